Background: an optimization exercise with open tools, aiming at small area, a short achievable clock period and few clock cycles. Do not read the settings as production practice.
At most, simulation tests tie the RTL to the original design; equivalence was not proved.
Runs are listed by start time; runs that overlapped did not see each other's results, and the first one shown may already differ from the original design.
The series may have gaps, and a smaller design here may also do less where the tests do not look.
The RTL of runs 3 to 10, 13, 15 to 17, 21 to 25, 29 to 31, 34 and 35 was laid out without a check of its function.

--- flow/run.sh ---
#!/bin/bash
# synth_recipe.tcl (not shown) runs the flow's synth.tcl, then flattens the netlist and writes it again
# the make line also repeats each setting of config.mk as NAME=value (left out here)
make -C /OpenROAD-flow-scripts/flow DESIGN_CONFIG=/design/flow/config.mk WORK_HOME=/design/flow/orfs CLKGATE_MAP_FILE= SYNTH_SCRIPT=/design/flow/synth_recipe.tcl finish
--- flow/config.mk ---
export PLATFORM = sky130hd
export DESIGN_NAME = jkbus_io
export DESIGN_NICKNAME = jkbus_io
export VERILOG_FILES = /design/flow/design.v
export SDC_FILE = /design/flow/constraint.sdc
export NUM_CORES = 4
export LEC_CHECK = 0
export CAP_MARGIN = 20
export CORE_MARGIN = 2
export CORE_UTILIZATION = 35
export PLACE_DENSITY = 0.6
export SLEW_MARGIN = 20
--- flow/constraint.sdc ---
create_clock -name core_clock -period 8.0 [get_ports {clk}]
set_input_delay 1.6000 -clock core_clock [delete_from_list [all_inputs] [get_ports {clk}]]
set_output_delay 1.6000 -clock core_clock [all_outputs]
set_load 0.01 [all_outputs]
--- flow/design.v ---
module jk_uart #(
    parameter integer P           = 248,    
    parameter integer BUSY        = 0,      
    parameter [0:0]   RESET_LEVEL = 1'b1    
) (
    input  wire        clk,
    input  wire        clr,         
    input  wire        tick,        
    input  wire [31:0] tstamp,      
    input  wire        wr,          
    input  wire        new_level,   
    output reg         pb_valid,    
    output reg  [7:0]  pb_data,
    output reg  [31:0] pb_time
);
    localparam integer ARM = P + P / 2;
    localparam integer CDW = $clog2(ARM + 1);
    reg  [3:0]     br;      
    reg  [CDW-1:0] cd;      
    reg  [7:0]     acc;     
    reg            level;   
    reg            pend;    
    reg  [CDW-1:0] pcd;     
    wire falling = wr && level && !new_level;
    always @(posedge clk) begin
        pb_valid <= 1'b0;
        if (clr) begin
            br    <= 4'd0;
            cd    <= {CDW{1'b0}};
            acc   <= 8'h00;
            level <= RESET_LEVEL;
            pend  <= 1'b0;
            pcd   <= {CDW{1'b0}};
        end else if (wr) begin
            level <= new_level;
            if (falling) begin
                if (br == 4'd0 || (br == 4'd1 && BUSY == 1)) begin
                    br  <= 4'd9;
                    cd  <= ARM[CDW-1:0];
                    acc <= 8'h00;
                end else if (br == 4'd1 && BUSY == 2 && !pend) begin
                    pend <= 1'b1;
                    pcd  <= ARM[CDW-1:0];
                end
            end
        end else if (tick && br != 4'd0) begin
            if (pend)
                pcd <= pcd - 1'b1;
            if (cd != {CDW{1'b0}}) begin
                cd <= cd - 1'b1;
            end else if (br >= 4'd2) begin
                acc <= {level, acc[7:1]};
                br  <= br - 1'b1;
                cd  <= P[CDW-1:0] - 1'b1;
            end else begin
                pb_valid <= 1'b1;
                pb_data  <= acc;
                pb_time  <= tstamp;
                if (pend) begin
                    pend <= 1'b0;
                    br   <= 4'd9;
                    cd   <= pcd - 1'b1;
                    acc  <= 8'h00;
                    pcd  <= {CDW{1'b0}};
                end else begin
                    br <= 4'd0;
                    cd <= {CDW{1'b0}};
                end
            end
        end
    end
endmodule
module jk_kbd #(
    parameter integer T_START     = 36,
    parameter integer T_ZERO      = 10,
    parameter integer T_ONE       = 22,
    parameter integer T_BYTEPAUSE = 50,
    parameter integer T_WORDPAUSE = 120
) (
    input  wire        clk,
    input  wire        clr,         
    input  wire        tick,        
    input  wire [31:0] tstamp,      
    input  wire [17:0] keylatch,    
    input  wire        setkey,      
    input  wire [17:0] setkey_code,
    output reg         stb_valid,   
    output reg  [31:0] stb_time
);
    localparam [2:0] IDLE       = 3'd0,
                     START_WAIT = 3'd1,
                     BIT_WAIT   = 3'd2,
                     BYTE_PAUSE = 3'd3,
                     WORD_PAUSE = 3'd4;
    localparam integer CDW = 8;
    reg  [2:0]     phase;
    reg  [17:0]    code;
    reg            widx;
    reg  [3:0]     bidx;
    reg  [CDW-1:0] cd;
    reg  [17:0]    pend;
    wire [1:0] code_len = code[17:16];
    wire [7:0] word     = widx ? code[7:0] : code[15:8];
    function [CDW-1:0] spacing_m1;
        input [7:0] w;
        input [3:0] j;
        begin
            spacing_m1 = w[3'd7 - j[2:0]] ? T_ONE - 1 : T_ZERO - 1;
        end
    endfunction
    wire       poll_pend  = pend[17:16] != 2'd0;
    wire       poll_latch = keylatch[17:16] != 2'd0;
    wire [17:0] poll_code = poll_pend ? pend : keylatch;
    always @(posedge clk) begin
        stb_valid <= 1'b0;
        if (clr) begin
            phase <= IDLE;
            code  <= 18'd0;
            widx  <= 1'b0;
            bidx  <= 4'd0;
            cd    <= {CDW{1'b0}};
            pend  <= 18'd0;
        end else if (setkey) begin
            if (phase != IDLE && setkey_code[17:16] != 2'd0 && setkey_code != code
                && !poll_pend)
                pend <= setkey_code;
        end else if (tick) begin
            if (phase == IDLE || (phase == WORD_PAUSE && cd == {CDW{1'b0}})) begin
                if (poll_pend || poll_latch) begin
                    code  <= poll_code;
                    widx  <= 1'b0;
                    bidx  <= 4'd0;
                    phase <= START_WAIT;
                    cd    <= T_START - 1;
                    if (poll_pend)
                        pend <= 18'd0;
                end else begin
                    phase <= IDLE;
                    code  <= 18'd0;
                    widx  <= 1'b0;
                    bidx  <= 4'd0;
                    cd    <= {CDW{1'b0}};
                end
            end else if (cd != {CDW{1'b0}}) begin
                cd <= cd - 1'b1;
            end else begin
                case (phase)
                    START_WAIT: begin
                        stb_valid <= 1'b1;
                        stb_time  <= tstamp;
                        phase     <= BIT_WAIT;
                        bidx      <= 4'd0;
                        cd        <= spacing_m1(word, 4'd0);
                    end
                    BIT_WAIT: begin
                        stb_valid <= 1'b1;
                        stb_time  <= tstamp;
                        bidx      <= bidx + 1'b1;
                        if (bidx + 1'b1 < 4'd8) begin
                            cd <= spacing_m1(word, bidx + 1'b1);
                        end else if (code_len == 2'd2 && !widx) begin
                            phase <= BYTE_PAUSE;
                            cd    <= T_BYTEPAUSE - 1;
                        end else begin
                            phase <= WORD_PAUSE;
                            cd    <= T_WORDPAUSE - 1;
                        end
                    end
                    BYTE_PAUSE: begin
                        widx  <= 1'b1;
                        bidx  <= 4'd0;
                        phase <= START_WAIT;
                        cd    <= T_START - 1;
                    end
                    default: phase <= IDLE;
                endcase
            end
        end
    end
endmodule
module jkbus_io (
    input  wire         clk,
    input  wire         rst,           
    input  wire         cmd_valid,
    output wire         cmd_ready,
    input  wire [31:0]  cmd,
    input  wire [7:0]   ext_rdata,     
    output reg          rsp_valid,     
    output reg  [7:0]   rsp_data,
    output reg          ext_valid,     
    output reg          ext_we,
    output reg  [1:0]   ext_dev,
    output reg  [15:0]  ext_port,
    output reg  [7:0]   ext_data,
    output reg          xtick_valid,   
    output reg  [27:0]  xtick_count,
    output reg          reset_ev,      
    output wire [3:0]   pb_valid,      
    output wire [31:0]  pb_data,
    output wire [127:0] pb_time,
    output wire         stb_valid,     
    output wire [31:0]  stb_time
);
    localparam [7:0] PORT_IDLE = 8'hFF;
    localparam [7:0] CR0_RESET = 8'hFF;
    localparam [7:0] CR1_RESET = 8'h80;
    localparam [7:0] CR2_RESET = 8'h05;
    localparam [7:0] CR3_RESET = 8'h00;
    wire [3:0]  op   = cmd[31:28];
    wire [15:0] addr = cmd[23:8];
    wire [7:0]  dat  = cmd[7:0];
    wire [1:0]  k_len = cmd[25:24];
    wire [7:0]  k_w0  = cmd[15:8];
    wire [7:0]  k_w1  = cmd[7:0];
    wire is_ioread   = (cmd & 32'hFF0000FF) == 32'h20000000;
    wire is_iowrite  = (cmd & 32'hFF000000) == 32'h30000000;
    wire is_advance  = op == 4'h4;
    wire is_setkey   = (cmd & 32'hFCFF0000) == 32'h80000000 && k_len != 2'd3
                       && !(k_len == 2'd0 && (k_w0 != 8'd0 || k_w1 != 8'd0))
                       && !(k_len == 2'd1 && k_w1 != 8'd0);
    wire is_setinput = (cmd & 32'hFFFFFF00) == 32'h90000000;
    wire is_reset    = cmd == 32'hF0000000;
    reg  [7:0]  cr0, cr1, cr2, cr3;
    reg  [7:0]  inlatch;
    reg  [17:0] keylatch;
    reg  [31:0] tnow;
    reg         ticking;
    reg  [27:0] remaining;
    assign cmd_ready = !ticking;
    wire accept = cmd_valid && cmd_ready;
    wire m0 = (addr & 16'h00FF) == 16'h0004;
    wire m1 = (addr & 16'h00F8) == 16'h00E0;
    wire m2 = (addr & 16'h0004) == 16'h0000;
    wire m3 = addr == 16'h0085;
    wire m4 = (addr & 16'h00FE) == 16'h0046;
    wire m5 = (addr & 16'h00FF) == 16'h004C;
    wire m6 = (addr & 16'hFF0F) == 16'h120D;
    wire m7 = (addr & 16'h000F) == 16'h0005;
    wire w0 = m0;
    wire w1 = !m0 && m1;
    wire w2 = !m0 && !m1 && m2;
    wire w3 = !m0 && !m1 && !m2 && m3;
    wire w4 = !m0 && !m1 && !m2 && !m3 && m4;
    wire w5 = !m0 && !m1 && !m2 && !m3 && !m4 && m5;
    wire w6 = !m0 && !m1 && !m2 && !m3 && !m4 && !m5 && m6;
    wire r0 = m0;
    wire r1 = !m0 && m1;
    wire r2 = !m0 && !m1 && m2;
    wire r4 = !m0 && !m1 && !m2 && m4;
    wire r6 = !m0 && !m1 && !m2 && !m4 && m6;
    wire r7 = !m0 && !m1 && !m2 && !m4 && !m6 && m7;
    wire do_wr = accept && is_iowrite;
    wire do_rd = accept && is_ioread;
    wire [7:0] cr0_new = dat;
    wire [7:0] cr1_new = dat;
    wire [7:0] cr2_new = w4 ? ((cr2 & 8'hF0) | (dat & 8'h0F))
                            : ((cr2 & 8'h0F) | (dat & 8'hF0));
    wire [7:0] cr3_new = (cr3 & 8'hC3) | (dat & 8'h3C);
    wire cr0_wr = do_wr && w0;
    wire cr1_wr = do_wr && w3;
    wire cr2_wr = do_wr && (w4 || w5);
    wire cr3_wr = do_wr && w6;
    wire do_reset = accept && is_reset;
    wire clr      = rst || do_reset;
    always @(posedge clk) begin
        rsp_valid   <= 1'b0;
        ext_valid   <= 1'b0;
        xtick_valid <= 1'b0;
        reset_ev    <= 1'b0;
        if (rst) begin
            cr0       <= CR0_RESET;
            cr1       <= CR1_RESET;
            cr2       <= CR2_RESET;
            cr3       <= CR3_RESET;
            inlatch   <= 8'h00;
            keylatch  <= 18'd0;
            tnow      <= 32'd0;
            ticking   <= 1'b0;
            remaining <= 28'd0;
        end else if (ticking) begin
            tnow      <= tnow + 1'b1;
            remaining <= remaining - 1'b1;
            if (remaining == 28'd1)
                ticking <= 1'b0;
        end else if (accept) begin
            if (is_iowrite) begin
                if (cr0_wr) cr0 <= cr0_new;
                if (cr1_wr) cr1 <= cr1_new;
                if (cr2_wr) cr2 <= cr2_new;
                if (cr3_wr) cr3 <= cr3_new;
                if (w1 || w2 || w4) begin
                    ext_valid <= 1'b1;
                    ext_we    <= 1'b1;
                    ext_dev   <= w1 ? 2'd1 : w2 ? 2'd0 : 2'd2;
                    ext_port  <= addr;
                    ext_data  <= dat;
                end
            end
            if (is_ioread) begin
                rsp_valid <= 1'b1;
                if (r1 || r2 || r4) begin
                    rsp_data  <= ext_rdata;
                    ext_valid <= 1'b1;
                    ext_we    <= 1'b0;
                    ext_dev   <= r1 ? 2'd1 : r2 ? 2'd0 : 2'd2;
                    ext_port  <= addr;
                    ext_data  <= ext_rdata;
                end else if (r0)
                    rsp_data <= cr0;
                else if (r6)
                    rsp_data <= cr3;
                else if (r7)
                    rsp_data <= inlatch;
                else
                    rsp_data <= PORT_IDLE;
            end
            if (is_advance) begin
                xtick_valid <= 1'b1;
                xtick_count <= cmd[27:0];
                if (cmd[27:0] != 28'd0) begin
                    ticking   <= 1'b1;
                    remaining <= cmd[27:0];
                end
            end
            if (is_setkey)
                keylatch <= {k_len, k_w0, k_w1};
            if (is_setinput)
                inlatch <= dat;
            if (is_reset) begin
                cr0      <= CR0_RESET;
                cr1      <= CR1_RESET;
                cr2      <= CR2_RESET;
                cr3      <= CR3_RESET;
                reset_ev <= 1'b1;
            end
        end
    end
    wire [31:0] tick_time = tnow + 1'b1;
    jk_uart #(.P(248), .BUSY(0), .RESET_LEVEL(CR0_RESET[1])) u_uart0 (
        .clk(clk), .clr(clr), .tick(ticking), .tstamp(tick_time),
        .wr(cr0_wr), .new_level(cr0_new[1]),
        .pb_valid(pb_valid[0]), .pb_data(pb_data[7:0]), .pb_time(pb_time[31:0]));
    jk_uart #(.P(337), .BUSY(2), .RESET_LEVEL(CR1_RESET[7])) u_uart1 (
        .clk(clk), .clr(clr), .tick(ticking), .tstamp(tick_time),
        .wr(cr1_wr), .new_level(cr1_new[7]),
        .pb_valid(pb_valid[1]), .pb_data(pb_data[15:8]), .pb_time(pb_time[63:32]));
    jk_uart #(.P(29), .BUSY(1), .RESET_LEVEL(CR2_RESET[0])) u_uart2 (
        .clk(clk), .clr(clr), .tick(ticking), .tstamp(tick_time),
        .wr(cr2_wr), .new_level(cr2_new[0]),
        .pb_valid(pb_valid[2]), .pb_data(pb_data[23:16]), .pb_time(pb_time[95:64]));
    jk_uart #(.P(13), .BUSY(2), .RESET_LEVEL(CR2_RESET[2])) u_uart3 (
        .clk(clk), .clr(clr), .tick(ticking), .tstamp(tick_time),
        .wr(cr2_wr), .new_level(cr2_new[2]),
        .pb_valid(pb_valid[3]), .pb_data(pb_data[31:24]), .pb_time(pb_time[127:96]));
    jk_kbd #(.T_START(36), .T_ZERO(10), .T_ONE(22), .T_BYTEPAUSE(50), .T_WORDPAUSE(120)) u_kbd (
        .clk(clk), .clr(clr), .tick(ticking), .tstamp(tick_time),
        .keylatch(keylatch),
        .setkey(accept && is_setkey), .setkey_code({k_len, k_w0, k_w1}),
        .stb_valid(stb_valid), .stb_time(stb_time));
endmodule
==> run summary, run 1 <==
drt drc=0; count of flip-flops with a built-in enable after synthesis=~260; # diodes=0; first drt pass iteration count=5; syn avg cell area=around 11 um2; final setup violation count=0; initial core utilization=0.352; GRT Overall Usage=0.174; Min-Delay Path Class=reg2reg; most used flip-flop cell after synthesis=dfxtp_1; core area=62900 um2; Area contributors post-synth=edfxtp_1 35%, dfxtp_1 23%, mux2i_1 3.9%, nor2_1 3.7%, a21oi_1 2.5%; RSZ-0062 raised after global routing=false; critical path cell sequence=clkdlybuf4s50_1, nor4_1, nand4_1, or4_4, nand2b_4, nor3_2, buf_4; Via Count=~17000; num ports=308; P&R area growth vs syn=26.1%; Chip Height=approximately 260 um; clk latency of the worst-skew pair=0.61 ns; die area=65300 um2; post-CTS setup buffer count=0; Crit. Startpoint=cmd[16]; Final Max Slew Viols=0; CTS tree=done; clock sinks=514; DR vias/cell=between 5 and 6; critical path type=in2reg; Slew headroom=0.274; cell accounting for the most synthesized area=edfxtp_1; clock skew=between 0.02 and 0.03 ns; I/O Buffers=307; #FFs+latches synth=514; Worst setup SP type=input port; Die X=roughly 260 um; Min-Delay Startpoint=u_uart2.acc[0]; cts repair resizes=0; DP HPWL=between 40 and 50 mm; CP peak stage delay=about 0.71 ns; fin crit share=0.596; post-synth top area share=0.346; clk buf depth=3; Routed Wire Length=~59 mm; most frequent cells in the layout=306 x clkdlybuf4s50_1, 259 x dfxtp_1, 255 x edfxtp_1; status=finished clean; R2R depth=10; hold buffers post-CTS=0; Worst-path clk slew=roughly 0.060 ns; largest net degree at the start of global routing=72; commonest non-fill, non-tap cell in the layout=clkdlybuf4s50_1; CP arrival=between 5 and 6 ns; Cell Area, Synth=around 22000 um2; DR WL/cell=approximately 18 um; max cap viols=0; Critical-path top delay cell=nor4_1; ys async rst share=0; reg2reg start=ticking; Yosys cell types=85; total negative slack=0 ns; final antenna-violating net count=0; Final GP Congestion=~0.82; synth warn=6; nets@finish=approximately 2400; fmax=between 200 and 250 MHz; Worst-Margin Slew=around 1.1 ns; root buffer cell=clkbuf_16; CTS buffer count=55; num rows=92; first-pass GRT wire length=around 90 mm; Crit path required time=8.28 ns; crit path time final=4.76 ns; share of cells above drive strength 1=0.0844; crit path capture type=flip-flop; vias in the first global route=16182; CTS H-Tree Depth=2; initial DRC count=~940; Seq/Total Area, Yosys=0.580; Final Hold Violating Endpoints=0; hold path depth=0; worst-path fanout max=59; cells after synthesis=~2000; grt total ovfl=0; initial antenna violation count=0
[sequential cells by signal, summed over array words and instances (netlist names), 9 cells and up]
| name | cells |
|---|---|
| tnow | 32 |
| u_kbd.stb_time | 32 |
| u_uart0.pb_time | 32 |
| u_uart1.pb_time | 32 |
| u_uart2.pb_time | 32 |
| u_uart3.pb_time | 32 |
| remaining | 28 |
| xtick_count | 28 |
| keylatch | 18 |
| u_kbd.code | 18 |
| u_kbd.pend | 18 |
| ext_port | 16 |
| u_uart0.cd | 9 |
| u_uart1.cd | 9 |
| u_uart1.pcd | 9 |
[critical path: cells and delay by family]
family	cells	cell delay, ns
buffers and inverters	2	0.82
AND/OR/NAND/NOR	5	2.53
[stage by stage]
stage           util  worst slack [ns]  area, um2  hold WS [ns]  std cells
6_report       0.444              3.24      27900         0.431       3191
3_5_place_dp   0.415              2.58      26100         0.420       3088
2_1_floorplan      -              2.11      22100         0.408       2022
5_1_grt        0.444              3.15      27900         0.446       3191
4_1_cts        0.444              3.21      27900         0.436       3191
3_3_place_gp   0.414              2.53      26000         0.417       3086
[routing by layer]
layer	part of all wire	track usage
met5	0	0
met3	0.061	0.0333
met2	0.47	0.294
met1	0.44	0.229
met4	0.020	0.0432
[worst paths after layout]
check	end	slack [ns]
worst max-delay path	u_uart3.pb_time[25]	3.24
worst min-delay path	u_uart2.pb_data[0]	0.43
worst max register to register	u_kbd.pend[1]	3.95
worst min register to register	u_uart2.pb_data[0]	0.43
[cells in the mapped netlist (17+ instances only)]
cell	number
dfxtp_1	259
edfxtp_1	255
nor2_1	216
nand2_1	115
a21oi_1	112
nand3_1	87
mux2i_1	86
o21ai_0	84
clkbuf_1	73
xor2_1	64
nor3_1	61
xnor2_1	51
inv_1	43
nor4_1	32
a22oi_1	29
ha_1	28
buf_2	27
or3_1	23
a31oi_1	21
nand4_1	21
mux2_2	18
and3_1	17
nand2b_1	17
nor3b_1	17
[cell type report]
class | instances | area, um2
multi-input combinational | 1347 | 8700
timing repair buffer | 337 | 3320
inverter | 44 | 165
tap | 846 | 1060
clock buffer | 69 | 1500
clock inverter | 34 | 348
sequential | 514 | 12800
fill | 5832 | 34900
[cell families (layout without fill, tap and decap cells)]
| logic type | Yosys count | in the layout | share of synthesized area |
|---|---|---|---|
| DFF | 514 | 514 | 0.580 |
| AOI/OAI and AO/OA | 382 | 382 | 0.109 |
| xor gates and xnor gates | 115 | 115 | 0.0455 |
| and+or+nand+nor | 714 | 714 | 0.166 |
| buffers and inverters | 161 | 484 | 0.0310 |
| muxes | 108 | 108 | 0.0521 |
| adders and majority gates | 28 | 28 | 0.0158 |
Testbench counts, summed over its fixed seeds: cycles 1,205,727.
Power of run 1 is not shown: the default activity estimate is doubtful for this run.
==> inputs of run 2 (changes only) <==
==> flow/design.v (replaced) <==
module jk_uart #(
    parameter integer P    = 248,    
    parameter integer BUSY = 0       
) (
    input  wire          clk,
    input  wire          clr,         
    input  wire          wr,          
    input  wire          fall,        
    input  wire          level,       
    input  wire          stp,         
    input  wire          ev,          
    input  wire [8:0]    s,           
    output wire          act,         
    output wire [8:0]    n_out,
    output reg           pb_valid,
    output wire [7:0]    pb_data
);
    localparam integer ARMN = P + P / 2 + 1;
    localparam integer NW   = $clog2(ARMN + 1);
    reg  [3:0]    br;      
    reg  [NW-1:0] n;       
    reg  [7:0]    acc;     
    reg           pend;    
    reg  [NW-1:0] pn;      
    assign act     = br != 4'd0;
    assign n_out   = n;
    assign pb_data = acc;
    always @(posedge clk) begin
        pb_valid <= 1'b0;
        if (clr) begin
            br   <= 4'd0;
            pend <= 1'b0;
        end else if (wr) begin
            if (fall) begin
                if (br == 4'd0 || (br == 4'd1 && BUSY == 1)) begin
                    br <= 4'd9;
                    n  <= ARMN[NW-1:0];
                end else if (br == 4'd1 && BUSY == 2 && !pend) begin
                    pend <= 1'b1;
                    pn   <= ARMN[NW-1:0];
                end
            end
        end else if (stp && act) begin
            if (!ev) begin
                n <= n - s[NW-1:0];
                if (BUSY == 2) pn <= pn - s[NW-1:0];
            end else if (br != 4'd1) begin
                acc <= {level, acc[7:1]};
                br  <= br - 1'b1;
                n   <= P[NW-1:0];
            end else begin
                pb_valid <= 1'b1;
                if (BUSY == 2 && pend) begin
                    pend <= 1'b0;
                    br   <= 4'd9;
                    n    <= pn - n;
                end else begin
                    br <= 4'd0;
                end
            end
        end
    end
endmodule
module jk_kbd #(
    parameter integer T_START     = 36,
    parameter integer T_ZERO      = 10,
    parameter integer T_ONE       = 22,
    parameter integer T_BYTEPAUSE = 50,
    parameter integer T_WORDPAUSE = 120
) (
    input  wire        clk,
    input  wire        clr,
    input  wire [17:0] keylatch,    
    input  wire        setkey,      
    input  wire [17:0] setkey_code,
    input  wire        stp,
    input  wire        ev,
    input  wire [8:0]  s,
    output wire        act,
    output wire [8:0]  n_out,
    output reg         stb_valid
);
    localparam [2:0] IDLE       = 3'd0,
                     START_WAIT = 3'd1,
                     BIT_WAIT   = 3'd2,
                     BYTE_PAUSE = 3'd3,
                     WORD_PAUSE = 3'd4;
    reg  [2:0]  phase;
    reg  [17:0] code;
    reg         widx;
    reg  [2:0]  bidx;
    reg  [6:0]  n;
    reg  [17:0] pend;
    wire [7:0]  word       = widx ? code[7:0] : code[15:8];
    wire [2:0]  nbidx      = bidx + 1'b1;
    wire        bit0       = word[7];
    wire        nbit       = word[3'd7 - nbidx];
    wire        poll_pend  = pend[17:16] != 2'd0;
    wire        poll_latch = keylatch[17:16] != 2'd0;
    wire [17:0] poll_code  = poll_pend ? pend : keylatch;
    wire        idle       = phase == IDLE;
    assign act   = !idle || poll_pend || poll_latch;
    assign n_out = idle ? 9'd1 : {2'b00, n};
    always @(posedge clk) begin
        stb_valid <= 1'b0;
        if (clr) begin
            phase <= IDLE;
            pend  <= 18'd0;
        end else if (setkey) begin
            if (!idle && setkey_code[17:16] != 2'd0 && setkey_code != code && !poll_pend)
                pend <= setkey_code;
        end else if (stp && act) begin
            if (!ev) begin
                n <= n - s[6:0];
            end else begin
                case (phase)
                    START_WAIT: begin
                        stb_valid <= 1'b1;
                        phase     <= BIT_WAIT;
                        bidx      <= 3'd0;
                        n         <= bit0 ? T_ONE : T_ZERO;
                    end
                    BIT_WAIT: begin
                        stb_valid <= 1'b1;
                        bidx      <= nbidx;
                        if (bidx != 3'd7) begin
                            n <= nbit ? T_ONE : T_ZERO;
                        end else if (code[17:16] == 2'd2 && !widx) begin
                            phase <= BYTE_PAUSE;
                            n     <= T_BYTEPAUSE;
                        end else begin
                            phase <= WORD_PAUSE;
                            n     <= T_WORDPAUSE;
                        end
                    end
                    BYTE_PAUSE: begin
                        widx  <= 1'b1;
                        bidx  <= 3'd0;
                        phase <= START_WAIT;
                        n     <= T_START;
                    end
                    default: begin    
                        if (poll_pend || poll_latch) begin
                            code  <= poll_code;
                            widx  <= 1'b0;
                            bidx  <= 3'd0;
                            phase <= START_WAIT;
                            n     <= T_START;
                            if (poll_pend)
                                pend <= 18'd0;
                        end else begin
                            phase <= IDLE;
                        end
                    end
                endcase
            end
        end
    end
endmodule
module jkbus_io (
    input  wire         clk,
    input  wire         rst,           
    input  wire         cmd_valid,
    output wire         cmd_ready,
    input  wire [31:0]  cmd,
    input  wire [7:0]   ext_rdata,     
    output reg          rsp_valid,     
    output wire [7:0]   rsp_data,
    output reg          ext_valid,     
    output wire         ext_we,
    output wire [1:0]   ext_dev,
    output wire [15:0]  ext_port,
    output wire [7:0]   ext_data,
    output reg          xtick_valid,   
    output wire [27:0]  xtick_count,
    output reg          reset_ev,      
    output wire [3:0]   pb_valid,      
    output wire [31:0]  pb_data,
    output wire [127:0] pb_time,
    output wire         stb_valid,     
    output wire [31:0]  stb_time
);
    localparam [7:0] PORT_IDLE = 8'hFF;
    reg  [31:0] c;
    reg  [7:0]  cx;        
    reg         cv;        
    reg         st;        
    reg  [7:0]  cr0;
    reg         cr1_7, cr2_0, cr2_2;
    reg  [3:0]  cr3_52;    
    reg  [7:0]  inlatch;
    reg  [17:0] keylatch;
    reg  [31:0] tnow;
    wire [15:0] addr = c[23:8];
    wire [7:0]  dat  = c[7:0];
    wire [1:0]  k_len = c[25:24];
    wire [7:0]  k_w0  = c[15:8];
    wire [7:0]  k_w1  = c[7:0];
    wire is_ioread   = c[31:24] == 8'h20 && c[7:0] == 8'h00;
    wire is_iowrite  = c[31:24] == 8'h30;
    wire is_setkey   = c[31:26] == 6'b100000 && c[23:16] == 8'h00 && k_len != 2'd3
                       && !(k_len == 2'd0 && (k_w0 != 8'd0 || k_w1 != 8'd0))
                       && !(k_len == 2'd1 && k_w1 != 8'd0);
    wire is_setinput = c[31:8] == 24'h900000;
    wire is_reset    = c == 32'hF0000000;
    wire m0 = addr[7:0] == 8'h04;
    wire m1 = addr[7:3] == 5'b11100;
    wire m2 = !addr[2];
    wire m3 = addr == 16'h0085;
    wire m4 = addr[7:1] == 7'b0100011;
    wire m6 = addr[15:8] == 8'h12 && addr[3:0] == 4'hD;
    wire m7 = addr[3:0] == 4'h5;
    wire w0 = m0;
    wire w1 = !m0 && m1;
    wire w2 = !m0 && !m1 && m2;
    wire w3 = !m0 && !m1 && !m2 && m3;
    wire w4 = !m0 && !m1 && !m2 && !m3 && m4;
    wire w6 = !m0 && !m1 && !m2 && !m3 && !m4 && addr[7:0] != 8'h4C && m6;
    wire r4 = !m0 && !m1 && !m2 && m4;
    wire r6 = !m0 && !m1 && !m2 && !m4 && m6;
    wire r7 = !m0 && !m1 && !m2 && !m4 && !m6 && m7;
    wire rx = !m0 && (m1 || m2 || m4);       
    wire wx = !m0 && (m1 || m2 || (!m3 && m4));
    wire do_wr  = cv && is_iowrite;
    wire do_rd  = cv && is_ioread;
    wire do_rst = cv && is_reset;
    wire clr    = rst || do_rst;
    wire wr0  = do_wr && w0;
    wire wr1  = do_wr && w3;
    wire wr2  = do_wr && w4;
    wire [27:0] rem = c[27:0];
    wire        rem_big = rem[27:9] != 19'd0;
    wire [4:0]  act;
    wire [8:0]  n0, n1, n2, n3, n4;
    wire [8:0]  nn [0:4];
    assign nn[0] = n0; assign nn[1] = n1; assign nn[2] = n2; assign nn[3] = n3; assign nn[4] = n4;
    reg  [4:0]  hit, ev;
    reg         fin;
    reg  [8:0]  nmin;
    integer i, j;
    always @* begin
        for (i = 0; i < 5; i = i + 1)
            hit[i] = act[i] && (rem_big || nn[i] <= rem[8:0]);
        for (i = 0; i < 5; i = i + 1) begin
            ev[i] = hit[i];
            for (j = 0; j < 5; j = j + 1)
                if (j != i && hit[j] && nn[j] < nn[i]) ev[i] = 1'b0;
        end
        nmin = 9'd0;
        fin  = hit == 5'd0;
        for (i = 0; i < 5; i = i + 1) begin
            if (ev[i]) nmin = nmin | nn[i];
            if (ev[i] && !rem_big && nn[i] == rem[8:0]) fin = 1'b1;
        end
    end
    wire        any_hit = hit != 5'd0;
    wire [27:0] s       = any_hit ? {19'd0, nmin} : rem;
    wire [4:0]  evs     = st ? ev : 5'd0;
    assign cmd_ready = !cv && !(st && any_hit);
    wire accept = cmd_valid && cmd_ready;
    always @(posedge clk) begin
        rsp_valid   <= 1'b0;
        ext_valid   <= 1'b0;
        xtick_valid <= 1'b0;
        reset_ev    <= 1'b0;
        if (accept) begin
            c  <= cmd;
            cx <= ext_rdata;
        end else if (st && !fin) begin
            c[27:0] <= rem - {19'd0, nmin};
        end
        if (rst) begin
            cv       <= 1'b0;
            st       <= 1'b0;
            cr0      <= 8'hFF;
            cr1_7    <= 1'b1;
            cr2_0    <= 1'b1;
            cr2_2    <= 1'b1;
            cr3_52   <= 4'd0;
            inlatch  <= 8'h00;
            keylatch <= 18'd0;
            tnow     <= 32'd0;
        end else begin
            cv <= accept && cmd[31:28] != 4'h4;
            if (accept)
                st <= cmd[31:28] == 4'h4 && cmd[27:0] != 28'd0;
            else if (st && fin)
                st <= 1'b0;
            if (accept && cmd[31:28] == 4'h4)
                xtick_valid <= 1'b1;
            if (st)
                tnow <= tnow + s;
            if (do_wr) begin
                if (w0) cr0 <= dat;
                if (w3) cr1_7 <= dat[7];
                if (w4) begin cr2_0 <= dat[0]; cr2_2 <= dat[2]; end
                if (w6) cr3_52 <= dat[5:2];
                if (wx) ext_valid <= 1'b1;
            end
            if (do_rd) begin
                rsp_valid <= 1'b1;
                if (rx) ext_valid <= 1'b1;
            end
            if (cv && is_setkey)
                keylatch <= {k_len, k_w0, k_w1};
            if (cv && is_setinput)
                inlatch <= dat;
            if (do_rst) begin
                cr0      <= 8'hFF;
                cr1_7    <= 1'b1;
                cr2_0    <= 1'b1;
                cr2_2    <= 1'b1;
                cr3_52   <= 4'd0;
                reset_ev <= 1'b1;
            end
        end
    end
    assign xtick_count = c[27:0];
    assign ext_we      = c[28];
    assign ext_port    = addr;
    assign ext_data    = c[28] ? dat : cx;
    assign ext_dev     = (c[28] ? w1 : !m0 && m1) ? 2'd1 : m2 ? 2'd0 : 2'd2;
    assign rsp_data    = rx ? cx : m0 ? cr0 : r6 ? {2'b00, cr3_52, 2'b00} : r7 ? inlatch : PORT_IDLE;
    assign pb_time     = {tnow, tnow, tnow, tnow};
    assign stb_time    = tnow;
    jk_uart #(.P(248), .BUSY(0)) u_uart0 (
        .clk(clk), .clr(clr), .wr(wr0), .fall(cr0[1] && !dat[1]), .level(cr0[1]),
        .stp(st), .ev(evs[0]), .s(s[8:0]), .act(act[0]), .n_out(n0),
        .pb_valid(pb_valid[0]), .pb_data(pb_data[7:0]));
    jk_uart #(.P(337), .BUSY(2)) u_uart1 (
        .clk(clk), .clr(clr), .wr(wr1), .fall(cr1_7 && !dat[7]), .level(cr1_7),
        .stp(st), .ev(evs[1]), .s(s[8:0]), .act(act[1]), .n_out(n1),
        .pb_valid(pb_valid[1]), .pb_data(pb_data[15:8]));
    jk_uart #(.P(29), .BUSY(1)) u_uart2 (
        .clk(clk), .clr(clr), .wr(wr2), .fall(cr2_0 && !dat[0]), .level(cr2_0),
        .stp(st), .ev(evs[2]), .s(s[8:0]), .act(act[2]), .n_out(n2),
        .pb_valid(pb_valid[2]), .pb_data(pb_data[23:16]));
    jk_uart #(.P(13), .BUSY(2)) u_uart3 (
        .clk(clk), .clr(clr), .wr(wr2), .fall(cr2_2 && !dat[2]), .level(cr2_2),
        .stp(st), .ev(evs[3]), .s(s[8:0]), .act(act[3]), .n_out(n3),
        .pb_valid(pb_valid[3]), .pb_data(pb_data[31:24]));
    jk_kbd #(.T_START(36), .T_ZERO(10), .T_ONE(22), .T_BYTEPAUSE(50), .T_WORDPAUSE(120)) u_kbd (
        .clk(clk), .clr(clr), .keylatch(keylatch),
        .setkey(cv && is_setkey), .setkey_code({k_len, k_w0, k_w1}),
        .stp(st), .ev(evs[4]), .s(s[8:0]), .act(act[4]), .n_out(n4),
        .stb_valid(stb_valid));
endmodule
==> run 2 against run 1 <==
Effect of this change: setup slack worse by 2.4 ns; cell area down 15%; still clean; worst hold slack gained 0.016 ns.
==> run summary, run 2 <==
crit path time final=7.16 ns (+2.39 ns); Final GP Congestion=0.979 (+20%); critical path type=reg2reg; clock skew=0.0279 ns (+0.000273 ns); Final Hold Violating Endpoints=0 (unchanged); Worst setup SP type=flip-flop; Via Count=16857 (+1.2%); RSZ-0062 raised after global routing=false; ys async rst share=0 (unchanged); Chip Height=242 um (-5.3%); P&R area growth vs syn=19.5%; final antenna-violating net count=0 (unchanged); status=finished clean; Min-Delay Path Class=reg2reg; Yosys cell types=89 (+4.7%); Die X=242 um (-5.3%); Critical-path top delay cell=edfxtp_1; fin crit share=0.895 (+0.299); largest net degree at the start of global routing=66 (-8.3%); num ports=308 (unchanged); worst-path fanout max=14 (-76%); Routed Wire Length=67.4 mm (+14%); first-pass GRT wire length=101 mm (+9.2%); DP HPWL=50.6 mm (+24%); Worst-Margin Slew=1.07 ns (-0.0151 ns); Seq/Total Area, Yosys=0.342 (-0.238); initial DRC count=1517 (+61%); cell accounting for the most synthesized area=edfxtp_1; Area contributors post-synth=edfxtp_1 22%, ha_1 13%, dfxtp_1 12%, buf_4 6.7%, a21oi_1 3.8%; Placed Area=22500 um2 (-14%); nets@finish=2545 (+7.4%); Crit path required time=8.45 ns (+0.17 ns); vias in the first global route=16303 (+0.75%); GRT Overall Usage=0.222 (+0.0486); grt total ovfl=0 (unchanged); Layout Cell Area excl Fill=23700 um2 (-15%); Worst-path clk slew=0.06 ns (about the same); most frequent cells in the layout=306 x clkdlybuf4s50_1, 202 x ha_1, 200 x nor2_1; die area=58500 um2 (-10%); clk buf depth=3 (unchanged); #FFs+latches synth=267 (-48%); commonest non-fill, non-tap cell in the layout=clkdlybuf4s50_1; cells after synthesis=2165 (+7.1%); total negative slack=0 ns (unchanged); CTS buffer count=34 (-38%); largest registers=c (32), tnow (32); syn avg cell area=9.15 um2 (-16%); # diodes=0 (unchanged); root buffer cell=clkbuf_16; Post-synth top cells=202 x ha_1, 202 x nor2_1, 177 x buf_4; critical path cell sequence=inv_1, ha_1, and4_1, and3b_1, a2111o_1, a32oi_1, a32oi_1, and4b_1, a22oi_1, o211ai_1, a21oi_1, inv_1, ha_1, a21o_1, a21o_1, a2111o_1, a221o_1, a221o_1, a21oi_1, o31ai_1, a221oi_2, nor2_1, mux2_2; crit path capture type=flip-flop; CTS tree=done; initial core utilization=0.353 (+0.000581); CP arrival=7.61 ns (+2.57 ns); Cell Area, Synth=19800 um2 (-10%); clk latency of the worst-skew pair=0.58 ns (-0.03 ns); DR WL/cell=21.9 um (+19%); final setup violation count=0 (unchanged); most used flip-flop cell after synthesis=edfxtp_1; clock sinks=267 (-48%); core area=56200 um2 (-11%); drt drc=0 (unchanged); initial antenna violation count=2 (+2); Final Max Slew Viols=0 (unchanged); fmax=140 MHz (-33%); CP peak stage delay=0.64 ns (-0.07 ns); Worst Hold Slack=0.448 ns (+0.0163 ns); max cap viols=0 (unchanged); share of cells above drive strength 1=0.0691 (-0.0153); post-CTS setup buffer count=0 (unchanged); synth warn=6 (unchanged); first drt pass iteration count=5 (unchanged); CTS H-Tree Depth=2 (unchanged); hold buffers post-CTS=0 (unchanged); cts repair resizes=0 (unchanged); I/O Buffers=307 (unchanged); num rows=87 (-5.4%); post-synth top area share=0.218 (-0.128); count of flip-flops with a built-in enable after synthesis=144 (-44%); Slew headroom=0.284 (+0.0105); DR vias/cell=5.49 (+5.2%)
==> run 2: path summary, 6_finish.rpt <==
path,start,endpoint,slack [ns],depth (start not counted)
worst max-delay path,c[2],tnow[31],0.84,23
worst min register to register,u_uart2.acc[5],u_uart2.acc[4],0.45,0
worst min-delay path,u_uart2.acc[5],u_uart2.acc[4],0.45,0
worst max register to register,c[2],tnow[31],0.84,23
==> run 2: routing by layer <==
| metal | wire, um | vias to the layer above | GRT usage |
|---|---|---|---|
| li1 | - | 7841 | - |
| met1 | 29700 | 8165 | 0.299 |
| met2 | 30000 | 693 | 0.349 |
| met3 | 5030 | 154 | 0.0487 |
| met4 | 2520 | 4 | 0.0832 |
| met5 | 32 | - | 0 |
==> run 2: logic make-up after synthesis <==
kind of cell / count (synthesis) / share of synthesized area
buffers and inverters: 375 / 0.106
AO/OA/AOI/OAI: 487 / 0.159
adder cells (fa/ha/maj): 213 / 0.139
multiplexers: 67 / 0.0382
AND/OR/NAND/NOR: 637 / 0.163
XOR/XNOR: 119 / 0.0526
flip-flops: 267 / 0.342
==> run 2: cell type report <==
| cell class | count | area (um2) |
|---|---|---|
| inverter | 117 | 439 |
| clock buffer | 49 | 987 |
| clock inverter | 13 | 215 |
| sequential | 267 | 6790 |
| timing repair buffer | 346 | 3360 |
| multi-input combinational | 1523 | 10900 |
| fill | 5513 | 32500 |
| tap | 756 | 946 |
==> run 2: through the flow <==
step	setup slack [ns]	util	cells
6_report	0.841	0.422	3071
2_1_floorplan	0.942	-	2165
3_3_place_gp	1.06	0.400	3009
4_1_cts	0.920	0.422	3071
3_5_place_dp	0.960	0.400	3009
5_1_grt	0.457	0.422	3071
==> run 2: worst max-delay path: cells and delay by family (launching register included) <==
family / cells / cell delay, ns
AO/OA/AOI/OAI: 14 / 4.02
AND/OR/NAND/NOR: 4 / 0.92
adder cells (fa/ha/maj): 2 / 0.69
flip-flops: 1 / 0.64
buffers and inverters: 2 / 0.47
multiplexers: 1 / 0.27
Testbench counts for the RTL of run 2, summed over its fixed seeds: cycles 316,818.
Power of run 2 is not shown: the default activity estimate is doubtful for this run.
==> inputs of run 3 (changes only) <==
--- a/flow/design.v
+++ b/flow/design.v
@@ -1,5 +1,6 @@
 module jk_uart #(
     parameter integer P    = 248,    
-    parameter integer BUSY = 0       
+    parameter integer BUSY = 0,      
+    parameter integer SW   = 5       
 ) (
     input  wire          clk,
@@ -10,5 +11,5 @@
     input  wire          stp,         
     input  wire          ev,          
-    input  wire [8:0]    s,           
+    input  wire [SW-1:0] s,           
     output wire          act,         
     output wire [8:0]    n_out,
@@ -22,5 +23,5 @@
     reg  [7:0]    acc;     
     reg           pend;    
-    reg  [NW-1:0] pn;      
+    reg  [NW-1:0] pr;      
     assign act     = br != 4'd0;
     assign n_out   = n;
@@ -38,11 +39,10 @@
                 end else if (br == 4'd1 && BUSY == 2 && !pend) begin
                     pend <= 1'b1;
-                    pn   <= ARMN[NW-1:0];
+                    pr   <= ARMN[NW-1:0] - n;
                 end
             end
         end else if (stp && act) begin
             if (!ev) begin
-                n <= n - s[NW-1:0];
-                if (BUSY == 2) pn <= pn - s[NW-1:0];
+                n <= n - s;
             end else if (br != 4'd1) begin
                 acc <= {level, acc[7:1]};
@@ -54,5 +54,5 @@
                     pend <= 1'b0;
                     br   <= 4'd9;
-                    n    <= pn - n;
+                    n    <= pr;
                 end else begin
                     br <= 4'd0;
@@ -67,5 +67,6 @@
     parameter integer T_ONE       = 22,
     parameter integer T_BYTEPAUSE = 50,
-    parameter integer T_WORDPAUSE = 120
+    parameter integer T_WORDPAUSE = 120,
+    parameter integer SW          = 5
 ) (
     input  wire        clk,
@@ -76,5 +77,5 @@
     input  wire        stp,
     input  wire        ev,
-    input  wire [8:0]  s,
+    input  wire [SW-1:0] s,
     output wire        act,
     output wire [8:0]  n_out,
@@ -112,5 +113,5 @@
         end else if (stp && act) begin
             if (!ev) begin
-                n <= n - s[6:0];
+                n <= n - s;
             end else begin
                 case (phase)
@@ -212,14 +213,13 @@
     wire m7 = addr[3:0] == 4'h5;
     wire w0 = m0;
-    wire w1 = !m0 && m1;
-    wire w2 = !m0 && !m1 && m2;
-    wire w3 = !m0 && !m1 && !m2 && m3;
-    wire w4 = !m0 && !m1 && !m2 && !m3 && m4;
-    wire w6 = !m0 && !m1 && !m2 && !m3 && !m4 && addr[7:0] != 8'h4C && m6;
-    wire r4 = !m0 && !m1 && !m2 && m4;
-    wire r6 = !m0 && !m1 && !m2 && !m4 && m6;
-    wire r7 = !m0 && !m1 && !m2 && !m4 && !m6 && m7;
-    wire rx = !m0 && (m1 || m2 || m4);       
-    wire wx = !m0 && (m1 || m2 || (!m3 && m4));
+    wire w1 = m1;
+    wire w2 = !m1 && m2;
+    wire w3 = m3;
+    wire w4 = m4;
+    wire w6 = m6;
+    wire r6 = m6;
+    wire r7 = !m1 && m7;
+    wire rx = m1 || m2 || m4;       
+    wire wx = rx;
     wire do_wr  = cv && is_iowrite;
     wire do_rd  = cv && is_ioread;
@@ -229,33 +229,33 @@
     wire wr1  = do_wr && w3;
     wire wr2  = do_wr && w4;
-    wire [27:0] rem = c[27:0];
-    wire        rem_big = rem[27:9] != 19'd0;
+    localparam integer SW   = 5;
+    localparam [SW-1:0] SMAX = {SW{1'b1}};
+    wire [27:0]   rem     = c[27:0];
+    wire          rem_big = rem[27:SW] != 0;
+    wire [SW-1:0] r       = rem_big ? SMAX : rem[SW-1:0];
     wire [4:0]  act;
     wire [8:0]  n0, n1, n2, n3, n4;
     wire [8:0]  nn [0:4];
     assign nn[0] = n0; assign nn[1] = n1; assign nn[2] = n2; assign nn[3] = n3; assign nn[4] = n4;
-    reg  [4:0]  hit, ev;
-    reg         fin;
-    reg  [8:0]  nmin;
+    reg  [4:0]    hit, ev;
+    reg  [SW-1:0] nmin;
     integer i, j;
     always @* begin
         for (i = 0; i < 5; i = i + 1)
-            hit[i] = act[i] && (rem_big || nn[i] <= rem[8:0]);
+            hit[i] = act[i] && nn[i][8:SW] == 0 && nn[i][SW-1:0] <= r;
         for (i = 0; i < 5; i = i + 1) begin
             ev[i] = hit[i];
             for (j = 0; j < 5; j = j + 1)
-                if (j != i && hit[j] && nn[j] < nn[i]) ev[i] = 1'b0;
-        end
-        nmin = 9'd0;
-        fin  = hit == 5'd0;
-        for (i = 0; i < 5; i = i + 1) begin
-            if (ev[i]) nmin = nmin | nn[i];
-            if (ev[i] && !rem_big && nn[i] == rem[8:0]) fin = 1'b1;
+                if (j != i && hit[j] && nn[j][SW-1:0] < nn[i][SW-1:0]) ev[i] = 1'b0;
         end
+        nmin = 0;
+        for (i = 0; i < 5; i = i + 1)
+            if (ev[i]) nmin = nmin | nn[i][SW-1:0];
     end
-    wire        any_hit = hit != 5'd0;
-    wire [27:0] s       = any_hit ? {19'd0, nmin} : rem;
-    wire [4:0]  evs     = st ? ev : 5'd0;
-    assign cmd_ready = !cv && !(st && any_hit);
+    wire          any_hit = hit != 5'd0;
+    wire [SW-1:0] s       = any_hit ? nmin : r;
+    wire          fin     = !rem_big && s == rem[SW-1:0];
+    wire [4:0]    evs     = st ? ev : 5'd0;
+    assign cmd_ready = !cv && !(st && (any_hit || rem_big));
     wire accept = cmd_valid && cmd_ready;
     always @(posedge clk) begin
@@ -268,5 +268,5 @@
             cx <= ext_rdata;
         end else if (st && !fin) begin
-            c[27:0] <= rem - {19'd0, nmin};
+            c[27:0] <= rem - s;
         end
         if (rst) begin
@@ -320,28 +320,28 @@
     assign ext_port    = addr;
     assign ext_data    = c[28] ? dat : cx;
-    assign ext_dev     = (c[28] ? w1 : !m0 && m1) ? 2'd1 : m2 ? 2'd0 : 2'd2;
+    assign ext_dev     = m1 ? 2'd1 : m2 ? 2'd0 : 2'd2;
     assign rsp_data    = rx ? cx : m0 ? cr0 : r6 ? {2'b00, cr3_52, 2'b00} : r7 ? inlatch : PORT_IDLE;
     assign pb_time     = {tnow, tnow, tnow, tnow};
     assign stb_time    = tnow;
-    jk_uart #(.P(248), .BUSY(0)) u_uart0 (
+    jk_uart #(.P(248), .BUSY(0), .SW(SW)) u_uart0 (
         .clk(clk), .clr(clr), .wr(wr0), .fall(cr0[1] && !dat[1]), .level(cr0[1]),
-        .stp(st), .ev(evs[0]), .s(s[8:0]), .act(act[0]), .n_out(n0),
+        .stp(st), .ev(evs[0]), .s(s), .act(act[0]), .n_out(n0),
         .pb_valid(pb_valid[0]), .pb_data(pb_data[7:0]));
-    jk_uart #(.P(337), .BUSY(2)) u_uart1 (
+    jk_uart #(.P(337), .BUSY(2), .SW(SW)) u_uart1 (
         .clk(clk), .clr(clr), .wr(wr1), .fall(cr1_7 && !dat[7]), .level(cr1_7),
-        .stp(st), .ev(evs[1]), .s(s[8:0]), .act(act[1]), .n_out(n1),
+        .stp(st), .ev(evs[1]), .s(s), .act(act[1]), .n_out(n1),
         .pb_valid(pb_valid[1]), .pb_data(pb_data[15:8]));
-    jk_uart #(.P(29), .BUSY(1)) u_uart2 (
+    jk_uart #(.P(29), .BUSY(1), .SW(SW)) u_uart2 (
         .clk(clk), .clr(clr), .wr(wr2), .fall(cr2_0 && !dat[0]), .level(cr2_0),
-        .stp(st), .ev(evs[2]), .s(s[8:0]), .act(act[2]), .n_out(n2),
+        .stp(st), .ev(evs[2]), .s(s), .act(act[2]), .n_out(n2),
         .pb_valid(pb_valid[2]), .pb_data(pb_data[23:16]));
-    jk_uart #(.P(13), .BUSY(2)) u_uart3 (
+    jk_uart #(.P(13), .BUSY(2), .SW(SW)) u_uart3 (
         .clk(clk), .clr(clr), .wr(wr2), .fall(cr2_2 && !dat[2]), .level(cr2_2),
-        .stp(st), .ev(evs[3]), .s(s[8:0]), .act(act[3]), .n_out(n3),
+        .stp(st), .ev(evs[3]), .s(s), .act(act[3]), .n_out(n3),
         .pb_valid(pb_valid[3]), .pb_data(pb_data[31:24]));
-    jk_kbd #(.T_START(36), .T_ZERO(10), .T_ONE(22), .T_BYTEPAUSE(50), .T_WORDPAUSE(120)) u_kbd (
+    jk_kbd #(.T_START(36), .T_ZERO(10), .T_ONE(22), .T_BYTEPAUSE(50), .T_WORDPAUSE(120), .SW(SW)) u_kbd (
         .clk(clk), .clr(clr), .keylatch(keylatch),
         .setkey(cv && is_setkey), .setkey_code({k_len, k_w0, k_w1}),
-        .stp(st), .ev(evs[4]), .s(s[8:0]), .act(act[4]), .n_out(n4),
+        .stp(st), .ev(evs[4]), .s(s), .act(act[4]), .n_out(n4),
         .stb_valid(stb_valid));
 endmodule
==> run 3 against run 2 <==
Effect of this change: still clean; clock skew shrank 0.012 ns; via count shrank 16%; synthesized cell count shrank 15%; setup slack lost 0.36 ns; flip-flop and latch count is the same; clock-buffer cell count shrank 5; area after synthesis shrank 12%; largest cell class unchanged.
==> run summary, run 3 <==
synth warn=6 (unchanged); Via Count=14193 (-16%); final setup violation count=0 (unchanged); Post-synth top cells=179 x buf_4, 176 x nor2_1, 144 x edfxtp_1; fin crit share=0.939 (+0.0446); most used flip-flop cell after synthesis=edfxtp_1; vias in the first global route=13642 (-16%); Min-Delay Startpoint=u_uart0.acc[1]; Cell Area, Synth=17400 um2 (-12%); Yosys cell types=86 (-3.4%); share of cells above drive strength 1=0.0900 (+0.0208); clock sinks=267 (unchanged); crit path time final=7.52 ns (+0.357 ns); final antenna-violating net count=0 (unchanged); cell accounting for the most synthesized area=edfxtp_1; #FFs+latches synth=267 (unchanged); Worst-Margin Slew=1.01 ns (-0.0550 ns); Min-Delay Path Class=reg2reg; post-CTS setup buffer count=0 (unchanged); # diodes=0 (unchanged); DR vias/cell=5.33 (-3.0%); GRT Overall Usage=0.203 (-0.0193); grt total ovfl=0 (unchanged); largest net degree at the start of global routing=67 (+1.5%); fmax=133 MHz (-4.8%); cells after synthesis=1838 (-15%); P&R area growth vs syn=22.0%; Chip Height=227 um (-6.3%); Area contributors post-synth=edfxtp_1 25%, dfxtp_1 14%, ha_1 8.0%, buf_4 7.7%, nor2_1 3.8%; Slew headroom=0.323 (+0.0389); CP most frequent cell=nand2_1; num ports=308 (unchanged); Critical-path top delay cell=or4_1; Crit path required time=8.31 ns (-0.14 ns); critical path type=reg2reg; drt drc=0 (unchanged); first-pass GRT wire length=81.1 mm (-19%); die area=51400 um2 (-12%); Final Hold Violating Endpoints=0 (unchanged); clock skew=0.0160 ns (-0.0119 ns); I/O Buffers=307 (unchanged); post-synth top area share=0.249 (+0.0308); syn avg cell area=9.45 um2 (+3.2%); commonest non-fill, non-tap cell in the layout=clkdlybuf4s50_1; most frequent cells in the layout=306 x clkdlybuf4s50_1, 175 x nor2_1, 144 x edfxtp_1; Worst-path clk slew=0.06 ns (about the same); total negative slack=0 ns (unchanged); Crit. Startpoint=c[26]; R2R Setup Slk=0.48 ns (-0.36 ns); RSZ-0062 raised after global routing=false; initial antenna violation count=0 (-2); CTS tree=done; status=finished clean; clk buf depth=3 (unchanged); nets@finish=2137 (-16%); CP peak stage delay=0.65 ns (about the same); DP HPWL=39.7 mm (-22%); ys async rst share=0 (unchanged); Routed Wire Length=53.7 mm (-20%); core area=49000 um2 (-13%); crit path capture type=flip-flop; initial DRC count=945 (-38%); Final Max Slew Viols=0 (unchanged); count of flip-flops with a built-in enable after synthesis=144 (unchanged); largest registers=c (32), tnow (32); root buffer cell=clkbuf_16; top-count cell post-synth=buf_4; clk latency of the worst-skew pair=0.59 ns (about the same); Die X=227 um (-6.3%); CP arrival=7.83 ns (+0.22 ns); first drt pass iteration count=5 (unchanged); DR WL/cell=20.2 um (-8.1%); reg2reg start=c[26]; num rows=81 (-6.9%); worst-path fanout max=8 (-6); Final GP Congestion=0.934 (-4.6%); Seq/Total Area, Yosys=0.391 (+0.0483); initial core utilization=0.355 (+0.00196); max cap viols=0 (unchanged); Worst setup SP type=flip-flop; CTS buffer count=31 (-8.8%); CTS H-Tree Depth=1 (-1)
==> run 3: cell count changes after synthesis, moves of 13 or more <==
cell	change
a21o_1	-15
a21oi_1	-71
a22o_1	+15
a22oi_1	-37
and2_1	-25
ha_1	-91
inv_1	-58
nand2_1	-14
nor2_1	-26
nor3_1	+18
o21ai_0	-19
o21bai_1	-13
==> run 3: logic make-up after synthesis <==
logic type | Yosys count | synth area share
simple gates | 607 | 0.178
flops | 267 | 0.391
compound gates | 344 | 0.132
buf+inv | 319 | 0.109
mux | 68 | 0.0440
fa+ha+maj | 119 | 0.0886
xor+xnor | 114 | 0.0575
==> run 3: layer usage <==
layer / up-vias / wire [um] / GRT usage / part of all wire
met3: 100 / 3240 / 0.0315 / 0.060
met4: 0 / 1830 / 0.0683 / 0.034
li1: 6749 / - / - / -
met1: 6851 / 23500 / 0.275 / 0.44
met2: 493 / 25100 / 0.329 / 0.47
met5: - / 0 / 0 / 0
==> run 3: stage by stage <==
step | area, um2 | utilization | hold slack (ns) | cells | setup WS (ns)
6_report | 21200 | 0.433 | 0.448 | 2665 | 0.484
3_5_place_dp | 20000 | 0.410 | 0.436 | 2607 | 0.439
4_1_cts | 21200 | 0.433 | 0.451 | 2665 | 0.400
5_1_grt | 21200 | 0.433 | 0.457 | 2665 | 0.00633
2_1_floorplan | 17400 | - | 0.422 | 1838 | 0.531
3_3_place_gp | 20000 | 0.410 | 0.430 | 2607 | 0.613
==> run 3: cell type report <==
cell class	count	area [um2]
fillers	4686	27800
clock buffers	44	981
flip-flops and latches	267	6790
repair buffers	363	3490
well taps	664	831
clock inverters	14	141
inverters	61	229
multi-input cells	1252	8720
==> run 3: what timing repair did <==
item / CTS / global route
gates resized for setup: 0 / 1
hold buffers: 0 / 0
setup endpoints to repair: 0 / 2
==> run 3: critical path: cells and delay by family, from the launching register on <==
family                   cells  cell delay [ns]
AO/OA/AOI/OAI                8             1.41
XOR/XNOR                     1             0.15
adder cells (fa/ha/maj)      3             0.83
buffers and inverters        2             0.25
flip-flops                   1             0.45
multiplexers                 1             0.17
AND/OR/NAND/NOR             14             3.98
==> run 3: path summary, 6_finish.rpt <==
check,endpoint,cells past startpoint
max,c[22],29
min reg2reg,u_uart0.acc[0],0
max reg2reg,c[22],29
min,u_uart0.acc[0],0
Power of run 3 is not shown: the default activity estimate is doubtful for this run.
==> inputs of run 4 (changes only) <==
--- a/flow/design.v
+++ b/flow/design.v
@@ -14,4 +14,6 @@
     output wire          act,         
     output wire [8:0]    n_out,
+    output wire [8:0]    gn,          
+    output wire          ginf,        
     output reg           pb_valid,
     output wire [7:0]    pb_data
@@ -24,6 +26,10 @@
     reg           pend;    
     reg  [NW-1:0] pr;      
+    wire last = br == 4'd1;
+    wire qd   = BUSY == 2 && pend;
     assign act     = br != 4'd0;
     assign n_out   = n;
+    assign gn      = last ? pr : P;
+    assign ginf    = last && !qd;
     assign pb_data = acc;
     always @(posedge clk) begin
@@ -34,8 +40,8 @@
         end else if (wr) begin
             if (fall) begin
-                if (br == 4'd0 || (br == 4'd1 && BUSY == 1)) begin
+                if (br == 4'd0 || (last && BUSY == 1)) begin
                     br <= 4'd9;
                     n  <= ARMN[NW-1:0];
-                end else if (br == 4'd1 && BUSY == 2 && !pend) begin
+                end else if (last && BUSY == 2 && !pend) begin
                     pend <= 1'b1;
                     pr   <= ARMN[NW-1:0] - n;
@@ -45,5 +51,5 @@
             if (!ev) begin
                 n <= n - s;
-            end else if (br != 4'd1) begin
+            end else if (!last) begin
                 acc <= {level, acc[7:1]};
                 br  <= br - 1'b1;
@@ -51,5 +57,5 @@
             end else begin
                 pb_valid <= 1'b1;
-                if (BUSY == 2 && pend) begin
+                if (qd) begin
                     pend <= 1'b0;
                     br   <= 4'd9;
@@ -70,15 +76,17 @@
     parameter integer SW          = 5
 ) (
-    input  wire        clk,
-    input  wire        clr,
-    input  wire [17:0] keylatch,    
-    input  wire        setkey,      
-    input  wire [17:0] setkey_code,
-    input  wire        stp,
-    input  wire        ev,
+    input  wire          clk,
+    input  wire          clr,
+    input  wire [17:0]   keylatch,    
+    input  wire          setkey,      
+    input  wire [17:0]   setkey_code,
+    input  wire          stp,
+    input  wire          ev,
     input  wire [SW-1:0] s,
-    output wire        act,
-    output wire [8:0]  n_out,
-    output reg         stb_valid
+    output wire          act,
+    output wire [8:0]    n_out,
+    output wire [8:0]    gn,          
+    output wire          ginf,        
+    output reg           stb_valid
 );
     localparam [2:0] IDLE       = 3'd0,
@@ -99,8 +107,21 @@
     wire        poll_pend  = pend[17:16] != 2'd0;
     wire        poll_latch = keylatch[17:16] != 2'd0;
+    wire        poll       = poll_pend || poll_latch;
     wire [17:0] poll_code  = poll_pend ? pend : keylatch;
     wire        idle       = phase == IDLE;
-    assign act   = !idle || poll_pend || poll_latch;
+    wire        byte2      = code[17:16] == 2'd2 && !widx;
+    reg  [6:0]  n_ev;
+    always @* begin
+        case (phase)
+            START_WAIT: n_ev = bit0 ? T_ONE : T_ZERO;
+            BIT_WAIT:   n_ev = bidx != 3'd7 ? (nbit ? T_ONE : T_ZERO)
+                             : byte2 ? T_BYTEPAUSE : T_WORDPAUSE;
+            default:    n_ev = T_START;
+        endcase
+    end
+    assign act   = !idle || poll;
     assign n_out = idle ? 9'd1 : {2'b00, n};
+    assign gn    = {2'b00, n_ev};
+    assign ginf  = (idle || phase == WORD_PAUSE) && !poll;
     always @(posedge clk) begin
         stb_valid <= 1'b0;
@@ -115,4 +136,5 @@
                 n <= n - s;
             end else begin
+                n <= n_ev;
                 case (phase)
                     START_WAIT: begin
@@ -120,18 +142,10 @@
                         phase     <= BIT_WAIT;
                         bidx      <= 3'd0;
-                        n         <= bit0 ? T_ONE : T_ZERO;
                     end
                     BIT_WAIT: begin
                         stb_valid <= 1'b1;
                         bidx      <= nbidx;
-                        if (bidx != 3'd7) begin
-                            n <= nbit ? T_ONE : T_ZERO;
-                        end else if (code[17:16] == 2'd2 && !widx) begin
-                            phase <= BYTE_PAUSE;
-                            n     <= T_BYTEPAUSE;
-                        end else begin
-                            phase <= WORD_PAUSE;
-                            n     <= T_WORDPAUSE;
-                        end
+                        if (bidx == 3'd7)
+                            phase <= byte2 ? BYTE_PAUSE : WORD_PAUSE;
                     end
                     BYTE_PAUSE: begin
@@ -139,13 +153,11 @@
                         bidx  <= 3'd0;
                         phase <= START_WAIT;
-                        n     <= T_START;
                     end
                     default: begin    
-                        if (poll_pend || poll_latch) begin
+                        if (poll) begin
                             code  <= poll_code;
                             widx  <= 1'b0;
                             bidx  <= 3'd0;
                             phase <= START_WAIT;
-                            n     <= T_START;
                             if (poll_pend)
                                 pend <= 18'd0;
@@ -231,11 +243,16 @@
     localparam integer SW   = 5;
     localparam [SW-1:0] SMAX = {SW{1'b1}};
-    wire [27:0]   rem     = c[27:0];
-    wire          rem_big = rem[27:SW] != 0;
-    wire [SW-1:0] r       = rem_big ? SMAX : rem[SW-1:0];
-    wire [4:0]  act;
+    reg           rb;                  
+    reg           rdy;                 
+    wire [27:0]   rem = c[27:0];
+    wire [SW-1:0] rlo = rem[SW-1:0];
+    wire [27-SW:0] rhi = rem[27:SW];
+    wire [4:0]  act, ginf;
     wire [8:0]  n0, n1, n2, n3, n4;
+    wire [8:0]  g0, g1, g2, g3, g4;
     wire [8:0]  nn [0:4];
+    wire [8:0]  gg [0:4];
     assign nn[0] = n0; assign nn[1] = n1; assign nn[2] = n2; assign nn[3] = n3; assign nn[4] = n4;
+    assign gg[0] = g0; assign gg[1] = g1; assign gg[2] = g2; assign gg[3] = g3; assign gg[4] = g4;
     reg  [4:0]    hit, ev;
     reg  [SW-1:0] nmin;
@@ -243,5 +260,5 @@
     always @* begin
         for (i = 0; i < 5; i = i + 1)
-            hit[i] = act[i] && nn[i][8:SW] == 0 && nn[i][SW-1:0] <= r;
+            hit[i] = act[i] && nn[i][8:SW] == 0 && (rb || nn[i][SW-1:0] <= rlo);
         for (i = 0; i < 5; i = i + 1) begin
             ev[i] = hit[i];
@@ -254,9 +271,26 @@
     end
     wire          any_hit = hit != 5'd0;
-    wire [SW-1:0] s       = any_hit ? nmin : r;
-    wire          fin     = !rem_big && s == rem[SW-1:0];
+    wire [SW-1:0] s       = any_hit ? nmin : rb ? SMAX : rlo;
     wire [4:0]    evs     = st ? ev : 5'd0;
-    assign cmd_ready = !cv && !(st && (any_hit || rem_big));
-    wire accept = cmd_valid && cmd_ready;
+    wire [SW:0]    lo_d   = {1'b0, rlo} - {1'b0, s};
+    wire           bor    = lo_d[SW];
+    wire [27-SW:0] rhi_m1 = rhi - 1'b1;
+    wire [27:0]    rem_n  = {bor ? rhi_m1 : rhi, lo_d[SW-1:0]};
+    wire           rhi_ge2 = rhi[27-SW:1] != 0;
+    wire           rhi_eq1 = rhi == 1;
+    wire           rb_n   = rhi_ge2 || (rhi_eq1 && !bor);
+    wire           fin    = !rb && s == rlo;
+    wire [SW:0]    t_lo   = {1'b0, tnow[SW-1:0]} + {1'b0, s};
+    wire [31-SW:0] thi    = tnow[31:SW];
+    wire [31-SW:0] thi_p1 = thi + 1'b1;
+    wire [31:0]    tnow_n = {t_lo[SW] ? thi_p1 : thi, t_lo[SW-1:0]};
+    reg free_next;
+    always @* begin
+        free_next = !rb && (hit & ~ev) == 5'd0;
+        for (i = 0; i < 5; i = i + 1)
+            if (ev[i] && !ginf[i] && gg[i] <= {{(9-SW){1'b0}}, lo_d[SW-1:0]}) free_next = 1'b0;
+    end
+    assign cmd_ready = rdy;
+    wire accept = cmd_valid && rdy;
     always @(posedge clk) begin
         rsp_valid   <= 1'b0;
@@ -267,10 +301,13 @@
             c  <= cmd;
             cx <= ext_rdata;
+            rb <= cmd[27:SW] != 0;
         end else if (st && !fin) begin
-            c[27:0] <= rem - s;
+            c[27:0] <= rem_n;
+            rb      <= rb_n;
         end
         if (rst) begin
             cv       <= 1'b0;
             st       <= 1'b0;
+            rdy      <= 1'b1;
             cr0      <= 8'hFF;
             cr1_7    <= 1'b1;
@@ -287,8 +324,14 @@
             else if (st && fin)
                 st <= 1'b0;
+            if (accept)
+                rdy <= 1'b0;
+            else if (st)
+                rdy <= fin || free_next;
+            else
+                rdy <= 1'b1;
             if (accept && cmd[31:28] == 4'h4)
                 xtick_valid <= 1'b1;
             if (st)
-                tnow <= tnow + s;
+                tnow <= tnow_n;
             if (do_wr) begin
                 if (w0) cr0 <= dat;
@@ -326,22 +369,22 @@
     jk_uart #(.P(248), .BUSY(0), .SW(SW)) u_uart0 (
         .clk(clk), .clr(clr), .wr(wr0), .fall(cr0[1] && !dat[1]), .level(cr0[1]),
-        .stp(st), .ev(evs[0]), .s(s), .act(act[0]), .n_out(n0),
+        .stp(st), .ev(evs[0]), .s(s), .act(act[0]), .n_out(n0), .gn(g0), .ginf(ginf[0]),
         .pb_valid(pb_valid[0]), .pb_data(pb_data[7:0]));
     jk_uart #(.P(337), .BUSY(2), .SW(SW)) u_uart1 (
         .clk(clk), .clr(clr), .wr(wr1), .fall(cr1_7 && !dat[7]), .level(cr1_7),
-        .stp(st), .ev(evs[1]), .s(s), .act(act[1]), .n_out(n1),
+        .stp(st), .ev(evs[1]), .s(s), .act(act[1]), .n_out(n1), .gn(g1), .ginf(ginf[1]),
         .pb_valid(pb_valid[1]), .pb_data(pb_data[15:8]));
     jk_uart #(.P(29), .BUSY(1), .SW(SW)) u_uart2 (
         .clk(clk), .clr(clr), .wr(wr2), .fall(cr2_0 && !dat[0]), .level(cr2_0),
-        .stp(st), .ev(evs[2]), .s(s), .act(act[2]), .n_out(n2),
+        .stp(st), .ev(evs[2]), .s(s), .act(act[2]), .n_out(n2), .gn(g2), .ginf(ginf[2]),
         .pb_valid(pb_valid[2]), .pb_data(pb_data[23:16]));
     jk_uart #(.P(13), .BUSY(2), .SW(SW)) u_uart3 (
         .clk(clk), .clr(clr), .wr(wr2), .fall(cr2_2 && !dat[2]), .level(cr2_2),
-        .stp(st), .ev(evs[3]), .s(s), .act(act[3]), .n_out(n3),
+        .stp(st), .ev(evs[3]), .s(s), .act(act[3]), .n_out(n3), .gn(g3), .ginf(ginf[3]),
         .pb_valid(pb_valid[3]), .pb_data(pb_data[31:24]));
     jk_kbd #(.T_START(36), .T_ZERO(10), .T_ONE(22), .T_BYTEPAUSE(50), .T_WORDPAUSE(120), .SW(SW)) u_kbd (
         .clk(clk), .clr(clr), .keylatch(keylatch),
         .setkey(cv && is_setkey), .setkey_code({k_len, k_w0, k_w1}),
-        .stp(st), .ev(evs[4]), .s(s), .act(act[4]), .n_out(n4),
+        .stp(st), .ev(evs[4]), .s(s), .act(act[4]), .n_out(n4), .gn(g4), .ginf(ginf[4]),
         .stb_valid(stb_valid));
 endmodule
==> run 4 against run 3 <==
Effect of this change: clock skew down 0.0059 ns; synthesized cell count up 2.6%; critical path type unchanged; non-clock buffer count down 30; highest routed layer unchanged.
==> run summary, run 4 <==
clock sinks=269 (+0.75%); DP HPWL=41.4 mm (+4.3%); I/O Buffers=307 (unchanged); combinational family with the most area after synthesis=simple AND/OR/NAND/NOR gates; Critical-path top delay cell=or3_1; cells after synthesis=1885 (+2.6%); initial antenna violation count=0 (unchanged); P&R area growth vs syn=20.2%; DR vias/cell=5.41 (+1.6%); Via Count=14540 (+2.4%); M1 WL=24.9 mm (+5.7%); Worst-path clk slew=0.07 ns (about the same); nets@finish=2184 (+2.2%); Worst setup SP type=flip-flop; Routed Wire Length=56.2 mm (+4.6%); Post-synth top cells=193 x nand2_1, 177 x buf_4, 145 x edfxtp_1; hold buffers post-CTS=0 (unchanged); final antenna-violating net count=0 (unchanged); Min-Delay Path Class=reg2reg; Die X=227 um (+0.26%); mux contribution to synthesized area=0.0317 (-0.0123); Yosys cell types=81 (-5.8%); Cell Area, Synth=17500 um2 (+0.53%); CTS buffer count=31 (unchanged); top-count cell post-synth=nand2_1; final setup violation count=0 (unchanged); synth warn=6 (unchanged); CTS H-Tree Depth=1 (unchanged); commonest non-fill, non-tap cell in the layout=clkdlybuf4s50_1; clk buf depth=3 (unchanged); first drt pass iteration count=6 (+1); clk latency of the worst-skew pair=0.59 ns (about the same); Layout Cell Area excl Fill=21000 um2 (-0.95%); Chip Height=227 um (+0.26%); core area=49100 um2 (+0.21%); cell accounting for the most synthesized area=edfxtp_1; max cap viols=0 (unchanged); Compound-Gate Fraction of Synth Area=0.133 (+0.000454); syn avg cell area=9.26 um2 (-2.0%); CP arrival=7.42 ns (-0.41 ns); initial DRC count=1343 (+42%); fmax=144 MHz (+8.4%); count of flip-flops with a built-in enable after synthesis=145 (+0.69%); Worst Hold Slack=0.450 ns (+0.00161 ns); total negative slack=0 ns (unchanged); critical path type=reg2reg; share of cells above drive strength 1=0.0673 (-0.0227); first-pass GRT wire length=85.4 mm (+5.3%); fin cells=2686 (+0.79%); Placed Area=20000 um2 (-0.44%); post-synth top area share=0.249 (+0.000417); largest registers=c (32), tnow (32); most used flip-flop cell after synthesis=edfxtp_1; Slew headroom=0.308 (-0.0157); adder-cell share of the synthesized area=0.107 (+0.0182); Final GP Congestion=0.914 (-2.1%); drt drc=0 (unchanged); most frequent cells in the layout=306 x clkdlybuf4s50_1, 193 x nand2_1, 145 x edfxtp_1; DR WL/cell=20.9 um (+3.8%); GRT Overall Usage=0.213 (+0.00995); post-CTS setup buffer count=0 (unchanged); Placed Cells=2628 (+0.81%); largest net degree at the start of global routing=69 (+3.0%); #FFs+latches synth=269 (+0.75%); crit path capture type=flip-flop; XOR/XNOR share of the synthesized area=0.0472 (-0.0103); Final Hold Violating Endpoints=0 (unchanged); num rows=81 (unchanged); ys async rst share=0 (unchanged); die area=51700 um2 (+0.52%); clock skew=0.0101 ns (-0.00588 ns); RSZ-0062 raised after global routing=false; met2 wire len=25.9 mm (+3.2%); grt total ovfl=0 (unchanged); fin crit share=0.867 (-0.0724); # diodes=0 (unchanged); root buffer cell=clkbuf_16; highest metal used=met4; cts repair resizes=0 (unchanged); simple logic cell fraction of the synthesized area=0.180 (+0.00222); num ports=308 (unchanged); Final Max Slew Viols=0 (unchanged); met3 wire len=4.04 mm (+25%); CTS tree=done; status=finished clean; Crit path required time=8.48 ns (+0.17 ns); Worst-Margin Slew=1.04 ns (+0.0224 ns); Seq/Total Area, Yosys=0.392 (+0.000822); vias in the first global route=14254 (+4.5%); CP peak stage delay=0.51 ns (-0.14 ns); initial core utilization=0.356 (+0.00113); worst-path fanout max=15 (+7); Area contributors post-synth=edfxtp_1 25%, dfxtp_1 14%, ha_1 9.8%, buf_4 7.6%, nand2_1 4.1%; crit path time final=6.94 ns (-0.579 ns)
## run 4: kinds of logic (layout without fill, tap and decap cells)
kind of cell | count (synthesis) | in the layout
mux | 47 | 47
flops | 269 | 269
compound gates | 371 | 371
simple gates | 625 | 625
xor+xnor | 94 | 94
buf+inv | 334 | 471
fa+ha+maj | 145 | 145
## run 4: worst max-delay path, delay by kind of cell (launching register included)
family	cells	cell delay [ns]
AO/OA/AOI/OAI	11	2.51
XOR/XNOR	1	0.44
adder cells (fa/ha/maj)	4	1.37
buffers and inverters	2	0.30
flip-flops	1	0.45
AND/OR/NAND/NOR	8	1.76
## run 4: worst paths after layout
path	from	endpoint	slack, ns	depth (start not counted)
worst max-delay path	u_kbd.phase[2]	rdy	1.06	26
worst min-delay path	u_uart3.acc[4]	u_uart3.acc[3]	0.45	0
worst max register to register	u_kbd.phase[2]	rdy	1.06	26
worst min register to register	u_uart3.acc[4]	u_uart3.acc[3]	0.45	0
## run 4: final cells by class
cell class,instances,area [um2]
repair buffers,333,3260
clock inverters,14,119
multi-input cells,1282,8730
flip-flops and latches,269,6840
inverters,80,302
fillers,4753,28100
well taps,664,831
clock buffers,44,896
## run 4: routing by layer
layer | vias up | global-route usage
met5 | - | 0
met4 | 0 | 0.0555
met3 | 106 | 0.0386
met2 | 614 | 0.348
met1 | 7002 | 0.290
li1 | 6818 | -
## run 4: through the flow
step | utilization | setup slack, ns
after global placement | 0.407 | 1.44
after global routing | 0.428 | 0.738
after floorplan | - | 1.76
final | 0.428 | 1.06
after detailed placement | 0.407 | 1.30
after CTS | 0.428 | 1.20
Power of run 4 is not shown: the default activity estimate is doubtful for this run.
==> inputs of run 5 (changes only) <==
--- a/flow/config.mk
+++ b/flow/config.mk
@@ -10,3 +10,4 @@
 export CORE_UTILIZATION = 35
 export PLACE_DENSITY = 0.6
+export SETUP_SLACK_MARGIN = 3.5
 export SLEW_MARGIN = 20
==> run 5 against run 4 <==
Effect of this change: still clean; area after synthesis unchanged; cell area increased by 14%; cell count increased by 6.6%; clock-buffer cell count increased by 11.
==> run summary, run 5 <==
status=finished clean; CTS H-Tree Depth=2 (+1); most frequent cells in the layout=303 x clkdlybuf4s50_1, 179 x nand2_1, 150 x buf_4; CTS buffer count=34 (+9.7%); simple logic cell fraction of the synthesized area=0.180 (unchanged); cells after synthesis=1885 (unchanged); cell accounting for the most synthesized area=edfxtp_1; root buffer cell=clkbuf_16; CTS tree=done; I/O Buffers=307 (unchanged); Chip Height=227 um (unchanged); combinational family with the most area after synthesis=simple AND/OR/NAND/NOR gates; Die X=227 um (unchanged); Worst setup SP type=flip-flop; ys async rst share=0 (unchanged); largest net degree at the start of global routing=69 (unchanged); clk latency of the worst-skew pair=0.56 ns (-0.03 ns); initial DRC count=1234 (-8.1%); post-synth top area share=0.249 (unchanged); GRT Overall Usage=0.226 (+0.0130); Via Count=15739 (+8.2%); die area=51700 um2 (unchanged); crit path capture type=flip-flop; Worst-Margin Slew=1.07 ns (+0.0344 ns); clock sinks=269 (unchanged); total negative slack=0 ns (unchanged); Final Max Slew Viols=0 (unchanged); final setup violation count=0 (unchanged); DP HPWL=40.9 mm (-1.1%); hold buffers post-CTS=0 (unchanged); RSZ-0062 raised after global routing=true; Post-synth top cells=193 x nand2_1, 177 x buf_4, 145 x edfxtp_1; CP arrival=5.83 ns (-1.59 ns); Cell Area, Synth=17500 um2 (unchanged); Routed Wire Length=61.6 mm (+9.7%); DR vias/cell=5.50 (+1.5%); syn avg cell area=9.26 um2 (unchanged); commonest non-fill, non-tap cell in the layout=clkdlybuf4s50_1; vias in the first global route=15129 (+6.1%); drt drc=0 (unchanged); XOR/XNOR share of the synthesized area=0.0472 (unchanged); top-count cell post-synth=nand2_1; largest registers=c (32), tnow (32); max cap viols=0 (unchanged); num rows=81 (unchanged); P&R area growth vs syn=37.4%; Slew headroom=0.284 (-0.0239); first-pass GRT wire length=89.5 mm (+4.9%); final antenna-violating net count=0 (unchanged); Crit path required time=8.45 ns (-0.03 ns); critical path type=reg2reg; clk buf depth=3 (unchanged); crit path time final=5.38 ns (-1.55 ns); fin crit share=0.673 (-0.194); DR WL/cell=21.5 um (+2.8%); grt total ovfl=0 (unchanged); Compound-Gate Fraction of Synth Area=0.133 (unchanged); Seq/Total Area, Yosys=0.392 (unchanged); Layout Cell Area excl Fill=24000 um2 (+14%); nets@finish=2360 (+8.1%); #FFs+latches synth=269 (unchanged); share of cells above drive strength 1=0.229 (+0.161); Final Hold Violating Endpoints=0 (unchanged); Area contributors post-synth=edfxtp_1 25%, dfxtp_1 14%, ha_1 9.8%, buf_4 7.6%, nand2_1 4.1%; worst-path fanout max=6 (-9); num ports=308 (unchanged); Placed Area=20100 um2 (+0.61%); most used flip-flop cell after synthesis=edfxtp_1; Final GP Congestion=0.879 (-3.9%); adder-cell share of the synthesized area=0.107 (unchanged); initial antenna violation count=2 (+2); core area=49100 um2 (unchanged); Final Util=0.489 (+0.0613); clock skew=0.0251 ns (+0.0149 ns); Worst-path clk slew=0.07 ns (about the same); count of flip-flops with a built-in enable after synthesis=145 (unchanged); first drt pass iteration count=5 (-1); initial core utilization=0.356 (unchanged); synth warn=6 (unchanged); fmax=186 MHz (+29%); Yosys cell types=81 (unchanged); mux contribution to synthesized area=0.0317 (unchanged); Min-Delay Path Class=reg2reg
-- run 5: worst paths after layout --
path                  start        endpoint  slack [ns]  cells after the start
min          u_uart2.acc[1]  u_uart2.acc[0]        0.45                      0
min reg2reg  u_uart2.acc[1]  u_uart2.acc[0]        0.45                      0
max reg2reg  u_kbd.phase[0]             rdy        2.62                     26
max          u_kbd.phase[0]             rdy        2.62                     26
-- run 5: cells by family (layout without fill, tap and decap cells) --
group,after synthesis,after routing
xor+xnor,94,94
fa+ha+maj,145,145
compound gates,371,372
simple gates,625,628
flops,269,269
buf+inv,334,644
mux,47,47
other cells,0,1
-- run 5: cell type report --
type                       instances  area, um2
clock buffer                      55       1040
clock inverter                     7       58.8
inverter                          80        318
multi-input combinational       1286      10100
tap                              664        831
fill                            4530      25100
timing repair buffer             502       4810
sequential                       269       6850
antenna                            1       2.50
-- run 5: per-stage QoR --
step,cells,hold slack (ns),worst slack [ns]
floorplan,1885,0.422,2.74
global placement,2619,0.431,1.82
detailed placement,2619,0.434,1.59
CTS,2808,0.448,2.77
global route,2864,0.464,2.43
finish,2864,0.451,2.62
-- run 5: timing repair --
action,CTS,global route
setup buffers,124,54
pin swaps,79,107
gates cloned,3,1
endpoints found under the setup margin,139,105
resized for setup,142,142
-- run 5: worst max-delay path, cell delays in order, from the launching register on --
cell and delay (ns):
dfxtp_4 0.34, or3_4 0.47, nand2_4 0.12, inv_4 0.04, ha_4 0.21, a21o_1 0.15, o21ai_1 0.15, a221o_1 0.26
nand2_4 0.11, a311oi_4 0.35, nor3_4 0.08, buf_4 0.14, buf_6 0.11, a222oi_1 0.35, and3_4 0.27, a21o_4 0.14
ha_4 0.23, o21ai_2 0.10, nand2_2 0.12, buf_4 0.16, xnor2_1 0.19, ha_1 0.28, a21oi_1 0.16, a41oi_1 0.09
o21ai_1 0.17, nand4_1 0.15, a31o_2 0.28
-- run 5: routing by layer --
metal | vias up | GRT usage | share of wire
li1 | 7184 | - | -
met1 | 7776 | 0.294 | 0.42
met2 | 630 | 0.370 | 0.47
met3 | 147 | 0.0422 | 0.067
met4 | 2 | 0.0909 | 0.038
met5 | - | 0 | 0.00021
Power of run 5 is not shown: the default activity estimate is doubtful for this run.
==> inputs of run 6 (changes only) <==
--- a/flow/config.mk
+++ b/flow/config.mk
@@ -10,4 +10,4 @@
 export CORE_UTILIZATION = 35
 export PLACE_DENSITY = 0.6
-export SETUP_SLACK_MARGIN = 3.5
+export SETUP_SLACK_MARGIN = 4.5
 export SLEW_MARGIN = 20
==> run 6 against run 5 <==
Effect of this change: still clean on timing, DRC and antenna; sequential share of layout area fell by 3.1 points; utilization is 5.9 points higher; worst hold slack got worse by 0.0035 ns; critical path depth is 4 lower; flip-flop and latch count is the same; routed wire length up 16%; cell count increased by 6.0%; highest routed layer is now met4.
==> run summary, run 6 <==
status=finished clean; crit path capture type=flip-flop; Worst-Margin Slew=1.22 ns (+0.146 ns); critical path cell sequence=nor4_1, o211ai_1, o22ai_2, buf_4, nand2_1, o211ai_4, nor3_4, a222oi_1, a41oi_2, buf_6, ha_4, fa_2, ha_4, nor2b_1, o21ai_1, nand2b_1, a21oi_2, a41oi_2, maj3_2, o21ai_2, a22oi_1, a31o_2; Placed Area=20100 um2 (+0.24%); Min-Delay Startpoint=u_kbd.pend[8]; core area=49100 um2 (unchanged); DR vias/cell=5.57 (+1.4%); Area contributors post-synth=edfxtp_1 25%, dfxtp_1 14%, ha_1 9.8%, buf_4 7.6%, nand2_1 4.1%; initial antenna violation count=1 (-1); cells after synthesis=1885 (unchanged); Yosys cell types=81 (unchanged); Final GP Congestion=0.894 (+1.7%); CTS buffer count=30 (-12%); root buffer cell=clkbuf_16; clk latency of the worst-skew pair=0.58 ns (+0.02 ns); Compound-Gate Fraction of Synth Area=0.133 (unchanged); most frequent cells in the layout=279 x clkdlybuf4s50_1, 172 x buf_4, 164 x nand2_1; Chip Height=227 um (unchanged); hold path depth=2 (+2); Worst setup SP type=flip-flop; share of cells above drive strength 1=0.329 (+0.100); Routed Wire Length=71.2 mm (+16%); R2R Setup Slk=2.47 ns (-0.14 ns); Final Max Slew Viols=0 (unchanged); reg2reg start=u_uart1.n[5]; #FFs+latches synth=269 (unchanged); grt total ovfl=0 (unchanged); nets@finish=2533 (+7.3%); combinational family with the most area after synthesis=simple AND/OR/NAND/NOR gates; Final Util=0.548 (+0.0586); first drt pass iteration count=6 (+1); fin crit share=0.691 (+0.0180); cell accounting for the most synthesized area=edfxtp_1; Via Count=16918 (+7.5%); mux contribution to synthesized area=0.0317 (unchanged); Filler cells=4166 (-8.0%); Final Hold Violating Endpoints=0 (unchanged); Crit path required time=8.47 ns (+0.02 ns); P&R area growth vs syn=53.8%; count of flip-flops with a built-in enable after synthesis=145 (unchanged); top-count cell post-synth=nand2_1; largest net degree at the start of global routing=70 (+1.4%); crit path time final=5.53 ns (+0.144 ns); I/O Buffers=307 (unchanged); CTS tree=done; first-pass GRT wire length=99.8 mm (+11%); XOR/XNOR share of the synthesized area=0.0472 (unchanged); critical path type=reg2reg; vias in the first global route=16568 (+9.5%); num rows=81 (unchanged); hold buffers post-CTS=0 (unchanged); CTS H-Tree Depth=1 (-1); Critical-path top delay cell=nor4_1; ys async rst share=0 (unchanged); worst-path fanout max=7 (+1); final antenna-violating net count=0 (unchanged); CP arrival=6.00 ns (+0.17 ns); num ports=308 (unchanged); DP HPWL=43.1 mm (+5.2%); Min-Delay Path Class=reg2reg; most used flip-flop cell after synthesis=edfxtp_1; register area=6850 um2 (unchanged); Post-synth top cells=193 x nand2_1, 177 x buf_4, 145 x edfxtp_1; Cell Area, Synth=17500 um2 (unchanged); Seq/Total Area, Yosys=0.392 (unchanged); Die X=227 um (unchanged); synth warn=6 (unchanged); adder-cell share of the synthesized area=0.107 (unchanged); area of the multi-input gates=10700 um2 (+6.6%); clock skew=0.0226 ns (-0.00245 ns); CP peak stage delay=0.83 ns (+0.36 ns); GRT Overall Usage=0.255 (+0.0288); max cap viols=0 (unchanged); syn avg cell area=9.26 um2 (unchanged); commonest non-fill, non-tap cell in the layout=clkdlybuf4s50_1; initial DRC count=1404 (+14%); Worst-path clk slew=0.07 ns (about the same); simple logic cell fraction of the synthesized area=0.180 (unchanged); largest registers=c (32), tnow (32); total negative slack=0 ns (unchanged); DR WL/cell=23.5 um (+9.0%); Hold EP=u_kbd.pend[8]; die area=51700 um2 (unchanged); Slew headroom=0.182 (-0.102); initial core utilization=0.356 (unchanged); RSZ-0062 raised after global routing=true; post-synth top area share=0.249 (unchanged); Layout Cell Area excl Fill=26900 um2 (+12%); R2R depth=22 (-15%); clock sinks=269 (unchanged); fmax=181 MHz (-2.6%); drt drc=0 (unchanged); final setup violation count=0 (unchanged); reg2reg end=rdy; clk buf depth=3 (unchanged)
[run 6: cell counts after synthesis]
No cell type changed its count.
[run 6: how the worst max path moves through the flow]
stage,slack [ns],from,depth (start not counted),endpoint
2_1_floorplan,2.75,u_kbd.phase[1],25,rdy
5_1_grt,2.37,u_kbd.phase[0],31,rb
3_5_place_dp,1.48,c[3],23,rdy
6_report,2.47,u_uart1.n[5],22,rdy
3_3_place_gp,1.54,c[4],23,rdy
4_1_cts,2.56,u_kbd.phase[2],25,rdy
[run 6: metrics by stage]
stage | hold slack, ns | worst slack (ns) | instances
final | 0.448 | 2.47 | 3035
after global routing | 0.464 | 2.37 | 3035
after CTS | 0.448 | 2.56 | 2949
after detailed placement | 0.434 | 1.48 | 2620
after global placement | 0.437 | 1.54 | 2620
after floorplan | 0.422 | 2.75 | 1885
[run 6: per-layer routing]
layer | wire length [um] | GRT usage | share of wire | vias up
li1 | - | - | - | 7538
met1 | 28600 | 0.317 | 0.40 | 8270
met2 | 33700 | 0.438 | 0.47 | 879
met3 | 5320 | 0.0448 | 0.075 | 231
met4 | 3620 | 0.0987 | 0.051 | 0
met5 | 0 | 0 | 0 | -
[run 6: cell families after synthesis]
logic type      after synthesis
mux                          47
simple gates                625
flops                       269
buf+inv                     334
fa+ha+maj                   145
xor+xnor                     94
compound gates              371
[run 6: critical path, delay by kind of cell, from the launching register on]
family	cells	cell delay, ns
AOI/OAI and AO/OA	11	1.93
adders and majority gates	4	1.37
buffers and inverters	2	0.35
DFF	1	0.55
and+or+nand+nor	5	1.22
[run 6: layout make-up]
type / instances / area share
well taps: 664 / 0.0309
diodes: 1 / 0.0000932
inverters: 80 / 0.0122
flip-flops and latches: 269 / 0.255
multi-input cells: 1287 / 0.400
repair buffers: 678 / 0.264
clock inverters: 5 / 0.00121
clock buffers: 51 / 0.0363
[run 6: what timing repair did]
action                                  4_1_cts  5_1_grt
gates resized for setup                     370      319
cloned                                       16        8
pin swaps                                   137      188
endpoints found under the setup margin      288      350
setup buffers                               257       77
Power of run 6 is not shown: the default activity estimate is doubtful for this run.
==> inputs of run 7 (changes only) <==
--- a/flow/design.v
+++ b/flow/design.v
@@ -121,5 +121,5 @@
     end
     assign act   = !idle || poll;
-    assign n_out = idle ? 9'd1 : {2'b00, n};
+    assign n_out = {2'b00, n};    
     assign gn    = {2'b00, n_ev};
     assign ginf  = (idle || phase == WORD_PAUSE) && !poll;
@@ -128,4 +128,5 @@
         if (clr) begin
             phase <= IDLE;
+            n     <= 7'd1;
             pend  <= 18'd0;
         end else if (setkey) begin
@@ -164,4 +165,5 @@
                         end else begin
                             phase <= IDLE;
+                            n     <= 7'd1;
                         end
                     end
@@ -255,14 +257,41 @@
     assign nn[0] = n0; assign nn[1] = n1; assign nn[2] = n2; assign nn[3] = n3; assign nn[4] = n4;
     assign gg[0] = g0; assign gg[1] = g1; assign gg[2] = g2; assign gg[3] = g3; assign gg[4] = g4;
-    reg  [4:0]    hit, ev;
+    function lt_f;
+        input [SW-1:0] a, b;
+        integer k;
+        reg r;
+        begin
+            r = 1'b0;
+            for (k = 0; k < SW; k = k + 1)
+                r = (!a[k] && b[k]) || (!(a[k] && !b[k]) && r);
+            lt_f = r;
+        end
+    endfunction
+    function eq_f;
+        input [SW-1:0] a, b;
+        integer k;
+        reg r;
+        begin
+            r = 1'b1;
+            for (k = 0; k < SW; k = k + 1)
+                r = r && !(a[k] && !b[k]) && !(!a[k] && b[k]);
+            eq_f = r;
+        end
+    endfunction
+    reg  [4:0]    hit, ev, eqr, hz;
     reg  [SW-1:0] nmin;
+    reg  [9:0]    h;
     integer i, j;
     always @* begin
-        for (i = 0; i < 5; i = i + 1)
-            hit[i] = act[i] && nn[i][8:SW] == 0 && (rb || nn[i][SW-1:0] <= rlo);
+        for (i = 0; i < 5; i = i + 1) begin
+            hit[i] = act[i] && nn[i][8:SW] == 0 && (rb || !lt_f(rlo, nn[i][SW-1:0]));
+            eqr[i] = nn[i][8:SW] == 0 && eq_f(rlo, nn[i][SW-1:0]);
+            h      = {1'b0, nn[i]} + {1'b0, gg[i]};
+            hz[i]  = ginf[i] || h[9:SW] != 0 || lt_f(rlo, h[SW-1:0]);
+        end
         for (i = 0; i < 5; i = i + 1) begin
             ev[i] = hit[i];
             for (j = 0; j < 5; j = j + 1)
-                if (j != i && hit[j] && nn[j][SW-1:0] < nn[i][SW-1:0]) ev[i] = 1'b0;
+                if (j != i && hit[j] && lt_f(nn[j][SW-1:0], nn[i][SW-1:0])) ev[i] = 1'b0;
         end
         nmin = 0;
@@ -280,15 +309,10 @@
     wire           rhi_eq1 = rhi == 1;
     wire           rb_n   = rhi_ge2 || (rhi_eq1 && !bor);
-    wire           fin    = !rb && s == rlo;
+    wire           fin    = !rb && (!any_hit || (ev & eqr) != 5'd0);
     wire [SW:0]    t_lo   = {1'b0, tnow[SW-1:0]} + {1'b0, s};
     wire [31-SW:0] thi    = tnow[31:SW];
     wire [31-SW:0] thi_p1 = thi + 1'b1;
     wire [31:0]    tnow_n = {t_lo[SW] ? thi_p1 : thi, t_lo[SW-1:0]};
-    reg free_next;
-    always @* begin
-        free_next = !rb && (hit & ~ev) == 5'd0;
-        for (i = 0; i < 5; i = i + 1)
-            if (ev[i] && !ginf[i] && gg[i] <= {{(9-SW){1'b0}}, lo_d[SW-1:0]}) free_next = 1'b0;
-    end
+    wire free_next = !rb && (hit & ~ev) == 5'd0 && (ev & ~hz) == 5'd0;
     assign cmd_ready = rdy;
     wire accept = cmd_valid && rdy;
--- a/flow/config.mk
+++ b/flow/config.mk
@@ -10,4 +10,4 @@
 export CORE_UTILIZATION = 35
 export PLACE_DENSITY = 0.6
-export SETUP_SLACK_MARGIN = 4.5
+export SETUP_SLACK_MARGIN = 3.5
 export SLEW_MARGIN = 20
==> run 7 against run 6 <==
Effect of this change: setup slack improved by 0.90 ns; synthesized cell count up 4.4%; flip-flop and latch count did not move; maximum frequency is 20% higher; critical path type unchanged; cell area decreased by 11%.
==> run summary, run 7 <==
status=finished clean; core area=51100 um2 (+4.2%); GRT Overall Usage=0.227 (-0.0275); syn avg cell area=9.17 um2 (-0.96%); vias in the first global route=15717 (-5.1%); R2R depth=21 (-4.5%); Hold EP=u_uart0.acc[5]; Worst setup SP type=flip-flop; hold path depth=0 (-2); CTS H-Tree Depth=1 (unchanged); die area=53400 um2 (+3.3%); I/O Buffers=307 (unchanged); largest registers=c (32), tnow (32); Cell Area, Synth=18000 um2 (+3.3%); top-count cell post-synth=nor2_1; Seq/Total Area, Yosys=0.375 (-0.0166); fmax=216 MHz (+20%); Yosys cell types=106 (+31%); P&R area growth vs syn=33.1%; count of flip-flops with a built-in enable after synthesis=138 (-4.8%); reg2reg start=c[4]; Die X=231 um (+1.6%); clock skew=0.0207 ns (-0.00197 ns); Final Hold Violating Endpoints=0 (unchanged); Routed Wire Length=64.1 mm (-10%); cell accounting for the most synthesized area=edfxtp_1; CTS tree=done; reg2reg end=tnow[30]; initial antenna violation count=0 (-1); worst-path fanout max=6 (-1); num ports=308 (unchanged); num rows=83 (+2.5%); Chip Height=231 um (+1.6%); R2R Setup Slk=3.38 ns (+0.90 ns); nets@finish=2374 (-6.3%); ys async rst share=0 (unchanged); grt total ovfl=0 (unchanged); crit path capture type=flip-flop; Placed Cells=2706 (+3.3%); #FFs+latches synth=269 (unchanged); share of cells above drive strength 1=0.207 (-0.122); max cap viols=0 (unchanged); crit path time final=4.62 ns (-0.904 ns); initial core utilization=0.353 (-0.00279); final setup violation count=0 (unchanged); DP HPWL=42.7 mm (-0.72%); most used flip-flop cell after synthesis=edfxtp_1; Final Max Slew Viols=0 (unchanged); Via Count=16345 (-3.4%); clk latency of the worst-skew pair=0.62 ns (+0.04 ns); CTS buffer count=31 (+3.3%); Slew headroom=0.230 (+0.0477); Worst-Margin Slew=1.16 ns (-0.0621 ns); Min-Delay Path Class=reg2reg; Min-Delay Startpoint=u_uart0.acc[6]; Post-synth top cells=194 x nor2_1, 181 x buf_4, 154 x nand2_1; post-synth top area share=0.230 (-0.0197); Crit path required time=8.46 ns (about the same); fin crit share=0.578 (-0.113); Worst-path clk slew=0.07 ns (about the same); total negative slack=0 ns (unchanged); critical path type=reg2reg; clock sinks=269 (unchanged); drt drc=0 (unchanged); root buffer cell=clkbuf_16; fin cells=2947 (-2.9%); RSZ-0062 raised after global routing=true; synth warn=6 (unchanged); commonest non-fill, non-tap cell in the layout=clkdlybuf4s50_1; first-pass GRT wire length=95.0 mm (-4.8%); largest net degree at the start of global routing=68 (-2.9%); CP arrival=5.08 ns (-0.92 ns); DR vias/cell=5.55 (-0.50%); most frequent cells in the layout=300 x clkdlybuf4s50_1, 183 x nor2_1, 182 x buf_4; initial DRC count=1242 (-12%); final antenna-violating net count=0 (unchanged); first drt pass iteration count=6 (unchanged); Area contributors post-synth=edfxtp_1 23%, dfxtp_1 15%, buf_4 7.5%, ha_1 5.5%, nor2_1 4.0%; # diodes=0 (-1); DR WL/cell=21.7 um (-7.3%); Final GP Congestion=0.915 (+2.4%); cells after synthesis=1967 (+4.4%); clk buf depth=3 (unchanged)
==> run 7: changes by cell type after synthesis, sizes merged, moves of 18 or more <==
| cell | delta |
|---|---|
| maj3 | +23 |
| buf | +33 |
| nor2 | +75 |
| o21ai | -36 |
| ha | -58 |
| a22o | +18 |
| nand2b | +28 |
| nand2 | -38 |
| a21oi | -22 |
==> run 7: stage by stage <==
stage	utilization	hold slack [ns]	setup slack [ns]	area, um2
after global routing	0.470	0.459	3.21	24000
after floorplan	-	0.422	3.53	18100
final	0.470	0.443	3.38	24000
after CTS	0.451	0.449	3.42	23000
after global placement	0.400	0.432	2.46	20400
after detailed placement	0.400	0.433	2.29	20400
==> run 7: area by class of cell <==
class / count / area, um2
fill: 4870 / 27100
inverter: 72 / 293
timing repair buffer: 514 / 4830
sequential: 269 / 6790
clock buffer: 47 / 897
clock inverter: 11 / 100
tap: 680 / 851
multi-input combinational: 1354 / 10300
==> run 7: how the worst max path moves through the flow <==
stage                 startpoint            to  slack [ns]  cells past startpoint
floorplan           u_uart3.n[1]  u_uart0.n[8]        3.53                     18
global route                c[4]      tnow[30]        3.21                     21
CTS                         c[0]      tnow[30]        3.42                     22
finish                      c[4]      tnow[30]        3.38                     21
global placement            c[0]         c[12]        2.46                     17
detailed placement          c[0]         c[17]        2.29                     17
==> run 7: kinds of logic after synthesis <==
logic type | after synthesis | synth area share
compound gates | 403 | 0.154
flops | 269 | 0.375
mux | 59 | 0.0380
simple gates | 657 | 0.183
buf+inv | 346 | 0.113
xor+xnor | 120 | 0.0582
fa+ha+maj | 113 | 0.0794
==> run 7: timing repair <==
item	4_1_cts	5_1_grt
cloned	3	1
pin swaps	48	62
hold buffers	0	0
setup buffers	123	56
setup endpoints to repair	99	70
gates resized for setup	134	105
==> run 7: worst max-delay path: stages, from the launching register on <==
cell	delay, ns
edfxtp_1	0.43
buf_4	0.17
buf_4	0.15
nor2b_2	0.17
nor4_2	0.40
a21oi_4	0.16
o211ai_1	0.18
o32ai_4	0.16
a211oi_4	0.34
a222oi_1	0.20
a21oi_4	0.23
buf_12	0.15
ha_4	0.14
a21o_1	0.12
a21oi_2	0.07
o21bai_1	0.14
a21o_1	0.22
or4b_4	0.52
nor3_4	0.16
nand4_1	0.13
xor2_1	0.16
nor2_1	0.05
==> run 7: per-layer routing <==
layer  vias up  share of wire  track usage
li1       7471              -            -
met1      8010           0.42        0.299
met2       675           0.46        0.368
met3       189          0.065       0.0353
met4         0          0.050        0.102
met5         -              0            0
Power of run 7 is not shown: the default activity estimate is doubtful for this run.
==> inputs of run 8 (changes only) <==
--- a/flow/config.mk
+++ b/flow/config.mk
@@ -10,4 +10,4 @@
 export CORE_UTILIZATION = 35
 export PLACE_DENSITY = 0.6
-export SETUP_SLACK_MARGIN = 3.5
+export SETUP_SLACK_MARGIN = 2.5
 export SLEW_MARGIN = 20
==> run 8 against run 7 <==
Effect of this change: highest routed layer unchanged; cell area shrank 7.7%; worst hold slack better by 0.0036 ns; critical path type unchanged; first-iteration DRC count increased by 3.4%; still clean; clock-buffer cell count is 6 lower.
==> run summary, run 8 <==
status=finished clean; cell accounting for the most synthesized area=edfxtp_1; core area=51100 um2 (unchanged); DR WL/cell=21.1 um (-3.2%); Hold EP=u_uart3.acc[6]; clock skew=0.0358 ns (+0.0151 ns); Die X=231 um (unchanged); max cap viols=0 (unchanged); final setup violation count=0 (unchanged); Worst-Margin Slew=0.975 ns (-0.180 ns); cells after synthesis=1967 (unchanged); Final Hold Violating Endpoints=0 (unchanged); initial DRC count=1284 (+3.4%); Area contributors post-synth=edfxtp_1 23%, dfxtp_1 15%, buf_4 7.5%, ha_1 5.5%, nor2_1 4.0%; first drt pass iteration count=8 (+2); root buffer cell=clkbuf_16; commonest non-fill, non-tap cell in the layout=clkdlybuf4s50_1; DP HPWL=42.9 mm (+0.38%); Via Count=15481 (-5.3%); largest net degree at the start of global routing=68 (unchanged); Post-synth top cells=194 x nor2_1, 181 x buf_4, 154 x nand2_1; GRT Overall Usage=0.216 (-0.0110); grt total ovfl=0 (unchanged); combinational family with the most area after synthesis=simple AND/OR/NAND/NOR gates; initial core utilization=0.353 (unchanged); num rows=83 (unchanged); total negative slack=0 ns (unchanged); syn avg cell area=9.17 um2 (unchanged); synth warn=6 (unchanged); post-synth top area share=0.230 (unchanged); Final Max Slew Viols=0 (unchanged); Final GP Congestion=0.952 (+4.0%); clk buf depth=3 (unchanged); clk latency of the worst-skew pair=0.58 ns (-0.04 ns); die area=53400 um2 (unchanged); critical path type=reg2reg; share of cells above drive strength 1=0.109 (-0.0977); drt drc=0 (unchanged); register area=6770 um2 (-0.26%); fin crit share=0.669 (+0.0908); Chip Height=231 um (unchanged); RSZ-0062 raised after global routing=false; top-count cell post-synth=nor2_1; P&R area growth vs syn=22.9%; count of flip-flops with a built-in enable after synthesis=138 (unchanged); initial antenna violation count=0 (unchanged); CTS H-Tree Depth=2 (+1); nets@finish=2259 (-4.8%); crit path capture type=flip-flop; first-pass GRT wire length=90.2 mm (-5.1%); clock sinks=269 (unchanged); Filler cells=4991 (+2.5%); I/O Buffers=307 (unchanged); reg2reg start=u_uart2.n[2]; Worst setup SP type=flip-flop; R2R Setup Slk=2.65 ns (-0.73 ns); Slew headroom=0.350 (+0.120); Crit path required time=8.24 ns (-0.22 ns); Compound-Gate Fraction of Synth Area=0.154 (unchanged); hold buffers post-CTS=0 (unchanged); reg2reg end=c[10]; fmax=187 MHz (-14%); Crit. Startpoint=u_uart2.n[2]; num ports=308 (unchanged); CP peak stage delay=0.75 ns (+0.23 ns); #FFs+latches synth=269 (unchanged); Min-Delay Startpoint=u_uart3.acc[7]; CTS tree=done; mux contribution to synthesized area=0.0380 (unchanged); # diodes=0 (unchanged); Routed Wire Length=59.7 mm (-6.9%); final antenna-violating net count=0 (unchanged); R2R depth=17 (-19%); area of the multi-input gates=9350 um2 (-8.8%); Yosys cell types=106 (unchanged); largest registers=c (32), tnow (32); adder-cell share of the synthesized area=0.0794 (unchanged); Seq/Total Area, Yosys=0.375 (unchanged); hold path depth=0 (unchanged); simple logic cell fraction of the synthesized area=0.183 (unchanged); ys async rst share=0 (unchanged); critical path cell sequence=inv_1, maj3_2, maj3_2, maj3_2, a211oi_4, buf_4, a22oi_1, nand3_1, o21ai_0, buf_4, ha_1, o21ai_0, nand2b_1, a21o_1, a21o_1, o21ai_2, buf_4; Min-Delay Path Class=reg2reg; worst-path fanout max=23 (+17); Final Util=0.434 (-0.0360); most used flip-flop cell after synthesis=edfxtp_1; Critical-path top delay cell=edfxtp_1; Worst-path clk slew=0.06 ns (about the same); most frequent cells in the layout=306 x clkdlybuf4s50_1, 190 x nor2_1, 153 x nand2_1; Cell Area, Synth=18000 um2 (unchanged); XOR/XNOR share of the synthesized area=0.0582 (unchanged); vias in the first global route=15086 (-4.0%); crit path time final=5.35 ns (+0.726 ns); DR vias/cell=5.46 (-1.5%); CTS buffer count=34 (+9.7%); CP arrival=5.59 ns (+0.51 ns)
run 8: cell count changes in the layout (fill, tap and decap cells not counted), sizes merged, moves of 2 or more:
cell,delta
inv,+5
clkinv,+6
dlymetal6s2s,-6
clkinvlp,-3
bufinv,+2
clkdlybuf4s50,+6
clkbuf,-6
buf,-115
run 8: final cells by class:
class,instances,area share
timing repair buffer,398,0.170
multi-input combinational,1352,0.422
inverter,72,0.0122
clock inverter,21,0.0104
clock buffer,41,0.0424
sequential,269,0.305
tap,680,0.0384
run 8: cell families (layout without fill, tap and decap cells):
group                    after synthesis  in the layout
XOR/XNOR                             120            120
buffers and inverters                346            532
multiplexers                          59             59
AO/OA/AOI/OAI                        403            403
AND/OR/NAND/NOR                      657            657
flip-flops                           269            269
adder cells (fa/ha/maj)              113            113
run 8: worst max path at each step:
stage / slack, ns / cells past startpoint / to
4_1_cts: 2.50 / 19 / tnow[30]
2_1_floorplan: 2.52 / 18 / c[10]
5_1_grt: 2.50 / 23 / tnow[30]
6_report: 2.65 / 17 / c[10]
3_5_place_dp: 1.63 / 22 / tnow[30]
3_3_place_gp: 1.79 / 22 / tnow[30]
run 8: critical path, delay by kind of cell, from the launching register on:
family	cells	cell delay, ns
AOI/OAI and AO/OA	7	1.41
adders and majority gates	4	1.39
and+or+nand+nor	2	0.26
DFF	1	0.75
buffers and inverters	4	1.19
run 8: timing repair:
item | CTS | global route
endpoints found under the setup margin | 61 | 49
setup buffers | 19 | 37
gates resized for setup | 12 | 8
pin swaps | 2 | 3
run 8: per-stage QoR:
stage	hold WS, ns	setup slack (ns)	area [um2]	std cells
after floorplan	0.422	2.52	18000	1967
after global placement	0.430	1.79	20500	2715
after detailed placement	0.433	1.63	20500	2715
after CTS	0.447	2.50	21900	2796
after global routing	0.457	2.50	22200	2833
final	0.446	2.65	22200	2833
run 8: layer usage:
metal	up-vias	global-route usage	share of wire
met3	97	0.0252	0.053
met1	7634	0.290	0.44
met2	534	0.356	0.48
met5	-	0	0
li1	7216	-	-
met4	0	0.0829	0.033
Power of run 8 is not shown: the default activity estimate is doubtful for this run.
==> inputs of run 9 (changes only) <==
--- a/flow/design.v
+++ b/flow/design.v
@@ -304,5 +304,6 @@
     wire [SW:0]    lo_d   = {1'b0, rlo} - {1'b0, s};
     wire           bor    = lo_d[SW];
-    wire [27-SW:0] rhi_m1 = rhi - 1'b1;
+    wire [27-SW:0] rhi_m1;
+    jk_incdec #(.W(28-SW), .DEC(1)) u_rdec (.a(rhi), .y(rhi_m1));
     wire [27:0]    rem_n  = {bor ? rhi_m1 : rhi, lo_d[SW-1:0]};
     wire           rhi_ge2 = rhi[27-SW:1] != 0;
@@ -312,5 +313,6 @@
     wire [SW:0]    t_lo   = {1'b0, tnow[SW-1:0]} + {1'b0, s};
     wire [31-SW:0] thi    = tnow[31:SW];
-    wire [31-SW:0] thi_p1 = thi + 1'b1;
+    wire [31-SW:0] thi_p1;
+    jk_incdec #(.W(32-SW), .DEC(0)) u_tinc (.a(thi), .y(thi_p1));
     wire [31:0]    tnow_n = {t_lo[SW] ? thi_p1 : thi, t_lo[SW-1:0]};
     wire free_next = !rb && (hit & ~ev) == 5'd0 && (ev & ~hz) == 5'd0;
@@ -413,2 +415,11 @@
         .stb_valid(stb_valid));
 endmodule
+module jk_incdec #(
+    parameter integer W   = 8,
+    parameter integer DEC = 0
+) (
+    input  wire [W-1:0] a,
+    output wire [W-1:0] y
+);
+    assign y = DEC ? a - 1'b1 : a + 1'b1;
+endmodule
--- a/flow/config.mk
+++ b/flow/config.mk
@@ -10,4 +10,5 @@
 export CORE_UTILIZATION = 35
 export PLACE_DENSITY = 0.6
-export SETUP_SLACK_MARGIN = 2.5
+export SETUP_SLACK_MARGIN = 3.5
 export SLEW_MARGIN = 20
+export SYNTH_HIERARCHICAL = 1
==> run 9 against run 8 <==
Effect of this change: cell area up 14%; synthesized cell count up 13%; worst hold slack better by 0.0020 ns; largest cell class unchanged; highest routed layer unchanged.
==> run summary, run 9 <==
status=finished clean; CTS buffer count=31 (-8.8%); drt drc=0 (unchanged); Chip Height=242 um (+4.8%); Via Count=17610 (+14%); clock sinks=269 (unchanged); syn avg cell area=8.93 um2 (-2.6%); post-synth top area share=0.209 (-0.0208); ys async rst share=0 (unchanged); mux contribution to synthesized area=0.0459 (+0.00792); largest net degree at the start of global routing=66 (-2.9%); #FFs+latches synth=269 (unchanged); crit path capture type=flip-flop; cells after synthesis=2221 (+13%); combinational family with the most area after synthesis=simple AND/OR/NAND/NOR gates; fmax=218 MHz (+16%); largest registers=c (32), tnow (32); RSZ-0062 raised after global routing=true; XOR/XNOR share of the synthesized area=0.0481 (-0.0102); P&R area growth vs syn=27.2%; share of cells above drive strength 1=0.165 (+0.0557); Crit path required time=8.41 ns (+0.17 ns); adder-cell share of the synthesized area=0.0855 (+0.00606); Worst setup SP type=flip-flop; fin crit share=0.574 (-0.0947); clk latency of the worst-skew pair=0.60 ns (+0.02 ns); num rows=87 (+4.8%); Worst-Margin Slew=1.08 ns (+0.101 ns); DR vias/cell=5.45 (-0.26%); max cap viols=0 (unchanged); initial DRC count=1168 (-9.0%); Post-synth top cells=218 x nand2_1, 214 x buf_4, 167 x nor2_1; Die X=242 um (+4.8%); first-pass GRT wire length=98.9 mm (+9.7%); # diodes=0 (unchanged); top-count cell post-synth=nand2_1; I/O Buffers=307 (unchanged); Compound-Gate Fraction of Synth Area=0.150 (-0.00352); DR WL/cell=20.1 um (-4.3%); crit path time final=4.59 ns (-0.758 ns); initial core utilization=0.353 (about the same); most frequent cells in the layout=298 x clkdlybuf4s50_1, 215 x nand2_1, 163 x nor2_1; die area=58600 um2 (+9.8%); root buffer cell=clkbuf_16; Slew headroom=0.283 (-0.0671); first drt pass iteration count=5 (-3); hold buffers post-CTS=0 (unchanged); Area contributors post-synth=edfxtp_1 21%, dfxtp_1 13%, buf_4 8.1%, ha_1 6.2%, nand2_1 4.1%; Routed Wire Length=65.1 mm (+9.1%); commonest non-fill, non-tap cell in the layout=clkdlybuf4s50_1; num ports=308 (unchanged); final setup violation count=0 (unchanged); Worst-path clk slew=0.06 ns (about the same); critical path type=reg2reg; worst-path fanout max=5 (-78%); R2R Setup Slk=3.41 ns (+0.76 ns); nets@finish=2603 (+15%); initial antenna violation count=0 (unchanged); CTS tree=done; GRT Overall Usage=0.210 (-0.00625); total negative slack=0 ns (unchanged); final antenna-violating net count=0 (unchanged); CP arrival=5.00 ns (-0.59 ns); Cell Area, Synth=19800 um2 (+9.9%); Final GP Congestion=0.905 (-5.0%); Seq/Total Area, Yosys=0.341 (-0.0339); simple logic cell fraction of the synthesized area=0.207 (+0.0243); synth warn=12 (+6); core area=56200 um2 (+9.9%); vias in the first global route=17117 (+13%); Min-Delay Path Class=reg2reg; most used flip-flop cell after synthesis=edfxtp_1; clock skew=0.0335 ns (-0.00227 ns); count of flip-flops with a built-in enable after synthesis=138 (unchanged); Yosys cell types=113 (+6.6%); grt total ovfl=0 (unchanged); CTS H-Tree Depth=1 (-1); Final Max Slew Viols=0 (unchanged); Final Hold Violating Endpoints=0 (unchanged); DP HPWL=44.1 mm (+2.8%); cell accounting for the most synthesized area=edfxtp_1; clk buf depth=3 (unchanged)
run 9: changes by cell type in the layout (fill, tap and decap cells not counted), moves of 16 or more:
cell	before	now
nor3_1	36	52
nand2_1	153	215
mux2i_1	28	55
mux2_1	0	16
a21oi_1	88	105
conb_1	0	34
nor2_1	190	163
inv_1	66	95
mux2_2	26	7
o21ai_0	72	54
buf_4	90	134
run 9: area by class of cell:
type	count	area, um2
multi-input cells	1572	11600
clock buffers	39	847
repair buffers	462	4390
well taps	756	946
fillers	5408	30900
inverters	114	442
flip-flops and latches	269	6780
clock inverters	19	260
run 9: kinds of logic after synthesis:
| group | count (synthesis) |
|---|---|
| AOI/OAI and AO/OA | 426 |
| xor gates and xnor gates | 108 |
| adders and majority gates | 132 |
| buffers and inverters | 411 |
| DFF | 269 |
| muxes | 82 |
| other | 6 |
| and+or+nand+nor | 787 |
run 9: layer usage:
metal | wire length, um | vias up | track usage
met1 | 28100 | 8532 | 0.278
met2 | 30900 | 742 | 0.360
li1 | - | 8206 | -
met4 | 1980 | 0 | 0.0597
met3 | 4130 | 130 | 0.0251
met5 | 0 | - | 0
run 9: through the flow:
step                instances  hold slack (ns)  cell area (um2)  utilization  setup WS (ns)
floorplan                2249            0.422            20000            -           3.52
detailed placement       3040            0.434            22200        0.396           2.08
global route             3231            0.457            25200        0.449           3.31
CTS                      3192            0.451            24400        0.434           3.40
global placement         3040            0.427            22200        0.396           2.28
finish                   3231            0.448            25200        0.449           3.41
run 9: timing repair:
item	CTS	global route
cloned	3	3
pin swaps	14	35
gates resized for setup	74	115
setup buffers	91	36
endpoints found under the setup margin	185	123
run 9: final timing paths:
check / from / endpoint / cells after the start
max: c[4] / u_uart1.n[5] / 21
min: u_uart1.acc[7] / u_uart1.acc[6] / 0
max reg2reg: c[4] / u_uart1.n[5] / 21
min reg2reg: u_uart1.acc[7] / u_uart1.acc[6] / 0
run 9: critical path: stages (launching register included):
cell and delay, ns:
edfxtp_1 0.51, buf_4 0.18, inv_4 0.05, maj3_2 0.33
a31oi_4 0.17, buf_6 0.13, o21ai_4 0.09, o32ai_4 0.33
a211oi_4 0.07, buf_4 0.15, buf_4 0.13, a221oi_2 0.24
o31ai_2 0.13, o22a_2 0.24, buf_4 0.15, buf_12 0.12
inv_2 0.09, ha_4 0.21, nor2b_4 0.13, o2111a_2 0.27
or4_1 0.47, a32oi_1 0.19
Power of run 9 is not shown: the default activity estimate is doubtful for this run.
==> inputs of run 10 (changes only) <==
--- a/flow/config.mk
+++ b/flow/config.mk
@@ -12,3 +12,2 @@
 export SETUP_SLACK_MARGIN = 3.5
 export SLEW_MARGIN = 20
-export SYNTH_HIERARCHICAL = 1
==> run 10 against run 9 <==
Effect of this change: clock-buffer cell count up 8; die area decreased by 8.8%; clock skew shrank 0.013 ns; worst hold slack gained 0.0014 ns; non-clock buffer count is 59 higher; critical path type unchanged.
==> run summary, run 10 <==
GRT Overall Usage=0.224 (+0.0144); I/O Buffers=307 (unchanged); Final Util=0.471 (+0.0214); clk latency of the worst-skew pair=0.59 ns (about the same); Place WS=2.08 ns (-0.00588 ns); Crit path required time=8.52 ns (+0.11 ns); most used flip-flop cell after synthesis=edfxtp_1; die area=53400 um2 (-8.8%); Worst setup SP type=flip-flop; critical path type=reg2reg; Seq/Total Area, Yosys=0.375 (+0.0335); post-synth top area share=0.229 (+0.0205); fin crit share=0.600 (+0.0259); initial DRC count=1335 (+14%); Via Count=16246 (-7.7%); DR vias/cell=5.48 (+0.63%); synth warn=6 (-6); cell accounting for the most synthesized area=edfxtp_1; Yosys cell types=98 (-13%); Final Hold Violating Endpoints=0 (unchanged); top-count cell post-synth=nor2_1; num rows=83 (-4.6%); DR WL/cell=21.4 um (+6.1%); commonest non-fill, non-tap cell in the layout=clkdlybuf4s50_1; Final Max Slew Viols=0 (unchanged); Post-synth top cells=186 x nor2_1, 184 x buf_4, 145 x nand2_1; status=finished clean; Routed Wire Length=63.3 mm (-2.7%); ys async rst share=0 (unchanged); final setup violation count=0 (unchanged); nets@finish=2390 (-8.2%); worst-path fanout max=7 (+2); CTS tree=done; syn avg cell area=9.13 um2 (+2.2%); share of cells above drive strength 1=0.209 (+0.0437); CP arrival=5.32 ns (+0.32 ns); first-pass GRT wire length=94.2 mm (-4.7%); initial antenna violation count=0 (unchanged); cells after synthesis=1979 (-11%); Slew headroom=0.338 (+0.0545); crit path time final=4.80 ns (+0.207 ns); Worst Hold Slack=0.450 ns (+0.00142 ns); Chip Height=231 um (-4.5%); #FFs+latches synth=269 (unchanged); initial core utilization=0.353 (-0.000362); core area=51200 um2 (-8.9%); count of flip-flops with a built-in enable after synthesis=138 (unchanged); clock skew=0.0202 ns (-0.0134 ns); Final GP Congestion=0.911 (+0.69%); root buffer cell=clkbuf_16; DP HPWL=42.4 mm (-3.8%); largest net degree at the start of global routing=67 (+1.5%); setup ws final=3.20 ns (-0.207 ns); clk buf depth=3 (unchanged); Filler cells=4721 (-13%); grt total ovfl=0 (unchanged); num ports=308 (unchanged); P&R area growth vs syn=33.4%; final antenna-violating net count=0 (unchanged); Die X=231 um (-4.5%); CTS H-Tree Depth=1 (unchanged); CTS buffer count=31 (unchanged); Cell Area, Synth=18100 um2 (-8.9%); RSZ-0062 raised after global routing=true; first drt pass iteration count=5 (unchanged); Area contributors post-synth=edfxtp_1 23%, dfxtp_1 15%, buf_4 7.6%, ha_1 5.5%, nor2_1 3.9%; largest registers=c (32), tnow (32); Worst-path clk slew=0.06 ns (about the same); crit path capture type=flip-flop; clock sinks=269 (unchanged); fmax=208 MHz (-4.3%); max cap viols=0 (unchanged); # diodes=0 (unchanged); Min-Delay Path Class=reg2reg; total negative slack=0 ns (unchanged); drt drc=0 (unchanged); Worst-Margin Slew=0.986 ns (-0.0893 ns); most frequent cells in the layout=306 x clkdlybuf4s50_1, 181 x nor2_1, 176 x buf_4; vias in the first global route=15735 (-8.1%)
run 10: worst max-delay path, stage by stage (launching register included):
cell      delay [ns]
dfxtp_4         0.34
or4_4           0.54
or4_4           0.47
and2_4          0.18
nand4_1         0.17
o211ai_1        0.19
nor3_4          0.28
a22o_1          0.25
a221oi_4        0.05
a31oi_4         0.33
ha_2            0.24
a21o_1          0.13
a21oi_2         0.07
o21bai_1        0.16
a21oi_2         0.11
or4_4           0.43
or2_4           0.28
or3_4           0.37
a21oi_2         0.12
run 10: kinds of logic (layout without fill, tap and decap cells):
family / count (synthesis) / count (layout) / synth area share
multiplexers: 61 / 61 / 0.0391
AND/OR/NAND/NOR: 661 / 662 / 0.184
buffers and inverters: 352 / 653 / 0.113
XOR/XNOR: 111 / 111 / 0.0538
AO/OA/AOI/OAI: 414 / 415 / 0.157
adder cells (fa/ha/maj): 111 / 111 / 0.0785
flip-flops: 269 / 269 / 0.375
run 10: timing repair:
action	4_1_cts	5_1_grt
cloned	3	2
endpoints found under the hold margin	0	0
hold buffers	0	0
setup buffers	135	50
pin swaps	62	59
endpoints found under the setup margin	103	89
gates resized for setup	140	73
run 10: final cells by class:
class | instances | area, um2 | area share
clock buffers | 47 | 928 | 0.0385
clock inverters | 11 | 116 | 0.00483
inverters | 74 | 314 | 0.0130
multi-input cells | 1360 | 10100 | 0.421
flip-flops and latches | 269 | 6780 | 0.281
well taps | 680 | 851 | 0.0353
repair buffers | 521 | 4970 | 0.206
run 10: metrics by stage:
stage,cell area (um2),std cells
after global placement,20500,2714
after CTS,23300,2910
after detailed placement,20500,2714
after global routing,24100,2962
after floorplan,18200,1979
final,24100,2962
run 10: path summary, 6_finish.rpt:
path              cells after the start           start              to  slack [ns]
setup / recovery                     18  u_kbd.pend[17]        tnow[26]        3.20
hold / removal                        0  u_uart1.acc[4]  u_uart1.acc[3]        0.45
setup reg to reg                     18  u_kbd.pend[17]        tnow[26]        3.20
hold reg to reg                       0  u_uart1.acc[4]  u_uart1.acc[3]        0.45
run 10: per-layer routing:
layer	vias to the layer above	part of all wire	GRT usage
met4	0	0.039	0.0853
met3	138	0.070	0.0351
li1	7517	-	-
met1	7873	0.42	0.292
met2	718	0.47	0.374
met5	-	0	0
Power of run 10 is not shown: the default activity estimate is doubtful for this run.
==> inputs of run 11 (changes only) <==
--- a/flow/design.v
+++ b/flow/design.v
@@ -181,5 +181,5 @@
     input  wire [7:0]   ext_rdata,     
     output reg          rsp_valid,     
-    output wire [7:0]   rsp_data,
+    output reg  [7:0]   rsp_data,
     output reg          ext_valid,     
     output wire         ext_we,
@@ -279,12 +279,13 @@
         end
     endfunction
-    reg  [4:0]    hit, ev, eqr, hz;
-    reg  [SW-1:0] nmin;
+    reg  [4:0]    nlo, hit, ev, eqr, hz;
+    reg  [SW-1:0] s;
     reg  [9:0]    h;
     integer i, j;
     always @* begin
         for (i = 0; i < 5; i = i + 1) begin
-            hit[i] = act[i] && nn[i][8:SW] == 0 && (rb || !lt_f(rlo, nn[i][SW-1:0]));
-            eqr[i] = nn[i][8:SW] == 0 && eq_f(rlo, nn[i][SW-1:0]);
+            nlo[i] = nn[i][8:SW] == 0;
+            hit[i] = act[i] && nlo[i] && (rb || !lt_f(rlo, nn[i][SW-1:0]));
+            eqr[i] = nlo[i] && eq_f(rlo, nn[i][SW-1:0]);
             h      = {1'b0, nn[i]} + {1'b0, gg[i]};
             hz[i]  = ginf[i] || h[9:SW] != 0 || lt_f(rlo, h[SW-1:0]);
@@ -293,17 +294,15 @@
             ev[i] = hit[i];
             for (j = 0; j < 5; j = j + 1)
-                if (j != i && hit[j] && lt_f(nn[j][SW-1:0], nn[i][SW-1:0])) ev[i] = 1'b0;
+                if (j != i && act[j] && nlo[j] && lt_f(nn[j][SW-1:0], nn[i][SW-1:0])) ev[i] = 1'b0;
         end
-        nmin = 0;
+        s = hit == 5'd0 ? (rb ? SMAX : rlo) : {SW{1'b0}};
         for (i = 0; i < 5; i = i + 1)
-            if (ev[i]) nmin = nmin | nn[i][SW-1:0];
+            if (ev[i]) s = s | nn[i][SW-1:0];
     end
     wire          any_hit = hit != 5'd0;
-    wire [SW-1:0] s       = any_hit ? nmin : rb ? SMAX : rlo;
     wire [4:0]    evs     = st ? ev : 5'd0;
     wire [SW:0]    lo_d   = {1'b0, rlo} - {1'b0, s};
     wire           bor    = lo_d[SW];
-    wire [27-SW:0] rhi_m1;
-    jk_incdec #(.W(28-SW), .DEC(1)) u_rdec (.a(rhi), .y(rhi_m1));
+    wire [27-SW:0] rhi_m1 = rhi - 1'b1;
     wire [27:0]    rem_n  = {bor ? rhi_m1 : rhi, lo_d[SW-1:0]};
     wire           rhi_ge2 = rhi[27-SW:1] != 0;
@@ -313,6 +312,5 @@
     wire [SW:0]    t_lo   = {1'b0, tnow[SW-1:0]} + {1'b0, s};
     wire [31-SW:0] thi    = tnow[31:SW];
-    wire [31-SW:0] thi_p1;
-    jk_incdec #(.W(32-SW), .DEC(0)) u_tinc (.a(thi), .y(thi_p1));
+    wire [31-SW:0] thi_p1 = thi + 1'b1;
     wire [31:0]    tnow_n = {t_lo[SW] ? thi_p1 : thi, t_lo[SW-1:0]};
     wire free_next = !rb && (hit & ~ev) == 5'd0 && (ev & ~hz) == 5'd0;
@@ -321,4 +319,5 @@
     always @(posedge clk) begin
         rsp_valid   <= 1'b0;
+        rsp_data    <= rx ? cx : m0 ? cr0 : r6 ? {2'b00, cr3_52, 2'b00} : r7 ? inlatch : PORT_IDLE;
         ext_valid   <= 1'b0;
         xtick_valid <= 1'b0;
@@ -390,5 +389,4 @@
     assign ext_data    = c[28] ? dat : cx;
     assign ext_dev     = m1 ? 2'd1 : m2 ? 2'd0 : 2'd2;
-    assign rsp_data    = rx ? cx : m0 ? cr0 : r6 ? {2'b00, cr3_52, 2'b00} : r7 ? inlatch : PORT_IDLE;
     assign pb_time     = {tnow, tnow, tnow, tnow};
     assign stb_time    = tnow;
@@ -415,11 +413,2 @@
         .stb_valid(stb_valid));
 endmodule
-module jk_incdec #(
-    parameter integer W   = 8,
-    parameter integer DEC = 0
-) (
-    input  wire [W-1:0] a,
-    output wire [W-1:0] y
-);
-    assign y = DEC ? a - 1'b1 : a + 1'b1;
-endmodule
--- a/flow/config.mk
+++ b/flow/config.mk
@@ -10,4 +10,4 @@
 export CORE_UTILIZATION = 35
 export PLACE_DENSITY = 0.6
-export SETUP_SLACK_MARGIN = 3.5
+export SETUP_SLACK_MARGIN = 4.5
 export SLEW_MARGIN = 20
==> run 11 against run 10 <==
Effect of this change: non-clock buffer count is 20 higher; cell count grew 3.7%; flip-flop and latch count increased by 8; cell area is 3.8% higher; critical path type unchanged.
==> run summary, run 11 <==
fin crit share=0.570 (-0.0299); CP most frequent cell=a21o_1; crit path time final=4.56 ns (-0.239 ns); CTS H-Tree Depth=1 (unchanged); DR vias/cell=5.55 (+1.1%); cells after synthesis=2060 (+4.1%); max cap viols=0 (unchanged); Final Max Slew Viols=0 (unchanged); Routed Wire Length=65.2 mm (+3.0%); Yosys cell types=96 (-2.0%); hold buffers post-CTS=0 (unchanged); CP peak stage delay=0.57 ns (+0.03 ns); fmax=219 MHz (+5.2%); initial DRC count=1310 (-1.9%); Area contributors post-synth=edfxtp_1 23%, dfxtp_1 15%, buf_4 7.3%, ha_1 5.4%, nand2_1 4.0%; syn avg cell area=8.93 um2 (-2.1%); final setup violation count=0 (unchanged); num ports=308 (unchanged); share of cells above drive strength 1=0.226 (+0.0172); total negative slack=0 ns (unchanged); RSZ-0062 raised after global routing=true; Final Hold Violating Endpoints=0 (unchanged); Worst setup SP type=flip-flop; final antenna-violating net count=0 (unchanged); most frequent cells in the layout=294 x clkdlybuf4s50_1, 190 x nand2_1, 172 x buf_4; first-pass GRT wire length=98.1 mm (+4.1%); Post-synth top cells=196 x nand2_1, 179 x buf_4, 170 x nor2_1; root buffer cell=clkbuf_16; Placed Cells=2802 (+3.2%); grt total ovfl=0 (unchanged); initial antenna violation count=2 (+2); cell accounting for the most synthesized area=edfxtp_1; die area=54400 um2 (+1.8%); Filler cells=4734 (+0.28%); P&R area growth vs syn=35.9%; Via Count=17029 (+4.8%); CTS buffer count=31 (unchanged); clock skew=0.0345 ns (+0.0144 ns); critical path type=reg2reg; clk latency of the worst-skew pair=0.59 ns (about the same); Slew headroom=0.450 (+0.112); first drt pass iteration count=5 (unchanged); Crit path required time=8.34 ns (-0.18 ns); critical path cell sequence=or4_4, a21oi_4, buf_6, nand3_1, o21bai_4, o2111ai_4, nor3_1, a221o_1, a2111oi_4, buf_4, buf_12, ha_4, nor2b_4, o21ai_2, nand2b_1, a21o_1, a21o_1, or3_1, xnor2_1, nor2_1, o21ai_1; post-synth top area share=0.225 (-0.00420); count of flip-flops with a built-in enable after synthesis=138 (unchanged); Seq/Total Area, Yosys=0.376 (+0.00185); synth warn=6 (unchanged); Cell Area, Synth=18400 um2 (+1.9%); worst-path fanout max=5 (-2); most used flip-flop cell after synthesis=dfxtp_1; ys async rst share=0 (unchanged); Die X=233 um (+0.91%); Worst-Margin Slew=0.822 ns (-0.164 ns); R2R Setup Slk=3.44 ns (+0.24 ns); commonest non-fill, non-tap cell in the layout=clkdlybuf4s50_1; Final GP Congestion=0.941 (+3.4%); CTS tree=done; DR WL/cell=21.2 um (-0.64%); status=finished clean; clk buf depth=3 (unchanged); Final Util=0.479 (+0.00802); largest registers=c (32), tnow (32); nets@finish=2491 (+4.2%); CP arrival=4.90 ns (-0.42 ns); Worst-path clk slew=0.07 ns (about the same); Critical-path top delay cell=or4_4; Chip Height=233 um (+0.91%); GRT Overall Usage=0.230 (+0.00604); clock sinks=277 (+3.0%); drt drc=0 (unchanged); Layout Cell Area excl Fill=25000 um2 (+3.8%); core area=52200 um2 (+2.0%); initial core utilization=0.352 (-0.000563); I/O Buffers=307 (unchanged); Min-Delay Path Class=reg2reg; top-count cell post-synth=nand2_1; num rows=84 (+1.2%); vias in the first global route=16716 (+6.2%); # diodes=0 (unchanged); DP HPWL=43.3 mm (+1.9%); #FFs+latches synth=277 (+3.0%); crit path capture type=flip-flop; fin cells=3071 (+3.7%); Placed Area=21000 um2 (+2.0%); largest net degree at the start of global routing=66 (-1.5%)
run 11: cell types whose count changed in the layout (fill, tap and decap cells not counted), sizes merged, moves of 14 or more:
cell and change:
nand2 +49, nor2 -15, a21oi +44, buf +23, a22o -19, xor2 +14, o21ai +14
run 11: area by class of cell:
| class | instances | area [um2] | area share |
|---|---|---|---|
| Clock buffer | 44 | 916 | 0.0366 |
| Clock inverter | 14 | 83.8 | 0.00335 |
| Inverter | 85 | 359 | 0.0144 |
| Multi-Input combinational cell | 1422 | 10600 | 0.425 |
| Sequential cell | 277 | 6940 | 0.277 |
| Tap cell | 688 | 861 | 0.0344 |
| Timing Repair Buffer | 541 | 5220 | 0.209 |
run 11: layer usage:
layer,track usage,vias up,share of wire
li1,-,7795,-
met1,0.309,8306,0.43
met2,0.378,774,0.47
met3,0.0355,152,0.071
met4,0.0772,2,0.034
met5,0,-,0.00021
run 11: repair_timing:
| item | 4_1_cts | 5_1_grt |
|---|---|---|
| cloned | 2 | 0 |
| setup buffers | 169 | 40 |
| setup endpoints to repair | 262 | 231 |
| endpoints found under the hold margin | 0 | 0 |
| pin swaps | 83 | 77 |
| gates resized for setup | 189 | 90 |
run 11: final timing paths:
path                startpoint              to  depth (start not counted)
setup reg to reg  u_uart1.n[6]    u_uart1.n[7]                         21
hold reg to reg          cr1_7  u_uart1.acc[7]                          0
hold / removal           cr1_7  u_uart1.acc[7]                          0
setup / recovery  u_uart1.n[6]    u_uart1.n[7]                         21
run 11: kinds of logic (layout without fill, tap and decap cells):
group / Yosys count / count (layout) / share of synthesized area
AO/OA/AOI/OAI: 438 / 438 / 0.156
XOR/XNOR: 114 / 114 / 0.0543
multiplexers: 53 / 53 / 0.0333
buffers and inverters: 362 / 684 / 0.113
adder cells (fa/ha/maj): 112 / 112 / 0.0774
flip-flops: 277 / 277 / 0.376
AND/OR/NAND/NOR: 704 / 705 / 0.189
run 11: per-stage QoR:
step	hold WS [ns]	worst slack [ns]
global route	0.449	3.30
finish	0.437	3.44
global placement	0.428	2.19
CTS	0.442	3.62
detailed placement	0.426	2.09
floorplan	0.408	3.31
run 11: critical path: cells and delay by family (launching register included):
kind                       cells  cell delay [ns]
AOI/OAI and AO/OA              9             1.79
xor gates and xnor gates       1             0.13
adders and majority gates      1             0.20
buffers and inverters          3             0.44
DFF                            1             0.40
and+or+nand+nor                7             1.36
Testbench counts for the RTL of run 11, summed over its fixed seeds: cycles 317,289.
Power of run 11 is not shown: the default activity estimate is doubtful for this run.
==> inputs of run 12 (changes only) <==
--- a/flow/config.mk
+++ b/flow/config.mk
@@ -10,4 +10,4 @@
 export CORE_UTILIZATION = 35
 export PLACE_DENSITY = 0.6
-export SETUP_SLACK_MARGIN = 4.5
+export SETUP_SLACK_MARGIN = 3.5
 export SLEW_MARGIN = 20
==> run 12 against run 11 <==
Effect of this change: synthesized cell count did not move; highest routed layer is now met4; register-to-register slack improved by 0.10 ns; critical path depth shrank 1; utilization shrank 2.8 points; largest cell class unchanged; maximum frequency is 2.3% higher.
==> run summary, run 12 <==
status=finished clean; CTS buffer count=35 (+13%); clk latency of the worst-skew pair=0.56 ns (-0.03 ns); DR vias/cell=5.50 (-0.80%); count of flip-flops with a built-in enable after synthesis=138 (unchanged); worst-path fanout max=6 (+1); DP HPWL=44.0 mm (+1.7%); drt drc=0 (unchanged); most used flip-flop cell after synthesis=dfxtp_1; #FFs+latches synth=277 (unchanged); vias in the first global route=15612 (-6.6%); Final GP Congestion=0.915 (-2.8%); grt total ovfl=0 (unchanged); share of cells above drive strength 1=0.158 (-0.0681); Post-synth top cells=196 x nand2_1, 179 x buf_4, 170 x nor2_1; Seq/Total Area, Yosys=0.376 (unchanged); max cap viols=0 (unchanged); clock skew=0.0315 ns (-0.00303 ns); Final Hold Violating Endpoints=0 (unchanged); post-synth top area share=0.225 (unchanged); Crit path required time=8.27 ns (-0.07 ns); final setup violation count=0 (unchanged); die area=54400 um2 (unchanged); Critical-path top delay cell=edfxtp_1; nets@finish=2408 (-3.3%); ys async rst share=0 (unchanged); total negative slack=0 ns (unchanged); initial DRC count=1309 (-0.076%); first drt pass iteration count=6 (+1); num rows=84 (unchanged); Cell Area, Synth=18400 um2 (unchanged); Area contributors post-synth=edfxtp_1 23%, dfxtp_1 15%, buf_4 7.3%, ha_1 5.4%, nand2_1 4.0%; fmax=224 MHz (+2.3%); top-count cell post-synth=nand2_1; Chip Height=233 um (unchanged); largest net degree at the start of global routing=66 (unchanged); most frequent cells in the layout=306 x clkdlybuf4s50_1, 193 x nand2_1, 164 x nor2_1; CTS H-Tree Depth=2 (+1); Worst-Margin Slew=1.11 ns (+0.289 ns); CP arrival=4.73 ns (-0.17 ns); I/O Buffers=307 (unchanged); DR WL/cell=21.2 um (-0.33%); first-pass GRT wire length=93.8 mm (-4.4%); Final Util=0.451 (-0.0280); CP peak stage delay=0.41 ns (-0.16 ns); num ports=308 (unchanged); synth warn=6 (unchanged); root buffer cell=clkbuf_16; initial core utilization=0.352 (unchanged); Worst setup SP type=flip-flop; clk buf depth=3 (unchanged); crit path time final=4.46 ns (-0.102 ns); cell accounting for the most synthesized area=edfxtp_1; R2R Setup Slk=3.54 ns (+0.10 ns); crit path capture type=flip-flop; fin crit share=0.557 (-0.0128); Slew headroom=0.254 (-0.196); # diodes=0 (unchanged); CTS tree=done; RSZ-0062 raised after global routing=true; clock sinks=277 (unchanged); Final Max Slew Viols=0 (unchanged); syn avg cell area=8.93 um2 (unchanged); Worst-path clk slew=0.06 ns (about the same); P&R area growth vs syn=27.9%; core area=52200 um2 (unchanged); Worst Hold Slack=0.449 ns (+0.0123 ns); largest registers=c (32), tnow (32); critical path type=reg2reg; final antenna-violating net count=0 (unchanged); initial antenna violation count=0 (-2); GRT Overall Usage=0.223 (-0.00796); hold buffers post-CTS=0 (unchanged); commonest non-fill, non-tap cell in the layout=clkdlybuf4s50_1; Die X=233 um (unchanged); Routed Wire Length=63.3 mm (-3.0%); critical path cell sequence=buf_12, nor2b_4, nand3b_1, o221a_1, o32ai_2, a211oi_2, and3_4, a221o_1, a2111oi_4, buf_6, ha_1, nor2b_1, o21ai_1, nand2b_1, a21o_1, a21o_1, or3_1, xnor2_1, nor2_1, o21ai_0; CP most frequent cell=a21o_1; Min-Delay Path Class=reg2reg; Via Count=16447 (-3.4%); cells after synthesis=2060 (unchanged); Yosys cell types=96 (unchanged)
run 12: cell counts after synthesis:
No cell type changed its count.
run 12: worst paths after layout:
path             startpoint             end  cells past startpoint
min          u_uart0.acc[4]  u_uart0.acc[3]                      0
max            u_uart0.n[3]    u_uart1.n[7]                     20
min reg2reg  u_uart0.acc[4]  u_uart0.acc[3]                      0
max reg2reg    u_uart0.n[3]    u_uart1.n[7]                     20
run 12: stage by stage:
stage / worst slack (ns) / instance area, um2 / cells
floorplan: 3.27 / 18500 / 2060
global placement: 2.10 / 20900 / 2809
detailed placement: 1.94 / 20900 / 2809
CTS: 3.51 / 22800 / 2957
global route: 3.37 / 23500 / 2990
finish: 3.54 / 23500 / 2990
run 12: layer usage:
| layer | share of wire | wire, um | GRT usage |
|---|---|---|---|
| met1 | 0.44 | 28100 | 0.310 |
| met2 | 0.46 | 29000 | 0.352 |
| met3 | 0.068 | 4330 | 0.0382 |
| met4 | 0.028 | 1790 | 0.0669 |
| met5 | 0 | 0 | 0 |
run 12: logic make-up after synthesis:
group / synth area share
simple gates: 0.189
compound gates: 0.156
buf+inv: 0.113
flops: 0.376
xor+xnor: 0.0543
fa+ha+maj: 0.0774
mux: 0.0333
run 12: cell type report:
cell class / instances / area [um2]
Fill cell: 4964 / 28700
Multi-Input combinational cell: 1422 / 9970
Sequential cell: 277 / 6940
Timing Repair Buffer: 454 / 4280
Clock buffer: 51 / 1030
Tap cell: 688 / 861
Inverter: 85 / 355
Clock inverter: 13 / 111
run 12: timing repair:
item | 4_1_cts | 5_1_grt
endpoints found under the setup margin | 91 | 67
resized for setup | 40 | 84
endpoints found under the hold margin | 0 | 0
gates cloned | 1 | 0
setup buffers | 83 | 33
pin swaps | 14 | 30
run 12: worst max-delay path: cells and delay by family (launching register included):
| family | cells | cell delay [ns] |
|---|---|---|
| adder cells (fa/ha/maj) | 1 | 0.22 |
| XOR/XNOR | 1 | 0.14 |
| flip-flops | 1 | 0.41 |
| AO/OA/AOI/OAI | 9 | 1.85 |
| buffers and inverters | 2 | 0.36 |
| AND/OR/NAND/NOR | 7 | 1.20 |
Power of run 12 is not shown: the default activity estimate is doubtful for this run.
==> inputs of run 13 (changes only) <==
--- a/flow/design.v
+++ b/flow/design.v
@@ -11,5 +11,5 @@
     input  wire          stp,         
     input  wire          ev,          
-    input  wire [SW-1:0] s,           
+    input  wire [8:0]    n_nx,        
     output wire          act,         
     output wire [8:0]    n_out,
@@ -50,5 +50,5 @@
         end else if (stp && act) begin
             if (!ev) begin
-                n <= n - s;
+                n <= n_nx[NW-1:0];
             end else if (!last) begin
                 acc <= {level, acc[7:1]};
@@ -83,5 +83,5 @@
     input  wire          stp,
     input  wire          ev,
-    input  wire [SW-1:0] s,
+    input  wire [8:0]    n_nx,        
     output wire          act,
     output wire [8:0]    n_out,
@@ -135,5 +135,5 @@
         end else if (stp && act) begin
             if (!ev) begin
-                n <= n - s;
+                n <= n_nx[6:0];
             end else begin
                 n <= n_ev;
@@ -279,13 +279,26 @@
         end
     endfunction
+    wire [SW-1:0] r = rb ? SMAX : rlo;
+    reg  [SW:0]   dif [0:4][0:4];
+    reg  [SW:0]   dfr [0:4];
+    reg  [SW:0]   tpk [0:4];
+    reg  [SW:0]   rmk [0:4];
+    wire [SW:0]   tpr = {1'b0, tnow[SW-1:0]} + {1'b0, r};
+    wire [SW:0]   rmr = {1'b0, rlo} - {1'b0, r};
     reg  [4:0]    nlo, hit, ev, eqr, hz;
-    reg  [SW-1:0] s;
     reg  [9:0]    h;
+    reg  [SW:0]   t_sel, r_sel, n_sel;
+    reg  [8:0]    n_nx [0:4];
     integer i, j;
     always @* begin
         for (i = 0; i < 5; i = i + 1) begin
             nlo[i] = nn[i][8:SW] == 0;
-            hit[i] = act[i] && nlo[i] && (rb || !lt_f(rlo, nn[i][SW-1:0]));
-            eqr[i] = nlo[i] && eq_f(rlo, nn[i][SW-1:0]);
+            for (j = 0; j < 5; j = j + 1)
+                dif[j][i] = {1'b0, nn[j][SW-1:0]} - {1'b0, nn[i][SW-1:0]};
+            dfr[i] = {1'b0, nn[i][SW-1:0]} - {1'b0, r};
+            tpk[i] = {1'b0, tnow[SW-1:0]} + {1'b0, nn[i][SW-1:0]};
+            rmk[i] = {1'b0, rlo} - {1'b0, nn[i][SW-1:0]};
+            hit[i] = act[i] && nlo[i] && (rb || !rmk[i][SW]);
+            eqr[i] = nlo[i] && rmk[i] == 0;
             h      = {1'b0, nn[i]} + {1'b0, gg[i]};
             hz[i]  = ginf[i] || h[9:SW] != 0 || lt_f(rlo, h[SW-1:0]);
@@ -294,24 +307,31 @@
             ev[i] = hit[i];
             for (j = 0; j < 5; j = j + 1)
-                if (j != i && act[j] && nlo[j] && lt_f(nn[j][SW-1:0], nn[i][SW-1:0])) ev[i] = 1'b0;
+                if (j != i && act[j] && nlo[j] && dif[j][i][SW]) ev[i] = 1'b0;
+        end
+        t_sel = hit == 5'd0 ? tpr : {(SW+1){1'b0}};
+        r_sel = hit == 5'd0 ? rmr : {(SW+1){1'b0}};
+        for (i = 0; i < 5; i = i + 1) begin
+            if (ev[i]) t_sel = t_sel | tpk[i];
+            if (ev[i]) r_sel = r_sel | rmk[i];
+        end
+        for (j = 0; j < 5; j = j + 1) begin
+            n_sel = hit == 5'd0 ? dfr[j] : {(SW+1){1'b0}};
+            for (i = 0; i < 5; i = i + 1)
+                if (i != j && ev[i]) n_sel = n_sel | dif[j][i];
+            n_nx[j] = {n_sel[SW] ? nn[j][8:SW] - 1'b1 : nn[j][8:SW], n_sel[SW-1:0]};
         end
-        s = hit == 5'd0 ? (rb ? SMAX : rlo) : {SW{1'b0}};
-        for (i = 0; i < 5; i = i + 1)
-            if (ev[i]) s = s | nn[i][SW-1:0];
     end
     wire          any_hit = hit != 5'd0;
     wire [4:0]    evs     = st ? ev : 5'd0;
-    wire [SW:0]    lo_d   = {1'b0, rlo} - {1'b0, s};
-    wire           bor    = lo_d[SW];
+    wire           bor    = r_sel[SW];
     wire [27-SW:0] rhi_m1 = rhi - 1'b1;
-    wire [27:0]    rem_n  = {bor ? rhi_m1 : rhi, lo_d[SW-1:0]};
+    wire [27:0]    rem_n  = {bor ? rhi_m1 : rhi, r_sel[SW-1:0]};
     wire           rhi_ge2 = rhi[27-SW:1] != 0;
     wire           rhi_eq1 = rhi == 1;
     wire           rb_n   = rhi_ge2 || (rhi_eq1 && !bor);
     wire           fin    = !rb && (!any_hit || (ev & eqr) != 5'd0);
-    wire [SW:0]    t_lo   = {1'b0, tnow[SW-1:0]} + {1'b0, s};
     wire [31-SW:0] thi    = tnow[31:SW];
     wire [31-SW:0] thi_p1 = thi + 1'b1;
-    wire [31:0]    tnow_n = {t_lo[SW] ? thi_p1 : thi, t_lo[SW-1:0]};
+    wire [31:0]    tnow_n = {t_sel[SW] ? thi_p1 : thi, t_sel[SW-1:0]};
     wire free_next = !rb && (hit & ~ev) == 5'd0 && (ev & ~hz) == 5'd0;
     assign cmd_ready = rdy;
@@ -393,22 +413,22 @@
     jk_uart #(.P(248), .BUSY(0), .SW(SW)) u_uart0 (
         .clk(clk), .clr(clr), .wr(wr0), .fall(cr0[1] && !dat[1]), .level(cr0[1]),
-        .stp(st), .ev(evs[0]), .s(s), .act(act[0]), .n_out(n0), .gn(g0), .ginf(ginf[0]),
+        .stp(st), .ev(evs[0]), .n_nx(n_nx[0]), .act(act[0]), .n_out(n0), .gn(g0), .ginf(ginf[0]),
         .pb_valid(pb_valid[0]), .pb_data(pb_data[7:0]));
     jk_uart #(.P(337), .BUSY(2), .SW(SW)) u_uart1 (
         .clk(clk), .clr(clr), .wr(wr1), .fall(cr1_7 && !dat[7]), .level(cr1_7),
-        .stp(st), .ev(evs[1]), .s(s), .act(act[1]), .n_out(n1), .gn(g1), .ginf(ginf[1]),
+        .stp(st), .ev(evs[1]), .n_nx(n_nx[1]), .act(act[1]), .n_out(n1), .gn(g1), .ginf(ginf[1]),
         .pb_valid(pb_valid[1]), .pb_data(pb_data[15:8]));
     jk_uart #(.P(29), .BUSY(1), .SW(SW)) u_uart2 (
         .clk(clk), .clr(clr), .wr(wr2), .fall(cr2_0 && !dat[0]), .level(cr2_0),
-        .stp(st), .ev(evs[2]), .s(s), .act(act[2]), .n_out(n2), .gn(g2), .ginf(ginf[2]),
+        .stp(st), .ev(evs[2]), .n_nx(n_nx[2]), .act(act[2]), .n_out(n2), .gn(g2), .ginf(ginf[2]),
         .pb_valid(pb_valid[2]), .pb_data(pb_data[23:16]));
     jk_uart #(.P(13), .BUSY(2), .SW(SW)) u_uart3 (
         .clk(clk), .clr(clr), .wr(wr2), .fall(cr2_2 && !dat[2]), .level(cr2_2),
-        .stp(st), .ev(evs[3]), .s(s), .act(act[3]), .n_out(n3), .gn(g3), .ginf(ginf[3]),
+        .stp(st), .ev(evs[3]), .n_nx(n_nx[3]), .act(act[3]), .n_out(n3), .gn(g3), .ginf(ginf[3]),
         .pb_valid(pb_valid[3]), .pb_data(pb_data[31:24]));
     jk_kbd #(.T_START(36), .T_ZERO(10), .T_ONE(22), .T_BYTEPAUSE(50), .T_WORDPAUSE(120), .SW(SW)) u_kbd (
         .clk(clk), .clr(clr), .keylatch(keylatch),
         .setkey(cv && is_setkey), .setkey_code({k_len, k_w0, k_w1}),
-        .stp(st), .ev(evs[4]), .s(s), .act(act[4]), .n_out(n4), .gn(g4), .ginf(ginf[4]),
+        .stp(st), .ev(evs[4]), .n_nx(n_nx[4]), .act(act[4]), .n_out(n4), .gn(g4), .ginf(ginf[4]),
         .stb_valid(stb_valid));
 endmodule
--- a/flow/config.mk
+++ b/flow/config.mk
@@ -10,4 +10,4 @@
 export CORE_UTILIZATION = 35
 export PLACE_DENSITY = 0.6
-export SETUP_SLACK_MARGIN = 3.5
+export SETUP_SLACK_MARGIN = 4.5
 export SLEW_MARGIN = 20
==> run 13 against run 12 <==
Effect of this change: still clean; routed wire length rose by 50%; synthesized cell count rose by 23%; flip-flop and latch count did not move; register-to-register slack improved by 0.65 ns; critical endpoint is now rdy.
==> run summary, run 13 <==
clk buf depth=3 (unchanged); first-pass GRT wire length=136 mm (+45%); num rows=93 (+11%); most used flip-flop cell after synthesis=dfxtp_1; fmax=263 MHz (+17%); reg2reg start=u_uart1.br[2]; top-count cell post-synth=ha_1; initial antenna violation count=3 (+3); die area=66500 um2 (+22%); Routed Wire Length=95.1 mm (+50%); R2R depth=12 (-40%); R2R Setup Slk=4.20 ns (+0.65 ns); #FFs+latches synth=277 (unchanged); vias in the first global route=20948 (+34%); I/O Buffers=307 (unchanged); status=finished clean; crit path time final=3.80 ns (-0.654 ns); Worst-path clk slew=0.06 ns (about the same); root buffer cell=clkbuf_16; critical path type=reg2reg; cell accounting for the most synthesized area=edfxtp_1; cells after synthesis=2544 (+23%); drt drc=0 (unchanged); M1 WL=39.6 mm (+41%); fin crit share=0.475 (-0.0818); crit path capture type=flip-flop; Chip Height=258 um (+11%); largest registers=c (32), tnow (32); Placed Cells=3453 (+23%); DR vias/cell=5.78 (+5.2%); CTS tree=done; # diodes=0 (unchanged); count of flip-flops with a built-in enable after synthesis=138 (unchanged); Crit. Startpoint=u_uart1.br[2]; nets@finish=3204 (+33%); Yosys cell types=86 (-10%); commonest non-fill, non-tap cell in the layout=clkdlybuf4s50_1; highest metal used=met5; Final Hold Violating Endpoints=0 (unchanged); Area contributors post-synth=edfxtp_1 18%, ha_1 13%, dfxtp_1 12%, buf_4 5.9%, a21oi_1 4.1%; core area=64100 um2 (+23%); Slew headroom=0.214 (-0.0404); CTS H-Tree Depth=2 (unchanged); Min-Delay Path Class=reg2reg; grt total ovfl=0 (unchanged); first drt pass iteration count=5 (-1); post-synth top area share=0.184 (-0.0415); Worst-Margin Slew=1.17 ns (+0.0573 ns); fin cells=3774 (+26%); Worst setup SP type=flip-flop; initial core utilization=0.352 (-0.000364); most frequent cells in the layout=295 x clkdlybuf4s50_1, 230 x buf_4, 200 x ha_1; num ports=308 (unchanged); Post-synth top cells=230 x ha_1, 192 x nor2_1, 183 x a21oi_1; syn avg cell area=8.87 um2 (-0.71%); Seq/Total Area, Yosys=0.307 (-0.0694); Via Count=21832 (+33%); initial DRC count=2200 (+68%); clock sinks=277 (unchanged); P&R area growth vs syn=34.5%; Die X=258 um (+11%); CTS buffer count=35 (unchanged); Final Max Slew Viols=0 (unchanged); CP arrival=4.23 ns (-0.50 ns); GRT Overall Usage=0.272 (+0.0490); RSZ-0062 raised after global routing=true; Min-Delay Startpoint=u_uart0.acc[1]; Crit path required time=8.42 ns (+0.15 ns); clock skew=0.0187 ns (-0.0128 ns); met3 wire len=7.56 mm (+75%); reg2reg end=rdy; ys async rst share=0 (unchanged); Final GP Congestion=1.03 (+12%); largest net degree at the start of global routing=55 (-17%); clk latency of the worst-skew pair=0.56 ns (about the same); Filler cells=5928 (+19%); Cell Area, Synth=22600 um2 (+23%); worst-path fanout max=10 (+4); synth warn=16 (+10); final setup violation count=0 (unchanged); crit path to=rdy; max cap viols=0 (unchanged); DR WL/cell=25.2 um (+19%); DP HPWL=64.6 mm (+47%); total negative slack=0 ns (unchanged); met2 wire len=43.1 mm (+49%); share of cells above drive strength 1=0.212 (+0.0547); final antenna-violating net count=0 (unchanged)
[run 13: cell types whose count changed after synthesis, sizes merged, moves of 15 or more]
cell / delta
a22oi: +18
fa: +29
buf: -26
clkbuf: +46
a21o: +50
ha: +150
nand2b: -15
nand2: -16
xor2: +31
nor2: +21
xnor2: +22
a21oi: +47
o22ai: +43
inv: +40
[run 13: through the flow]
step                      instance area (um2)  setup WS (ns)  hold WS (ns)  utilization
after floorplan                         22900           4.10         0.422            -
after global placement                  25500           3.04         0.437        0.398
after detailed placement                25500           2.84         0.439        0.398
after CTS                               28900           4.27         0.452        0.451
after global routing                    30300           4.06         0.475        0.473
final                                   30300           4.20         0.450        0.473
[run 13: area by class of cell]
cell class | instances | area, um2 | share of cell area
clock buffer | 51 | 1020 | 0.0336
clock inverter | 13 | 141 | 0.00466
inverter | 127 | 561 | 0.0185
multi-input combinational | 1849 | 14800 | 0.487
sequential | 277 | 6940 | 0.229
tap | 855 | 1070 | 0.0353
timing repair buffer | 602 | 5820 | 0.192
[run 13: metal layers]
| layer | global-route usage | up-vias |
|---|---|---|
| met5 | 0 | - |
| met2 | 0.438 | 1163 |
| met4 | 0.120 | 2 |
| met1 | 0.356 | 10679 |
| met3 | 0.0490 | 268 |
| li1 | - | 9720 |
[run 13: what timing repair did]
action | 4_1_cts | 5_1_grt
hold buffers | 0 | 0
setup buffers | 156 | 90
gates cloned | 6 | 5
endpoints found under the setup margin | 302 | 175
resized for setup | 210 | 133
pin swaps | 38 | 47
[run 13: worst max-delay path, stage by stage, from the launching register on]
cell	delay [ns]
dfxtp_1	0.36
nor2_1	0.42
and2_1	0.48
nand2b_1	0.19
ha_1	0.25
fa_1	0.45
maj3_1	0.34
maj3_1	0.37
o21ai_0	0.15
a22oi_1	0.10
o21ai_0	0.18
a22o_1	0.27
o41ai_2	0.12
[run 13: worst min-delay path by stage]
| stage | endpoint | slack [ns] | cells after the start |
|---|---|---|---|
| global placement | u_uart0.acc[2] | 0.44 | 0 |
| global route | u_uart1.acc[3] | 0.48 | 0 |
| finish | u_uart0.acc[0] | 0.45 | 0 |
| detailed placement | u_uart0.acc[0] | 0.44 | 0 |
| CTS | keylatch[7] | 0.45 | 2 |
| floorplan | u_uart1.acc[7] | 0.42 | 0 |
[run 13: kinds of logic (layout without fill, tap and decap cells)]
kind of cell               count (synthesis)  count (layout)  share of synthesized area
AOI/OAI and AO/OA                        637             639                      0.182
xor gates and xnor gates                 167             167                     0.0648
adders and majority gates                278             278                      0.166
buffers and inverters                    424             793                      0.100
DFF                                      277             277                      0.307
muxes                                     42              42                     0.0222
and+or+nand+nor                          719             723                      0.157
Power of run 13 is not shown: the default activity estimate is doubtful for this run.
==> inputs of run 14 (changes only) <==
==> flow/design.v: back to that of run 11 <==
==> flow/flow/run.sh (new file) <==
#!/bin/bash
# Standard layout, with the smallest buffer on each port.
export BUFFER_PORTS_ARGS="-buffer_cell sky130_fd_sc_hd__buf_1"
bash standard.sh > standard.log 2>&1
==> flow/standard.sh (new file) <==
#!/bin/bash
# synth_recipe.tcl (not shown) runs the flow's synth.tcl, then flattens the netlist and writes it again
# the make line also repeats each setting of config.mk as NAME=value (left out here)
make -C /OpenROAD-flow-scripts/flow DESIGN_CONFIG=/design/flow/config.mk WORK_HOME=/design/flow/orfs CLKGATE_MAP_FILE= SYNTH_SCRIPT=/design/flow/synth_recipe.tcl "${@:-finish}"
--- a/flow/config.mk
+++ b/flow/config.mk
@@ -10,4 +10,4 @@
 export CORE_UTILIZATION = 35
 export PLACE_DENSITY = 0.6
-export SETUP_SLACK_MARGIN = 4.5
+export SETUP_SLACK_MARGIN = 3.5
 export SLEW_MARGIN = 20
removed: flow/run.sh
==> run 14 against run 13 <==
Effect of this change: first-iteration DRC count shrank 23%; highest routed layer unchanged; flip-flop and latch count is the same; routed wire length shrank 37%; still clean; cell area shrank 29%; worst hold slack lost 0.0025 ns; via count shrank 25%; maximum frequency shrank 18%; clock skew grew 0.020 ns; clock-buffer cell count grew 2; critical path depth grew 6; synthesized cell count shrank 19%.
==> run summary, run 14 <==
Area contributors post-synth=edfxtp_1 23%, dfxtp_1 15%, buf_4 7.3%, ha_1 5.4%, nand2_1 4.0%; CP top delay family=compound AO/OA/AOI/OAI gates; area of the multi-input gates=9860 um2 (-33%); DR WL/cell=20.0 um (-21%); most frequent cells in the layout=306 x buf_1, 190 x nand2_1, 162 x nor2_1; final antenna-violating net count=0 (unchanged); Worst-Margin Slew=1.13 ns (-0.0362 ns); RSZ-0062 raised after global routing=true; initial antenna violation count=1 (-2); post-synth top area share=0.225 (+0.0415); Slew headroom=0.242 (+0.0278); fmax=217 MHz (-18%); P&R area growth vs syn=16.3%; clock sinks=277 (unchanged); Seq/Total Area, Yosys=0.376 (+0.0694); Critical-path top delay cell=edfxtp_1; Worst setup SP type=flip-flop; Worst Hold Slack=0.448 ns (-0.00252 ns); Crit path required time=8.27 ns (-0.15 ns); share of cells above drive strength 1=0.147 (-0.0650); count of flip-flops with a built-in enable after synthesis=138 (unchanged); Chip Height=233 um (-9.5%); nets@finish=2399 (-25%); cells after synthesis=2060 (-19%); Min-Delay Path Class=reg2reg; clock skew=0.0385 ns (+0.0198 ns); root buffer cell=clkbuf_16; commonest non-fill, non-tap cell in the layout=buf_1; Yosys cell types=96 (+12%); status=finished clean; num rows=84 (-9.7%); top-count cell post-synth=nand2_1; #FFs+latches synth=277 (unchanged); initial DRC count=1697 (-23%); max cap viols=0 (unchanged); cell accounting for the most synthesized area=edfxtp_1; crit path capture type=flip-flop; Final Hold Violating Endpoints=0 (unchanged); clk buf depth=3 (unchanged); num ports=308 (unchanged); first-pass GRT wire length=89.1 mm (-35%); register area=6940 um2 (-0.11%); CTS H-Tree Depth=2 (unchanged); Worst-path clk slew=0.06 ns (about the same); clk latency of the worst-skew pair=0.56 ns (about the same); largest net degree at the start of global routing=66 (+20%); Post-synth top cells=196 x nand2_1, 179 x buf_4, 170 x nor2_1; DP HPWL=41.2 mm (-36%); Final Util=0.410 (-0.0636); worst-path fanout max=6 (-4); most used flip-flop cell after synthesis=dfxtp_1; hold buffers post-CTS=0 (unchanged); fin crit share=0.576 (+0.101); Final GP Congestion=0.932 (-9.3%); core area=52200 um2 (-19%); CTS tree=done; vias in the first global route=15200 (-27%); GRT Overall Usage=0.211 (-0.0609); CTS buffer count=35 (unchanged); Via Count=16390 (-25%); Buf+Inv Stages, Crit Path=3 (+3); CP most frequent cell=buf_6; total negative slack=0 ns (unchanged); ys async rst share=0 (unchanged); final setup violation count=0 (unchanged); synth warn=6 (-10); Final Max Slew Viols=0 (unchanged); Filler cells=5143 (-13%); drt drc=0 (unchanged); initial core utilization=0.352 (+0.000364); Die X=233 um (-9.5%); fin cells=2981 (-21%); I/O Buffers=307 (unchanged); DR vias/cell=5.50 (-5.0%); critical path type=reg2reg; CP arrival=4.88 ns (+0.65 ns); Placed Cells=2804 (-19%); largest registers=c (32), tnow (32); critical path cell sequence=nor4_4, nand2_2, o32ai_2, a211oi_4, and3_4, a221o_1, a2111oi_4, buf_6, buf_6, ha_1, nor2b_1, o21ai_1, nand2b_1, a21o_1, a21oi_2, a21oi_4, nor2_4, clkbuf_16; die area=54400 um2 (-18%); Cell Area, Synth=18400 um2 (-18%); grt total ovfl=0 (unchanged); crit path time final=4.61 ns (+0.809 ns); # diodes=0 (unchanged); CP peak stage delay=0.50 ns (+0.02 ns); Routed Wire Length=59.7 mm (-37%); first drt pass iteration count=6 (+1); syn avg cell area=8.93 um2 (+0.72%)
-- run 14: changes by cell type in the layout (fill, tap and decap cells not counted), sizes merged, moves of 29 or more --
cell	previous run	this run
o22ai	54	11
a21oi	184	137
ha	230	80
inv	112	82
buf	294	443
a21o	73	23
clkdlybuf4s50	295	0
fa	39	10
xor2	91	60
-- run 14: path summary, 6_finish.rpt --
path,cells after the start,to,start,slack (ns)
worst max-delay path,18,c[16],u_uart0.n[5],3.39
worst min register to register,0,u_uart2.acc[4],u_uart2.acc[5],0.45
worst max register to register,18,c[16],u_uart0.n[5],3.39
worst min-delay path,0,u_uart2.acc[4],u_uart2.acc[5],0.45
-- run 14: final cells by class --
type	instances	share of cell area
timing repair buffer	445	0.107
inverter	85	0.0160
sequential	277	0.324
clock buffer	53	0.0480
multi-input combinational	1422	0.461
clock inverter	11	0.00386
tap	688	0.0402
-- run 14: cells by family (layout without fill, tap and decap cells) --
kind of cell,count (synthesis),count (layout),synth area share
buffers and inverters,362,594,0.113
AO/OA/AOI/OAI,438,438,0.156
adder cells (fa/ha/maj),112,112,0.0774
multiplexers,53,53,0.0333
XOR/XNOR,114,114,0.0543
flip-flops,277,277,0.376
AND/OR/NAND/NOR,704,705,0.189
-- run 14: worst register-to-register path: stages, from the launching register on --
cell	delay [ns]
edfxtp_1	0.50
nor4_4	0.39
nand2_2	0.21
o32ai_2	0.37
a211oi_4	0.10
and3_4	0.23
a221o_1	0.39
a2111oi_4	0.37
buf_6	0.18
buf_6	0.11
ha_1	0.21
nor2b_1	0.13
o21ai_1	0.12
nand2b_1	0.11
a21o_1	0.21
a21oi_2	0.21
a21oi_4	0.12
nor2_4	0.20
clkbuf_16	0.19
-- run 14: timing repair --
item	in CTS	in global routing
pin swaps	12	29
resized for setup	38	61
setup buffers	91	20
cloned	1	1
setup endpoints to repair	91	62
-- run 14: metal layers --
| layer | vias up | global-route usage | part of all wire |
|---|---|---|---|
| li1 | 7604 | - | - |
| met1 | 7946 | 0.283 | 0.43 |
| met2 | 703 | 0.343 | 0.47 |
| met3 | 135 | 0.0331 | 0.071 |
| met4 | 2 | 0.0727 | 0.032 |
| met5 | - | 0 | 0.00028 |
-- run 14: per-stage QoR --
| step | instance area, um2 | setup slack, ns |
|---|---|---|
| CTS | 20900 | 3.50 |
| floorplan | 18500 | 3.27 |
| global placement | 18900 | 2.11 |
| detailed placement | 18900 | 2.03 |
| global route | 21400 | 3.27 |
| finish | 21400 | 3.39 |
Testbench counts for the RTL of run 14, summed over its fixed seeds: cycles 317,289.
Power of run 14 is not shown: the default activity estimate is doubtful for this run.
==> inputs of run 15 (changes only) <==
==> flow/design.v (replaced) <==
module jk_uart #(
    parameter integer P    = 248,    
    parameter integer BUSY = 0,      
    parameter integer SW   = 5       
) (
    input  wire          clk,
    input  wire          clr,         
    input  wire          wr,          
    input  wire          fall,        
    input  wire          level,       
    input  wire [SW-1:0] o,           
    input  wire          stp,         
    input  wire          ev,          
    output wire          act,         
    output wire [9:0]    m_out,       
    output wire [9:0]    n_out,       
    output wire [9:0]    h_out,       
    output wire          ginf,        
    output reg           pb_valid,
    output wire [7:0]    pb_data
);
    localparam integer ARMN = P + P / 2 + 1;
    localparam integer HMAX = (BUSY == 2 ? ARMN : P) + (1 << SW);
    localparam integer NW   = $clog2((ARMN > HMAX ? ARMN : HMAX) + 1);
    reg  [3:0]    br;      
    reg  [NW-1:0] m;       
    reg  [7:0]    acc;     
    reg           pend;    
    reg  [NW-1:0] pr;      
    wire          last = br == 4'd1;
    wire          qd   = BUSY == 2 && pend;
    wire [NW-1:0] n    = m - o;                     
    wire [NW-1:0] g    = last ? pr : P[NW-1:0];     
    wire [NW-1:0] h    = n + g;
    assign act     = br != 4'd0;
    assign m_out   = m;
    assign n_out   = n;
    assign h_out   = h;
    assign ginf    = last && !qd;
    assign pb_data = acc;
    always @(posedge clk) begin
        pb_valid <= 1'b0;
        m <= n;
        if (clr) begin
            br   <= 4'd0;
            pend <= 1'b0;
        end else if (wr) begin
            if (fall) begin
                if (br == 4'd0 || (last && BUSY == 1)) begin
                    br <= 4'd9;
                    m  <= ARMN[NW-1:0];
                end else if (last && BUSY == 2 && !pend) begin
                    pend <= 1'b1;
                    pr   <= ARMN[NW-1:0] - n;
                end
            end
        end else if (stp && act && ev) begin
            m <= h;
            if (!last) begin
                acc <= {level, acc[7:1]};
                br  <= br - 1'b1;
            end else begin
                pb_valid <= 1'b1;
                if (qd) begin
                    pend <= 1'b0;
                    br   <= 4'd9;
                end else begin
                    br <= 4'd0;
                end
            end
        end
    end
endmodule
module jk_kbd #(
    parameter integer T_START     = 36,
    parameter integer T_ZERO      = 10,
    parameter integer T_ONE       = 22,
    parameter integer T_BYTEPAUSE = 50,
    parameter integer T_WORDPAUSE = 120,
    parameter integer SW          = 5
) (
    input  wire          clk,
    input  wire          clr,
    input  wire [17:0]   keylatch,    
    input  wire          setkey,      
    input  wire [17:0]   setkey_code,
    input  wire [SW-1:0] o,
    input  wire          stp,
    input  wire          ev,
    output wire          act,
    output wire [9:0]    m_out,
    output wire [9:0]    n_out,
    output wire [9:0]    h_out,
    output wire          ginf,
    output reg           stb_valid
);
    localparam [2:0] IDLE       = 3'd0,
                     START_WAIT = 3'd1,
                     BIT_WAIT   = 3'd2,
                     BYTE_PAUSE = 3'd3,
                     WORD_PAUSE = 3'd4;
    reg  [2:0]  phase;
    reg  [17:0] code;
    reg         widx;
    reg  [2:0]  bidx;
    reg  [7:0]  m;
    reg  [17:0] pend;
    wire [7:0]  word       = widx ? code[7:0] : code[15:8];
    wire [2:0]  nbidx      = bidx + 1'b1;
    wire        bit0       = word[7];
    wire        nbit       = word[3'd7 - nbidx];
    wire        poll_pend  = pend[17:16] != 2'd0;
    wire        poll_latch = keylatch[17:16] != 2'd0;
    wire        poll       = poll_pend || poll_latch;
    wire [17:0] poll_code  = poll_pend ? pend : keylatch;
    wire        idle       = phase == IDLE;
    wire        byte2      = code[17:16] == 2'd2 && !widx;
    reg  [7:0]  g;
    always @* begin
        case (phase)
            START_WAIT: g = bit0 ? T_ONE : T_ZERO;
            BIT_WAIT:   g = bidx != 3'd7 ? (nbit ? T_ONE : T_ZERO)
                          : byte2 ? T_BYTEPAUSE : T_WORDPAUSE;
            default:    g = T_START;
        endcase
    end
    wire [SW:0] o1 = {1'b0, o} + 1'b1;
    wire [7:0]  me = idle ? {{(7-SW){1'b0}}, o1} : m;    
    wire [7:0]  n  = idle ? 8'd1 : m - o;
    wire [7:0]  h  = n + g;
    assign act   = !idle || poll;
    assign m_out = {2'b00, me};
    assign n_out = {2'b00, n};
    assign h_out = {2'b00, h};
    assign ginf  = (idle || phase == WORD_PAUSE) && !poll;
    always @(posedge clk) begin
        stb_valid <= 1'b0;
        m <= n;
        if (clr) begin
            phase <= IDLE;
            pend  <= 18'd0;
        end else if (setkey) begin
            if (!idle && setkey_code[17:16] != 2'd0 && setkey_code != code && !poll_pend)
                pend <= setkey_code;
        end else if (stp && act && ev) begin
            m <= h;
            case (phase)
                START_WAIT: begin
                    stb_valid <= 1'b1;
                    phase     <= BIT_WAIT;
                    bidx      <= 3'd0;
                end
                BIT_WAIT: begin
                    stb_valid <= 1'b1;
                    bidx      <= nbidx;
                    if (bidx == 3'd7)
                        phase <= byte2 ? BYTE_PAUSE : WORD_PAUSE;
                end
                BYTE_PAUSE: begin
                    widx  <= 1'b1;
                    bidx  <= 3'd0;
                    phase <= START_WAIT;
                end
                default: begin    
                    if (poll) begin
                        code  <= poll_code;
                        widx  <= 1'b0;
                        bidx  <= 3'd0;
                        phase <= START_WAIT;
                        if (poll_pend)
                            pend <= 18'd0;
                    end else begin
                        phase <= IDLE;
                    end
                end
            endcase
        end
    end
endmodule
module jkbus_io (
    input  wire         clk,
    input  wire         rst,           
    input  wire         cmd_valid,
    output wire         cmd_ready,
    input  wire [31:0]  cmd,
    input  wire [7:0]   ext_rdata,     
    output reg          rsp_valid,     
    output reg  [7:0]   rsp_data,
    output reg          ext_valid,     
    output wire         ext_we,
    output wire [1:0]   ext_dev,
    output wire [15:0]  ext_port,
    output wire [7:0]   ext_data,
    output reg          xtick_valid,   
    output wire [27:0]  xtick_count,
    output reg          reset_ev,      
    output wire [3:0]   pb_valid,      
    output wire [31:0]  pb_data,
    output wire [127:0] pb_time,
    output wire         stb_valid,     
    output wire [31:0]  stb_time
);
    localparam [7:0] PORT_IDLE = 8'hFF;
    reg  [31:0] c;
    reg  [7:0]  cx;        
    reg         cv;        
    reg         st;        
    reg  [7:0]  cr0;
    reg         cr1_7, cr2_0, cr2_2;
    reg  [3:0]  cr3_52;    
    reg  [7:0]  inlatch;
    reg  [17:0] keylatch;
    reg  [31:0] tnow;
    wire [15:0] addr = c[23:8];
    wire [7:0]  dat  = c[7:0];
    wire [1:0]  k_len = c[25:24];
    wire [7:0]  k_w0  = c[15:8];
    wire [7:0]  k_w1  = c[7:0];
    wire is_ioread   = c[31:24] == 8'h20 && c[7:0] == 8'h00;
    wire is_iowrite  = c[31:24] == 8'h30;
    wire is_setkey   = c[31:26] == 6'b100000 && c[23:16] == 8'h00 && k_len != 2'd3
                       && !(k_len == 2'd0 && (k_w0 != 8'd0 || k_w1 != 8'd0))
                       && !(k_len == 2'd1 && k_w1 != 8'd0);
    wire is_setinput = c[31:8] == 24'h900000;
    wire is_reset    = c == 32'hF0000000;
    wire rt0 = addr[7:0] == 8'h04;
    wire rt1 = addr[7:3] == 5'b11100;
    wire rt2 = !addr[2];
    wire rt3 = addr == 16'h0085;
    wire rt4 = addr[7:1] == 7'b0100011;
    wire rt6 = addr[15:8] == 8'h12 && addr[3:0] == 4'hD;
    wire rt7 = addr[3:0] == 4'h5;
    wire w0 = rt0;
    wire w1 = rt1;
    wire w2 = !rt1 && rt2;
    wire w3 = rt3;
    wire w4 = rt4;
    wire w6 = rt6;
    wire r6 = rt6;
    wire r7 = !rt1 && rt7;
    wire rx = rt1 || rt2 || rt4;       
    wire wx = rx;
    wire do_wr  = cv && is_iowrite;
    wire do_rd  = cv && is_ioread;
    wire do_rst = cv && is_reset;
    wire clr    = rst || do_rst;
    wire wr0  = do_wr && w0;
    wire wr1  = do_wr && w3;
    wire wr2  = do_wr && w4;
    localparam integer SW   = 5;
    localparam [SW-1:0] SMAX = {SW{1'b1}};
    reg           rb;                  
    reg           rdy;                 
    reg  [SW-1:0] o;                   
    reg  [SW:0]   thr;
    wire [27:0]   rem = c[27:0];
    wire [SW-1:0] rlo = rem[SW-1:0];
    wire [27-SW:0] rhi = rem[27:SW];
    wire [SW-1:0] r   = rb ? SMAX : rlo;
    wire [4:0]  act, ginf;
    wire [9:0]  me0, me1, me2, me3, me4;
    wire [9:0]  n0, n1, n2, n3, n4;
    wire [9:0]  h0, h1, h2, h3, h4;
    wire [9:0]  mm [0:4];
    wire [9:0]  nn [0:4];
    wire [9:0]  hh [0:4];
    assign mm[0] = me0; assign mm[1] = me1; assign mm[2] = me2; assign mm[3] = me3; assign mm[4] = me4;
    assign nn[0] = n0; assign nn[1] = n1; assign nn[2] = n2; assign nn[3] = n3; assign nn[4] = n4;
    assign hh[0] = h0; assign hh[1] = h1; assign hh[2] = h2; assign hh[3] = h3; assign hh[4] = h4;
    function lt_f;
        input [SW:0] a, b;
        integer k, q;
        reg rr, t;
        begin
            rr = 1'b0;
            for (k = 0; k <= SW; k = k + 1) begin
                t = !a[k] && b[k];
                for (q = k + 1; q <= SW; q = q + 1)
                    t = t && !(a[q] && !b[q]);
                rr = rr || t;
            end
            lt_f = rr;
        end
    endfunction
    reg  [SW:0]   tpk [0:4];
    reg  [SW:0]   rmk [0:4];
    wire [SW:0]   tpr = {1'b0, tnow[SW-1:0]} + {1'b0, r};
    wire [SW:0]   rmr = {1'b0, rlo} - {1'b0, r};
    reg  [4:0]    mlo, hit, ev, eqr, hz;
    reg  [SW-1:0] s;
    reg  [SW:0]   t_sel, r_sel;
    integer i, j;
    always @* begin
        for (i = 0; i < 5; i = i + 1) begin
            mlo[i] = mm[i][9:SW+1] == 0;
            hit[i] = act[i] && mlo[i] && !lt_f(thr, mm[i][SW:0]);
            tpk[i] = {1'b0, tnow[SW-1:0]} + {1'b0, nn[i][SW-1:0]};
            rmk[i] = {1'b0, rlo} - {1'b0, nn[i][SW-1:0]};
            eqr[i] = nn[i][9:SW] == 0 && rmk[i] == 0;
            hz[i]  = ginf[i] || hh[i][9:SW] != 0 || lt_f({1'b0, rlo}, {1'b0, hh[i][SW-1:0]});
        end
        for (i = 0; i < 5; i = i + 1) begin
            ev[i] = hit[i];
            for (j = 0; j < 5; j = j + 1)
                if (j != i && act[j] && mlo[j] && lt_f(mm[j][SW:0], mm[i][SW:0])) ev[i] = 1'b0;
        end
        s     = hit == 5'd0 ? r   : {SW{1'b0}};
        t_sel = hit == 5'd0 ? tpr : {(SW+1){1'b0}};
        r_sel = hit == 5'd0 ? rmr : {(SW+1){1'b0}};
        for (i = 0; i < 5; i = i + 1) begin
            if (ev[i]) s     = s     | nn[i][SW-1:0];
            if (ev[i]) t_sel = t_sel | tpk[i];
            if (ev[i]) r_sel = r_sel | rmk[i];
        end
    end
    wire          any_hit = hit != 5'd0;
    wire [4:0]    evs     = st ? ev : 5'd0;
    wire           bor    = r_sel[SW];
    wire [27-SW:0] rhi_m1 = rhi - 1'b1;
    wire [27:0]    rem_n  = {bor ? rhi_m1 : rhi, r_sel[SW-1:0]};
    wire           rhi_ge2 = rhi[27-SW:1] != 0;
    wire           rhi_eq1 = rhi == 1;
    wire           rb_n   = rhi_ge2 || (rhi_eq1 && !bor);
    wire           fin    = !rb && (!any_hit || (ev & eqr) != 5'd0);
    wire [31-SW:0] thi    = tnow[31:SW];
    wire [31-SW:0] thi_p1 = thi + 1'b1;
    wire [31:0]    tnow_n = {t_sel[SW] ? thi_p1 : thi, t_sel[SW-1:0]};
    wire [SW:0]    s_smax = {1'b0, s} + {1'b0, SMAX};
    wire           rem_ge = rhi_ge2 || (rhi_eq1 && !lt_f({1'b0, rlo}, {1'b0, s}));    
    wire [SW:0]    thr_st = (rem_ge || rem[SW:0] > s_smax) ? s_smax : rem[SW:0];
    wire [SW-1:0]  o_n    = st ? s : {SW{1'b0}};
    wire [SW-1:0]  t_min  = cmd[27:SW] != 0 ? SMAX : cmd[SW-1:0];
    wire [SW:0]    thr_ac = {1'b0, o_n} + {1'b0, t_min};
    wire free_next = !rb && (hit & ~ev) == 5'd0 && (ev & ~hz) == 5'd0;
    assign cmd_ready = rdy;
    wire accept = cmd_valid && rdy;
    always @(posedge clk) begin
        rsp_valid   <= 1'b0;
        rsp_data    <= rx ? cx : rt0 ? cr0 : r6 ? {2'b00, cr3_52, 2'b00} : r7 ? inlatch : PORT_IDLE;
        ext_valid   <= 1'b0;
        xtick_valid <= 1'b0;
        reset_ev    <= 1'b0;
        if (accept) begin
            c  <= cmd;
            cx <= ext_rdata;
            rb <= cmd[27:SW] != 0;
        end else if (st) begin
            c[27:0] <= rem_n;
            rb      <= rb_n;
        end
        o   <= o_n;
        thr <= accept ? thr_ac : thr_st;
        if (rst) begin
            cv       <= 1'b0;
            st       <= 1'b0;
            rdy      <= 1'b1;
            cr0      <= 8'hFF;
            cr1_7    <= 1'b1;
            cr2_0    <= 1'b1;
            cr2_2    <= 1'b1;
            cr3_52   <= 4'd0;
            inlatch  <= 8'h00;
            keylatch <= 18'd0;
            tnow     <= 32'd0;
        end else begin
            cv <= accept && cmd[31:28] != 4'h4;
            if (accept)
                st <= cmd[31:28] == 4'h4 && cmd[27:0] != 28'd0;
            else if (st && fin)
                st <= 1'b0;
            if (accept)
                rdy <= 1'b0;
            else if (st)
                rdy <= fin || free_next;
            else
                rdy <= 1'b1;
            if (accept && cmd[31:28] == 4'h4)
                xtick_valid <= 1'b1;
            if (st)
                tnow <= tnow_n;
            if (do_wr) begin
                if (w0) cr0 <= dat;
                if (w3) cr1_7 <= dat[7];
                if (w4) begin cr2_0 <= dat[0]; cr2_2 <= dat[2]; end
                if (w6) cr3_52 <= dat[5:2];
                if (wx) ext_valid <= 1'b1;
            end
            if (do_rd) begin
                rsp_valid <= 1'b1;
                if (rx) ext_valid <= 1'b1;
            end
            if (cv && is_setkey)
                keylatch <= {k_len, k_w0, k_w1};
            if (cv && is_setinput)
                inlatch <= dat;
            if (do_rst) begin
                cr0      <= 8'hFF;
                cr1_7    <= 1'b1;
                cr2_0    <= 1'b1;
                cr2_2    <= 1'b1;
                cr3_52   <= 4'd0;
                reset_ev <= 1'b1;
            end
        end
    end
    assign xtick_count = c[27:0];
    assign ext_we      = c[28];
    assign ext_port    = addr;
    assign ext_data    = c[28] ? dat : cx;
    assign ext_dev     = rt1 ? 2'd1 : rt2 ? 2'd0 : 2'd2;
    assign pb_time     = {tnow, tnow, tnow, tnow};
    assign stb_time    = tnow;
    jk_uart #(.P(248), .BUSY(0), .SW(SW)) u_uart0 (
        .clk(clk), .clr(clr), .wr(wr0), .fall(cr0[1] && !dat[1]), .level(cr0[1]),
        .o(o), .stp(st), .ev(evs[0]), .act(act[0]), .m_out(me0), .n_out(n0), .h_out(h0), .ginf(ginf[0]),
        .pb_valid(pb_valid[0]), .pb_data(pb_data[7:0]));
    jk_uart #(.P(337), .BUSY(2), .SW(SW)) u_uart1 (
        .clk(clk), .clr(clr), .wr(wr1), .fall(cr1_7 && !dat[7]), .level(cr1_7),
        .o(o), .stp(st), .ev(evs[1]), .act(act[1]), .m_out(me1), .n_out(n1), .h_out(h1), .ginf(ginf[1]),
        .pb_valid(pb_valid[1]), .pb_data(pb_data[15:8]));
    jk_uart #(.P(29), .BUSY(1), .SW(SW)) u_uart2 (
        .clk(clk), .clr(clr), .wr(wr2), .fall(cr2_0 && !dat[0]), .level(cr2_0),
        .o(o), .stp(st), .ev(evs[2]), .act(act[2]), .m_out(me2), .n_out(n2), .h_out(h2), .ginf(ginf[2]),
        .pb_valid(pb_valid[2]), .pb_data(pb_data[23:16]));
    jk_uart #(.P(13), .BUSY(2), .SW(SW)) u_uart3 (
        .clk(clk), .clr(clr), .wr(wr2), .fall(cr2_2 && !dat[2]), .level(cr2_2),
        .o(o), .stp(st), .ev(evs[3]), .act(act[3]), .m_out(me3), .n_out(n3), .h_out(h3), .ginf(ginf[3]),
        .pb_valid(pb_valid[3]), .pb_data(pb_data[31:24]));
    jk_kbd #(.T_START(36), .T_ZERO(10), .T_ONE(22), .T_BYTEPAUSE(50), .T_WORDPAUSE(120), .SW(SW)) u_kbd (
        .clk(clk), .clr(clr), .keylatch(keylatch),
        .setkey(cv && is_setkey), .setkey_code({k_len, k_w0, k_w1}),
        .o(o), .stp(st), .ev(evs[4]), .act(act[4]), .m_out(me4), .n_out(n4), .h_out(h4), .ginf(ginf[4]),
        .stb_valid(stb_valid));
endmodule
==> flow/flow/run.sh (replaced) <==
#!/bin/bash
# The standard layout (standard.sh runs ORFS from the standard synthesis to the
# final layout), with the smallest buffer, sky130_fd_sc_hd__buf_1, on each port.
export BUFFER_PORTS_ARGS="-buffer_cell sky130_fd_sc_hd__buf_1"
bash standard.sh > standard.log 2>&1
--- a/flow/config.mk
+++ b/flow/config.mk
@@ -10,4 +10,4 @@
 export CORE_UTILIZATION = 35
 export PLACE_DENSITY = 0.6
-export SETUP_SLACK_MARGIN = 3.5
+export SETUP_SLACK_MARGIN = 4.5
 export SLEW_MARGIN = 20
==> run 15 against run 14 <==
Effect of this change: non-clock buffer count is 100 higher; cell count up 21%; flip-flop and latch count rose by 16; global-route usage increased by 4.0 points; utilization rose by 4.7 points; die area increased by 17%; highest routed layer unchanged.
==> run summary, run 15 <==
status=finished clean; Final Max Slew Viols=0 (unchanged); Worst-path clk slew=0.06 ns (about the same); most used flip-flop cell after synthesis=dfxtp_1; ys async rst share=0 (unchanged); Filler cells=5831 (+13%); final setup violation count=0 (unchanged); CTS tree=done; first drt pass iteration count=7 (+1); share of cells above drive strength 1=0.261 (+0.114); Routed Wire Length=83.7 mm (+40%); Cell Area, Synth=21600 um2 (+17%); final antenna-violating net count=0 (unchanged); initial core utilization=0.352 (-0.000649); P&R area growth vs syn=30.0%; vias in the first global route=20226 (+33%); Chip Height=252 um (+8.2%); cells after synthesis=2497 (+21%); fmax=199 MHz (-8.0%); clk latency of the worst-skew pair=0.58 ns (+0.02 ns); Buf+Inv Stages, Crit Path=4 (+1); max cap viols=0 (unchanged); initial DRC count=1694 (-0.18%); R2R depth=21 (+3); CP arrival=5.50 ns (+0.62 ns); Seq/Total Area, Yosys=0.323 (-0.0531); DR vias/cell=5.75 (+4.6%); initial antenna violation count=4 (+3); Via Count=20826 (+27%); I/O Buffers=307 (unchanged); largest net degree at the start of global routing=68 (+3.0%); root buffer cell=clkbuf_16; syn avg cell area=8.64 um2 (-3.3%); Crit path required time=8.48 ns (+0.21 ns); nets@finish=3005 (+25%); die area=63700 um2 (+17%); CTS H-Tree Depth=2 (unchanged); largest registers=c (32), tnow (32); top-count cell post-synth=nor2_1; most frequent cells in the layout=306 x buf_1, 190 x nor2_1, 172 x nand2_1, 172 x buf_4, 141 x dfxtp_1; post-synth top area share=0.169 (-0.0564); CP peak stage delay=0.60 ns (+0.10 ns); Post-synth top cells=218 x nor2_1, 193 x nand2_1, 182 x dfxtp_1; Slew headroom=0.367 (+0.125); reg2reg end=thr[2]; fin crit share=0.627 (+0.0504); register area=7070 um2 (+1.9%); Hold EP=u_uart2.acc[3]; R2R Setup Slk=2.99 ns (-0.40 ns); DP HPWL=58.1 mm (+41%); num rows=91 (+8.3%); Area contributors post-synth=dfxtp_1 17%, edfxtp_1 15%, ha_1 8.2%, buf_4 6.2%, xnor2_1 4.4%; DR WL/cell=23.1 um (+16%); reg2reg start=u_uart0.br[1]; RSZ-0062 raised after global routing=true; commonest non-fill, non-tap cell in the layout=buf_1; count of flip-flops with a built-in enable after synthesis=111 (-20%); Final Hold Violating Endpoints=0 (unchanged); met3 wire len=6.46 mm (+53%); Min-Delay Startpoint=u_uart2.acc[4]; Min-Delay Path Class=reg2reg; Die X=252 um (+8.2%); Worst setup SP type=flip-flop; clock skew=0.0319 ns (-0.00662 ns); hold path depth=0 (unchanged); fin cells=3621 (+21%); crit path time final=5.01 ns (+0.403 ns); Critical-path top delay cell=a222oi_1; met2 wire len=38.6 mm (+39%); CP most frequent cell=ha_1; total negative slack=0 ns (unchanged); crit path capture type=flip-flop; Worst-Margin Slew=0.949 ns (-0.183 ns); clock sinks=293 (+5.8%); core area=61400 um2 (+17%); highest metal used=met5; Place WS=1.73 ns (-0.305 ns); GRT Overall Usage=0.251 (+0.0405); critical path type=reg2reg; #FFs+latches synth=293 (+5.8%); M1 WL=34.5 mm (+34%); drt drc=0 (unchanged); area of the multi-input gates=14600 um2 (+48%); first-pass GRT wire length=123 mm (+38%); Placed Cells=3335 (+19%); grt total ovfl=0 (unchanged); CTS buffer count=37 (+5.7%); CP top delay family=compound AO/OA/AOI/OAI gates; critical path cell sequence=inv_1, ha_1, and2_4, or4_4, a211o_1, nand4b_1, a2111oi_4, buf_6, buf_4, a222oi_1, o2111a_2, xor2_2, ha_1, o21a_1, o21ai_2, nand2b_1, a21oi_2, o21ai_4, buf_12, or3_4, a31oi_4; clk buf depth=3 (unchanged); Final GP Congestion=0.954 (+2.3%); setup ws final=2.99 ns (-0.403 ns); worst-path fanout max=8 (+2); Yosys cell types=92 (-4.2%); num ports=308 (unchanged); cell accounting for the most synthesized area=dfxtp_1; synth warn=8 (+2)
==> run 15: changes by cell type in the layout (fill, tap and decap cells not counted), moves of 22 or more <==
cell | previous run | this run
a22oi_2 | 2 | 27
buf_6 | 8 | 38
xnor2_1 | 54 | 93
dfxtp_2 | 4 | 26
a21o_1 | 23 | 62
edfxtp_1 | 138 | 111
inv_1 | 73 | 102
a21oi_2 | 4 | 27
buf_4 | 125 | 172
nor2_1 | 162 | 190
ha_1 | 78 | 124
==> run 15: metrics by stage <==
step / hold slack (ns) / utilization / instance area (um2)
2_1_floorplan: 0.422 / - / 22000
3_3_place_gp: 0.430 / 0.367 / 22500
3_5_place_dp: 0.432 / 0.367 / 22500
4_1_cts: 0.450 / 0.433 / 26600
5_1_grt: 0.464 / 0.457 / 28000
6_report: 0.447 / 0.457 / 28000
==> run 15: worst max path at each step <==
stage          endpoint  slack [ns]  cells past startpoint           start
2_1_floorplan    thr[4]        3.30                     24  u_kbd.phase[2]
3_3_place_gp     thr[4]        1.79                     20  u_kbd.phase[2]
3_5_place_dp     thr[4]        1.73                     20  u_kbd.phase[2]
4_1_cts          thr[2]        3.06                     20  u_kbd.phase[2]
5_1_grt          thr[2]        2.85                     20  u_kbd.phase[1]
6_report         thr[2]        2.99                     21   u_uart0.br[1]
==> run 15: metal layers <==
metal,vias up,global-route usage
met4,6,0.113
met1,10193,0.324
met2,966,0.409
met3,266,0.0469
met5,-,0
li1,9395,-
==> run 15: layout make-up <==
cell class,instances,share of cell area
sequential,293,0.252
multi-input combinational,1793,0.522
antenna,1,0.0000892
clock buffer,43,0.0346
inverter,131,0.0190
clock inverter,25,0.0146
timing repair buffer,545,0.123
tap,790,0.0352
==> run 15: timing repair <==
action | CTS | global route
gates resized for setup | 298 | 205
hold buffers | 0 | 0
pin swaps | 95 | 135
setup buffers | 144 | 59
hold endpoints to repair | 0 | 0
cloned | 11 | 3
endpoints found under the setup margin | 235 | 229
==> run 15: kinds of logic (layout without fill, tap and decap cells) <==
kind of cell / count (synthesis) / after routing / share of synthesized area
xor+xnor: 164 / 164 / 0.0666
mux: 54 / 55 / 0.0296
fa+ha+maj: 190 / 190 / 0.114
compound gates: 594 / 598 / 0.184
flops: 293 / 293 / 0.323
simple gates: 784 / 786 / 0.178
buf+inv: 418 / 744 / 0.105
other cells: 0 / 1 / 0
Power of run 15 is not shown: the default activity estimate is doubtful for this run.
==> inputs of run 16 (changes only) <==
--- a/flow/config.mk
+++ b/flow/config.mk
@@ -10,4 +10,4 @@
 export CORE_UTILIZATION = 35
 export PLACE_DENSITY = 0.6
-export SETUP_SLACK_MARGIN = 4.5
+export SETUP_SLACK_MARGIN = 4.0
 export SLEW_MARGIN = 20
==> run 16 against run 15 <==
Effect of this change: still clean on timing, DRC and antenna; utilization fell by 3.7 points; register-to-register slack got worse by 0.06 ns; area after synthesis did not move; synthesized cell count did not move; clock-buffer cell count rose by 3; cell count fell by 2.4%.
==> run summary, run 16 <==
status=finished clean; final antenna-violating net count=0 (unchanged); CTS tree=done; core area=61400 um2 (unchanged); # diodes=0 (-1); clock sinks=293 (unchanged); CP peak stage delay=0.51 ns (-0.09 ns); reg2reg start=u_uart0.m[2]; root buffer cell=clkbuf_16; Seq/Total Area, Yosys=0.323 (unchanged); CTS H-Tree Depth=2 (unchanged); Die X=252 um (unchanged); Area contributors post-synth=dfxtp_1 17%, edfxtp_1 15%, ha_1 8.2%, buf_4 6.2%, xnor2_1 4.4%; Worst-path clk slew=0.06 ns (about the same); vias in the first global route=19262 (-4.8%); largest registers=c (32), tnow (32); drt drc=0 (unchanged); clk latency of the worst-skew pair=0.57 ns (about the same); initial antenna violation count=1 (-3); hold buffers post-CTS=0 (unchanged); Cell Area, Synth=21600 um2 (unchanged); Final Max Slew Viols=0 (unchanged); total negative slack=0 ns (unchanged); Post-synth top cells=218 x nor2_1, 193 x nand2_1, 182 x dfxtp_1; Via Count=19993 (-4.0%); hold path depth=0 (unchanged); Hold EP=u_uart0.acc[1]; share of cells above drive strength 1=0.176 (-0.0855); Min-Delay Startpoint=u_uart0.acc[2]; Buf+Inv Stages, Crit Path=3 (-1); Layout Cell Area excl Fill=25700 um2 (-8.2%); I/O Buffers=307 (unchanged); num ports=308 (unchanged); num rows=91 (unchanged); largest net degree at the start of global routing=67 (-1.5%); critical path cell sequence=nor2b_1, a211oi_1, o31ai_1, maj3_1, a221oi_1, nand3_2, nor2_1, a2111oi_4, buf_4, buf_4, inv_1, ha_1, maj3_1, nor4_4, o41ai_4, a31oi_4, or3_1, a31oi_1; nets@finish=2921 (-2.8%); Worst-Margin Slew=1.03 ns (+0.0842 ns); setup ws final=2.93 ns (-0.0598 ns); worst-path fanout max=9 (+1); final setup violation count=0 (unchanged); Slew headroom=0.310 (-0.0564); CTS buffer count=36 (-2.7%); Critical-path top delay cell=dfxtp_1; most used flip-flop cell after synthesis=dfxtp_1; Place WS=1.61 ns (-0.113 ns); Yosys cell types=92 (unchanged); R2R Setup Slk=2.93 ns (-0.06 ns); reg2reg end=thr[3]; grt total ovfl=0 (unchanged); CP arrival=5.54 ns (+0.04 ns); syn avg cell area=8.64 um2 (unchanged); #FFs+latches synth=293 (unchanged); DP HPWL=57.9 mm (-0.26%); die area=63700 um2 (unchanged); ys async rst share=0 (unchanged); Worst setup SP type=flip-flop; DR WL/cell=22.6 um (-2.3%); Final GP Congestion=0.986 (+3.3%); P&R area growth vs syn=19.3%; initial core utilization=0.352 (unchanged); Placed Area=22300 um2 (-0.85%); Routed Wire Length=79.8 mm (-4.7%); first-pass GRT wire length=118 mm (-4.4%); Chip Height=252 um (unchanged); Crit path required time=8.46 ns (-0.02 ns); crit path capture type=flip-flop; RSZ-0062 raised after global routing=true; Final Hold Violating Endpoints=0 (unchanged); post-synth top area share=0.169 (unchanged); GRT Overall Usage=0.240 (-0.0112); Min-Delay Path Class=reg2reg; count of flip-flops with a built-in enable after synthesis=111 (unchanged); clock skew=0.0205 ns (-0.0114 ns); CP top delay family=compound AO/OA/AOI/OAI gates; first drt pass iteration count=6 (-1); DR vias/cell=5.66 (-1.6%); initial DRC count=1754 (+3.5%); fin crit share=0.634 (+0.00748); R2R depth=18 (-14%); crit path time final=5.07 ns (+0.0598 ns); commonest non-fill, non-tap cell in the layout=buf_1; Final Util=0.420 (-0.0374); critical path type=reg2reg; synth warn=8 (unchanged); top-count cell post-synth=nor2_1; cell accounting for the most synthesized area=dfxtp_1; cells after synthesis=2497 (unchanged); most frequent cells in the layout=306 x buf_1, 203 x nor2_1, 189 x nand2_1; clk buf depth=3 (unchanged); Crit. Startpoint=u_uart0.m[2]; max cap viols=0 (unchanged); fmax=197 MHz (-1.2%)
## run 16: repair_timing
| item | in CTS | in global routing |
|---|---|---|
| setup buffers | 65 | 61 |
| gates cloned | 2 | 2 |
| endpoints found under the setup margin | 205 | 162 |
| resized for setup | 129 | 137 |
| pin swaps | 50 | 51 |
## run 16: area by class of cell
type	instances	area, um2
clock buffers	46	952
clock inverters	19	189
fillers	6025	35600
inverters	131	515
multi-input cells	1789	13500
flip-flops and latches	293	7040
well taps	790	988
repair buffers	466	2550
## run 16: cells by family after synthesis
family	count (synthesis)	synth area share
AO/OA/AOI/OAI	594	0.184
XOR/XNOR	164	0.0666
adder cells (fa/ha/maj)	190	0.114
buffers and inverters	418	0.105
flip-flops	293	0.323
multiplexers	54	0.0296
AND/OR/NAND/NOR	784	0.178
## run 16: worst max path at each step
stage | slack (ns) | depth (start not counted) | endpoint
5_1_grt | 2.82 | 22 | thr[4]
3_5_place_dp | 1.61 | 20 | thr[4]
2_1_floorplan | 3.30 | 24 | thr[4]
6_report | 2.93 | 18 | thr[3]
4_1_cts | 2.88 | 24 | thr[4]
3_3_place_gp | 1.72 | 20 | thr[4]
## run 16: metal layers
metal	part of all wire	up-vias	GRT usage	wire (um)
met5	0	-	0	0
met1	0.42	9796	0.319	33900
li1	-	9196	-	-
met4	0.041	0	0.101	3260
met3	0.067	179	0.0365	5350
met2	0.47	822	0.389	37300
## run 16: through the flow
stage               hold WS (ns)  std cells
floorplan                  0.422       2497
global placement           0.426       3339
detailed placement         0.432       3339
CTS                        0.439       3471
global route               0.447       3534
finish                     0.441       3534
Power of run 16 is not shown: the default activity estimate is doubtful for this run.
==> inputs of run 17 (changes only) <==
--- a/flow/design.v
+++ b/flow/design.v
@@ -253,5 +253,6 @@
     reg           rdy;                 
     reg  [SW-1:0] o;                   
-    reg  [SW:0]   thr;
+    reg  [SW:0]   remo;
+    wire [SW:0]   o_smax = {1'b0, o} + {1'b0, SMAX};
     wire [27:0]   rem = c[27:0];
     wire [SW-1:0] rlo = rem[SW-1:0];
@@ -294,5 +295,5 @@
         for (i = 0; i < 5; i = i + 1) begin
             mlo[i] = mm[i][9:SW+1] == 0;
-            hit[i] = act[i] && mlo[i] && !lt_f(thr, mm[i][SW:0]);
+            hit[i] = act[i] && mlo[i] && !lt_f(remo, mm[i][SW:0]) && !lt_f(o_smax, mm[i][SW:0]);
             tpk[i] = {1'b0, tnow[SW-1:0]} + {1'b0, nn[i][SW-1:0]};
             rmk[i] = {1'b0, rlo} - {1'b0, nn[i][SW-1:0]};
@@ -326,10 +327,9 @@
     wire [31-SW:0] thi_p1 = thi + 1'b1;
     wire [31:0]    tnow_n = {t_sel[SW] ? thi_p1 : thi, t_sel[SW-1:0]};
-    wire [SW:0]    s_smax = {1'b0, s} + {1'b0, SMAX};
-    wire           rem_ge = rhi_ge2 || (rhi_eq1 && !lt_f({1'b0, rlo}, {1'b0, s}));    
-    wire [SW:0]    thr_st = (rem_ge || rem[SW:0] > s_smax) ? s_smax : rem[SW:0];
     wire [SW-1:0]  o_n    = st ? s : {SW{1'b0}};
-    wire [SW-1:0]  t_min  = cmd[27:SW] != 0 ? SMAX : cmd[SW-1:0];
-    wire [SW:0]    thr_ac = {1'b0, o_n} + {1'b0, t_min};
+    wire [SW:0]    rem_st = rem[27:SW+1] != 0 ? {(SW+1){1'b1}} : rem[SW:0];
+    wire [SW:0]    t_sat  = cmd[27:SW+1] != 0 ? {(SW+1){1'b1}} : cmd[SW:0];
+    wire [SW+1:0]  t_o    = {1'b0, t_sat} + {2'b00, o_n};
+    wire [SW:0]    rem_ac = t_o[SW+1] ? {(SW+1){1'b1}} : t_o[SW:0];
     wire free_next = !rb && (hit & ~ev) == 5'd0 && (ev & ~hz) == 5'd0;
     assign cmd_ready = rdy;
@@ -350,5 +350,5 @@
         end
         o   <= o_n;
-        thr <= accept ? thr_ac : thr_st;
+        remo <= accept ? rem_ac : rem_st;
         if (rst) begin
             cv       <= 1'b0;
==> run 17 against run 16 <==
Effect of this change: cell count grew 2.8%; critical path type unchanged; highest routed layer is now met5; critical path depth rose by 3; sequential share of layout area fell by 1.2 points; via count up 3.8%; flip-flop and latch count did not move; synthesized cell count rose by 1.2%.
==> run summary, run 17 <==
status=finished clean; Yosys cell types=110 (+20%); DR vias/cell=5.71 (+1.0%); I/O Buffers=307 (unchanged); clk latency of the worst-skew pair=0.59 ns (+0.02 ns); CP arrival=4.93 ns (-0.61 ns); crit path time final=4.46 ns (-0.618 ns); count of flip-flops with a built-in enable after synthesis=111 (unchanged); largest registers=c (32), tnow (32); Worst Hold Slack=0.448 ns (+0.00665 ns); initial core utilization=0.353 (+0.00128); total negative slack=0 ns (unchanged); initial DRC count=1895 (+8.0%); commonest non-fill, non-tap cell in the layout=buf_1; Worst-path clk slew=0.06 ns (about the same); Routed Wire Length=82.1 mm (+2.8%); Cell Area, Synth=22200 um2 (+2.8%); ys async rst share=0 (unchanged); Slew headroom=0.347 (+0.0367); most frequent cells in the layout=306 x buf_1, 185 x nand2_1, 181 x nor2_1; Final Hold Violating Endpoints=0 (unchanged); syn avg cell area=8.78 um2 (+1.6%); Final Util=0.429 (+0.00931); final setup violation count=0 (unchanged); CTS H-Tree Depth=2 (unchanged); num ports=308 (unchanged); top-count cell post-synth=nand2_1; DP HPWL=57.7 mm (-0.46%); CTS tree=done; cells after synthesis=2527 (+1.2%); Final Max Slew Viols=0 (unchanged); fmax=224 MHz (+14%); num rows=92 (+1.1%); drt drc=0 (unchanged); CTS buffer count=39 (+8.3%); clk buf depth=3 (unchanged); P&R area growth vs syn=21.5%; Final GP Congestion=0.990 (+0.47%); crit path capture type=flip-flop; Via Count=20761 (+3.8%); RSZ-0062 raised after global routing=true; core area=62900 um2 (+2.4%); final antenna-violating net count=0 (unchanged); Post-synth top cells=193 x nand2_1, 188 x nor2_1, 182 x buf_4, 182 x dfxtp_1, 145 x a21oi_1; first-pass GRT wire length=124 mm (+5.1%); clock sinks=293 (unchanged); Worst-Margin Slew=0.972 ns (-0.0612 ns); post-synth top area share=0.164 (-0.00457); Area contributors post-synth=dfxtp_1 16%, edfxtp_1 15%, ha_1 7.8%, buf_4 6.2%, xnor2_1 3.8%; most used flip-flop cell after synthesis=dfxtp_1; synth warn=8 (unchanged); Die X=256 um (+1.4%); root buffer cell=clkbuf_16; clock skew=0.0258 ns (+0.00533 ns); max cap viols=0 (unchanged); die area=65400 um2 (+2.7%); critical path type=reg2reg; vias in the first global route=20228 (+5.0%); Crit path required time=8.48 ns (+0.02 ns); grt total ovfl=0 (unchanged); worst-path fanout max=5 (-4); Min-Delay Path Class=reg2reg; Seq/Total Area, Yosys=0.315 (-0.00876); nets@finish=2957 (+1.2%); Layout Cell Area excl Fill=27000 um2 (+4.7%); cell accounting for the most synthesized area=dfxtp_1; # diodes=0 (unchanged); largest net degree at the start of global routing=66 (-1.5%); Worst setup SP type=flip-flop; initial antenna violation count=3 (+2); Chip Height=256 um (+1.4%); first drt pass iteration count=5 (-1); fin crit share=0.557 (-0.0773); GRT Overall Usage=0.242 (+0.00169); #FFs+latches synth=293 (unchanged); DR WL/cell=22.6 um (about the same); Placed Area=22800 um2 (+2.3%); share of cells above drive strength 1=0.202 (+0.0260)
## run 17: per-layer routing
| metal | GRT usage | share of wire | wire (um) | vias to the layer above |
|---|---|---|---|---|
| met5 | 0 | 0.00049 | 40 | - |
| met4 | 0.126 | 0.053 | 4390 | 6 |
| met3 | 0.0480 | 0.080 | 6580 | 256 |
| met2 | 0.388 | 0.45 | 37200 | 966 |
| met1 | 0.307 | 0.41 | 33900 | 10051 |
| li1 | - | - | - | 9482 |
## run 17: final timing paths
path,from,endpoint,slack [ns],cells past startpoint
hold reg to reg,u_uart3.acc[5],u_uart3.acc[4],0.45,0
setup / recovery,o[1],remo[0],3.54,21
setup reg to reg,o[1],remo[0],3.54,21
hold / removal,u_uart3.acc[5],u_uart3.acc[4],0.45,0
## run 17: critical path, stage by stage, from the launching register on
cell and delay [ns]:
dfxtp_4 0.37, clkinvlp_4 0.14, ha_4 0.33, or4b_4 0.55, a21oi_4 0.19, o211ai_1 0.13
a2111oi_2 0.42, a211oi_1 0.10, nand4_1 0.14, buf_6 0.14, nor2_4 0.06, buf_6 0.15
buf_4 0.14, a22oi_2 0.19, a31oi_4 0.16, ha_4 0.31, a21oi_2 0.15, o21bai_2 0.10
a21oi_2 0.15, o21ai_2 0.09, buf_4 0.17, o22a_1 0.17
## run 17: final cells by class
type                       count  area [um2]
timing repair buffer         477        2720
clock inverter                23         327
multi-input combinational   1802       14200
tap                          846        1060
inverter                     143         576
fill                        6209       35900
sequential                   293        7040
clock buffer                  49        1070
## run 17: stage by stage
step                cells  setup WS, ns
floorplan            2527          3.44
global placement     3414          2.50
global route         3633          3.39
CTS                  3601          3.64
finish               3633          3.54
detailed placement   3414          2.29
## run 17: kinds of logic (layout without fill, tap and decap cells)
family	Yosys count	count (layout)	share of synthesized area
buffers and inverters	438	692	0.108
DFF	293	293	0.315
adders and majority gates	186	186	0.109
and+or+nand+nor	765	770	0.178
AOI/OAI and AO/OA	634	634	0.199
muxes	66	66	0.0338
xor gates and xnor gates	145	146	0.0579
## run 17: repair_timing
action,CTS,global route
setup endpoints to repair,199,142
resized for setup,241,82
hold buffers,0,0
gates cloned,10,2
setup buffers,105,30
pin swaps,108,65
Power of run 17 is not shown: the default activity estimate is doubtful for this run.
==> inputs of run 18 (changes only) <==
==> flow/design.v: back to that of run 11 <==
--- a/flow/config.mk
+++ b/flow/config.mk
@@ -9,5 +9,6 @@
 export CORE_MARGIN = 2
 export CORE_UTILIZATION = 35
+export CTS_BUF_LIST = sky130_fd_sc_hd__clkbuf_4
 export PLACE_DENSITY = 0.6
-export SETUP_SLACK_MARGIN = 4.0
+export SETUP_SLACK_MARGIN = 3.5
 export SLEW_MARGIN = 20
==> run 18 against run 17 <==
Effect of this change: first-iteration DRC count shrank 13%; worst hold slack lost 0.0085 ns; clock skew grew 0.055 ns; non-clock buffer count shrank 15; synthesized cell count shrank 18%; sequential share of layout area grew 5.8 points; cell count shrank 15%; global-route usage shrank 3.0 points; area after synthesis shrank 17%; routed wire length shrank 27%; still clean on timing, DRC and antenna.
==> run summary, run 18 <==
fmax=218 MHz (-3.1%); Via Count=16767 (-19%); I/O Buffers=307 (unchanged); cell accounting for the most synthesized area=edfxtp_1; clk buf depth=3 (unchanged); RSZ-0062 raised after global routing=true; Slew headroom=0.214 (-0.133); crit path to=c[27]; first drt pass iteration count=6 (+1); reg2reg end=c[27]; Area contributors post-synth=edfxtp_1 23%, dfxtp_1 15%, buf_4 7.3%, ha_1 5.4%, nand2_1 4.0%; Seq/Total Area, Yosys=0.376 (+0.0619); count of flip-flops with a built-in enable after synthesis=138 (+24%); CP arrival=5.10 ns (+0.17 ns); top-count cell post-synth=nand2_1; hold buffers post-CTS=0 (unchanged); initial DRC count=1653 (-13%); die area=54400 um2 (-17%); num rows=84 (-8.7%); vias in the first global route=15533 (-23%); share of cells above drive strength 1=0.196 (-0.00600); drt drc=0 (unchanged); root buffer cell=clkbuf_4; CTS tree=done; Routed Wire Length=60.3 mm (-27%); largest net degree at the start of global routing=66 (unchanged); final antenna-violating net count=0 (unchanged); nets@finish=2462 (-17%); DR vias/cell=5.44 (-4.8%); critical path type=reg2reg; commonest non-fill, non-tap cell in the layout=buf_1; clock skew=0.0809 ns (+0.0551 ns); Filler cells=5145 (-17%); Post-synth top cells=196 x nand2_1, 179 x buf_4, 170 x nor2_1; Final Max Slew Viols=0 (unchanged); Worst-Margin Slew=1.17 ns (+0.202 ns); most used flip-flop cell after synthesis=dfxtp_1; status=finished clean; Chip Height=233 um (-8.8%); ys async rst share=0 (unchanged); Worst-path clk slew=0.07 ns (about the same); crit path capture type=flip-flop; num ports=308 (unchanged); cells after synthesis=2060 (-18%); worst-path fanout max=12 (+7); GRT Overall Usage=0.211 (-0.0303); Final GP Congestion=0.932 (-5.9%); Min-Delay Path Class=reg2reg; core area=52200 um2 (-17%); R2R Setup Slk=3.40 ns (-0.14 ns); fin crit share=0.575 (+0.0177); most frequent cells in the layout=306 x buf_1, 189 x nand2_1, 162 x nor2_1; Final Hold Violating Endpoints=0 (unchanged); syn avg cell area=8.93 um2 (+1.8%); DR WL/cell=19.6 um (-13%); R2R depth=18 (-14%); Cell Area, Synth=18400 um2 (-17%); total negative slack=0 ns (unchanged); clock sinks=277 (-5.5%); CTS buffer count=81 (+110%); synth warn=6 (-2); initial core utilization=0.352 (-0.000626); grt total ovfl=0 (unchanged); largest registers=c (32), tnow (32); Crit. Startpoint=u_kbd.n[4]; Die X=233 um (-8.8%); final setup violation count=0 (unchanged); #FFs+latches synth=277 (-5.5%); Crit path required time=8.51 ns (+0.03 ns); initial antenna violation count=1 (-2); crit path time final=4.60 ns (+0.142 ns); clk latency of the worst-skew pair=0.83 ns (+0.24 ns); reg2reg start=u_kbd.n[4]; Worst setup SP type=flip-flop; P&R area growth vs syn=18.2%; DP HPWL=41.2 mm (-29%); CTS H-Tree Depth=3 (+1); max cap viols=0 (unchanged); first-pass GRT wire length=88.9 mm (-28%); post-synth top area share=0.225 (+0.0609); Yosys cell types=96 (-13%)
-- run 18: critical path: stages (launching register included) --
cell,delay [ns]
dfxtp_1,0.70
inv_1,0.24
nor2_1,0.24
a311oi_2,0.10
o32ai_4,0.19
a211oi_4,0.09
and3_4,0.23
a221o_1,0.39
a2111oi_4,0.36
buf_4,0.24
ha_1,0.24
nor2b_1,0.13
o21ai_2,0.10
nand2b_1,0.10
a21o_1,0.21
a21oi_2,0.19
a21oi_4,0.12
nor2_4,0.20
clkbuf_16,0.20
-- run 18: how the worst min path moves through the flow --
stage               slack, ns            from        endpoint  cells after the start
floorplan                0.41           cr1_7  u_uart1.acc[7]                      0
CTS                      0.43  u_uart0.acc[2]  u_uart0.acc[1]                      0
global placement         0.43  u_uart2.acc[5]  u_uart2.acc[4]                      0
global route             0.43  u_uart0.acc[2]  u_uart0.acc[1]                      0
finish                   0.44  u_uart0.acc[3]  u_uart0.acc[2]                      0
detailed placement       0.43  u_uart0.acc[6]  u_uart0.acc[5]                      0
-- run 18: logic make-up after synthesis --
family,synth area share
AOI/OAI and AO/OA,0.156
xor gates and xnor gates,0.0543
adders and majority gates,0.0774
buffers and inverters,0.113
DFF,0.376
muxes,0.0333
and+or+nand+nor,0.189
-- run 18: metrics by stage --
step | utilization | area (um2) | setup WS [ns] | cells | hold WS (ns)
finish | 0.416 | 21700 | 3.40 | 3081 | 0.439
global route | 0.416 | 21700 | 3.25 | 3081 | 0.431
CTS | 0.401 | 20900 | 3.47 | 3044 | 0.431
detailed placement | 0.363 | 18900 | 2.03 | 2804 | 0.433
global placement | 0.363 | 18900 | 2.11 | 2804 | 0.425
floorplan | - | 18500 | 3.27 | 2060 | 0.408
-- run 18: final cells by class --
cell class | instances | area [um2] | share of cell area
diodes | 1 | 2.50 | 0.000115
clock buffers | 129 | 968 | 0.0445
clock inverters | 17 | 131 | 0.00604
inverters | 85 | 350 | 0.0161
multi-input cells | 1422 | 10100 | 0.462
flip-flops and latches | 277 | 6930 | 0.319
well taps | 688 | 861 | 0.0396
repair buffers | 462 | 2440 | 0.112
-- run 18: repair_timing --
item                       CTS  global route
pin swaps                   13            53
gates cloned                 1             1
setup endpoints to repair   91            61
setup buffers               93            35
resized for setup           39           102
-- run 18: layer usage --
metal / vias to the layer above / GRT usage / share of wire
met5: - / 0 / 0
li1: 7787 / - / -
met4: 0 / 0.0943 / 0.039
met1: 8099 / 0.278 / 0.43
met2: 723 / 0.336 / 0.46
met3: 158 / 0.0405 / 0.071
Testbench counts for the RTL of run 18, summed over its fixed seeds: cycles 317,289.
Power of run 18 is not shown: the default activity estimate is doubtful for this run.
==> inputs of run 19 (changes only) <==
--- a/flow/config.mk
+++ b/flow/config.mk
@@ -9,5 +9,5 @@
 export CORE_MARGIN = 2
 export CORE_UTILIZATION = 35
-export CTS_BUF_LIST = sky130_fd_sc_hd__clkbuf_4
+export CTS_BUF_LIST = sky130_fd_sc_hd__clkbuf_8
 export PLACE_DENSITY = 0.6
 export SETUP_SLACK_MARGIN = 3.5
==> run 19 against run 18 <==
Effect of this change: global-route usage down 0.062 points; clock-buffer cell count down 64; worst hold slack better by 0.0069 ns; cell area down 0.49%; clock skew down 0.050 ns; register-to-register slack better by 0.16 ns; first-iteration DRC count down 9.5%; area after synthesis unchanged; setup slack better by 0.16 ns; synthesized cell count unchanged; non-clock buffer count down 5; critical path type unchanged; critical endpoint is now u_uart1.n[7]; highest routed layer unchanged.
==> run summary, run 19 <==
drt drc=0 (unchanged); root buffer cell=clkbuf_8; clock sinks=277 (unchanged); largest net degree at the start of global routing=66 (unchanged); count of flip-flops with a built-in enable after synthesis=138 (unchanged); Hold EP=u_uart2.acc[4]; Cell Area, Synth=18400 um2 (unchanged); Yosys cell types=96 (unchanged); P&R area growth vs syn=17.6%; Area contributors post-synth=edfxtp_1 23%, dfxtp_1 15%, buf_4 7.3%, ha_1 5.4%, nand2_1 4.0%; total negative slack=0 ns (unchanged); hold path depth=0 (unchanged); ys async rst share=0 (unchanged); final antenna-violating net count=0 (unchanged); crit path capture type=flip-flop; initial core utilization=0.352 (unchanged); largest registers=c (32), tnow (32); CTS buffer count=51 (-37%); fin crit share=0.555 (-0.0201); # diodes=0 (-1); synth warn=6 (unchanged); syn avg cell area=8.93 um2 (unchanged); Placed Cells=2804 (unchanged); fin cells=3024 (-1.9%); Chip Height=233 um (unchanged); reg2reg start=u_uart3.n[1]; Final Max Slew Viols=0 (unchanged); Min-Delay Path Class=reg2reg; num ports=308 (unchanged); clock skew=0.0311 ns (-0.0498 ns); status=finished clean; share of cells above drive strength 1=0.168 (-0.0278); DR WL/cell=19.9 um (+1.9%); CTS H-Tree Depth=2 (-1); Final Hold Violating Endpoints=0 (unchanged); Seq/Total Area, Yosys=0.376 (unchanged); CTS tree=done; #FFs+latches synth=277 (unchanged); Worst-path clk slew=0.06 ns (about the same); hold buffers post-CTS=0 (unchanged); post-synth top area share=0.225 (unchanged); R2R Setup Slk=3.56 ns (+0.16 ns); GRT Overall Usage=0.211 (-0.000617); reg2reg end=u_uart1.n[7]; worst-path fanout max=7 (-5); final setup violation count=0 (unchanged); I/O Buffers=307 (unchanged); top-count cell post-synth=nand2_1; Via Count=16510 (-1.5%); Post-synth top cells=196 x nand2_1, 179 x buf_4, 170 x nor2_1; most used flip-flop cell after synthesis=dfxtp_1; critical path type=reg2reg; Min-Delay Startpoint=u_uart2.acc[5]; Routed Wire Length=60.3 mm (about the same); nets@finish=2427 (-1.4%); clk buf depth=3 (unchanged); grt total ovfl=0 (unchanged); num rows=84 (unchanged); initial antenna violation count=0 (-1); core area=52200 um2 (unchanged); initial DRC count=1496 (-9.5%); cell accounting for the most synthesized area=edfxtp_1; Slew headroom=0.236 (+0.0220); clk latency of the worst-skew pair=0.64 ns (-0.19 ns); Worst-Margin Slew=1.14 ns (-0.0328 ns); cells after synthesis=2060 (unchanged); DR vias/cell=5.46 (+0.32%); first drt pass iteration count=5 (-1); Crit path required time=8.36 ns (-0.15 ns); Worst setup SP type=flip-flop; max cap viols=0 (unchanged); die area=54400 um2 (unchanged); R2R depth=20 (+2); Final GP Congestion=0.932 (unchanged); DP HPWL=41.2 mm (unchanged); fmax=225 MHz (+3.6%); most frequent cells in the layout=306 x buf_1, 192 x nand2_1, 163 x nor2_1; vias in the first global route=15247 (-1.8%); first-pass GRT wire length=88.8 mm (about the same); CP arrival=4.80 ns (-0.30 ns); Die X=233 um (unchanged); RSZ-0062 raised after global routing=true; crit path time final=4.44 ns (-0.161 ns); commonest non-fill, non-tap cell in the layout=buf_1
==> run 19: stage by stage <==
step           utilization  worst slack [ns]  cell area, um2  hold WS [ns]
2_1_floorplan            -              3.27           18500         0.408
3_3_place_gp         0.363              2.11           18900         0.425
3_5_place_dp         0.363              2.03           18900         0.433
4_1_cts              0.400              3.50           20900         0.448
5_1_grt              0.414              3.33           21600         0.456
6_report             0.414              3.56           21600         0.446
==> run 19: worst max-delay path: stages, from the launching register on <==
cell and delay (ns):
edfxtp_1 0.50, buf_4 0.20, nor2_1 0.23, a211oi_1 0.14, nor4_2 0.44, nor3_1 0.13, o311ai_1 0.11, buf_4 0.23
nor3_1 0.10, a2111oi_4 0.33, buf_6 0.19, ha_1 0.22, nor2b_1 0.13, o21ai_1 0.12, nand2b_1 0.10, a21o_1 0.18
a21o_1 0.20, or3_4 0.33, xnor2_1 0.13, nor2_1 0.08, o21ai_0 0.07
==> run 19: how the worst max path moves through the flow <==
stage	endpoint	cells after the start	slack [ns]	from
detailed placement	tnow[29]	20	2.03	c[0]
global placement	tnow[29]	20	2.11	c[0]
finish	u_uart1.n[7]	20	3.56	u_uart3.n[1]
global route	tnow[18]	22	3.33	u_uart3.n[1]
floorplan	tnow[29]	20	3.27	u_uart1.n[6]
CTS	u_uart1.n[8]	20	3.50	c[4]
==> run 19: metal layers <==
metal / wire length, um / GRT usage
met5: 0 / 0
met1: 25800 / 0.282
met4: 2180 / 0.0822
met2: 27600 / 0.337
met3: 4680 / 0.0386
==> run 19: logic make-up after synthesis <==
kind of cell,after synthesis,synth area share
XOR/XNOR,114,0.0543
buffers and inverters,362,0.113
AND/OR/NAND/NOR,704,0.189
flip-flops,277,0.376
AO/OA/AOI/OAI,438,0.156
adder cells (fa/ha/maj),112,0.0774
multiplexers,53,0.0333
==> run 19: layout make-up <==
| class | count | area (um2) |
|---|---|---|
| repair buffers | 457 | 2410 |
| fillers | 5121 | 30600 |
| clock buffers | 65 | 895 |
| multi-input cells | 1422 | 10000 |
| clock inverters | 30 | 186 |
| flip-flops and latches | 277 | 6940 |
| well taps | 688 | 861 |
| inverters | 85 | 338 |
==> run 19: what timing repair did <==
item / in CTS / in global routing
pin swaps: 11 / 36
resized for setup: 40 / 88
setup buffers: 86 / 37
endpoints found under the setup margin: 91 / 60
gates cloned: 1 / 1
Power of run 19 is not shown: the default activity estimate is doubtful for this run.
==> inputs of run 20 (changes only) <==
--- a/flow/design.v
+++ b/flow/design.v
@@ -181,5 +181,5 @@
     input  wire [7:0]   ext_rdata,     
     output reg          rsp_valid,     
-    output reg  [7:0]   rsp_data,
+    output wire [7:0]   rsp_data,
     output reg          ext_valid,     
     output wire         ext_we,
@@ -319,5 +319,4 @@
     always @(posedge clk) begin
         rsp_valid   <= 1'b0;
-        rsp_data    <= rx ? cx : m0 ? cr0 : r6 ? {2'b00, cr3_52, 2'b00} : r7 ? inlatch : PORT_IDLE;
         ext_valid   <= 1'b0;
         xtick_valid <= 1'b0;
@@ -385,4 +384,5 @@
     end
     assign xtick_count = c[27:0];
+    assign rsp_data    = rx ? cx : m0 ? cr0 : r6 ? {2'b00, cr3_52, 2'b00} : r7 ? inlatch : PORT_IDLE;
     assign ext_we      = c[28];
     assign ext_port    = addr;
--- a/flow/config.mk
+++ b/flow/config.mk
@@ -8,7 +8,7 @@
 export CAP_MARGIN = 20
 export CORE_MARGIN = 2
-export CORE_UTILIZATION = 35
+export CORE_UTILIZATION = 60
 export CTS_BUF_LIST = sky130_fd_sc_hd__clkbuf_8
-export PLACE_DENSITY = 0.6
+export PLACE_DENSITY = 0.75
 export SETUP_SLACK_MARGIN = 3.5
 export SLEW_MARGIN = 20
==> run 20 against run 19 <==
Effect of this change: flip-flop and latch count fell by 8; worst hold slack got worse by 0.0036 ns; synthesized cell count fell by 3.7%; die area fell by 42%; largest cell class unchanged; highest routed layer unchanged.
==> run summary, run 20 <==
initial core utilization=0.608 (+0.256); clock skew=0.0364 ns (+0.00526 ns); I/O Buffers=307 (unchanged); # diodes=0 (unchanged); Worst-Margin Slew=1.09 ns (-0.0512 ns); num rows=63 (-25%); status=finished clean; grt total ovfl=0 (unchanged); core area=29600 um2 (-43%); crit path capture type=flip-flop; CTS buffer count=47 (-7.8%); fmax=220 MHz (-2.6%); met1 Usage GRT=0.465 (+0.183); fin crit share=0.569 (+0.0148); count of flip-flops with a built-in enable after synthesis=138 (unchanged); met2 Use GR=0.545 (+0.208); first drt pass iteration count=6 (+1); M3 GR Usage=0.0573 (+0.0188); Final GP Congestion=0.990 (+6.2%); Final Max Slew Viols=0 (unchanged); commonest non-fill, non-tap cell in the layout=buf_1; P&R area growth vs syn=14.0%; top-count cell post-synth=nor2_1; Area contributors post-synth=edfxtp_1 23%, dfxtp_1 15%, buf_4 7.4%, ha_1 5.5%, nor2_1 3.9%; CTS H-Tree Depth=2 (unchanged); num ports=308 (unchanged); Chip Height=177 um (-24%); Die X=177 um (-24%); Worst setup SP type=flip-flop; Post-synth top cells=186 x nor2_1, 178 x buf_4, 167 x nand2_1; CTS tree=done; Via Count=16282 (-1.4%); DR WL/cell=21.3 um (+6.7%); #FFs+latches synth=269 (-2.9%); die area=31400 um2 (-42%); largest registers=c (32), tnow (32); clk latency of the worst-skew pair=0.59 ns (-0.05 ns); Worst-path clk slew=0.06 ns (about the same); critical path type=reg2reg; share of cells above drive strength 1=0.155 (-0.0131); Cell Area, Synth=18000 um2 (-2.3%); largest net degree at the start of global routing=67 (+1.5%); synth warn=6 (unchanged); first-pass GRT wire length=84.2 mm (-5.2%); ys async rst share=0 (unchanged); most used flip-flop cell after synthesis=edfxtp_1; Routed Wire Length=56.0 mm (-7.1%); crit path time final=4.56 ns (+0.119 ns); Slew headroom=0.270 (+0.0343); DP HPWL=37.3 mm (-9.5%); syn avg cell area=9.06 um2 (+1.5%); initial antenna violation count=0 (unchanged); initial DRC count=1881 (+26%); vias in the first global route=15076 (-1.1%); Min-Delay Path Class=reg2reg; DR vias/cell=6.18 (+13%); RSZ-0062 raised after global routing=true; Yosys cell types=89 (-7.3%); layer with the highest usage=met2; max cap viols=0 (unchanged); final setup violation count=0 (unchanged); clk buf depth=3 (unchanged); GRT Overall Usage=0.344 (+0.134); cells after synthesis=1983 (-3.7%); hold buffers post-CTS=0 (unchanged); Seq/Total Area, Yosys=0.376 (about the same); Final Hold Violating Endpoints=0 (unchanged); cell accounting for the most synthesized area=edfxtp_1; worst-path fanout max=4 (-3); Crit path required time=8.51 ns (+0.15 ns); total negative slack=0 ns (unchanged); drt drc=0 (unchanged); clock sinks=269 (-2.9%); nets@finish=2336 (-3.7%); post-synth top area share=0.231 (+0.00535); final antenna-violating net count=0 (unchanged); CP arrival=5.06 ns (+0.26 ns); root buffer cell=clkbuf_8; most frequent cells in the layout=306 x buf_1, 183 x nor2_1, 160 x nand2_1
run 20: changes by cell type after synthesis, sizes merged, moves of 10 or more:
cell and change:
nand2b +10, a22o +17, a21oi -39, mux2i +21, nand2 -29, inv -21
nor2 +17
run 20: path summary, 6_finish.rpt:
path                                startpoint             end  slack, ns  cells past startpoint
worst max register to register            c[0]        tnow[30]       3.44                     20
worst min-delay path            u_uart2.acc[4]  u_uart2.acc[3]       0.44                      0
worst max-delay path                      c[0]        tnow[30]       3.44                     20
worst min register to register  u_uart2.acc[4]  u_uart2.acc[3]       0.44                      0
run 20: routing by layer:
metal | wire length (um) | part of all wire
met1 | 22600 | 0.40
met2 | 25500 | 0.45
met3 | 5460 | 0.097
met4 | 2480 | 0.044
met5 | 0 | 0
run 20: per-stage QoR:
stage                     setup WS (ns)  hold WS [ns]  instances  cell area (um2)  utilization
after CTS                          3.48         0.443       2598            19900        0.674
after floorplan                    3.50         0.422       1983            18000            -
after global placement             2.25         0.426       2425            18100        0.612
after global routing               3.26         0.453       2633            20500        0.693
after detailed placement           2.12         0.430       2426            18100        0.612
final                              3.44         0.442       2633            20500        0.693
run 20: cell families (layout without fill, tap and decap cells):
logic type	after synthesis	after routing	synth area share
AOI/OAI and AO/OA	388	389	0.140
xor gates and xnor gates	114	114	0.0556
adders and majority gates	111	111	0.0784
buffers and inverters	340	599	0.110
DFF	269	269	0.376
muxes	74	74	0.0458
and+or+nand+nor	687	687	0.193
run 20: timing repair:
| action | 4_1_cts | 5_1_grt |
|---|---|---|
| cloned | 1 | 0 |
| setup buffers | 83 | 35 |
| pin swaps | 19 | 40 |
| gates resized for setup | 54 | 74 |
| endpoints found under the setup margin | 113 | 68 |
run 20: worst max-delay path, cell delays in order, from the launching register on:
cell and delay [ns]:
edfxtp_1 0.48, inv_4 0.13, ha_4 0.13, inv_2 0.03, maj3_2 0.31, a2111oi_4 0.35
a211o_1 0.21, buf_6 0.13, a211oi_2 0.04, and4_4 0.18, and2_4 0.17, or3_4 0.42
ha_4 0.27, a21o_1 0.13, a21oi_2 0.08, nor2b_1 0.20, o21a_2 0.25, o2111ai_4 0.14
or2_4 0.32, or3_1 0.35, a21oi_1 0.13
run 20: final cells by class:
class,instances,area [um2]
fillers,2329,9060
multi-input cells,1375,9740
clock buffers,55,757
clock inverters,33,180
repair buffers,444,2280
well taps,390,488
inverters,67,270
flip-flops and latches,269,6780
Testbench counts for the RTL of run 20, summed over its fixed seeds: cycles 317,289.
Power of run 20 is not shown: the default activity estimate is doubtful for this run.
==> inputs of run 21 (changes only) <==
--- a/flow/design.v
+++ b/flow/design.v
@@ -12,4 +12,5 @@
     input  wire          ev,          
     input  wire [SW-1:0] s,           
+    input  wire          sb,          
     output wire          act,         
     output wire [8:0]    n_out,
@@ -27,4 +28,14 @@
     reg  [NW-1:0] pr;      
     wire last = br == 4'd1;
+    wire [NW-1:0] n_st;
+    generate
+        if (NW > SW) begin : g_hi
+            wire [NW-SW-1:0] n_hi = n[NW-1:SW];
+            wire [NW-SW-1:0] n_hm1 = n_hi - 1'b1;
+            assign n_st = {sb ? n_hm1 : n_hi, n[SW-1:0] - s};
+        end else begin : g_lo
+            assign n_st = n - s;
+        end
+    endgenerate
     wire qd   = BUSY == 2 && pend;
     assign act     = br != 4'd0;
@@ -50,5 +61,5 @@
         end else if (stp && act) begin
             if (!ev) begin
-                n <= n - s;
+                n <= n_st;
             end else if (!last) begin
                 acc <= {level, acc[7:1]};
@@ -84,4 +95,5 @@
     input  wire          ev,
     input  wire [SW-1:0] s,
+    input  wire          sb,          
     output wire          act,
     output wire [8:0]    n_out,
@@ -110,4 +122,5 @@
     wire [17:0] poll_code  = poll_pend ? pend : keylatch;
     wire        idle       = phase == IDLE;
+    wire [6-SW:0] n_hm1    = n[6:SW] - 1'b1;
     wire        byte2      = code[17:16] == 2'd2 && !widx;
     reg  [6:0]  n_ev;
@@ -135,5 +148,6 @@
         end else if (stp && act) begin
             if (!ev) begin
-                n <= n - s;
+                n[SW-1:0] <= n[SW-1:0] - s;
+                n[6:SW]   <= sb ? n_hm1 : n[6:SW];
             end else begin
                 n <= n_ev;
@@ -301,17 +315,38 @@
     end
     wire          any_hit = hit != 5'd0;
+    wire [SW-1:0] r = rb ? SMAX : rlo;
+    wire [4:0]    tck, sb, rbk, evt, evb;
+    wire [4:0]    sbe [0:4];
+    genvar gp, gq;
+    generate
+        for (gp = 0; gp < 5; gp = gp + 1) begin : g_cb
+            assign tck[gp] = lt_f(~tnow[SW-1:0], nn[gp][SW-1:0]);
+            assign rbk[gp] = lt_f(rlo, nn[gp][SW-1:0]);
+            assign evt[gp] = ev[gp] && tck[gp];
+            assign evb[gp] = ev[gp] && rbk[gp];
+            for (gq = 0; gq < 5; gq = gq + 1) begin : g_sb
+                if (gq == gp) begin : g_self
+                    assign sbe[gp][gq] = 1'b0;
+                end else begin : g_other
+                    assign sbe[gp][gq] = ev[gq] && lt_f(nn[gp][SW-1:0], nn[gq][SW-1:0]);
+                end
+            end
+            assign sb[gp] = (!any_hit && lt_f(nn[gp][SW-1:0], r)) || sbe[gp] != 5'd0;
+        end
+    endgenerate
+    wire          tcr = (!any_hit && lt_f(~tnow[SW-1:0], r)) || evt != 5'd0;
+    wire          bor = (!any_hit && lt_f(rlo, r)) || evb != 5'd0;
     wire [4:0]    evs     = st ? ev : 5'd0;
-    wire [SW:0]    lo_d   = {1'b0, rlo} - {1'b0, s};
-    wire           bor    = lo_d[SW];
+    wire [SW-1:0]  lo_d   = rlo - s;
     wire [27-SW:0] rhi_m1 = rhi - 1'b1;
-    wire [27:0]    rem_n  = {bor ? rhi_m1 : rhi, lo_d[SW-1:0]};
+    wire [27:0]    rem_n  = {bor ? rhi_m1 : rhi, lo_d};
     wire           rhi_ge2 = rhi[27-SW:1] != 0;
     wire           rhi_eq1 = rhi == 1;
     wire           rb_n   = rhi_ge2 || (rhi_eq1 && !bor);
     wire           fin    = !rb && (!any_hit || (ev & eqr) != 5'd0);
-    wire [SW:0]    t_lo   = {1'b0, tnow[SW-1:0]} + {1'b0, s};
+    wire [SW-1:0]  t_lo   = tnow[SW-1:0] + s;
     wire [31-SW:0] thi    = tnow[31:SW];
     wire [31-SW:0] thi_p1 = thi + 1'b1;
-    wire [31:0]    tnow_n = {t_lo[SW] ? thi_p1 : thi, t_lo[SW-1:0]};
+    wire [31:0]    tnow_n = {tcr ? thi_p1 : thi, t_lo};
     wire free_next = !rb && (hit & ~ev) == 5'd0 && (ev & ~hz) == 5'd0;
     assign cmd_ready = rdy;
@@ -393,22 +428,22 @@
     jk_uart #(.P(248), .BUSY(0), .SW(SW)) u_uart0 (
         .clk(clk), .clr(clr), .wr(wr0), .fall(cr0[1] && !dat[1]), .level(cr0[1]),
-        .stp(st), .ev(evs[0]), .s(s), .act(act[0]), .n_out(n0), .gn(g0), .ginf(ginf[0]),
+        .stp(st), .ev(evs[0]), .s(s), .sb(sb[0]), .act(act[0]), .n_out(n0), .gn(g0), .ginf(ginf[0]),
         .pb_valid(pb_valid[0]), .pb_data(pb_data[7:0]));
     jk_uart #(.P(337), .BUSY(2), .SW(SW)) u_uart1 (
         .clk(clk), .clr(clr), .wr(wr1), .fall(cr1_7 && !dat[7]), .level(cr1_7),
-        .stp(st), .ev(evs[1]), .s(s), .act(act[1]), .n_out(n1), .gn(g1), .ginf(ginf[1]),
+        .stp(st), .ev(evs[1]), .s(s), .sb(sb[1]), .act(act[1]), .n_out(n1), .gn(g1), .ginf(ginf[1]),
         .pb_valid(pb_valid[1]), .pb_data(pb_data[15:8]));
     jk_uart #(.P(29), .BUSY(1), .SW(SW)) u_uart2 (
         .clk(clk), .clr(clr), .wr(wr2), .fall(cr2_0 && !dat[0]), .level(cr2_0),
-        .stp(st), .ev(evs[2]), .s(s), .act(act[2]), .n_out(n2), .gn(g2), .ginf(ginf[2]),
+        .stp(st), .ev(evs[2]), .s(s), .sb(sb[2]), .act(act[2]), .n_out(n2), .gn(g2), .ginf(ginf[2]),
         .pb_valid(pb_valid[2]), .pb_data(pb_data[23:16]));
     jk_uart #(.P(13), .BUSY(2), .SW(SW)) u_uart3 (
         .clk(clk), .clr(clr), .wr(wr2), .fall(cr2_2 && !dat[2]), .level(cr2_2),
-        .stp(st), .ev(evs[3]), .s(s), .act(act[3]), .n_out(n3), .gn(g3), .ginf(ginf[3]),
+        .stp(st), .ev(evs[3]), .s(s), .sb(sb[3]), .act(act[3]), .n_out(n3), .gn(g3), .ginf(ginf[3]),
         .pb_valid(pb_valid[3]), .pb_data(pb_data[31:24]));
     jk_kbd #(.T_START(36), .T_ZERO(10), .T_ONE(22), .T_BYTEPAUSE(50), .T_WORDPAUSE(120), .SW(SW)) u_kbd (
         .clk(clk), .clr(clr), .keylatch(keylatch),
         .setkey(cv && is_setkey), .setkey_code({k_len, k_w0, k_w1}),
-        .stp(st), .ev(evs[4]), .s(s), .act(act[4]), .n_out(n4), .gn(g4), .ginf(ginf[4]),
+        .stp(st), .ev(evs[4]), .s(s), .sb(sb[4]), .act(act[4]), .n_out(n4), .gn(g4), .ginf(ginf[4]),
         .stb_valid(stb_valid));
 endmodule
--- a/flow/config.mk
+++ b/flow/config.mk
@@ -8,7 +8,8 @@
 export CAP_MARGIN = 20
 export CORE_MARGIN = 2
-export CORE_UTILIZATION = 60
+export CORE_UTILIZATION = 35
 export CTS_BUF_LIST = sky130_fd_sc_hd__clkbuf_8
-export PLACE_DENSITY = 0.75
-export SETUP_SLACK_MARGIN = 3.5
+export PLACE_DENSITY = 0.6
+export SETUP_SLACK_MARGIN = 4.0
 export SLEW_MARGIN = 20
+export TNS_END_PERCENT = 10
==> run 21 against run 20 <==
Effect of this change: still clean on timing, DRC and antenna; non-clock buffer count increased by 49; critical path depth increased by 2; via count increased by 9.0%; setup slack improved by 0.31 ns; clock-buffer cell count increased by 6; flip-flop and latch count unchanged; synthesized cell count increased by 8.0%; critical path type unchanged.
==> run summary, run 21 <==
Worst setup SP type=flip-flop; reg2reg end=u_uart1.n[4]; critical path cell sequence=buf_12, clkinv_16, ha_2, a21boi_1, o21a_1, o21bai_2, a31o_4, buf_12, nor4bb_2, buf_4, buf_4, o21ai_0, o2111ai_2, a221oi_4, buf_4, ha_1, a21o_1, a21oi_2, xnor2_1, xnor2_1, mux2i_1, o21ai_1; I/O Buffers=307 (unchanged); root buffer cell=clkbuf_8; status=finished clean; largest net degree at the start of global routing=54 (-19%); P&R area growth vs syn=19.0%; GRT Overall Usage=0.234 (-0.110); final antenna-violating net count=0 (unchanged); hold buffers post-CTS=0 (unchanged); fmax=236 MHz (+7.3%); #FFs+latches synth=269 (unchanged); share of cells above drive strength 1=0.187 (+0.0322); clock skew=0.0733 ns (+0.0369 ns); Layout Cell Area excl Fill=22400 um2 (+9.3%); Crit path required time=8.42 ns (-0.09 ns); DR vias/cell=5.66 (-8.5%); CP peak stage delay=0.38 ns (-0.10 ns); Worst-Margin Slew=1.04 ns (-0.0468 ns); post-synth top area share=0.220 (-0.0105); Final GP Congestion=0.962 (-2.7%); Slew headroom=0.304 (+0.0339); count of flip-flops with a built-in enable after synthesis=138 (unchanged); initial DRC count=1604 (-15%); die area=55700 um2 (+78%); worst-path fanout max=6 (+2); nets@finish=2528 (+8.2%); crit path time final=4.24 ns (-0.311 ns); num rows=85 (+35%); Area contributors post-synth=edfxtp_1 22%, dfxtp_1 14%, buf_4 7.3%, ha_1 5.2%, nor2_1 4.2%; num ports=308 (unchanged); CP arrival=4.67 ns (-0.39 ns); Buf+Inv Stages, Crit Path=6 (+3); fin crit share=0.531 (-0.0389); Place WS=2.67 ns (+0.552 ns); Final Hold Violating Endpoints=0 (unchanged); R2R depth=22 (+10%); final setup violation count=0 (unchanged); clk latency of the worst-skew pair=0.71 ns (+0.12 ns); DR WL/cell=21.7 um (+1.9%); RSZ-0062 raised after global routing=true; reg2reg start=c[0]; Chip Height=236 um (+33%); CP top delay family=compound AO/OA/AOI/OAI gates; setup ws final=3.76 ns (+0.311 ns); most frequent cells in the layout=305 x buf_1, 204 x nor2_1, 170 x nand2_1; Cell Area, Synth=18800 um2 (+4.8%); Min-Delay Path Class=reg2reg; clk buf depth=3 (unchanged); Routed Wire Length=67.9 mm (+21%); Crit. Startpoint=c[0]; top-count cell post-synth=nor2_1; clock sinks=269 (unchanged); cell accounting for the most synthesized area=edfxtp_1; Seq/Total Area, Yosys=0.359 (-0.0172); # diodes=0 (unchanged); R2R Setup Slk=3.76 ns (+0.31 ns); synth warn=6 (unchanged); critical path depth=22 (+10%); grt total ovfl=0 (unchanged); ys async rst share=0 (unchanged); crit path to=u_uart1.n[4]; CP most frequent cell=buf_4; first-pass GRT wire length=102 mm (+21%); Min-Delay Startpoint=u_uart2.acc[7]; cells after synthesis=2141 (+8.0%); Critical-path top delay cell=edfxtp_1; CTS tree=done; core area=53500 um2 (+81%); total negative slack=0 ns (unchanged); first drt pass iteration count=8 (+2); initial antenna violation count=0 (unchanged); drt drc=0 (unchanged); DP HPWL=45.1 mm (+21%); Filler cells=5310 (+130%); most used flip-flop cell after synthesis=edfxtp_1; Placed Area=19400 um2 (+7.0%); Via Count=17750 (+9.0%); initial core utilization=0.352 (-0.256); Worst-path clk slew=0.07 ns (about the same); critical path type=reg2reg; crit path capture type=flip-flop; max cap viols=0 (unchanged); CTS buffer count=51 (+8.5%); commonest non-fill, non-tap cell in the layout=buf_1; Final Max Slew Viols=0 (unchanged); vias in the first global route=16812 (+12%); CTS H-Tree Depth=2 (unchanged); largest registers=c (32), tnow (32); Post-synth top cells=213 x nor2_1, 182 x buf_4, 173 x nand2_1; Die X=236 um (+33%); syn avg cell area=8.80 um2 (-2.9%); Yosys cell types=100 (+12%)
## run 21: changes by cell type after synthesis, sizes merged, moves of 11 or more
cell    change
xor2       -40
a21oi      +33
nor2       +25
xnor2      +22
a22oi      +21
o21ai      +15
a22o       -14
a31oi      +14
maj3       +14
clkbuf     +13
inv        +13
mux2i      -11
## run 21: worst register-to-register path, delay by kind of cell, from the launching register on
family          cells  cell delay [ns]
compound gates     10             1.70
xor+xnor            2             0.25
fa+ha+maj           2             0.48
buf+inv             6             0.88
flops               1             0.38
mux                 1             0.12
simple gates        1             0.16
## run 21: worst min-delay path by stage
stage / end / slack, ns / depth (start not counted)
floorplan: u_uart1.acc[7] / 0.42 / 0
global placement: u_uart1.acc[2] / 0.43 / 0
detailed placement: u_uart2.acc[6] / 0.43 / 0
CTS: u_uart2.acc[6] / 0.45 / 0
global route: u_uart1.acc[1] / 0.46 / 0
finish: u_uart2.acc[6] / 0.44 / 0
## run 21: logic make-up (layout without fill, tap and decap cells)
group	after synthesis	after routing	synth area share
compound gates	493	493	0.170
xor+xnor	96	96	0.0446
fa+ha+maj	124	124	0.0820
buf+inv	370	669	0.113
flops	269	269	0.359
mux	63	63	0.0379
simple gates	726	726	0.193
## run 21: stage by stage
stage                     hold slack [ns]  instances  utilization
after floorplan                     0.422       2141            -
after global placement              0.433       2885        0.362
after detailed placement            0.432       2885        0.362
after CTS                           0.446       3115        0.411
after global routing                0.465       3136        0.419
final                               0.444       3136        0.419
## run 21: area by class of cell
type,instances,area [um2],share of cell area
well taps,696,871,0.0389
inverters,80,344,0.0154
repair buffers,493,2720,0.122
multi-input cells,1502,10600,0.475
clock inverters,35,216,0.00966
clock buffers,61,840,0.0375
flip-flops and latches,269,6780,0.302
## run 21: timing repair
action                     4_1_cts  5_1_grt
pin swaps                       58       51
gates cloned                     0        0
resized for setup              121       49
setup buffers                  134       20
setup endpoints to repair      146      137
## run 21: per-layer routing
metal / wire length [um] / track usage
met3: 6000 / 0.0539
met5: 0 / 0
met4: 2900 / 0.0965
met1: 28700 / 0.312
met2: 30400 / 0.364
Power of run 21 is not shown: the default activity estimate is doubtful for this run.
==> inputs of run 22 (changes only) <==
--- a/flow/config.mk
+++ b/flow/config.mk
@@ -11,5 +11,5 @@
 export CTS_BUF_LIST = sky130_fd_sc_hd__clkbuf_8
 export PLACE_DENSITY = 0.6
-export SETUP_SLACK_MARGIN = 4.0
+export SETUP_SLACK_MARGIN = 3.5
 export SLEW_MARGIN = 20
 export TNS_END_PERCENT = 10
==> run 22 against run 21 <==
Effect of this change: critical path type unchanged; first-iteration DRC count is 15% lower; register-to-register slack worse by 0.17 ns; flip-flop and latch count stayed put; via count is 1.9% lower; largest cell class unchanged; still clean on timing, DRC and antenna; critical endpoint is now c[2]; highest routed layer unchanged; critical path depth is 10 lower; sequential share of layout area is 1.3 points higher.
==> run summary, run 22 <==
status=finished clean; CP arrival=4.77 ns (+0.10 ns); DR WL/cell=21.7 um (+0.32%); initial antenna violation count=0 (unchanged); clock sinks=269 (unchanged); most frequent cells in the layout=306 x buf_1, 208 x nor2_1, 172 x nand2_1; grt total ovfl=0 (unchanged); first drt pass iteration count=6 (-2); DR vias/cell=5.66 (about the same); CTS buffer count=51 (unchanged); critical path cell sequence=buf_4, inv_1, a21oi_1, o32ai_1, o21ai_0, and3_1, nor3_4, buf_4, nand4_1, and4_1, a221oi_1, inv_1; final setup violation count=0 (unchanged); #FFs+latches synth=269 (unchanged); num ports=308 (unchanged); GRT Overall Usage=0.228 (-0.00662); total negative slack=0 ns (unchanged); largest registers=c (32), tnow (32); crit path time final=4.42 ns (+0.173 ns); Chip Height=236 um (unchanged); Final GP Congestion=0.923 (-4.1%); RSZ-0062 raised after global routing=true; die area=55700 um2 (unchanged); DP HPWL=46.0 mm (+1.9%); P&R area growth vs syn=14.1%; share of cells above drive strength 1=0.136 (-0.0509); final antenna-violating net count=0 (unchanged); largest net degree at the start of global routing=54 (unchanged); Final Max Slew Viols=0 (unchanged); hold path depth=0 (unchanged); post-synth top area share=0.220 (unchanged); drt drc=0 (unchanged); root buffer cell=clkbuf_8; # diodes=0 (unchanged); cells after synthesis=2141 (unchanged); cell accounting for the most synthesized area=edfxtp_1; count of flip-flops with a built-in enable after synthesis=138 (unchanged); Post-synth top cells=213 x nor2_1, 182 x buf_4, 173 x nand2_1; most used flip-flop cell after synthesis=edfxtp_1; vias in the first global route=16489 (-1.9%); Crit path required time=8.35 ns (-0.07 ns); Area contributors post-synth=edfxtp_1 22%, dfxtp_1 14%, buf_4 7.3%, ha_1 5.2%, nor2_1 4.2%; Placed Area=19300 um2 (-0.26%); Final Hold Violating Endpoints=0 (unchanged); Via Count=17410 (-1.9%); Routed Wire Length=66.9 mm (-1.5%); Worst-Margin Slew=1.05 ns (+0.00596 ns); Worst-path clk slew=0.06 ns (about the same); Filler cells=5382 (+1.4%); Layout Cell Area excl Fill=21500 um2 (-4.1%); crit path capture type=flip-flop; Seq/Total Area, Yosys=0.359 (unchanged); Min-Delay Path Class=reg2reg; fmax=226 MHz (-3.9%); clk latency of the worst-skew pair=0.69 ns (-0.02 ns); synth warn=6 (unchanged); syn avg cell area=8.80 um2 (unchanged); commonest non-fill, non-tap cell in the layout=buf_1; Critical-path top delay cell=a221oi_1; CTS tree=done; CTS H-Tree Depth=2 (unchanged); critical path type=reg2reg; hold buffers post-CTS=0 (unchanged); Worst setup SP type=flip-flop; clk buf depth=3 (unchanged); Cell Area, Synth=18800 um2 (unchanged); first-pass GRT wire length=99.1 mm (-2.6%); core area=53500 um2 (unchanged); clock skew=0.0568 ns (-0.0165 ns); Yosys cell types=100 (unchanged); I/O Buffers=307 (unchanged); top-count cell post-synth=nor2_1; Die X=236 um (unchanged); nets@finish=2470 (-2.3%); fin crit share=0.552 (+0.0216); initial DRC count=1363 (-15%); worst-path fanout max=17 (+11); initial core utilization=0.352 (unchanged); num rows=85 (unchanged); R2R depth=12 (-45%); max cap viols=0 (unchanged); Slew headroom=0.297 (-0.00703); CP peak stage delay=0.82 ns (+0.44 ns); ys async rst share=0 (unchanged)
==> run 22: cell types whose count changed in the layout (fill, tap and decap cells not counted), moves of 7 or more <==
cell,previous run,this run
ha_4,14,0
buf_4,161,113
a21oi_2,16,5
buf_12,10,3
a21oi_1,112,124
inv_1,73,88
ha_1,61,76
inv_2,14,6
==> run 22: stage by stage <==
step                      hold WS, ns  setup slack, ns   util  cells
after floorplan                 0.422             3.53      -   2141
after global placement          0.432             2.18  0.361   2887
after detailed placement        0.433             2.00  0.361   2888
after CTS                       0.439             3.38  0.391   3030
after global routing            0.447             3.35  0.402   3078
final                           0.425             3.58  0.402   3078
==> run 22: final timing paths <==
kind / startpoint / to / slack (ns)
max: u_uart3.n[2] / c[2] / 3.58
min: u_uart1.acc[2] / u_uart1.acc[1] / 0.42
max reg2reg: u_uart3.n[2] / c[2] / 3.58
min reg2reg: u_uart1.acc[2] / u_uart1.acc[1] / 0.42
==> run 22: critical path: cells and delay by family, from the launching register on <==
kind                   cells  cell delay [ns]
buffers and inverters      4             1.16
AO/OA/AOI/OAI              4             1.62
AND/OR/NAND/NOR            4             0.93
flip-flops                 1             0.37
==> run 22: timing repair <==
action,4_1_cts,5_1_grt
gates resized for setup,28,46
gates cloned,0,1
setup endpoints to repair,170,61
pin swaps,3,14
setup buffers,46,46
==> run 22: cell families (layout without fill, tap and decap cells) <==
logic type | after synthesis | count (layout) | share of synthesized area
and+or+nand+nor | 726 | 726 | 0.193
adders and majority gates | 124 | 124 | 0.0820
buffers and inverters | 370 | 611 | 0.113
xor gates and xnor gates | 96 | 96 | 0.0446
DFF | 269 | 269 | 0.359
AOI/OAI and AO/OA | 493 | 493 | 0.170
muxes | 63 | 63 | 0.0379
==> run 22: layout make-up <==
class                           instances  area (um2)  share of cell area
Clock inverter                         32         221              0.0103
Timing Repair inverter                  1        5.00            0.000233
Clock buffer                           64         881              0.0410
Sequential cell                       269        6780               0.315
Inverter                               80         320              0.0149
Tap cell                              696         871              0.0405
Timing Repair Buffer                  434        2180               0.101
Multi-Input combinational cell       1502       10200               0.476
==> run 22: layer usage <==
| metal | routed length, um | part of all wire | GRT usage | up-vias |
|---|---|---|---|---|
| li1 | - | - | - | 7965 |
| met1 | 28300 | 0.42 | 0.304 | 8463 |
| met2 | 30900 | 0.46 | 0.370 | 811 |
| met3 | 5290 | 0.079 | 0.0365 | 171 |
| met4 | 2390 | 0.036 | 0.0855 | 0 |
| met5 | 0 | 0 | 0 | - |
Power of run 22 is not shown: the default activity estimate is doubtful for this run.
==> inputs of run 23 (changes only) <==
--- a/flow/design.v
+++ b/flow/design.v
@@ -295,5 +295,5 @@
     reg  [4:0]    nlo, hit, ev, eqr, hz;
     reg  [SW-1:0] s;
-    reg  [9:0]    h;
+    reg  [SW:0]   h;
     integer i, j;
     always @* begin
@@ -302,6 +302,6 @@
             hit[i] = act[i] && nlo[i] && (rb || !lt_f(rlo, nn[i][SW-1:0]));
             eqr[i] = nlo[i] && eq_f(rlo, nn[i][SW-1:0]);
-            h      = {1'b0, nn[i]} + {1'b0, gg[i]};
-            hz[i]  = ginf[i] || h[9:SW] != 0 || lt_f(rlo, h[SW-1:0]);
+            h      = {1'b0, nn[i][SW-1:0]} + {1'b0, gg[i][SW-1:0]};
+            hz[i]  = ginf[i] || gg[i][8:SW] != 0 || h[SW] || lt_f(rlo, h[SW-1:0]);
         end
         for (i = 0; i < 5; i = i + 1) begin
--- a/flow/config.mk
+++ b/flow/config.mk
@@ -8,8 +8,8 @@
 export CAP_MARGIN = 20
 export CORE_MARGIN = 2
-export CORE_UTILIZATION = 35
+export CORE_UTILIZATION = 50
 export CTS_BUF_LIST = sky130_fd_sc_hd__clkbuf_8
-export PLACE_DENSITY = 0.6
-export SETUP_SLACK_MARGIN = 3.5
+export PLACE_DENSITY = 0.7
+export SETUP_SLACK_MARGIN = 3.8
 export SLEW_MARGIN = 20
 export TNS_END_PERCENT = 10
==> run 23 against run 22 <==
Effect of this change: routed wire length shrank 3.2%; first-iteration DRC count grew 47%; still clean; critical path type unchanged; flip-flop and latch count is the same.
==> run summary, run 23 <==
status=finished clean; critical path cell sequence=buf_6, buf_6, nand2b_4, a211oi_2, a211oi_2, buf_4, a311o_1, or3_4, a2bb2oi_4, nand3_4, buf_12, ha_4, inv_4, fa_2, a21o_1, a21oi_2, xnor2_2, a221o_1, o21ai_1, a311o_1; Via Count=17793 (+2.2%); reg2reg end=u_uart3.n[4]; top-count cell post-synth=nor2_1; max cap viols=0 (unchanged); Filler cells=3351 (-38%); crit path capture type=flip-flop; Crit path required time=8.41 ns (+0.06 ns); largest registers=c (32), tnow (32); GRT Overall Usage=0.324 (+0.0961); most frequent cells in the layout=306 x buf_1, 204 x nor2_1, 152 x buf_4; CP peak stage delay=0.43 ns (-0.39 ns); initial core utilization=0.504 (+0.152); R2R Setup Slk=3.60 ns (about the same); clk buf depth=3 (unchanged); core area=37300 um2 (-30%); crit path time final=4.40 ns (-0.0139 ns); M3 GR Usage=0.0763 (+0.0398); count of flip-flops with a built-in enable after synthesis=138 (unchanged); I/O Buffers=307 (unchanged); post-synth top area share=0.220 (+0.000439); final setup violation count=0 (unchanged); Area contributors post-synth=edfxtp_1 22%, dfxtp_1 14%, buf_4 7.1%, ha_1 4.9%, nor2_1 4.1%; DR WL/cell=22.5 um (+3.7%); Crit. Startpoint=c[4]; final antenna-violating net count=0 (unchanged); crit path to=u_uart3.n[4]; met1 Usage GRT=0.417 (+0.113); ys async rst share=0 (unchanged); commonest non-fill, non-tap cell in the layout=buf_1; Slew headroom=0.311 (+0.0137); CTS tree=done; first-pass GRT wire length=97.2 mm (-1.9%); CTS H-Tree Depth=2 (unchanged); worst-path fanout max=4 (-13); most used flip-flop cell after synthesis=edfxtp_1; Placed Area=19000 um2 (-1.5%); die area=39200 um2 (-30%); RSZ-0062 raised after global routing=true; clk latency of the worst-skew pair=0.65 ns (-0.04 ns); share of cells above drive strength 1=0.162 (+0.0258); critical path type=reg2reg; grt total ovfl=0 (unchanged); drt drc=0 (unchanged); Routed Wire Length=64.7 mm (-3.2%); Worst setup SP type=flip-flop; Final Hold Violating Endpoints=0 (unchanged); Critical-path top delay cell=edfxtp_1; first drt pass iteration count=6 (unchanged); R2R depth=20 (+8); Worst-path clk slew=0.08 ns (+0.02 ns); cell accounting for the most synthesized area=edfxtp_1; Final GP Congestion=1.01 (+9.5%); clock sinks=269 (unchanged); met2 Use GR=0.519 (+0.149); cells after synthesis=2132 (-0.42%); Min-Delay Path Class=reg2reg; Seq/Total Area, Yosys=0.360 (+0.000717); Die X=198 um (-16%); total negative slack=0 ns (unchanged); fin crit share=0.550 (-0.00174); Final Max Slew Viols=0 (unchanged); Cell Area, Synth=18800 um2 (-0.20%); num ports=308 (unchanged); largest net degree at the start of global routing=61 (+13%); critical path depth=20 (+8); Buf+Inv Stages, Crit Path=5 (+1); Chip Height=198 um (-16%); root buffer cell=clkbuf_8; #FFs+latches synth=269 (unchanged); syn avg cell area=8.82 um2 (+0.22%); hold buffers post-CTS=0 (unchanged); synth warn=6 (unchanged); Yosys cell types=95 (-5.0%); DR vias/cell=6.19 (+9.5%); fmax=227 MHz (+0.31%); DP HPWL=43.6 mm (-5.1%); Layout Cell Area excl Fill=21600 um2 (+0.29%); CP top delay family=compound AO/OA/AOI/OAI gates; P&R area growth vs syn=14.7%; vias in the first global route=16791 (+1.8%); clock skew=0.0520 ns (-0.00476 ns); CP arrival=4.81 ns (+0.04 ns); reg2reg start=c[4]; Post-synth top cells=207 x nor2_1, 179 x buf_4, 149 x nand2_1; Worst-Margin Slew=1.03 ns (-0.0210 ns); layer with the highest usage=met2; num rows=71 (-16%); initial antenna violation count=2 (+2); initial DRC count=2002 (+47%); nets@finish=2484 (+0.57%); CTS buffer count=48 (-5.9%)
-- run 23: cell count changes in the layout (fill, tap and decap cells not counted), sizes merged, moves of 8 or more --
cell and change:
buf +42, nand2 -22, nand3 +13, a211oi +12, a21oi -12, clkbuf -12
xnor2 -12, nand2b +11, nor2b +10, xor2 +9, clkinv +8
-- run 23: final cells by class --
| type | instances | area (um2) | area share |
|---|---|---|---|
| clock inverter | 37 | 229 | 0.0106 |
| tap | 474 | 593 | 0.0275 |
| multi-input combinational | 1489 | 10400 | 0.484 |
| sequential | 269 | 6770 | 0.314 |
| clock buffer | 53 | 729 | 0.0338 |
| timing repair buffer | 475 | 2500 | 0.116 |
| antenna | 1 | 2.50 | 0.000116 |
| inverter | 75 | 298 | 0.0138 |
-- run 23: worst reg2reg max path, delay by kind of cell (launching register included) --
family	cells	cell delay (ns)
buf+inv	5	0.59
xor+xnor	1	0.15
simple gates	3	0.70
fa+ha+maj	2	0.48
compound gates	9	1.78
flops	1	0.43
-- run 23: per-layer routing --
metal / wire length (um) / vias up
li1: - / 8009
met1: 25900 / 8596
met2: 29500 / 992
met3: 6580 / 196
met4: 2800 / 0
met5: 0 / -
-- run 23: kinds of logic (layout without fill, tap and decap cells) --
| family | after synthesis | after routing | share of synthesized area |
|---|---|---|---|
| buffers and inverters | 374 | 640 | 0.112 |
| adders and majority gates | 112 | 112 | 0.0748 |
| other | 0 | 1 | 0 |
| AOI/OAI and AO/OA | 491 | 491 | 0.175 |
| and+or+nand+nor | 724 | 724 | 0.194 |
| muxes | 69 | 69 | 0.0412 |
| xor gates and xnor gates | 93 | 93 | 0.0433 |
| DFF | 269 | 269 | 0.360 |
-- run 23: per-stage QoR --
stage | std cells | util | worst slack [ns] | hold WS (ns)
2_1_floorplan | 2132 | - | 3.63 | 0.422
3_3_place_gp | 2645 | 0.510 | 2.27 | 0.430
3_5_place_dp | 2645 | 0.510 | 2.24 | 0.435
4_1_cts | 2852 | 0.568 | 3.76 | 0.452
5_1_grt | 2872 | 0.578 | 3.46 | 0.455
6_report | 2873 | 0.578 | 3.60 | 0.447
-- run 23: worst min-delay path by stage --
stage	from	endpoint	slack [ns]	cells past startpoint
after floorplan	cr1_7	u_uart1.acc[7]	0.42	0
after global placement	u_uart0.acc[4]	u_uart0.acc[3]	0.43	0
after detailed placement	u_uart2.acc[2]	u_uart2.acc[1]	0.44	0
after CTS	u_uart2.acc[3]	u_uart2.acc[2]	0.45	0
after global routing	u_uart1.acc[2]	u_uart1.acc[1]	0.45	0
final	u_uart2.acc[3]	u_uart2.acc[2]	0.45	0
-- run 23: repair_timing --
action | 4_1_cts | 5_1_grt
setup buffers | 117 | 20
pin swaps | 25 | 22
hold endpoints to repair | 0 | 0
resized for setup | 75 | 41
setup endpoints to repair | 145 | 39
Power of run 23 is not shown: the default activity estimate is doubtful for this run.
==> inputs of run 24 (changes only) <==
--- a/flow/config.mk
+++ b/flow/config.mk
@@ -8,7 +8,7 @@
 export CAP_MARGIN = 20
 export CORE_MARGIN = 2
-export CORE_UTILIZATION = 50
+export CORE_UTILIZATION = 35
 export CTS_BUF_LIST = sky130_fd_sc_hd__clkbuf_8
-export PLACE_DENSITY = 0.7
+export PLACE_DENSITY = 0.6
 export SETUP_SLACK_MARGIN = 3.8
 export SLEW_MARGIN = 20
==> run 24 against run 23 <==
Effect of this change: highest routed layer is now met5; area after synthesis unchanged; setup slack improved by 0.074 ns; synthesized cell count unchanged; register-to-register slack gained 0.07 ns.
==> run summary, run 24 <==
Worst-path clk slew=0.06 ns (-0.02 ns); Worst setup SP type=flip-flop; max cap viols=0 (unchanged); # diodes=0 (-1); most used flip-flop cell after synthesis=edfxtp_1; initial DRC count=1610 (-20%); die area=55600 um2 (+42%); root buffer cell=clkbuf_8; DR WL/cell=22.2 um (-1.5%); Routed Wire Length=69.0 mm (+6.5%); Min-Delay Path Class=reg2reg; vias in the first global route=16649 (-0.85%); DP HPWL=46.3 mm (+6.1%); top-count cell post-synth=nor2_1; post-synth top area share=0.220 (unchanged); worst-path fanout max=5 (+1); final antenna-violating net count=0 (unchanged); Cell Area, Synth=18800 um2 (unchanged); Crit path required time=8.60 ns (+0.19 ns); most frequent cells in the layout=306 x buf_1, 204 x nor2_1, 164 x buf_4; CTS tree=done; reg2reg end=u_kbd.n[4]; Final Max Slew Viols=0 (unchanged); first-pass GRT wire length=102 mm (+4.6%); crit path time final=4.33 ns (-0.0737 ns); core area=52900 um2 (+42%); initial core utilization=0.356 (-0.148); Seq/Total Area, Yosys=0.360 (unchanged); synth warn=6 (unchanged); largest registers=c (32), tnow (32); Worst Hold Slack=0.436 ns (-0.0111 ns); fin crit share=0.541 (-0.00921); nets@finish=2505 (+0.85%); hold path depth=0 (unchanged); cells after synthesis=2132 (unchanged); clk latency of the worst-skew pair=0.66 ns (about the same); P&R area growth vs syn=18.3%; RSZ-0062 raised after global routing=true; Final GP Congestion=0.975 (-3.5%); Chip Height=236 um (+19%); Post-synth top cells=207 x nor2_1, 179 x buf_4, 149 x nand2_1; DR vias/cell=5.72 (-7.7%); CP arrival=4.93 ns (+0.12 ns); critical path type=reg2reg; num ports=308 (unchanged); num rows=84 (+18%); share of cells above drive strength 1=0.178 (+0.0164); Hold EP=u_uart1.acc[0]; Yosys cell types=95 (unchanged); fmax=231 MHz (+1.7%); total negative slack=0 ns (unchanged); #FFs+latches synth=269 (unchanged); clk buf depth=3 (unchanged); Final Hold Violating Endpoints=0 (unchanged); reg2reg start=c[4]; CTS buffer count=52 (+8.3%); Worst-Margin Slew=1.07 ns (+0.0400 ns); Slew headroom=0.287 (-0.0235); R2R Setup Slk=3.67 ns (+0.07 ns); grt total ovfl=0 (unchanged); cell accounting for the most synthesized area=edfxtp_1; Die X=236 um (+19%); status=finished clean; commonest non-fill, non-tap cell in the layout=buf_1; count of flip-flops with a built-in enable after synthesis=138 (unchanged); clock sinks=269 (unchanged); hold buffers post-CTS=0 (unchanged); largest net degree at the start of global routing=63 (+3.3%); CTS H-Tree Depth=2 (unchanged); drt drc=0 (unchanged); crit path capture type=flip-flop; ys async rst share=0 (unchanged); I/O Buffers=307 (unchanged); Via Count=17762 (-0.17%); R2R depth=19 (-5.0%); clock skew=0.0460 ns (-0.00598 ns); initial antenna violation count=1 (-1); Area contributors post-synth=edfxtp_1 22%, dfxtp_1 14%, buf_4 7.1%, ha_1 4.9%, nor2_1 4.1%; syn avg cell area=8.82 um2 (unchanged); GRT Overall Usage=0.235 (-0.0886); first drt pass iteration count=8 (+2); final setup violation count=0 (unchanged); Min-Delay Startpoint=u_uart1.acc[1]
## run 24: through the flow
step                 util  setup slack (ns)  instances  area (um2)
floorplan               -              3.63       2132       18900
global placement    0.365              2.17       2860       19300
detailed placement  0.365              2.14       2860       19300
CTS                 0.409              3.71       3062       21600
global route        0.421              3.51       3107       22200
finish              0.421              3.67       3107       22200
## run 24: kinds of logic after synthesis
logic type	share of synthesized area
AO/OA/AOI/OAI	0.175
XOR/XNOR	0.0433
adder cells (fa/ha/maj)	0.0748
buffers and inverters	0.112
flip-flops	0.360
multiplexers	0.0412
AND/OR/NAND/NOR	0.194
## run 24: metal layers
| layer | up-vias | wire length [um] | track usage |
|---|---|---|---|
| met5 | - | 14 | 0 |
| met4 | 2 | 2610 | 0.0994 |
| met3 | 187 | 6280 | 0.0457 |
| met2 | 891 | 31500 | 0.374 |
| met1 | 8618 | 28600 | 0.311 |
| li1 | 8064 | - | - |
## run 24: timing repair
item | in CTS | in global routing
setup buffers | 108 | 44
gates cloned | 0 | 1
gates resized for setup | 104 | 59
pin swaps | 24 | 23
setup endpoints to repair | 171 | 40
## run 24: worst max-delay path by stage
stage	from	end	slack, ns	cells past startpoint
2_1_floorplan	u_uart3.n[1]	u_uart3.n[4]	3.63	19
3_3_place_gp	c[0]	u_uart3.n[4]	2.17	17
3_5_place_dp	c[0]	u_uart3.n[4]	2.14	17
4_1_cts	c[3]	u_uart3.n[4]	3.71	19
5_1_grt	u_kbd.bidx[0]	rdy	3.51	16
6_report	c[4]	u_kbd.n[4]	3.67	19
## run 24: critical path: stages (launching register included)
cell       delay (ns)
edfxtp_1         0.56
nor2b_2          0.27
a2111oi_4        0.35
a211oi_2         0.11
buf_4            0.18
a311o_1          0.34
or3_4            0.41
a2bb2oi_4        0.16
nand3_4          0.11
buf_12           0.13
buf_6            0.10
ha_4             0.12
inv_2            0.04
fa_2             0.36
a21o_1           0.17
a21oi_2          0.17
xnor2_2          0.09
or3_1            0.40
o22ai_2          0.10
a41o_1           0.11
## run 24: final cells by class
class | instances | area (um2)
Multi-Input combinational cell | 1489 | 10600
Clock buffer | 59 | 812
Sequential cell | 269 | 6780
Tap cell | 688 | 861
Timing Repair Buffer | 492 | 2680
Inverter | 75 | 304
Clock inverter | 35 | 189
Fill cell | 5248 | 30600
Power of run 24 is not shown: the default activity estimate is doubtful for this run.
==> inputs of run 25 (changes only) <==
--- a/flow/design.v
+++ b/flow/design.v
@@ -293,4 +293,5 @@
         end
     endfunction
+    reg  [4:0]    hit_r;               
     reg  [4:0]    nlo, hit, ev, eqr, hz;
     reg  [SW-1:0] s;
@@ -300,5 +301,5 @@
         for (i = 0; i < 5; i = i + 1) begin
             nlo[i] = nn[i][8:SW] == 0;
-            hit[i] = act[i] && nlo[i] && (rb || !lt_f(rlo, nn[i][SW-1:0]));
+            hit[i] = hit_r[i];
             eqr[i] = nlo[i] && eq_f(rlo, nn[i][SW-1:0]);
             h      = {1'b0, nn[i][SW-1:0]} + {1'b0, gg[i][SW-1:0]};
@@ -337,4 +338,18 @@
     wire          tcr = (!any_hit && lt_f(~tnow[SW-1:0], r)) || evt != 5'd0;
     wire          bor = (!any_hit && lt_f(rlo, r)) || evb != 5'd0;
+    wire [SW-1:0] t_min = cmd[27:SW] != 0 ? SMAX : cmd[SW-1:0];
+    wire [4:0]    hit_st, hit_ac;
+    generate
+        for (gp = 0; gp < 5; gp = gp + 1) begin : g_hn
+            wire [8:0]  n_i    = nn[gp];
+            wire [8:0]  n_x    = st ? n_i - {4'd0, rlo} : n_i;
+            wire        le_rem = rem[27:9] != 0 || n_i <= rem[8:0];
+            wire [SW:0] h_i    = {1'b0, n_i[SW-1:0]} + {1'b0, gg[gp][SW-1:0]};
+            wire        h_le   = rem[27:SW+1] != 0 || h_i <= rem[SW:0];
+            assign hit_st[gp] = ev[gp] ? !ginf[gp] && gg[gp][8:SW] == 0 && h_le
+                              : act[gp] && le_rem && (n_i[8:SW] == 0 || (n_i[8:SW] == 1 && sb[gp]));
+            assign hit_ac[gp] = act[gp] && n_x[8:SW] == 0 && !lt_f(t_min, n_x[SW-1:0]);
+        end
+    endgenerate
     wire [4:0]    evs     = st ? ev : 5'd0;
     wire [SW-1:0]  lo_d   = rlo - s;
@@ -365,4 +380,5 @@
             rb      <= rb_n;
         end
+        hit_r <= accept ? hit_ac : hit_st;
         if (rst) begin
             cv       <= 1'b0;
--- a/flow/config.mk
+++ b/flow/config.mk
@@ -11,5 +11,5 @@
 export CTS_BUF_LIST = sky130_fd_sc_hd__clkbuf_8
 export PLACE_DENSITY = 0.6
-export SETUP_SLACK_MARGIN = 3.8
+export SETUP_SLACK_MARGIN = 4.2
 export SLEW_MARGIN = 20
 export TNS_END_PERCENT = 10
==> run 25 against run 24 <==
Effect of this change: area after synthesis is 16% higher; still clean on timing, DRC and antenna; critical endpoint unchanged; critical path depth is 5 higher; via count is 18% higher; register-to-register slack better by 0.17 ns; setup slack better by 0.17 ns; synthesized cell count is 19% higher; utilization is 0.14 points lower; worst hold slack better by 0.0080 ns; cell area is 17% higher.
==> run summary, run 25 <==
status=finished clean; num ports=308 (unchanged); M3 GR Usage=0.0519 (+0.00620); Critical-path top delay cell=edfxtp_1; DR WL/cell=23.7 um (+6.8%); Slew headroom=0.239 (-0.0484); clock skew=0.0853 ns (+0.0393 ns); cell accounting for the most synthesized area=edfxtp_1; first-pass GRT wire length=126 mm (+24%); CP arrival=4.72 ns (-0.21 ns); most used flip-flop cell after synthesis=edfxtp_1; critical path cell sequence=buf_6, and2b_2, buf_4, o21bai_4, o211ai_1, buf_4, a31oi_4, nor4_4, buf_6, a22oi_2, nand3_1, a221o_2, buf_12, ha_2, inv_2, fa_2, a21o_1, a21oi_2, buf_4, buf_4, a211oi_2, nand4_1, o2111ai_2, a41oi_2; layer with the highest usage=met2; critical path type=reg2reg; vias in the first global route=20196 (+21%); die area=64600 um2 (+16%); met1 Usage GRT=0.343 (+0.0317); CTS buffer count=53 (+1.9%); Filler cells=6145 (+17%); synth warn=6 (unchanged); count of flip-flops with a built-in enable after synthesis=138 (unchanged); met2 Use GR=0.402 (+0.0273); clk buf depth=3 (unchanged); total negative slack=0 ns (unchanged); Crit path required time=8.56 ns (-0.04 ns); num rows=91 (+8.3%); final antenna-violating net count=0 (unchanged); #FFs+latches synth=274 (+1.9%); CTS tree=done; R2R depth=24 (+5); CP peak stage delay=0.39 ns (-0.17 ns); fmax=240 MHz (+4.1%); initial DRC count=2142 (+33%); top-count cell post-synth=nand2_1; worst-path fanout max=3 (-2); Yosys cell types=101 (+6.3%); hold path depth=0 (unchanged); Chip Height=254 um (+7.8%); P&R area growth vs syn=18.4% (about the same); clk latency of the worst-skew pair=0.70 ns (+0.04 ns); largest net degree at the start of global routing=68 (+7.9%); RSZ-0062 raised after global routing=true; I/O Buffers=307 (unchanged); most frequent cells in the layout=302 x buf_1, 220 x nand2_1, 199 x nor2_1; initial core utilization=0.354 (-0.00146); cells after synthesis=2528 (+19%); Post-synth top cells=224 x nand2_1, 203 x nor2_1, 180 x buf_4; commonest non-fill, non-tap cell in the layout=buf_1; drt drc=0 (unchanged); fin crit share=0.520 (-0.0214); Die X=254 um (+7.8%); nets@finish=3018 (+20%); largest registers=c (32), tnow (32); Area contributors post-synth=edfxtp_1 19%, dfxtp_1 12%, ha_1 9.9%, buf_4 6.2%, nand2_1 3.8%; Seq/Total Area, Yosys=0.314 (-0.0463); Via Count=21038 (+18%); grt total ovfl=0 (unchanged); Worst-path clk slew=0.06 ns (about the same); core area=61800 um2 (+17%); Final Max Slew Viols=0 (unchanged); post-synth top area share=0.189 (-0.0312); initial antenna violation count=2 (+1); syn avg cell area=8.66 um2 (-1.8%); first drt pass iteration count=7 (-1); Final Hold Violating Endpoints=0 (unchanged); Min-Delay Path Class=reg2reg; Worst-Margin Slew=1.14 ns (+0.0698 ns); Final GP Congestion=0.971 (-0.37%); root buffer cell=clkbuf_8; Worst setup SP type=flip-flop; Routed Wire Length=87.0 mm (+26%); max cap viols=0 (unchanged); DP HPWL=58.9 mm (+27%); share of cells above drive strength 1=0.175 (-0.00297); Cell Area, Synth=21900 um2 (+16%); DR vias/cell=5.73 (+0.25%); ys async rst share=0 (unchanged); GRT Overall Usage=0.259 (+0.0236); hold buffers post-CTS=0 (unchanged); crit path time final=4.16 ns (-0.171 ns); CTS H-Tree Depth=2 (unchanged); crit path capture type=flip-flop; CP most frequent cell=buf_4; clock sinks=274 (+1.9%); final setup violation count=0 (unchanged)
==> run 25: cell types whose count changed after synthesis, sizes merged, moves of 14 or more <==
| cell | previous run | this run |
|---|---|---|
| clkbuf | 96 | 82 |
| nor4 | 27 | 49 |
| buf | 203 | 228 |
| inv | 71 | 124 |
| ha | 73 | 174 |
| and3 | 17 | 32 |
| xnor2 | 58 | 73 |
| nand2 | 151 | 224 |
| nand4 | 16 | 32 |
| a21oi | 119 | 152 |
==> run 25: final timing paths <==
path | slack [ns] | from | endpoint
min | 0.44 | u_uart0.acc[6] | u_uart0.acc[5]
min reg2reg | 0.44 | u_uart0.acc[6] | u_uart0.acc[5]
max | 3.84 | u_uart3.n[2] | u_kbd.n[4]
max reg2reg | 3.84 | u_uart3.n[2] | u_kbd.n[4]
==> run 25: cell type report <==
cell class,instances,area (um2),share of cell area
inverter,126,492,0.0190
timing repair buffer,511,2870,0.111
clock buffer,62,853,0.0329
antenna,3,7.51,0.000290
sequential,274,6880,0.265
clock inverter,38,287,0.0111
multi-input combinational,1820,13500,0.520
tap,837,1050,0.0404
==> run 25: metal layers <==
| layer | share of wire | vias to the layer above |
|---|---|---|
| li1 | - | 9487 |
| met4 | 0.049 | 0 |
| met2 | 0.44 | 1116 |
| met1 | 0.42 | 10196 |
| met5 | 0 | - |
| met3 | 0.092 | 239 |
==> run 25: stage by stage <==
step / util / setup slack (ns) / instances / hold WS (ns) / instance area (um2)
finish: 0.419 / 3.84 / 3671 / 0.444 / 25900
global route: 0.419 / 3.67 / 3668 / 0.452 / 25900
CTS: 0.414 / 3.87 / 3649 / 0.445 / 25600
detailed placement: 0.368 / 2.77 / 3417 / 0.432 / 22800
global placement: 0.368 / 2.85 / 3417 / 0.429 / 22800
floorplan: - / 3.95 / 2528 / 0.422 / 22000
==> run 25: kinds of logic (layout without fill, tap and decap cells) <==
| kind of cell | Yosys count | in the layout | share of synthesized area |
|---|---|---|---|
| simple gates | 838 | 840 | 0.193 |
| compound gates | 583 | 583 | 0.178 |
| buf+inv | 436 | 737 | 0.108 |
| flops | 274 | 274 | 0.314 |
| fa+ha+maj | 224 | 224 | 0.129 |
| xor+xnor | 103 | 103 | 0.0412 |
| mux | 70 | 70 | 0.0360 |
| other cells | 0 | 3 | 0 |
==> run 25: worst max-delay path, delay by kind of cell (launching register included) <==
| family | cells | cell delay [ns] |
|---|---|---|
| AOI/OAI and AO/OA | 10 | 1.63 |
| adders and majority gates | 2 | 0.40 |
| buffers and inverters | 8 | 1.07 |
| DFF | 1 | 0.39 |
| and+or+nand+nor | 4 | 0.57 |
==> run 25: timing repair <==
item	CTS	global route
pin swaps	49	39
resized for setup	134	45
gates cloned	3	0
setup endpoints to repair	183	175
setup buffers	129	19
Power of run 25 is not shown: the default activity estimate is doubtful for this run.
==> inputs of run 26 (changes only) <==
==> flow/design.v: back to that of run 20 <==
--- a/flow/config.mk
+++ b/flow/config.mk
@@ -11,5 +11,5 @@
 export CTS_BUF_LIST = sky130_fd_sc_hd__clkbuf_8
 export PLACE_DENSITY = 0.6
-export SETUP_SLACK_MARGIN = 4.2
+export SETUP_SLACK_MARGIN = 4.0
 export SLEW_MARGIN = 20
 export TNS_END_PERCENT = 10
==> run 26 against run 25 <==
Effect of this change: clock skew shrank 0.041 ns; first-iteration DRC count shrank 29%; cell area shrank 17%; worst hold slack gained 0.0035 ns; cell count shrank 19%; flip-flop and latch count shrank 5; critical path depth shrank 3; global-route usage shrank 4.3 points; highest routed layer unchanged.
==> run summary, run 26 <==
critical path type=reg2reg; CP arrival=4.81 ns (+0.09 ns); fin crit share=0.543 (+0.0236); first drt pass iteration count=7 (unchanged); Min-Delay Path Class=reg2reg; Worst-Margin Slew=0.983 ns (-0.155 ns); synth warn=6 (unchanged); hold path depth=0 (unchanged); Filler cells=5015 (-18%); initial core utilization=0.352 (-0.00161); status=finished clean; cells after synthesis=1983 (-22%); R2R depth=21 (-13%); final setup violation count=0 (unchanged); Final Max Slew Viols=0 (unchanged); Place WS=2.48 ns (-0.297 ns); vias in the first global route=15381 (-24%); hold buffers post-CTS=0 (unchanged); GRT Overall Usage=0.216 (-0.0429); Worst-path clk slew=0.06 ns (about the same); num rows=83 (-8.8%); most frequent cells in the layout=306 x buf_1, 181 x nor2_1, 165 x buf_4; crit path capture type=flip-flop; share of cells above drive strength 1=0.190 (+0.0153); CTS buffer count=48 (-9.4%); DR vias/cell=5.44 (-5.0%); Cell Area, Synth=18000 um2 (-18%); reg2reg end=u_uart3.n[4]; grt total ovfl=0 (unchanged); max cap viols=0 (unchanged); Via Count=16161 (-23%); clock skew=0.0448 ns (-0.0405 ns); commonest non-fill, non-tap cell in the layout=buf_1; die area=53200 um2 (-18%); drt drc=0 (unchanged); worst-path fanout max=4 (+1); clock sinks=269 (-1.8%); Worst setup SP type=flip-flop; Routed Wire Length=59.4 mm (-32%); nets@finish=2381 (-21%); largest registers=c (32), tnow (32); post-synth top area share=0.231 (+0.0413); Chip Height=231 um (-9.2%); #FFs+latches synth=269 (-1.8%); setup ws final=3.65 ns (-0.188 ns); total negative slack=0 ns (unchanged); most used flip-flop cell after synthesis=edfxtp_1; Seq/Total Area, Yosys=0.376 (+0.0628); reg2reg start=u_uart0.n[0]; Post-synth top cells=186 x nor2_1, 178 x buf_4, 167 x nand2_1; # diodes=0 (-3); RSZ-0062 raised after global routing=true; fmax=230 MHz (-4.3%); Crit path required time=8.46 ns (-0.10 ns); Slew headroom=0.344 (+0.105); ys async rst share=0 (unchanged); core area=51000 um2 (-18%); top-count cell post-synth=nor2_1; Die X=231 um (-9.2%); CTS tree=done; clk buf depth=3 (unchanged); initial antenna violation count=0 (-2); cell accounting for the most synthesized area=edfxtp_1; Yosys cell types=89 (-12%); DP HPWL=40.3 mm (-32%); Min-Delay Startpoint=u_uart1.acc[2]; I/O Buffers=307 (unchanged); syn avg cell area=9.06 um2 (+4.7%); num ports=308 (unchanged); largest net degree at the start of global routing=67 (-1.5%); R2R Setup Slk=3.65 ns (-0.19 ns); count of flip-flops with a built-in enable after synthesis=138 (unchanged); initial DRC count=1523 (-29%); DR WL/cell=20.0 um (-16%); Hold EP=u_uart1.acc[1]; CTS H-Tree Depth=2 (unchanged); Final GP Congestion=0.946 (-2.6%); final antenna-violating net count=0 (unchanged); root buffer cell=clkbuf_8; first-pass GRT wire length=89.4 mm (-29%); P&R area growth vs syn=19.5%; Final Hold Violating Endpoints=0 (unchanged); clk latency of the worst-skew pair=0.66 ns (-0.04 ns); crit path time final=4.35 ns (+0.188 ns); Area contributors post-synth=edfxtp_1 23%, dfxtp_1 15%, buf_4 7.4%, ha_1 5.5%, nor2_1 3.9%
[run 26: cell families after synthesis]
family,synth area share
flip-flops,0.376
buffers and inverters,0.110
multiplexers,0.0458
adder cells (fa/ha/maj),0.0784
XOR/XNOR,0.0556
AO/OA/AOI/OAI,0.140
AND/OR/NAND/NOR,0.193
[run 26: worst max-delay path by stage]
| stage | to | slack [ns] | start | cells after the start |
|---|---|---|---|---|
| floorplan | tnow[26] | 3.70 | c[2] | 18 |
| global placement | c[12] | 2.65 | c[1] | 16 |
| detailed placement | tnow[28] | 2.48 | c[1] | 19 |
| CTS | tnow[30] | 3.72 | c[0] | 19 |
| global route | u_uart1.n[6] | 3.46 | u_uart0.n[0] | 22 |
| finish | u_uart3.n[4] | 3.65 | u_uart0.n[0] | 21 |
[run 26: what timing repair did]
action / 4_1_cts / 5_1_grt
resized for setup: 101 / 61
cloned: 2 / 0
setup buffers: 134 / 24
pin swaps: 48 / 43
setup endpoints to repair: 150 / 108
[run 26: per-layer routing]
metal,global-route usage,wire length [um]
met4,0.0855,1960
met3,0.0424,4660
met2,0.349,27700
met1,0.283,25000
met5,0,0
[run 26: final cells by class]
class	count	area, um2	area share
timing repair buffer	487	2620	0.122
multi-input combinational	1376	9860	0.459
tap	680	851	0.0396
sequential	269	6790	0.316
clock inverter	31	262	0.0122
clock buffer	59	812	0.0378
inverter	67	292	0.0136
[run 26: stage by stage]
step | util | instances | hold slack, ns | instance area [um2]
after floorplan | - | 1983 | 0.422 | 18100
after global placement | 0.363 | 2719 | 0.430 | 18500
after detailed placement | 0.363 | 2719 | 0.439 | 18500
after CTS | 0.412 | 2945 | 0.452 | 21000
after global routing | 0.421 | 2969 | 0.457 | 21500
final | 0.421 | 2969 | 0.447 | 21500
[run 26: worst max-delay path, cell delays in order (launching register included)]
cell and delay (ns):
edfxtp_1 0.39, buf_4 0.17, ha_4 0.16, nor2_1 0.10, o21ai_1 0.08, a22o_1 0.20
a221o_1 0.37, buf_4 0.17, nor3_4 0.28, a22oi_1 0.14, o21ai_1 0.17, a221oi_4 0.06
nand2_2 0.17, buf_12 0.13, ha_1 0.13, inv_1 0.06, fa_1 0.40, a21o_1 0.20
a21oi_1 0.25, xnor2_1 0.12, or3_1 0.31, o211ai_1 0.11
Testbench counts for the RTL of run 26, summed over its fixed seeds: cycles 317,289.
Power of run 26 is not shown: the default activity estimate is doubtful for this run.
==> inputs of run 27 (changes only) <==
--- a/flow/config.mk
+++ b/flow/config.mk
@@ -11,5 +11,5 @@
 export CTS_BUF_LIST = sky130_fd_sc_hd__clkbuf_8
 export PLACE_DENSITY = 0.6
-export SETUP_SLACK_MARGIN = 4.0
+export SETUP_SLACK_MARGIN = 3.5
 export SLEW_MARGIN = 20
 export TNS_END_PERCENT = 10
==> run 27 against run 26 <==
Effect of this change: first-iteration DRC count grew 10%; critical path depth shrank 15; routed wire length fell by 0.66%; register-to-register slack worse by 0.07 ns; still clean on timing, DRC and antenna; worst hold slack hardly changed; setup slack lost 0.11 ns; clock skew grew 0.024 ns; highest routed layer unchanged; cell area down 1.7%; area after synthesis unchanged.
==> run summary, run 27 <==
status=finished clean; worst-path fanout max=17 (+13); Area contributors post-synth=edfxtp_1 23%, dfxtp_1 15%, buf_4 7.4%, ha_1 5.5%, nor2_1 3.9%; core area=51000 um2 (unchanged); P&R area growth vs syn=17.5%; Filler cells=5008 (-0.14%); reg2reg start=c[2]; clock skew=0.0687 ns (+0.0239 ns); CTS tree=done; final antenna-violating net count=0 (unchanged); largest registers=c (32), tnow (32); register area=6790 um2 (about the same); R2R Setup Slk=3.58 ns (-0.07 ns); first drt pass iteration count=7 (unchanged); Cell Area, Synth=18000 um2 (unchanged); Seq/Total Area, Yosys=0.376 (unchanged); Hold EP=u_uart3.acc[4]; grt total ovfl=0 (unchanged); Critical-path top delay cell=or4_1; fin crit share=0.557 (+0.0140); reg2reg end=tnow[26]; total negative slack=0 ns (unchanged); Final Max Slew Viols=0 (unchanged); R2R depth=20 (-4.8%); Worst-path clk slew=0.06 ns (about the same); die area=53200 um2 (unchanged); initial DRC count=1675 (+10%); Die X=231 um (unchanged); most used flip-flop cell after synthesis=edfxtp_1; cells after synthesis=1983 (unchanged); count of flip-flops with a built-in enable after synthesis=138 (unchanged); Min-Delay Startpoint=u_uart3.acc[5]; CP top delay family=simple AND/OR/NAND/NOR gates; Post-synth top cells=186 x nor2_1, 178 x buf_4, 167 x nand2_1; synth warn=6 (unchanged); largest net degree at the start of global routing=67 (unchanged); root buffer cell=clkbuf_8; final setup violation count=0 (unchanged); Via Count=15987 (-1.1%); crit path time final=4.46 ns (+0.112 ns); Compound-Gate Fraction of Synth Area=0.140 (unchanged); top-count cell post-synth=nor2_1; nets@finish=2359 (-0.92%); CP peak stage delay=0.65 ns (+0.25 ns); fmax=224 MHz (-2.5%); mux contribution to synthesized area=0.0458 (unchanged); initial core utilization=0.352 (unchanged); most frequent cells in the layout=306 x buf_1, 181 x nor2_1, 160 x nand2_1; hold path depth=0 (unchanged); first-pass GRT wire length=88.0 mm (-1.6%); hold buffers post-CTS=0 (unchanged); vias in the first global route=14915 (-3.0%); DR vias/cell=5.42 (-0.41%); initial antenna violation count=0 (unchanged); area of the multi-input gates=9710 um2 (-1.5%); CTS buffer count=50 (+4.2%); share of cells above drive strength 1=0.166 (-0.0248); Crit path required time=6.40 ns (-2.06 ns); num rows=83 (unchanged); XOR/XNOR share of the synthesized area=0.0556 (unchanged); Min-Delay Path Class=reg2reg; num ports=308 (unchanged); Final Hold Violating Endpoints=0 (unchanged); cell accounting for the most synthesized area=edfxtp_1; clock sinks=269 (unchanged); Yosys cell types=89 (unchanged); critical path cell sequence=or2_4, or4_1, nand2_4, nand2_1, o21ai_0, buf_1; #FFs+latches synth=269 (unchanged); syn avg cell area=9.06 um2 (unchanged); adder-cell share of the synthesized area=0.0784 (unchanged); clk latency of the worst-skew pair=0.66 ns (about the same); Routed Wire Length=59.0 mm (-0.66%); Slew headroom=0.306 (-0.0380); simple logic cell fraction of the synthesized area=0.193 (unchanged); Worst-Margin Slew=1.04 ns (+0.0580 ns); ys async rst share=0 (unchanged); GRT Overall Usage=0.211 (-0.00435); max cap viols=0 (unchanged); Buf+Inv Stages, Crit Path=1 (-3); clk buf depth=3 (unchanged); CP arrival=2.86 ns (-1.95 ns); I/O Buffers=307 (unchanged); # diodes=0 (unchanged); combinational family with the most area after synthesis=simple AND/OR/NAND/NOR gates; critical path type=reg2out; post-synth top area share=0.231 (unchanged); commonest non-fill, non-tap cell in the layout=buf_1; Chip Height=231 um (unchanged); Worst setup SP type=flip-flop; DR WL/cell=20.0 um (about the same); RSZ-0062 raised after global routing=true; CTS H-Tree Depth=2 (unchanged); Final GP Congestion=0.996 (+5.2%); drt drc=0 (unchanged); DP HPWL=40.2 mm (-0.28%); crit path capture type=output pin
-- run 27: cells by family (layout without fill, tap and decap cells) --
family	after synthesis	count (layout)
xor gates and xnor gates	114	114
DFF	269	269
and+or+nand+nor	687	687
muxes	74	74
buffers and inverters	340	625
adders and majority gates	111	111
AOI/OAI and AO/OA	388	389
-- run 27: worst reg2reg max path: cells and delay by family (launching register included) --
kind,cells,cell delay [ns]
AND/OR/NAND/NOR,7,1.60
AO/OA/AOI/OAI,8,1.49
buffers and inverters,4,0.55
flip-flops,1,0.45
adder cells (fa/ha/maj),1,0.27
-- run 27: what timing repair did --
| item | 4_1_cts | 5_1_grt |
|---|---|---|
| pin swaps | 9 | 40 |
| setup buffers | 68 | 66 |
| gates resized for setup | 51 | 86 |
| endpoints found under the setup margin | 106 | 71 |
| gates cloned | 1 | 0 |
-- run 27: stage by stage --
step	instances	utilization	setup WS (ns)	instance area (um2)	hold WS, ns
floorplan	1983	-	3.46	18000	0.422
global placement	2720	0.363	1.96	18500	0.429
detailed placement	2720	0.363	1.82	18500	0.437
CTS	2883	0.398	3.41	20300	0.447
global route	2949	0.414	3.37	21100	0.461
finish	2949	0.414	3.54	21100	0.448
-- run 27: area by class of cell --
| cell class | count | area share |
|---|---|---|
| multi-input combinational | 1375 | 0.460 |
| timing repair buffer | 464 | 0.115 |
| tap | 680 | 0.0403 |
| sequential | 269 | 0.321 |
| clock inverter | 34 | 0.0103 |
| inverter | 67 | 0.0137 |
| clock buffer | 60 | 0.0391 |
-- run 27: how the worst max path moves through the flow --
| stage | start | endpoint | slack, ns | cells after the start |
|---|---|---|---|---|
| 5_1_grt | c[2] | tnow[26] | 3.37 | 19 |
| 4_1_cts | c[11] | rsp_data[5] | 3.41 | 6 |
| 3_3_place_gp | c[1] | c[13] | 1.96 | 15 |
| 3_5_place_dp | c[1] | c[12] | 1.82 | 15 |
| 6_report | c[12] | rsp_data[1] | 3.54 | 6 |
| 2_1_floorplan | c[0] | tnow[26] | 3.46 | 21 |
-- run 27: routing by layer --
metal	wire, um	share of wire	track usage	vias up
li1	-	-	-	7419
met1	25200	0.43	0.286	7692
met2	26700	0.45	0.323	735
met3	5100	0.086	0.0515	141
met4	1910	0.032	0.0851	0
met5	0	0	0.00368	-
Power of run 27 is not shown: the default activity estimate is doubtful for this run.
==> inputs of run 28 (changes only) <==
--- a/flow/config.mk
+++ b/flow/config.mk
@@ -6,5 +6,5 @@
 export NUM_CORES = 4
 export LEC_CHECK = 0
-export CAP_MARGIN = 20
+export CAP_MARGIN = 0
 export CORE_MARGIN = 2
 export CORE_UTILIZATION = 35
@@ -12,4 +12,4 @@
 export PLACE_DENSITY = 0.6
 export SETUP_SLACK_MARGIN = 3.5
-export SLEW_MARGIN = 20
+export SLEW_MARGIN = 0
 export TNS_END_PERCENT = 10
==> run 28 against run 27 <==
Effect of this change: still clean on timing, DRC and antenna; flip-flop and latch count stayed put; register-to-register slack worse by 0.06 ns; area after synthesis stayed put; via count is 0.51% higher; clock-buffer cell count stayed put; cell count is 0.31% higher; setup slack worse by 0.018 ns; non-clock buffer count is 10 higher; sequential share of layout area hardly changed; cell area hardly changed; worst hold slack worse by 0.0023 ns; synthesized cell count stayed put.
==> run summary, run 28 <==
max cap viols=0 (unchanged); Worst-path clk slew=0.06 ns (about the same); hold path depth=0 (unchanged); cells after synthesis=1983 (unchanged); Seq/Total Area, Yosys=0.376 (unchanged); Filler cells=5016 (+0.16%); fmax=223 MHz (-0.40%); synth warn=6 (unchanged); count of flip-flops with a built-in enable after synthesis=138 (unchanged); cell accounting for the most synthesized area=edfxtp_1; clk latency of the worst-skew pair=0.66 ns (about the same); initial DRC count=1755 (+4.8%); most frequent cells in the layout=306 x buf_1, 182 x nor2_1, 161 x nand2_1; critical path cell sequence=buf_4, buf_4, buf_4, nand2b_1, o21ai_1, a21boi_0, nor4_1, nor3_1, a21oi_1, nand4_1, inv_1, ha_1, a21o_1, or3_4, xnor2_1, a21oi_1, o21ai_1; Die X=231 um (unchanged); DR WL/cell=19.9 um (-0.42%); CP arrival=4.85 ns (+1.99 ns); CTS buffer count=50 (unchanged); crit path time final=4.48 ns (+0.0178 ns); RSZ-0062 raised after global routing=true; root buffer cell=clkbuf_8; Cell Area, Synth=18000 um2 (unchanged); total negative slack=0 ns (unchanged); clock skew=0.0747 ns (+0.00602 ns); Final Max Slew Viols=0 (unchanged); Routed Wire Length=58.9 mm (-0.12%); ys async rst share=0 (unchanged); R2R depth=17 (-15%); GRT Overall Usage=0.212 (about the same); commonest non-fill, non-tap cell in the layout=buf_1; #FFs+latches synth=269 (unchanged); crit path to=u_uart1.n[7]; status=finished clean; R2R Setup Slk=3.52 ns (-0.06 ns); CTS H-Tree Depth=2 (unchanged); layer with the highest usage=met2; num rows=83 (unchanged); I/O Buffers=307 (unchanged); clk buf depth=3 (unchanged); DR vias/cell=5.43 (+0.20%); drt drc=0 (unchanged); DP HPWL=40.3 mm (+0.19%); die area=53200 um2 (unchanged); top-count cell post-synth=nor2_1; P&R area growth vs syn=17.4% (about the same); initial core utilization=0.352 (unchanged); first-pass GRT wire length=88.4 mm (+0.49%); largest net degree at the start of global routing=67 (unchanged); clock sinks=269 (unchanged); CP most frequent cell=buf_4; syn avg cell area=9.06 um2 (unchanged); largest registers=c (32), tnow (32); grt total ovfl=0 (unchanged); Crit path required time=8.37 ns (+1.97 ns); critical path type=reg2reg; Area contributors post-synth=edfxtp_1 23%, dfxtp_1 15%, buf_4 7.4%, ha_1 5.5%, nor2_1 3.9%; Crit. Startpoint=u_uart1.n[0]; most used flip-flop cell after synthesis=edfxtp_1; Chip Height=231 um (unchanged); core area=51000 um2 (unchanged); post-synth top area share=0.231 (unchanged); CP peak stage delay=0.53 ns (-0.12 ns); initial antenna violation count=0 (unchanged); met2 Use GR=0.335 (+0.0127); reg2reg end=u_uart1.n[7]; Final GP Congestion=0.996 (unchanged); share of cells above drive strength 1=0.161 (-0.00461); Min-Delay Path Class=reg2reg; crit path capture type=flip-flop; M3 GR Usage=0.0348 (-0.0167); vias in the first global route=14977 (+0.42%); fin crit share=0.560 (+0.00222); final antenna-violating net count=0 (unchanged); Critical-path top delay cell=inv_1; num ports=308 (unchanged); Yosys cell types=89 (unchanged); Slew headroom=0.110 (-0.196); register area=6780 um2 (about the same); first drt pass iteration count=9 (+2); nets@finish=2369 (+0.42%); Worst-Margin Slew=1.32 ns (+0.284 ns); # diodes=0 (unchanged); worst-path fanout max=6 (-11); CTS tree=done; met1 Usage GRT=0.293 (+0.00691); Final Hold Violating Endpoints=0 (unchanged); final setup violation count=0 (unchanged); Via Count=16068 (+0.51%); Worst setup SP type=flip-flop; area of the multi-input gates=9630 um2 (-0.88%); reg2reg start=u_uart1.n[0]; Post-synth top cells=186 x nor2_1, 178 x buf_4, 167 x nand2_1
## run 28: worst max-delay path, delay by kind of cell, from the launching register on
| kind | cells | cell delay, ns |
|---|---|---|
| fa+ha+maj | 1 | 0.36 |
| xor+xnor | 1 | 0.13 |
| compound gates | 6 | 0.90 |
| buf+inv | 4 | 0.99 |
| flops | 1 | 0.47 |
| simple gates | 5 | 1.37 |
## run 28: how the worst min path moves through the flow
stage	slack (ns)	endpoint	startpoint
after floorplan	0.42	u_uart2.acc[7]	cr2_0
after global placement	0.43	u_uart1.acc[3]	u_uart1.acc[4]
after detailed placement	0.44	u_uart3.acc[6]	u_uart3.acc[7]
after CTS	0.45	u_uart3.acc[6]	u_uart3.acc[7]
after global routing	0.45	u_uart3.acc[1]	u_uart3.acc[2]
final	0.45	u_uart3.acc[1]	u_uart3.acc[2]
## run 28: area by class of cell
cell class	count	share of cell area
clock buffer	60	0.0391
clock inverter	33	0.00896
inverter	67	0.0136
multi-input combinational	1375	0.456
sequential	269	0.321
tap	680	0.0403
timing repair buffer	474	0.120
## run 28: cells by family (layout without fill, tap and decap cells)
logic type               after synthesis  after routing  share of synthesized area
buffers and inverters                340            634                      0.110
AO/OA/AOI/OAI                        388            389                      0.140
AND/OR/NAND/NOR                      687            687                      0.193
flip-flops                           269            269                      0.376
multiplexers                          74             74                     0.0458
adder cells (fa/ha/maj)              111            111                     0.0784
XOR/XNOR                             114            114                     0.0556
## run 28: routing by layer
layer	routed length, um	up-vias
met3	4300	134
met1	25700	7776
met5	0	-
met2	27100	722
li1	-	7436
met4	1840	0
## run 28: timing repair
action | 4_1_cts | 5_1_grt
cloned | 1 | 0
resized for setup | 47 | 70
setup buffers | 75 | 69
hold buffers | 0 | 0
endpoints found under the setup margin | 106 | 74
pin swaps | 10 | 48
## run 28: per-stage QoR
step	setup slack, ns	area [um2]	util	hold slack, ns	cells
3_5_place_dp	1.78	18500	0.363	0.437	2720
4_1_cts	3.40	20300	0.398	0.451	2889
5_1_grt	3.36	21100	0.414	0.447	2958
6_report	3.52	21100	0.414	0.445	2958
2_1_floorplan	3.46	18000	-	0.422	1983
3_3_place_gp	1.96	18500	0.363	0.429	2720
Power of run 28 is not shown: the default activity estimate is doubtful for this run.
==> inputs of run 29 (changes only) <==
--- a/flow/design.v
+++ b/flow/design.v
@@ -127,7 +127,7 @@
         stb_valid <= 1'b0;
         if (clr) begin
-            phase <= IDLE;
-            n     <= 7'd1;
-            pend  <= 18'd0;
+            phase      <= IDLE;
+            n          <= 7'd1;
+            pend[17:16] <= 2'd0;    
         end else if (setkey) begin
             if (!idle && setkey_code[17:16] != 2'd0 && setkey_code != code && !poll_pend)
@@ -162,5 +162,5 @@
                             phase <= START_WAIT;
                             if (poll_pend)
-                                pend <= 18'd0;
+                                pend[17:16] <= 2'd0;
                         end else begin
                             phase <= IDLE;
@@ -340,5 +340,5 @@
             cr3_52   <= 4'd0;
             inlatch  <= 8'h00;
-            keylatch <= 18'd0;
+            keylatch[17:16] <= 2'd0;    
             tnow     <= 32'd0;
         end else begin
--- a/flow/config.mk
+++ b/flow/config.mk
@@ -6,5 +6,5 @@
 export NUM_CORES = 4
 export LEC_CHECK = 0
-export CAP_MARGIN = 0
+export CAP_MARGIN = 20
 export CORE_MARGIN = 2
 export CORE_UTILIZATION = 35
@@ -12,4 +12,4 @@
 export PLACE_DENSITY = 0.6
 export SETUP_SLACK_MARGIN = 3.5
-export SLEW_MARGIN = 0
+export SLEW_MARGIN = 20
 export TNS_END_PERCENT = 10
==> run 29 against run 28 <==
Effect of this change: area after synthesis grew 0.29%; via count hardly changed; synthesized cell count decreased by 2.4%; routed wire length decreased by 0.50%; clock skew decreased by 0.016 ns; worst hold slack improved by 0.0014 ns; die area rose by 0.28%; first-iteration DRC count shrank 13%; flip-flop and latch count is the same; non-clock buffer count is 14 higher; cell count decreased by 0.88%; cell area is 2.1% higher.
==> run summary, run 29 <==
ys async rst share=0 (unchanged); largest registers=c (32), tnow (32); critical path cell sequence=clkinvlp_4, buf_6, ha_4, o21bai_1, nand3_1, a311oi_2, a21oi_4, nor4_4, a222oi_1, o21ai_2, a211oi_4, buf_6, ha_4, nor2b_4, o21ai_2, nand2b_1, a21o_1, a21o_1, or3_1, xnor2_1, nor2_1, o21ai_1; XOR/XNOR share of the synthesized area=0.0578 (+0.00227); DR vias/cell=5.48 (+0.84%); clk buf depth=3 (unchanged); max cap viols=0 (unchanged); share of cells above drive strength 1=0.190 (+0.0285); GRT Overall Usage=0.208 (-0.00324); #FFs+latches synth=269 (unchanged); Critical-path top delay cell=nor4_4; initial antenna violation count=1 (+1); post-synth top area share=0.283 (+0.0527); Worst setup SP type=flip-flop; Via Count=16061 (-0.044%); crit path time final=4.49 ns (+0.00984 ns); CTS H-Tree Depth=2 (unchanged); Area contributors post-synth=edfxtp_1 28%, dfxtp_1 11%, buf_4 7.5%, ha_1 5.6%, nor2_1 3.8%; cells after synthesis=1936 (-2.4%); combinational family with the most area after synthesis=simple AND/OR/NAND/NOR gates; adder-cell share of the synthesized area=0.0750 (-0.00342); CTS tree=done; first-pass GRT wire length=87.3 mm (-1.3%); Die X=231 um (+0.14%); Layout Cell Area excl Fill=21500 um2 (+2.1%); layer with the highest usage=met2; critical path type=reg2reg; num rows=83 (unchanged); Final Max Slew Viols=0 (unchanged); fmax=223 MHz (-0.22%); most used flip-flop cell after synthesis=edfxtp_1; Final GP Congestion=0.953 (-4.3%); P&R area growth vs syn=19.5%; I/O Buffers=307 (unchanged); total negative slack=0 ns (unchanged); Compound-Gate Fraction of Synth Area=0.141 (+0.000711); num ports=308 (unchanged); Placed Area=18500 um2 (+0.14%); largest net degree at the start of global routing=54 (-19%); Yosys cell types=91 (+2.2%); initial DRC count=1519 (-13%); met2 Use GR=0.330 (-0.00579); drt drc=0 (unchanged); area of the multi-input gates=9530 um2 (-1.1%); final antenna-violating net count=0 (unchanged); Cell Area, Synth=18000 um2 (+0.29%); mux contribution to synthesized area=0.0323 (-0.0135); RSZ-0062 raised after global routing=true; fin crit share=0.561 (+0.00123); Filler cells=4997 (-0.38%); met1 Usage GRT=0.281 (-0.0128); count of flip-flops with a built-in enable after synthesis=170 (+23%); M3 GR Usage=0.0368 (+0.00198); CP peak stage delay=0.42 ns (-0.11 ns); die area=53300 um2 (+0.28%); Routed Wire Length=58.6 mm (-0.50%); grt total ovfl=0 (unchanged); Min-Delay Path Class=reg2reg; commonest non-fill, non-tap cell in the layout=buf_1; vias in the first global route=15146 (+1.1%); clock sinks=269 (unchanged); syn avg cell area=9.31 um2 (+2.7%); Chip Height=231 um (+0.14%); cell accounting for the most synthesized area=edfxtp_1; root buffer cell=clkbuf_8; Worst-path clk slew=0.07 ns (about the same); DP HPWL=38.7 mm (-4.0%); nets@finish=2342 (-1.1%); initial core utilization=0.353 (about the same); simple logic cell fraction of the synthesized area=0.190 (-0.00340); CP arrival=4.85 ns (about the same); status=finished clean; register area=7100 um2 (+4.6%); final setup violation count=0 (unchanged); clk latency of the worst-skew pair=0.68 ns (+0.02 ns); CTS buffer count=51 (+2.0%); clock skew=0.0582 ns (-0.0165 ns); first drt pass iteration count=5 (-4); DR WL/cell=20.0 um (+0.39%); Final Hold Violating Endpoints=0 (unchanged); Slew headroom=0.309 (+0.199); most frequent cells in the layout=306 x buf_1, 180 x nor2_1, 170 x edfxtp_1; Seq/Total Area, Yosys=0.393 (+0.0167); # diodes=0 (unchanged); top-count cell post-synth=nor2_1; Post-synth top cells=184 x nor2_1, 181 x buf_4, 170 x edfxtp_1; Worst-Margin Slew=1.03 ns (-0.297 ns); crit path capture type=flip-flop; core area=51100 um2 (+0.20%); synth warn=6 (unchanged); Crit path required time=8.36 ns (about the same); worst-path fanout max=4 (-2)
[run 29: changes by cell type after synthesis, sizes merged, moves of 18 or more]
cell,previous run,this run
dfxtp,131,99
edfxtp,138,170
nand2,168,141
mux2i,44,21
a21oi,98,78
xnor2,48,66
[run 29: kinds of logic (layout without fill, tap and decap cells)]
family                   count (synthesis)  count (layout)
multiplexers                            50              50
flip-flops                             269             269
XOR/XNOR                               119             119
AND/OR/NAND/NOR                        670             671
adder cells (fa/ha/maj)                105             105
AO/OA/AOI/OAI                          382             383
buffers and inverters                  341             655
[run 29: timing repair]
action	in CTS	in global routing
setup endpoints to repair	136	92
resized for setup	37	114
hold buffers	0	0
cloned	1	1
setup buffers	108	50
pin swaps	14	75
[run 29: worst max-delay path: cells and delay by family (launching register included)]
family	cells	cell delay, ns
flip-flops	1	0.39
AO/OA/AOI/OAI	10	1.56
AND/OR/NAND/NOR	6	1.27
adder cells (fa/ha/maj)	2	0.35
XOR/XNOR	1	0.13
buffers and inverters	3	0.48
[run 29: cell type report]
class	count	area share
inverters	71	0.0131
flip-flops and latches	269	0.330
multi-input cells	1328	0.442
repair buffers	488	0.121
clock buffers	53	0.0339
well taps	680	0.0395
clock inverters	43	0.0208
[run 29: per-stage QoR]
| step | worst slack, ns | hold slack (ns) | cells | utilization |
|---|---|---|---|---|
| final | 3.51 | 0.447 | 2932 | 0.421 |
| after CTS | 3.47 | 0.452 | 2881 | 0.404 |
| after floorplan | 3.43 | 0.430 | 1936 | - |
| after global routing | 3.28 | 0.461 | 2932 | 0.421 |
| after detailed placement | 2.08 | 0.435 | 2676 | 0.362 |
| after global placement | 2.34 | 0.432 | 2676 | 0.362 |
[run 29: per-layer routing]
| layer | routed length, um | share of wire | vias to the layer above |
|---|---|---|---|
| met3 | 4450 | 0.076 | 167 |
| met4 | 2340 | 0.040 | 2 |
| li1 | - | - | 7355 |
| met5 | 10 | 0.00017 | - |
| met2 | 26700 | 0.46 | 774 |
| met1 | 25100 | 0.43 | 7763 |
[run 29: final timing paths]
kind,startpoint,endpoint,slack [ns],cells after the start
min reg2reg,u_uart0.acc[2],u_uart0.acc[1],0.45,0
max reg2reg,c[0],u_uart1.n[7],3.51,22
max,c[0],u_uart1.n[7],3.51,22
min,u_uart0.acc[2],u_uart0.acc[1],0.45,0
Power of run 29 is not shown: the default activity estimate is doubtful for this run.
==> inputs of run 30 (changes only) <==
--- a/flow/design.v
+++ b/flow/design.v
@@ -181,5 +181,5 @@
     input  wire [7:0]   ext_rdata,     
     output reg          rsp_valid,     
-    output wire [7:0]   rsp_data,
+    output reg  [7:0]   rsp_data,
     output reg          ext_valid,     
     output wire         ext_we,
@@ -319,4 +319,5 @@
     always @(posedge clk) begin
         rsp_valid   <= 1'b0;
+        rsp_data    <= rx ? cx : m0 ? cr0 : r6 ? {2'b00, cr3_52, 2'b00} : r7 ? inlatch : PORT_IDLE;
         ext_valid   <= 1'b0;
         xtick_valid <= 1'b0;
@@ -384,5 +385,4 @@
     end
     assign xtick_count = c[27:0];
-    assign rsp_data    = rx ? cx : m0 ? cr0 : r6 ? {2'b00, cr3_52, 2'b00} : r7 ? inlatch : PORT_IDLE;
     assign ext_we      = c[28];
     assign ext_port    = addr;
==> run 30 against run 29 <==
Effect of this change: critical path type unchanged; routed wire length up 3.0%; via count down 2.1%; synthesized cell count down 0.88%; maximum frequency down 0.84%; first-iteration DRC count down 24%; non-clock buffer count down 69; still clean on timing, DRC and antenna; clock-buffer cell count up 7; global-route usage up 0.79 points; utilization down 1.3 points; flip-flop and latch count up 8; area after synthesis up 0.62%; die area up 0.61%; critical endpoint unchanged.
==> run summary, run 30 <==
I/O Buffers=307 (unchanged); DR vias/cell=5.51 (+0.56%); clk buf depth=3 (unchanged); root buffer cell=clkbuf_8; adder-cell share of the synthesized area=0.0784 (+0.00340); commonest non-fill, non-tap cell in the layout=buf_1; nets@finish=2261 (-3.5%); Worst setup SP type=flip-flop; Compound-Gate Fraction of Synth Area=0.150 (+0.00878); Yosys cell types=93 (+2.2%); largest net degree at the start of global routing=58 (+7.4%); max cap viols=0 (unchanged); count of flip-flops with a built-in enable after synthesis=170 (unchanged); most frequent cells in the layout=306 x buf_1, 170 x edfxtp_1, 138 x nor2_1; Slew headroom=0.279 (-0.0299); fmax=221 MHz (-0.84%); core area=51300 um2 (+0.41%); status=finished clean; initial DRC count=1150 (-24%); Cell Area, Synth=18100 um2 (+0.62%); Placed Cells=2662 (-0.52%); combinational family with the most area after synthesis=simple AND/OR/NAND/NOR gates; Final GP Congestion=0.962 (+0.86%); #FFs+latches synth=277 (+3.0%); Worst-Margin Slew=1.07 ns (+0.0471 ns); final setup violation count=0 (unchanged); Crit path required time=8.34 ns (-0.02 ns); critical path cell sequence=clkinvlp_4, ha_2, maj3_1, a21oi_2, o31ai_4, or4_4, o22ai_2, a221oi_2, and3_4, buf_4, ha_1, nor2b_1, o21ai_0, nand2b_1, a21o_1, a21oi_2, nand2_1, xor2_1, o211ai_1; crit path time final=4.52 ns (+0.0380 ns); post-synth top area share=0.281 (-0.00176); CP peak stage delay=0.61 ns (+0.19 ns); first drt pass iteration count=7 (+2); DP HPWL=41.5 mm (+7.4%); XOR/XNOR share of the synthesized area=0.0546 (-0.00326); num rows=83 (unchanged); initial antenna violation count=2 (+1); vias in the first global route=14780 (-2.4%); worst-path fanout max=6 (+2); cells after synthesis=1919 (-0.88%); Area contributors post-synth=edfxtp_1 28%, dfxtp_1 12%, buf_4 7.4%, ha_1 5.5%, xnor2_1 3.7%; CTS H-Tree Depth=2 (unchanged); clock skew=0.0323 ns (-0.0260 ns); synth warn=6 (unchanged); Final Hold Violating Endpoints=0 (unchanged); critical path type=reg2reg; Min-Delay Path Class=reg2reg; RSZ-0062 raised after global routing=true; drt drc=0 (unchanged); simple logic cell fraction of the synthesized area=0.176 (-0.0139); CP arrival=4.87 ns (+0.02 ns); cell accounting for the most synthesized area=edfxtp_1; CTS tree=done; Die X=232 um (+0.31%); P&R area growth vs syn=15.7%; clk latency of the worst-skew pair=0.64 ns (-0.04 ns); largest registers=c (32), tnow (32); ys async rst share=0 (unchanged); Filler cells=5083 (+1.7%); num ports=308 (unchanged); mux contribution to synthesized area=0.0311 (-0.00117); most used flip-flop cell after synthesis=edfxtp_1; GRT Overall Usage=0.216 (+0.00790); hold buffers post-CTS=0 (unchanged); share of cells above drive strength 1=0.149 (-0.0409); Chip Height=232 um (+0.31%); fin crit share=0.566 (+0.00474); die area=53700 um2 (+0.61%); Critical-path top delay cell=or4_4; syn avg cell area=9.45 um2 (+1.5%); DR WL/cell=21.1 um (+5.8%); top-count cell post-synth=buf_4; Post-synth top cells=179 x buf_4, 170 x edfxtp_1, 140 x nor2_1; first-pass GRT wire length=89.5 mm (+2.5%); Seq/Total Area, Yosys=0.400 (+0.00639); clock sinks=277 (+3.0%); CTS buffer count=52 (+2.0%); Routed Wire Length=60.3 mm (+3.0%); Worst-path clk slew=0.06 ns (about the same); grt total ovfl=0 (unchanged); Final Max Slew Viols=0 (unchanged); final antenna-violating net count=0 (unchanged); fin cells=2854 (-2.7%); CP most frequent cell=a21oi_2; total negative slack=0 ns (unchanged); Via Count=15721 (-2.1%); initial core utilization=0.354 (+0.000767); crit path capture type=flip-flop
run 30: cell count changes after synthesis, moves of 13 or more:
| cell | previous run | this run |
|---|---|---|
| a21oi_1 | 77 | 91 |
| xor2_1 | 53 | 37 |
| o21ai_0 | 95 | 108 |
| nand3_1 | 53 | 39 |
| nor2_1 | 184 | 140 |
| inv_1 | 66 | 79 |
run 30: cells by family (layout without fill, tap and decap cells):
kind of cell    after synthesis  in the layout
simple gates                610            610
buf+inv                     347            598
xor+xnor                    113            113
other cells                   0              2
fa+ha+maj                   112            112
compound gates              413            415
mux                          47             47
flops                       277            277
run 30: final timing paths:
check        cells past startpoint  slack (ns)  startpoint             end
max                             19        3.48        c[0]    u_uart1.n[7]
min reg2reg                      0        0.44       cr2_0  u_uart2.acc[7]
min                              0        0.44       cr2_0  u_uart2.acc[7]
max reg2reg                     19        3.48        c[0]    u_uart1.n[7]
run 30: repair_timing:
action / in CTS / in global routing
setup buffers: 50 / 40
cloned: 2 / 0
pin swaps: 8 / 19
setup endpoints to repair: 93 / 70
gates resized for setup: 32 / 69
run 30: worst max-delay path, delay by kind of cell (launching register included):
kind	cells	cell delay [ns]
AOI/OAI and AO/OA	8	1.25
and+or+nand+nor	5	1.14
adders and majority gates	3	0.89
DFF	1	0.41
buffers and inverters	2	0.39
xor gates and xnor gates	1	0.14
run 30: cell type report:
cell class,count,area [um2],area share
clock inverter,38,265,0.0126
tap,680,851,0.0406
antenna,2,5.00,0.000239
clock buffer,60,826,0.0394
multi-input combinational,1297,9390,0.447
inverter,81,313,0.0149
timing repair buffer,419,2080,0.0992
sequential,277,7250,0.346
run 30: through the flow:
stage	setup slack [ns]	util	hold WS [ns]	instance area, um2
3_5_place_dp	1.76	0.363	0.431	18600
5_1_grt	3.29	0.409	0.460	21000
2_1_floorplan	3.48	-	0.408	18200
4_1_cts	3.33	0.396	0.447	20300
6_report	3.48	0.409	0.442	21000
3_3_place_gp	1.96	0.363	0.435	18600
run 30: routing by layer:
layer  global-route usage  part of all wire  vias to the layer above
met2                0.353              0.46                      737
met3               0.0333             0.078                      163
met5                    0                 0                        -
li1                     -                 -                     7206
met4               0.0935             0.043                        0
met1                0.284              0.42                     7615
Power of run 30 is not shown: the default activity estimate is doubtful for this run.
==> inputs of run 31 (changes only) <==
--- a/flow/design.v
+++ b/flow/design.v
@@ -127,7 +127,7 @@
         stb_valid <= 1'b0;
         if (clr) begin
-            phase      <= IDLE;
-            n          <= 7'd1;
-            pend[17:16] <= 2'd0;    
+            phase <= IDLE;
+            n     <= 7'd1;
+            pend  <= 18'd0;
         end else if (setkey) begin
             if (!idle && setkey_code[17:16] != 2'd0 && setkey_code != code && !poll_pend)
@@ -162,5 +162,5 @@
                             phase <= START_WAIT;
                             if (poll_pend)
-                                pend[17:16] <= 2'd0;
+                                pend <= 18'd0;
                         end else begin
                             phase <= IDLE;
@@ -181,5 +181,5 @@
     input  wire [7:0]   ext_rdata,     
     output reg          rsp_valid,     
-    output reg  [7:0]   rsp_data,
+    output wire [7:0]   rsp_data,
     output reg          ext_valid,     
     output wire         ext_we,
@@ -243,5 +243,5 @@
     wire wr1  = do_wr && w3;
     wire wr2  = do_wr && w4;
-    localparam integer SW   = 5;
+    localparam integer SW   = 4;
     localparam [SW-1:0] SMAX = {SW{1'b1}};
     reg           rb;                  
@@ -319,5 +319,4 @@
     always @(posedge clk) begin
         rsp_valid   <= 1'b0;
-        rsp_data    <= rx ? cx : m0 ? cr0 : r6 ? {2'b00, cr3_52, 2'b00} : r7 ? inlatch : PORT_IDLE;
         ext_valid   <= 1'b0;
         xtick_valid <= 1'b0;
@@ -341,5 +340,5 @@
             cr3_52   <= 4'd0;
             inlatch  <= 8'h00;
-            keylatch[17:16] <= 2'd0;    
+            keylatch <= 18'd0;
             tnow     <= 32'd0;
         end else begin
@@ -385,4 +384,5 @@
     end
     assign xtick_count = c[27:0];
+    assign rsp_data    = rx ? cx : m0 ? cr0 : r6 ? {2'b00, cr3_52, 2'b00} : r7 ? inlatch : PORT_IDLE;
     assign ext_we      = c[28];
     assign ext_port    = addr;
==> run 31 against run 30 <==
Effect of this change: utilization decreased by 0.67 points; worst hold slack improved by 0.0049 ns; sequential share of layout area decreased by 0.86 points; flip-flop and latch count decreased by 8; non-clock buffer count increased by 2; cell area decreased by 4.2%; maximum frequency decreased by 1.8%; synthesized cell count increased by 1.5%; first-iteration DRC count increased by 23%; critical path depth decreased by 13; clock skew increased by 0.027 ns; critical endpoint is now rsp_data[4]; highest routed layer unchanged.
==> run summary, run 31 <==
final antenna-violating net count=0 (unchanged); drt drc=0 (unchanged); Final Hold Violating Endpoints=0 (unchanged); hold buffers post-CTS=0 (unchanged); Via Count=15333 (-2.5%); top-count cell post-synth=buf_4; hold path depth=0 (unchanged); layer with the highest usage=met2; commonest non-fill, non-tap cell in the layout=buf_1; Worst-Margin Slew=1.13 ns (+0.0592 ns); Routed Wire Length=57.1 mm (-5.3%); first-pass GRT wire length=86.9 mm (-2.8%); initial core utilization=0.353 (about the same); fin cells=2858 (+0.14%); most used flip-flop cell after synthesis=edfxtp_1; num rows=82 (-1.2%); count of flip-flops with a built-in enable after synthesis=138 (-19%); num ports=308 (unchanged); clock skew=0.0589 ns (+0.0267 ns); cell accounting for the most synthesized area=edfxtp_1; CTS buffer count=50 (-3.8%); Worst-path clk slew=0.06 ns (about the same); clk buf depth=3 (unchanged); Crit path required time=6.40 ns (-1.94 ns); total negative slack=0 ns (unchanged); DR WL/cell=20.0 um (-5.5%); Placed Cells=2676 (+0.53%); largest net degree at the start of global routing=67 (+16%); GRT Overall Usage=0.212 (-0.00438); status=finished clean; core area=50000 um2 (-2.6%); Seq/Total Area, Yosys=0.383 (-0.0162); root buffer cell=clkbuf_8; crit path time final=4.61 ns (+0.0841 ns); critical path type=reg2out; Worst setup SP type=flip-flop; CTS H-Tree Depth=2 (unchanged); final setup violation count=0 (unchanged); # diodes=0 (-2); initial DRC count=1416 (+23%); Area contributors post-synth=edfxtp_1 23%, dfxtp_1 15%, buf_4 7.6%, ha_1 5.2%, nor2_1 3.7%; R2R depth=17 (-2); #FFs+latches synth=269 (-2.9%); nets@finish=2274 (+0.57%); CTS tree=done; Final Util=0.402 (-0.00669); DR vias/cell=5.36 (-2.6%); Yosys cell types=102 (+9.7%); post-synth top area share=0.235 (-0.0467); share of cells above drive strength 1=0.137 (-0.0115); met2 Use GR=0.341 (-0.0119); die area=52200 um2 (-2.6%); Chip Height=229 um (-1.3%); max cap viols=0 (unchanged); DP HPWL=39.3 mm (-5.4%); M3 GR Usage=0.0338 (+0.000466); syn avg cell area=9.06 um2 (-4.1%); largest registers=c (32), tnow (32); Final GP Congestion=0.919 (-4.4%); CP arrival=3.01 ns (-1.86 ns); RSZ-0062 raised after global routing=true; fin crit share=0.576 (+0.0105); initial antenna violation count=0 (-2); worst-path fanout max=9 (+3); cells after synthesis=1948 (+1.5%); Die X=229 um (-1.3%); grt total ovfl=0 (unchanged); Min-Delay Path Class=reg2reg; Final Max Slew Viols=0 (unchanged); most frequent cells in the layout=306 x buf_1, 170 x nand2_1, 167 x nor2_1; Cell Area, Synth=17700 um2 (-2.7%); vias in the first global route=14684 (-0.65%); P&R area growth vs syn=13.9%; fmax=217 MHz (-1.8%); met1 Usage GRT=0.287 (+0.00280); crit path capture type=output pin; ys async rst share=0 (unchanged); Slew headroom=0.244 (-0.0346); I/O Buffers=307 (unchanged); clock sinks=269 (-2.9%); synth warn=6 (unchanged); first drt pass iteration count=5 (-2); clk latency of the worst-skew pair=0.67 ns (+0.03 ns); Post-synth top cells=179 x buf_4, 175 x nor2_1, 170 x nand2_1
run 31: through the flow:
stage          hold WS, ns  cell area (um2)  setup slack (ns)
2_1_floorplan        0.431            17700              3.43
3_3_place_gp         0.431            18100              2.22
3_5_place_dp         0.437            18100              2.02
4_1_cts              0.447            19800              3.25
5_1_grt              0.463            20100              3.26
6_report             0.447            20100              3.39
run 31: metal layers:
| layer | share of wire | vias up |
|---|---|---|
| met3 | 0.068 | 117 |
| met5 | 0 | - |
| met4 | 0.030 | 0 |
| met1 | 0.44 | 7447 |
| met2 | 0.47 | 621 |
| li1 | - | 7148 |
run 31: kinds of logic after synthesis:
group / count (synthesis) / synth area share
AND/OR/NAND/NOR: 692 / 0.201
AO/OA/AOI/OAI: 375 / 0.140
buffers and inverters: 359 / 0.119
flip-flops: 269 / 0.383
XOR/XNOR: 107 / 0.0531
adder cells (fa/ha/maj): 94 / 0.0695
multiplexers: 52 / 0.0336
run 31: final timing paths:
kind,startpoint,to,slack (ns)
max,c[12],rsp_data[4],3.39
min,u_uart3.acc[1],u_uart3.acc[0],0.45
max reg2reg,u_uart1.n[6],u_uart1.n[7],3.40
min reg2reg,u_uart3.acc[1],u_uart3.acc[0],0.45
run 31: layout make-up:
type,instances,area [um2]
clock buffer,58,798
clock inverter,33,166
fill,4989,29900
inverter,85,328
multi-input combinational,1320,9120
sequential,269,6770
tap,672,841
timing repair buffer,421,2070
run 31: repair_timing:
action / in CTS / in global routing
gates resized for setup: 42 / 30
setup endpoints to repair: 124 / 107
setup buffers: 73 / 18
pin swaps: 16 / 12
run 31: worst max-delay path, cell delays in order (launching register included):
cell and delay, ns:
edfxtp_1 0.56, or4b_1 0.63, nor3_4 0.31, nor2_1 0.24
buf_6 0.20, mux2_2 0.26, buf_1 0.13
Power of run 31 is not shown: the default activity estimate is doubtful for this run.
==> inputs of run 32 (changes only) <==
--- a/flow/design.v
+++ b/flow/design.v
@@ -243,5 +243,5 @@
     wire wr1  = do_wr && w3;
     wire wr2  = do_wr && w4;
-    localparam integer SW   = 4;
+    localparam integer SW   = 5;
     localparam [SW-1:0] SMAX = {SW{1'b1}};
     reg           rb;                  
--- a/flow/config.mk
+++ b/flow/config.mk
@@ -11,5 +11,5 @@
 export CTS_BUF_LIST = sky130_fd_sc_hd__clkbuf_8
 export PLACE_DENSITY = 0.6
-export SETUP_SLACK_MARGIN = 3.5
+export SETUP_SLACK_MARGIN = 3.7
 export SLEW_MARGIN = 20
-export TNS_END_PERCENT = 10
+export TNS_END_PERCENT = 3
==> run 32 against run 31 <==
Effect of this change: still clean; maximum frequency grew 4.7%; clock-buffer cell count shrank 4; global-route usage shrank 0.13 points; area after synthesis grew 1.8%; routed wire length grew 2.4%; critical path type is now reg2reg; via count grew 5.2%; clock skew shrank 0.0031 ns; critical endpoint is now tnow[30]; synthesized cell count grew 1.8%; critical path depth grew 13.
==> run summary, run 32 <==
status=finished clean; root buffer cell=clkbuf_8; met1 Usage GRT=0.287 (about the same); Critical-path top delay cell=or3_4; clk buf depth=3 (unchanged); total negative slack=0 ns (unchanged); Die X=231 um (+0.89%); ys async rst share=0 (unchanged); cell accounting for the most synthesized area=edfxtp_1; layer with the highest usage=met2; CTS H-Tree Depth=2 (unchanged); CTS buffer count=47 (-6.0%); Cell Area, Synth=18000 um2 (+1.8%); critical path type=reg2reg; crit path capture type=flip-flop; clock skew=0.0558 ns (-0.00307 ns); num rows=83 (+1.2%); CTS tree=done; Chip Height=231 um (+0.89%); top-count cell post-synth=nor2_1; initial antenna violation count=1 (+1); Crit path required time=8.57 ns (+2.17 ns); cells after synthesis=1983 (+1.8%); Area contributors post-synth=edfxtp_1 23%, dfxtp_1 15%, buf_4 7.4%, ha_1 5.5%, nor2_1 3.9%; CP top delay family=simple AND/OR/NAND/NOR gates; DR vias/cell=5.48 (+2.2%); largest net degree at the start of global routing=67 (unchanged); initial core utilization=0.352 (-0.000794); core area=51000 um2 (+2.1%); Routed Wire Length=58.5 mm (+2.4%); first-pass GRT wire length=88.7 mm (+2.0%); #FFs+latches synth=269 (unchanged); Slew headroom=0.303 (+0.0587); clock sinks=269 (unchanged); met2 Use GR=0.338 (-0.00271); grt total ovfl=0 (unchanged); drt drc=0 (unchanged); post-synth top area share=0.231 (-0.00420); count of flip-flops with a built-in enable after synthesis=138 (unchanged); max cap viols=0 (unchanged); CP arrival=4.97 ns (+1.96 ns); CP peak stage delay=0.46 ns (-0.17 ns); commonest non-fill, non-tap cell in the layout=buf_1; M3 GR Usage=0.0366 (+0.00275); Via Count=16125 (+5.2%); share of cells above drive strength 1=0.170 (+0.0330); largest registers=c (32), tnow (32); clk latency of the worst-skew pair=0.65 ns (-0.02 ns); Final Max Slew Viols=0 (unchanged); Final Hold Violating Endpoints=0 (unchanged); Worst-Margin Slew=1.04 ns (-0.0975 ns); crit path time final=4.40 ns (-0.207 ns); Final GP Congestion=0.964 (+4.9%); fin crit share=0.550 (-0.0259); most frequent cells in the layout=306 x buf_1, 181 x nor2_1, 161 x nand2_1; critical path cell sequence=buf_4, buf_6, maj3_2, o211ai_1, nand3_1, and4_4, nand2_1, o21ai_1, a221o_1, or3_4, ha_4, a21o_1, a21oi_2, nor2b_2, o21a_4, o2111ai_4, or2_4, or3_1, a21oi_1; DR WL/cell=19.9 um (-0.56%); die area=53200 um2 (+1.8%); Worst setup SP type=flip-flop; # diodes=0 (unchanged); Seq/Total Area, Yosys=0.376 (-0.00686); syn avg cell area=9.06 um2 (about the same); final antenna-violating net count=0 (unchanged); Min-Delay Path Class=reg2reg; num ports=308 (unchanged); Post-synth top cells=186 x nor2_1, 178 x buf_4, 167 x nand2_1; Buf+Inv Stages, Crit Path=2 (unchanged); initial DRC count=1483 (+4.7%); Yosys cell types=89 (-13%); fmax=227 MHz (+4.7%); Worst-path clk slew=0.06 ns (about the same); GRT Overall Usage=0.211 (-0.00129); first drt pass iteration count=6 (+1); P&R area growth vs syn=17.1%; synth warn=6 (unchanged); DP HPWL=39.6 mm (+0.94%); nets@finish=2355 (+3.6%); final setup violation count=0 (unchanged); vias in the first global route=15319 (+4.3%); worst-path fanout max=10 (+1); most used flip-flop cell after synthesis=edfxtp_1; I/O Buffers=307 (unchanged); RSZ-0062 raised after global routing=true
run 32: cell type report:
| class | count | area, um2 |
|---|---|---|
| clock buffers | 54 | 743 |
| multi-input cells | 1375 | 9810 |
| clock inverters | 34 | 173 |
| flip-flops and latches | 269 | 6780 |
| well taps | 680 | 851 |
| repair buffers | 463 | 2410 |
| fillers | 5005 | 29900 |
| inverters | 67 | 279 |
run 32: final timing paths:
check | depth (start not counted) | end | slack, ns | startpoint
setup / recovery | 19 | tnow[30] | 3.60 | u_uart1.n[1]
hold / removal | 0 | u_uart1.acc[2] | 0.45 | u_uart1.acc[3]
setup reg to reg | 19 | tnow[30] | 3.60 | u_uart1.n[1]
hold reg to reg | 0 | u_uart1.acc[2] | 0.45 | u_uart1.acc[3]
run 32: worst reg2reg max path, stage by stage, from the launching register on:
cell and delay (ns):
edfxtp_1 0.43, buf_4 0.16, buf_6 0.15, maj3_2 0.33, o211ai_1 0.24, nand3_1 0.13, and4_4 0.25, nand2_1 0.08
o21ai_1 0.08, a221o_1 0.33, or3_4 0.46, ha_4 0.27, a21o_1 0.12, a21oi_2 0.08, nor2b_2 0.12, o21a_4 0.18
o2111ai_4 0.19, or2_4 0.33, or3_1 0.31, a21oi_1 0.13
run 32: repair_timing:
action,in CTS,in global routing
setup buffers,98,35
resized for setup,56,89
hold buffers,0,0
setup endpoints to repair,123,79
pin swaps,17,52
cloned,1,0
run 32: metal layers:
layer	up-vias	routed length [um]	share of wire
met5	-	0	0
met1	7768	24800	0.42
met2	779	26800	0.46
met3	163	4970	0.085
met4	0	1880	0.032
li1	7415	-	-
run 32: through the flow:
| step | worst slack [ns] | utilization | cell area, um2 | std cells | hold slack (ns) |
|---|---|---|---|---|---|
| 3_5_place_dp | 2.21 | 0.363 | 18500 | 2720 | 0.434 |
| 5_1_grt | 3.42 | 0.413 | 21000 | 2942 | 0.463 |
| 6_report | 3.60 | 0.413 | 21000 | 2942 | 0.446 |
| 4_1_cts | 3.57 | 0.400 | 20400 | 2907 | 0.447 |
| 3_3_place_gp | 2.41 | 0.363 | 18500 | 2720 | 0.430 |
| 2_1_floorplan | 3.65 | - | 18100 | 1983 | 0.422 |
run 32: logic make-up after synthesis:
| logic type | share of synthesized area |
|---|---|
| compound gates | 0.140 |
| xor+xnor | 0.0556 |
| fa+ha+maj | 0.0784 |
| buf+inv | 0.110 |
| flops | 0.376 |
| mux | 0.0458 |
| simple gates | 0.193 |
Testbench counts for the RTL of run 32, summed over its fixed seeds: cycles 317,289.
Power of run 32 is not shown: the default activity estimate is doubtful for this run.
==> inputs of run 33 (changes only) <==
--- a/flow/config.mk
+++ b/flow/config.mk
@@ -8,7 +8,7 @@
 export CAP_MARGIN = 20
 export CORE_MARGIN = 2
-export CORE_UTILIZATION = 35
+export CORE_UTILIZATION = 45
 export CTS_BUF_LIST = sky130_fd_sc_hd__clkbuf_8
-export PLACE_DENSITY = 0.6
+export PLACE_DENSITY = 0.65
 export SETUP_SLACK_MARGIN = 3.7
 export SLEW_MARGIN = 20
==> run 33 against run 32 <==
Effect of this change: still clean; global-route usage rose by 5.1 points; synthesized cell count stayed put; cell count is 5.5% lower; via count shrank 0.34%; critical path type unchanged.
==> run summary, run 33 <==
crit path capture type=flip-flop; critical path type=reg2reg; Worst-path clk slew=0.06 ns (about the same); Routed Wire Length=56.6 mm (-3.2%); grt total ovfl=0 (unchanged); top-count cell post-synth=nor2_1; clk latency of the worst-skew pair=0.60 ns (-0.05 ns); crit path time final=4.46 ns (+0.0537 ns); fmax=224 MHz (-1.2%); RSZ-0062 raised after global routing=true; final antenna-violating net count=0 (unchanged); Buf+Inv Stages, Crit Path=1 (-1); core area=39500 um2 (-22%); largest registers=c (32), tnow (32); initial core utilization=0.454 (+0.102); worst-path fanout max=11 (+1); Worst setup SP type=flip-flop; vias in the first global route=14682 (-4.2%); DR WL/cell=20.3 um (+2.4%); Seq/Total Area, Yosys=0.376 (unchanged); GRT Overall Usage=0.262 (+0.0510); cell accounting for the most synthesized area=edfxtp_1; count of flip-flops with a built-in enable after synthesis=138 (unchanged); Cell Area, Synth=18000 um2 (unchanged); clock skew=0.0215 ns (-0.0343 ns); cells after synthesis=1983 (unchanged); Min-Delay Startpoint=u_uart2.acc[4]; Die X=204 um (-12%); die area=41600 um2 (-22%); DP HPWL=38.5 mm (-2.9%); Yosys cell types=89 (unchanged); num ports=308 (unchanged); Hold EP=u_uart2.acc[3]; Final Hold Violating Endpoints=0 (unchanged); Critical-path top delay cell=edfxtp_1; P&R area growth vs syn=15.5%; hold buffers post-CTS=0 (unchanged); CP top delay family=compound AO/OA/AOI/OAI gates; CTS H-Tree Depth=2 (unchanged); syn avg cell area=9.06 um2 (unchanged); CP peak stage delay=0.51 ns (+0.05 ns); clock sinks=269 (unchanged); first drt pass iteration count=6 (unchanged); # diodes=0 (unchanged); Area contributors post-synth=edfxtp_1 23%, dfxtp_1 15%, buf_4 7.4%, ha_1 5.5%, nor2_1 3.9%; reg2reg start=u_uart2.n[0]; Min-Delay Path Class=reg2reg; drt drc=0 (unchanged); num rows=73 (-12%); Via Count=16070 (-0.34%); nets@finish=2352 (-0.13%); total negative slack=0 ns (unchanged); CTS buffer count=46 (-2.1%); most used flip-flop cell after synthesis=edfxtp_1; Post-synth top cells=186 x nor2_1, 178 x buf_4, 167 x nand2_1; initial DRC count=1574 (+6.1%); CTS tree=done; largest net degree at the start of global routing=67 (unchanged); share of cells above drive strength 1=0.160 (-0.0106); critical path cell sequence=ha_1, inv_1, maj3_1, a2111oi_4, a211o_1, a211oi_2, and4_4, and2_4, nor3_4, ha_1, nor2b_1, o21ai_0, nand2b_1, a21o_1, a21o_1, a21oi_4; fin crit share=0.557 (+0.00672); first-pass GRT wire length=85.1 mm (-4.1%); ys async rst share=0 (unchanged); max cap viols=0 (unchanged); Chip Height=204 um (-12%); R2R Setup Slk=3.54 ns (-0.05 ns); Filler cells=3629 (-27%); final setup violation count=0 (unchanged); hold path depth=0 (unchanged); #FFs+latches synth=269 (unchanged); Worst-Margin Slew=1.08 ns (+0.0442 ns); synth warn=6 (unchanged); commonest non-fill, non-tap cell in the layout=buf_1; I/O Buffers=307 (unchanged); DR vias/cell=5.78 (+5.4%); Final Max Slew Viols=0 (unchanged); clk buf depth=3 (unchanged); Final GP Congestion=0.972 (+0.82%); status=finished clean; CP arrival=4.69 ns (-0.28 ns); R2R depth=16 (-3); root buffer cell=clkbuf_8; most frequent cells in the layout=306 x buf_1, 180 x nor2_1, 160 x nand2_1; Slew headroom=0.280 (-0.0231); post-synth top area share=0.231 (unchanged); Crit path required time=8.24 ns (-0.33 ns); initial antenna violation count=0 (-1); reg2reg end=c[27]
==> run 33: cell counts after synthesis <==
Identical to the previous run, type by type.
==> run 33: timing repair <==
item,4_1_cts,5_1_grt
resized for setup,27,102
pin swaps,7,39
setup endpoints to repair,138,82
cloned,1,0
setup buffers,70,61
endpoints found under the hold margin,0,0
==> run 33: cells by family after synthesis <==
family / synth area share
AOI/OAI and AO/OA: 0.140
xor gates and xnor gates: 0.0556
adders and majority gates: 0.0784
buffers and inverters: 0.110
DFF: 0.376
muxes: 0.0458
and+or+nand+nor: 0.193
==> run 33: how the worst max path moves through the flow <==
stage                       startpoint       end  slack (ns)  cells after the start
final                     u_uart2.n[0]     c[27]        3.54                     16
after global routing      u_uart1.n[0]  tnow[30]        3.38                     19
after CTS                 u_uart1.n[0]  tnow[30]        3.32                     17
after detailed placement          c[1]     c[20]        2.32                     16
after global placement            c[1]     c[16]        2.58                     16
after floorplan                   c[0]  tnow[26]        3.65                     20
==> run 33: per-layer routing <==
| layer | vias to the layer above | GRT usage | wire length (um) |
|---|---|---|---|
| met5 | - | 0 | 0 |
| met2 | 759 | 0.411 | 26000 |
| met1 | 7771 | 0.366 | 24300 |
| li1 | 7399 | - | - |
| met3 | 141 | 0.0403 | 4400 |
| met4 | 0 | 0.0928 | 1870 |
==> run 33: per-stage QoR <==
step | area, um2 | cells | setup WS [ns] | hold slack [ns] | utilization
finish | 20800 | 2781 | 3.54 | 0.448 | 0.525
global route | 20800 | 2781 | 3.38 | 0.457 | 0.525
CTS | 19900 | 2719 | 3.32 | 0.451 | 0.503
detailed placement | 18300 | 2564 | 2.32 | 0.435 | 0.463
global placement | 18300 | 2564 | 2.58 | 0.431 | 0.463
floorplan | 18100 | 1983 | 3.65 | 0.422 | -
==> run 33: area by class of cell <==
type,instances,area (um2),share of cell area
multi-input combinational,1375,9750,0.470
sequential,269,6780,0.327
timing repair buffer,461,2410,0.116
clock buffer,51,702,0.0338
tap,525,657,0.0316
inverter,67,279,0.0134
clock inverter,33,180,0.00868
Power of run 33 is not shown: the default activity estimate is doubtful for this run.
==> inputs of run 34 (changes only) <==
--- a/flow/design.v
+++ b/flow/design.v
@@ -281,5 +281,4 @@
     reg  [4:0]    nlo, hit, ev, eqr, hz;
     reg  [SW-1:0] s;
-    reg  [9:0]    h;
     integer i, j;
     always @* begin
@@ -288,6 +287,5 @@
             hit[i] = act[i] && nlo[i] && (rb || !lt_f(rlo, nn[i][SW-1:0]));
             eqr[i] = nlo[i] && eq_f(rlo, nn[i][SW-1:0]);
-            h      = {1'b0, nn[i]} + {1'b0, gg[i]};
-            hz[i]  = ginf[i] || h[9:SW] != 0 || lt_f(rlo, h[SW-1:0]);
+            hz[i]  = ginf[i] || gg[i][8:SW] != 0 || lt_f(rlo, gg[i][SW-1:0]);
         end
         for (i = 0; i < 5; i = i + 1) begin
--- a/flow/config.mk
+++ b/flow/config.mk
@@ -8,7 +8,7 @@
 export CAP_MARGIN = 20
 export CORE_MARGIN = 2
-export CORE_UTILIZATION = 45
+export CORE_UTILIZATION = 35
 export CTS_BUF_LIST = sky130_fd_sc_hd__clkbuf_8
-export PLACE_DENSITY = 0.65
+export PLACE_DENSITY = 0.6
 export SETUP_SLACK_MARGIN = 3.7
 export SLEW_MARGIN = 20
==> run 34 against run 33 <==
Effect of this change: utilization is 11 points lower; routed wire length up 4.1%; flip-flop and latch count did not move; clock-buffer cell count is 5 higher; global-route usage is 4.4 points lower; critical path depth rose by 2; still clean on timing, DRC and antenna; clock skew is 0.045 ns higher; register-to-register slack better by 0.02 ns; die area up 24%; critical endpoint is now u_uart2.n[5]; worst hold slack got worse by 0.0010 ns; non-clock buffer count is 27 lower.
==> run summary, run 34 <==
nets@finish=2244 (-4.6%); syn avg cell area=9.03 um2 (-0.33%); num rows=81 (+11%); clock skew=0.0669 ns (+0.0453 ns); Routed Wire Length=58.9 mm (+4.1%); CTS H-Tree Depth=2 (unchanged); fmax=226 MHz (+0.48%); Worst Hold Slack=0.447 ns (-0.00105 ns); #FFs+latches synth=269 (unchanged); met1 Usage GRT=0.295 (-0.0710); met2 Use GR=0.339 (-0.0722); vias in the first global route=14437 (-1.7%); die area=51700 um2 (+24%); grt total ovfl=0 (unchanged); Min-Delay Startpoint=u_uart3.acc[6]; P&R area growth vs syn=15.9%; ys async rst share=0 (unchanged); clk latency of the worst-skew pair=0.66 ns (+0.06 ns); Die X=227 um (+12%); setup ws final=3.57 ns (+0.0214 ns); fin crit share=0.554 (-0.00268); reg2reg start=u_uart0.n[1]; crit path time final=4.43 ns (-0.0214 ns); # diodes=0 (unchanged); cell accounting for the most synthesized area=edfxtp_1; largest registers=c (32), tnow (32); Filler cells=5000 (+38%); most frequent cells in the layout=306 x buf_1, 176 x nor2_1, 157 x nand2_1; hold buffers post-CTS=0 (unchanged); critical path type=reg2reg; first-pass GRT wire length=85.9 mm (+1.0%); synth warn=6 (unchanged); Min-Delay Path Class=reg2reg; Crit path required time=8.37 ns (+0.13 ns); core area=49100 um2 (+24%); Area contributors post-synth=edfxtp_1 24%, dfxtp_1 15%, buf_4 7.7%, ha_1 4.1%, nor2_1 3.8%; share of cells above drive strength 1=0.150 (-0.00937); Cell Area, Synth=17500 um2 (-2.9%); layer with the highest usage=met2; worst-path fanout max=11 (unchanged); crit path capture type=flip-flop; top-count cell post-synth=nor2_1; Critical-path top delay cell=edfxtp_1; Post-synth top cells=179 x nor2_1, 178 x buf_4, 159 x nand2_1; GRT Overall Usage=0.217 (-0.0443); Final Util=0.412 (-0.113); Final GP Congestion=0.933 (-4.0%); clk buf depth=3 (unchanged); RSZ-0062 raised after global routing=true; Final Hold Violating Endpoints=0 (unchanged); first drt pass iteration count=6 (unchanged); CTS tree=done; Worst-path clk slew=0.06 ns (about the same); Worst setup SP type=flip-flop; num ports=308 (unchanged); final antenna-violating net count=0 (unchanged); hold path depth=0 (unchanged); status=finished clean; initial core utilization=0.356 (-0.0986); largest net degree at the start of global routing=56 (-16%); cells after synthesis=1932 (-2.6%); DR vias/cell=5.48 (-5.2%); most used flip-flop cell after synthesis=edfxtp_1; CTS buffer count=49 (+6.5%); CP arrival=4.80 ns (+0.11 ns); Hold EP=u_uart3.acc[5]; max cap viols=0 (unchanged); initial antenna violation count=0 (unchanged); Yosys cell types=94 (+5.6%); R2R Setup Slk=3.57 ns (+0.02 ns); final setup violation count=0 (unchanged); Chip Height=227 um (+12%); CP peak stage delay=0.58 ns (+0.07 ns); Slew headroom=0.312 (+0.0322); post-synth top area share=0.237 (+0.00686); critical path cell sequence=inv_1, a21oi_1, o31ai_1, o22ai_2, nor4_4, nand2_1, nand4_1, a221oi_4, buf_4, buf_4, ha_1, nor2b_1, o21ai_0, nand2b_1, a21o_1, a21oi_1, xnor2_1, o21ai_0; root buffer cell=clkbuf_8; reg2reg end=u_uart2.n[5]; DR WL/cell=20.7 um (+1.9%); Place WS=2.33 ns (+0.00903 ns); commonest non-fill, non-tap cell in the layout=buf_1; Seq/Total Area, Yosys=0.388 (+0.0112); initial DRC count=1457 (-7.4%); Final Max Slew Viols=0 (unchanged); drt drc=0 (unchanged); I/O Buffers=307 (unchanged); total negative slack=0 ns (unchanged); DP HPWL=39.9 mm (+3.7%); M3 GR Usage=0.0518 (+0.0114); count of flip-flops with a built-in enable after synthesis=138 (unchanged); clock sinks=269 (unchanged); Worst-Margin Slew=1.03 ns (-0.0532 ns); R2R depth=18 (+2); Via Count=15567 (-3.1%)
-- run 34: changes by cell type after synthesis, sizes merged, moves of 10 or more --
cell	change
xor2	-14
nor4	-11
nand4	+18
and2	-10
nor3	+12
nand2b	-16
ha	-22
-- run 34: worst max-delay path by stage --
stage	startpoint	endpoint	slack (ns)
floorplan	u_uart1.n[5]	c[10]	3.71
global placement	c[0]	c[10]	2.40
detailed placement	c[0]	tnow[31]	2.33
CTS	c[0]	tnow[20]	3.63
global route	c[0]	u_uart2.n[5]	3.41
finish	u_uart0.n[1]	u_uart2.n[5]	3.57
-- run 34: area by class of cell --
class	count	area, um2	share of cell area
inverter	70	268	0.0132
clock inverter	35	250	0.0124
sequential	269	6780	0.335
clock buffer	56	771	0.0381
tap	664	831	0.0411
multi-input combinational	1313	9140	0.452
timing repair buffer	434	2190	0.108
-- run 34: logic make-up (layout without fill, tap and decap cells) --
| logic type | Yosys count | in the layout | share of synthesized area |
|---|---|---|---|
| AO/OA/AOI/OAI | 393 | 394 | 0.149 |
| XOR/XNOR | 104 | 104 | 0.0522 |
| adder cells (fa/ha/maj) | 79 | 79 | 0.0576 |
| buffers and inverters | 351 | 595 | 0.117 |
| flip-flops | 269 | 269 | 0.388 |
| multiplexers | 64 | 64 | 0.0412 |
| AND/OR/NAND/NOR | 672 | 672 | 0.195 |
-- run 34: worst max-delay path, delay by kind of cell, from the launching register on --
kind | cells | cell delay (ns)
buf+inv | 3 | 0.70
flops | 1 | 0.58
compound gates | 8 | 1.40
fa+ha+maj | 1 | 0.26
xor+xnor | 1 | 0.16
simple gates | 5 | 1.08
-- run 34: routing by layer --
| metal | routed length [um] | part of all wire | vias to the layer above |
|---|---|---|---|
| li1 | - | - | 7184 |
| met5 | 0 | 0 | - |
| met1 | 25300 | 0.43 | 7550 |
| met2 | 27100 | 0.46 | 710 |
| met4 | 1670 | 0.028 | 0 |
| met3 | 4880 | 0.083 | 123 |
-- run 34: timing repair --
item                                   CTS  global route
cloned                                   1             0
setup endpoints to repair              135            82
endpoints found under the hold margin    0             0
gates resized for setup                 65            34
pin swaps                               15            23
setup buffers                           87            19
-- run 34: metrics by stage --
| stage | std cells | instance area (um2) |
|---|---|---|
| 6_report | 2841 | 20200 |
| 2_1_floorplan | 1932 | 17500 |
| 3_3_place_gp | 2643 | 17900 |
| 5_1_grt | 2841 | 20200 |
| 4_1_cts | 2822 | 19900 |
| 3_5_place_dp | 2643 | 17900 |
Power of run 34 is not shown: the default activity estimate is doubtful for this run.
==> inputs of run 35 (changes only) <==
==> flow/design.v: back to that of run 23 <==
==> run 35 against run 34 <==
Effect of this change: critical path depth shrank 13; maximum frequency grew 2.6%; clock skew shrank 0.034 ns; die area grew 7.6%; global-route usage grew 1.5 points; area after synthesis grew 7.7%; non-clock buffer count grew 64; clock-buffer cell count grew 4; via count grew 14%; routed wire length grew 15%; highest routed layer unchanged; first-iteration DRC count grew 15%; still clean on timing, DRC and antenna.
==> run summary, run 35 <==
largest net degree at the start of global routing=62 (+11%); initial antenna violation count=0 (unchanged); Final GP Congestion=0.974 (+4.5%); worst-path fanout max=16 (+5); drt drc=0 (unchanged); #FFs+latches synth=269 (unchanged); synth warn=6 (unchanged); count of flip-flops with a built-in enable after synthesis=138 (unchanged); Filler cells=5230 (+4.6%); Slew headroom=0.381 (+0.0687); Crit path required time=6.40 ns (-1.97 ns); Area contributors post-synth=edfxtp_1 22%, dfxtp_1 14%, buf_4 7.1%, ha_1 4.9%, nor2_1 4.1%; area of the multi-input gates=10500 um2 (+15%); CP arrival=2.72 ns (-2.08 ns); final antenna-violating net count=0 (unchanged); share of cells above drive strength 1=0.178 (+0.0276); Yosys cell types=95 (+1.1%); Worst-Margin Slew=0.926 ns (-0.101 ns); vias in the first global route=16435 (+14%); cell accounting for the most synthesized area=edfxtp_1; GRT Overall Usage=0.232 (+0.0149); first drt pass iteration count=6 (unchanged); register area=6780 um2 (about the same); CTS buffer count=53 (+8.2%); nets@finish=2512 (+12%); clock sinks=269 (unchanged); Final Hold Violating Endpoints=0 (unchanged); root buffer cell=clkbuf_8; DP HPWL=45.4 mm (+14%); Min-Delay Path Class=reg2reg; ys async rst share=0 (unchanged); clock skew=0.0325 ns (-0.0344 ns); I/O Buffers=307 (unchanged); DR WL/cell=21.7 um (+4.9%); Seq/Total Area, Yosys=0.360 (-0.0277); Routed Wire Length=67.8 mm (+15%); commonest non-fill, non-tap cell in the layout=buf_1; core area=52900 um2 (+7.8%); syn avg cell area=8.82 um2 (-2.4%); CTS tree=done; R2R depth=18 (unchanged); num rows=84 (+3.7%); Die X=236 um (+3.7%); Crit. Startpoint=c[13]; status=finished clean; fmax=231 MHz (+2.6%); critical path type=reg2out; DR vias/cell=5.70 (+4.0%); Worst-path clk slew=0.06 ns (about the same); die area=55600 um2 (+7.6%); largest registers=c (32), tnow (32); reg2reg start=c[3]; most used flip-flop cell after synthesis=edfxtp_1; clk buf depth=3 (unchanged); Chip Height=236 um (+3.7%); clk latency of the worst-skew pair=0.65 ns (about the same); most frequent cells in the layout=306 x buf_1, 204 x nor2_1, 170 x buf_4; crit path to=rsp_data[3]; Cell Area, Synth=18800 um2 (+7.7%); R2R Setup Slk=3.68 ns (+0.11 ns); reg2reg end=u_uart1.n[4]; Post-synth top cells=207 x nor2_1, 179 x buf_4, 149 x nand2_1; crit path time final=4.32 ns (-0.113 ns); initial core utilization=0.356 (about the same); Final Max Slew Viols=0 (unchanged); P&R area growth vs syn=18.5%; crit path capture type=output pin; max cap viols=0 (unchanged); post-synth top area share=0.220 (-0.0170); total negative slack=0 ns (unchanged); cells after synthesis=2132 (+10%); # diodes=0 (unchanged); initial DRC count=1676 (+15%); CTS H-Tree Depth=2 (unchanged); num ports=308 (unchanged); top-count cell post-synth=nor2_1; Layout Cell Area excl Fill=22300 um2 (+10%); Worst setup SP type=flip-flop; fin crit share=0.540 (-0.0141); Placed Area=19300 um2 (+8.0%); first-pass GRT wire length=101 mm (+17%); grt total ovfl=0 (unchanged); final setup violation count=0 (unchanged); Via Count=17761 (+14%); RSZ-0062 raised after global routing=true
## run 35: cell types whose count changed in the layout (fill, tap and decap cells not counted), moves of 15 or more
cell	previous run	this run
buf_4	117	170
nor2_1	176	204
a22oi_1	5	26
nand2b_1	37	57
a21oi_1	90	109
xor2_1	52	35
nand4_1	32	16
a22o_1	18	3
## run 35: per-stage QoR
| step | cells | util | hold WS (ns) | worst slack (ns) |
|---|---|---|---|---|
| finish | 3118 | 0.421 | 0.447 | 3.68 |
| CTS | 3055 | 0.404 | 0.449 | 3.63 |
| detailed placement | 2859 | 0.365 | 0.437 | 2.31 |
| global route | 3118 | 0.421 | 0.453 | 3.58 |
| global placement | 2859 | 0.365 | 0.430 | 2.35 |
| floorplan | 2132 | - | 0.422 | 3.61 |
## run 35: repair_timing
| action | CTS | global route |
|---|---|---|
| gates resized for setup | 62 | 91 |
| hold buffers | 0 | 0 |
| setup buffers | 97 | 62 |
| endpoints found under the setup margin | 161 | 39 |
| pin swaps | 5 | 43 |
| gates cloned | 0 | 1 |
## run 35: area by class of cell
class                   instances  area share
inverters                      75      0.0137
well taps                     688      0.0387
clock inverters                39      0.0100
flip-flops and latches        269       0.305
multi-input cells            1489       0.472
repair buffers                498       0.124
clock buffers                  60      0.0371
## run 35: routing by layer
metal | wire length (um) | global-route usage | part of all wire
met1 | 28500 | 0.312 | 0.42
met2 | 30500 | 0.364 | 0.45
met3 | 6080 | 0.0489 | 0.090
met4 | 2660 | 0.0911 | 0.039
met5 | 0 | 0 | 0
## run 35: cells by family after synthesis
group / count (synthesis) / synth area share
and+or+nand+nor: 724 / 0.194
DFF: 269 / 0.360
AOI/OAI and AO/OA: 491 / 0.175
buffers and inverters: 374 / 0.112
adders and majority gates: 112 / 0.0748
muxes: 69 / 0.0412
xor gates and xnor gates: 93 / 0.0433
## run 35: how the worst min path moves through the flow
stage / cells after the start / from / endpoint / slack (ns)
after floorplan: 0 / cr1_7 / u_uart1.acc[7] / 0.42
after global placement: 0 / u_uart0.acc[6] / u_uart0.acc[5] / 0.43
after detailed placement: 0 / u_uart2.acc[2] / u_uart2.acc[1] / 0.44
after CTS: 0 / u_uart1.acc[1] / u_uart1.acc[0] / 0.45
after global routing: 0 / u_uart1.acc[1] / u_uart1.acc[0] / 0.45
final: 0 / u_uart1.acc[1] / u_uart1.acc[0] / 0.45
## run 35: critical path, stage by stage (launching register included)
cell and delay, ns:
edfxtp_1 0.62, nand4b_1 0.26, and2_1 0.33, nand2_4 0.21
o31ai_1 0.46, buf_1 0.21
Power of run 35 is not shown: the default activity estimate is doubtful for this run.

port drivers added, routing unchanged:
The results above use ideal ports. As a check the final layouts listed here were re-extracted and re-timed, cells and wires unchanged. Step 1 assumes that a clkbuf_16 drives the clock port and a buf_2 every other input. Step 2 moves the port delays by t, midway between the first and last clock arrival at a register: inputs arrive t later, outputs are due t later. That takes back most of the time a late clock gives input paths. a / b / c = ideal ports / drivers / drivers and shift; a / b = the first two.
run | t, ns | setup WS [ns] | worst hold slack (ns) | pins driven straight from the clock port
run 1 | 0.653 | 3.235 / 3.226 / 2.613 | 0.431 / 0.431 / 0.431 | 1
run 2 | 0.619 | 0.841 / 0.841 / 0.841 | 0.448 / 0.448 / 0.448 | 1
run 3 | 0.642 | 0.484 / 0.484 / 0.484 | 0.448 / 0.448 / 0.448 | 1
run 4 | 0.639 | 1.063 / 1.063 / 1.063 | 0.450 / 0.450 / 0.450 | 1
run 5 | 0.603 | 2.617 / 2.617 / 2.617 | 0.451 / 0.451 / 0.451 | 1
run 6 | 0.623 | 2.473 / 2.473 / 2.473 | 0.448 / 0.448 / 0.448 | 1
run 7 | 0.668 | 3.377 / 3.377 / 3.377 | 0.443 / 0.443 / 0.443 | 1
run 8 | 0.619 | 2.651 / 2.651 / 2.651 | 0.446 / 0.446 / 0.446 | 1
run 9 | 0.641 | 3.408 / 3.408 / 3.098 | 0.448 / 0.448 / 0.448 | 1
run 10 | 0.642 | 3.201 / 3.201 / 3.201 | 0.450 / 0.450 / 0.450 | 1
run 11 | 0.627 | 3.440 / 3.440 / 3.440 | 0.437 / 0.437 / 0.437 | 1
run 12 | 0.593 | 3.542 / 3.542 / 3.220 | 0.449 / 0.449 / 0.449 | 1
run 13 | 0.611 | 4.197 / 4.197 / 3.853 | 0.450 / 0.450 / 0.450 | 1
run 14 | 0.589 | 3.388 / 3.388 / 3.388 | 0.448 / 0.448 / 0.448 | 1
run 15 | 0.619 | 2.985 / 2.985 / 2.985 | 0.447 / 0.447 / 0.447 | 1
run 16 | 0.614 | 2.925 / 2.925 / 2.925 | 0.441 / 0.441 / 0.441 | 1
run 17 | 0.643 | 3.544 / 3.544 / 3.313 | 0.448 / 0.448 / 0.448 | 1
run 18 | 0.837 | 3.402 / 3.402 / 3.402 | 0.439 / 0.439 / 0.439 | 1
run 19 | 0.674 | 3.563 / 3.563 / 3.563 | 0.446 / 0.446 / 0.446 | 1
run 20 | 0.622 | 3.445 / 3.445 / 3.445 | 0.442 / 0.442 / 0.442 | 1
run 21 | 0.724 | 3.756 / 3.756 / 3.285 | 0.444 / 0.444 / 0.444 | 1
run 22 | 0.704 | 3.583 / 3.574 / 3.583 | 0.425 / 0.425 / 0.425 | 1
run 23 | 0.675 | 3.596 / 3.596 / 3.596 | 0.447 / 0.447 / 0.447 | 1
run 24 | 0.692 | 3.670 / 3.670 / 3.670 | 0.436 / 0.436 / 0.436 | 1
run 25 | 0.724 | 3.841 / 3.799 / 3.740 | 0.444 / 0.444 / 0.444 | 1
run 26 | 0.691 | 3.653 / 3.653 / 3.653 | 0.447 / 0.447 / 0.447 | 1
run 27 | 0.673 | 3.541 / 3.492 / 3.578 | 0.448 / 0.448 / 0.448 | 1
run 28 | 0.675 | 3.523 / 3.523 / 3.523 | 0.445 / 0.445 / 0.445 | 1
run 29 | 0.703 | 3.513 / 3.513 / 3.513 | 0.447 / 0.447 / 0.447 | 1
run 30 | 0.681 | 3.475 / 3.475 / 3.475 | 0.442 / 0.442 / 0.442 | 1
run 31 | 0.696 | 3.391 / 3.341 / 3.402 | 0.447 / 0.447 / 0.447 | 1
run 32 | 0.673 | 3.598 / 3.550 / 3.484 | 0.446 / 0.446 / 0.446 | 1
run 33 | 0.643 | 3.545 / 3.502 / 3.545 | 0.448 / 0.448 / 0.448 | 1
run 34 | 0.685 | 3.566 / 3.566 / 3.347 | 0.447 / 0.447 / 0.447 | 1
run 35 | 0.686 | 3.679 / 3.628 / 3.680 | 0.447 / 0.447 / 0.447 | 1
After both steps setup and hold are still met in every run listed. For run 1, which loses most, drivers alone change the setup slack by -0.009 ns; drivers and shift together by -0.622 ns.
